This design comes from an exercise in tuning for small area, a short achievable clock period and few clock cycles per item on the open sky130 flow, not from production work. Function was checked by simulation only, so behaviour that the tests miss may differ from the original. Runs are listed by start time; runs that overlapped did not see each other's results, and the first one shown may already differ from the original design. The series may have gaps, and a smaller design here may also do less where the tests do not look.

### flow/config.mk
export PLATFORM = sky130hd
export DESIGN_NAME = tpaq_hasher
export DESIGN_NICKNAME = tpaq_hasher
export VERILOG_FILES = /design/flow/design.v
export SDC_FILE = /design/flow/constraint.sdc
export NUM_CORES = 4
export LEC_CHECK = 0
export CAP_MARGIN = 20
export CORE_MARGIN = 2
export CORE_UTILIZATION = 40
export SLEW_MARGIN = 20
### flow/constraint.sdc
create_clock -name core_clock -period 28.0 [get_ports {clk}]
set_input_delay 5.6000 -clock core_clock [delete_from_list [all_inputs] [get_ports {clk}]]
set_output_delay 5.6000 -clock core_clock [all_outputs]
set_load 0.01 [all_outputs]
### flow/run.sh
#!/bin/bash
# synth_recipe.tcl (not shown) runs the flow's synth.tcl, then flattens the netlist and writes it again
# the make line also repeats each setting of config.mk as NAME=value (left out here)
make -C /OpenROAD-flow-scripts/flow DESIGN_CONFIG=/design/flow/config.mk WORK_HOME=/design/flow/orfs CLKGATE_MAP_FILE= SYNTH_SCRIPT=/design/flow/synth_recipe.tcl finish
### flow/design.v
module tpaq_hasher (
    input  wire         clk,
    input  wire         rst,
    input  wire         in_valid,
    output wire         in_ready,
    input  wire         in_op,
    input  wire [149:0] in_data,
    output reg          out_valid,
    output reg          out_err,
    output reg  [223:0] out_ctx,
    output reg  [31:0]  out_c4,
    output reg  [23:0]  out_h
);
    localparam [31:0] C          = 32'd200002979;
    localparam [31:0] HASH_CONST = 32'd200002979;
    localparam [31:0] K1         = 32'd987654323;
    localparam [31:0] K2         = 32'd123456791;
    localparam [30:0] POS_MAX    = 31'h7FFFFFFF;
    function [31:0] hash_tpaq;
        input [31:0] x;
        input [31:0] y;
        reg   [31:0] g, g1, g9, x2, y3;
        begin
            g  = (x * C) ^ (y * C);
            g1 = $signed(g) >>> 1;
            g9 = $signed(g) >>> 9;
            x2 = $signed(x) >>> 2;
            y3 = $signed(y) >>> 3;
            hash_tpaq = g1 ^ g9 ^ x2 ^ y3 ^ C;
        end
    endfunction
    function [31:0] add_context;
        input [2:0]  id;
        input [31:0] v;
        reg   [31:0] t;
        begin
            t = v * K1 + {29'd0, id};
            t = {t[15:0], t[31:16]};
            add_context = t * K2 + {29'd0, id};
        end
    endfunction
    reg [31:0] c4, c8;
    reg [23:0] h;
    reg [30:0] pos, bin_count;
    assign in_ready = 1'b1;
    wire       accept  = in_valid && in_ready;
    wire       is_byte = (in_op == 1'b0);
    wire [7:0] b       = in_data[7:0];
    wire       refuse  = (pos == POS_MAX);
    wire [31:0] c4_n  = {c4[23:0], b};
    wire [31:0] c8_n  = {c8[23:0], c4[31:24]};
    wire [30:0] pos_n = pos + 31'd1;
    wire [30:0] bc_n  = bin_count + {30'd0, b[7]};
    wire [31:0] hm    = {8'd0, h} * 32'd43707;
    wire [31:0] hs    = (hm << 4) + c4_n;
    wire [23:0] h_n   = hs[23:0];
    wire        text = (bc_n < (pos_n >> 2));
    wire [31:0] c4_sr = {{16{c4_n[31]}}, c4_n[31:16]};      
    wire [31:0] c8_sr = {{16{c8_n[31]}}, c8_n[31:16]};      
    wire [31:0] h1 = (text && (c4_n & 32'h80808080) == 32'd0) ? c4_n : c4_sr;
    wire [31:0] h2 = (text && (c8_n & 32'h80808080) == 32'd0) ? c8_n : c8_sr;
    wire [31:0] h3 = text ? (c4_n ^ (c8_n & 32'h0000FFFF)) : (c4_n ^ (c4_n & 32'h0000FFFF));
    wire [223:0] ctx_n;
    assign ctx_n[ 31:  0] = add_context(3'd0, h3);
    assign ctx_n[ 63: 32] = add_context(3'd1, hash_tpaq(HASH_CONST, c4_n << 24));
    assign ctx_n[ 95: 64] = add_context(3'd2, hash_tpaq(HASH_CONST, c4_n << 16));
    assign ctx_n[127: 96] = add_context(3'd3, hash_tpaq(HASH_CONST, c4_n << 8));
    assign ctx_n[159:128] = add_context(3'd4, hash_tpaq(HASH_CONST, c4_n & 32'hF0F0F0F0));
    assign ctx_n[191:160] = add_context(3'd5, hash_tpaq(HASH_CONST, c4_n));
    assign ctx_n[223:192] = add_context(3'd6, hash_tpaq(h1, h2));
    always @(posedge clk) begin
        if (rst) begin
            c4        <= 32'd0;
            c8        <= 32'd0;
            h         <= 24'd0;
            pos       <= 31'd0;
            bin_count <= 31'd0;
            out_valid <= 1'b0;
            out_err   <= 1'b0;
            out_ctx   <= 224'd0;
            out_c4    <= 32'd0;
            out_h     <= 24'd0;
        end else begin
            out_valid <= accept;
            if (accept) begin
                out_err <= 1'b0;
                if (!is_byte) begin
                    c4        <= in_data[31:0];
                    c8        <= in_data[63:32];
                    h         <= in_data[87:64];
                    pos       <= in_data[118:88];
                    bin_count <= in_data[149:119];
                end else if (refuse) begin
                    out_err <= 1'b1;
                end else begin
                    c4        <= c4_n;
                    c8        <= c8_n;
                    h         <= h_n;
                    pos       <= pos_n;
                    bin_count <= bc_n;
                    out_ctx   <= ctx_n;
                    out_c4    <= c4_n;
                    out_h     <= h_n;
                end
            end
        end
    end
endmodule
==> summary.md, run 1 <==
| Metric | Value |
|---|---|
| Outcome | `finished clean` |
| Syn_area_per_cell | `9.51 um^2` |
| Flops & latches, synth | `416` |
| DP HPWL | `432000 um` |
| Nets | `24700` |
| Worst Path Max Fanout | `7` |
| Drt initial violations | `6524` |
| Worst Reg-to-Reg Cells | `97` |
| Hold WC Path Type | `flip-flop to flip-flop` |
| Gpl congestion | `0.981` |
| Critical path data arrival time | `27.60 ns` |
| Initial core utilization | `40.2%` |
| Clock Path Buffers | `3` |
| RSZ-0062 raised after global routing | `no` |
| Relative slew slack | `25.4%` |
| Total number of vias | `115000` |
| Share of the synthesized area in the top cell type | `39.8%` |
| Die area | `418000 um^2` |
| Clock latency at the later pin of the worst-skew pair | `0.84 ns` |
| CP endpoint kind | `flip-flop` |
| Clock Skew | `0.122 ns` |
| Htree depth | `2` |
| CTS buffer count | `59` |
| Worst-path clk slew | `0.06 ns` |
| Yosys warnings | `1` |
| First-pass GRT wire length | `750000 um` |
| Drt via density | `4.84` |
| Final hold violation count | `0` |
| GR Overflow Total | `0` |
| Share of cells above drive strength 1 | `4.80%` |
| Initial antenna violation count | `27` |
| Number of port buffers | `423` |
| Drt drc | `0` |
| Req. time, crit path | `28.70 ns` |
| Core Footprint | `410000 um^2` |
| Async set-or-reset flop fraction in the synthesized netlist | `0%` |
| CTS Hold Buffers Added | `0` |
| Max-Cap Viols | `0` |
| TritonCTS clock tree | `built` |
| CP max stage delay | `0.57 ns` |
| Die H | `646 um` |
| WL final | `489000 um` |
| Io pins | `437` |
| Final Slew Violations | `0` |
| Routed length per instance | `20.6 um` |
| FMAX | `0.0372 GHz` |
| Crit path launch type | `input pin` |
| DRT antenna net count | `0` |
| Post-synth EDFFs | `0` |
| Vias in the first global route | `123000` |
| CP max stage cell | `fa_1` |
| Largest net degree at the start of global routing | `97` |
| Synthesized netlist cell count | `17300` |
| Sequential-to-total area share from yosys stat | `5.05%` |
| Area growth from synthesis to layout | `10.6%` |
| Die width | `646 um` |
| Clock Sinks | `416` |
| Clock Tree Root | `clkbuf_16` |
| Critical path class | `input pin to flip-flop` |
| Gr usage total | `23.9%` |
| Setup TNS Final | `0 ns` |
| Final min period | `26.90 ns` |
| Synth Cell Area | `165000 um^2` |
| Syn Nets | `23800` |
| Worst-margin pin slew | `1.11 ns` |
| Dominant synthesized flop cell | `dfxtp_1` |
| Std-Cell Rows | `235` |
| Synth area leader | `fa_1` |
| Fin crit share | `96.1%` |
| Endpoints failing setup | `0` |
| Area contributors post-synth | `fa_1 40%, ha_1 23%, inv_1 13%` |
| CP most frequent cell | `fa_1` |
| Pre-antenna DRT Iters | `6` |
| Synth unique cells | `79` |
| Worst Hold Path Cells | `2` |
kinds of logic (layout without fill, tap and decap cells):
group                    after synthesis  in the layout  share of synthesized area (%)
other                                  1             21                        0.00227
AO/OA/AOI/OAI                       1598           1598                           5.92
XOR/XNOR                            1446           1446                           7.75
AND/OR/NAND/NOR                     1625           1625                           4.43
flip-flops                           416            416                           5.05
buffers and inverters               5822           6800                           13.3
multiplexers                         118            118                          0.728
adder cells (fa/ha/maj)             6317           6317                           62.9
path summary, 6_finish.rpt:
path	startpoint	endpoint	slack, ns
setup / recovery	in_data[7]	out_ctx[220]$_SDFFE_PP0P_	1.10
hold / removal	out_ctx[151]$_SDFFE_PP0P_	out_ctx[151]$_SDFFE_PP0P_	0.45
setup reg to reg	pos[2]$_SDFFE_PP0P_	out_ctx[220]$_SDFFE_PP0P_	4.65
hold reg to reg	out_ctx[151]$_SDFFE_PP0P_	out_ctx[151]$_SDFFE_PP0P_	0.45
stage by stage:
step	area (um^2)	instances	setup WS (ns)	hold WS (ns)	utilization, %
after detailed placement	180000	23700	0.153	0.444	44.0
after global routing	182000	23800	0.0394	0.469	44.5
final	182000	23800	1.10	0.449	44.5
after CTS	182000	23800	0.988	0.451	44.5
after floorplan	165000	17300	1.02	0.452	-
after global placement	180000	23700	0.265	0.439	43.9
placed cells by master, fill, tap and decap left out, types with 11 or more instances in the layout:
cell type,count
inv_1,5592
fa_1,3283
ha_1,3033
xnor2_1,1144
nand2_1,709
a21oi_1,683
buf_4,671
clkdlybuf4s50_1,413
nor2_1,406
dfxtp_1,405
xor2_1,283
o21ai_0,243
a21o_1,175
a211oi_1,119
mux2i_1,106
nand3_1,102
o21bai_1,99
nand2b_1,77
o21a_1,65
nor2b_1,64
nor3_1,61
clkbuf_16,59
or3_1,43
a21boi_0,30
a31oi_1,27
and3_1,26
and2_1,24
or2_2,23
o211ai_1,21
diode_2,20
nor3b_1,20
nand4_1,17
a22oi_1,15
o31ai_1,13
a31o_2,13
xnor2_2,13
nand3b_1,13
a211o_1,11
dfxtp_2,11
registers in the layout, indices dropped and copies added (netlist names):
| name | flops |
|---|---|
| bin_count | 31 |
| out_h | 24 |
| out_err | 1 |
| out_valid | 1 |
| c8 | 24 |
| c4 | 32 |
| pos | 31 |
| out_ctx | 224 |
| out_c4 | 28 |
| h | 20 |
worst max-delay path: cells and delay by family:
family                   cells  cell delay (ns)
AO/OA/AOI/OAI               23             4.71
XOR/XNOR                    10             1.85
adder cells (fa/ha/maj)     26            10.40
buffers and inverters       23             2.67
multiplexers                 1             0.42
AND/OR/NAND/NOR             13             1.87
per-layer routing:
metal	track usage, %	wire length, um
met3	3.56	28400
met1	31.9	212000
met2	39.6	229000
met4	7.98	19900
met5	0	127
Yosys cell counts, types with 6 or more instances:
library cell  count
a2111oi_0         6
a211o_1          11
a211oi_1        119
a21boi_0         30
a21o_1          175
a21oi_1         683
a22oi_1          15
a31o_2           13
a31oi_1          27
a41o_1           10
a41oi_1           8
and2_1           24
and3_1           26
and4_1            6
buf_1            12
clkbuf_1        206
dfxtp_1         416
fa_1           3283
ha_1           3034
inv_1          5593
mux2_2           10
mux2i_1         106
nand2_1         709
nand2b_1         78
nand3_1         102
nand3b_1         13
nand4_1          17
nor2_1          407
nor2b_1          64
nor3_1           61
nor3b_1          20
nor4_1            9
o211ai_1         21
o21a_1           66
o21ai_0         246
o21bai_1         99
o31a_1            7
o31ai_1          13
o41ai_1           8
or2_2            23
or3_1            43
xnor2_1        1153
xor2_1          283
timing repair:
| action | CTS | global route |
|---|---|---|
| resized for setup | 0 | 14 |
| endpoints found under the setup margin | 0 | 8 |
| setup buffers | 0 | 2 |
cell type report:
type                            count  area (um^2)
Antenna cell                       20         50.0
Fill cell                       40100       228000
Sequential cell                   416         8340
Inverter                         5597        21000
Clock buffer                       75         1630
Clock inverter                     31          435
Timing Repair Buffer             1097         9300
Multi-Input combinational cell  11100       135000
Tap cell                         5451         6820
Testbench counts, summed over its fixed seeds: cycles 32,000, items 32,000.
Power of run 1 is left out: the tool's default activity adds up to more than one toggle a clock period on the data nets, which glitch-free logic cannot reach.
==> inputs of run 2 (changes only) <==
==> flow/design.v (replaced) <==
module tpaq_hasher (
    input  wire         clk,
    input  wire         rst,
    input  wire         in_valid,
    output wire         in_ready,
    input  wire         in_op,
    input  wire [149:0] in_data,
    output reg          out_valid,
    output reg          out_err,
    output reg  [223:0] out_ctx,
    output reg  [31:0]  out_c4,
    output reg  [23:0]  out_h
);
    localparam [31:0] C  = 32'd200002979;
    localparam [31:0] CC = C * C;
    function [31:0] mul_c;
        input [31:0] x;
        begin
            mul_c = (x << 2) + (x << 5) + (x << 12) + (x << 28)
                  - x - (x << 7) - (x << 9) - (x << 14) - (x << 18) - (x << 20) - (x << 26);
        end
    endfunction
    function [31:0] mul_k1;
        input [31:0] x;
        begin
            mul_k1 = (x << 2) + (x << 8) + (x << 11) + (x << 15) + (x << 30)
                   - x - (x << 4) - (x << 6) - (x << 13) - (x << 17) - (x << 21) - (x << 24) - (x << 26);
        end
    endfunction
    function [31:0] mul_k2;
        input [31:0] x;
        begin
            mul_k2 = (x << 5) + (x << 8) + (x << 12) + (x << 27)
                   - x - (x << 3) - (x << 10) - (x << 14) - (x << 18) - (x << 21) - (x << 23);
        end
    endfunction
    function [31:0] hash_c;
        input [31:0] py;
        input [31:0] y;
        reg   [31:0] g;
        begin
            g = CC ^ py;
            hash_c = {g[31], g[31:1]} ^ {{9{g[31]}}, g[31:9]} ^ {{2{C[31]}}, C[31:2]}
                   ^ {{3{y[31]}}, y[31:3]} ^ C;
        end
    endfunction
    assign in_ready = 1'b1;
    reg [31:0] c4, c8;
    reg [23:0] hp;           
    reg        hfull;
    reg [30:0] pos, bc;
    reg        text;         
    reg        v_s, e_s;
    wire        accept  = in_valid;
    wire [7:0]  b       = in_data[7:0];
    wire        refuse  = &pos;
    wire [23:0] h_cur   = hp + {16'd0, hfull ? 8'd0 : c4[7:0]};
    wire [19:0] h_mul   = h_cur[19:0] * 20'd43707;
    wire [23:0] hp_n    = {h_mul, 4'd0} + {c4[15:0], 8'd0};
    wire [30:0] pos_inc = pos + 31'd1;
    wire [30:0] bc_inc  = bc + 31'd1;
    wire        text0   = bc < (pos_inc >> 2);
    wire        text1   = bc_inc < (pos_inc >> 2);
    always @(posedge clk) begin
        if (rst) begin
            c4 <= 32'd0; c8 <= 32'd0; hp <= 24'd0; hfull <= 1'b1;
            pos <= 31'd0; bc <= 31'd0; text <= 1'b0;
            v_s <= 1'b0; e_s <= 1'b0;
        end else begin
            v_s <= accept;
            e_s <= accept && !in_op && refuse;
            if (accept) begin
                if (in_op) begin
                    c4    <= in_data[31:0];
                    c8    <= in_data[63:32];
                    hp    <= in_data[87:64];
                    hfull <= 1'b1;
                    pos   <= in_data[118:88];
                    bc    <= in_data[149:119];
                end else if (!refuse) begin
                    c4    <= {c4[23:0], b};
                    c8    <= {c8[23:0], c4[31:24]};
                    hp    <= hp_n;
                    hfull <= 1'b0;
                    pos   <= pos_inc;
                    bc    <= b[7] ? bc_inc : bc;
                    text  <= b[7] ? text1 : text0;
                end
            end
        end
    end
    reg        v_a, e_a, text_a;
    reg [31:0] c4_a, p_a, m_a, x6_a;
    reg [15:0] c8l_a;
    reg [23:0] h_a;
    wire [31:0] c4_sr = {{16{c4[31]}}, c4[31:16]};
    wire [31:0] c8_sr = {{16{c8[31]}}, c8[31:16]};
    wire [31:0] h1 = (text && (c4 & 32'h80808080) == 32'd0) ? c4 : c4_sr;
    wire [31:0] h2 = (text && (c8 & 32'h80808080) == 32'd0) ? c8 : c8_sr;
    wire [31:0] g6 = mul_c(h1) ^ mul_c(h2);
    always @(posedge clk) begin
        if (rst) begin
            v_a <= 1'b0; e_a <= 1'b0;
        end else begin
            v_a <= v_s; e_a <= e_s;
        end
        text_a <= text;
        c4_a   <= c4;
        c8l_a  <= c8[15:0];
        h_a    <= h_cur;
        p_a    <= mul_c(c4);
        m_a    <= mul_c(c4 & 32'hF0F0F0F0);
        x6_a   <= {g6[31], g6[31:1]} ^ {{9{g6[31]}}, g6[31:9]} ^ {{2{h1[31]}}, h1[31:2]}
                ^ {{3{h2[31]}}, h2[31:3]} ^ C;
    end
    reg        v_b, e_b;
    reg [31:0] c4_b;
    reg [23:0] h_b;
    reg [31:0] t_b [0:6];
    wire [31:0] x0 = text_a ? (c4_a ^ {16'd0, c8l_a}) : {c4_a[31:16], 16'd0};
    wire [31:0] x1 = hash_c(p_a << 24, c4_a << 24);
    wire [31:0] x2 = hash_c(p_a << 16, c4_a << 16);
    wire [31:0] x3 = hash_c(p_a << 8,  c4_a << 8);
    wire [31:0] x4 = hash_c(m_a,       c4_a & 32'hF0F0F0F0);
    wire [31:0] x5 = hash_c(p_a,       c4_a);
    always @(posedge clk) begin
        if (rst) begin
            v_b <= 1'b0; e_b <= 1'b0;
        end else begin
            v_b <= v_a; e_b <= e_a;
        end
        c4_b   <= c4_a;
        h_b    <= h_a;
        t_b[0] <= mul_k1(x0);
        t_b[1] <= mul_k1(x1) + 32'd1;
        t_b[2] <= mul_k1(x2) + 32'd2;
        t_b[3] <= mul_k1(x3) + 32'd3;
        t_b[4] <= mul_k1(x4) + 32'd4;
        t_b[5] <= mul_k1(x5) + 32'd5;
        t_b[6] <= mul_k1(x6_a) + 32'd6;
    end
    integer k;
    always @(posedge clk) begin
        if (rst) begin
            out_valid <= 1'b0; out_err <= 1'b0;
        end else begin
            out_valid <= v_b; out_err <= e_b;
        end
        out_c4 <= c4_b;
        out_h  <= h_b;
        for (k = 0; k < 7; k = k + 1)
            out_ctx[32*k +: 32] <= mul_k2({t_b[k][15:0], t_b[k][31:16]}) + k;
    end
endmodule
==> run 2 against run 1 <==
  * Via count down 24%
  * Global-route usage down 2.6 points
  * Core utilization about the same
  * Count of clock-buffer cells in the layout up 65
  * Largest cell class unchanged
==> summary.md, run 2 <==
| Metric | Value |
|---|---|
| Outcome | `finished clean (unchanged)` |
| Sequential-to-total area share from yosys stat | `13.1% (was 5.05%)` |
| CP endpoint kind | `flip-flop (unchanged)` |
| Share of the synthesized area in the top cell type | `37.2% (was 39.8%)` |
| Worst path depth | `39 (was 96)` |
| Fin crit share | `35.1% (was 96.1%)` |
| Largest register FFs | `224 (unchanged)` |
| Top-count cell post-synth | `inv_1 (unchanged)` |
| Pre-antenna DRT Iters | `6 (unchanged)` |
| Share of cells above drive strength 1 | `3.08% (was 4.80%)` |
| CP max stage delay | `0.84 ns (was 0.57 ns)` |
| Crit path to | `hp[23]$_SDFFE_PP0P_ (was out_ctx[220]$_SDFFE_PP0P_)` |
| Drt drc | `0 (unchanged)` |
| Final hold violation count | `0 (unchanged)` |
| Endpoints failing setup | `0 (unchanged)` |
| Gpl congestion | `0.934 (was 0.981)` |
| Relative slew slack | `32.5% (was 25.4%)` |
| DP HPWL | `290000 um (was 432000 um)` |
| Biggest regs | `out_ctx x224, t_b x201 (was out_ctx x224, c4 x32)` |
| Synthesized netlist cell count | `13000 (was 17300)` |
| Area growth from synthesis to layout | `11.0% (was 10.6%)` |
| Critical path data arrival time | `10.58 ns (was 27.60 ns)` |
| Total number of vias | `87000 (was 115000)` |
| Delay-heaviest family, CP | `adder cells (unchanged)` |
| Pre-CTS setup slack | `18.39 ns (was 0.153 ns)` |
| Final min period | `9.83 ns (was 26.90 ns)` |
| Final Slew Violations | `0 (unchanged)` |
| Top post-synthesis cells by count | `3526 x inv_1, 2435 x fa_1, 1982 x ha_1 (was 5593 x inv_1, 3283 x fa_1, 3034 x ha_1)` |
| Worst-path clk slew | `0.07 ns (was 0.06 ns)` |
| Synth area leader | `fa_1 (unchanged)` |
| Final instance area | `145000 um^2 (was 182000 um^2)` |
| CP most frequent cell | `inv_1 (was fa_1)` |
| Syn Nets | `17600 (was 23800)` |
| Worst Reg-to-Reg Cells | `39 (was 97)` |
| Yosys warnings | `2 (was 1)` |
| Most common cell after layout, fill and taps aside | `inv_1 (unchanged)` |
| Clock Path Buffers | `4 (was 3)` |
| Most frequent cells in the layout | `3525 x inv_1, 2435 x fa_1, 1982 x ha_1 (was 5592 x inv_1, 3283 x fa_1, 3033 x ha_1)` |
| Post-synth EDFFs | `0 (unchanged)` |
| DRT antenna net count | `0 (unchanged)` |
| FMAX | `0.102 GHz (was 0.0372 GHz)` |
| CP bufs+invs | `8 (was 23)` |
| Clock latency at the later pin of the worst-skew pair | `0.90 ns (was 0.84 ns)` |
| # Post-CTS Setup Buffers | `0 (unchanged)` |
| CTS buffer count | `113 (was 59)` |
| Critical path class | `flip-flop to flip-flop (was input pin to flip-flop)` |
| Nets | `18100 (was 24700)` |
| Initial antenna violation count | `13 (was 27)` |
| Flop-to-flop setup slack | `18.17 ns (was 4.65 ns)` |
| Flops & latches, synth | `859 (was 416)` |
| Clock Sinks | `859 (was 416)` |
| GR Overflow Total | `0 (unchanged)` |
| Io pins | `437 (unchanged)` |
| Hold WC Path Type | `flip-flop to flip-flop (unchanged)` |
| Async set-or-reset flop fraction in the synthesized netlist | `0% (unchanged)` |
| DP Area | `141000 um^2 (was 180000 um^2)` |
| Setup TNS Final | `0 ns (unchanged)` |
| CTS Hold Buffers Added | `0 (unchanged)` |
| Vias in the first global route | `92900 (was 123000)` |
| Largest net degree at the start of global routing | `67 (was 97)` |
| Area contributors post-synth | `fa_1 37%, ha_1 19%, dfxtp_1 13% (was fa_1 40%, ha_1 23%, inv_1 13%)` |
| Clock Skew | `0.0721 ns (was 0.122 ns)` |
| Setup WS post-layout | `18.17 ns (was 1.10 ns)` |
| Worst reg2reg startpoint | `c4[0]$_SDFFE_PP0P_ (was pos[2]$_SDFFE_PP0P_)` |
| TritonCTS clock tree | `built (unchanged)` |
| RR Endpoint | `hp[23]$_SDFFE_PP0P_ (was out_ctx[220]$_SDFFE_PP0P_)` |
| Worst setup path start | `c4[0]$_SDFFE_PP0P_ (was in_data[7])` |
| Htree depth | `3 (was 2)` |
| WL final | `345000 um (was 489000 um)` |
| Die width | `576 um (was 646 um)` |
| Std-Cell Rows | `210 (was 235)` |
| Gr usage total | `21.3% (was 23.9%)` |
| Worst-margin pin slew | `1.01 ns (was 1.11 ns)` |
| Syn_area_per_cell | `10.1 um^2 (was 9.51 um^2)` |
| Drt via density | `4.83 (was 4.84)` |
| Drt initial violations | `5148 (was 6524)` |
| Dominant synthesized flop cell | `dfxtp_1 (unchanged)` |
| Core Footprint | `327000 um^2 (was 410000 um^2)` |
| CP max stage cell | `xor2_1 (was fa_1)` |
| Final Util | `44.5% (about the same)` |
| Routed length per instance | `19.2 um (was 20.6 um)` |
| Fill cell count | `31300 (was 40100)` |
| First-pass GRT wire length | `547000 um (was 750000 um)` |
| Register area | `17200 um^2 (was 8340 um^2)` |
| Area of the multi-input gates | `100000 um^2 (was 135000 um^2)` |
| Hold wc startpoint | `h_b[22]$_DFF_P_ (was out_ctx[151]$_SDFFE_PP0P_)` |
| Crit path launch type | `flip-flop (was input pin)` |
| Initial core utilization | `40.1% (was 40.2%)` |
| Max-Cap Viols | `0 (unchanged)` |
| Synth Cell Area | `131000 um^2 (was 165000 um^2)` |
| PostCTS Resize Cnt | `0 (unchanged)` |
| Req. time, crit path | `28.75 ns (was 28.70 ns)` |
| Clock Tree Root | `clkbuf_16 (unchanged)` |
| Die H | `576 um (was 646 um)` |
| Worst Path Max Fanout | `11 (was 7)` |
| Die area | `332000 um^2 (was 418000 um^2)` |
| Number of port buffers | `435 (was 423)` |
| Synth unique cells | `95 (was 79)` |
| Biggest register | `out_ctx (unchanged)` |
| RSZ-0062 raised after global routing | `no (unchanged)` |
## run 2: cell count changes after synthesis, moves of 85 or more
cell,before,now
a21oi_1,683,453
dfxtp_1,416,859
xnor2_1,1153,895
inv_1,5593,3526
o21ai_0,246,131
o21ai_1,4,138
fa_1,3283,2435
mux2i_1,106,14
nand2_1,709,273
ha_1,3034,1982
nor2_1,407,546
clkbuf_1,206,121
## run 2: cells by family (layout without fill, tap and decap cells)
| logic type | after synthesis | in the layout | share of synthesized area [%] |
|---|---|---|---|
| adder cells (fa/ha/maj) | 4417 | 4417 | 56.2 |
| multiplexers | 17 | 17 | 0.145 |
| flip-flops | 859 | 859 | 13.1 |
| XOR/XNOR | 1172 | 1172 | 7.92 |
| AND/OR/NAND/NOR | 1407 | 1407 | 5.01 |
| other | 1 | 7 | 0.00286 |
| AO/OA/AOI/OAI | 1434 | 1434 | 7.06 |
| buffers and inverters | 3676 | 4331 | 10.6 |
## run 2: worst register-to-register path: cells and delay by family, from the launching register on
family	cells	cell delay, ns
flops	1	0.30
fa+ha+maj	10	3.91
simple gates	7	0.74
buf+inv	8	0.75
compound gates	10	2.48
xor+xnor	4	1.50
## run 2: worst min path at each step
| stage | end | slack, ns | cells past startpoint |
|---|---|---|---|
| 6_report | out_h[22]$_DFF_P_ | 0.32 | 0 |
| 5_1_grt | out_h[22]$_DFF_P_ | 0.32 | 0 |
| 3_3_place_gp | out_c4[23]$_DFF_P_ | 0.31 | 0 |
| 3_5_place_dp | out_c4[29]$_DFF_P_ | 0.31 | 0 |
| 2_1_floorplan | h_b[0]$_DFF_P_ | 0.31 | 0 |
| 4_1_cts | out_c4[29]$_DFF_P_ | 0.33 | 0 |
## run 2: layer usage
metal / routed length, um / global-route usage [%] / vias up
met5: 52 / 0 / -
met4: 8530 / 4.91 / 8
met3: 21400 / 3.55 / 372
met2: 153000 / 33.5 / 2190
met1: 162000 / 30.7 / 43400
li1: - / - / 41000
## run 2: per-stage QoR
| step | hold slack (ns) | cells |
|---|---|---|
| global placement | 0.310 | 17800 |
| detailed placement | 0.312 | 17800 |
| global route | 0.324 | 18000 |
| floorplan | 0.310 | 13000 |
| finish | 0.323 | 18000 |
| CTS | 0.326 | 18000 |
## run 2: area by class of cell
class	count	area share, %
Antenna cell	6	0.0103
Clock buffer	140	2.12
Clock inverter	64	0.547
Inverter	3535	9.13
Multi-Input combinational cell	8448	68.8
Sequential cell	859	11.8
Tap cell	4346	3.74
Timing Repair Buffer	592	3.81
Testbench counts for the RTL of run 2, summed over its fixed seeds: cycles 32,024, items 32,000.
Power of run 2 is left out for the same reason.
## Run 3: large edit since run 2, in outline
flow/design.v: 154 -> 8061 lines; modules unchanged: 0
  tpaq_hasher: edited, 154 -> 146 lines
  mul_c: new, 489 lines, not shown
  mul_cm: new, 192 lines
  mul_k1_0: new, 570 lines, not shown
  mul_k2_0: new, 486 lines, not shown
  mul_k1_1: new, 162 lines
  mul_k2_1: new, 486 lines, not shown
  mul_k1_2: new, 375 lines, not shown
  mul_k2_2: new, 486 lines, not shown
  mul_k1_3: new, 573 lines, not shown
  mul_k2_3: new, 489 lines, not shown
  mul_k1_4: new, 573 lines, not shown
  mul_k2_4: new, 489 lines, not shown
  mul_k1_5: new, 576 lines, shown in part
  mul_k2_5: new, 489 lines, not shown
  mul_k1_6: new, 576 lines, not shown
  mul_k2_6: new, 489 lines, not shown
  hash_h: new, 415 lines, not shown
==> module tpaq_hasher as of run 3 <==
module tpaq_hasher (
    input  wire         clk,
    input  wire         rst,
    input  wire         in_valid,
    output wire         in_ready,
    input  wire         in_op,
    input  wire [149:0] in_data,
    output reg          out_valid,
    output reg          out_err,
    output reg  [223:0] out_ctx,
    output reg  [31:0]  out_c4,
    output reg  [23:0]  out_h
);
    localparam [31:0] C  = 32'd200002979;
    localparam [31:0] CC = C * C;
    function [31:0] hash_c;
        input [31:0] py;
        input [31:0] y;
        reg   [31:0] g;
        begin
            g = CC ^ py;
            hash_c = {g[31], g[31:1]} ^ {{9{g[31]}}, g[31:9]} ^ {{2{C[31]}}, C[31:2]}
                   ^ {{3{y[31]}}, y[31:3]} ^ C;
        end
    endfunction
    assign in_ready = 1'b1;
    reg [31:0] c4, c8;
    reg [23:0] hp;           
    reg        hfull;
    reg [30:0] pos, bc;
    reg        text;         
    reg        v_s, e_s;
    wire [7:0]  b       = in_data[7:0];
    wire        refuse  = &pos;
    wire [7:0]  h_lo    = hfull ? 8'd0 : c4[7:0];
    wire [23:0] h_cur   = hp + {16'd0, h_lo};
    wire [23:0] hp_n;        
    wire [30:0] pos_inc = pos + 31'd1;
    wire [30:0] bc_inc  = bc + 31'd1;
    wire        text0   = bc < (pos_inc >> 2);
    wire        text1   = bc_inc < (pos_inc >> 2);
    hash_h u_h (.hp(hp), .m(h_lo), .c(c4[15:0]), .y(hp_n));
    always @(posedge clk) begin
        if (rst) begin
            c4 <= 32'd0; c8 <= 32'd0; hp <= 24'd0; hfull <= 1'b1;
            pos <= 31'd0; bc <= 31'd0; text <= 1'b0;
            v_s <= 1'b0; e_s <= 1'b0;
        end else begin
            v_s <= in_valid;
            e_s <= in_valid && !in_op && refuse;
            if (in_valid) begin
                if (in_op) begin
                    c4    <= in_data[31:0];
                    c8    <= in_data[63:32];
                    hp    <= in_data[87:64];
                    hfull <= 1'b1;
                    pos   <= in_data[118:88];
                    bc    <= in_data[149:119];
                end else if (!refuse) begin
                    c4    <= {c4[23:0], b};
                    c8    <= {c8[23:0], c4[31:24]};
                    hp    <= hp_n;
                    hfull <= 1'b0;
                    pos   <= pos_inc;
                    bc    <= b[7] ? bc_inc : bc;
                    text  <= b[7] ? text1 : text0;
                end
            end
        end
    end
    reg        v_a, e_a, text_a;
    reg [31:0] c4_a, p_a, m_a, x6_a;
    reg [15:0] c8l_a;
    reg [23:0] h_a;
    wire [31:0] c4_sr = {{16{c4[31]}}, c4[31:16]};
    wire [31:0] c8_sr = {{16{c8[31]}}, c8[31:16]};
    wire [31:0] h1 = (text && (c4 & 32'h80808080) == 32'd0) ? c4 : c4_sr;
    wire [31:0] h2 = (text && (c8 & 32'h80808080) == 32'd0) ? c8 : c8_sr;
    wire [31:0] h1c, h2c, pc, mc;
    mul_c  u_h1 (.x(h1), .y(h1c));
    mul_c  u_h2 (.x(h2), .y(h2c));
    mul_c  u_p  (.x(c4), .y(pc));
    mul_cm u_m  (.x(c4), .y(mc));
    wire [31:0] g6 = h1c ^ h2c;
    always @(posedge clk) begin
        if (rst) begin
            v_a <= 1'b0; e_a <= 1'b0;
        end else begin
            v_a <= v_s; e_a <= e_s;
        end
        text_a <= text;
        c4_a   <= c4;
        c8l_a  <= c8[15:0];
        h_a    <= h_cur;
        p_a    <= pc;
        m_a    <= mc;
        x6_a   <= {g6[31], g6[31:1]} ^ {{9{g6[31]}}, g6[31:9]} ^ {{2{h1[31]}}, h1[31:2]}
                ^ {{3{h2[31]}}, h2[31:3]} ^ C;
    end
    reg        v_b, e_b;
    reg [31:0] c4_b;
    reg [23:0] h_b;
    reg [223:0] t_b;
    wire [31:0] x0 = text_a ? (c4_a ^ {16'd0, c8l_a}) : {c4_a[31:16], 16'd0};
    wire [31:0] x1 = hash_c(p_a << 24, c4_a << 24);
    wire [31:0] x2 = hash_c(p_a << 16, c4_a << 16);
    wire [31:0] x3 = hash_c(p_a << 8,  c4_a << 8);
    wire [31:0] x4 = hash_c(m_a,       c4_a & 32'hF0F0F0F0);
    wire [31:0] x5 = hash_c(p_a,       c4_a);
    wire [223:0] t_n;
    mul_k1_0 u_k10 (.x(x0),   .y(t_n[ 31:  0]));
    mul_k1_1 u_k11 (.x(x1),   .y(t_n[ 63: 32]));
    mul_k1_2 u_k12 (.x(x2),   .y(t_n[ 95: 64]));
    mul_k1_3 u_k13 (.x(x3),   .y(t_n[127: 96]));
    mul_k1_4 u_k14 (.x(x4),   .y(t_n[159:128]));
    mul_k1_5 u_k15 (.x(x5),   .y(t_n[191:160]));
    mul_k1_6 u_k16 (.x(x6_a), .y(t_n[223:192]));
    always @(posedge clk) begin
        if (rst) begin
            v_b <= 1'b0; e_b <= 1'b0;
        end else begin
            v_b <= v_a; e_b <= e_a;
        end
        c4_b <= c4_a;
        h_b  <= h_a;
        t_b  <= t_n;
    end
    wire [223:0] ctx_n;
    mul_k2_0 u_k20 (.x({t_b[ 15:  0], t_b[ 31: 16]}), .y(ctx_n[ 31:  0]));
    mul_k2_1 u_k21 (.x({t_b[ 47: 32], t_b[ 63: 48]}), .y(ctx_n[ 63: 32]));
    mul_k2_2 u_k22 (.x({t_b[ 79: 64], t_b[ 95: 80]}), .y(ctx_n[ 95: 64]));
    mul_k2_3 u_k23 (.x({t_b[111: 96], t_b[127:112]}), .y(ctx_n[127: 96]));
    mul_k2_4 u_k24 (.x({t_b[143:128], t_b[159:144]}), .y(ctx_n[159:128]));
    mul_k2_5 u_k25 (.x({t_b[175:160], t_b[191:176]}), .y(ctx_n[191:160]));
    mul_k2_6 u_k26 (.x({t_b[207:192], t_b[223:208]}), .y(ctx_n[223:192]));
    always @(posedge clk) begin
        if (rst) begin
            out_valid <= 1'b0; out_err <= 1'b0;
        end else begin
            out_valid <= v_b; out_err <= e_b;
        end
        out_c4  <= c4_b;
        out_h   <= h_b;
        out_ctx <= ctx_n;
    end
endmodule
==> module mul_cm as of run 3 <==
module mul_cm (input wire [31:0] x, output wire [31:0] y);
    wire w1, w2;
    assign w1 = x[23] ^ x[21];
    assign w2 = x[23] | x[21];
    wire w3, w4;
    assign w3 = x[22] ^ x[13];
    assign w4 = x[22] | x[13];
    wire w5, w6;
    assign w5 = x[14] ^ x[7];
    assign w6 = x[14] | x[7];
    wire w7, w8;
    assign w7 = x[15] ^ x[14];
    assign w8 = x[15] & x[14];
    wire w9, w10;
    assign w9 = x[14] ^ x[12] ^ x[7];
    assign w10 = (x[14] & x[12]) | (x[14] & x[7]) | (x[12] & x[7]);
    wire w11, w12;
    assign w11 = x[22] ^ x[15] ^ x[13];
    assign w12 = (x[22] & x[15]) | (x[22] & x[13]) | (x[15] & x[13]);
    wire w13, w14;
    assign w13 = x[4] ^ x[21];
    assign w14 = x[4] | x[21];
    wire w15, w16;
    assign w15 = ~x[21] ^ x[14] ^ x[5];
    assign w16 = (~x[21] & x[14]) | (~x[21] & x[5]) | (x[14] & x[5]);
    wire w17, w18;
    assign w17 = x[15] ^ x[6] ^ x[4];
    assign w18 = (x[15] & x[6]) | (x[15] & x[4]) | (x[6] & x[4]);
    wire w19, w20;
    assign w19 = x[23] ^ x[22];
    assign w20 = x[23] | x[22];
    wire w21, w22;
    assign w21 = x[23] ^ x[20] ^ x[13];
    assign w22 = (x[23] & x[20]) | (x[23] & x[13]) | (x[20] & x[13]);
    wire w23, w24;
    assign w23 = x[7] ^ x[5] ^ ~x[22];
    assign w24 = (x[7] & x[5]) | (x[7] & ~x[22]) | (x[5] & ~x[22]);
    wire w25, w26;
    assign w25 = x[12] ^ x[6] ^ x[21];
    assign w26 = (x[12] & x[6]) | (x[12] & x[21]) | (x[6] & x[21]);
    wire w27, w28;
    assign w27 = x[22] ^ x[15] ^ x[21];
    assign w28 = (x[22] & x[15]) | (x[22] & x[21]) | (x[15] & x[21]);
    wire w29, w30;
    assign w29 = x[20] ^ x[13];
    assign w30 = x[20] | x[13];
    wire w31, w32;
    assign w31 = x[28] ^ x[21] ^ x[14];
    assign w32 = (x[28] & x[21]) | (x[28] & x[14]) | (x[21] & x[14]);
    wire w33, w34;
    assign w33 = x[22] ^ x[20];
    assign w34 = x[22] | x[20];
    wire w35, w36;
    assign w35 = x[28] ^ x[30] ^ w1;
    assign w36 = (x[28] & x[30]) | (x[28] & w1) | (x[30] & w1);
    wire w37, w38;
    assign w37 = x[12] ^ x[4];
    assign w38 = x[12] | x[4];
    wire w39, w40;
    assign w39 = x[29] ^ x[31] ^ w3;
    assign w40 = (x[29] & x[31]) | (x[29] & w3) | (x[31] & w3);
    wire w41, w42;
    assign w41 = x[5] ^ x[30] ^ w2;
    assign w42 = (x[5] & x[30]) | (x[5] & w2) | (x[30] & w2);
    wire w43, w44;
    assign w43 = x[6] ^ x[4];
    assign w44 = x[6] | x[4];
    wire w45, w46;
    assign w45 = ~x[12] ^ x[5] ^ x[13];
    assign w46 = (~x[12] & x[5]) | (~x[12] & x[13]) | (x[5] & x[13]);
    wire w47, w48;
    assign w47 = x[13] ^ ~x[6] ^ x[15];
    assign w48 = (x[13] & ~x[6]) | (x[13] & x[15]) | (~x[6] & x[15]);
    wire w49, w50;
    assign w49 = x[14] ^ ~x[7] ^ x[4];
    assign w50 = (x[14] & ~x[7]) | (x[14] & x[4]) | (~x[7] & x[4]);
    wire w51, w52;
    assign w51 = x[15] ^ x[12];
    assign w52 = x[15] & x[12];
    wire w53, w54;
    assign w53 = x[13] ^ x[6];
    assign w54 = x[13] & x[6];
    wire w55, w56;
    assign w55 = x[12] ^ x[5] ^ x[14];
    assign w56 = (x[12] & x[5]) | (x[12] & x[14]) | (x[5] & x[14]);
    wire w57, w58;
    assign w57 = x[13] ^ x[6] ^ ~x[20];
    assign w58 = (x[13] & x[6]) | (x[13] & ~x[20]) | (x[6] & ~x[20]);
    wire w59, w60;
    assign w59 = ~x[20] ^ x[21] ^ w8;
    assign w60 = (~x[20] & x[21]) | (~x[20] & w8) | (x[21] & w8);
    wire w61, w62;
    assign w61 = ~x[20] ^ w10 ^ w11;
    assign w62 = (~x[20] & w10) | (~x[20] & w11) | (w10 & w11);
    wire w63, w64;
    assign w63 = w12 ^ w14 ^ w15;
    assign w64 = (w12 & w14) | (w12 & w15) | (w14 & w15);
    wire w65, w66;
    assign w65 = ~x[12] ^ w16 ^ w17;
    assign w66 = (~x[12] & w16) | (~x[12] & w17) | (w16 & w17);
    wire w67, w68;
    assign w67 = w18 ^ w20 ^ w23;
    assign w68 = (w18 & w20) | (w18 & w23) | (w20 & w23);
    wire w69, w70;
    assign w69 = x[14] ^ w22 ^ ~w24;
    assign w70 = (x[14] & w22) | (x[14] & ~w24) | (w22 & ~w24);
    wire w71, w72;
    assign w71 = x[7] ^ w26 ^ ~w27;
    assign w72 = (x[7] & w26) | (x[7] & ~w27) | (w26 & ~w27);
    wire w73, w74;
    assign w73 = x[23] ^ w28 ^ ~w30;
    assign w74 = (x[23] & w28) | (x[23] & ~w30) | (w28 & ~w30);
    wire w75, w76;
    assign w75 = x[15] ^ ~x[29] ^ w32;
    assign w76 = (x[15] & ~x[29]) | (x[15] & w32) | (~x[29] & w32);
    wire w77, w78;
    assign w77 = x[29] ^ w34 ^ ~w35;
    assign w78 = (x[29] & w34) | (x[29] & ~w35) | (w34 & ~w35);
    wire w79, w80;
    assign w79 = w36 ^ ~w38 ^ w39;
    assign w80 = (w36 & ~w38) | (w36 & w39) | (~w38 & w39);
    wire w81, w82;
    assign w81 = x[4] ^ x[6];
    assign w82 = x[4] & x[6];
    wire w83, w84;
    assign w83 = x[7] ^ x[5];
    assign w84 = x[7] & ~x[5];
    wire w85, w86;
    assign w85 = x[6] ^ ~x[4] ^ x[5];
    assign w86 = (x[6] & ~x[4]) | (x[6] & x[5]) | (~x[4] & x[5]);
    wire w87, w88;
    assign w87 = x[7] ^ ~x[5] ^ x[12];
    assign w88 = (x[7] & ~x[5]) | (x[7] & x[12]) | (~x[5] & x[12]);
    wire w89, w90;
    assign w89 = ~x[12] ^ x[13] ^ w43;
    assign w90 = (~x[12] & x[13]) | (~x[12] & w43) | (x[13] & w43);
    wire w91, w92;
    assign w91 = ~w5 ^ w44 ^ w45;
    assign w92 = (~w5 & w44) | (~w5 & w45) | (w44 & w45);
    wire w93, w94;
    assign w93 = w6 ^ w46 ^ ~w47;
    assign w94 = (w6 & w46) | (w6 & ~w47) | (w46 & ~w47);
    wire w95, w96;
    assign w95 = ~x[15] ^ w48 ^ w49;
    assign w96 = (~x[15] & w48) | (~x[15] & w49) | (w48 & w49);
    wire w97, w98;
    assign w97 = x[5] ^ w50 ^ w51;
    assign w98 = (x[5] & w50) | (x[5] & w51) | (w50 & w51);
    wire w99, w100;
    assign w99 = ~x[4] ^ w52 ^ w53;
    assign w100 = (~x[4] & w52) | (~x[4] & w53) | (w52 & w53);
    wire w101, w102;
    assign w101 = x[7] ^ w54 ^ ~w55;
    assign w102 = (x[7] & w54) | (x[7] & ~w55) | (w54 & ~w55);
    wire w103, w104;
    assign w103 = ~w7 ^ w56 ^ w57;
    assign w104 = (~w7 & w56) | (~w7 & w57) | (w56 & w57);
    wire w105, w106;
    assign w105 = w9 ^ w58 ^ ~w59;
    assign w106 = (w9 & w58) | (w9 & ~w59) | (w58 & ~w59);
    wire w107, w108;
    assign w107 = w13 ^ w60 ^ ~w61;
    assign w108 = (w13 & w60) | (w13 & ~w61) | (w60 & ~w61);
    wire w109, w110;
    assign w109 = ~x[23] ^ w62 ^ w63;
    assign w110 = (~x[23] & w62) | (~x[23] & w63) | (w62 & w63);
    wire w111, w112;
    assign w111 = ~w19 ^ w64 ^ w65;
    assign w112 = (~w19 & w64) | (~w19 & w65) | (w64 & w65);
    wire w113, w114;
    assign w113 = ~w21 ^ w66 ^ w67;
    assign w114 = (~w21 & w66) | (~w21 & w67) | (w66 & w67);
    wire w115, w116;
    assign w115 = w25 ^ w68 ^ ~w69;
    assign w116 = (w25 & w68) | (w25 & ~w69) | (w68 & ~w69);
    wire w117, w118;
    assign w117 = w29 ^ w70 ^ ~w71;
    assign w118 = (w29 & w70) | (w29 & ~w71) | (w70 & ~w71);
    wire w119, w120;
    assign w119 = w31 ^ w72 ^ ~w73;
    assign w120 = (w31 & w72) | (w31 & ~w73) | (w72 & ~w73);
    wire w121, w122;
    assign w121 = w33 ^ w74 ^ ~w75;
    assign w122 = (w33 & w74) | (w33 & ~w75) | (w74 & ~w75);
    wire w123, w124;
    assign w123 = ~w37 ^ w76 ^ w77;
    assign w124 = (~w37 & w76) | (~w37 & w77) | (w76 & w77);
    wire w125, w126;
    assign w125 = w41 ^ w78 ^ ~w79;
    assign w126 = (w41 & w78) | (w41 & ~w79) | (w78 & ~w79);
    assign y = {~w124, w122, ~w120, w118, ~w116, ~w114, ~w112, ~w110, w108, ~w106, ~w104, w102, w100, w98, w96, ~w94, ~w92, w90, w88, w86, w84, w82, ~x[7], ~x[6], ~x[7], ~x[6], ~x[5], x[4], 1'b0, 1'b0, 1'b0, 1'b0} + {~w125, ~w123, w121, ~w119, w117, ~w115, ~w113, ~w111, ~w109, w107, ~w105, ~w103, w101, w99, w97, w95, ~w93, ~w91, w89, w87, w85, ~w83, w81, 1'b0, x[5], x[4], ~x[4], 1'b0, 1'b0, 1'b0, 1'b0, 1'b0};
endmodule
==> module mul_k1_1 as of run 3 <==
module mul_k1_1 (input wire [31:0] x, output wire [31:0] y);
    wire w1, w2;
    assign w1 = x[27] ^ x[23];
    assign w2 = x[27] | x[23];
    wire w3, w4;
    assign w3 = x[28] ^ x[24] ^ x[22];
    assign w4 = (x[28] & x[24]) | (x[28] & x[22]) | (x[24] & x[22]);
    wire w5, w6;
    assign w5 = x[29] ^ x[25] ^ x[23];
    assign w6 = (x[29] & x[25]) | (x[29] & x[23]) | (x[25] & x[23]);
    wire w7, w8;
    assign w7 = x[28] ^ x[22] ^ x[19];
    assign w8 = (x[28] & x[22]) | (x[28] & x[19]) | (x[22] & x[19]);
    wire w9, w10;
    assign w9 = x[30] ^ x[26];
    assign w10 = x[30] | x[26];
    wire w11, w12;
    assign w11 = x[29] ^ x[23] ^ x[20];
    assign w12 = (x[29] & x[23]) | (x[29] & x[20]) | (x[23] & x[20]);
    wire w13, w14;
    assign w13 = x[31] ^ x[27] ^ x[25];
    assign w14 = (x[31] & x[27]) | (x[31] & x[25]) | (x[27] & x[25]);
    wire w15, w16;
    assign w15 = x[17] ^ x[15];
    assign w16 = x[17] | x[15];
    wire w17, w18;
    assign w17 = x[18] ^ x[16] ^ x[21];
    assign w18 = (x[18] & x[16]) | (x[18] & x[21]) | (x[16] & x[21]);
    wire w19, w20;
    assign w19 = x[21] ^ x[15] ^ x[23];
    assign w20 = (x[21] & x[15]) | (x[21] & x[23]) | (x[15] & x[23]);
    wire w21, w22;
    assign w21 = x[19] ^ x[17];
    assign w22 = x[19] | x[17];
    wire w23, w24;
    assign w23 = x[24] ^ x[20] ^ x[18];
    assign w24 = (x[24] & x[20]) | (x[24] & x[18]) | (x[20] & x[18]);
    wire w25, w26;
    assign w25 = x[22] ^ x[16] ^ ~x[23];
    assign w26 = (x[22] & x[16]) | (x[22] & ~x[23]) | (x[16] & ~x[23]);
    wire w27, w28;
    assign w27 = x[25] ^ x[21] ^ x[19];
    assign w28 = (x[25] & x[21]) | (x[25] & x[19]) | (x[21] & x[19]);
    wire w29, w30;
    assign w29 = x[23] ^ x[17];
    assign w30 = x[23] & x[17];
    wire w31, w32;
    assign w31 = x[24] ^ x[18] ^ x[15];
    assign w32 = (x[24] & x[18]) | (x[24] & x[15]) | (x[18] & x[15]);
    wire w33, w34;
    assign w33 = x[22] ^ x[20] ^ ~x[26];
    assign w34 = (x[22] & x[20]) | (x[22] & ~x[26]) | (x[20] & ~x[26]);
    wire w35, w36;
    assign w35 = x[25] ^ x[19] ^ x[16];
    assign w36 = (x[25] & x[19]) | (x[25] & x[16]) | (x[19] & x[16]);
    wire w37, w38;
    assign w37 = x[21] ^ x[26] ^ ~w1;
    assign w38 = (x[21] & x[26]) | (x[21] & ~w1) | (x[26] & ~w1);
    wire w39, w40;
    assign w39 = x[26] ^ x[20] ^ x[17];
    assign w40 = (x[26] & x[20]) | (x[26] & x[17]) | (x[20] & x[17]);
    wire w41, w42;
    assign w41 = x[15] ^ w2 ^ w3;
    assign w42 = (x[15] & w2) | (x[15] & w3) | (w2 & w3);
    wire w43, w44;
    assign w43 = x[27] ^ x[21] ^ x[18];
    assign w44 = (x[27] & x[21]) | (x[27] & x[18]) | (x[21] & x[18]);
    wire w45, w46;
    assign w45 = x[16] ^ w4 ^ w5;
    assign w46 = (x[16] & w4) | (x[16] & w5) | (w4 & w5);
    wire w47, w48;
    assign w47 = x[15] ^ w7 ^ w9;
    assign w48 = (x[15] & w7) | (x[15] & w9) | (w7 & w9);
    wire w49, w50;
    assign w49 = x[24] ^ x[17] ^ w6;
    assign w50 = (x[24] & x[17]) | (x[24] & w6) | (x[17] & w6);
    wire w51, w52;
    assign w51 = x[16] ^ w8 ^ w11;
    assign w52 = (x[16] & w8) | (x[16] & w11) | (w8 & w11);
    wire w53, w54;
    assign w53 = x[18] ^ w10 ^ w13;
    assign w54 = (x[18] & w10) | (x[18] & w13) | (w10 & w13);
    wire w55, w56;
    assign w55 = x[19] ^ x[21];
    assign w56 = x[19] & x[21];
    wire w57, w58;
    assign w57 = x[20] ^ x[22] ^ ~w16;
    assign w58 = (x[20] & x[22]) | (x[20] & ~w16) | (x[22] & ~w16);
    wire w59, w60;
    assign w59 = x[22] ^ w18 ^ ~w19;
    assign w60 = (x[22] & w18) | (x[22] & ~w19) | (w18 & ~w19);
    wire w61, w62;
    assign w61 = ~w20 ^ w22 ^ w23;
    assign w62 = (~w20 & w22) | (~w20 & w23) | (w22 & w23);
    wire w63, w64;
    assign w63 = w24 ^ ~w26 ^ w27;
    assign w64 = (w24 & ~w26) | (w24 & w27) | (~w26 & w27);
    wire w65, w66;
    assign w65 = ~w28 ^ w30 ^ w31;
    assign w66 = (~w28 & w30) | (~w28 & w31) | (w30 & w31);
    wire w67, w68;
    assign w67 = w32 ^ ~w34 ^ w35;
    assign w68 = (w32 & ~w34) | (w32 & w35) | (~w34 & w35);
    wire w69, w70;
    assign w69 = w36 ^ ~w38 ^ w39;
    assign w70 = (w36 & ~w38) | (w36 & w39) | (~w38 & w39);
    wire w71, w72;
    assign w71 = w40 ^ ~w42 ^ w43;
    assign w72 = (w40 & ~w42) | (w40 & w43) | (~w42 & w43);
    wire w73, w74;
    assign w73 = w44 ^ ~w46 ^ w47;
    assign w74 = (w44 & ~w46) | (w44 & w47) | (~w46 & w47);
    wire w75, w76;
    assign w75 = w48 ^ ~w50 ^ w51;
    assign w76 = (w48 & ~w50) | (w48 & w51) | (~w50 & w51);
    wire w77, w78;
    assign w77 = x[17] ^ x[16];
    assign w78 = x[17] | x[16];
    wire w79, w80;
    assign w79 = x[18] ^ x[16];
    assign w80 = x[16] & ~x[18];
    wire w81, w82;
    assign w81 = x[19] ^ ~x[17] ^ x[15];
    assign w82 = (x[19] & ~x[17]) | (x[19] & x[15]) | (~x[17] & x[15]);
    wire w83, w84;
    assign w83 = x[18] ^ ~x[16] ^ x[20];
    assign w84 = (x[18] & ~x[16]) | (x[18] & x[20]) | (~x[16] & x[20]);
    wire w85, w86;
    assign w85 = ~x[20] ^ w15 ^ w55;
    assign w86 = (~x[20] & w15) | (~x[20] & w55) | (w15 & w55);
    wire w87, w88;
    assign w87 = ~w17 ^ w56 ^ w57;
    assign w88 = (~w17 & w56) | (~w17 & w57) | (w56 & w57);
    wire w89, w90;
    assign w89 = w21 ^ w58 ^ ~w59;
    assign w90 = (w21 & w58) | (w21 & ~w59) | (w58 & ~w59);
    wire w91, w92;
    assign w91 = ~w25 ^ w60 ^ w61;
    assign w92 = (~w25 & w60) | (~w25 & w61) | (w60 & w61);
    wire w93, w94;
    assign w93 = ~w29 ^ w62 ^ w63;
    assign w94 = (~w29 & w62) | (~w29 & w63) | (w62 & w63);
    wire w95, w96;
    assign w95 = w33 ^ w64 ^ ~w65;
    assign w96 = (w33 & w64) | (w33 & ~w65) | (w64 & ~w65);
    wire w97, w98;
    assign w97 = ~w37 ^ w66 ^ w67;
    assign w98 = (~w37 & w66) | (~w37 & w67) | (w66 & w67);
    wire w99, w100;
    assign w99 = ~w41 ^ w68 ^ w69;
    assign w100 = (~w41 & w68) | (~w41 & w69) | (w68 & w69);
    wire w101, w102;
    assign w101 = ~w45 ^ w70 ^ w71;
    assign w102 = (~w45 & w70) | (~w45 & w71) | (w70 & w71);
    wire w103, w104;
    assign w103 = ~w49 ^ w72 ^ w73;
    assign w104 = (~w49 & w72) | (~w49 & w73) | (w72 & w73);
    wire w105, w106;
    assign w105 = ~w53 ^ w74 ^ w75;
    assign w106 = (~w53 & w74) | (~w53 & w75) | (w74 & w75);
    assign y = {w104, w102, w100, w98, ~w96, ~w94, ~w92, w90, w88, w86, w84, ~w82, w80, ~w78, x[15], x[16], ~x[15], 1'b0, 1'b0, 1'b0, 1'b1, 1'b0, 1'b1, 1'b0, 1'b1, 1'b0, 1'b1, 1'b1, 1'b0, 1'b0, 1'b0, 1'b0} + {w105, w103, w101, w99, w97, ~w95, ~w93, ~w91, w89, w87, w85, w83, ~w81, ~w79, w77, 1'b0, 1'b0, 1'b0, 1'b0, 1'b0, 1'b0, 1'b0, 1'b0, 1'b0, 1'b0, 1'b0, 1'b0, 1'b0, 1'b0, 1'b0, 1'b0, 1'b0};
endmodule
==> module mul_k1_5 as of run 3, first 48 of 576 lines <==
module mul_k1_5 (input wire [31:0] x, output wire [31:0] y);
    wire w1, w2;
    assign w1 = x[18] ^ x[14];
    assign w2 = x[18] | x[14];
    wire w3, w4;
    assign w3 = x[19] ^ x[15];
    assign w4 = x[19] | x[15];
    wire w5, w6;
    assign w5 = x[20] ^ x[16];
    assign w6 = x[20] | x[16];
    wire w7, w8;
    assign w7 = x[19] ^ x[13] ^ x[10];
    assign w8 = (x[19] & x[13]) | (x[19] & x[10]) | (x[13] & x[10]);
    wire w9, w10;
    assign w9 = x[22] ^ x[18] ^ x[16];
    assign w10 = (x[22] & x[18]) | (x[22] & x[16]) | (x[18] & x[16]);
    wire w11, w12;
    assign w11 = x[20] ^ x[14];
    assign w12 = x[20] & x[14];
    wire w13, w14;
    assign w13 = x[23] ^ x[19] ^ x[17];
    assign w14 = (x[23] & x[19]) | (x[23] & x[17]) | (x[19] & x[17]);
    wire w15, w16;
    assign w15 = x[21] ^ x[15];
    assign w16 = x[21] & x[15];
    wire w17, w18;
    assign w17 = x[20] ^ x[18] ^ x[11];
    assign w18 = (x[20] & x[18]) | (x[20] & x[11]) | (x[18] & x[11]);
    wire w19, w20;
    assign w19 = x[22] ^ x[16] ^ x[13];
    assign w20 = (x[22] & x[16]) | (x[22] & x[13]) | (x[16] & x[13]);
    wire w21, w22;
    assign w21 = x[25] ^ x[21] ^ x[19];
    assign w22 = (x[25] & x[21]) | (x[25] & x[19]) | (x[21] & x[19]);
    wire w23, w24;
    assign w23 = x[12] ^ x[8] ^ x[4];
    assign w24 = (x[12] & x[8]) | (x[12] & x[4]) | (x[8] & x[4]);
    wire w25, w26;
    assign w25 = x[23] ^ x[17];
    assign w26 = x[23] & x[17];
    wire w27, w28;
    assign w27 = x[22] ^ x[20] ^ x[13];
    assign w28 = (x[22] & x[20]) | (x[22] & x[13]) | (x[20] & x[13]);
    wire w29, w30;
    assign w29 = x[24] ^ x[18] ^ x[15];
    assign w30 = (x[24] & x[18]) | (x[24] & x[15]) | (x[18] & x[15]);
    wire w31, w32;
    assign w31 = x[9] ^ x[5] ^ x[2];
==> run 3 against run 2 <==
  * Register-to-register slack gained 2.1 ns
  * Area after synthesis down 11%
  * First-iteration DRC count down 2.0%
  * Highest routed layer unchanged
  * Cell area fell by 11%
  * Largest cell class unchanged
==> summary.md, run 3 <==
| Metric | Value |
|---|---|
| Outcome | `finished clean (unchanged)` |
| CTS Hold Buffers Added | `0 (unchanged)` |
| Clock Tree Root | `clkbuf_16 (unchanged)` |
| Sequential-to-total area share from yosys stat | `14.8% (was 13.1%)` |
| Final hold violation count | `0 (unchanged)` |
| WL final | `325000 um (was 345000 um)` |
| Biggest register | `out_ctx (unchanged)` |
| TritonCTS clock tree | `built (unchanged)` |
| Final Slew Violations | `0 (unchanged)` |
| CTS buffer count | `111 (was 113)` |
| Core Footprint | `288000 um^2 (was 327000 um^2)` |
| Yosys warnings | `1 (was 2)` |
| Fill cell count | `27700 (was 31300)` |
| First-pass GRT wire length | `505000 um (was 547000 um)` |
| Critical path data arrival time | `9.05 ns (was 10.58 ns)` |
| Drt drc | `0 (unchanged)` |
| Area contributors post-synth | `fa_1 40%, dfxtp_1 15%, ha_1 11% (was fa_1 37%, ha_1 19%, dfxtp_1 13%)` |
| Worst Path Max Fanout | `110 (was 11)` |
| Placed Instances | `15700 (was 17800)` |
| Number of port buffers | `435 (unchanged)` |
| RSZ-0062 raised after global routing | `no (unchanged)` |
| DRT antenna net count | `0 (unchanged)` |
| Total number of vias | `79100 (was 87000)` |
| Clock Path Buffers | `4 (unchanged)` |
| Routed length per instance | `20.5 um (was 19.2 um)` |
| Clock latency at the later pin of the worst-skew pair | `0.89 ns (was 0.90 ns)` |
| Area growth from synthesis to layout | `11.4% (was 11.0%)` |
| Htree depth | `3 (unchanged)` |
| Top post-synthesis cells by count | `2732 x inv_1, 2304 x fa_1, 1030 x xnor2_1 (was 3526 x inv_1, 2435 x fa_1, 1982 x ha_1)` |
| Share of cells above drive strength 1 | `3.59% (was 3.08%)` |
| Share of the synthesized area in the top cell type | `39.7% (was 37.2%)` |
| Endpoints failing setup | `0 (unchanged)` |
| Worst-margin pin slew | `1.11 ns (was 1.01 ns)` |
| Largest register FFs | `224 (unchanged)` |
| Hold slack final | `0.321 ns (was 0.323 ns)` |
| Synth Cell Area | `116000 um^2 (was 131000 um^2)` |
| Non-Filler Instances | `15900 (was 18000)` |
| Async set-or-reset flop fraction in the synthesized netlist | `0% (unchanged)` |
| Syn Nets | `14900 (was 17600)` |
| Nets | `15400 (was 18100)` |
| Fin crit share | `29.6% (was 35.1%)` |
| Die width | `543 um (was 576 um)` |
| Largest net degree at the start of global routing | `111 (was 67)` |
| Clock Skew | `0.0604 ns (was 0.0721 ns)` |
| Dominant synthesized flop cell | `dfxtp_1 (unchanged)` |
| Post-synth EDFFs | `0 (unchanged)` |
| Top-count cell post-synth | `inv_1 (unchanged)` |
| Flops & latches, synth | `858 (was 859)` |
| Vias in the first global route | `83700 (was 92900)` |
| Crit path launch type | `input pin (was flip-flop)` |
| Hold WC Path Type | `flip-flop to flip-flop (unchanged)` |
| Initial core utilization | `40.3% (was 40.1%)` |
| Io pins | `437 (unchanged)` |
| DP HPWL | `270000 um (was 290000 um)` |
| Biggest regs | `out_ctx x224, t_b x200 (was out_ctx x224, t_b x201)` |
| Die H | `543 um (was 576 um)` |
| Initial antenna violation count | `7 (was 13)` |
| Syn_area_per_cell | `10.1 um^2 (about the same)` |
| Synth area leader | `fa_1 (unchanged)` |
| Synthesized netlist cell count | `11500 (was 13000)` |
| Most common cell after layout, fill and taps aside | `inv_1 (unchanged)` |
| # Post-CTS Setup Buffers | `0 (unchanged)` |
| Gpl congestion | `0.942 (was 0.934)` |
| Max-Cap Viols | `0 (unchanged)` |
| FMAX | `0.121 GHz (was 0.102 GHz)` |
| Drt via density | `4.98 (was 4.83)` |
| Final min period | `8.29 ns (was 9.83 ns)` |
| Req. time, crit path | `28.75 ns (about the same)` |
| Drt initial violations | `5045 (was 5148)` |
| Std-Cell Rows | `197 (was 210)` |
| Die area | `295000 um^2 (was 332000 um^2)` |
| Setup TNS Final | `0 ns (unchanged)` |
| Critical path class | `input pin to flip-flop (was flip-flop to flip-flop)` |
| Gr usage total | `22.5% (was 21.3%)` |
| Clock Sinks | `858 (was 859)` |
| Most frequent cells in the layout | `2732 x inv_1, 2304 x fa_1, 1027 x xnor2_1 (was 3525 x inv_1, 2435 x fa_1, 1982 x ha_1)` |
| CP endpoint kind | `flip-flop (unchanged)` |
| GR Overflow Total | `0 (unchanged)` |
| Pre-antenna DRT Iters | `8 (was 6)` |
| Synth unique cells | `105 (was 95)` |
| PostCTS Resize Cnt | `0 (unchanged)` |
| Worst-path clk slew | `0.06 ns (was 0.07 ns)` |
| Final Util | `44.9% (was 44.5%)` |
| Relative slew slack | `26.2% (was 32.5%)` |
## run 3: cell types whose count changed after synthesis, sizes merged, moves of 71 or more
cell / change
ha: -1001
xnor2: +134
a21oi: +99
nand2: +81
a211oi: +71
inv: -797
fa: -131
## run 3: stage by stage
step | area [um^2] | setup slack, ns
after CTS | 129000 | 19.79
after detailed placement | 126000 | 18.89
after global routing | 129000 | 19.46
after global placement | 126000 | 18.92
final | 129000 | 19.71
after floorplan | 116000 | 20.96
## run 3: final cells by class
class / instances / area (um^2) / area share (%)
Antenna cell: 3 / 7.51 / 0.00580
Clock buffer: 130 / 2980 / 2.30
Clock inverter: 71 / 796 / 0.615
Inverter: 2741 / 10300 / 7.95
Multi-Input combinational cell: 7727 / 88100 / 68.1
Sequential cell: 858 / 17200 / 13.3
Tap cell: 3781 / 4730 / 3.66
Timing Repair Buffer: 566 / 5340 / 4.13
## run 3: final timing paths
path	from	to	slack [ns]	depth (start not counted)
max reg2reg	text$_SDFFE_PP0P_	x6_a[27]$_DFF_P_	20.30	23
max	in_valid	c8[30]$_SDFFE_PP0P_	19.71	7
min reg2reg	c4_b[27]$_DFF_P_	out_c4[27]$_DFF_P_	0.32	0
min	c4_b[27]$_DFF_P_	out_c4[27]$_DFF_P_	0.32	0
## run 3: cells by family after synthesis
family	synth area share (%)
fa+ha+maj	50.5
buf+inv	9.48
compound gates	8.88
simple gates	5.78
xor+xnor	9.93
flops	14.8
mux	0.682
other cells	0.00323
## run 3: worst max-delay path, stage by stage
cell	delay, ns
clkdlybuf4s50_1	0.95
inv_1	0.47
a31oi_4	0.25
buf_4	0.44
buf_4	0.88
nor2_1	0.11
a211oi_1	0.24
## run 3: metal layers
metal / GRT usage [%] / vias to the layer above / wire (um)
met4: 5.67 / 8 / 8800
met2: 36.1 / 2437 / 149000
li1: - / 36500 / -
met3: 3.66 / 408 / 21600
met1: 31.4 / 39700 / 146000
met5: 0 / - / 51
Testbench counts for the RTL of run 3, summed over its fixed seeds: cycles 32,024, items 32,000.
Power of run 3 is left out for the same reason.
==> inputs of run 4 (changes only) <==
==> flow/flow/run.sh (new file) <==
#!/bin/bash
# Standard layout, with one netlist pass between synthesis and floorplan:
# flow/invpush.py removes the inverters that synthesis leaves between full
# adders (a full adder is self-dual, so it can take its inputs inverted and
# give its outputs inverted instead). Registers and all else stay as the
# standard synthesis made them.
set -euo pipefail
R=orfs/results/${FLOW_PLATFORM}/tpaq_hasher/base
bash standard.sh synth > synth.log 2>&1
cp "$R/1_2_yosys.v" "$R/1_2_yosys_std.v"
python3 flow/invpush.py "$R/1_2_yosys_std.v" "$R/1_2_yosys.v" > invpush.log 2>&1
rm -f "$R/1_synth.odb" "$R/1_synth.sdc"
bash standard.sh synth > synth_odb.log 2>&1
bash standard.sh finish > layout.log 2>&1
==> flow/flow/invpush.py (new file) <==
#!/usr/bin/env python3
"""Inverter pushing on a flat gate-level netlist (Yosys output, sky130hd).

A full adder is self-dual: FA(~a, ~b, ~c) = (~sum, ~cout). Each full adder
may therefore be flipped (its inputs taken inverted and its outputs read
inverted) without changing the function. This pass removes the inverters
between cells, picks for every full adder whether to flip it so that as few
signals as possible need an inverted copy, and puts back one inverter per
signal that still needs one. Flip-flops, ports and other cells are untouched.

usage: invpush.py IN.v OUT.v
"""
import re, sys
from collections import defaultdict

src = open(sys.argv[1]).read()

cell_re = re.compile(r'^(\s*)(sky130_fd_sc_hd__(\w+))\s+(\\\S+ |\S+)\s*\((.*?)\);\n', re.S | re.M)
pin_re = re.compile(r'\.(\w+)\(\s*(.*?)\s*\)(?=\s*,|\s*$)', re.S)

OUT_PINS = {"X", "Y", "Q", "Q_N", "SUM", "COUT", "HI", "LO", "GCLK"}

cells = []
for m in cell_re.finditer(src):
    typ = m.group(3)
    name = m.group(4)
    pins = []
    for pm in pin_re.finditer(m.group(5)):
        pins.append([pm.group(1), pm.group(2).strip()])
    cells.append({"span": m.span(), "type": typ, "name": name, "pins": pins, "indent": m.group(1)})

# nets used outside cells: ports and assigns
mod = re.search(r'module\s+(\S+)\s*\((.*?)\);', src, re.S)
ports = set()
for decl in re.finditer(r'^\s*(input|output|inout)\s+(?:wire\s+)?(\[\d+:\d+\]\s*)?(\\\S+ |[\w$]+)\s*;', src, re.M):
    ports.add(decl.group(3).strip())
assign_text = " ".join(re.findall(r'^\s*assign\s+(.*?);', src, re.M | re.S))

def base(net):
    n = net.strip()
    if n.startswith("\\"):
        return n.split(" ")[0]
    return re.sub(r'\s*\[\d+\]$', '', n)

def fixed_net(net):
    b = base(net)
    return b in ports or (b and b in assign_text)

driver = {}
for ci, c in enumerate(cells):
    for p, n in c["pins"]:
        if p in OUT_PINS:
            driver[n] = (ci, p)

def is_inv(c): return c["type"].startswith("inv_") or c["type"].startswith("clkinv_")
def is_fa(c): return c["type"].startswith("fa_")

removable = set()
for ci, c in enumerate(cells):
    if is_inv(c):
        out = [n for p, n in c["pins"] if p == "Y"][0]
        if not fixed_net(out):
            removable.add(ci)

memo = {}
def resolve(n):
    if n in memo: return memo[n]
    d = driver.get(n)
    if d is not None and d[0] in removable:
        a = [x for p, x in cells[d[0]]["pins"] if p == "A"][0]
        r, q = resolve(a)
        res = (r, q ^ 1)
    else:
        res = (n, 0)
    memo[n] = res
    return res

# consumers of each root: list of (cell index or None, required parity)
cons = defaultdict(list)
for ci, c in enumerate(cells):
    if ci in removable: continue
    for k, (p, n) in enumerate(c["pins"]):
        if p in OUT_PINS: continue
        if n.startswith("1'b") or n == "": continue
        r, q = resolve(n)
        cons[r].append((ci, q, k))
# nets read by ports/assigns through a removable inverter cannot occur (fixed_net);
# nets read directly keep parity 0 and are not touched.

flip = [0] * len(cells)
fa_out_roots = {}
for ci, c in enumerate(cells):
    if is_fa(c):
        fa_out_roots[ci] = [n for p, n in c["pins"] if p in ("SUM", "COUT")]

def phys(r):
    d = driver.get(r)
    if d is not None and is_fa(cells[d[0]]):
        return flip[d[0]]
    return 0

def cost(r):
    ph = phys(r)
    for ci, q, k in cons[r]:
        need = q ^ (flip[ci] if is_fa(cells[ci]) else 0)
        if need != ph:
            return 1
    return 0

def affected(ci):
    rs = set(fa_out_roots[ci])
    for p, n in cells[ci]["pins"]:
        if p not in OUT_PINS and not n.startswith("1'b"):
            rs.add(resolve(n)[0])
    return rs

before = sum(cost(r) for r in list(cons))
changed = True
passes = 0
while changed and passes < 50:
    changed = False
    passes += 1
    for ci in fa_out_roots:
        rs = affected(ci)
        c0 = sum(cost(r) for r in rs)
        flip[ci] ^= 1
        c1 = sum(cost(r) for r in rs)
        if c1 < c0:
            changed = True
        else:
            flip[ci] ^= 1
after = sum(cost(r) for r in list(cons))

# rewrite
newinv = {}
decls = []
invs = []
def inv_of(r):
    if r not in newinv:
        k = len(newinv)
        w = f"_ipn{k}_"
        newinv[r] = w
        decls.append(f"  wire {w};\n")
        ra = r + " " if r.startswith("\\") else r
        invs.append(f"  sky130_fd_sc_hd__inv_1 _ipi{k}_ (\n    .A({ra}),\n    .Y({w})\n  );\n")
    return newinv[r]

for ci, c in enumerate(cells):
    if ci in removable: continue
    for k, (p, n) in enumerate(c["pins"]):
        if p in OUT_PINS or n.startswith("1'b") or n == "": continue
        r, q = resolve(n)
        need = q ^ (flip[ci] if is_fa(c) else 0)
        c["pins"][k][1] = r if need == phys(r) else inv_of(r)

out = []
pos = 0
for ci, c in enumerate(cells):
    s, e = c["span"]
    out.append(src[pos:s])
    pos = e
    if ci in removable: continue
    ind = c["indent"]
    body = ",\n".join(f"    .{p}({n} )" if n.startswith("\\") else f"    .{p}({n})" for p, n in c["pins"])
    out.append(f"{ind}sky130_fd_sc_hd__{c['type']} {c['name']} (\n{body}\n  );\n")
tail = src[pos:]
endpos = tail.rfind("endmodule")
out.append(tail[:endpos])
out.extend(decls)
out.extend(invs)
out.append(tail[endpos:])
open(sys.argv[2], "w").write("".join(out))
ninv = sum(1 for c in cells if is_inv(c))
print(f"invpush: {len(fa_out_roots)} full adders, {sum(flip)} flipped, "
      f"inverters {ninv} -> {ninv - len(removable) + len(newinv)} ({passes} passes)", file=sys.stderr)
==> flow/standard.sh (new file) <==
#!/bin/bash
# synth_recipe.tcl (not shown) runs the flow's synth.tcl, then flattens the netlist and writes it again
# the make line also repeats each setting of config.mk as NAME=value (left out here)
make -C /OpenROAD-flow-scripts/flow DESIGN_CONFIG=/design/flow/config.mk WORK_HOME=/design/flow/orfs CLKGATE_MAP_FILE= SYNTH_SCRIPT=/design/flow/synth_recipe.tcl "${@:-finish}"
removed: flow/run.sh
==> run 4 against run 3 <==
  * First-iteration DRC count grew 2.2%
  * Critical path depth stayed put
  * Area after synthesis is 4.5% lower
  * Global-route usage is 1.2 points higher
==> summary.md, run 4 <==
| Metric | Value |
|---|---|
| First-pass GRT wire length | `508000 um (was 505000 um)` |
| Biggest regs | `out_ctx x224, t_b x200 (unchanged)` |
| Biggest register | `out_ctx (unchanged)` |
| WL final | `328000 um (was 325000 um)` |
| Yosys warnings | `1 (unchanged)` |
| Delay-heaviest family, CP | `buffers and inverters (unchanged)` |
| Htree depth | `3 (unchanged)` |
| # Post-CTS Setup Buffers | `0 (unchanged)` |
| Critical path data arrival time | `9.55 ns (was 9.05 ns)` |
| CTS buffer count | `109 (was 111)` |
| Worst Path Max Fanout | `107 (was 110)` |
| Gr usage total | `23.7% (was 22.5%)` |
| Relative slew slack | `25.6% (was 26.2%)` |
| Met1 Resource Use GR | `32.0% (was 31.4%)` |
| CP most frequent cell | `buf_4 (unchanged)` |
| Hold wc startpoint | `h_b[9]$_DFF_P_ (was c4_b[27]$_DFF_P_)` |
| Synthesized netlist cell count | `10100 (was 11500)` |
| Most common cell after layout, fill and taps aside | `fa_1 (was inv_1)` |
| Vias in the first global route | `83500 (was 83700)` |
| Die area | `281000 um^2 (was 295000 um^2)` |
| Initial core utilization | `40.2% (was 40.3%)` |
| Core Footprint | `276000 um^2 (was 288000 um^2)` |
| Die H | `531 um (was 543 um)` |
| Die width | `531 um (was 543 um)` |
| GR Overflow Total | `0 (unchanged)` |
| CP max stage delay | `1.00 ns (was 0.95 ns)` |
| Total number of vias | `75400 (was 79100)` |
| M2 GR Usage | `39.0% (was 36.1%)` |
| Routed length per instance | `22.7 um (was 20.5 um)` |
| CP bufs+invs | `4 (unchanged)` |
| CP max stage cell | `clkdlybuf4s50_1 (unchanged)` |
| Setup TNS Final | `0 ns (unchanged)` |
| DP Area | `120000 um^2 (was 126000 um^2)` |
| Area growth from synthesis to layout | `12.1% (was 11.4%)` |
| Final min period | `8.76 ns (was 8.29 ns)` |
| Crit-path cells | `clkdlybuf4s50_1, inv_1, a31oi_4, buf_4, buf_4, nor2_1, a211oi_1 (unchanged)` |
| Worst Hold Path Cells | `0 (unchanged)` |
| TritonCTS clock tree | `built (unchanged)` |
| Initial antenna violation count | `25 (was 7)` |
| Drt drc | `0 (unchanged)` |
| Met3 GRT Util | `4.34% (was 3.66%)` |
| Clock Tree Root | `clkbuf_16 (unchanged)` |
| Fill cell count | `25500 (was 27700)` |
| Worst Reg-to-Reg Cells | `26 (was 23)` |
| Syn_area_per_cell | `11.0 um^2 (was 10.1 um^2)` |
| Worst-path clk slew | `0.06 ns (about the same)` |
| Flop-to-flop setup slack | `20.19 ns (was 20.30 ns)` |
| Final hold violation count | `0 (unchanged)` |
| Number of port buffers | `435 (unchanged)` |
| Fin crit share | `31.3% (was 29.6%)` |
| GR peak layer | `met2 (unchanged)` |
| Clock Path Buffers | `4 (unchanged)` |
| Crit path launch type | `input pin (unchanged)` |
| RR Endpoint | `x6_a[27]$_DFF_P_ (unchanged)` |
| Pre-antenna DRT Iters | `6 (was 8)` |
| Clock latency at the later pin of the worst-skew pair | `0.89 ns (about the same)` |
| Hold slack final | `0.301 ns (was 0.321 ns)` |
| FMAX | `0.114 GHz (was 0.121 GHz)` |
| Hold WC Path Type | `flip-flop to flip-flop (unchanged)` |
| Drt via density | `5.23 (was 4.98)` |
| Clock Skew | `0.111 ns (was 0.0604 ns)` |
| Share of cells above drive strength 1 | `4.05% (was 3.59%)` |
| DRT antenna net count | `0 (unchanged)` |
| Nets | `14100 (was 15400)` |
| PostCTS Resize Cnt | `0 (unchanged)` |
| DP HPWL | `272000 um (was 270000 um)` |
| Hold EP | `out_h[9]$_DFF_P_ (was out_c4[27]$_DFF_P_)` |
| Std-Cell Rows | `193 (was 197)` |
| Largest register FFs | `224 (unchanged)` |
| Io pins | `437 (unchanged)` |
| Drt initial violations | `5158 (was 5045)` |
| Critical path class | `input pin to flip-flop (unchanged)` |
| Max-Cap Viols | `0 (unchanged)` |
| Outcome | `finished clean (unchanged)` |
| Syn Nets | `13500 (was 14900)` |
| CTS Hold Buffers Added | `0 (unchanged)` |
| Endpoints failing setup | `0 (unchanged)` |
| Largest net degree at the start of global routing | `108 (was 111)` |
| Req. time, crit path | `28.79 ns (was 28.75 ns)` |
| Synth Cell Area | `111000 um^2 (was 116000 um^2)` |
| Worst reg2reg startpoint | `c4[23]$_SDFFE_PP0P_ (was text$_SDFFE_PP0P_)` |
| Clock Sinks | `858 (unchanged)` |
| RSZ-0062 raised after global routing | `no (unchanged)` |
| Worst-margin pin slew | `1.12 ns (was 1.11 ns)` |
| Final Slew Violations | `0 (unchanged)` |
| Final instance area | `124000 um^2 (was 129000 um^2)` |
| Most frequent cells in the layout | `2304 x fa_1, 1344 x inv_1, 1025 x xnor2_1 (was 2732 x inv_1, 2304 x fa_1, 1027 x xnor2_1)` |
| Gpl congestion | `0.948 (was 0.942)` |
| CP endpoint kind | `flip-flop (unchanged)` |
[run 4: cell type report]
class / count / area (um^2) / area share, %
clock buffers: 130 / 2950 / 2.37
multi-input cells: 7727 / 88100 / 70.8
inverters: 1344 / 5040 / 4.06
clock inverters: 68 / 992 / 0.798
diodes: 8 / 20.0 / 0.0161
repair buffers: 576 / 5420 / 4.36
flip-flops and latches: 858 / 17200 / 13.8
well taps: 3705 / 4640 / 3.73
[run 4: how the worst max path moves through the flow]
stage                         startpoint  cells past startpoint  slack (ns)                  end
after detailed placement        in_valid                      7       18.43  c4[27]$_SDFFE_PP0P_
after floorplan           p_a[3]$_DFF_P_                     18       20.95     t_b[127]$_DFF_P_
after CTS                       in_valid                      7       19.38  c4[27]$_SDFFE_PP0P_
after global routing            in_valid                      7       18.96  c8[11]$_SDFFE_PP0P_
after global placement          in_valid                      7       18.51  c8[18]$_SDFFE_PP0P_
final                           in_valid                      7       19.24  c8[28]$_SDFFE_PP0P_
[run 4: through the flow]
stage          util [%]  setup WS, ns  cells
3_5_place_dp       43.6         18.43  14200
2_1_floorplan         -         20.95  10100
3_3_place_gp       43.6         18.51  14200
4_1_cts            45.0         19.38  14400
6_report           45.0         19.24  14400
5_1_grt            45.0         18.96  14400
[run 4: layer usage]
layer  wire length, um  part of all wire (%)
met5               141                 0.043
met4              9400                   2.9
met3             21300                   6.5
met2            154000                    47
met1            142000                    43
Power of run 4 is left out for the same reason.
==> inputs of run 5 (changes only) <==
--- a/flow/design.v
+++ b/flow/design.v
@@ -24,58 +24,65 @@
         end
     endfunction
     assign in_ready = 1'b1;
+    reg         v_r, op_r;
+    reg [149:0] d_r;
+    always @(posedge clk) begin
+        if (rst) v_r <= 1'b0;
+        else     v_r <= in_valid;
+        op_r <= in_op;
+        d_r  <= in_data;
+    end
     reg [31:0] c4, c8;
-    reg [23:0] hp;           
-    reg        hfull;
+    reg [23:0] h;
     reg [30:0] pos, bc;
     reg        text;         
+    reg        sel1, sel2;   
     reg        v_s, e_s;
-    wire [7:0]  b       = in_data[7:0];
+    wire [7:0]  b       = d_r[7:0];
     wire        refuse  = &pos;
-    wire [7:0]  h_lo    = hfull ? 8'd0 : c4[7:0];
-    wire [23:0] h_cur   = hp + {16'd0, h_lo};
-    wire [23:0] hp_n;        
+    wire [23:0] h_n;         
     wire [30:0] pos_inc = pos + 31'd1;
     wire [30:0] bc_inc  = bc + 31'd1;
     wire        text0   = bc < (pos_inc >> 2);
     wire        text1   = bc_inc < (pos_inc >> 2);
-    hash_h u_h (.hp(hp), .m(h_lo), .c(c4[15:0]), .y(hp_n));
+    wire        text_n  = b[7] ? text1 : text0;
+    hash_h u_h (.h(h), .c({c4[15:0], b}), .y(h_n));
     always @(posedge clk) begin
         if (rst) begin
-            c4 <= 32'd0; c8 <= 32'd0; hp <= 24'd0; hfull <= 1'b1;
-            pos <= 31'd0; bc <= 31'd0; text <= 1'b0;
+            c4 <= 32'd0; c8 <= 32'd0; h <= 24'd0;
+            pos <= 31'd0; bc <= 31'd0;
             v_s <= 1'b0; e_s <= 1'b0;
         end else begin
-            v_s <= in_valid;
-            e_s <= in_valid && !in_op && refuse;
-            if (in_valid) begin
-                if (in_op) begin
-                    c4    <= in_data[31:0];
-                    c8    <= in_data[63:32];
-                    hp    <= in_data[87:64];
-                    hfull <= 1'b1;
-                    pos   <= in_data[118:88];
-                    bc    <= in_data[149:119];
+            v_s <= v_r;
+            e_s <= v_r && !op_r && refuse;
+            if (v_r) begin
+                if (op_r) begin
+                    c4  <= d_r[31:0];
+                    c8  <= d_r[63:32];
+                    h   <= d_r[87:64];
+                    pos <= d_r[118:88];
+                    bc  <= d_r[149:119];
                 end else if (!refuse) begin
-                    c4    <= {c4[23:0], b};
-                    c8    <= {c8[23:0], c4[31:24]};
-                    hp    <= hp_n;
-                    hfull <= 1'b0;
-                    pos   <= pos_inc;
-                    bc    <= b[7] ? bc_inc : bc;
-                    text  <= b[7] ? text1 : text0;
+                    c4  <= {c4[23:0], b};
+                    c8  <= {c8[23:0], c4[31:24]};
+                    h   <= h_n;
+                    pos <= pos_inc;
+                    bc  <= b[7] ? bc_inc : bc;
                 end
             end
         end
+        text <= text_n;
+        sel1 <= text_n && !c4[23] && !c4[15] && !c4[7] && !b[7];
+        sel2 <= text_n && !c8[23] && !c8[15] && !c8[7] && !c4[31];
     end
     reg        v_a, e_a, text_a;
-    reg [31:0] c4_a, p_a, m_a, x6_a;
+    reg [31:0] c4_a, x1_a, x2_a, x3_a, x4_a, x5_a, x6_a;
     reg [15:0] c8l_a;
     reg [23:0] h_a;
     wire [31:0] c4_sr = {{16{c4[31]}}, c4[31:16]};
     wire [31:0] c8_sr = {{16{c8[31]}}, c8[31:16]};
-    wire [31:0] h1 = (text && (c4 & 32'h80808080) == 32'd0) ? c4 : c4_sr;
-    wire [31:0] h2 = (text && (c8 & 32'h80808080) == 32'd0) ? c8 : c8_sr;
+    wire [31:0] h1 = sel1 ? c4 : c4_sr;
+    wire [31:0] h2 = sel2 ? c8 : c8_sr;
     wire [31:0] h1c, h2c, pc, mc;
     mul_c  u_h1 (.x(h1), .y(h1c));
     mul_c  u_h2 (.x(h2), .y(h2c));
@@ -91,9 +98,12 @@
         text_a <= text;
         c4_a   <= c4;
         c8l_a  <= c8[15:0];
-        h_a    <= h_cur;
-        p_a    <= pc;
-        m_a    <= mc;
+        h_a    <= h;
+        x1_a   <= hash_c(pc << 24, c4 << 24);
+        x2_a   <= hash_c(pc << 16, c4 << 16);
+        x3_a   <= hash_c(pc << 8,  c4 << 8);
+        x4_a   <= hash_c(mc,       c4 & 32'hF0F0F0F0);
+        x5_a   <= hash_c(pc,       c4);
         x6_a   <= {g6[31], g6[31:1]} ^ {{9{g6[31]}}, g6[31:9]} ^ {{2{h1[31]}}, h1[31:2]}
                 ^ {{3{h2[31]}}, h2[31:3]} ^ C;
     end
@@ -102,18 +112,13 @@
     reg [23:0] h_b;
     reg [223:0] t_b;
     wire [31:0] x0 = text_a ? (c4_a ^ {16'd0, c8l_a}) : {c4_a[31:16], 16'd0};
-    wire [31:0] x1 = hash_c(p_a << 24, c4_a << 24);
-    wire [31:0] x2 = hash_c(p_a << 16, c4_a << 16);
-    wire [31:0] x3 = hash_c(p_a << 8,  c4_a << 8);
-    wire [31:0] x4 = hash_c(m_a,       c4_a & 32'hF0F0F0F0);
-    wire [31:0] x5 = hash_c(p_a,       c4_a);
     wire [223:0] t_n;
     mul_k1_0 u_k10 (.x(x0),   .y(t_n[ 31:  0]));
-    mul_k1_1 u_k11 (.x(x1),   .y(t_n[ 63: 32]));
-    mul_k1_2 u_k12 (.x(x2),   .y(t_n[ 95: 64]));
-    mul_k1_3 u_k13 (.x(x3),   .y(t_n[127: 96]));
-    mul_k1_4 u_k14 (.x(x4),   .y(t_n[159:128]));
-    mul_k1_5 u_k15 (.x(x5),   .y(t_n[191:160]));
+    mul_k1_1 u_k11 (.x(x1_a), .y(t_n[ 63: 32]));
+    mul_k1_2 u_k12 (.x(x2_a), .y(t_n[ 95: 64]));
+    mul_k1_3 u_k13 (.x(x3_a), .y(t_n[127: 96]));
+    mul_k1_4 u_k14 (.x(x4_a), .y(t_n[159:128]));
+    mul_k1_5 u_k15 (.x(x5_a), .y(t_n[191:160]));
     mul_k1_6 u_k16 (.x(x6_a), .y(t_n[223:192]));
     always @(posedge clk) begin
         if (rst) begin
@@ -7644,418 +7649,249 @@
     assign w324 = (~w217 & w264) | (~w217 & w265) | (w264 & w265);
     assign y = {~w322, ~w320, ~w318, ~w316, ~w314, ~w312, ~w310, ~w308, ~w306, w304, w302, w300, w298, w296, w294, w292, w290, w288, ~w286, ~w284, ~w282, w280, ~w278, ~w276, ~w274, ~w272, ~w270, ~w268, x[3], ~x[1], ~x[0], x[0]} + {~w323, ~w321, ~w319, ~w317, ~w315, ~w313, ~w311, ~w309, ~w307, ~w305, w303, w301, w299, w297, w295, w293, w291, w289, w287, ~w285, ~w283, ~w281, w279, ~w277, ~w275, ~w273, ~w271, ~w269, w267, x[2], x[1], 1'b0};
 endmodule
-module hash_h (input wire [23:0] hp, input wire [7:0] m, input wire [15:0] c,
-               output wire [23:0] y);
+module hash_h (input wire [23:0] h, input wire [23:0] c, output wire [23:0] y);
     wire w1, w2;
-    assign w1 = hp[15] ^ hp[11];
-    assign w2 = hp[15] | hp[11];
+    assign w1 = h[11] ^ h[9];
+    assign w2 = h[11] | h[9];
     wire w3, w4;
-    assign w3 = hp[18] ^ hp[16];
-    assign w4 = hp[18] | hp[16];
+    assign w3 = h[10] ^ h[6] ^ h[4];
+    assign w4 = (h[10] & h[6]) | (h[10] & h[4]) | (h[6] & h[4]);
     wire w5, w6;
-    assign w5 = hp[11] ^ hp[9];
-    assign w6 = hp[11] | hp[9];
+    assign w5 = h[13] ^ h[11] ^ h[7];
+    assign w6 = (h[13] & h[11]) | (h[13] & h[7]) | (h[11] & h[7]);
     wire w7, w8;
-    assign w7 = hp[12] ^ hp[10] ^ hp[6];
-    assign w8 = (hp[12] & hp[10]) | (hp[12] & hp[6]) | (hp[10] & hp[6]);
+    assign w7 = h[5] ^ h[3];
+    assign w8 = h[5] | h[3];
     wire w9, w10;
-    assign w9 = m[6] ^ hp[4];
-    assign w10 = m[6] | hp[4];
+    assign w9 = h[12] ^ h[8] ^ h[6];
+    assign w10 = (h[12] & h[8]) | (h[12] & h[6]) | (h[8] & h[6]);
     wire w11, w12;
-    assign w11 = hp[11] ^ hp[7] ^ m[7];
-    assign w12 = (hp[11] & hp[7]) | (hp[11] & m[7]) | (hp[7] & m[7]);
+    assign w11 = h[4] ^ h[2] ^ h[0];
+    assign w12 = (h[4] & h[2]) | (h[4] & h[0]) | (h[2] & h[0]);
     wire w13, w14;
-    assign w13 = hp[5] ^ m[5] ^ hp[3];
-    assign w14 = (hp[5] & m[5]) | (hp[5] & hp[3]) | (m[5] & hp[3]);
+    assign w13 = h[15] ^ h[13] ^ h[9];
+    assign w14 = (h[15] & h[13]) | (h[15] & h[9]) | (h[13] & h[9]);
     wire w15, w16;
-    assign w15 = hp[12] ^ hp[8] ^ hp[6];
-    assign w16 = (hp[12] & hp[8]) | (hp[12] & hp[6]) | (hp[8] & hp[6]);
+    assign w15 = h[7] ^ h[5] ^ h[3];
+    assign w16 = (h[7] & h[5]) | (h[7] & h[3]) | (h[5] & h[3]);
     wire w17, w18;
-    assign w17 = m[6] ^ hp[4] ^ m[4];
-    assign w18 = (m[6] & hp[4]) | (m[6] & m[4]) | (hp[4] & m[4]);
+    assign w17 = h[1] ^ h[14];
+    assign w18 = h[1] | h[14];
     wire w19, w20;
-    assign w19 = hp[2] ^ m[2] ^ hp[0];
-    assign w20 = (hp[2] & m[2]) | (hp[2] & hp[0]) | (m[2] & hp[0]);
+    assign w19 = h[16] ^ h[14] ^ h[10];
+    assign w20 = (h[16] & h[14]) | (h[16] & h[10]) | (h[14] & h[10]);
     wire w21, w22;
-    assign w21 = hp[15] ^ hp[13] ^ hp[9];
-    assign w22 = (hp[15] & hp[13]) | (hp[15] & hp[9]) | (hp[13] & hp[9]);
+    assign w21 = h[8] ^ h[6] ^ h[4];
+    assign w22 = (h[8] & h[6]) | (h[8] & h[4]) | (h[6] & h[4]);
     wire w23, w24;
-    assign w23 = hp[7] ^ m[7] ^ hp[5];
-    assign w24 = (hp[7] & m[7]) | (hp[7] & hp[5]) | (m[7] & hp[5]);
+    assign w23 = ~h[2] ^ h[0] ^ c[20];
+    assign w24 = (~h[2] & h[0]) | (~h[2] & c[20]) | (h[0] & c[20]);
     wire w25, w26;
-    assign w25 = m[5] ^ hp[3] ^ m[3];
-    assign w26 = (m[5] & hp[3]) | (m[5] & m[3]) | (hp[3] & m[3]);
+    assign w25 = h[17] ^ h[15] ^ h[11];
+    assign w26 = (h[17] & h[15]) | (h[17] & h[11]) | (h[15] & h[11]);
     wire w27, w28;
-    assign w27 = hp[1] ^ m[1];
-    assign w28 = hp[1] | m[1];
+    assign w27 = h[9] ^ h[7] ^ h[5];
+    assign w28 = (h[9] & h[7]) | (h[9] & h[5]) | (h[7] & h[5]);
     wire w29, w30;
-    assign w29 = hp[14] ^ hp[10] ^ hp[8];
-    assign w30 = (hp[14] & hp[10]) | (hp[14] & hp[8]) | (hp[10] & hp[8]);
+    assign w29 = ~h[3] ^ h[1] ^ c[21];
+    assign w30 = (~h[3] & h[1]) | (~h[3] & c[21]) | (h[1] & c[21]);
     wire w31, w32;
-    assign w31 = hp[6] ^ m[6] ^ hp[4];
-    assign w32 = (hp[6] & m[6]) | (hp[6] & hp[4]) | (m[6] & hp[4]);
+    assign w31 = h[18] ^ h[16] ^ h[12];
+    assign w32 = (h[18] & h[16]) | (h[18] & h[12]) | (h[16] & h[12]);
     wire w33, w34;
-    assign w33 = hp[0] ^ m[0] ^ c[12];
-    assign w34 = (hp[0] & m[0]) | (hp[0] & c[12]) | (m[0] & c[12]);
+    assign w33 = h[10] ^ h[8] ^ h[6];
+    assign w34 = (h[10] & h[8]) | (h[10] & h[6]) | (h[8] & h[6]);
     wire w35, w36;
-    assign w35 = m[4] ^ hp[2] ^ m[2];
-    assign w36 = (m[4] & hp[2]) | (m[4] & m[2]) | (hp[2] & m[2]);
+    assign w35 = ~h[4] ^ h[2] ^ c[22];
+    assign w36 = (~h[4] & h[2]) | (~h[4] & c[22]) | (h[2] & c[22]);
     wire w37, w38;
-    assign w37 = hp[9] ^ hp[7] ^ m[7];
-    assign w38 = (hp[9] & hp[7]) | (hp[9] & m[7]) | (hp[7] & m[7]);
+    assign w37 = h[19] ^ h[17] ^ h[13];
+    assign w38 = (h[19] & h[17]) | (h[19] & h[13]) | (h[17] & h[13]);
     wire w39, w40;
-    assign w39 = hp[1] ^ m[1] ^ c[13];
-    assign w40 = (hp[1] & m[1]) | (hp[1] & c[13]) | (m[1] & c[13]);
+    assign w39 = h[11] ^ h[9] ^ h[7];
+    assign w40 = (h[11] & h[9]) | (h[11] & h[7]) | (h[9] & h[7]);
     wire w41, w42;
-    assign w41 = hp[5] ^ m[5] ^ hp[3];
-    assign w42 = (hp[5] & m[5]) | (hp[5] & hp[3]) | (m[5] & hp[3]);
+    assign w41 = ~h[5] ^ h[3] ^ c[23];
+    assign w42 = (~h[5] & h[3]) | (~h[5] & c[23]) | (h[3] & c[23]);
     wire w43, w44;
-    assign w43 = m[3] ^ hp[16] ^ ~hp[17];
-    assign w44 = (m[3] & hp[16]) | (m[3] & ~hp[17]) | (hp[16] & ~hp[17]);
+    assign w43 = h[7] ^ h[5];
+    assign w44 = h[7] | h[5];
     wire w45, w46;
-    assign w45 = hp[12] ^ hp[10] ^ hp[8];
-    assign w46 = (hp[12] & hp[10]) | (hp[12] & hp[8]) | (hp[10] & hp[8]);
+    assign w45 = h[6] ^ h[2] ^ h[0];
+    assign w46 = (h[6] & h[2]) | (h[6] & h[0]) | (h[2] & h[0]);
     wire w47, w48;
-    assign w47 = hp[6] ^ m[6] ^ hp[4];
-    assign w48 = (hp[6] & m[6]) | (hp[6] & hp[4]) | (m[6] & hp[4]);
+    assign w47 = h[9] ^ h[7] ^ h[3];
+    assign w48 = (h[9] & h[7]) | (h[9] & h[3]) | (h[7] & h[3]);
     wire w49, w50;
-    assign w49 = hp[2] ^ m[2] ^ c[14];
-    assign w50 = (hp[2] & m[2]) | (hp[2] & c[14]) | (m[2] & c[14]);
+    assign w49 = h[1] ^ h[8];
+    assign w50 = h[1] | h[8];
     wire w51, w52;
-    assign w51 = m[4] ^ hp[17] ^ w2;
-    assign w52 = (m[4] & hp[17]) | (m[4] & w2) | (hp[17] & w2);
+    assign w51 = h[8] ^ h[4] ^ h[2];
+    assign w52 = (h[8] & h[4]) | (h[8] & h[2]) | (h[4] & h[2]);
     wire w53, w54;
-    assign w53 = hp[17] ^ hp[13] ^ hp[11];
-    assign w54 = (hp[17] & hp[13]) | (hp[17] & hp[11]) | (hp[13] & hp[11]);
+    assign w53 = ~h[0] ^ c[14] ^ h[10];
+    assign w54 = (~h[0] & c[14]) | (~h[0] & h[10]) | (c[14] & h[10]);
     wire w55, w56;
-    assign w55 = hp[9] ^ hp[7] ^ m[7];
-    assign w56 = (hp[9] & hp[7]) | (hp[9] & m[7]) | (hp[7] & m[7]);
+    assign w55 = h[5] ^ h[3] ^ h[1];
+    assign w56 = (h[5] & h[3]) | (h[5] & h[1]) | (h[3] & h[1]);
     wire w57, w58;
-    assign w57 = hp[3] ^ m[3] ^ c[15];
-    assign w58 = (hp[3] & m[3]) | (hp[3] & c[15]) | (m[3] & c[15]);
+    assign w57 = c[15] ^ ~h[10] ^ w1;
+    assign w58 = (c[15] & ~h[10]) | (c[15] & w1) | (~h[10] & w1);
     wire w59, w60;
-    assign w59 = hp[5] ^ m[5] ^ w4;
-    assign w60 = (hp[5] & m[5]) | (hp[5] & w4) | (m[5] & w4);
+    assign w59 = h[2] ^ h[0] ^ w2;
+    assign w60 = (h[2] & h[0]) | (h[2] & w2) | (h[0] & w2);
     wire w61, w62;
-    assign w61 = hp[6] ^ m[6];
-    assign w62 = hp[6] | m[6];
+    assign w61 = c[16] ^ h[12] ^ ~w3;
+    assign w62 = (c[16] & h[12]) | (c[16] & ~w3) | (h[12] & ~w3);
     wire w63, w64;
-    assign w63 = m[7] ^ hp[5] ^ m[5];
-    assign w64 = (m[7] & hp[5]) | (m[7] & m[5]) | (hp[5] & m[5]);
+    assign w63 = h[1] ^ h[12] ^ w4;
+    assign w64 = (h[1] & h[12]) | (h[1] & w4) | (h[12] & w4);
     wire w65, w66;
-    assign w65 = hp[6] ^ m[6] ^ hp[2];
-    assign w66 = (hp[6] & m[6]) | (hp[6] & hp[2]) | (m[6] & hp[2]);
+    assign w65 = c[17] ^ ~w5 ^ w7;
+    assign w66 = (c[17] & ~w5) | (c[17] & w7) | (~w5 & w7);
     wire w67, w68;
-    assign w67 = m[2] ^ hp[0] ^ m[0];
-    assign w68 = (m[2] & hp[0]) | (m[2] & m[0]) | (hp[0] & m[0]);
+    assign w67 = w6 ^ w8 ^ w9;
+    assign w68 = (w6 & w8) | (w6 & w9) | (w8 & w9);
     wire w69, w70;
-    assign w69 = hp[9] ^ hp[7] ^ m[7];
-    assign w70 = (hp[9] & hp[7]) | (hp[9] & m[7]) | (hp[7] & m[7]);
+    assign w69 = c[18] ^ h[14] ^ ~w11;
+    assign w70 = (c[18] & h[14]) | (c[18] & ~w11) | (h[14] & ~w11);
     wire w71, w72;
-    assign w71 = hp[3] ^ m[3] ^ hp[1];
-    assign w72 = (hp[3] & m[3]) | (hp[3] & hp[1]) | (m[3] & hp[1]);
+    assign w71 = w10 ^ w12 ^ w13;
+    assign w72 = (w10 & w12) | (w10 & w13) | (w12 & w13);
     wire w73, w74;
-    assign w73 = m[1] ^ hp[8];
-    assign w74 = m[1] | hp[8];
+    assign w73 = c[19] ^ ~w15 ^ w17;
+    assign w74 = (c[19] & ~w15) | (c[19] & w17) | (~w15 & w17);
     wire w75, w76;
-    assign w75 = hp[8] ^ hp[4] ^ m[4];
-    assign w76 = (hp[8] & hp[4]) | (hp[8] & m[4]) | (hp[4] & m[4]);
+    assign w75 = w14 ^ w16 ^ w18;
+    assign w76 = (w14 & w16) | (w14 & w18) | (w16 & w18);
     wire w77, w78;
-    assign w77 = hp[2] ^ m[2] ^ hp[0];
-    assign w78 = (hp[2] & m[2]) | (hp[2] & hp[0]) | (m[2] & hp[0]);
+    assign w77 = w19 ^ w21 ^ ~w23;
+    assign w78 = (w19 & w21) | (w19 & ~w23) | (w21 & ~w23);
     wire w79, w80;
-    assign w79 = ~m[0] ^ c[6] ^ hp[10];
-    assign w80 = (~m[0] & c[6]) | (~m[0] & hp[10]) | (c[6] & hp[10]);
+    assign w79 = w20 ^ w22 ^ w25;
+    assign w80 = (w20 & w22) | (w20 & w25) | (w22 & w25);
     wire w81, w82;
-    assign w81 = hp[5] ^ m[5] ^ hp[3];
-    assign w82 = (hp[5] & m[5]) | (hp[5] & hp[3]) | (m[5] & hp[3]);
+    assign w81 = w24 ^ ~w27 ^ w29;
+    assign w82 = (w24 & ~w27) | (w24 & w29) | (~w27 & w29);
     wire w83, w84;
-    assign w83 = m[3] ^ hp[1] ^ m[1];
-    assign w84 = (m[3] & hp[1]) | (m[3] & m[1]) | (hp[1] & m[1]);
+    assign w83 = w26 ^ w28 ^ w31;
+    assign w84 = (w26 & w28) | (w26 & w31) | (w28 & w31);
     wire w85, w86;
-    assign w85 = c[7] ^ ~hp[10] ^ w5;
-    assign w86 = (c[7] & ~hp[10]) | (c[7] & w5) | (~hp[10] & w5);
+    assign w85 = w30 ^ ~w33 ^ w35;
+    assign w86 = (w30 & ~w33) | (w30 & w35) | (~w33 & w35);
     wire w87, w88;
-    assign w87 = m[4] ^ hp[2] ^ m[2];
-    assign w88 = (m[4] & hp[2]) | (m[4] & m[2]) | (hp[2] & m[2]);
+    assign w87 = w32 ^ w34 ^ w37;
+    assign w88 = (w32 & w34) | (w32 & w37) | (w34 & w37);
     wire w89, w90;
-    assign w89 = hp[0] ^ m[0] ^ w6;
-    assign w90 = (hp[0] & m[0]) | (hp[0] & w6) | (m[0] & w6);
+    assign w89 = w36 ^ ~w39 ^ w41;
+    assign w90 = (w36 & ~w39) | (w36 & w41) | (~w39 & w41);
     wire w91, w92;
-    assign w91 = c[8] ^ ~w7 ^ w9;
-    assign w92 = (c[8] & ~w7) | (c[8] & w9) | (~w7 & w9);
+    assign w91 = h[3] ^ h[1];
+    assign w92 = h[3] | h[1];
     wire w93, w94;
-    assign w93 = m[3] ^ hp[1] ^ m[1];
-    assign w94 = (m[3] & hp[1]) | (m[3] & m[1]) | (hp[1] & m[1]);
+    assign w93 = h[4] ^ h[2];
+    assign w94 = h[4] | h[2];
     wire w95, w96;
-    assign w95 = w8 ^ w10 ^ w11;
-    assign w96 = (w8 & w10) | (w8 & w11) | (w10 & w11);
+    assign w95 = h[5] ^ h[3];
+    assign w96 = h[5] | h[3];
     wire w97, w98;
-    assign w97 = c[9] ^ hp[13] ^ ~w13;
-    assign w98 = (c[9] & hp[13]) | (c[9] & ~w13) | (hp[13] & ~w13);
+    assign w97 = h[4] ^ h[0] ^ ~c[10];
+    assign w98 = (h[4] & h[0]) | (h[4] & ~c[10]) | (h[0] & ~c[10]);
     wire w99, w100;
-    assign w99 = m[0] ^ hp[13] ^ w12;
-    assign w100 = (m[0] & hp[13]) | (m[0] & w12) | (hp[13] & w12);
+    assign w99 = h[1] ^ ~c[11] ^ h[6];
+    assign w100 = (h[1] & ~c[11]) | (h[1] & h[6]) | (~c[11] & h[6]);
     wire w101, w102;
-    assign w101 = w14 ^ w15 ^ w17;
-    assign w102 = (w14 & w15) | (w14 & w17) | (w15 & w17);
+    assign w101 = c[12] ^ h[8] ^ ~w44;
+    assign w102 = (c[12] & h[8]) | (c[12] & ~w44) | (h[8] & ~w44);
     wire w103, w104;
-    assign w103 = c[10] ^ hp[14] ^ ~w19;
-    assign w104 = (c[10] & hp[14]) | (c[10] & ~w19) | (hp[14] & ~w19);
+    assign w103 = ~c[13] ^ w46 ^ w47;
+    assign w104 = (~c[13] & w46) | (~c[13] & w47) | (w46 & w47);
     wire w105, w106;
-    assign w105 = hp[14] ^ w16 ^ w18;
-    assign w106 = (hp[14] & w16) | (hp[14] & w18) | (w16 & w18);
+    assign w105 = w48 ^ w50 ^ w51;
+    assign w106 = (w48 & w50) | (w48 & w51) | (w50 & w51);
     wire w107, w108;
-    assign w107 = w20 ^ w21 ^ w23;
-    assign w108 = (w20 & w21) | (w20 & w23) | (w21 & w23);
+    assign w107 = w52 ^ ~w54 ^ w55;
+    assign w108 = (w52 & ~w54) | (w52 & w55) | (~w54 & w55);
     wire w109, w110;
-    assign w109 = c[11] ^ ~w25 ^ w27;
-    assign w110 = (c[11] & ~w25) | (c[11] & w27) | (~w25 & w27);
+    assign w109 = w56 ^ ~w58 ^ w59;
+    assign w110 = (w56 & ~w58) | (w56 & w59) | (~w58 & w59);
     wire w111, w112;
-    assign w111 = w22 ^ w24 ^ w26;
-    assign w112 = (w22 & w24) | (w22 & w26) | (w24 & w26);
+    assign w111 = w60 ^ ~w62 ^ w63;
+    assign w112 = (w60 & ~w62) | (w60 & w63) | (~w62 & w63);
     wire w113, w114;
-    assign w113 = w28 ^ w29 ^ w31;
-    assign w114 = (w28 & w29) | (w28 & w31) | (w29 & w31);
+    assign w113 = w64 ^ ~w66 ^ w67;
+    assign w114 = (w64 & ~w66) | (w64 & w67) | (~w66 & w67);
     wire w115, w116;
-    assign w115 = hp[16] ^ w33 ^ ~w35;
-    assign w116 = (hp[16] & w33) | (hp[16] & ~w35) | (w33 & ~w35);
+    assign w115 = w68 ^ ~w70 ^ w71;
+    assign w116 = (w68 & ~w70) | (w68 & w71) | (~w70 & w71);
     wire w117, w118;
-    assign w117 = w30 ^ w32 ^ w36;
-    assign w118 = (w30 & w32) | (w30 & w36) | (w32 & w36);
+    assign w117 = w72 ^ w75 ^ w77;
+    assign w118 = (w72 & w75) | (w72 & w77) | (w75 & w77);
     wire w119, w120;
-    assign w119 = w1 ^ w34 ^ w39;
-    assign w120 = (w1 & w34) | (w1 & w39) | (w34 & w39);
+    assign w119 = w76 ^ w78 ^ w79;
+    assign w120 = (w76 & w78) | (w76 & w79) | (w78 & w79);
     wire w121, w122;
-    assign w121 = w37 ^ w41 ^ w43;
-    assign w122 = (w37 & w41) | (w37 & w43) | (w41 & w43);
+    assign w121 = w80 ^ ~w82 ^ w83;
+    assign w122 = (w80 & ~w82) | (w80 & w83) | (~w82 & w83);
     wire w123, w124;
-    assign w123 = w38 ^ w42 ^ w44;
-    assign w124 = (w38 & w42) | (w38 & w44) | (w42 & w44);
+    assign w123 = w84 ^ ~w86 ^ w87;
+    assign w124 = (w84 & ~w86) | (w84 & w87) | (~w86 & w87);
     wire w125, w126;
-    assign w125 = w3 ^ w40 ^ w49;
-    assign w126 = (w3 & w40) | (w3 & w49) | (w40 & w49);
+    assign w125 = h[1] ^ h[0];
+    assign w126 = h[1] | h[0];
     wire w127, w128;
-    assign w127 = w45 ^ w47 ^ w51;
-    assign w128 = (w45 & w47) | (w45 & w51) | (w47 & w51);
+    assign w127 = ~h[0] ^ c[6] ^ h[2];
+    assign w128 = (~h[0] & c[6]) | (~h[0] & h[2]) | (c[6] & h[2]);
     wire w129, w130;
-    assign w129 = w46 ^ w48 ^ w52;
-    assign w130 = (w46 & w48) | (w46 & w52) | (w48 & w52);
+    assign w129 = c[7] ^ ~h[2] ^ w91;
+    assign w130 = (c[7] & ~h[2]) | (c[7] & w91) | (~h[2] & w91);
     wire w131, w132;
-    assign w131 = hp[19] ^ w50 ^ w57;
-    assign w132 = (hp[19] & w50) | (hp[19] & w57) | (w50 & w57);
+    assign w131 = c[8] ^ ~w92 ^ w93;
+    assign w132 = (c[8] & ~w92) | (c[8] & w93) | (~w92 & w93);
     wire w133, w134;
-    assign w133 = w53 ^ w55 ^ w59;
-    assign w134 = (w53 & w55) | (w53 & w59) | (w55 & w59);
+    assign w133 = c[9] ^ ~w94 ^ w95;
+    assign w134 = (c[9] & ~w94) | (c[9] & w95) | (~w94 & w95);
     wire w135, w136;
-    assign w135 = hp[2] ^ m[2];
-    assign w136 = hp[2] | m[2];
+    assign w135 = ~h[6] ^ w96 ^ w97;
+    assign w136 = (~h[6] & w96) | (~h[6] & w97) | (w96 & w97);
     wire w137, w138;
-    assign w137 = m[3] ^ hp[1];
-    assign w138 = m[3] | hp[1];
+    assign w137 = ~w43 ^ w98 ^ w99;
+    assign w138 = (~w43 & w98) | (~w43 & w99) | (w98 & w99);
     wire w139, w140;
-    assign w139 = hp[4] ^ m[4] ^ hp[2];
-    assign w140 = (hp[4] & m[4]) | (hp[4] & hp[2]) | (m[4] & hp[2]);
+    assign w139 = w45 ^ w100 ^ ~w101;
+    assign w140 = (w45 & w100) | (w45 & ~w101) | (w100 & ~w101);
     wire w141, w142;
-    assign w141 = m[2] ^ hp[3];
-    assign w142 = m[2] | hp[3];
+    assign w141 = w49 ^ w102 ^ ~w103;
+    assign w142 = (w49 & w102) | (w49 & ~w103) | (w102 & ~w103);
     wire w143, w144;
-    assign w143 = hp[5] ^ m[5] ^ hp[3];
-    assign w144 = (hp[5] & m[5]) | (hp[5] & hp[3]) | (m[5] & hp[3]);
+    assign w143 = ~w53 ^ w104 ^ w105;
+    assign w144 = (~w53 & w104) | (~w53 & w105) | (w104 & w105);
     wire w145, w146;
-    assign w145 = m[3] ^ c[1];
-    assign w146 = c[1] & ~m[3];
+    assign w145 = ~w57 ^ w106 ^ w107;
+    assign w146 = (~w57 & w106) | (~w57 & w107) | (w106 & w107);
     wire w147, w148;
-    assign w147 = hp[4] ^ m[4] ^ hp[0];
-    assign w148 = (hp[4] & m[4]) | (hp[4] & hp[0]) | (m[4] & hp[0]);
+    assign w147 = ~w61 ^ w108 ^ w109;
+    assign w148 = (~w61 & w108) | (~w61 & w109) | (w108 & w109);
     wire w149, w150;
-    assign w149 = ~m[0] ^ c[2] ^ w61;
-    assign w150 = (~m[0] & c[2]) | (~m[0] & w61) | (c[2] & w61);
+    assign w149 = ~w65 ^ w110 ^ w111;
+    assign w150 = (~w65 & w110) | (~w65 & w111) | (w110 & w111);
     wire w151, w152;
-    assign w151 = hp[1] ^ m[1] ^ w62;
-    assign w152 = (hp[1] & m[1]) | (hp[1] & w62) | (m[1] & w62);
+    assign w151 = ~w69 ^ w112 ^ w113;
+    assign w152 = (~w69 & w112) | (~w69 & w113) | (w112 & w113);
     wire w153, w154;
-    assign w153 = c[3] ^ hp[7] ^ ~w63;
-    assign w154 = (c[3] & hp[7]) | (c[3] & ~w63) | (hp[7] & ~w63);
+    assign w153 = ~w73 ^ w114 ^ w115;
+    assign w154 = (~w73 & w114) | (~w73 & w115) | (w114 & w115);
     wire w155, w156;
-    assign w155 = hp[7] ^ w64 ^ w65;
-    assign w156 = (hp[7] & w64) | (hp[7] & w65) | (w64 & w65);
+    assign w155 = ~w74 ^ w116 ^ w117;
+    assign w156 = (~w74 & w116) | (~w74 & w117) | (w116 & w117);
     wire w157, w158;
-    assign w157 = c[4] ^ hp[8] ^ ~w67;
-    assign w158 = (c[4] & hp[8]) | (c[4] & ~w67) | (hp[8] & ~w67);
+    assign w157 = ~w81 ^ w118 ^ w119;
+    assign w158 = (~w81 & w118) | (~w81 & w119) | (w118 & w119);
     wire w159, w160;
-    assign w159 = w66 ^ w68 ^ w69;
-    assign w160 = (w66 & w68) | (w66 & w69) | (w68 & w69);
+    assign w159 = ~w85 ^ w120 ^ w121;
+    assign w160 = (~w85 & w120) | (~w85 & w121) | (w120 & w121);
     wire w161, w162;
-    assign w161 = c[5] ^ ~w71 ^ w73;
-    assign w162 = (c[5] & ~w71) | (c[5] & w73) | (~w71 & w73);
-    wire w163, w164;
-    assign w163 = w70 ^ w72 ^ w74;
-    assign w164 = (w70 & w72) | (w70 & w74) | (w72 & w74);
-    wire w165, w166;
-    assign w165 = w75 ^ w77 ^ ~w79;
-    assign w166 = (w75 & w77) | (w75 & ~w79) | (w77 & ~w79);
-    wire w167, w168;
-    assign w167 = w76 ^ w78 ^ w81;
-    assign w168 = (w76 & w78) | (w76 & w81) | (w78 & w81);
-    wire w169, w170;
-    assign w169 = w80 ^ ~w83 ^ w85;
-    assign w170 = (w80 & ~w83) | (w80 & w85) | (~w83 & w85);
-    wire w171, w172;
-    assign w171 = w82 ^ w84 ^ w87;
-    assign w172 = (w82 & w84) | (w82 & w87) | (w84 & w87);
-    wire w173, w174;
-    assign w173 = w86 ^ ~w89 ^ w91;
-    assign w174 = (w86 & ~w89) | (w86 & w91) | (~w89 & w91);
-    wire w175, w176;
-    assign w175 = w88 ^ w90 ^ w93;
-    assign w176 = (w88 & w90) | (w88 & w93) | (w90 & w93);
-    wire w177, w178;
-    assign w177 = w92 ^ ~w95 ^ w97;
-    assign w178 = (w92 & ~w95) | (w92 & w97) | (~w95 & w97);
-    wire w179, w180;
-    assign w179 = w94 ^ w96 ^ w99;
-    assign w180 = (w94 & w96) | (w94 & w99) | (w96 & w99);
-    wire w181, w182;
-    assign w181 = w98 ^ ~w101 ^ w103;
-    assign w182 = (w98 & ~w101) | (w98 & w103) | (~w101 & w103);
-    wire w183, w184;
-    assign w183 = w100 ^ w102 ^ w105;
-    assign w184 = (w100 & w102) | (w100 & w105) | (w102 & w105);
-    wire w185, w186;
-    assign w185 = w104 ^ ~w107 ^ w109;
-    assign w186 = (w104 & ~w107) | (w104 & w109) | (~w107 & w109);
-    wire w187, w188;
-    assign w187 = w106 ^ w108 ^ w111;
-    assign w188 = (w106 & w108) | (w106 & w111) | (w108 & w111);
-    wire w189, w190;
-    assign w189 = w110 ^ ~w113 ^ w115;
-    assign w190 = (w110 & ~w113) | (w110 & w115) | (~w113 & w115);
-    wire w191, w192;
-    assign w191 = w112 ^ w114 ^ w117;
-    assign w192 = (w112 & w114) | (w112 & w117) | (w114 & w117);
-    wire w193, w194;
-    assign w193 = w116 ^ w119 ^ ~w121;
-    assign w194 = (w116 & w119) | (w116 & ~w121) | (w119 & ~w121);
-    wire w195, w196;
-    assign w195 = w118 ^ w122 ^ w123;
-    assign w196 = (w118 & w122) | (w118 & w123) | (w122 & w123);
-    wire w197, w198;
-    assign w197 = w120 ^ w125 ^ ~w127;
-    assign w198 = (w120 & w125) | (w120 & ~w127) | (w125 & ~w127);
-    wire w199, w200;
-    assign w199 = w124 ^ w128 ^ w129;
-    assign w200 = (w124 & w128) | (w124 & w129) | (w128 & w129);
-    wire w201, w202;
-    assign w201 = w126 ^ w131 ^ ~w133;
-    assign w202 = (w126 & w131) | (w126 & ~w133) | (w131 & ~w133);
-    wire w203, w204;
-    assign w203 = hp[0] ^ m[0];
-    assign w204 = hp[0] | m[0];
-    wire w205, w206;
-    assign w205 = m[1] ^ ~hp[3] ^ w136;
-    assign w206 = (m[1] & ~hp[3]) | (m[1] & w136) | (~hp[3] & w136);
-    wire w207, w208;
-    assign w207 = ~c[0] ^ w138 ^ w139;
-    assign w208 = (~c[0] & w138) | (~c[0] & w139) | (w138 & w139);
-    wire w209, w210;
-    assign w209 = w140 ^ w142 ^ w143;
-    assign w210 = (w140 & w142) | (w140 & w143) | (w142 & w143);
-    wire w211, w212;
-    assign w211 = w144 ^ ~w146 ^ w147;
-    assign w212 = (w144 & ~w146) | (w144 & w147) | (~w146 & w147);
-    wire w213, w214;
-    assign w213 = w148 ^ ~w150 ^ w151;
-    assign w214 = (w148 & ~w150) | (w148 & w151) | (~w150 & w151);
-    wire w215, w216;
-    assign w215 = w152 ^ ~w154 ^ w155;
-    assign w216 = (w152 & ~w154) | (w152 & w155) | (~w154 & w155);
-    wire w217, w218;
-    assign w217 = w156 ^ ~w158 ^ w159;
-    assign w218 = (w156 & ~w158) | (w156 & w159) | (~w158 & w159);
-    wire w219, w220;
-    assign w219 = w160 ^ w163 ^ w165;
-    assign w220 = (w160 & w163) | (w160 & w165) | (w163 & w165);
-    wire w221, w222;
-    assign w221 = w164 ^ w166 ^ w167;
-    assign w222 = (w164 & w166) | (w164 & w167) | (w166 & w167);
-    wire w223, w224;
-    assign w223 = w168 ^ ~w170 ^ w171;
-    assign w224 = (w168 & ~w170) | (w168 & w171) | (~w170 & w171);
-    wire w225, w226;
-    assign w225 = w172 ^ ~w174 ^ w175;
-    assign w226 = (w172 & ~w174) | (w172 & w175) | (~w174 & w175);
-    wire w227, w228;
-    assign w227 = w176 ^ ~w178 ^ w179;
-    assign w228 = (w176 & ~w178) | (w176 & w179) | (~w178 & w179);
-    wire w229, w230;
-    assign w229 = w180 ^ ~w182 ^ w183;
-    assign w230 = (w180 & ~w182) | (w180 & w183) | (~w182 & w183);
-    wire w231, w232;
-    assign w231 = w184 ^ ~w186 ^ w187;
-    assign w232 = (w184 & ~w186) | (w184 & w187) | (~w186 & w187);
-    wire w233, w234;
-    assign w233 = w188 ^ ~w190 ^ w191;
-    assign w234 = (w188 & ~w190) | (w188 & w191) | (~w190 & w191);
-    wire w235, w236;
-    assign w235 = w192 ^ ~w194 ^ w195;
-    assign w236 = (w192 & ~w194) | (w192 & w195) | (~w194 & w195);
-    wire w237, w238;
-    assign w237 = w196 ^ ~w198 ^ w199;
-    assign w238 = (w196 & ~w198) | (w196 & w199) | (~w198 & w199);
-    wire w239, w240;
-    assign w239 = w135 ^ w203;
-    assign w240 = w135 & w203;
-    wire w241, w242;
-    assign w241 = ~w137 ^ w204 ^ w205;
-    assign w242 = (~w137 & w204) | (~w137 & w205) | (w204 & w205);
-    wire w243, w244;
-    assign w243 = ~w141 ^ w206 ^ w207;
-    assign w244 = (~w141 & w206) | (~w141 & w207) | (w206 & w207);
-    wire w245, w246;
-    assign w245 = w145 ^ w208 ^ w209;
-    assign w246 = (w145 & w208) | (w145 & w209) | (w208 & w209);
-    wire w247, w248;
-    assign w247 = ~w149 ^ w210 ^ w211;
-    assign w248 = (~w149 & w210) | (~w149 & w211) | (w210 & w211);
-    wire w249, w250;
-    assign w249 = ~w153 ^ w212 ^ w213;
-    assign w250 = (~w153 & w212) | (~w153 & w213) | (w212 & w213);
-    wire w251, w252;
-    assign w251 = ~w157 ^ w214 ^ w215;
-    assign w252 = (~w157 & w214) | (~w157 & w215) | (w214 & w215);
-    wire w253, w254;
-    assign w253 = ~w161 ^ w216 ^ w217;
-    assign w254 = (~w161 & w216) | (~w161 & w217) | (w216 & w217);
-    wire w255, w256;
-    assign w255 = ~w162 ^ w218 ^ w219;
-    assign w256 = (~w162 & w218) | (~w162 & w219) | (w218 & w219);
-    wire w257, w258;
-    assign w257 = ~w169 ^ w220 ^ w221;
-    assign w258 = (~w169 & w220) | (~w169 & w221) | (w220 & w221);
-    wire w259, w260;
-    assign w259 = ~w173 ^ w222 ^ w223;
-    assign w260 = (~w173 & w222) | (~w173 & w223) | (w222 & w223);
-    wire w261, w262;
-    assign w261 = ~w177 ^ w224 ^ w225;
-    assign w262 = (~w177 & w224) | (~w177 & w225) | (w224 & w225);
-    wire w263, w264;
-    assign w263 = ~w181 ^ w226 ^ w227;
-    assign w264 = (~w181 & w226) | (~w181 & w227) | (w226 & w227);
-    wire w265, w266;
-    assign w265 = ~w185 ^ w228 ^ w229;
-    assign w266 = (~w185 & w228) | (~w185 & w229) | (w228 & w229);
-    wire w267, w268;
-    assign w267 = ~w189 ^ w230 ^ w231;
-    assign w268 = (~w189 & w230) | (~w189 & w231) | (w230 & w231);
-    wire w269, w270;
-    assign w269 = ~w193 ^ w232 ^ w233;
-    assign w270 = (~w193 & w232) | (~w193 & w233) | (w232 & w233);
-    wire w271, w272;
-    assign w271 = ~w197 ^ w234 ^ w235;
-    assign w272 = (~w197 & w234) | (~w197 & w235) | (w234 & w235);
-    wire w273, w274;
-    assign w273 = ~w201 ^ w236 ^ w237;
-    assign w274 = (~w201 & w236) | (~w201 & w237) | (w236 & w237);
-    assign y = {~w272, ~w270, ~w268, ~w266, ~w264, ~w262, ~w260, ~w258, ~w256, ~w254, ~w252, ~w250, ~w248, ~w246, ~w244, ~w242, w240, ~hp[1], ~m[1], ~hp[0], 1'b0, 1'b0, 1'b0, 1'b0} + {~w273, ~w271, ~w269, ~w267, ~w265, ~w263, ~w261, ~w259, ~w257, ~w255, ~w253, ~w251, ~w249, ~w247, ~w245, ~w243, ~w241, w239, hp[1], ~m[0], 1'b0, 1'b0, 1'b0, 1'b0};
+    assign w161 = ~w89 ^ w122 ^ w123;
+    assign w162 = (~w89 & w122) | (~w89 & w123) | (w122 & w123);
+    assign y = {~w160, ~w158, ~w156, ~w154, ~w152, ~w150, ~w148, ~w146, ~w144, w142, ~w140, ~w138, ~w136, w134, w132, w130, w128, ~w126, c[5], c[4], c[3], c[2], c[1], c[0]} + {~w161, ~w159, ~w157, ~w155, ~w153, ~w151, ~w149, ~w147, ~w145, ~w143, w141, ~w139, ~w137, ~w135, w133, w131, w129, w127, w125, h[0], 1'b0, 1'b0, 1'b0, 1'b0};
 endmodule
==> flow/run.sh (new file) <==
#!/bin/bash
# synth_recipe.tcl (not shown) runs the flow's synth.tcl, then flattens the netlist and writes it again
# the make line also repeats each setting of config.mk as NAME=value (left out here)
make -C /OpenROAD-flow-scripts/flow DESIGN_CONFIG=/design/flow/config.mk WORK_HOME=/design/flow/orfs CLKGATE_MAP_FILE= SYNTH_SCRIPT=/design/flow/synth_recipe.tcl finish
removed: flow/flow/run.sh
removed: flow/flow/invpush.py
removed: flow/standard.sh
==> run 5 against run 4 <==
  * Synthesized cell count is 13% higher
  * Area after synthesis is 7.0% higher
  * Critical path depth is 6 lower
  * Via count is 2.5% higher
  * Worst hold slack better by 0.023 ns
  * Non-clock buffer count is 42 lower
  * Fmax is 20% higher
  * Wire length is 3.8% lower
  * Flip-flop and latch count is 207 higher
  * Register-to-register slack better by 0.51 ns
  * Count of clock-buffer cells in the layout is 43 higher
  * Die area is 7.0% higher
  * Critical path type is now flip-flop to output port
  * Largest cell class unchanged
==> summary.md, run 5 <==
| Metric | Value |
|---|---|
| Outcome | `finished clean (unchanged)` |
| Die H | `549 um (was 531 um)` |
| Fill cell count | `27900 (was 25500)` |
| Critical path class | `flip-flop to output port (was input pin to flip-flop)` |
| Biggest regs | `out_ctx x224, t_b x201, d_r x150 (was out_ctx x224, t_b x200)` |
| First-pass GRT wire length | `494000 um (was 508000 um)` |
| Largest net degree at the start of global routing | `92 (was 108)` |
| Dominant synthesized flop cell | `dfxtp_1` |
| WL final | `315000 um (was 328000 um)` |
| Syn Nets | `14800 (was 13500)` |
| Worst reg2reg startpoint | `sel1$_DFF_P_ (was c4[23]$_SDFFE_PP0P_)` |
| Fin crit share | `26.1% (was 31.3%)` |
| Clock Skew | `0.0650 ns (was 0.111 ns)` |
| DRT antenna net count | `0 (unchanged)` |
| Req. time, crit path | `22.40 ns (was 28.79 ns)` |
| Setup TNS Final | `0 ns (unchanged)` |
| Worst Path Max Fanout | `1 (was 107)` |
| Worst setup path start | `out_h[17]$_DFF_P_ (was in_valid)` |
| Relative slew slack | `24.8% (was 25.6%)` |
| Share of cells above drive strength 1 | `3.13% (was 4.05%)` |
| Largest register FFs | `224 (unchanged)` |
| GR Overflow Total | `0 (unchanged)` |
| DP Area | `128000 um^2 (was 120000 um^2)` |
| CP max stage cell | `clkdlybuf4s50_1 (unchanged)` |
| Worst path depth | `1 (was 7)` |
| Async set-or-reset flop fraction in the synthesized netlist | `0%` |
| Worst-margin pin slew | `1.13 ns (was 1.12 ns)` |
| Initial antenna violation count | `29 (was 25)` |
| Final instance area | `133000 um^2 (was 124000 um^2)` |
| Htree depth | `4 (was 3)` |
| Most common cell after layout, fill and taps aside | `inv_1 (was fa_1)` |
| Most frequent cells in the layout | `2864 x inv_1, 2370 x fa_1, 1061 x dfxtp_1 (was 2304 x fa_1, 1344 x inv_1, 1025 x xnor2_1)` |
| Final hold violation count | `0 (unchanged)` |
| RSZ-0062 raised after global routing | `no (unchanged)` |
| Endpoints failing setup | `0 (unchanged)` |
| Clock latency at the later pin of the worst-skew pair | `0.85 ns (was 0.89 ns)` |
| Gr usage total | `21.4% (was 23.7%)` |
| Drt initial violations | `4643 (was 5158)` |
| Flops & latches, synth | `1065` |
| Drt drc | `0 (unchanged)` |
| Biggest register | `out_ctx (unchanged)` |
| Core Footprint | `296000 um^2 (was 276000 um^2)` |
| Flop-to-flop setup slack | `20.70 ns (was 20.19 ns)` |
| Gpl congestion | `0.943 (was 0.948)` |
| Routed length per instance | `19.7 um (was 22.7 um)` |
| Top post-synthesis cells by count | `2864 x inv_1, 2370 x fa_1, 1065 x dfxtp_1` |
| Vias in the first global route | `82600 (was 83500)` |
| CTS buffer count | `134 (was 109)` |
| # Post-CTS Setup Buffers | `0 (unchanged)` |
| Post-synth EDFFs | `0` |
| Nets | `15400 (was 14100)` |
| CP bufs+invs | `1 (was 4)` |
| RR Endpoint | `x6_a[27]$_DFF_P_ (unchanged)` |
| DP HPWL | `262000 um (was 272000 um)` |
| Sequential-to-total area share from yosys stat | `18.0%` |
| CTS Hold Buffers Added | `0 (unchanged)` |
| Final min period | `7.32 ns (was 8.76 ns)` |
| Critical path data arrival time | `1.72 ns (was 9.55 ns)` |
| Hold WC Path Type | `flip-flop to flip-flop (unchanged)` |
| Number of port buffers | `435 (unchanged)` |
| CP endpoint kind | `output port (was flip-flop)` |
| Clock Sinks | `1065 (was 858)` |
| Worst-path clk slew | `0.06 ns (about the same)` |
| Pre-antenna DRT Iters | `6 (unchanged)` |
| Clock Tree Root | `clkbuf_16 (unchanged)` |
| Drt via density | `4.84 (was 5.23)` |
| FMAX | `0.137 GHz (was 0.114 GHz)` |
| TritonCTS clock tree | `built (unchanged)` |
| Share of the synthesized area in the top cell type | `40.0%` |
| Worst Reg-to-Reg Cells | `19 (was 26)` |
| Total number of vias | `77300 (was 75400)` |
| Crit path launch type | `flip-flop (was input pin)` |
| Final Slew Violations | `0 (unchanged)` |
| Crit path to | `out_h[17] (was c8[28]$_SDFFE_PP0P_)` |
| Yosys warnings | `1 (unchanged)` |
| Initial core utilization | `40.1% (was 40.2%)` |
| Crit-path cells | `clkdlybuf4s50_1 (was clkdlybuf4s50_1, inv_1, a31oi_4, buf_4, buf_4, nor2_1, a211oi_1)` |
| Syn_area_per_cell | `10.4 um^2 (was 11.0 um^2)` |
| Synth Cell Area | `119000 um^2 (was 111000 um^2)` |
| Delay-heaviest family, CP | `buffers and inverters (unchanged)` |
| Synthesized netlist cell count | `11400 (was 10100)` |
| Max-Cap Viols | `0 (unchanged)` |
| Synth area leader | `fa_1` |
| CP max stage delay | `0.56 ns (was 1.00 ns)` |
| Area contributors post-synth | `fa_1 40%, dfxtp_1 18%, ha_1 9.8%` |
| Synth unique cells | `99` |
| Std-Cell Rows | `200 (was 193)` |
| PostCTS Resize Cnt | `0 (unchanged)` |
| Clock Path Buffers | `4 (unchanged)` |
| Top-count cell post-synth | `inv_1` |
| Die width | `549 um (was 531 um)` |
| Area growth from synthesis to layout | `11.8% (was 12.1%)` |
| Io pins | `437 (unchanged)` |
| Die area | `301000 um^2 (was 281000 um^2)` |
## run 5: cell families after synthesis
family	share of synthesized area, %
compound gates	8.50
xor+xnor	8.29
fa+ha+maj	49.9
buf+inv	9.46
flops	18.0
mux	1.00
other cells	0.00316
simple gates	4.92
## run 5: worst min-delay path by stage
| stage | start | end | slack [ns] | cells past startpoint |
|---|---|---|---|---|
| 3_5_place_dp | h_a[19]$_DFF_P_ | h_b[19]$_DFF_P_ | 0.31 | 0 |
| 6_report | h_a[13]$_DFF_P_ | h_b[13]$_DFF_P_ | 0.32 | 0 |
| 2_1_floorplan | h_a[0]$_DFF_P_ | h_b[0]$_DFF_P_ | 0.31 | 0 |
| 4_1_cts | h_a[15]$_DFF_P_ | h_b[15]$_DFF_P_ | 0.32 | 0 |
| 3_3_place_gp | text$_DFF_P_ | text_a$_DFF_P_ | 0.31 | 0 |
| 5_1_grt | h_a[13]$_DFF_P_ | h_b[13]$_DFF_P_ | 0.33 | 0 |
## run 5: cell type report
cell class | instances | area, um^2 | area share (%)
Antenna cell | 12 | 30.0 | 0.0226
Clock buffer | 173 | 3700 | 2.79
Clock inverter | 61 | 626 | 0.472
Inverter | 2865 | 10800 | 8.11
Multi-Input combinational cell | 7328 | 86200 | 65.0
Sequential cell | 1065 | 21300 | 16.1
Tap cell | 3939 | 4930 | 3.72
Timing Repair Buffer | 534 | 5090 | 3.84
## run 5: metal layers
layer / routed length (um) / vias up / part of all wire, % / track usage (%)
li1: - / 36100 / - / -
met4: 9380 / 30 / 3.0 / 6.07
met2: 144000 / 1971 / 46 / 34.1
met5: 184 / - / 0.058 / 0
met1: 143000 / 38800 / 45 / 30.0
met3: 18800 / 378 / 6.0 / 3.73
## run 5: stage by stage
step	cells	utilization [%]	worst slack (ns)	hold slack [ns]
floorplan	11400	-	21.07	0.310
global placement	15700	43.3	20.19	0.310
detailed placement	15700	43.3	20.18	0.312
CTS	16000	44.8	20.60	0.316
global route	16000	44.8	20.36	0.331
finish	16000	44.8	20.68	0.324
Testbench counts for the RTL of run 5, summed over its fixed seeds: cycles 32,032, items 32,000.
Power of run 5 is left out for the same reason.
==> inputs of run 6 (changes only) <==
==> flow/flow/run.sh (new file) <==
#!/bin/bash
# Standard layout with two changes:
#  - a netlist pass between synthesis and floorplan: flow/invpush.py removes
#    the inverters that synthesis leaves between full adders (a full adder is
#    self-dual, so it can take its inputs inverted and give its outputs
#    inverted instead). Registers and all other cells stay as synthesized.
#  - the port buffers are plain buffers (buf_2) rather than delay cells.
set -euo pipefail
R=orfs/results/${FLOW_PLATFORM}/tpaq_hasher/base
bash standard.sh synth > synth.log 2>&1
cp "$R/1_2_yosys.v" "$R/1_2_yosys_std.v"
python3 flow/invpush.py "$R/1_2_yosys_std.v" "$R/1_2_yosys.v" 3000000 > invpush.log 2>&1
rm -f "$R/1_synth.odb" "$R/1_synth.sdc"
bash standard.sh synth > synth_odb.log 2>&1
export BUFFER_PORTS_ARGS="-buffer_cell sky130_fd_sc_hd__buf_2"
bash standard.sh finish > layout.log 2>&1
==> flow/flow/invpush.py (new file) <==
#!/usr/bin/env python3
"""Inverter pushing on a flat gate-level netlist (Yosys output, sky130hd).

A full adder is self-dual: FA(~a, ~b, ~c) = (~sum, ~cout). Each full adder
may therefore be flipped (its inputs taken inverted and its outputs read
inverted) without changing the function. This pass removes the inverters
between cells, picks for every full adder whether to flip it so that as few
signals as possible need an inverted copy, and puts back one inverter per
signal that still needs one. Flip-flops, ports and other cells are untouched.

usage: invpush.py IN.v OUT.v
"""
import re, sys
from collections import defaultdict

src = open(sys.argv[1]).read()

cell_re = re.compile(r'^(\s*)(sky130_fd_sc_hd__(\w+))\s+(\\\S+ |\S+)\s*\((.*?)\);\n', re.S | re.M)
pin_re = re.compile(r'\.(\w+)\(\s*(.*?)\s*\)(?=\s*,|\s*$)', re.S)

OUT_PINS = {"X", "Y", "Q", "Q_N", "SUM", "COUT", "HI", "LO", "GCLK"}

cells = []
for m in cell_re.finditer(src):
    typ = m.group(3)
    name = m.group(4)
    pins = []
    for pm in pin_re.finditer(m.group(5)):
        pins.append([pm.group(1), pm.group(2).strip()])
    cells.append({"span": m.span(), "type": typ, "name": name, "pins": pins, "indent": m.group(1)})

# nets used outside cells: ports and assigns
mod = re.search(r'module\s+(\S+)\s*\((.*?)\);', src, re.S)
ports = set()
for decl in re.finditer(r'^\s*(input|output|inout)\s+(?:wire\s+)?(\[\d+:\d+\]\s*)?(\\\S+ |[\w$]+)\s*;', src, re.M):
    ports.add(decl.group(3).strip())
assign_text = " ".join(re.findall(r'^\s*assign\s+(.*?);', src, re.M | re.S))

def base(net):
    n = net.strip()
    if n.startswith("\\"):
        return n.split(" ")[0]
    return re.sub(r'\s*\[\d+\]$', '', n)

def fixed_net(net):
    b = base(net)
    return b in ports or (b and b in assign_text)

driver = {}
for ci, c in enumerate(cells):
    for p, n in c["pins"]:
        if p in OUT_PINS:
            driver[n] = (ci, p)

def is_inv(c): return c["type"].startswith("inv_") or c["type"].startswith("clkinv_")
def is_fa(c): return c["type"].startswith("fa_")

removable = set()
for ci, c in enumerate(cells):
    if is_inv(c):
        out = [n for p, n in c["pins"] if p == "Y"][0]
        if not fixed_net(out):
            removable.add(ci)

memo = {}
def resolve(n):
    if n in memo: return memo[n]
    d = driver.get(n)
    if d is not None and d[0] in removable:
        a = [x for p, x in cells[d[0]]["pins"] if p == "A"][0]
        r, q = resolve(a)
        res = (r, q ^ 1)
    else:
        res = (n, 0)
    memo[n] = res
    return res

# consumers of each root: list of (cell index or None, required parity)
cons = defaultdict(list)
for ci, c in enumerate(cells):
    if ci in removable: continue
    for k, (p, n) in enumerate(c["pins"]):
        if p in OUT_PINS: continue
        if n.startswith("1'b") or n == "": continue
        r, q = resolve(n)
        cons[r].append((ci, q, k))
# nets read by ports/assigns through a removable inverter cannot occur (fixed_net);
# nets read directly keep parity 0 and are not touched.

flip = [0] * len(cells)
fa_out_roots = {}
for ci, c in enumerate(cells):
    if is_fa(c):
        fa_out_roots[ci] = [n for p, n in c["pins"] if p in ("SUM", "COUT")]

def phys(r):
    d = driver.get(r)
    if d is not None and is_fa(cells[d[0]]):
        return flip[d[0]]
    return 0

def cost(r):
    ph = phys(r)
    for ci, q, k in cons[r]:
        need = q ^ (flip[ci] if is_fa(cells[ci]) else 0)
        if need != ph:
            return 1
    return 0

def affected(ci):
    rs = set(fa_out_roots[ci])
    for p, n in cells[ci]["pins"]:
        if p not in OUT_PINS and not n.startswith("1'b"):
            rs.add(resolve(n)[0])
    return rs

import random
random.seed(1)
fas = list(fa_out_roots)
aff = {ci: affected(ci) for ci in fas}
def greedy():
    changed = True
    passes = 0
    while changed and passes < 50:
        changed = False
        passes += 1
        for ci in fas:
            rs = aff[ci]
            c0 = sum(cost(r) for r in rs)
            flip[ci] ^= 1
            c1 = sum(cost(r) for r in rs)
            if c1 < c0:
                changed = True
            else:
                flip[ci] ^= 1
    return passes
passes = greedy()
best = sum(cost(r) for r in list(cons))
best_flip = list(flip)
# simulated annealing on the flips, then a final descent
import math
moves = int(sys.argv[3]) if len(sys.argv) > 3 else 200000
cur = best
T0, T1 = 0.6, 0.02
for it in range(moves):
    T = T0 * (T1 / T0) ** (it / max(1, moves))
    ci = random.choice(fas)
    rs = aff[ci]
    c0 = sum(cost(r) for r in rs)
    flip[ci] ^= 1
    d = sum(cost(r) for r in rs) - c0
    if d <= 0 or random.random() < math.exp(-d / T):
        cur += d
        if cur < best:
            best = cur; best_flip = list(flip)
    else:
        flip[ci] ^= 1
flip[:] = best_flip
greedy()
flip[:] = best_flip

# rewrite
newinv = {}
decls = []
invs = []
def inv_of(r):
    if r not in newinv:
        k = len(newinv)
        w = f"_ipn{k}_"
        newinv[r] = w
        decls.append(f"  wire {w};\n")
        ra = r + " " if r.startswith("\\") else r
        invs.append(f"  sky130_fd_sc_hd__inv_1 _ipi{k}_ (\n    .A({ra}),\n    .Y({w})\n  );\n")
    return newinv[r]

for ci, c in enumerate(cells):
    if ci in removable: continue
    for k, (p, n) in enumerate(c["pins"]):
        if p in OUT_PINS or n.startswith("1'b") or n == "": continue
        r, q = resolve(n)
        need = q ^ (flip[ci] if is_fa(c) else 0)
        c["pins"][k][1] = r if need == phys(r) else inv_of(r)

out = []
pos = 0
for ci, c in enumerate(cells):
    s, e = c["span"]
    out.append(src[pos:s])
    pos = e
    if ci in removable: continue
    ind = c["indent"]
    body = ",\n".join(f"    .{p}({n} )" if n.startswith("\\") else f"    .{p}({n})" for p, n in c["pins"])
    out.append(f"{ind}sky130_fd_sc_hd__{c['type']} {c['name']} (\n{body}\n  );\n")
tail = src[pos:]
endpos = tail.rfind("endmodule")
out.append(tail[:endpos])
out.extend(decls)
out.extend(invs)
out.append(tail[endpos:])
open(sys.argv[2], "w").write("".join(out))
ninv = sum(1 for c in cells if is_inv(c))
print(f"invpush: {len(fa_out_roots)} full adders, {sum(flip)} flipped, "
      f"inverters {ninv} -> {ninv - len(removable) + len(newinv)} ({passes} passes)", file=sys.stderr)
==> flow/standard.sh (new file) <==
#!/bin/bash
# synth_recipe.tcl (not shown) runs the flow's synth.tcl, then flattens the netlist and writes it again
# the make line also repeats each setting of config.mk as NAME=value (left out here)
make -C /OpenROAD-flow-scripts/flow DESIGN_CONFIG=/design/flow/config.mk WORK_HOME=/design/flow/orfs CLKGATE_MAP_FILE= SYNTH_SCRIPT=/design/flow/synth_recipe.tcl "${@:-finish}"
--- a/flow/config.mk
+++ b/flow/config.mk
@@ -7,5 +7,7 @@
 export LEC_CHECK = 0
 export CAP_MARGIN = 20
 export CORE_MARGIN = 2
-export CORE_UTILIZATION = 40
+export CORE_UTILIZATION = 55
+export CTS_CLUSTER_DIAMETER = 100
+export CTS_CLUSTER_SIZE = 30
 export SLEW_MARGIN = 20
removed: flow/run.sh
==> run 6 against run 5 <==
  * Cell area shrank 10%
  * Flip-flop and latch count unchanged
  * Cell count shrank 22%
  * Core utilization up 15 points
  * Fmax up 0.48%
  * Via count decreased by 8.2%
  * Non-clock buffer count decreased by 3
  * Global-route usage is 9.3 points higher
  * Register-to-register slack better by 0.02 ns
  * Critical path depth grew 17
  * Worst hold slack lost 0.0083 ns
  * Clock skew grew 0.016 ns
  * Critical path type is now flip-flop to flip-flop
  * Critical endpoint is now x6_a[29]$_DFF_P_
==> summary.md, run 6 <==
| Metric | Value |
|---|---|
| Critical path class | `flip-flop to flip-flop (was flip-flop to output port)` |
| Req. time, crit path | `28.63 ns (was 22.40 ns)` |
| Worst-margin pin slew | `1.12 ns (was 1.13 ns)` |
| Final min period | `7.28 ns (was 7.32 ns)` |
| Gpl congestion | `0.961 (was 0.943)` |
| CTS Hold Buffers Added | `0 (unchanged)` |
| Largest register FFs | `224 (unchanged)` |
| Number of port buffers | `435 (unchanged)` |
| Synthesized netlist cell count | `9312 (was 11400)` |
| Outcome | `finished clean (unchanged)` |
| CTS buffer count | `59 (was 134)` |
| Syn Nets | `12800 (was 14800)` |
| Fin crit share | `26.0% (was 26.1%)` |
| M2 GR Usage | `50.6% (was 34.1%)` |
| Syn_area_per_cell | `11.9 um^2 (was 10.4 um^2)` |
| Crit-path cells | `nor2b_2, a21oi_1, inv_1, fa_1, fa_1, fa_1, fa_1, ha_1, nor2_1, o31a_1, o21ai_0, or4_1, o21ai_1, o21ai_1, a21o_1, a21oi_1, xnor2_4, xnor3_1 (was clkdlybuf4s50_1)` |
| Drt via density | `5.68 (was 4.84)` |
| DRT antenna net count | `0 (unchanged)` |
| Worst Reg-to-Reg Cells | `18 (was 19)` |
| Std-Cell Rows | `164 (was 200)` |
| Initial core utilization | `55.5% (was 40.1%)` |
| Most common cell after layout, fill and taps aside | `fa_1 (was inv_1)` |
| CP max stage delay | `0.85 ns (was 0.56 ns)` |
| Largest net degree at the start of global routing | `110 (was 92)` |
| Biggest register | `out_ctx (unchanged)` |
| Pre-antenna DRT Iters | `5 (was 6)` |
| Drt drc | `0 (unchanged)` |
| CP most frequent cell | `fa_1` |
| Yosys warnings | `1 (unchanged)` |
| Htree depth | `2 (was 4)` |
| Met1 Resource Use GR | `42.0% (was 30.0%)` |
| Fill cell count | `16700 (was 27900)` |
| Die width | `453 um (was 549 um)` |
| Io pins | `437 (unchanged)` |
| Worst Hold Path Cells | `0 (unchanged)` |
| WL final | `304000 um (was 315000 um)` |
| Max-Cap Viols | `0 (unchanged)` |
| Final instance area | `119000 um^2 (was 133000 um^2)` |
| Total number of vias | `71000 (was 77300)` |
| Die area | `205000 um^2 (was 301000 um^2)` |
| Pre-CTS setup slack | `20.52 ns (was 20.18 ns)` |
| Placed Instances | `12400 (was 15700)` |
| Synth Cell Area | `111000 um^2 (was 119000 um^2)` |
| Final hold violation count | `0 (unchanged)` |
| Clock latency at the later pin of the worst-skew pair | `0.81 ns (was 0.85 ns)` |
| TritonCTS clock tree | `built (unchanged)` |
| Most frequent cells in the layout | `2370 x fa_1, 1064 x dfxtp_1, 932 x ha_1 (was 2864 x inv_1, 2370 x fa_1, 1061 x dfxtp_1)` |
| Core Footprint | `200000 um^2 (was 296000 um^2)` |
| Worst-path clk slew | `0.12 ns (was 0.06 ns)` |
| # Post-CTS Setup Buffers | `0 (unchanged)` |
| Clock Path Buffers | `3 (was 4)` |
| Clock Tree Root | `clkbuf_16 (unchanged)` |
| Nets | `13200 (was 15400)` |
| Final Slew Violations | `0 (unchanged)` |
| Worst Path Max Fanout | `16 (was 1)` |
| Non-Filler Instances | `12500 (was 16000)` |
| First-pass GRT wire length | `478000 um (was 494000 um)` |
| Drt initial violations | `4634 (was 4643)` |
| Flop-to-flop setup slack | `20.72 ns (was 20.70 ns)` |
| RR Endpoint | `x6_a[29]$_DFF_P_ (was x6_a[27]$_DFF_P_)` |
| Vias in the first global route | `78800 (was 82600)` |
| Critical path data arrival time | `7.91 ns (was 1.72 ns)` |
| Crit path launch type | `flip-flop (unchanged)` |
| Gr usage total | `30.8% (was 21.4%)` |
| Met3 GRT Util | `4.66% (was 3.73%)` |
| Relative slew slack | `25.4% (was 24.8%)` |
| Setup TNS Final | `0 ns (unchanged)` |
| Clock Sinks | `1065 (unchanged)` |
| PostCTS Resize Cnt | `0 (unchanged)` |
| GR peak layer | `met2 (unchanged)` |
| Hold EP | `h_b[23]$_DFF_P_ (was h_b[13]$_DFF_P_)` |
| Biggest regs | `out_ctx x224, t_b x201, d_r x150 (unchanged)` |
| GR Overflow Total | `0 (unchanged)` |
| DP Area | `117000 um^2 (was 128000 um^2)` |
| Initial antenna violation count | `13 (was 29)` |
| Worst reg2reg startpoint | `c4[31]$_SDFFE_PP0P_ (was sel1$_DFF_P_)` |
| Hold wc startpoint | `h_a[23]$_DFF_P_ (was h_a[13]$_DFF_P_)` |
| Area growth from synthesis to layout | `7.20% (was 11.8%)` |
| CP max stage cell | `dfxtp_1 (was clkdlybuf4s50_1)` |
| Routed length per instance | `24.4 um (was 19.7 um)` |
| DP HPWL | `256000 um (was 262000 um)` |
| RSZ-0062 raised after global routing | `no (unchanged)` |
| FMAX | `0.137 GHz (about the same)` |
| Clock Skew | `0.0808 ns (was 0.0650 ns)` |
| Hold WC Path Type | `flip-flop to flip-flop (unchanged)` |
| CP endpoint kind | `flip-flop (was output port)` |
| Endpoints failing setup | `0 (unchanged)` |
| Share of cells above drive strength 1 | `7.08% (was 3.13%)` |
| Die H | `453 um (was 549 um)` |
| Setup WS post-layout | `20.72 ns (was 20.68 ns)` |
==> run 6: how the worst max path moves through the flow <==
stage,endpoint,from,slack (ns)
3_5_place_dp,x6_a[27]$_DFF_P_,c4[31]$_SDFFE_PP0P_,20.52
4_1_cts,x6_a[29]$_DFF_P_,c4[31]$_SDFFE_PP0P_,20.39
2_1_floorplan,x6_a[27]$_DFF_P_,sel1$_DFF_P_,21.07
3_3_place_gp,x6_a[27]$_DFF_P_,c4[31]$_SDFFE_PP0P_,20.53
5_1_grt,x6_a[27]$_DFF_P_,c4[31]$_SDFFE_PP0P_,20.35
6_report,x6_a[29]$_DFF_P_,c4[31]$_SDFFE_PP0P_,20.72
==> run 6: through the flow <==
| step | hold slack (ns) | util (%) |
|---|---|---|
| 2_1_floorplan | 0.310 | - |
| 3_3_place_gp | 0.310 | 58.3 |
| 3_5_place_dp | 0.312 | 58.3 |
| 4_1_cts | 0.325 | 59.4 |
| 5_1_grt | 0.328 | 59.4 |
| 6_report | 0.316 | 59.4 |
==> run 6: worst max-delay path, delay by kind of cell, from the launching register on <==
kind / cells / cell delay, ns
buffers and inverters: 1 / 0.39
XOR/XNOR: 2 / 0.71
adder cells (fa/ha/maj): 5 / 2.30
AND/OR/NAND/NOR: 3 / 1.29
flip-flops: 1 / 0.85
AO/OA/AOI/OAI: 7 / 1.55
==> run 6: final cells by class <==
type                       count  area (um^2)  share of cell area [%]
sequential                  1065        21300                    17.9
tap                         2656         3320                    2.79
timing repair buffer         531         2900                    2.44
inverter                     802         3010                    2.53
multi-input combinational   7328        86200                    72.5
antenna                        3         7.51                 0.00631
clock inverter                44          706                   0.593
clock buffer                  60         1480                    1.24
==> run 6: layer usage <==
layer	wire length (um)	share of wire (%)	vias to the layer above
met5	43	0.014	-
met4	11400	3.8	6
met3	16600	5.5	474
met2	146000	48	2069
met1	130000	43	36700
li1	-	-	31700
Power of run 6 is left out for the same reason.
==> inputs of run 7 (changes only) <==
--- a/flow/design.v
+++ b/flow/design.v
@@ -24,19 +24,20 @@
         end
     endfunction
     assign in_ready = 1'b1;
-    reg         v_r, op_r;
+    reg         v_r, op_r, rst_r;
     reg [149:0] d_r;
     always @(posedge clk) begin
         if (rst) v_r <= 1'b0;
         else     v_r <= in_valid;
-        op_r <= in_op;
-        d_r  <= in_data;
+        rst_r <= rst;
+        op_r  <= in_op;
+        d_r   <= in_data;
     end
     reg [31:0] c4, c8;
     reg [23:0] h;
     reg [30:0] pos, bc;
     reg        text;         
-    reg        sel1, sel2;   
+    reg [31:0] h1, h2;       
     reg        v_s, e_s;
     wire [7:0]  b       = d_r[7:0];
     wire        refuse  = &pos;
@@ -49,12 +50,15 @@
     hash_h u_h (.h(h), .c({c4[15:0], b}), .y(h_n));
     always @(posedge clk) begin
         if (rst) begin
-            c4 <= 32'd0; c8 <= 32'd0; h <= 24'd0;
-            pos <= 31'd0; bc <= 31'd0;
             v_s <= 1'b0; e_s <= 1'b0;
         end else begin
             v_s <= v_r;
             e_s <= v_r && !op_r && refuse;
+        end
+        if (rst_r) begin
+            c4 <= 32'd0; c8 <= 32'd0; h <= 24'd0;
+            pos <= 31'd0; bc <= 31'd0;
+        end else begin
             if (v_r) begin
                 if (op_r) begin
                     c4  <= d_r[31:0];
@@ -72,17 +76,15 @@
             end
         end
         text <= text_n;
-        sel1 <= text_n && !c4[23] && !c4[15] && !c4[7] && !b[7];
-        sel2 <= text_n && !c8[23] && !c8[15] && !c8[7] && !c4[31];
+        h1   <= (text_n && !c4[23] && !c4[15] && !c4[7] && !b[7])
+                ? {c4[23:0], b} : {{16{c4[23]}}, c4[23:8]};
+        h2   <= (text_n && !c8[23] && !c8[15] && !c8[7] && !c4[31])
+                ? {c8[23:0], c4[31:24]} : {{16{c8[23]}}, c8[23:8]};
     end
     reg        v_a, e_a, text_a;
     reg [31:0] c4_a, x1_a, x2_a, x3_a, x4_a, x5_a, x6_a;
     reg [15:0] c8l_a;
     reg [23:0] h_a;
-    wire [31:0] c4_sr = {{16{c4[31]}}, c4[31:16]};
-    wire [31:0] c8_sr = {{16{c8[31]}}, c8[31:16]};
-    wire [31:0] h1 = sel1 ? c4 : c4_sr;
-    wire [31:0] h2 = sel2 ? c8 : c8_sr;
     wire [31:0] h1c, h2c, pc, mc;
     mul_c  u_h1 (.x(h1), .y(h1c));
     mul_c  u_h2 (.x(h2), .y(h2c));
--- a/flow/flow/run.sh
+++ b/flow/flow/run.sh
@@ -1,10 +1,12 @@
 #!/bin/bash
 # Standard layout with two changes:
 #  - a netlist pass between synthesis and floorplan: flow/invpush.py removes
-#    the inverters that synthesis leaves between full adders (a full adder is
-#    self-dual, so it can take its inputs inverted and give its outputs
-#    inverted instead). Registers and all other cells stay as synthesized.
+#    the inverters that synthesis leaves between full adders and xor gates
+#    (a full adder is self-dual, so it can take its inputs inverted and give
+#    its outputs inverted instead; an xor absorbs an inverted input by
+#    becoming an xnor). Registers and all other cells stay as synthesized.
 #  - the port buffers are plain buffers (buf_2) rather than delay cells.
+# Each tool's output goes to its own log file here.
 set -euo pipefail
 R=orfs/results/${FLOW_PLATFORM}/tpaq_hasher/base
 bash standard.sh synth > synth.log 2>&1
--- a/flow/flow/invpush.py
+++ b/flow/flow/invpush.py
@@ -54,6 +54,12 @@
 
 def is_inv(c): return c["type"].startswith("inv_") or c["type"].startswith("clkinv_")
 def is_fa(c): return c["type"].startswith("fa_")
+XOR_TWIN = {}
+for n in ("1", "2", "4"):
+    for a, b in (("xor2_", "xnor2_"), ("xor3_", "xnor3_")):
+        XOR_TWIN[a + n] = b + n; XOR_TWIN[b + n] = a + n
+def is_xor(c): return c["type"] in XOR_TWIN
+def flippable(c): return is_fa(c) or is_xor(c)
 
 removable = set()
 for ci, c in enumerate(cells):
@@ -92,16 +98,19 @@
 for ci, c in enumerate(cells):
     if is_fa(c):
         fa_out_roots[ci] = [n for p, n in c["pins"] if p in ("SUM", "COUT")]
+    elif is_xor(c):
+        fa_out_roots[ci] = [n for p, n in c["pins"] if p in ("X", "Y")]
 
 def phys(r):
     d = driver.get(r)
-    if d is not None and is_fa(cells[d[0]]):
+    if d is not None and flippable(cells[d[0]]):
         return flip[d[0]]
     return 0
 
 def cost(r):
     ph = phys(r)
     for ci, q, k in cons[r]:
+        if is_xor(cells[ci]): continue  # an xor takes either polarity
         need = q ^ (flip[ci] if is_fa(cells[ci]) else 0)
         if need != ph:
             return 1
@@ -109,6 +118,7 @@
 
 def affected(ci):
     rs = set(fa_out_roots[ci])
+    if is_xor(cells[ci]): return rs
     for p, n in cells[ci]["pins"]:
         if p not in OUT_PINS and not n.startswith("1'b"):
             rs.add(resolve(n)[0])
@@ -175,11 +185,21 @@
 
 for ci, c in enumerate(cells):
     if ci in removable: continue
+    par = flip[ci] if is_xor(c) else 0
     for k, (p, n) in enumerate(c["pins"]):
         if p in OUT_PINS or n.startswith("1'b") or n == "": continue
         r, q = resolve(n)
+        if is_xor(c):
+            par ^= q ^ phys(r)
+            c["pins"][k][1] = r
+            continue
         need = q ^ (flip[ci] if is_fa(c) else 0)
         c["pins"][k][1] = r if need == phys(r) else inv_of(r)
+    if par:
+        c["type"] = XOR_TWIN[c["type"]]
+        outp = "Y" if c["type"].startswith("xnor2_") else "X"
+        for pp in c["pins"]:
+            if pp[0] in ("X", "Y"): pp[0] = outp
 
 out = []
 pos = 0
--- a/flow/config.mk
+++ b/flow/config.mk
@@ -8,6 +8,4 @@
 export CAP_MARGIN = 20
 export CORE_MARGIN = 2
 export CORE_UTILIZATION = 55
-export CTS_CLUSTER_DIAMETER = 100
-export CTS_CLUSTER_SIZE = 30
 export SLEW_MARGIN = 20
==> run 7 against run 6 <==
  * Flip-flop and latch count grew 45
  * Register-to-register slack gained 0.81 ns
  * Area after synthesis is essentially flat
  * Wire length shrank 0.64%
  * Fmax grew 3.2%
  * Count of clock-buffer cells in the layout grew 107
  * First-iteration DRC count grew 6.7%
  * Die area is essentially flat
  * Critical endpoint is now out_h[0]
==> summary.md, run 7 <==
| Metric | Value |
|---|---|
| Largest net degree at the start of global routing | `94 (was 110)` |
| Clock Tree Root | `clkbuf_16 (unchanged)` |
| Gr usage total | `30.7% (was 30.8%)` |
| Clock latency at the later pin of the worst-skew pair | `0.84 ns (was 0.81 ns)` |
| Core Footprint | `200000 um^2 (unchanged)` |
| Synthesized netlist cell count | `9217 (was 9312)` |
| Biggest regs | `out_ctx x224, t_b x201, d_r x142 (was out_ctx x224, t_b x201, d_r x150)` |
| Drt via density | `5.66 (was 5.68)` |
| DP HPWL | `251000 um (was 256000 um)` |
| Delay-heaviest family, CP | `flip-flops (was adder cells)` |
| CP max stage delay | `0.46 ns (was 0.85 ns)` |
| Clock Skew | `0.0404 ns (was 0.0808 ns)` |
| Htree depth | `4 (was 2)` |
| GR Overflow Total | `0 (unchanged)` |
| Die width | `453 um (about the same)` |
| Vias in the first global route | `78400 (was 78800)` |
| Worst-path clk slew | `0.06 ns (was 0.12 ns)` |
| Biggest register | `out_ctx (unchanged)` |
| Std-Cell Rows | `164 (unchanged)` |
| Endpoints failing setup | `0 (unchanged)` |
| Fill cell count | `16500 (was 16700)` |
| PostCTS Resize Cnt | `0 (unchanged)` |
| Total number of vias | `70900 (was 71000)` |
| Crit-path cells | `buf_2 (was nor2b_2, a21oi_1, inv_1, fa_1, fa_1, fa_1, fa_1, ha_1, nor2_1, o31a_1, o21ai_0, or4_1, o21ai_1, o21ai_1, a21o_1, a21oi_1, xnor2_4, xnor3_1)` |
| Max-Cap Viols | `0 (unchanged)` |
| CP endpoint kind | `output port (was flip-flop)` |
| Drt drc | `0 (unchanged)` |
| Worst-margin pin slew | `1.07 ns (was 1.12 ns)` |
| CTS buffer count | `135 (was 59)` |
| Critical path data arrival time | `1.46 ns (was 7.91 ns)` |
| FMAX | `0.142 GHz (was 0.137 GHz)` |
| Most common cell after layout, fill and taps aside | `fa_1 (unchanged)` |
| WL final | `302000 um (was 304000 um)` |
| Area growth from synthesis to layout | `9.41% (was 7.20%)` |
| Yosys warnings | `1 (unchanged)` |
| Clock Sinks | `1110 (was 1065)` |
| Initial core utilization | `55.5% (about the same)` |
| Largest register FFs | `224 (unchanged)` |
| # Post-CTS Setup Buffers | `0 (unchanged)` |
| Number of port buffers | `427 (was 435)` |
| Initial antenna violation count | `29 (was 13)` |
| Nets | `13200 (about the same)` |
| CTS Hold Buffers Added | `0 (unchanged)` |
| Syn Nets | `12700 (was 12800)` |
| Relative slew slack | `28.8% (was 25.4%)` |
| Worst Path Max Fanout | `1 (was 16)` |
| Hold WC Path Type | `flip-flop to flip-flop (unchanged)` |
| Die area | `205000 um^2 (about the same)` |
| Share of cells above drive strength 1 | `8.12% (was 7.08%)` |
| CP max stage cell | `dfxtp_1 (unchanged)` |
| Req. time, crit path | `22.40 ns (was 28.63 ns)` |
| Final Slew Violations | `0 (unchanged)` |
| RSZ-0062 raised after global routing | `no (unchanged)` |
| Routed length per instance | `24.2 um (was 24.4 um)` |
| Outcome | `finished clean (unchanged)` |
| Critical path class | `flip-flop to output port (was flip-flop to flip-flop)` |
| Gpl congestion | `0.965 (was 0.961)` |
| DRT antenna net count | `0 (unchanged)` |
| Clock Path Buffers | `3 (unchanged)` |
| Syn_area_per_cell | `12.0 um^2 (was 11.9 um^2)` |
| Final hold violation count | `0 (unchanged)` |
| Io pins | `437 (unchanged)` |
| Pre-antenna DRT Iters | `7 (was 5)` |
| Most frequent cells in the layout | `2374 x fa_1, 1108 x dfxtp_1, 931 x ha_1 (was 2370 x fa_1, 1064 x dfxtp_1, 932 x ha_1)` |
| CP bufs+invs | `1 (unchanged)` |
| First-pass GRT wire length | `475000 um (was 478000 um)` |
| Die H | `453 um (about the same)` |
| Synth Cell Area | `111000 um^2 (about the same)` |
| Crit path launch type | `flip-flop (unchanged)` |
| Drt initial violations | `4945 (was 4634)` |
| Fin crit share | `25.2% (was 26.0%)` |
| Setup TNS Final | `0 ns (unchanged)` |
| Final min period | `7.06 ns (was 7.28 ns)` |
| Flop-to-flop setup slack | `21.53 ns (was 20.72 ns)` |
| TritonCTS clock tree | `built (unchanged)` |
==> run 7: cell count changes in the layout (fill, tap and decap cells not counted), moves of 34 or more <==
cell,previous run,this run
xnor2_1,885,602
xor2_1,216,488
inv_1,802,706
clkbuf_16,59,135
dfxtp_1,1064,1108
mux2i_1,109,75
==> run 7: routing by layer <==
layer / vias up / GRT usage, % / wire [um]
met4: 10 / 8.42 / 8390
met2: 2250 / 49.6 / 143000
met3: 438 / 5.27 / 18600
met5: - / 0 / 67
met1: 36600 / 42.8 / 132000
li1: 31600 / - / -
==> run 7: worst paths after layout <==
check | startpoint | endpoint | depth (start not counted)
max | out_h[0]$_DFF_P_ | out_h[0] | 1
min | h_a[11]$_DFF_P_ | h_b[11]$_DFF_P_ | 0
max reg2reg | c4[2]$_SDFFE_PP0P_ | x5_a[20]$_DFF_P_ | 15
min reg2reg | h_a[11]$_DFF_P_ | h_b[11]$_DFF_P_ | 0
==> run 7: area by class of cell <==
cell class	count	area (um^2)	area share, %
multi-input combinational	7294	85700	70.6
sequential	1110	22200	18.3
clock buffer	167	3640	3.00
tap	2656	3320	2.74
inverter	706	2650	2.18
timing repair buffer	490	2610	2.15
clock inverter	81	1230	1.01
antenna	9	22.5	0.0186
==> run 7: metrics by stage <==
step	instance area [um^2]	worst slack (ns)	cells	hold slack (ns)	util, %
2_1_floorplan	111000	22.07	9217	0.310	-
6_report	121000	20.94	12500	0.316	60.7
3_3_place_gp	117000	21.58	12300	0.311	58.2
5_1_grt	121000	20.91	12500	0.330	60.7
3_5_place_dp	117000	21.49	12300	0.312	58.2
4_1_cts	121000	20.86	12500	0.317	60.7
Testbench counts for the RTL of run 7, summed over its fixed seeds: cycles 32,032, items 32,000.
Power of run 7 is left out for the same reason.
==> inputs of run 8 (changes only) <==
--- a/flow/flow/run.sh
+++ b/flow/flow/run.sh
@@ -15,4 +15,7 @@
 rm -f "$R/1_synth.odb" "$R/1_synth.sdc"
 bash standard.sh synth > synth_odb.log 2>&1
 export BUFFER_PORTS_ARGS="-buffer_cell sky130_fd_sc_hd__buf_2"
+# ask repair_timing for slack beyond the period, so that it speeds up the
+# paths that set the achieved period
+export SETUP_SLACK_MARGIN=21.2
 bash standard.sh finish > layout.log 2>&1
==> run 8 against run 7 <==
  * Still clean
  * Critical path depth unchanged
  * Die area unchanged
  * Register-to-register slack got worse by 0.03 ns
  * Area after synthesis unchanged
  * Largest cell class unchanged
==> summary.md, run 8 <==
| Metric | Value |
|---|---|
| FMAX | `0.145 GHz (was 0.142 GHz)` |
| Worst reg2reg startpoint | `c4[2]$_SDFFE_PP0P_ (unchanged)` |
| Crit path to | `out_h[4] (was out_h[0])` |
| Outcome | `finished clean (unchanged)` |
| GR Overflow Total | `0 (unchanged)` |
| CTS buffer count | `135 (unchanged)` |
| Htree depth | `4 (unchanged)` |
| Most frequent cells in the layout | `2374 x fa_1, 978 x dfxtp_1, 931 x ha_1 (was 2374 x fa_1, 1108 x dfxtp_1, 931 x ha_1)` |
| Endpoints failing setup | `0 (unchanged)` |
| Worst Path Max Fanout | `1 (unchanged)` |
| Gr usage total | `30.7% (about the same)` |
| Highest metal used | `met5 (unchanged)` |
| CP max stage delay | `0.37 ns (was 0.46 ns)` |
| Final hold violation count | `0 (unchanged)` |
| Fin crit share | `24.7% (was 25.2%)` |
| Pre-antenna DRT Iters | `7 (unchanged)` |
| Gpl congestion | `0.965 (unchanged)` |
| Die width | `453 um (unchanged)` |
| Total number of vias | `70800 (was 70900)` |
| Clock latency at the later pin of the worst-skew pair | `0.83 ns (was 0.84 ns)` |
| Clock Tree Root | `clkbuf_16 (unchanged)` |
| TritonCTS clock tree | `built (unchanged)` |
| Flop-to-flop setup slack | `21.50 ns (was 21.53 ns)` |
| Worst-path clk slew | `0.06 ns (about the same)` |
| First-pass GRT wire length | `476000 um (was 475000 um)` |
| Drt initial violations | `4884 (was 4945)` |
| Synthesized netlist cell count | `9217 (unchanged)` |
| Initial antenna violation count | `28 (was 29)` |
| Biggest register | `out_ctx (unchanged)` |
| Std-Cell Rows | `164 (unchanged)` |
| WL met2 | `144000 um (was 143000 um)` |
| RR Endpoint | `x5_a[20]$_DFF_P_ (unchanged)` |
| DRT antenna net count | `0 (unchanged)` |
| Die H | `453 um (unchanged)` |
| CP bufs+invs | `1 (unchanged)` |
| RSZ-0062 raised after global routing | `yes (was no)` |
| Largest register FFs | `224 (unchanged)` |
| Largest net degree at the start of global routing | `94 (unchanged)` |
| Req. time, crit path | `22.40 ns (about the same)` |
| Core Footprint | `200000 um^2 (unchanged)` |
| Yosys warnings | `1 (unchanged)` |
| Worst Reg-to-Reg Cells | `15 (unchanged)` |
| Biggest regs | `out_ctx x224, t_b x201, d_r x142 (unchanged)` |
| Vias in the first global route | `78500 (was 78400)` |
| Crit-path cells | `buf_6 (was buf_2)` |
| Most common cell after layout, fill and taps aside | `fa_1 (unchanged)` |
| Worst path depth | `1 (unchanged)` |
| Worst-margin pin slew | `1.07 ns (about the same)` |
| Met3 Wirelength | `18400 um (was 18600 um)` |
| Worst setup path start | `out_h[4]$_DFF_P_ (was out_h[0]$_DFF_P_)` |
| Critical path data arrival time | `1.31 ns (was 1.46 ns)` |
| Crit path launch type | `flip-flop (unchanged)` |
| CTS Hold Buffers Added | `0 (unchanged)` |
| Area of the multi-input gates | `85700 um^2 (unchanged)` |
| Share of cells above drive strength 1 | `9.44% (was 8.12%)` |
| Clock Path Buffers | `3 (unchanged)` |
| Syn_area_per_cell | `12.0 um^2 (unchanged)` |
| Fill cell count | `16400 (was 16500)` |
| Clock Skew | `0.0406 ns (was 0.0404 ns)` |
| Wl on met1 | `132000 um (about the same)` |
| Nets | `13200 (unchanged)` |
| Syn Nets | `12700 (unchanged)` |
| CP max stage cell | `dfxtp_4 (was dfxtp_1)` |
| Number of port buffers | `427 (unchanged)` |
| Setup TNS Final | `0 ns (unchanged)` |
| Synth Cell Area | `111000 um^2 (unchanged)` |
| Hold WC Path Type | `flip-flop to flip-flop (unchanged)` |
| Drt via density | `5.66 (about the same)` |
| Die area | `205000 um^2 (unchanged)` |
| WL final | `303000 um (was 302000 um)` |
| Final Slew Violations | `0 (unchanged)` |
| Critical path class | `flip-flop to output port (unchanged)` |
| CP endpoint kind | `output port (unchanged)` |
| Initial core utilization | `55.5% (unchanged)` |
| Io pins | `437 (unchanged)` |
| DP HPWL | `251000 um (unchanged)` |
| Relative slew slack | `28.3% (was 28.8%)` |
| Area growth from synthesis to layout | `10.4% (was 9.41%)` |
| Register area | `22500 um^2 (was 22200 um^2)` |
| Final min period | `6.91 ns (was 7.06 ns)` |
| Routed length per instance | `24.2 um (about the same)` |
| Max-Cap Viols | `0 (unchanged)` |
| Drt drc | `0 (unchanged)` |
| Delay-heaviest family, CP | `flip-flops (unchanged)` |
| Clock Sinks | `1110 (unchanged)` |
## run 8: changes by cell type in the layout (fill, tap and decap cells not counted), sizes merged
cell,delta
diode,-2
## run 8: area by class of cell
class / instances / area share, %
diodes: 7 / 0.0143
multi-input cells: 7294 / 70.0
clock inverters: 81 / 1.01
clock buffers: 167 / 2.97
repair buffers: 490 / 2.80
flip-flops and latches: 1110 / 18.3
well taps: 2656 / 2.71
inverters: 706 / 2.16
## run 8: metal layers
metal  up-vias  global-route usage (%)
met5         -                       0
met2      2217                    49.7
met1     36600                    42.9
li1      31600                       -
met4         6                    8.32
met3       425                    5.20
## run 8: metrics by stage
step / cells / area, um^2 / hold slack, ns / setup slack (ns) / utilization [%]
after detailed placement: 12300 / 117000 / 0.312 / 21.49 / 58.2
after floorplan: 9217 / 111000 / 0.310 / 22.07 / -
final: 12500 / 122000 / 0.315 / 21.09 / 61.2
after global routing: 12500 / 122000 / 0.330 / 21.04 / 61.2
after CTS: 12500 / 122000 / 0.317 / 21.02 / 61.0
after global placement: 12300 / 117000 / 0.311 / 21.58 / 58.2
## run 8: worst min-delay path by stage
| stage | startpoint | to | cells after the start |
|---|---|---|---|
| 2_1_floorplan | h_a[0]$_DFF_P_ | h_b[0]$_DFF_P_ | 0 |
| 3_5_place_dp | h_a[0]$_DFF_P_ | h_b[0]$_DFF_P_ | 0 |
| 5_1_grt | h_a[18]$_DFF_P_ | h_b[18]$_DFF_P_ | 0 |
| 4_1_cts | h_a[11]$_DFF_P_ | h_b[11]$_DFF_P_ | 0 |
| 3_3_place_gp | h_a[10]$_DFF_P_ | h_b[10]$_DFF_P_ | 0 |
| 6_report | h_a[11]$_DFF_P_ | h_b[11]$_DFF_P_ | 0 |
## run 8: what timing repair did
| item | in CTS | in global routing |
|---|---|---|
| gates resized for setup | 184 | 113 |
| endpoints found under the setup margin | 282 | 282 |
| pin swaps | 0 | 0 |
| setup buffers | 0 | 0 |
Power of run 8 is left out for the same reason.
==> inputs of run 9 (changes only) <==
--- a/flow/config.mk
+++ b/flow/config.mk
@@ -7,5 +7,5 @@
 export LEC_CHECK = 0
 export CAP_MARGIN = 20
 export CORE_MARGIN = 2
-export CORE_UTILIZATION = 55
+export CORE_UTILIZATION = 70
 export SLEW_MARGIN = 20
==> run 9 against run 8 <==
  * Global-route usage up 7.3 points
  * Sequential share of layout area increased by 0.23 points
  * Fmax rose by 0.50%
  * Register-to-register slack got worse by 0.07 ns
  * First-iteration DRC count rose by 14%
  * Critical path type unchanged
  * Critical endpoint is now out_c4[26]
==> summary.md, run 9 <==
| Metric | Value |
|---|---|
| WL met2 | `141000 um (was 144000 um)` |
| Die area | `162000 um^2 (was 205000 um^2)` |
| Final Slew Violations | `0 (unchanged)` |
| Clock latency at the later pin of the worst-skew pair | `0.80 ns (was 0.83 ns)` |
| Worst-path clk slew | `0.06 ns (about the same)` |
| Worst reg2reg startpoint | `c4_a[7]$_DFF_P_ (was c4[2]$_SDFFE_PP0P_)` |
| RSZ-0062 raised after global routing | `yes (unchanged)` |
| Outcome | `finished clean (unchanged)` |
| Syn_area_per_cell | `12.0 um^2 (unchanged)` |
| Final min period | `6.87 ns (was 6.91 ns)` |
| CTS buffer count | `116 (was 135)` |
| Drt initial violations | `5567 (was 4884)` |
| Core Footprint | `158000 um^2 (was 200000 um^2)` |
| Clock Tree Root | `clkbuf_16 (unchanged)` |
| Synthesized netlist cell count | `9217 (unchanged)` |
| Std-Cell Rows | `146 (was 164)` |
| First-pass GRT wire length | `467000 um (was 476000 um)` |
| Clock Skew | `0.0592 ns (was 0.0406 ns)` |
| Critical path data arrival time | `1.27 ns (was 1.31 ns)` |
| Req. time, crit path | `22.40 ns (about the same)` |
| Biggest register | `out_ctx (unchanged)` |
| CP max stage cell | `dfxtp_4 (unchanged)` |
| Flop-to-flop setup slack | `21.43 ns (was 21.50 ns)` |
| Most common cell after layout, fill and taps aside | `fa_1 (unchanged)` |
| Max-Cap Viols | `0 (unchanged)` |
| Hold wc startpoint | `c4_b[0]$_DFF_P_ (was h_a[11]$_DFF_P_)` |
| Met3 Wirelength | `27500 um (was 18400 um)` |
| Io pins | `437 (unchanged)` |
| Die H | `402 um (was 453 um)` |
| Worst Hold Path Cells | `0 (unchanged)` |
| Gr usage total | `38.0% (was 30.7%)` |
| Total number of vias | `73000 (was 70800)` |
| Highest metal used | `met5 (unchanged)` |
| Wl on met1 | `118000 um (was 132000 um)` |
| Largest register FFs | `224 (unchanged)` |
| Crit path launch type | `flip-flop (unchanged)` |
| Yosys warnings | `1 (unchanged)` |
| Synth Cell Area | `111000 um^2 (unchanged)` |
| Nets | `13200 (about the same)` |
| CP endpoint kind | `output port (unchanged)` |
| Die width | `402 um (was 453 um)` |
| Area growth from synthesis to layout | `8.95% (was 10.4%)` |
| Endpoints failing setup | `0 (unchanged)` |
| Worst Path Max Fanout | `1 (unchanged)` |
| TritonCTS clock tree | `built (unchanged)` |
| Final hold violation count | `0 (unchanged)` |
| Initial antenna violation count | `14 (was 28)` |
| Clock Path Buffers | `3 (unchanged)` |
| Fin crit share | `24.5% (was 24.7%)` |
| Delay-heaviest family, CP | `flip-flops (unchanged)` |
| Number of port buffers | `427 (unchanged)` |
| Clock Sinks | `1110 (unchanged)` |
| # Post-CTS Setup Buffers | `0 (unchanged)` |
| Syn Nets | `12700 (unchanged)` |
| WL final | `300000 um (was 303000 um)` |
| CP bufs+invs | `1 (unchanged)` |
| Htree depth | `3 (was 4)` |
| CP max stage delay | `0.37 ns (about the same)` |
| Hold WC Path Type | `flip-flop to flip-flop (unchanged)` |
| FMAX | `0.146 GHz (was 0.145 GHz)` |
| GR Overflow Total | `0 (unchanged)` |
| Pre-antenna DRT Iters | `5 (was 7)` |
| Share of cells above drive strength 1 | `9.15% (was 9.44%)` |
| Hold EP | `out_c4[0]$_DFF_P_ (was h_b[11]$_DFF_P_)` |
| Crit-path cells | `buf_6 (unchanged)` |
| RR Endpoint | `t_b[31]$_DFF_P_ (was x5_a[20]$_DFF_P_)` |
| Critical path class | `flip-flop to output port (unchanged)` |
| Drt via density | `6.14 (was 5.66)` |
| Setup TNS Final | `0 ns (unchanged)` |
| Drt drc | `0 (unchanged)` |
| Routed length per instance | `25.2 um (was 24.2 um)` |
| Most frequent cells in the layout | `2374 x fa_1, 981 x dfxtp_1, 931 x ha_1 (was 2374 x fa_1, 978 x dfxtp_1, 931 x ha_1)` |
| Largest net degree at the start of global routing | `118 (was 94)` |
| DRT antenna net count | `0 (unchanged)` |
| Gpl congestion | `1.00 (was 0.965)` |
| DP HPWL | `242000 um (was 251000 um)` |
| Initial core utilization | `70.3% (was 55.5%)` |
| Worst-margin pin slew | `1.08 ns (was 1.07 ns)` |
| Relative slew slack | `27.4% (was 28.3%)` |
| Worst Reg-to-Reg Cells | `18 (was 15)` |
| Final Util | `76.6% (was 61.2%)` |
| Vias in the first global route | `80900 (was 78500)` |
| Biggest regs | `out_ctx x224, t_b x201, d_r x142 (unchanged)` |
run 9: through the flow:
step / cells / instance area (um^2) / setup WS [ns] / hold slack [ns]
3_5_place_dp: 11700 / 116000 / 21.62 / 0.312
3_3_place_gp: 11700 / 116000 / 21.58 / 0.310
6_report: 11900 / 121000 / 21.13 / 0.299
2_1_floorplan: 9217 / 111000 / 22.07 / 0.310
5_1_grt: 11900 / 121000 / 21.09 / 0.304
4_1_cts: 11900 / 121000 / 21.08 / 0.287
run 9: worst max-delay path by stage:
stage                             startpoint          endpoint  slack [ns]  cells after the start
final                     out_c4[26]$_DFF_P_        out_c4[26]       21.13                      1
after detailed placement      h1[14]$_DFF_P_  x6_a[26]$_DFF_P_       21.62                     18
after global placement        h1[14]$_DFF_P_  x6_a[26]$_DFF_P_       21.58                     18
after floorplan            out_c4[0]$_DFF_P_         out_c4[0]       22.07                      0
after CTS                 out_c4[26]$_DFF_P_        out_c4[26]       21.08                      1
after global routing      out_c4[26]$_DFF_P_        out_c4[26]       21.09                      1
run 9: per-layer routing:
layer  track usage, %  vias to the layer above
met5                0                        -
met4             13.7                       12
met3             8.80                      710
met2             61.1                     3447
met1             51.1                    37400
li1                 -                    31500
run 9: area by class of cell:
type,instances,area [um^2]
multi-input combinational,7294,85700
clock buffer,141,3180
timing repair buffer,485,3390
fill,10100,36900
inverter,706,2650
tap,2072,2590
sequential,1110,22500
clock inverter,77,903
antenna,6,15.0
run 9: repair_timing:
| item | 4_1_cts | 5_1_grt |
|---|---|---|
| hold buffers | 0 | 0 |
| resized for setup | 196 | 99 |
| setup endpoints to repair | 281 | 279 |
Power of run 9 is left out for the same reason.
==> inputs of run 10 (changes only) <==
--- a/flow/design.v
+++ b/flow/design.v
@@ -1886,7 +1886,216 @@
     wire w321, w322;
     assign w321 = ~w217 ^ w264 ^ w265;
     assign w322 = (~w217 & w264) | (~w217 & w265) | (w264 & w265);
-    assign y = {~w320, ~w318, ~w316, ~w314, ~w312, ~w310, ~w308, ~w306, ~w304, w302, w300, w298, w296, w294, w292, w290, w288, w286, ~w284, ~w282, ~w280, w278, ~w276, ~w274, ~w272, ~w270, ~w268, ~x[3], ~x[0], ~x[2], ~x[1], x[0]} + {~w321, ~w319, ~w317, ~w315, ~w313, ~w311, ~w309, ~w307, ~w305, ~w303, w301, w299, w297, w295, w293, w291, w289, w287, w285, ~w283, ~w281, ~w279, w277, ~w275, ~w273, ~w271, ~w269, w267, x[3], 1'b0, ~x[0], 1'b0};
+    wire wfg0 = x[0] & 1'b0;
+    wire wfp0 = x[0] ^ 1'b0;
+    wire wfg1 = ~x[1] & ~x[0];
+    wire wfp1 = ~x[1] ^ ~x[0];
+    wire wfg2 = ~x[2] & 1'b0;
+    wire wfp2 = ~x[2] ^ 1'b0;
+    wire wfg3 = ~x[0] & x[3];
+    wire wfp3 = ~x[0] ^ x[3];
+    wire wfg4 = ~x[3] & w267;
+    wire wfp4 = ~x[3] ^ w267;
+    wire wfg5 = ~w268 & ~w269;
+    wire wfp5 = ~w268 ^ ~w269;
+    wire wfg6 = ~w270 & ~w271;
+    wire wfp6 = ~w270 ^ ~w271;
+    wire wfg7 = ~w272 & ~w273;
+    wire wfp7 = ~w272 ^ ~w273;
+    wire wfg8 = ~w274 & ~w275;
+    wire wfp8 = ~w274 ^ ~w275;
+    wire wfg9 = ~w276 & w277;
+    wire wfp9 = ~w276 ^ w277;
+    wire wfg10 = w278 & ~w279;
+    wire wfp10 = w278 ^ ~w279;
+    wire wfg11 = ~w280 & ~w281;
+    wire wfp11 = ~w280 ^ ~w281;
+    wire wfg12 = ~w282 & ~w283;
+    wire wfp12 = ~w282 ^ ~w283;
+    wire wfg13 = ~w284 & w285;
+    wire wfp13 = ~w284 ^ w285;
+    wire wfg14 = w286 & w287;
+    wire wfp14 = w286 ^ w287;
+    wire wfg15 = w288 & w289;
+    wire wfp15 = w288 ^ w289;
+    wire wfg16 = w290 & w291;
+    wire wfp16 = w290 ^ w291;
+    wire wfg17 = w292 & w293;
+    wire wfp17 = w292 ^ w293;
+    wire wfg18 = w294 & w295;
+    wire wfp18 = w294 ^ w295;
+    wire wfg19 = w296 & w297;
+    wire wfp19 = w296 ^ w297;
+    wire wfg20 = w298 & w299;
+    wire wfp20 = w298 ^ w299;
+    wire wfg21 = w300 & w301;
+    wire wfp21 = w300 ^ w301;
+    wire wfg22 = w302 & ~w303;
+    wire wfp22 = w302 ^ ~w303;
+    wire wfg23 = ~w304 & ~w305;
+    wire wfp23 = ~w304 ^ ~w305;
+    wire wfg24 = ~w306 & ~w307;
+    wire wfp24 = ~w306 ^ ~w307;
+    wire wfg25 = ~w308 & ~w309;
+    wire wfp25 = ~w308 ^ ~w309;
+    wire wfg26 = ~w310 & ~w311;
+    wire wfp26 = ~w310 ^ ~w311;
+    wire wfg27 = ~w312 & ~w313;
+    wire wfp27 = ~w312 ^ ~w313;
+    wire wfg28 = ~w314 & ~w315;
+    wire wfp28 = ~w314 ^ ~w315;
+    wire wfg29 = ~w316 & ~w317;
+    wire wfp29 = ~w316 ^ ~w317;
+    wire wfg30 = ~w318 & ~w319;
+    wire wfp30 = ~w318 ^ ~w319;
+    wire wfg31 = ~w320 & ~w321;
+    wire wfp31 = ~w320 ^ ~w321;
+    wire wfG1 = wfg1 | (wfp1 & wfg0);
+    wire wfP1 = wfp1 & wfp0;
+    wire wfG2 = wfg3 | (wfp3 & wfg2);
+    wire wfP2 = wfp3 & wfp2;
+    wire wfG3 = wfg5 | (wfp5 & wfg4);
+    wire wfP3 = wfp5 & wfp4;
+    wire wfG4 = wfg7 | (wfp7 & wfg6);
+    wire wfP4 = wfp7 & wfp6;
+    wire wfG5 = wfg9 | (wfp9 & wfg8);
+    wire wfP5 = wfp9 & wfp8;
+    wire wfG6 = wfg11 | (wfp11 & wfg10);
+    wire wfP6 = wfp11 & wfp10;
+    wire wfG7 = wfg13 | (wfp13 & wfg12);
+    wire wfP7 = wfp13 & wfp12;
+    wire wfG8 = wfg15 | (wfp15 & wfg14);
+    wire wfP8 = wfp15 & wfp14;
+    wire wfG9 = wfg17 | (wfp17 & wfg16);
+    wire wfP9 = wfp17 & wfp16;
+    wire wfG10 = wfg19 | (wfp19 & wfg18);
+    wire wfP10 = wfp19 & wfp18;
+    wire wfG11 = wfg21 | (wfp21 & wfg20);
+    wire wfP11 = wfp21 & wfp20;
+    wire wfG12 = wfg23 | (wfp23 & wfg22);
+    wire wfP12 = wfp23 & wfp22;
+    wire wfG13 = wfg25 | (wfp25 & wfg24);
+    wire wfP13 = wfp25 & wfp24;
+    wire wfG14 = wfg27 | (wfp27 & wfg26);
+    wire wfP14 = wfp27 & wfp26;
+    wire wfG15 = wfg29 | (wfp29 & wfg28);
+    wire wfP15 = wfp29 & wfp28;
+    wire wfG16 = wfg31 | (wfp31 & wfg30);
+    wire wfP16 = wfp31 & wfp30;
+    wire wfG17 = wfG2 | (wfP2 & wfG1);
+    wire wfP17 = wfP2 & wfP1;
+    wire wfG18 = wfG4 | (wfP4 & wfG3);
+    wire wfP18 = wfP4 & wfP3;
+    wire wfG19 = wfG6 | (wfP6 & wfG5);
+    wire wfP19 = wfP6 & wfP5;
+    wire wfG20 = wfG8 | (wfP8 & wfG7);
+    wire wfP20 = wfP8 & wfP7;
+    wire wfG21 = wfG10 | (wfP10 & wfG9);
+    wire wfP21 = wfP10 & wfP9;
+    wire wfG22 = wfG12 | (wfP12 & wfG11);
+    wire wfP22 = wfP12 & wfP11;
+    wire wfG23 = wfG14 | (wfP14 & wfG13);
+    wire wfP23 = wfP14 & wfP13;
+    wire wfG24 = wfG16 | (wfP16 & wfG15);
+    wire wfP24 = wfP16 & wfP15;
+    wire wfG25 = wfG18 | (wfP18 & wfG17);
+    wire wfP25 = wfP18 & wfP17;
+    wire wfG26 = wfG20 | (wfP20 & wfG19);
+    wire wfP26 = wfP20 & wfP19;
+    wire wfG27 = wfG22 | (wfP22 & wfG21);
+    wire wfP27 = wfP22 & wfP21;
+    wire wfG28 = wfG24 | (wfP24 & wfG23);
+    wire wfP28 = wfP24 & wfP23;
+    wire wfG29 = wfG26 | (wfP26 & wfG25);
+    wire wfP29 = wfP26 & wfP25;
+    wire wfG30 = wfG28 | (wfP28 & wfG27);
+    wire wfP30 = wfP28 & wfP27;
+    wire wfG31 = wfG30 | (wfP30 & wfG29);
+    wire wfP31 = wfP30 & wfP29;
+    wire wfG32 = wfG27 | (wfP27 & wfG29);
+    wire wfP32 = wfP27 & wfP29;
+    wire wfG33 = wfG19 | (wfP19 & wfG25);
+    wire wfP33 = wfP19 & wfP25;
+    wire wfG34 = wfG21 | (wfP21 & wfG29);
+    wire wfP34 = wfP21 & wfP29;
+    wire wfG35 = wfG23 | (wfP23 & wfG32);
+    wire wfP35 = wfP23 & wfP32;
+    wire wfG36 = wfG3 | (wfP3 & wfG17);
+    wire wfP36 = wfP3 & wfP17;
+    wire wfG37 = wfG5 | (wfP5 & wfG25);
+    wire wfP37 = wfP5 & wfP25;
+    wire wfG38 = wfG7 | (wfP7 & wfG33);
+    wire wfP38 = wfP7 & wfP33;
+    wire wfG39 = wfG9 | (wfP9 & wfG29);
+    wire wfP39 = wfP9 & wfP29;
+    wire wfG40 = wfG11 | (wfP11 & wfG34);
+    wire wfP40 = wfP11 & wfP34;
+    wire wfG41 = wfG13 | (wfP13 & wfG32);
+    wire wfP41 = wfP13 & wfP32;
+    wire wfG42 = wfG15 | (wfP15 & wfG35);
+    wire wfP42 = wfP15 & wfP35;
+    wire wfG43 = wfg2 | (wfp2 & wfG1);
+    wire wfP43 = wfp2 & wfP1;
+    wire wfG44 = wfg4 | (wfp4 & wfG17);
+    wire wfP44 = wfp4 & wfP17;
+    wire wfG45 = wfg6 | (wfp6 & wfG36);
+    wire wfP45 = wfp6 & wfP36;
+    wire wfG46 = wfg8 | (wfp8 & wfG25);
+    wire wfP46 = wfp8 & wfP25;
+    wire wfG47 = wfg10 | (wfp10 & wfG37);
+    wire wfP47 = wfp10 & wfP37;
+    wire wfG48 = wfg12 | (wfp12 & wfG33);
+    wire wfP48 = wfp12 & wfP33;
+    wire wfG49 = wfg14 | (wfp14 & wfG38);
+    wire wfP49 = wfp14 & wfP38;
+    wire wfG50 = wfg16 | (wfp16 & wfG29);
+    wire wfP50 = wfp16 & wfP29;
+    wire wfG51 = wfg18 | (wfp18 & wfG39);
+    wire wfP51 = wfp18 & wfP39;
+    wire wfG52 = wfg20 | (wfp20 & wfG34);
+    wire wfP52 = wfp20 & wfP34;
+    wire wfG53 = wfg22 | (wfp22 & wfG40);
+    wire wfP53 = wfp22 & wfP40;
+    wire wfG54 = wfg24 | (wfp24 & wfG32);
+    wire wfP54 = wfp24 & wfP32;
+    wire wfG55 = wfg26 | (wfp26 & wfG41);
+    wire wfP55 = wfp26 & wfP41;
+    wire wfG56 = wfg28 | (wfp28 & wfG35);
+    wire wfP56 = wfp28 & wfP35;
+    wire wfG57 = wfg30 | (wfp30 & wfG42);
+    wire wfP57 = wfp30 & wfP42;
+    assign y[0] = wfp0;
+    assign y[1] = wfp1 ^ wfg0;
+    assign y[2] = wfp2 ^ wfG1;
+    assign y[3] = wfp3 ^ wfG43;
+    assign y[4] = wfp4 ^ wfG17;
+    assign y[5] = wfp5 ^ wfG44;
+    assign y[6] = wfp6 ^ wfG36;
+    assign y[7] = wfp7 ^ wfG45;
+    assign y[8] = wfp8 ^ wfG25;
+    assign y[9] = wfp9 ^ wfG46;
+    assign y[10] = wfp10 ^ wfG37;
+    assign y[11] = wfp11 ^ wfG47;
+    assign y[12] = wfp12 ^ wfG33;
+    assign y[13] = wfp13 ^ wfG48;
+    assign y[14] = wfp14 ^ wfG38;
+    assign y[15] = wfp15 ^ wfG49;
+    assign y[16] = wfp16 ^ wfG29;
+    assign y[17] = wfp17 ^ wfG50;
+    assign y[18] = wfp18 ^ wfG39;
+    assign y[19] = wfp19 ^ wfG51;
+    assign y[20] = wfp20 ^ wfG34;
+    assign y[21] = wfp21 ^ wfG52;
+    assign y[22] = wfp22 ^ wfG40;
+    assign y[23] = wfp23 ^ wfG53;
+    assign y[24] = wfp24 ^ wfG32;
+    assign y[25] = wfp25 ^ wfG54;
+    assign y[26] = wfp26 ^ wfG41;
+    assign y[27] = wfp27 ^ wfG55;
+    assign y[28] = wfp28 ^ wfG35;
+    assign y[29] = wfp29 ^ wfG56;
+    assign y[30] = wfp30 ^ wfG42;
+    assign y[31] = wfp31 ^ wfG57;
 endmodule
 module mul_k1_1 (input wire [31:0] x, output wire [31:0] y);
     wire w1, w2;
@@ -2534,7 +2743,216 @@
     wire w321, w322;
     assign w321 = ~w217 ^ w264 ^ w265;
     assign w322 = (~w217 & w264) | (~w217 & w265) | (w264 & w265);
-    assign y = {~w320, ~w318, ~w316, ~w314, ~w312, ~w310, ~w308, ~w306, ~w304, w302, w300, w298, w296, w294, w292, w290, w288, w286, ~w284, ~w282, ~w280, w278, ~w276, ~w274, ~w272, ~w270, ~w268, ~x[3], ~x[0], ~x[2], x[1], ~x[0]} + {~w321, ~w319, ~w317, ~w315, ~w313, ~w311, ~w309, ~w307, ~w305, ~w303, w301, w299, w297, w295, w293, w291, w289, w287, w285, ~w283, ~w281, ~w279, w277, ~w275, ~w273, ~w271, ~w269, w267, x[3], ~x[1], 1'b0, 1'b0};
+    wire wfg0 = ~x[0] & 1'b0;
+    wire wfp0 = ~x[0] ^ 1'b0;
+    wire wfg1 = x[1] & 1'b0;
+    wire wfp1 = x[1] ^ 1'b0;
+    wire wfg2 = ~x[2] & ~x[1];
+    wire wfp2 = ~x[2] ^ ~x[1];
+    wire wfg3 = ~x[0] & x[3];
+    wire wfp3 = ~x[0] ^ x[3];
+    wire wfg4 = ~x[3] & w267;
+    wire wfp4 = ~x[3] ^ w267;
+    wire wfg5 = ~w268 & ~w269;
+    wire wfp5 = ~w268 ^ ~w269;
+    wire wfg6 = ~w270 & ~w271;
+    wire wfp6 = ~w270 ^ ~w271;
+    wire wfg7 = ~w272 & ~w273;
+    wire wfp7 = ~w272 ^ ~w273;
+    wire wfg8 = ~w274 & ~w275;
+    wire wfp8 = ~w274 ^ ~w275;
+    wire wfg9 = ~w276 & w277;
+    wire wfp9 = ~w276 ^ w277;
+    wire wfg10 = w278 & ~w279;
+    wire wfp10 = w278 ^ ~w279;
+    wire wfg11 = ~w280 & ~w281;
+    wire wfp11 = ~w280 ^ ~w281;
+    wire wfg12 = ~w282 & ~w283;
+    wire wfp12 = ~w282 ^ ~w283;
+    wire wfg13 = ~w284 & w285;
+    wire wfp13 = ~w284 ^ w285;
+    wire wfg14 = w286 & w287;
+    wire wfp14 = w286 ^ w287;
+    wire wfg15 = w288 & w289;
+    wire wfp15 = w288 ^ w289;
+    wire wfg16 = w290 & w291;
+    wire wfp16 = w290 ^ w291;
+    wire wfg17 = w292 & w293;
+    wire wfp17 = w292 ^ w293;
+    wire wfg18 = w294 & w295;
+    wire wfp18 = w294 ^ w295;
+    wire wfg19 = w296 & w297;
+    wire wfp19 = w296 ^ w297;
+    wire wfg20 = w298 & w299;
+    wire wfp20 = w298 ^ w299;
+    wire wfg21 = w300 & w301;
+    wire wfp21 = w300 ^ w301;
+    wire wfg22 = w302 & ~w303;
+    wire wfp22 = w302 ^ ~w303;
+    wire wfg23 = ~w304 & ~w305;
+    wire wfp23 = ~w304 ^ ~w305;
+    wire wfg24 = ~w306 & ~w307;
+    wire wfp24 = ~w306 ^ ~w307;
+    wire wfg25 = ~w308 & ~w309;
+    wire wfp25 = ~w308 ^ ~w309;
+    wire wfg26 = ~w310 & ~w311;
+    wire wfp26 = ~w310 ^ ~w311;
+    wire wfg27 = ~w312 & ~w313;
+    wire wfp27 = ~w312 ^ ~w313;
+    wire wfg28 = ~w314 & ~w315;
+    wire wfp28 = ~w314 ^ ~w315;
+    wire wfg29 = ~w316 & ~w317;
+    wire wfp29 = ~w316 ^ ~w317;
+    wire wfg30 = ~w318 & ~w319;
+    wire wfp30 = ~w318 ^ ~w319;
+    wire wfg31 = ~w320 & ~w321;
+    wire wfp31 = ~w320 ^ ~w321;
+    wire wfG1 = wfg1 | (wfp1 & wfg0);
+    wire wfP1 = wfp1 & wfp0;
+    wire wfG2 = wfg3 | (wfp3 & wfg2);
+    wire wfP2 = wfp3 & wfp2;
+    wire wfG3 = wfg5 | (wfp5 & wfg4);
+    wire wfP3 = wfp5 & wfp4;
+    wire wfG4 = wfg7 | (wfp7 & wfg6);
+    wire wfP4 = wfp7 & wfp6;
+    wire wfG5 = wfg9 | (wfp9 & wfg8);
+    wire wfP5 = wfp9 & wfp8;
+    wire wfG6 = wfg11 | (wfp11 & wfg10);
+    wire wfP6 = wfp11 & wfp10;
+    wire wfG7 = wfg13 | (wfp13 & wfg12);
+    wire wfP7 = wfp13 & wfp12;
+    wire wfG8 = wfg15 | (wfp15 & wfg14);
+    wire wfP8 = wfp15 & wfp14;
+    wire wfG9 = wfg17 | (wfp17 & wfg16);
+    wire wfP9 = wfp17 & wfp16;
+    wire wfG10 = wfg19 | (wfp19 & wfg18);
+    wire wfP10 = wfp19 & wfp18;
+    wire wfG11 = wfg21 | (wfp21 & wfg20);
+    wire wfP11 = wfp21 & wfp20;
+    wire wfG12 = wfg23 | (wfp23 & wfg22);
+    wire wfP12 = wfp23 & wfp22;
+    wire wfG13 = wfg25 | (wfp25 & wfg24);
+    wire wfP13 = wfp25 & wfp24;
+    wire wfG14 = wfg27 | (wfp27 & wfg26);
+    wire wfP14 = wfp27 & wfp26;
+    wire wfG15 = wfg29 | (wfp29 & wfg28);
+    wire wfP15 = wfp29 & wfp28;
+    wire wfG16 = wfg31 | (wfp31 & wfg30);
+    wire wfP16 = wfp31 & wfp30;
+    wire wfG17 = wfG2 | (wfP2 & wfG1);
+    wire wfP17 = wfP2 & wfP1;
+    wire wfG18 = wfG4 | (wfP4 & wfG3);
+    wire wfP18 = wfP4 & wfP3;
+    wire wfG19 = wfG6 | (wfP6 & wfG5);
+    wire wfP19 = wfP6 & wfP5;
+    wire wfG20 = wfG8 | (wfP8 & wfG7);
+    wire wfP20 = wfP8 & wfP7;
+    wire wfG21 = wfG10 | (wfP10 & wfG9);
+    wire wfP21 = wfP10 & wfP9;
+    wire wfG22 = wfG12 | (wfP12 & wfG11);
+    wire wfP22 = wfP12 & wfP11;
+    wire wfG23 = wfG14 | (wfP14 & wfG13);
+    wire wfP23 = wfP14 & wfP13;
+    wire wfG24 = wfG16 | (wfP16 & wfG15);
+    wire wfP24 = wfP16 & wfP15;
+    wire wfG25 = wfG18 | (wfP18 & wfG17);
+    wire wfP25 = wfP18 & wfP17;
+    wire wfG26 = wfG20 | (wfP20 & wfG19);
+    wire wfP26 = wfP20 & wfP19;
+    wire wfG27 = wfG22 | (wfP22 & wfG21);
+    wire wfP27 = wfP22 & wfP21;
+    wire wfG28 = wfG24 | (wfP24 & wfG23);
+    wire wfP28 = wfP24 & wfP23;
+    wire wfG29 = wfG26 | (wfP26 & wfG25);
+    wire wfP29 = wfP26 & wfP25;
+    wire wfG30 = wfG28 | (wfP28 & wfG27);
+    wire wfP30 = wfP28 & wfP27;
+    wire wfG31 = wfG30 | (wfP30 & wfG29);
+    wire wfP31 = wfP30 & wfP29;
+    wire wfG32 = wfG27 | (wfP27 & wfG29);
+    wire wfP32 = wfP27 & wfP29;
+    wire wfG33 = wfG19 | (wfP19 & wfG25);
+    wire wfP33 = wfP19 & wfP25;
+    wire wfG34 = wfG21 | (wfP21 & wfG29);
+    wire wfP34 = wfP21 & wfP29;
+    wire wfG35 = wfG23 | (wfP23 & wfG32);
+    wire wfP35 = wfP23 & wfP32;
+    wire wfG36 = wfG3 | (wfP3 & wfG17);
+    wire wfP36 = wfP3 & wfP17;
+    wire wfG37 = wfG5 | (wfP5 & wfG25);
+    wire wfP37 = wfP5 & wfP25;
+    wire wfG38 = wfG7 | (wfP7 & wfG33);
+    wire wfP38 = wfP7 & wfP33;
+    wire wfG39 = wfG9 | (wfP9 & wfG29);
+    wire wfP39 = wfP9 & wfP29;
+    wire wfG40 = wfG11 | (wfP11 & wfG34);
+    wire wfP40 = wfP11 & wfP34;
+    wire wfG41 = wfG13 | (wfP13 & wfG32);
+    wire wfP41 = wfP13 & wfP32;
+    wire wfG42 = wfG15 | (wfP15 & wfG35);
+    wire wfP42 = wfP15 & wfP35;
+    wire wfG43 = wfg2 | (wfp2 & wfG1);
+    wire wfP43 = wfp2 & wfP1;
+    wire wfG44 = wfg4 | (wfp4 & wfG17);
+    wire wfP44 = wfp4 & wfP17;
+    wire wfG45 = wfg6 | (wfp6 & wfG36);
+    wire wfP45 = wfp6 & wfP36;
+    wire wfG46 = wfg8 | (wfp8 & wfG25);
+    wire wfP46 = wfp8 & wfP25;
+    wire wfG47 = wfg10 | (wfp10 & wfG37);
+    wire wfP47 = wfp10 & wfP37;
+    wire wfG48 = wfg12 | (wfp12 & wfG33);
+    wire wfP48 = wfp12 & wfP33;
+    wire wfG49 = wfg14 | (wfp14 & wfG38);
+    wire wfP49 = wfp14 & wfP38;
+    wire wfG50 = wfg16 | (wfp16 & wfG29);
+    wire wfP50 = wfp16 & wfP29;
+    wire wfG51 = wfg18 | (wfp18 & wfG39);
+    wire wfP51 = wfp18 & wfP39;
+    wire wfG52 = wfg20 | (wfp20 & wfG34);
+    wire wfP52 = wfp20 & wfP34;
+    wire wfG53 = wfg22 | (wfp22 & wfG40);
+    wire wfP53 = wfp22 & wfP40;
+    wire wfG54 = wfg24 | (wfp24 & wfG32);
+    wire wfP54 = wfp24 & wfP32;
+    wire wfG55 = wfg26 | (wfp26 & wfG41);
+    wire wfP55 = wfp26 & wfP41;
+    wire wfG56 = wfg28 | (wfp28 & wfG35);
+    wire wfP56 = wfp28 & wfP35;
+    wire wfG57 = wfg30 | (wfp30 & wfG42);
+    wire wfP57 = wfp30 & wfP42;
+    assign y[0] = wfp0;
+    assign y[1] = wfp1 ^ wfg0;
+    assign y[2] = wfp2 ^ wfG1;
+    assign y[3] = wfp3 ^ wfG43;
+    assign y[4] = wfp4 ^ wfG17;
+    assign y[5] = wfp5 ^ wfG44;
+    assign y[6] = wfp6 ^ wfG36;
+    assign y[7] = wfp7 ^ wfG45;
+    assign y[8] = wfp8 ^ wfG25;
+    assign y[9] = wfp9 ^ wfG46;
+    assign y[10] = wfp10 ^ wfG37;
+    assign y[11] = wfp11 ^ wfG47;
+    assign y[12] = wfp12 ^ wfG33;
+    assign y[13] = wfp13 ^ wfG48;
+    assign y[14] = wfp14 ^ wfG38;
+    assign y[15] = wfp15 ^ wfG49;
+    assign y[16] = wfp16 ^ wfG29;
+    assign y[17] = wfp17 ^ wfG50;
+    assign y[18] = wfp18 ^ wfG39;
+    assign y[19] = wfp19 ^ wfG51;
+    assign y[20] = wfp20 ^ wfG34;
+    assign y[21] = wfp21 ^ wfG52;
+    assign y[22] = wfp22 ^ wfG40;
+    assign y[23] = wfp23 ^ wfG53;
+    assign y[24] = wfp24 ^ wfG32;
+    assign y[25] = wfp25 ^ wfG54;
+    assign y[26] = wfp26 ^ wfG41;
+    assign y[27] = wfp27 ^ wfG55;
+    assign y[28] = wfp28 ^ wfG35;
+    assign y[29] = wfp29 ^ wfG56;
+    assign y[30] = wfp30 ^ wfG42;
+    assign y[31] = wfp31 ^ wfG57;
 endmodule
 module mul_k1_2 (input wire [31:0] x, output wire [31:0] y);
     wire w1, w2;
@@ -3395,7 +3813,216 @@
     wire w321, w322;
     assign w321 = ~w217 ^ w264 ^ w265;
     assign w322 = (~w217 & w264) | (~w217 & w265) | (w264 & w265);
-    assign y = {~w320, ~w318, ~w316, ~w314, ~w312, ~w310, ~w308, ~w306, ~w304, w302, w300, w298, w296, w294, w292, w290, w288, w286, ~w284, ~w282, ~w280, w278, ~w276, ~w274, ~w272, ~w270, ~w268, ~x[3], ~x[0], ~x[2], ~x[0], x[0]} + {~w321, ~w319, ~w317, ~w315, ~w313, ~w311, ~w309, ~w307, ~w305, ~w303, w301, w299, w297, w295, w293, w291, w289, w287, w285, ~w283, ~w281, ~w279, w277, ~w275, ~w273, ~w271, ~w269, w267, x[3], ~x[1], x[1], 1'b0};
+    wire wfg0 = x[0] & 1'b0;
+    wire wfp0 = x[0] ^ 1'b0;
+    wire wfg1 = ~x[0] & x[1];
+    wire wfp1 = ~x[0] ^ x[1];
+    wire wfg2 = ~x[2] & ~x[1];
+    wire wfp2 = ~x[2] ^ ~x[1];
+    wire wfg3 = ~x[0] & x[3];
+    wire wfp3 = ~x[0] ^ x[3];
+    wire wfg4 = ~x[3] & w267;
+    wire wfp4 = ~x[3] ^ w267;
+    wire wfg5 = ~w268 & ~w269;
+    wire wfp5 = ~w268 ^ ~w269;
+    wire wfg6 = ~w270 & ~w271;
+    wire wfp6 = ~w270 ^ ~w271;
+    wire wfg7 = ~w272 & ~w273;
+    wire wfp7 = ~w272 ^ ~w273;
+    wire wfg8 = ~w274 & ~w275;
+    wire wfp8 = ~w274 ^ ~w275;
+    wire wfg9 = ~w276 & w277;
+    wire wfp9 = ~w276 ^ w277;
+    wire wfg10 = w278 & ~w279;
+    wire wfp10 = w278 ^ ~w279;
+    wire wfg11 = ~w280 & ~w281;
+    wire wfp11 = ~w280 ^ ~w281;
+    wire wfg12 = ~w282 & ~w283;
+    wire wfp12 = ~w282 ^ ~w283;
+    wire wfg13 = ~w284 & w285;
+    wire wfp13 = ~w284 ^ w285;
+    wire wfg14 = w286 & w287;
+    wire wfp14 = w286 ^ w287;
+    wire wfg15 = w288 & w289;
+    wire wfp15 = w288 ^ w289;
+    wire wfg16 = w290 & w291;
+    wire wfp16 = w290 ^ w291;
+    wire wfg17 = w292 & w293;
+    wire wfp17 = w292 ^ w293;
+    wire wfg18 = w294 & w295;
+    wire wfp18 = w294 ^ w295;
+    wire wfg19 = w296 & w297;
+    wire wfp19 = w296 ^ w297;
+    wire wfg20 = w298 & w299;
+    wire wfp20 = w298 ^ w299;
+    wire wfg21 = w300 & w301;
+    wire wfp21 = w300 ^ w301;
+    wire wfg22 = w302 & ~w303;
+    wire wfp22 = w302 ^ ~w303;
+    wire wfg23 = ~w304 & ~w305;
+    wire wfp23 = ~w304 ^ ~w305;
+    wire wfg24 = ~w306 & ~w307;
+    wire wfp24 = ~w306 ^ ~w307;
+    wire wfg25 = ~w308 & ~w309;
+    wire wfp25 = ~w308 ^ ~w309;
+    wire wfg26 = ~w310 & ~w311;
+    wire wfp26 = ~w310 ^ ~w311;
+    wire wfg27 = ~w312 & ~w313;
+    wire wfp27 = ~w312 ^ ~w313;
+    wire wfg28 = ~w314 & ~w315;
+    wire wfp28 = ~w314 ^ ~w315;
+    wire wfg29 = ~w316 & ~w317;
+    wire wfp29 = ~w316 ^ ~w317;
+    wire wfg30 = ~w318 & ~w319;
+    wire wfp30 = ~w318 ^ ~w319;
+    wire wfg31 = ~w320 & ~w321;
+    wire wfp31 = ~w320 ^ ~w321;
+    wire wfG1 = wfg1 | (wfp1 & wfg0);
+    wire wfP1 = wfp1 & wfp0;
+    wire wfG2 = wfg3 | (wfp3 & wfg2);
+    wire wfP2 = wfp3 & wfp2;
+    wire wfG3 = wfg5 | (wfp5 & wfg4);
+    wire wfP3 = wfp5 & wfp4;
+    wire wfG4 = wfg7 | (wfp7 & wfg6);
+    wire wfP4 = wfp7 & wfp6;
+    wire wfG5 = wfg9 | (wfp9 & wfg8);
+    wire wfP5 = wfp9 & wfp8;
+    wire wfG6 = wfg11 | (wfp11 & wfg10);
+    wire wfP6 = wfp11 & wfp10;
+    wire wfG7 = wfg13 | (wfp13 & wfg12);
+    wire wfP7 = wfp13 & wfp12;
+    wire wfG8 = wfg15 | (wfp15 & wfg14);
+    wire wfP8 = wfp15 & wfp14;
+    wire wfG9 = wfg17 | (wfp17 & wfg16);
+    wire wfP9 = wfp17 & wfp16;
+    wire wfG10 = wfg19 | (wfp19 & wfg18);
+    wire wfP10 = wfp19 & wfp18;
+    wire wfG11 = wfg21 | (wfp21 & wfg20);
+    wire wfP11 = wfp21 & wfp20;
+    wire wfG12 = wfg23 | (wfp23 & wfg22);
+    wire wfP12 = wfp23 & wfp22;
+    wire wfG13 = wfg25 | (wfp25 & wfg24);
+    wire wfP13 = wfp25 & wfp24;
+    wire wfG14 = wfg27 | (wfp27 & wfg26);
+    wire wfP14 = wfp27 & wfp26;
+    wire wfG15 = wfg29 | (wfp29 & wfg28);
+    wire wfP15 = wfp29 & wfp28;
+    wire wfG16 = wfg31 | (wfp31 & wfg30);
+    wire wfP16 = wfp31 & wfp30;
+    wire wfG17 = wfG2 | (wfP2 & wfG1);
+    wire wfP17 = wfP2 & wfP1;
+    wire wfG18 = wfG4 | (wfP4 & wfG3);
+    wire wfP18 = wfP4 & wfP3;
+    wire wfG19 = wfG6 | (wfP6 & wfG5);
+    wire wfP19 = wfP6 & wfP5;
+    wire wfG20 = wfG8 | (wfP8 & wfG7);
+    wire wfP20 = wfP8 & wfP7;
+    wire wfG21 = wfG10 | (wfP10 & wfG9);
+    wire wfP21 = wfP10 & wfP9;
+    wire wfG22 = wfG12 | (wfP12 & wfG11);
+    wire wfP22 = wfP12 & wfP11;
+    wire wfG23 = wfG14 | (wfP14 & wfG13);
+    wire wfP23 = wfP14 & wfP13;
+    wire wfG24 = wfG16 | (wfP16 & wfG15);
+    wire wfP24 = wfP16 & wfP15;
+    wire wfG25 = wfG18 | (wfP18 & wfG17);
+    wire wfP25 = wfP18 & wfP17;
+    wire wfG26 = wfG20 | (wfP20 & wfG19);
+    wire wfP26 = wfP20 & wfP19;
+    wire wfG27 = wfG22 | (wfP22 & wfG21);
+    wire wfP27 = wfP22 & wfP21;
+    wire wfG28 = wfG24 | (wfP24 & wfG23);
+    wire wfP28 = wfP24 & wfP23;
+    wire wfG29 = wfG26 | (wfP26 & wfG25);
+    wire wfP29 = wfP26 & wfP25;
+    wire wfG30 = wfG28 | (wfP28 & wfG27);
+    wire wfP30 = wfP28 & wfP27;
+    wire wfG31 = wfG30 | (wfP30 & wfG29);
+    wire wfP31 = wfP30 & wfP29;
+    wire wfG32 = wfG27 | (wfP27 & wfG29);
+    wire wfP32 = wfP27 & wfP29;
+    wire wfG33 = wfG19 | (wfP19 & wfG25);
+    wire wfP33 = wfP19 & wfP25;
+    wire wfG34 = wfG21 | (wfP21 & wfG29);
+    wire wfP34 = wfP21 & wfP29;
+    wire wfG35 = wfG23 | (wfP23 & wfG32);
+    wire wfP35 = wfP23 & wfP32;
+    wire wfG36 = wfG3 | (wfP3 & wfG17);
+    wire wfP36 = wfP3 & wfP17;
+    wire wfG37 = wfG5 | (wfP5 & wfG25);
+    wire wfP37 = wfP5 & wfP25;
+    wire wfG38 = wfG7 | (wfP7 & wfG33);
+    wire wfP38 = wfP7 & wfP33;
+    wire wfG39 = wfG9 | (wfP9 & wfG29);
+    wire wfP39 = wfP9 & wfP29;
+    wire wfG40 = wfG11 | (wfP11 & wfG34);
+    wire wfP40 = wfP11 & wfP34;
+    wire wfG41 = wfG13 | (wfP13 & wfG32);
+    wire wfP41 = wfP13 & wfP32;
+    wire wfG42 = wfG15 | (wfP15 & wfG35);
+    wire wfP42 = wfP15 & wfP35;
+    wire wfG43 = wfg2 | (wfp2 & wfG1);
+    wire wfP43 = wfp2 & wfP1;
+    wire wfG44 = wfg4 | (wfp4 & wfG17);
+    wire wfP44 = wfp4 & wfP17;
+    wire wfG45 = wfg6 | (wfp6 & wfG36);
+    wire wfP45 = wfp6 & wfP36;
+    wire wfG46 = wfg8 | (wfp8 & wfG25);
+    wire wfP46 = wfp8 & wfP25;
+    wire wfG47 = wfg10 | (wfp10 & wfG37);
+    wire wfP47 = wfp10 & wfP37;
+    wire wfG48 = wfg12 | (wfp12 & wfG33);
+    wire wfP48 = wfp12 & wfP33;
+    wire wfG49 = wfg14 | (wfp14 & wfG38);
+    wire wfP49 = wfp14 & wfP38;
+    wire wfG50 = wfg16 | (wfp16 & wfG29);
+    wire wfP50 = wfp16 & wfP29;
+    wire wfG51 = wfg18 | (wfp18 & wfG39);
+    wire wfP51 = wfp18 & wfP39;
+    wire wfG52 = wfg20 | (wfp20 & wfG34);
+    wire wfP52 = wfp20 & wfP34;
+    wire wfG53 = wfg22 | (wfp22 & wfG40);
+    wire wfP53 = wfp22 & wfP40;
+    wire wfG54 = wfg24 | (wfp24 & wfG32);
+    wire wfP54 = wfp24 & wfP32;
+    wire wfG55 = wfg26 | (wfp26 & wfG41);
+    wire wfP55 = wfp26 & wfP41;
+    wire wfG56 = wfg28 | (wfp28 & wfG35);
+    wire wfP56 = wfp28 & wfP35;
+    wire wfG57 = wfg30 | (wfp30 & wfG42);
+    wire wfP57 = wfp30 & wfP42;
+    assign y[0] = wfp0;
+    assign y[1] = wfp1 ^ wfg0;
+    assign y[2] = wfp2 ^ wfG1;
+    assign y[3] = wfp3 ^ wfG43;
+    assign y[4] = wfp4 ^ wfG17;
+    assign y[5] = wfp5 ^ wfG44;
+    assign y[6] = wfp6 ^ wfG36;
+    assign y[7] = wfp7 ^ wfG45;
+    assign y[8] = wfp8 ^ wfG25;
+    assign y[9] = wfp9 ^ wfG46;
+    assign y[10] = wfp10 ^ wfG37;
+    assign y[11] = wfp11 ^ wfG47;
+    assign y[12] = wfp12 ^ wfG33;
+    assign y[13] = wfp13 ^ wfG48;
+    assign y[14] = wfp14 ^ wfG38;
+    assign y[15] = wfp15 ^ wfG49;
+    assign y[16] = wfp16 ^ wfG29;
+    assign y[17] = wfp17 ^ wfG50;
+    assign y[18] = wfp18 ^ wfG39;
+    assign y[19] = wfp19 ^ wfG51;
+    assign y[20] = wfp20 ^ wfG34;
+    assign y[21] = wfp21 ^ wfG52;
+    assign y[22] = wfp22 ^ wfG40;
+    assign y[23] = wfp23 ^ wfG53;
+    assign y[24] = wfp24 ^ wfG32;
+    assign y[25] = wfp25 ^ wfG54;
+    assign y[26] = wfp26 ^ wfG41;
+    assign y[27] = wfp27 ^ wfG55;
+    assign y[28] = wfp28 ^ wfG35;
+    assign y[29] = wfp29 ^ wfG56;
+    assign y[30] = wfp30 ^ wfG42;
+    assign y[31] = wfp31 ^ wfG57;
 endmodule
 module mul_k1_3 (input wire [31:0] x, output wire [31:0] y);
     wire w1, w2;
@@ -4457,7 +5084,216 @@
     wire w323, w324;
     assign w323 = ~w217 ^ w264 ^ w265;
     assign w324 = (~w217 & w264) | (~w217 & w265) | (w264 & w265);
-    assign y = {~w322, ~w320, ~w318, ~w316, ~w314, ~w312, ~w310, ~w308, ~w306, w304, w302, w300, w298, w296, w294, w292, w290, w288, ~w286, ~w284, ~w282, w280, ~w278, ~w276, ~w274, ~w272, ~w270, ~w268, x[3], x[2], ~x[1], ~x[0]} + {~w323, ~w321, ~w319, ~w317, ~w315, ~w313, ~w311, ~w309, ~w307, ~w305, w303, w301, w299, w297, w295, w293, w291, w289, w287, ~w285, ~w283, ~w281, w279, ~w277, ~w275, ~w273, ~w271, ~w269, w267, 1'b0, 1'b0, 1'b0};
+    wire wfg0 = ~x[0] & 1'b0;
+    wire wfp0 = ~x[0] ^ 1'b0;
+    wire wfg1 = ~x[1] & 1'b0;
+    wire wfp1 = ~x[1] ^ 1'b0;
+    wire wfg2 = x[2] & 1'b0;
+    wire wfp2 = x[2] ^ 1'b0;
+    wire wfg3 = x[3] & w267;
+    wire wfp3 = x[3] ^ w267;
+    wire wfg4 = ~w268 & ~w269;
+    wire wfp4 = ~w268 ^ ~w269;
+    wire wfg5 = ~w270 & ~w271;
+    wire wfp5 = ~w270 ^ ~w271;
+    wire wfg6 = ~w272 & ~w273;
+    wire wfp6 = ~w272 ^ ~w273;
+    wire wfg7 = ~w274 & ~w275;
+    wire wfp7 = ~w274 ^ ~w275;
+    wire wfg8 = ~w276 & ~w277;
+    wire wfp8 = ~w276 ^ ~w277;
+    wire wfg9 = ~w278 & w279;
+    wire wfp9 = ~w278 ^ w279;
+    wire wfg10 = w280 & ~w281;
+    wire wfp10 = w280 ^ ~w281;
+    wire wfg11 = ~w282 & ~w283;
+    wire wfp11 = ~w282 ^ ~w283;
+    wire wfg12 = ~w284 & ~w285;
+    wire wfp12 = ~w284 ^ ~w285;
+    wire wfg13 = ~w286 & w287;
+    wire wfp13 = ~w286 ^ w287;
+    wire wfg14 = w288 & w289;
+    wire wfp14 = w288 ^ w289;
+    wire wfg15 = w290 & w291;
+    wire wfp15 = w290 ^ w291;
+    wire wfg16 = w292 & w293;
+    wire wfp16 = w292 ^ w293;
+    wire wfg17 = w294 & w295;
+    wire wfp17 = w294 ^ w295;
+    wire wfg18 = w296 & w297;
+    wire wfp18 = w296 ^ w297;
+    wire wfg19 = w298 & w299;
+    wire wfp19 = w298 ^ w299;
+    wire wfg20 = w300 & w301;
+    wire wfp20 = w300 ^ w301;
+    wire wfg21 = w302 & w303;
+    wire wfp21 = w302 ^ w303;
+    wire wfg22 = w304 & ~w305;
+    wire wfp22 = w304 ^ ~w305;
+    wire wfg23 = ~w306 & ~w307;
+    wire wfp23 = ~w306 ^ ~w307;
+    wire wfg24 = ~w308 & ~w309;
+    wire wfp24 = ~w308 ^ ~w309;
+    wire wfg25 = ~w310 & ~w311;
+    wire wfp25 = ~w310 ^ ~w311;
+    wire wfg26 = ~w312 & ~w313;
+    wire wfp26 = ~w312 ^ ~w313;
+    wire wfg27 = ~w314 & ~w315;
+    wire wfp27 = ~w314 ^ ~w315;
+    wire wfg28 = ~w316 & ~w317;
+    wire wfp28 = ~w316 ^ ~w317;
+    wire wfg29 = ~w318 & ~w319;
+    wire wfp29 = ~w318 ^ ~w319;
+    wire wfg30 = ~w320 & ~w321;
+    wire wfp30 = ~w320 ^ ~w321;
+    wire wfg31 = ~w322 & ~w323;
+    wire wfp31 = ~w322 ^ ~w323;
+    wire wfG1 = wfg1 | (wfp1 & wfg0);
+    wire wfP1 = wfp1 & wfp0;
+    wire wfG2 = wfg3 | (wfp3 & wfg2);
+    wire wfP2 = wfp3 & wfp2;
+    wire wfG3 = wfg5 | (wfp5 & wfg4);
+    wire wfP3 = wfp5 & wfp4;
+    wire wfG4 = wfg7 | (wfp7 & wfg6);
+    wire wfP4 = wfp7 & wfp6;
+    wire wfG5 = wfg9 | (wfp9 & wfg8);
+    wire wfP5 = wfp9 & wfp8;
+    wire wfG6 = wfg11 | (wfp11 & wfg10);
+    wire wfP6 = wfp11 & wfp10;
+    wire wfG7 = wfg13 | (wfp13 & wfg12);
+    wire wfP7 = wfp13 & wfp12;
+    wire wfG8 = wfg15 | (wfp15 & wfg14);
+    wire wfP8 = wfp15 & wfp14;
+    wire wfG9 = wfg17 | (wfp17 & wfg16);
+    wire wfP9 = wfp17 & wfp16;
+    wire wfG10 = wfg19 | (wfp19 & wfg18);
+    wire wfP10 = wfp19 & wfp18;
+    wire wfG11 = wfg21 | (wfp21 & wfg20);
+    wire wfP11 = wfp21 & wfp20;
+    wire wfG12 = wfg23 | (wfp23 & wfg22);
+    wire wfP12 = wfp23 & wfp22;
+    wire wfG13 = wfg25 | (wfp25 & wfg24);
+    wire wfP13 = wfp25 & wfp24;
+    wire wfG14 = wfg27 | (wfp27 & wfg26);
+    wire wfP14 = wfp27 & wfp26;
+    wire wfG15 = wfg29 | (wfp29 & wfg28);
+    wire wfP15 = wfp29 & wfp28;
+    wire wfG16 = wfg31 | (wfp31 & wfg30);
+    wire wfP16 = wfp31 & wfp30;
+    wire wfG17 = wfG2 | (wfP2 & wfG1);
+    wire wfP17 = wfP2 & wfP1;
+    wire wfG18 = wfG4 | (wfP4 & wfG3);
+    wire wfP18 = wfP4 & wfP3;
+    wire wfG19 = wfG6 | (wfP6 & wfG5);
+    wire wfP19 = wfP6 & wfP5;
+    wire wfG20 = wfG8 | (wfP8 & wfG7);
+    wire wfP20 = wfP8 & wfP7;
+    wire wfG21 = wfG10 | (wfP10 & wfG9);
+    wire wfP21 = wfP10 & wfP9;
+    wire wfG22 = wfG12 | (wfP12 & wfG11);
+    wire wfP22 = wfP12 & wfP11;
+    wire wfG23 = wfG14 | (wfP14 & wfG13);
+    wire wfP23 = wfP14 & wfP13;
+    wire wfG24 = wfG16 | (wfP16 & wfG15);
+    wire wfP24 = wfP16 & wfP15;
+    wire wfG25 = wfG18 | (wfP18 & wfG17);
+    wire wfP25 = wfP18 & wfP17;
+    wire wfG26 = wfG20 | (wfP20 & wfG19);
+    wire wfP26 = wfP20 & wfP19;
+    wire wfG27 = wfG22 | (wfP22 & wfG21);
+    wire wfP27 = wfP22 & wfP21;
+    wire wfG28 = wfG24 | (wfP24 & wfG23);
+    wire wfP28 = wfP24 & wfP23;
+    wire wfG29 = wfG26 | (wfP26 & wfG25);
+    wire wfP29 = wfP26 & wfP25;
+    wire wfG30 = wfG28 | (wfP28 & wfG27);
+    wire wfP30 = wfP28 & wfP27;
+    wire wfG31 = wfG30 | (wfP30 & wfG29);
+    wire wfP31 = wfP30 & wfP29;
+    wire wfG32 = wfG27 | (wfP27 & wfG29);
+    wire wfP32 = wfP27 & wfP29;
+    wire wfG33 = wfG19 | (wfP19 & wfG25);
+    wire wfP33 = wfP19 & wfP25;
+    wire wfG34 = wfG21 | (wfP21 & wfG29);
+    wire wfP34 = wfP21 & wfP29;
+    wire wfG35 = wfG23 | (wfP23 & wfG32);
+    wire wfP35 = wfP23 & wfP32;
+    wire wfG36 = wfG3 | (wfP3 & wfG17);
+    wire wfP36 = wfP3 & wfP17;
+    wire wfG37 = wfG5 | (wfP5 & wfG25);
+    wire wfP37 = wfP5 & wfP25;
+    wire wfG38 = wfG7 | (wfP7 & wfG33);
+    wire wfP38 = wfP7 & wfP33;
+    wire wfG39 = wfG9 | (wfP9 & wfG29);
+    wire wfP39 = wfP9 & wfP29;
+    wire wfG40 = wfG11 | (wfP11 & wfG34);
+    wire wfP40 = wfP11 & wfP34;
+    wire wfG41 = wfG13 | (wfP13 & wfG32);
+    wire wfP41 = wfP13 & wfP32;
+    wire wfG42 = wfG15 | (wfP15 & wfG35);
+    wire wfP42 = wfP15 & wfP35;
+    wire wfG43 = wfg2 | (wfp2 & wfG1);
+    wire wfP43 = wfp2 & wfP1;
+    wire wfG44 = wfg4 | (wfp4 & wfG17);
+    wire wfP44 = wfp4 & wfP17;
+    wire wfG45 = wfg6 | (wfp6 & wfG36);
+    wire wfP45 = wfp6 & wfP36;
+    wire wfG46 = wfg8 | (wfp8 & wfG25);
+    wire wfP46 = wfp8 & wfP25;
+    wire wfG47 = wfg10 | (wfp10 & wfG37);
+    wire wfP47 = wfp10 & wfP37;
+    wire wfG48 = wfg12 | (wfp12 & wfG33);
+    wire wfP48 = wfp12 & wfP33;
+    wire wfG49 = wfg14 | (wfp14 & wfG38);
+    wire wfP49 = wfp14 & wfP38;
+    wire wfG50 = wfg16 | (wfp16 & wfG29);
+    wire wfP50 = wfp16 & wfP29;
+    wire wfG51 = wfg18 | (wfp18 & wfG39);
+    wire wfP51 = wfp18 & wfP39;
+    wire wfG52 = wfg20 | (wfp20 & wfG34);
+    wire wfP52 = wfp20 & wfP34;
+    wire wfG53 = wfg22 | (wfp22 & wfG40);
+    wire wfP53 = wfp22 & wfP40;
+    wire wfG54 = wfg24 | (wfp24 & wfG32);
+    wire wfP54 = wfp24 & wfP32;
+    wire wfG55 = wfg26 | (wfp26 & wfG41);
+    wire wfP55 = wfp26 & wfP41;
+    wire wfG56 = wfg28 | (wfp28 & wfG35);
+    wire wfP56 = wfp28 & wfP35;
+    wire wfG57 = wfg30 | (wfp30 & wfG42);
+    wire wfP57 = wfp30 & wfP42;
+    assign y[0] = wfp0;
+    assign y[1] = wfp1 ^ wfg0;
+    assign y[2] = wfp2 ^ wfG1;
+    assign y[3] = wfp3 ^ wfG43;
+    assign y[4] = wfp4 ^ wfG17;
+    assign y[5] = wfp5 ^ wfG44;
+    assign y[6] = wfp6 ^ wfG36;
+    assign y[7] = wfp7 ^ wfG45;
+    assign y[8] = wfp8 ^ wfG25;
+    assign y[9] = wfp9 ^ wfG46;
+    assign y[10] = wfp10 ^ wfG37;
+    assign y[11] = wfp11 ^ wfG47;
+    assign y[12] = wfp12 ^ wfG33;
+    assign y[13] = wfp13 ^ wfG48;
+    assign y[14] = wfp14 ^ wfG38;
+    assign y[15] = wfp15 ^ wfG49;
+    assign y[16] = wfp16 ^ wfG29;
+    assign y[17] = wfp17 ^ wfG50;
+    assign y[18] = wfp18 ^ wfG39;
+    assign y[19] = wfp19 ^ wfG51;
+    assign y[20] = wfp20 ^ wfG34;
+    assign y[21] = wfp21 ^ wfG52;
+    assign y[22] = wfp22 ^ wfG40;
+    assign y[23] = wfp23 ^ wfG53;
+    assign y[24] = wfp24 ^ wfG32;
+    assign y[25] = wfp25 ^ wfG54;
+    assign y[26] = wfp26 ^ wfG41;
+    assign y[27] = wfp27 ^ wfG55;
+    assign y[28] = wfp28 ^ wfG35;
+    assign y[29] = wfp29 ^ wfG56;
+    assign y[30] = wfp30 ^ wfG42;
+    assign y[31] = wfp31 ^ wfG57;
 endmodule
 module mul_k1_4 (input wire [31:0] x, output wire [31:0] y);
     wire w1, w2;
@@ -5519,7 +6355,216 @@
     wire w323, w324;
     assign w323 = ~w217 ^ w264 ^ w265;
     assign w324 = (~w217 & w264) | (~w217 & w265) | (w264 & w265);
-    assign y = {~w322, ~w320, ~w318, ~w316, ~w314, ~w312, ~w310, ~w308, ~w306, w304, w302, w300, w298, w296, w294, w292, w290, w288, ~w286, ~w284, ~w282, w280, ~w278, ~w276, ~w274, ~w272, ~w270, ~w268, x[3], x[2], ~x[1], x[0]} + {~w323, ~w321, ~w319, ~w317, ~w315, ~w313, ~w311, ~w309, ~w307, ~w305, w303, w301, w299, w297, w295, w293, w291, w289, w287, ~w285, ~w283, ~w281, w279, ~w277, ~w275, ~w273, ~w271, ~w269, w267, 1'b0, ~x[0], 1'b0};
+    wire wfg0 = x[0] & 1'b0;
+    wire wfp0 = x[0] ^ 1'b0;
+    wire wfg1 = ~x[1] & ~x[0];
+    wire wfp1 = ~x[1] ^ ~x[0];
+    wire wfg2 = x[2] & 1'b0;
+    wire wfp2 = x[2] ^ 1'b0;
+    wire wfg3 = x[3] & w267;
+    wire wfp3 = x[3] ^ w267;
+    wire wfg4 = ~w268 & ~w269;
+    wire wfp4 = ~w268 ^ ~w269;
+    wire wfg5 = ~w270 & ~w271;
+    wire wfp5 = ~w270 ^ ~w271;
+    wire wfg6 = ~w272 & ~w273;
+    wire wfp6 = ~w272 ^ ~w273;
+    wire wfg7 = ~w274 & ~w275;
+    wire wfp7 = ~w274 ^ ~w275;
+    wire wfg8 = ~w276 & ~w277;
+    wire wfp8 = ~w276 ^ ~w277;
+    wire wfg9 = ~w278 & w279;
+    wire wfp9 = ~w278 ^ w279;
+    wire wfg10 = w280 & ~w281;
+    wire wfp10 = w280 ^ ~w281;
+    wire wfg11 = ~w282 & ~w283;
+    wire wfp11 = ~w282 ^ ~w283;
+    wire wfg12 = ~w284 & ~w285;
+    wire wfp12 = ~w284 ^ ~w285;
+    wire wfg13 = ~w286 & w287;
+    wire wfp13 = ~w286 ^ w287;
+    wire wfg14 = w288 & w289;
+    wire wfp14 = w288 ^ w289;
+    wire wfg15 = w290 & w291;
+    wire wfp15 = w290 ^ w291;
+    wire wfg16 = w292 & w293;
+    wire wfp16 = w292 ^ w293;
+    wire wfg17 = w294 & w295;
+    wire wfp17 = w294 ^ w295;
+    wire wfg18 = w296 & w297;
+    wire wfp18 = w296 ^ w297;
+    wire wfg19 = w298 & w299;
+    wire wfp19 = w298 ^ w299;
+    wire wfg20 = w300 & w301;
+    wire wfp20 = w300 ^ w301;
+    wire wfg21 = w302 & w303;
+    wire wfp21 = w302 ^ w303;
+    wire wfg22 = w304 & ~w305;
+    wire wfp22 = w304 ^ ~w305;
+    wire wfg23 = ~w306 & ~w307;
+    wire wfp23 = ~w306 ^ ~w307;
+    wire wfg24 = ~w308 & ~w309;
+    wire wfp24 = ~w308 ^ ~w309;
+    wire wfg25 = ~w310 & ~w311;
+    wire wfp25 = ~w310 ^ ~w311;
+    wire wfg26 = ~w312 & ~w313;
+    wire wfp26 = ~w312 ^ ~w313;
+    wire wfg27 = ~w314 & ~w315;
+    wire wfp27 = ~w314 ^ ~w315;
+    wire wfg28 = ~w316 & ~w317;
+    wire wfp28 = ~w316 ^ ~w317;
+    wire wfg29 = ~w318 & ~w319;
+    wire wfp29 = ~w318 ^ ~w319;
+    wire wfg30 = ~w320 & ~w321;
+    wire wfp30 = ~w320 ^ ~w321;
+    wire wfg31 = ~w322 & ~w323;
+    wire wfp31 = ~w322 ^ ~w323;
+    wire wfG1 = wfg1 | (wfp1 & wfg0);
+    wire wfP1 = wfp1 & wfp0;
+    wire wfG2 = wfg3 | (wfp3 & wfg2);
+    wire wfP2 = wfp3 & wfp2;
+    wire wfG3 = wfg5 | (wfp5 & wfg4);
+    wire wfP3 = wfp5 & wfp4;
+    wire wfG4 = wfg7 | (wfp7 & wfg6);
+    wire wfP4 = wfp7 & wfp6;
+    wire wfG5 = wfg9 | (wfp9 & wfg8);
+    wire wfP5 = wfp9 & wfp8;
+    wire wfG6 = wfg11 | (wfp11 & wfg10);
+    wire wfP6 = wfp11 & wfp10;
+    wire wfG7 = wfg13 | (wfp13 & wfg12);
+    wire wfP7 = wfp13 & wfp12;
+    wire wfG8 = wfg15 | (wfp15 & wfg14);
+    wire wfP8 = wfp15 & wfp14;
+    wire wfG9 = wfg17 | (wfp17 & wfg16);
+    wire wfP9 = wfp17 & wfp16;
+    wire wfG10 = wfg19 | (wfp19 & wfg18);
+    wire wfP10 = wfp19 & wfp18;
+    wire wfG11 = wfg21 | (wfp21 & wfg20);
+    wire wfP11 = wfp21 & wfp20;
+    wire wfG12 = wfg23 | (wfp23 & wfg22);
+    wire wfP12 = wfp23 & wfp22;
+    wire wfG13 = wfg25 | (wfp25 & wfg24);
+    wire wfP13 = wfp25 & wfp24;
+    wire wfG14 = wfg27 | (wfp27 & wfg26);
+    wire wfP14 = wfp27 & wfp26;
+    wire wfG15 = wfg29 | (wfp29 & wfg28);
+    wire wfP15 = wfp29 & wfp28;
+    wire wfG16 = wfg31 | (wfp31 & wfg30);
+    wire wfP16 = wfp31 & wfp30;
+    wire wfG17 = wfG2 | (wfP2 & wfG1);
+    wire wfP17 = wfP2 & wfP1;
+    wire wfG18 = wfG4 | (wfP4 & wfG3);
+    wire wfP18 = wfP4 & wfP3;
+    wire wfG19 = wfG6 | (wfP6 & wfG5);
+    wire wfP19 = wfP6 & wfP5;
+    wire wfG20 = wfG8 | (wfP8 & wfG7);
+    wire wfP20 = wfP8 & wfP7;
+    wire wfG21 = wfG10 | (wfP10 & wfG9);
+    wire wfP21 = wfP10 & wfP9;
+    wire wfG22 = wfG12 | (wfP12 & wfG11);
+    wire wfP22 = wfP12 & wfP11;
+    wire wfG23 = wfG14 | (wfP14 & wfG13);
+    wire wfP23 = wfP14 & wfP13;
+    wire wfG24 = wfG16 | (wfP16 & wfG15);
+    wire wfP24 = wfP16 & wfP15;
+    wire wfG25 = wfG18 | (wfP18 & wfG17);
+    wire wfP25 = wfP18 & wfP17;
+    wire wfG26 = wfG20 | (wfP20 & wfG19);
+    wire wfP26 = wfP20 & wfP19;
+    wire wfG27 = wfG22 | (wfP22 & wfG21);
+    wire wfP27 = wfP22 & wfP21;
+    wire wfG28 = wfG24 | (wfP24 & wfG23);
+    wire wfP28 = wfP24 & wfP23;
+    wire wfG29 = wfG26 | (wfP26 & wfG25);
+    wire wfP29 = wfP26 & wfP25;
+    wire wfG30 = wfG28 | (wfP28 & wfG27);
+    wire wfP30 = wfP28 & wfP27;
+    wire wfG31 = wfG30 | (wfP30 & wfG29);
+    wire wfP31 = wfP30 & wfP29;
+    wire wfG32 = wfG27 | (wfP27 & wfG29);
+    wire wfP32 = wfP27 & wfP29;
+    wire wfG33 = wfG19 | (wfP19 & wfG25);
+    wire wfP33 = wfP19 & wfP25;
+    wire wfG34 = wfG21 | (wfP21 & wfG29);
+    wire wfP34 = wfP21 & wfP29;
+    wire wfG35 = wfG23 | (wfP23 & wfG32);
+    wire wfP35 = wfP23 & wfP32;
+    wire wfG36 = wfG3 | (wfP3 & wfG17);
+    wire wfP36 = wfP3 & wfP17;
+    wire wfG37 = wfG5 | (wfP5 & wfG25);
+    wire wfP37 = wfP5 & wfP25;
+    wire wfG38 = wfG7 | (wfP7 & wfG33);
+    wire wfP38 = wfP7 & wfP33;
+    wire wfG39 = wfG9 | (wfP9 & wfG29);
+    wire wfP39 = wfP9 & wfP29;
+    wire wfG40 = wfG11 | (wfP11 & wfG34);
+    wire wfP40 = wfP11 & wfP34;
+    wire wfG41 = wfG13 | (wfP13 & wfG32);
+    wire wfP41 = wfP13 & wfP32;
+    wire wfG42 = wfG15 | (wfP15 & wfG35);
+    wire wfP42 = wfP15 & wfP35;
+    wire wfG43 = wfg2 | (wfp2 & wfG1);
+    wire wfP43 = wfp2 & wfP1;
+    wire wfG44 = wfg4 | (wfp4 & wfG17);
+    wire wfP44 = wfp4 & wfP17;
+    wire wfG45 = wfg6 | (wfp6 & wfG36);
+    wire wfP45 = wfp6 & wfP36;
+    wire wfG46 = wfg8 | (wfp8 & wfG25);
+    wire wfP46 = wfp8 & wfP25;
+    wire wfG47 = wfg10 | (wfp10 & wfG37);
+    wire wfP47 = wfp10 & wfP37;
+    wire wfG48 = wfg12 | (wfp12 & wfG33);
+    wire wfP48 = wfp12 & wfP33;
+    wire wfG49 = wfg14 | (wfp14 & wfG38);
+    wire wfP49 = wfp14 & wfP38;
+    wire wfG50 = wfg16 | (wfp16 & wfG29);
+    wire wfP50 = wfp16 & wfP29;
+    wire wfG51 = wfg18 | (wfp18 & wfG39);
+    wire wfP51 = wfp18 & wfP39;
+    wire wfG52 = wfg20 | (wfp20 & wfG34);
+    wire wfP52 = wfp20 & wfP34;
+    wire wfG53 = wfg22 | (wfp22 & wfG40);
+    wire wfP53 = wfp22 & wfP40;
+    wire wfG54 = wfg24 | (wfp24 & wfG32);
+    wire wfP54 = wfp24 & wfP32;
+    wire wfG55 = wfg26 | (wfp26 & wfG41);
+    wire wfP55 = wfp26 & wfP41;
+    wire wfG56 = wfg28 | (wfp28 & wfG35);
+    wire wfP56 = wfp28 & wfP35;
+    wire wfG57 = wfg30 | (wfp30 & wfG42);
+    wire wfP57 = wfp30 & wfP42;
+    assign y[0] = wfp0;
+    assign y[1] = wfp1 ^ wfg0;
+    assign y[2] = wfp2 ^ wfG1;
+    assign y[3] = wfp3 ^ wfG43;
+    assign y[4] = wfp4 ^ wfG17;
+    assign y[5] = wfp5 ^ wfG44;
+    assign y[6] = wfp6 ^ wfG36;
+    assign y[7] = wfp7 ^ wfG45;
+    assign y[8] = wfp8 ^ wfG25;
+    assign y[9] = wfp9 ^ wfG46;
+    assign y[10] = wfp10 ^ wfG37;
+    assign y[11] = wfp11 ^ wfG47;
+    assign y[12] = wfp12 ^ wfG33;
+    assign y[13] = wfp13 ^ wfG48;
+    assign y[14] = wfp14 ^ wfG38;
+    assign y[15] = wfp15 ^ wfG49;
+    assign y[16] = wfp16 ^ wfG29;
+    assign y[17] = wfp17 ^ wfG50;
+    assign y[18] = wfp18 ^ wfG39;
+    assign y[19] = wfp19 ^ wfG51;
+    assign y[20] = wfp20 ^ wfG34;
+    assign y[21] = wfp21 ^ wfG52;
+    assign y[22] = wfp22 ^ wfG40;
+    assign y[23] = wfp23 ^ wfG53;
+    assign y[24] = wfp24 ^ wfG32;
+    assign y[25] = wfp25 ^ wfG54;
+    assign y[26] = wfp26 ^ wfG41;
+    assign y[27] = wfp27 ^ wfG55;
+    assign y[28] = wfp28 ^ wfG35;
+    assign y[29] = wfp29 ^ wfG56;
+    assign y[30] = wfp30 ^ wfG42;
+    assign y[31] = wfp31 ^ wfG57;
 endmodule
 module mul_k1_5 (input wire [31:0] x, output wire [31:0] y);
     wire w1, w2;
@@ -6584,7 +7629,216 @@
     wire w323, w324;
     assign w323 = ~w217 ^ w264 ^ w265;
     assign w324 = (~w217 & w264) | (~w217 & w265) | (w264 & w265);
-    assign y = {~w322, ~w320, ~w318, ~w316, ~w314, ~w312, ~w310, ~w308, ~w306, w304, w302, w300, w298, w296, w294, w292, w290, w288, ~w286, ~w284, ~w282, w280, ~w278, ~w276, ~w274, ~w272, ~w270, ~w268, x[3], ~x[1], x[1], ~x[0]} + {~w323, ~w321, ~w319, ~w317, ~w315, ~w313, ~w311, ~w309, ~w307, ~w305, w303, w301, w299, w297, w295, w293, w291, w289, w287, ~w285, ~w283, ~w281, w279, ~w277, ~w275, ~w273, ~w271, ~w269, w267, x[2], 1'b0, 1'b0};
+    wire wfg0 = ~x[0] & 1'b0;
+    wire wfp0 = ~x[0] ^ 1'b0;
+    wire wfg1 = x[1] & 1'b0;
+    wire wfp1 = x[1] ^ 1'b0;
+    wire wfg2 = ~x[1] & x[2];
+    wire wfp2 = ~x[1] ^ x[2];
+    wire wfg3 = x[3] & w267;
+    wire wfp3 = x[3] ^ w267;
+    wire wfg4 = ~w268 & ~w269;
+    wire wfp4 = ~w268 ^ ~w269;
+    wire wfg5 = ~w270 & ~w271;
+    wire wfp5 = ~w270 ^ ~w271;
+    wire wfg6 = ~w272 & ~w273;
+    wire wfp6 = ~w272 ^ ~w273;
+    wire wfg7 = ~w274 & ~w275;
+    wire wfp7 = ~w274 ^ ~w275;
+    wire wfg8 = ~w276 & ~w277;
+    wire wfp8 = ~w276 ^ ~w277;
+    wire wfg9 = ~w278 & w279;
+    wire wfp9 = ~w278 ^ w279;
+    wire wfg10 = w280 & ~w281;
+    wire wfp10 = w280 ^ ~w281;
+    wire wfg11 = ~w282 & ~w283;
+    wire wfp11 = ~w282 ^ ~w283;
+    wire wfg12 = ~w284 & ~w285;
+    wire wfp12 = ~w284 ^ ~w285;
+    wire wfg13 = ~w286 & w287;
+    wire wfp13 = ~w286 ^ w287;
+    wire wfg14 = w288 & w289;
+    wire wfp14 = w288 ^ w289;
+    wire wfg15 = w290 & w291;
+    wire wfp15 = w290 ^ w291;
+    wire wfg16 = w292 & w293;
+    wire wfp16 = w292 ^ w293;
+    wire wfg17 = w294 & w295;
+    wire wfp17 = w294 ^ w295;
+    wire wfg18 = w296 & w297;
+    wire wfp18 = w296 ^ w297;
+    wire wfg19 = w298 & w299;
+    wire wfp19 = w298 ^ w299;
+    wire wfg20 = w300 & w301;
+    wire wfp20 = w300 ^ w301;
+    wire wfg21 = w302 & w303;
+    wire wfp21 = w302 ^ w303;
+    wire wfg22 = w304 & ~w305;
+    wire wfp22 = w304 ^ ~w305;
+    wire wfg23 = ~w306 & ~w307;
+    wire wfp23 = ~w306 ^ ~w307;
+    wire wfg24 = ~w308 & ~w309;
+    wire wfp24 = ~w308 ^ ~w309;
+    wire wfg25 = ~w310 & ~w311;
+    wire wfp25 = ~w310 ^ ~w311;
+    wire wfg26 = ~w312 & ~w313;
+    wire wfp26 = ~w312 ^ ~w313;
+    wire wfg27 = ~w314 & ~w315;
+    wire wfp27 = ~w314 ^ ~w315;
+    wire wfg28 = ~w316 & ~w317;
+    wire wfp28 = ~w316 ^ ~w317;
+    wire wfg29 = ~w318 & ~w319;
+    wire wfp29 = ~w318 ^ ~w319;
+    wire wfg30 = ~w320 & ~w321;
+    wire wfp30 = ~w320 ^ ~w321;
+    wire wfg31 = ~w322 & ~w323;
+    wire wfp31 = ~w322 ^ ~w323;
+    wire wfG1 = wfg1 | (wfp1 & wfg0);
+    wire wfP1 = wfp1 & wfp0;
+    wire wfG2 = wfg3 | (wfp3 & wfg2);
+    wire wfP2 = wfp3 & wfp2;
+    wire wfG3 = wfg5 | (wfp5 & wfg4);
+    wire wfP3 = wfp5 & wfp4;
+    wire wfG4 = wfg7 | (wfp7 & wfg6);
+    wire wfP4 = wfp7 & wfp6;
+    wire wfG5 = wfg9 | (wfp9 & wfg8);
+    wire wfP5 = wfp9 & wfp8;
+    wire wfG6 = wfg11 | (wfp11 & wfg10);
+    wire wfP6 = wfp11 & wfp10;
+    wire wfG7 = wfg13 | (wfp13 & wfg12);
+    wire wfP7 = wfp13 & wfp12;
+    wire wfG8 = wfg15 | (wfp15 & wfg14);
+    wire wfP8 = wfp15 & wfp14;
+    wire wfG9 = wfg17 | (wfp17 & wfg16);
+    wire wfP9 = wfp17 & wfp16;
+    wire wfG10 = wfg19 | (wfp19 & wfg18);
+    wire wfP10 = wfp19 & wfp18;
+    wire wfG11 = wfg21 | (wfp21 & wfg20);
+    wire wfP11 = wfp21 & wfp20;
+    wire wfG12 = wfg23 | (wfp23 & wfg22);
+    wire wfP12 = wfp23 & wfp22;
+    wire wfG13 = wfg25 | (wfp25 & wfg24);
+    wire wfP13 = wfp25 & wfp24;
+    wire wfG14 = wfg27 | (wfp27 & wfg26);
+    wire wfP14 = wfp27 & wfp26;
+    wire wfG15 = wfg29 | (wfp29 & wfg28);
+    wire wfP15 = wfp29 & wfp28;
+    wire wfG16 = wfg31 | (wfp31 & wfg30);
+    wire wfP16 = wfp31 & wfp30;
+    wire wfG17 = wfG2 | (wfP2 & wfG1);
+    wire wfP17 = wfP2 & wfP1;
+    wire wfG18 = wfG4 | (wfP4 & wfG3);
+    wire wfP18 = wfP4 & wfP3;
+    wire wfG19 = wfG6 | (wfP6 & wfG5);
+    wire wfP19 = wfP6 & wfP5;
+    wire wfG20 = wfG8 | (wfP8 & wfG7);
+    wire wfP20 = wfP8 & wfP7;
+    wire wfG21 = wfG10 | (wfP10 & wfG9);
+    wire wfP21 = wfP10 & wfP9;
+    wire wfG22 = wfG12 | (wfP12 & wfG11);
+    wire wfP22 = wfP12 & wfP11;
+    wire wfG23 = wfG14 | (wfP14 & wfG13);
+    wire wfP23 = wfP14 & wfP13;
+    wire wfG24 = wfG16 | (wfP16 & wfG15);
+    wire wfP24 = wfP16 & wfP15;
+    wire wfG25 = wfG18 | (wfP18 & wfG17);
+    wire wfP25 = wfP18 & wfP17;
+    wire wfG26 = wfG20 | (wfP20 & wfG19);
+    wire wfP26 = wfP20 & wfP19;
+    wire wfG27 = wfG22 | (wfP22 & wfG21);
+    wire wfP27 = wfP22 & wfP21;
+    wire wfG28 = wfG24 | (wfP24 & wfG23);
+    wire wfP28 = wfP24 & wfP23;
+    wire wfG29 = wfG26 | (wfP26 & wfG25);
+    wire wfP29 = wfP26 & wfP25;
+    wire wfG30 = wfG28 | (wfP28 & wfG27);
+    wire wfP30 = wfP28 & wfP27;
+    wire wfG31 = wfG30 | (wfP30 & wfG29);
+    wire wfP31 = wfP30 & wfP29;
+    wire wfG32 = wfG27 | (wfP27 & wfG29);
+    wire wfP32 = wfP27 & wfP29;
+    wire wfG33 = wfG19 | (wfP19 & wfG25);
+    wire wfP33 = wfP19 & wfP25;
+    wire wfG34 = wfG21 | (wfP21 & wfG29);
+    wire wfP34 = wfP21 & wfP29;
+    wire wfG35 = wfG23 | (wfP23 & wfG32);
+    wire wfP35 = wfP23 & wfP32;
+    wire wfG36 = wfG3 | (wfP3 & wfG17);
+    wire wfP36 = wfP3 & wfP17;
+    wire wfG37 = wfG5 | (wfP5 & wfG25);
+    wire wfP37 = wfP5 & wfP25;
+    wire wfG38 = wfG7 | (wfP7 & wfG33);
+    wire wfP38 = wfP7 & wfP33;
+    wire wfG39 = wfG9 | (wfP9 & wfG29);
+    wire wfP39 = wfP9 & wfP29;
+    wire wfG40 = wfG11 | (wfP11 & wfG34);
+    wire wfP40 = wfP11 & wfP34;
+    wire wfG41 = wfG13 | (wfP13 & wfG32);
+    wire wfP41 = wfP13 & wfP32;
+    wire wfG42 = wfG15 | (wfP15 & wfG35);
+    wire wfP42 = wfP15 & wfP35;
+    wire wfG43 = wfg2 | (wfp2 & wfG1);
+    wire wfP43 = wfp2 & wfP1;
+    wire wfG44 = wfg4 | (wfp4 & wfG17);
+    wire wfP44 = wfp4 & wfP17;
+    wire wfG45 = wfg6 | (wfp6 & wfG36);
+    wire wfP45 = wfp6 & wfP36;
+    wire wfG46 = wfg8 | (wfp8 & wfG25);
+    wire wfP46 = wfp8 & wfP25;
+    wire wfG47 = wfg10 | (wfp10 & wfG37);
+    wire wfP47 = wfp10 & wfP37;
+    wire wfG48 = wfg12 | (wfp12 & wfG33);
+    wire wfP48 = wfp12 & wfP33;
+    wire wfG49 = wfg14 | (wfp14 & wfG38);
+    wire wfP49 = wfp14 & wfP38;
+    wire wfG50 = wfg16 | (wfp16 & wfG29);
+    wire wfP50 = wfp16 & wfP29;
+    wire wfG51 = wfg18 | (wfp18 & wfG39);
+    wire wfP51 = wfp18 & wfP39;
+    wire wfG52 = wfg20 | (wfp20 & wfG34);
+    wire wfP52 = wfp20 & wfP34;
+    wire wfG53 = wfg22 | (wfp22 & wfG40);
+    wire wfP53 = wfp22 & wfP40;
+    wire wfG54 = wfg24 | (wfp24 & wfG32);
+    wire wfP54 = wfp24 & wfP32;
+    wire wfG55 = wfg26 | (wfp26 & wfG41);
+    wire wfP55 = wfp26 & wfP41;
+    wire wfG56 = wfg28 | (wfp28 & wfG35);
+    wire wfP56 = wfp28 & wfP35;
+    wire wfG57 = wfg30 | (wfp30 & wfG42);
+    wire wfP57 = wfp30 & wfP42;
+    assign y[0] = wfp0;
+    assign y[1] = wfp1 ^ wfg0;
+    assign y[2] = wfp2 ^ wfG1;
+    assign y[3] = wfp3 ^ wfG43;
+    assign y[4] = wfp4 ^ wfG17;
+    assign y[5] = wfp5 ^ wfG44;
+    assign y[6] = wfp6 ^ wfG36;
+    assign y[7] = wfp7 ^ wfG45;
+    assign y[8] = wfp8 ^ wfG25;
+    assign y[9] = wfp9 ^ wfG46;
+    assign y[10] = wfp10 ^ wfG37;
+    assign y[11] = wfp11 ^ wfG47;
+    assign y[12] = wfp12 ^ wfG33;
+    assign y[13] = wfp13 ^ wfG48;
+    assign y[14] = wfp14 ^ wfG38;
+    assign y[15] = wfp15 ^ wfG49;
+    assign y[16] = wfp16 ^ wfG29;
+    assign y[17] = wfp17 ^ wfG50;
+    assign y[18] = wfp18 ^ wfG39;
+    assign y[19] = wfp19 ^ wfG51;
+    assign y[20] = wfp20 ^ wfG34;
+    assign y[21] = wfp21 ^ wfG52;
+    assign y[22] = wfp22 ^ wfG40;
+    assign y[23] = wfp23 ^ wfG53;
+    assign y[24] = wfp24 ^ wfG32;
+    assign y[25] = wfp25 ^ wfG54;
+    assign y[26] = wfp26 ^ wfG41;
+    assign y[27] = wfp27 ^ wfG55;
+    assign y[28] = wfp28 ^ wfG35;
+    assign y[29] = wfp29 ^ wfG56;
+    assign y[30] = wfp30 ^ wfG42;
+    assign y[31] = wfp31 ^ wfG57;
 endmodule
 module mul_k1_6 (input wire [31:0] x, output wire [31:0] y);
     wire w1, w2;
@@ -7649,7 +8903,216 @@
     wire w323, w324;
     assign w323 = ~w217 ^ w264 ^ w265;
     assign w324 = (~w217 & w264) | (~w217 & w265) | (w264 & w265);
-    assign y = {~w322, ~w320, ~w318, ~w316, ~w314, ~w312, ~w310, ~w308, ~w306, w304, w302, w300, w298, w296, w294, w292, w290, w288, ~w286, ~w284, ~w282, w280, ~w278, ~w276, ~w274, ~w272, ~w270, ~w268, x[3], ~x[1], ~x[0], x[0]} + {~w323, ~w321, ~w319, ~w317, ~w315, ~w313, ~w311, ~w309, ~w307, ~w305, w303, w301, w299, w297, w295, w293, w291, w289, w287, ~w285, ~w283, ~w281, w279, ~w277, ~w275, ~w273, ~w271, ~w269, w267, x[2], x[1], 1'b0};
+    wire wfg0 = x[0] & 1'b0;
+    wire wfp0 = x[0] ^ 1'b0;
+    wire wfg1 = ~x[0] & x[1];
+    wire wfp1 = ~x[0] ^ x[1];
+    wire wfg2 = ~x[1] & x[2];
+    wire wfp2 = ~x[1] ^ x[2];
+    wire wfg3 = x[3] & w267;
+    wire wfp3 = x[3] ^ w267;
+    wire wfg4 = ~w268 & ~w269;
+    wire wfp4 = ~w268 ^ ~w269;
+    wire wfg5 = ~w270 & ~w271;
+    wire wfp5 = ~w270 ^ ~w271;
+    wire wfg6 = ~w272 & ~w273;
+    wire wfp6 = ~w272 ^ ~w273;
+    wire wfg7 = ~w274 & ~w275;
+    wire wfp7 = ~w274 ^ ~w275;
+    wire wfg8 = ~w276 & ~w277;
+    wire wfp8 = ~w276 ^ ~w277;
+    wire wfg9 = ~w278 & w279;
+    wire wfp9 = ~w278 ^ w279;
+    wire wfg10 = w280 & ~w281;
+    wire wfp10 = w280 ^ ~w281;
+    wire wfg11 = ~w282 & ~w283;
+    wire wfp11 = ~w282 ^ ~w283;
+    wire wfg12 = ~w284 & ~w285;
+    wire wfp12 = ~w284 ^ ~w285;
+    wire wfg13 = ~w286 & w287;
+    wire wfp13 = ~w286 ^ w287;
+    wire wfg14 = w288 & w289;
+    wire wfp14 = w288 ^ w289;
+    wire wfg15 = w290 & w291;
+    wire wfp15 = w290 ^ w291;
+    wire wfg16 = w292 & w293;
+    wire wfp16 = w292 ^ w293;
+    wire wfg17 = w294 & w295;
+    wire wfp17 = w294 ^ w295;
+    wire wfg18 = w296 & w297;
+    wire wfp18 = w296 ^ w297;
+    wire wfg19 = w298 & w299;
+    wire wfp19 = w298 ^ w299;
+    wire wfg20 = w300 & w301;
+    wire wfp20 = w300 ^ w301;
+    wire wfg21 = w302 & w303;
+    wire wfp21 = w302 ^ w303;
+    wire wfg22 = w304 & ~w305;
+    wire wfp22 = w304 ^ ~w305;
+    wire wfg23 = ~w306 & ~w307;
+    wire wfp23 = ~w306 ^ ~w307;
+    wire wfg24 = ~w308 & ~w309;
+    wire wfp24 = ~w308 ^ ~w309;
+    wire wfg25 = ~w310 & ~w311;
+    wire wfp25 = ~w310 ^ ~w311;
+    wire wfg26 = ~w312 & ~w313;
+    wire wfp26 = ~w312 ^ ~w313;
+    wire wfg27 = ~w314 & ~w315;
+    wire wfp27 = ~w314 ^ ~w315;
+    wire wfg28 = ~w316 & ~w317;
+    wire wfp28 = ~w316 ^ ~w317;
+    wire wfg29 = ~w318 & ~w319;
+    wire wfp29 = ~w318 ^ ~w319;
+    wire wfg30 = ~w320 & ~w321;
+    wire wfp30 = ~w320 ^ ~w321;
+    wire wfg31 = ~w322 & ~w323;
+    wire wfp31 = ~w322 ^ ~w323;
+    wire wfG1 = wfg1 | (wfp1 & wfg0);
+    wire wfP1 = wfp1 & wfp0;
+    wire wfG2 = wfg3 | (wfp3 & wfg2);
+    wire wfP2 = wfp3 & wfp2;
+    wire wfG3 = wfg5 | (wfp5 & wfg4);
+    wire wfP3 = wfp5 & wfp4;
+    wire wfG4 = wfg7 | (wfp7 & wfg6);
+    wire wfP4 = wfp7 & wfp6;
+    wire wfG5 = wfg9 | (wfp9 & wfg8);
+    wire wfP5 = wfp9 & wfp8;
+    wire wfG6 = wfg11 | (wfp11 & wfg10);
+    wire wfP6 = wfp11 & wfp10;
+    wire wfG7 = wfg13 | (wfp13 & wfg12);
+    wire wfP7 = wfp13 & wfp12;
+    wire wfG8 = wfg15 | (wfp15 & wfg14);
+    wire wfP8 = wfp15 & wfp14;
+    wire wfG9 = wfg17 | (wfp17 & wfg16);
+    wire wfP9 = wfp17 & wfp16;
+    wire wfG10 = wfg19 | (wfp19 & wfg18);
+    wire wfP10 = wfp19 & wfp18;
+    wire wfG11 = wfg21 | (wfp21 & wfg20);
+    wire wfP11 = wfp21 & wfp20;
+    wire wfG12 = wfg23 | (wfp23 & wfg22);
+    wire wfP12 = wfp23 & wfp22;
+    wire wfG13 = wfg25 | (wfp25 & wfg24);
+    wire wfP13 = wfp25 & wfp24;
+    wire wfG14 = wfg27 | (wfp27 & wfg26);
+    wire wfP14 = wfp27 & wfp26;
+    wire wfG15 = wfg29 | (wfp29 & wfg28);
+    wire wfP15 = wfp29 & wfp28;
+    wire wfG16 = wfg31 | (wfp31 & wfg30);
+    wire wfP16 = wfp31 & wfp30;
+    wire wfG17 = wfG2 | (wfP2 & wfG1);
+    wire wfP17 = wfP2 & wfP1;
+    wire wfG18 = wfG4 | (wfP4 & wfG3);
+    wire wfP18 = wfP4 & wfP3;
+    wire wfG19 = wfG6 | (wfP6 & wfG5);
+    wire wfP19 = wfP6 & wfP5;
+    wire wfG20 = wfG8 | (wfP8 & wfG7);
+    wire wfP20 = wfP8 & wfP7;
+    wire wfG21 = wfG10 | (wfP10 & wfG9);
+    wire wfP21 = wfP10 & wfP9;
+    wire wfG22 = wfG12 | (wfP12 & wfG11);
+    wire wfP22 = wfP12 & wfP11;
+    wire wfG23 = wfG14 | (wfP14 & wfG13);
+    wire wfP23 = wfP14 & wfP13;
+    wire wfG24 = wfG16 | (wfP16 & wfG15);
+    wire wfP24 = wfP16 & wfP15;
+    wire wfG25 = wfG18 | (wfP18 & wfG17);
+    wire wfP25 = wfP18 & wfP17;
+    wire wfG26 = wfG20 | (wfP20 & wfG19);
+    wire wfP26 = wfP20 & wfP19;
+    wire wfG27 = wfG22 | (wfP22 & wfG21);
+    wire wfP27 = wfP22 & wfP21;
+    wire wfG28 = wfG24 | (wfP24 & wfG23);
+    wire wfP28 = wfP24 & wfP23;
+    wire wfG29 = wfG26 | (wfP26 & wfG25);
+    wire wfP29 = wfP26 & wfP25;
+    wire wfG30 = wfG28 | (wfP28 & wfG27);
+    wire wfP30 = wfP28 & wfP27;
+    wire wfG31 = wfG30 | (wfP30 & wfG29);
+    wire wfP31 = wfP30 & wfP29;
+    wire wfG32 = wfG27 | (wfP27 & wfG29);
+    wire wfP32 = wfP27 & wfP29;
+    wire wfG33 = wfG19 | (wfP19 & wfG25);
+    wire wfP33 = wfP19 & wfP25;
+    wire wfG34 = wfG21 | (wfP21 & wfG29);
+    wire wfP34 = wfP21 & wfP29;
+    wire wfG35 = wfG23 | (wfP23 & wfG32);
+    wire wfP35 = wfP23 & wfP32;
+    wire wfG36 = wfG3 | (wfP3 & wfG17);
+    wire wfP36 = wfP3 & wfP17;
+    wire wfG37 = wfG5 | (wfP5 & wfG25);
+    wire wfP37 = wfP5 & wfP25;
+    wire wfG38 = wfG7 | (wfP7 & wfG33);
+    wire wfP38 = wfP7 & wfP33;
+    wire wfG39 = wfG9 | (wfP9 & wfG29);
+    wire wfP39 = wfP9 & wfP29;
+    wire wfG40 = wfG11 | (wfP11 & wfG34);
+    wire wfP40 = wfP11 & wfP34;
+    wire wfG41 = wfG13 | (wfP13 & wfG32);
+    wire wfP41 = wfP13 & wfP32;
+    wire wfG42 = wfG15 | (wfP15 & wfG35);
+    wire wfP42 = wfP15 & wfP35;
+    wire wfG43 = wfg2 | (wfp2 & wfG1);
+    wire wfP43 = wfp2 & wfP1;
+    wire wfG44 = wfg4 | (wfp4 & wfG17);
+    wire wfP44 = wfp4 & wfP17;
+    wire wfG45 = wfg6 | (wfp6 & wfG36);
+    wire wfP45 = wfp6 & wfP36;
+    wire wfG46 = wfg8 | (wfp8 & wfG25);
+    wire wfP46 = wfp8 & wfP25;
+    wire wfG47 = wfg10 | (wfp10 & wfG37);
+    wire wfP47 = wfp10 & wfP37;
+    wire wfG48 = wfg12 | (wfp12 & wfG33);
+    wire wfP48 = wfp12 & wfP33;
+    wire wfG49 = wfg14 | (wfp14 & wfG38);
+    wire wfP49 = wfp14 & wfP38;
+    wire wfG50 = wfg16 | (wfp16 & wfG29);
+    wire wfP50 = wfp16 & wfP29;
+    wire wfG51 = wfg18 | (wfp18 & wfG39);
+    wire wfP51 = wfp18 & wfP39;
+    wire wfG52 = wfg20 | (wfp20 & wfG34);
+    wire wfP52 = wfp20 & wfP34;
+    wire wfG53 = wfg22 | (wfp22 & wfG40);
+    wire wfP53 = wfp22 & wfP40;
+    wire wfG54 = wfg24 | (wfp24 & wfG32);
+    wire wfP54 = wfp24 & wfP32;
+    wire wfG55 = wfg26 | (wfp26 & wfG41);
+    wire wfP55 = wfp26 & wfP41;
+    wire wfG56 = wfg28 | (wfp28 & wfG35);
+    wire wfP56 = wfp28 & wfP35;
+    wire wfG57 = wfg30 | (wfp30 & wfG42);
+    wire wfP57 = wfp30 & wfP42;
+    assign y[0] = wfp0;
+    assign y[1] = wfp1 ^ wfg0;
+    assign y[2] = wfp2 ^ wfG1;
+    assign y[3] = wfp3 ^ wfG43;
+    assign y[4] = wfp4 ^ wfG17;
+    assign y[5] = wfp5 ^ wfG44;
+    assign y[6] = wfp6 ^ wfG36;
+    assign y[7] = wfp7 ^ wfG45;
+    assign y[8] = wfp8 ^ wfG25;
+    assign y[9] = wfp9 ^ wfG46;
+    assign y[10] = wfp10 ^ wfG37;
+    assign y[11] = wfp11 ^ wfG47;
+    assign y[12] = wfp12 ^ wfG33;
+    assign y[13] = wfp13 ^ wfG48;
+    assign y[14] = wfp14 ^ wfG38;
+    assign y[15] = wfp15 ^ wfG49;
+    assign y[16] = wfp16 ^ wfG29;
+    assign y[17] = wfp17 ^ wfG50;
+    assign y[18] = wfp18 ^ wfG39;
+    assign y[19] = wfp19 ^ wfG51;
+    assign y[20] = wfp20 ^ wfG34;
+    assign y[21] = wfp21 ^ wfG52;
+    assign y[22] = wfp22 ^ wfG40;
+    assign y[23] = wfp23 ^ wfG53;
+    assign y[24] = wfp24 ^ wfG32;
+    assign y[25] = wfp25 ^ wfG54;
+    assign y[26] = wfp26 ^ wfG41;
+    assign y[27] = wfp27 ^ wfG55;
+    assign y[28] = wfp28 ^ wfG35;
+    assign y[29] = wfp29 ^ wfG56;
+    assign y[30] = wfp30 ^ wfG42;
+    assign y[31] = wfp31 ^ wfG57;
 endmodule
 module hash_h (input wire [23:0] h, input wire [23:0] c, output wire [23:0] y);
     wire w1, w2;
==> run 10 against run 9 <==
  * Sequential share of layout area is 0.16 points higher
  * Fmax hardly changed
  * Cell count is 3.9% lower
==> summary.md, run 10 <==
| Metric | Value |
|---|---|
| Placed Instances | `11200 (was 11700)` |
| Hold wc startpoint | `h_b[21]$_DFF_P_ (was c4_b[0]$_DFF_P_)` |
| Worst-margin pin slew | `1.13 ns (was 1.08 ns)` |
| Drt drc | `0 (unchanged)` |
| CTS buffer count | `113 (was 116)` |
| Crit path launch type | `flip-flop (unchanged)` |
| Die area | `160000 um^2 (was 162000 um^2)` |
| DRT antenna net count | `0 (unchanged)` |
| GR Overflow Total | `0 (unchanged)` |
| CP endpoint kind | `output port (unchanged)` |
| Clock Tree Root | `clkbuf_16 (unchanged)` |
| Crit-path cells | `buf_6 (unchanged)` |
| Share of cells above drive strength 1 | `10.1% (was 9.15%)` |
| Delay-heaviest family, CP | `flip-flops (unchanged)` |
| RR Endpoint | `out_ctx[127]$_DFF_P_ (was t_b[31]$_DFF_P_)` |
| Std-Cell Rows | `145 (was 146)` |
| Gpl congestion | `1.04 (was 1.00)` |
| Drt initial violations | `5175 (was 5567)` |
| Number of port buffers | `427 (unchanged)` |
| Met3 GRT Util | `8.68% (was 8.80%)` |
| Endpoints failing setup | `0 (unchanged)` |
| Hold EP | `out_h[21]$_DFF_P_ (was out_c4[0]$_DFF_P_)` |
| Worst Reg-to-Reg Cells | `23 (was 18)` |
| Drt via density | `6.11 (was 6.14)` |
| Area growth from synthesis to layout | `9.34% (was 8.95%)` |
| Clock Path Buffers | `3 (unchanged)` |
| Initial core utilization | `70.4% (was 70.3%)` |
| Non-Filler Instances | `11400 (was 11900)` |
| M2 GR Usage | `58.8% (was 61.1%)` |
| Core Footprint | `156000 um^2 (was 158000 um^2)` |
| Clock Skew | `0.0597 ns (was 0.0592 ns)` |
| Most common cell after layout, fill and taps aside | `fa_1 (unchanged)` |
| CP max stage delay | `0.39 ns (was 0.37 ns)` |
| Die H | `400 um (was 402 um)` |
| WL final | `285000 um (was 300000 um)` |
| Final Slew Violations | `0 (unchanged)` |
| Most frequent cells in the layout | `2471 x fa_1, 934 x dfxtp_1, 923 x ha_1 (was 2374 x fa_1, 981 x dfxtp_1, 931 x ha_1)` |
| CTS Hold Buffers Added | `0 (unchanged)` |
| Worst-path clk slew | `0.07 ns (was 0.06 ns)` |
| TritonCTS clock tree | `built (unchanged)` |
| Pre-antenna DRT Iters | `5 (unchanged)` |
| Biggest regs | `out_ctx x224, t_b x201, d_r x142 (unchanged)` |
| Worst Hold Path Cells | `0 (unchanged)` |
| RSZ-0062 raised after global routing | `yes (unchanged)` |
| Critical path data arrival time | `1.27 ns (about the same)` |
| Outcome | `finished clean (unchanged)` |
| Max-Cap Viols | `0 (unchanged)` |
| Synth Cell Area | `110000 um^2 (was 111000 um^2)` |
| Gr usage total | `37.0% (was 38.0%)` |
| Vias in the first global route | `77800 (was 80900)` |
| Syn_area_per_cell | `12.5 um^2 (was 12.0 um^2)` |
| First-pass GRT wire length | `446000 um (was 467000 um)` |
| GR peak layer | `met2 (unchanged)` |
| CP bufs+invs | `1 (unchanged)` |
| Io pins | `437 (unchanged)` |
| Largest net degree at the start of global routing | `113 (was 118)` |
| DP HPWL | `234000 um (was 242000 um)` |
| Worst reg2reg startpoint | `t_b[125]$_DFF_P_ (was c4_a[7]$_DFF_P_)` |
| Met1 Resource Use GR | `49.7% (was 51.1%)` |
| Initial antenna violation count | `19 (was 14)` |
| Final min period | `6.87 ns (about the same)` |
| Req. time, crit path | `22.40 ns (about the same)` |
| Worst Path Max Fanout | `1 (unchanged)` |
| Biggest register | `out_ctx (unchanged)` |
| Clock Sinks | `1110 (unchanged)` |
| Relative slew slack | `24.6% (was 27.4%)` |
| Setup TNS Final | `0 ns (unchanged)` |
| Critical path class | `flip-flop to output port (unchanged)` |
| Htree depth | `3 (unchanged)` |
| Fin crit share | `24.5% (about the same)` |
| Clock latency at the later pin of the worst-skew pair | `0.78 ns (was 0.80 ns)` |
| Die width | `400 um (was 402 um)` |
| CP max stage cell | `dfxtp_4 (unchanged)` |
| Final hold violation count | `0 (unchanged)` |
| Largest register FFs | `224 (unchanged)` |
| Routed length per instance | `24.9 um (was 25.2 um)` |
| FMAX | `0.146 GHz (about the same)` |
| Flop-to-flop setup slack | `21.38 ns (was 21.43 ns)` |
| Yosys warnings | `1 (unchanged)` |
| Hold WC Path Type | `flip-flop to flip-flop (unchanged)` |
| Total number of vias | `69900 (was 73000)` |
| Syn Nets | `12300 (was 12700)` |
| Synthesized netlist cell count | `8784 (was 9217)` |
| Final Util | `77.0% (was 76.6%)` |
| Nets | `12800 (was 13200)` |
==> run 10: routing by layer <==
layer | routed length (um) | vias to the layer above | share of wire, %
li1 | - | 29800 | -
met1 | 112000 | 36000 | 39
met2 | 135000 | 3253 | 47
met3 | 25400 | 763 | 8.9
met4 | 13000 | 18 | 4.6
met5 | 95 | - | 0.033
==> run 10: final cells by class <==
cell class	instances	area, um^2
tap	2058	2570
fill	9914	36000
sequential	1110	22500
clock inverter	65	975
clock buffer	147	3180
multi-input combinational	6849	84500
inverter	712	2680
antenna	8	20.0
timing repair buffer	484	3650
==> run 10: stage by stage <==
| stage | setup slack [ns] | cell area, um^2 | hold slack (ns) |
|---|---|---|---|
| floorplan | 22.07 | 110000 | 0.310 |
| global placement | 21.43 | 114000 | 0.310 |
| detailed placement | 21.27 | 114000 | 0.312 |
| CTS | 21.08 | 119000 | 0.322 |
| global route | 21.01 | 120000 | 0.326 |
| finish | 21.13 | 120000 | 0.322 |
==> run 10: worst max path at each step <==
stage | slack (ns) | from | cells after the start | endpoint
final | 21.13 | out_c4[10]$_DFF_P_ | 1 | out_c4[10]
after detailed placement | 21.27 | t_b[117]$_DFF_P_ | 23 | out_ctx[127]$_DFF_P_
after CTS | 21.08 | out_ctx[109]$_DFF_P_ | 1 | out_ctx[109]
after floorplan | 22.07 | out_c4[0]$_DFF_P_ | 0 | out_c4[0]
after global placement | 21.43 | t_b[117]$_DFF_P_ | 23 | out_ctx[127]$_DFF_P_
after global routing | 21.01 | t_b[96]$_DFF_P_ | 23 | out_ctx[127]$_DFF_P_
==> run 10: repair_timing <==
item,in CTS,in global routing
setup endpoints to repair,256,254
gates resized for setup,198,183
setup buffers,0,4
Testbench counts for the RTL of run 10, summed over its fixed seeds: cycles 32,032, items 32,000.
Power of run 10 is left out for the same reason.
==> inputs of run 11 (changes only) <==
==> flow/design.v: back to that of run 7 <==
--- a/flow/flow/run.sh
+++ b/flow/flow/run.sh
@@ -6,6 +6,7 @@
 #    its outputs inverted instead; an xor absorbs an inverted input by
 #    becoming an xnor). Registers and all other cells stay as synthesized.
 #  - the port buffers are plain buffers (buf_2) rather than delay cells.
+#  - repair_timing aims beyond the period, and the clock tree uses no dummy loads.
 # Each tool's output goes to its own log file here.
 set -euo pipefail
 R=orfs/results/${FLOW_PLATFORM}/tpaq_hasher/base
@@ -18,4 +19,6 @@
 # ask repair_timing for slack beyond the period, so that it speeds up the
 # paths that set the achieved period
 export SETUP_SLACK_MARGIN=21.2
+# clock tree: no dummy loads, smaller buffers
+export CTS_ARGS="-sink_clustering_enable -repair_clock_nets -dont_use_dummy_load -buf_list sky130_fd_sc_hd__clkbuf_8"
 bash standard.sh finish > layout.log 2>&1
==> run 11 against run 10 <==
  * Cell count rose by 3.7%
  * Setup slack worse by 0.22 ns
  * Critical endpoint is now out_h[14]
  * Largest cell class unchanged
  * Critical path type unchanged
  * Die area increased by 1.0%
  * Sequential share of layout area grew 0.079 points
  * Clock skew increased by 0.058 ns
==> summary.md, run 11 <==
| Metric | Value |
|---|---|
| Drt via density | `6.16 (was 6.11)` |
| DP HPWL | `242000 um (was 234000 um)` |
| RSZ-0062 raised after global routing | `yes (unchanged)` |
| Gpl congestion | `1.00 (was 1.04)` |
| Endpoints failing setup | `0 (unchanged)` |
| Clock Skew | `0.118 ns (was 0.0597 ns)` |
| Initial antenna violation count | `14 (was 19)` |
| Final min period | `7.09 ns (was 6.87 ns)` |
| Drt initial violations | `5325 (was 5175)` |
| Synthesized netlist cell count | `9217 (was 8784)` |
| Htree depth | `4 (was 3)` |
| Die width | `402 um (was 400 um)` |
| Hold WC Path Type | `flip-flop to flip-flop (unchanged)` |
| Drt drc | `0 (unchanged)` |
| Crit path launch type | `flip-flop (unchanged)` |
| TritonCTS clock tree | `built (unchanged)` |
| Worst-margin pin slew | `1.08 ns (was 1.13 ns)` |
| Clock Tree Root | `clkbuf_8 (was clkbuf_16)` |
| Synth Cell Area | `111000 um^2 (was 110000 um^2)` |
| CTS buffer count | `184 (was 113)` |
| Io pins | `437 (unchanged)` |
| Flop-to-flop setup slack | `21.52 ns (was 21.38 ns)` |
| Std-Cell Rows | `146 (was 145)` |
| Die H | `402 um (was 400 um)` |
| Initial core utilization | `70.3% (was 70.4%)` |
| Final hold violation count | `0 (unchanged)` |
| CP max stage cell | `dfxtp_4 (unchanged)` |
| Crit-path cells | `buf_6 (unchanged)` |
| Pre-antenna DRT Iters | `5 (unchanged)` |
| Setup TNS Final | `0 ns (unchanged)` |
| Number of port buffers | `427 (unchanged)` |
| Final Slew Violations | `0 (unchanged)` |
| Die area | `162000 um^2 (was 160000 um^2)` |
| CTS Hold Buffers Added | `0 (unchanged)` |
| Gr usage total | `37.7% (was 37.0%)` |
| FMAX | `0.141 GHz (was 0.146 GHz)` |
| Yosys warnings | `1 (unchanged)` |
| Delay-heaviest family, CP | `flip-flops (unchanged)` |
| Largest register FFs | `224 (unchanged)` |
| First-pass GRT wire length | `463000 um (was 446000 um)` |
| Relative slew slack | `27.7% (was 24.6%)` |
| Core Footprint | `158000 um^2 (was 156000 um^2)` |
| DRT antenna net count | `0 (unchanged)` |
| Req. time, crit path | `22.40 ns (about the same)` |
| Worst-path clk slew | `0.07 ns (about the same)` |
| WL final | `295000 um (was 285000 um)` |
| Area growth from synthesis to layout | `7.51% (was 9.34%)` |
| Total number of vias | `73100 (was 69900)` |
| Vias in the first global route | `80900 (was 77800)` |
| Syn_area_per_cell | `12.0 um^2 (was 12.5 um^2)` |
| Biggest regs | `out_ctx x224, t_b x201, d_r x142 (unchanged)` |
| GR Overflow Total | `0 (unchanged)` |
| CP max stage delay | `0.37 ns (was 0.39 ns)` |
| CP endpoint kind | `output port (unchanged)` |
| Clock Sinks | `1110 (unchanged)` |
| Share of cells above drive strength 1 | `8.90% (was 10.1%)` |
| Syn Nets | `12700 (was 12300)` |
| Worst Path Max Fanout | `1 (unchanged)` |
| Nets | `13200 (was 12800)` |
| Critical path class | `flip-flop to output port (unchanged)` |
| CP bufs+invs | `1 (unchanged)` |
| Most common cell after layout, fill and taps aside | `fa_1 (unchanged)` |
| Clock latency at the later pin of the worst-skew pair | `0.97 ns (was 0.78 ns)` |
| Largest net degree at the start of global routing | `118 (was 113)` |
| PostCTS Resize Cnt | `187 (was 198)` |
| Max-Cap Viols | `0 (unchanged)` |
| Routed length per instance | `24.9 um (about the same)` |
| Biggest register | `out_ctx (unchanged)` |
| Outcome | `finished clean (unchanged)` |
| Most frequent cells in the layout | `2374 x fa_1, 986 x dfxtp_1, 931 x ha_1 (was 2471 x fa_1, 934 x dfxtp_1, 923 x ha_1)` |
| Fin crit share | `25.3% (was 24.5%)` |
| # Post-CTS Setup Buffers | `0 (unchanged)` |
| Critical path data arrival time | `1.49 ns (was 1.27 ns)` |
| Clock Path Buffers | `3 (unchanged)` |
## run 11: through the flow
step	worst slack, ns	util (%)	area [um^2]	cells	hold slack, ns
after global placement	21.58	73.3	116000	11700	0.310
after global routing	20.86	75.6	119000	11900	0.269
after CTS	20.83	75.3	119000	11900	0.281
after detailed placement	21.62	73.3	116000	11700	0.312
after floorplan	22.07	-	111000	9217	0.310
final	20.91	75.6	119000	11900	0.273
## run 11: path summary, 6_finish.rpt
path | from | end | depth (start not counted)
max | out_h[14]$_DFF_P_ | out_h[14] | 1
min | c4_b[1]$_DFF_P_ | out_c4[1]$_DFF_P_ | 0
max reg2reg | c4_a[7]$_DFF_P_ | t_b[31]$_DFF_P_ | 18
min reg2reg | c4_b[1]$_DFF_P_ | out_c4[1]$_DFF_P_ | 0
## run 11: layout make-up
cell class	instances	area, um^2
Tap cell	2072	2590
Multi-Input combinational cell	7294	85700
Antenna cell	8	20.0
Sequential cell	1110	22400
Inverter	706	2650
Clock buffer	184	2530
Timing Repair Buffer	485	3350
Fill cell	10400	38500
## run 11: metal layers
| layer | vias up | track usage [%] | routed length (um) |
|---|---|---|---|
| met4 | 12 | 14.2 | 12300 |
| met5 | - | 0 | 76 |
| met3 | 731 | 9.35 | 27000 |
| met1 | 37400 | 50.7 | 117000 |
| li1 | 31500 | - | - |
| met2 | 3459 | 59.9 | 138000 |
Testbench counts for the RTL of run 11, summed over its fixed seeds: cycles 32,032, items 32,000.
Power of run 11 is left out for the same reason.
==> inputs of run 12 (changes only) <==
==> flow/design.v: back to that of run 10 <==
--- a/flow/flow/run.sh
+++ b/flow/flow/run.sh
@@ -6,7 +6,6 @@
 #    its outputs inverted instead; an xor absorbs an inverted input by
 #    becoming an xnor). Registers and all other cells stay as synthesized.
 #  - the port buffers are plain buffers (buf_2) rather than delay cells.
-#  - repair_timing aims beyond the period, and the clock tree uses no dummy loads.
 # Each tool's output goes to its own log file here.
 set -euo pipefail
 R=orfs/results/${FLOW_PLATFORM}/tpaq_hasher/base
@@ -19,6 +18,4 @@
 # ask repair_timing for slack beyond the period, so that it speeds up the
 # paths that set the achieved period
 export SETUP_SLACK_MARGIN=21.2
-# clock tree: no dummy loads, smaller buffers
-export CTS_ARGS="-sink_clustering_enable -repair_clock_nets -dont_use_dummy_load -buf_list sky130_fd_sc_hd__clkbuf_8"
 bash standard.sh finish > layout.log 2>&1
--- a/flow/config.mk
+++ b/flow/config.mk
@@ -7,5 +7,5 @@
 export LEC_CHECK = 0
 export CAP_MARGIN = 20
 export CORE_MARGIN = 2
-export CORE_UTILIZATION = 70
+export CORE_UTILIZATION = 80
 export SLEW_MARGIN = 20
==> run 12 against run 11 <==
  * Highest routed layer unchanged
  * Non-clock buffer count down 4
  * Count of clock-buffer cells in the layout down 41
  * Setup slack got worse by 0.017 ns
  * Synthesized cell count fell by 4.7%
  * Die area decreased by 13%
  * Clock skew down 0.018 ns
  * Global-route usage increased by 9.6 points
  * Wire length rose by 13%
  * First-iteration DRC count increased by 69%
==> summary.md, run 12 <==
| Metric | Value |
|---|---|
| TritonCTS clock tree | `built (unchanged)` |
| Synthesized netlist cell count | `8784 (was 9217)` |
| Met3 GRT Util | `14.3% (was 9.35%)` |
| Syn Nets | `12300 (was 12700)` |
| First-pass GRT wire length | `497000 um (was 463000 um)` |
| Final Slew Violations | `0 (unchanged)` |
| CP max stage cell | `nor4_1 (was dfxtp_4)` |
| Critical path data arrival time | `7.81 ns (was 1.49 ns)` |
| Max-Cap Viols | `0 (unchanged)` |
| Most common cell after layout, fill and taps aside | `fa_1 (unchanged)` |
| Delay-heaviest family, CP | `adder cells (was flip-flops)` |
| Relative slew slack | `8.16% (was 27.7%)` |
| Io pins | `437 (unchanged)` |
| Gpl congestion | `1.03 (was 1.00)` |
| Clock Sinks | `1110 (unchanged)` |
| Yosys warnings | `1 (unchanged)` |
| M2 GR Usage | `74.4% (was 59.9%)` |
| Die width | `374 um (was 402 um)` |
| Vias in the first global route | `85800 (was 80900)` |
| Clock Skew | `0.0998 ns (was 0.118 ns)` |
| Pre-antenna DRT Iters | `19 (was 5)` |
| CTS Hold Buffers Added | `0 (unchanged)` |
| Final min period | `7.11 ns (was 7.09 ns)` |
| GR Overflow Total | `0 (unchanged)` |
| CTS buffer count | `114 (was 184)` |
| Htree depth | `3 (was 4)` |
| Worst Path Max Fanout | `6 (was 1)` |
| Final hold violation count | `0 (unchanged)` |
| Number of port buffers | `427 (unchanged)` |
| Worst-margin pin slew | `1.37 ns (was 1.08 ns)` |
| Clock Tree Root | `clkbuf_16 (was clkbuf_8)` |
| Total number of vias | `76800 (was 73100)` |
| Drt initial violations | `9013 (was 5325)` |
| Initial core utilization | `80.9% (was 70.3%)` |
| DP HPWL | `241000 um (was 242000 um)` |
| Critical path class | `flip-flop to flip-flop (was flip-flop to output port)` |
| RSZ-0062 raised after global routing | `yes (unchanged)` |
| Crit-path cells | `inv_1, fa_1, fa_1, fa_1, ha_1, nor4_1, o31a_1, a31o_2, o21ai_0, nand4_1, a31oi_1, a41o_1, o41ai_1, inv_1, fa_1, xor2_1, xor2_1, xor2_1, xnor2_1 (was buf_6)` |
| Fin crit share | `25.4% (was 25.3%)` |
| Drt via density | `6.89 (was 6.16)` |
| Core Footprint | `136000 um^2 (was 158000 um^2)` |
| GR peak layer | `met2 (unchanged)` |
| Area growth from synthesis to layout | `9.02% (was 7.51%)` |
| Die H | `374 um (was 402 um)` |
| CP most frequent cell | `fa_1` |
| Placed Instances | `10900 (was 11700)` |
| Drt drc | `0 (unchanged)` |
| Req. time, crit path | `28.70 ns (was 22.40 ns)` |
| Clock latency at the later pin of the worst-skew pair | `0.82 ns (was 0.97 ns)` |
| Gr usage total | `47.3% (was 37.7%)` |
| Clock Path Buffers | `3 (unchanged)` |
| Synth Cell Area | `110000 um^2 (was 111000 um^2)` |
| CP bufs+invs | `2 (was 1)` |
| Crit path launch type | `flip-flop (unchanged)` |
| Nets | `12800 (was 13200)` |
| Std-Cell Rows | `135 (was 146)` |
| Endpoints failing setup | `0 (unchanged)` |
| Outcome | `finished clean (unchanged)` |
| Die area | `140000 um^2 (was 162000 um^2)` |
| Share of cells above drive strength 1 | `10.2% (was 8.90%)` |
| Worst-path clk slew | `0.07 ns (about the same)` |
| Syn_area_per_cell | `12.5 um^2 (was 12.0 um^2)` |
| Biggest regs | `out_ctx x224, t_b x201, d_r x142 (unchanged)` |
| CP max stage delay | `1.09 ns (was 0.37 ns)` |
| Hold WC Path Type | `flip-flop to flip-flop (unchanged)` |
| Most frequent cells in the layout | `2471 x fa_1, 925 x dfxtp_1, 923 x ha_1 (was 2374 x fa_1, 986 x dfxtp_1, 931 x ha_1)` |
| CP endpoint kind | `flip-flop (was output port)` |
| Biggest register | `out_ctx (unchanged)` |
| WL final | `334000 um (was 295000 um)` |
| Largest register FFs | `224 (unchanged)` |
| FMAX | `0.141 GHz (about the same)` |
| Routed length per instance | `29.9 um (was 24.9 um)` |
| Largest net degree at the start of global routing | `117 (was 118)` |
| Met1 Resource Use GR | `58.5% (was 50.7%)` |
| Initial antenna violation count | `24 (was 14)` |
| Non-Filler Instances | `11200 (was 11900)` |
| DRT antenna net count | `0 (unchanged)` |
| Setup TNS Final | `0 ns (unchanged)` |
[run 12: changes by cell type in the layout (fill, tap and decap cells not counted), moves of 47 or more]
cell / change
a21oi_1: -81
buf_2: -47
buf_6: +48
clkbuf_16: +114
clkbuf_8: -168
dfxtp_1: -61
dfxtp_2: +83
fa_1: +97
nor2_1: -135
xnor2_1: -141
xor2_1: +71
[run 12: timing repair]
action,in CTS,in global routing
setup buffers,0,13
gates resized for setup,221,161
setup endpoints to repair,255,277
[run 12: stage by stage]
step | worst slack [ns] | util, % | hold slack, ns | cell area, um^2
2_1_floorplan | 22.07 | - | 0.310 | 110000
3_3_place_gp | 21.23 | 84.0 | 0.310 | 114000
3_5_place_dp | 21.21 | 84.0 | 0.312 | 114000
4_1_cts | 21.09 | 87.6 | 0.319 | 119000
5_1_grt | 20.67 | 88.1 | 0.324 | 120000
6_report | 20.89 | 88.2 | 0.322 | 120000
[run 12: path summary, 6_finish.rpt]
kind                                  startpoint                   to  slack (ns)  cells after the start
worst min register to register  c4_b[24]$_DFF_P_   out_c4[24]$_DFF_P_        0.32                      0
worst min-delay path            c4_b[24]$_DFF_P_   out_c4[24]$_DFF_P_        0.32                      0
worst max-delay path             t_b[56]$_DFF_P_  out_ctx[63]$_DFF_P_       20.89                     19
worst max register to register   t_b[56]$_DFF_P_  out_ctx[63]$_DFF_P_       20.89                     19
[run 12: area by class of cell]
cell class / instances / area, um^2
repair buffers: 481 / 3610
multi-input cells: 6849 / 84500
inverters: 712 / 2690
fillers: 5910 / 16100
well taps: 1781 / 2230
clock buffers: 143 / 3120
clock inverters: 71 / 1080
diodes: 10 / 25.0
flip-flops and latches: 1110 / 22500
[run 12: routing by layer]
metal | share of wire (%) | wire length (um)
met1 | 33 | 109000
met2 | 46 | 153000
met3 | 13 | 43400
met4 | 8.3 | 27600
met5 | 0.091 | 304
Testbench counts for the RTL of run 12, summed over its fixed seeds: cycles 32,032, items 32,000.
Power of run 12 is left out for the same reason.
==> inputs of run 13 (changes only) <==
--- a/flow/flow/run.sh
+++ b/flow/flow/run.sh
@@ -6,6 +6,7 @@
 #    its outputs inverted instead; an xor absorbs an inverted input by
 #    becoming an xnor). Registers and all other cells stay as synthesized.
 #  - the port buffers are plain buffers (buf_2) rather than delay cells.
+#  - repair_timing aims beyond the period, and the clock tree uses no dummy loads.
 # Each tool's output goes to its own log file here.
 set -euo pipefail
 R=orfs/results/${FLOW_PLATFORM}/tpaq_hasher/base
@@ -18,4 +19,6 @@
 # ask repair_timing for slack beyond the period, so that it speeds up the
 # paths that set the achieved period
 export SETUP_SLACK_MARGIN=21.2
+# clock tree without dummy loads
+export CTS_ARGS="-sink_clustering_enable -repair_clock_nets -dont_use_dummy_load"
 bash standard.sh finish > layout.log 2>&1
--- a/flow/config.mk
+++ b/flow/config.mk
@@ -7,5 +7,5 @@
 export LEC_CHECK = 0
 export CAP_MARGIN = 20
 export CORE_MARGIN = 2
-export CORE_UTILIZATION = 80
+export CORE_UTILIZATION = 70
 export SLEW_MARGIN = 20
==> run 13 against run 12 <==
  * Wire length is 15% lower
  * Critical endpoint is now out_h[6]
  * Critical path type is now flip-flop to output port
  * Cell count is 1.6% higher
  * Via count is 9.6% lower
==> summary.md, run 13 <==
| Metric | Value |
|---|---|
| Clock Skew | `0.0977 ns (was 0.0998 ns)` |
| Endpoints failing setup | `0 (unchanged)` |
| Max-Cap Viols | `0 (unchanged)` |
| Area growth from synthesis to layout | `7.73% (was 9.02%)` |
| Clock Tree Root | `clkbuf_16 (unchanged)` |
| Final Slew Violations | `0 (unchanged)` |
| CTS Hold Buffers Added | `0 (unchanged)` |
| Worst-path clk slew | `0.06 ns (was 0.07 ns)` |
| Most frequent cells in the layout | `2471 x fa_1, 985 x dfxtp_1, 923 x ha_1 (was 2471 x fa_1, 925 x dfxtp_1, 923 x ha_1)` |
| Clock Path Buffers | `3 (unchanged)` |
| CP endpoint kind | `output port (was flip-flop)` |
| Total number of vias | `69400 (was 76800)` |
| Pre-antenna DRT Iters | `5 (was 19)` |
| Final hold violation count | `0 (unchanged)` |
| WL final | `283000 um (was 334000 um)` |
| Critical path data arrival time | `1.26 ns (was 7.81 ns)` |
| Clock Sinks | `1110 (unchanged)` |
| Crit path launch type | `flip-flop (unchanged)` |
| Relative slew slack | `25.9% (was 8.16%)` |
| Largest net degree at the start of global routing | `113 (was 117)` |
| Nets | `12800 (about the same)` |
| CTS buffer count | `113 (was 114)` |
| Fin crit share | `24.5% (was 25.4%)` |
| Most common cell after layout, fill and taps aside | `fa_1 (unchanged)` |
| Syn_area_per_cell | `12.5 um^2 (unchanged)` |
| Share of cells above drive strength 1 | `8.75% (was 10.2%)` |
| DRT antenna net count | `0 (unchanged)` |
| Setup WS post-layout | `21.14 ns (was 20.89 ns)` |
| Initial core utilization | `70.4% (was 80.9%)` |
| First-pass GRT wire length | `444000 um (was 497000 um)` |
| Core Footprint | `156000 um^2 (was 136000 um^2)` |
| Gpl congestion | `1.04 (was 1.03)` |
| Pre-CTS setup slack | `21.27 ns (was 21.21 ns)` |
| CP max stage delay | `0.37 ns (was 1.09 ns)` |
| Req. time, crit path | `22.40 ns (was 28.70 ns)` |
| Drt initial violations | `5011 (was 9013)` |
| Std-Cell Rows | `145 (was 135)` |
| CP max stage cell | `dfxtp_2 (was nor4_1)` |
| Die H | `400 um (was 374 um)` |
| Final min period | `6.86 ns (was 7.11 ns)` |
| Hold WC Path Type | `flip-flop to flip-flop (unchanged)` |
| Syn Nets | `12300 (unchanged)` |
| Htree depth | `3 (unchanged)` |
| Clock latency at the later pin of the worst-skew pair | `0.78 ns (was 0.82 ns)` |
| Number of port buffers | `427 (unchanged)` |
| Worst Path Max Fanout | `1 (was 6)` |
| RSZ-0062 raised after global routing | `yes (unchanged)` |
| Final Util | `75.8% (was 88.2%)` |
| TritonCTS clock tree | `built (unchanged)` |
| Worst-margin pin slew | `1.11 ns (was 1.37 ns)` |
| FMAX | `0.146 GHz (was 0.141 GHz)` |
| GR Overflow Total | `0 (unchanged)` |
| Largest register FFs | `224 (unchanged)` |
| Io pins | `437 (unchanged)` |
| Vias in the first global route | `77500 (was 85800)` |
| DP HPWL | `234000 um (was 241000 um)` |
| Routed length per instance | `25.0 um (was 29.9 um)` |
| Critical path class | `flip-flop to output port (was flip-flop to flip-flop)` |
| Gr usage total | `36.9% (was 47.3%)` |
| Outcome | `finished clean (unchanged)` |
| Biggest regs | `out_ctx x224, t_b x201, d_r x142 (unchanged)` |
| Synth Cell Area | `110000 um^2 (unchanged)` |
| Initial antenna violation count | `25 (was 24)` |
| Synthesized netlist cell count | `8784 (unchanged)` |
| Setup TNS Final | `0 ns (unchanged)` |
| Crit-path cells | `buf_6 (was inv_1, fa_1, fa_1, fa_1, ha_1, nor4_1, o31a_1, a31o_2, o21ai_0, nand4_1, a31oi_1, a41o_1, o41ai_1, inv_1, fa_1, xor2_1, xor2_1, xor2_1, xnor2_1)` |
| CP bufs+invs | `1 (was 2)` |
| Die width | `400 um (was 374 um)` |
| Delay-heaviest family, CP | `flip-flops (was adder cells)` |
| Drt drc | `0 (unchanged)` |
| Die area | `160000 um^2 (was 140000 um^2)` |
| Yosys warnings | `1 (unchanged)` |
| Drt via density | `6.13 (was 6.89)` |
| Biggest register | `out_ctx (unchanged)` |
[run 13: cell count changes in the layout (fill, tap and decap cells not counted), moves of 7 or more]
cell / previous run / this run
inv_6: 13 / 0
clkinv_2: 7 / 0
bufinv_16: 17 / 0
clkinv_4: 13 / 0
dfxtp_4: 7 / 23
clkinvlp_4: 17 / 2
dfxtp_2: 178 / 102
buf_6: 172 / 112
clkbuf_8: 16 / 0
buf_2: 257 / 314
clkbuf_1: 13 / 0
dfxtp_1: 925 / 985
[run 13: final cells by class]
type                       instances  area (um^2)
multi-input combinational       6849        84500
fill                           10200        37700
sequential                      1110        22400
timing repair buffer             484         3270
clock buffer                     113         2830
inverter                         712         2680
tap                             2058         2570
antenna                            8         20.0
[run 13: what timing repair did]
action	in CTS	in global routing
endpoints found under the setup margin	180	163
pin swaps	0	0
gates resized for setup	176	92
setup buffers	0	4
[run 13: worst paths after layout]
path                                       start                    to  slack (ns)  depth (start not counted)
worst max-delay path            out_h[6]$_DFF_P_              out_h[6]       21.14                          1
worst min-delay path            c4_b[10]$_DFF_P_    out_c4[10]$_DFF_P_        0.30                          0
worst max register to register  t_b[125]$_DFF_P_  out_ctx[127]$_DFF_P_       21.30                         23
worst min register to register  c4_b[10]$_DFF_P_    out_c4[10]$_DFF_P_        0.30                          0
[run 13: worst reg2reg max path: cells and delay by family (launching register included)]
kind / cells / cell delay [ns]
DFF: 1 / 0.59
adders and majority gates: 6 / 2.63
buffers and inverters: 2 / 0.32
xor gates and xnor gates: 5 / 0.95
AOI/OAI and AO/OA: 10 / 2.15
[run 13: per-layer routing]
layer | global-route usage, % | vias to the layer above | share of wire [%]
met4 | 14.7 | 24 | 4.5
met3 | 8.72 | 750 | 8.7
met2 | 58.6 | 3134 | 47
met5 | 0 | - | 0.053
met1 | 49.6 | 35800 | 40
li1 | - | 29700 | -
[run 13: stage by stage]
step | instances | hold slack (ns) | area (um^2)
after global placement | 11200 | 0.310 | 114000
after global routing | 11300 | 0.309 | 118000
final | 11300 | 0.305 | 118000
after CTS | 11300 | 0.306 | 118000
after floorplan | 8784 | 0.310 | 110000
after detailed placement | 11200 | 0.312 | 114000
Power of run 13 is left out for the same reason.
==> inputs of run 14 (changes only) <==
--- a/flow/design.v
+++ b/flow/design.v
@@ -37,7 +37,8 @@
     reg [23:0] h;
     reg [30:0] pos, bc;
     reg        text;         
-    reg [31:0] h1, h2;       
+    reg        sel1;         
+    reg [31:0] h2;           
     reg        v_s, e_s;
     wire [7:0]  b       = d_r[7:0];
     wire        refuse  = &pos;
@@ -76,8 +77,7 @@
             end
         end
         text <= text_n;
-        h1   <= (text_n && !c4[23] && !c4[15] && !c4[7] && !b[7])
-                ? {c4[23:0], b} : {{16{c4[23]}}, c4[23:8]};
+        sel1 <= text_n && !c4[23] && !c4[15] && !c4[7] && !b[7];
         h2   <= (text_n && !c8[23] && !c8[15] && !c8[7] && !c4[31])
                 ? {c8[23:0], c4[31:24]} : {{16{c8[23]}}, c8[23:8]};
     end
@@ -85,12 +85,13 @@
     reg [31:0] c4_a, x1_a, x2_a, x3_a, x4_a, x5_a, x6_a;
     reg [15:0] c8l_a;
     reg [23:0] h_a;
-    wire [31:0] h1c, h2c, pc, mc;
-    mul_c  u_h1 (.x(h1), .y(h1c));
+    wire [31:0] h1 = sel1 ? c4 : {{16{c4[31]}}, c4[31:16]};
+    wire [31:0] s4c, h2c, pc, mc;
     mul_c  u_h2 (.x(h2), .y(h2c));
     mul_c  u_p  (.x(c4), .y(pc));
     mul_cm u_m  (.x(c4), .y(mc));
-    wire [31:0] g6 = h1c ^ h2c;
+    mul_cs u_s4 (.x(c4[31:16]), .y(s4c));
+    wire [31:0] g6 = (sel1 ? pc : s4c) ^ h2c;
     always @(posedge clk) begin
         if (rst) begin
             v_a <= 1'b0; e_a <= 1'b0;
@@ -640,6 +641,363 @@
     assign w324 = (~w219 & w268) | (~w219 & w269) | (w268 & w269);
     assign y = {~w322, ~w320, ~w318, ~w316, ~w314, ~w312, ~w310, ~w308, ~w306, ~w304, w302, w300, w298, w296, w294, w292, w290, w288, ~w286, ~w284, ~w282, w280, w278, w276, w274, w272, ~x[5], ~x[4], ~x[3], ~x[2], ~x[1], x[0]} + {~w323, ~w321, ~w319, ~w317, ~w315, ~w313, ~w311, ~w309, ~w307, ~w305, ~w303, w301, w299, w297, w295, w293, w291, w289, w287, ~w285, ~w283, ~w281, w279, w277, w275, w273, w271, x[2], x[1], x[0], ~x[0], 1'b0};
 endmodule
+module mul_cs (input wire [15:0] x, output wire [31:0] y);
+    wire w1, w2;
+    assign w1 = x[12] ^ x[9];
+    assign w2 = x[12] & x[9];
+    wire w3, w4;
+    assign w3 = x[15] ^ x[8] ^ x[6];
+    assign w4 = (x[15] & x[8]) | (x[15] & x[6]) | (x[8] & x[6]);
+    wire w5, w6;
+    assign w5 = x[13] ^ x[10];
+    assign w6 = x[13] & x[10];
+    wire w7, w8;
+    assign w7 = x[9] ^ x[7] ^ x[2];
+    assign w8 = (x[9] & x[7]) | (x[9] & x[2]) | (x[7] & x[2]);
+    wire w9, w10;
+    assign w9 = x[14] ^ x[11];
+    assign w10 = x[14] & x[11];
+    wire w11, w12;
+    assign w11 = x[10] ^ x[8] ^ x[3];
+    assign w12 = (x[10] & x[8]) | (x[10] & x[3]) | (x[8] & x[3]);
+    wire w13, w14;
+    assign w13 = x[12] ^ x[5];
+    assign w14 = x[12] & x[5];
+    wire w15, w16;
+    assign w15 = x[13] ^ x[6] ^ x[15];
+    assign w16 = (x[13] & x[6]) | (x[13] & x[15]) | (x[6] & x[15]);
+    wire w17, w18;
+    assign w17 = x[11] ^ x[9] ^ x[4];
+    assign w18 = (x[11] & x[9]) | (x[11] & x[4]) | (x[9] & x[4]);
+    wire w19, w20;
+    assign w19 = x[12] ^ x[10] ^ x[5];
+    assign w20 = (x[12] & x[10]) | (x[12] & x[5]) | (x[10] & x[5]);
+    wire w21, w22;
+    assign w21 = x[1] ^ x[15];
+    assign w22 = x[1] | x[15];
+    wire w23, w24;
+    assign w23 = x[13] ^ x[11] ^ x[6];
+    assign w24 = (x[13] & x[11]) | (x[13] & x[6]) | (x[11] & x[6]);
+    wire w25, w26;
+    assign w25 = x[15] ^ x[8] ^ x[14];
+    assign w26 = (x[15] & x[8]) | (x[15] & x[14]) | (x[8] & x[14]);
+    wire w27, w28;
+    assign w27 = x[14] ^ x[12] ^ x[7];
+    assign w28 = (x[14] & x[12]) | (x[14] & x[7]) | (x[12] & x[7]);
+    wire w29, w30;
+    assign w29 = x[9] ^ x[15];
+    assign w30 = x[9] & x[15];
+    wire w31, w32;
+    assign w31 = x[13] ^ x[8] ^ x[4];
+    assign w32 = (x[13] & x[8]) | (x[13] & x[4]) | (x[8] & x[4]);
+    wire w33, w34;
+    assign w33 = x[10] ^ x[15];
+    assign w34 = x[10] & x[15];
+    wire w35, w36;
+    assign w35 = x[14] ^ x[9] ^ x[5];
+    assign w36 = (x[14] & x[9]) | (x[14] & x[5]) | (x[9] & x[5]);
+    wire w37, w38;
+    assign w37 = x[15] ^ x[11];
+    assign w38 = x[15] & x[11];
+    wire w39, w40;
+    assign w39 = x[10] ^ x[6];
+    assign w40 = x[10] | x[6];
+    wire w41, w42;
+    assign w41 = x[11] ^ x[7];
+    assign w42 = x[11] | x[7];
+    wire w43, w44;
+    assign w43 = x[8] ^ x[1];
+    assign w44 = x[8] | x[1];
+    wire w45, w46;
+    assign w45 = x[7] ^ x[4] ^ x[9];
+    assign w46 = (x[7] & x[4]) | (x[7] & x[9]) | (x[4] & x[9]);
+    wire w47, w48;
+    assign w47 = x[10] ^ x[3] ^ x[1];
+    assign w48 = (x[10] & x[3]) | (x[10] & x[1]) | (x[3] & x[1]);
+    wire w49, w50;
+    assign w49 = x[8] ^ x[5];
+    assign w50 = x[8] & x[5];
+    wire w51, w52;
+    assign w51 = x[11] ^ x[4] ^ x[2];
+    assign w52 = (x[11] & x[4]) | (x[11] & x[2]) | (x[4] & x[2]);
+    wire w53, w54;
+    assign w53 = x[9] ^ x[6];
+    assign w54 = x[9] & x[6];
+    wire w55, w56;
+    assign w55 = x[10] ^ x[7] ^ x[0];
+    assign w56 = (x[10] & x[7]) | (x[10] & x[0]) | (x[7] & x[0]);
+    wire w57, w58;
+    assign w57 = x[12] ^ x[5] ^ x[3];
+    assign w58 = (x[12] & x[5]) | (x[12] & x[3]) | (x[5] & x[3]);
+    wire w59, w60;
+    assign w59 = x[11] ^ x[8] ^ x[1];
+    assign w60 = (x[11] & x[8]) | (x[11] & x[1]) | (x[8] & x[1]);
+    wire w61, w62;
+    assign w61 = x[13] ^ x[6] ^ x[4];
+    assign w62 = (x[13] & x[6]) | (x[13] & x[4]) | (x[6] & x[4]);
+    wire w63, w64;
+    assign w63 = x[2] ^ x[14] ^ w1;
+    assign w64 = (x[2] & x[14]) | (x[2] & w1) | (x[14] & w1);
+    wire w65, w66;
+    assign w65 = x[7] ^ x[5] ^ x[0];
+    assign w66 = (x[7] & x[5]) | (x[7] & x[0]) | (x[5] & x[0]);
+    wire w67, w68;
+    assign w67 = x[3] ^ w2 ^ w5;
+    assign w68 = (x[3] & w2) | (x[3] & w5) | (w2 & w5);
+    wire w69, w70;
+    assign w69 = x[1] ^ x[14] ^ w3;
+    assign w70 = (x[1] & x[14]) | (x[1] & w3) | (x[14] & w3);
+    wire w71, w72;
+    assign w71 = x[4] ^ w6 ^ w9;
+    assign w72 = (x[4] & w6) | (x[4] & w9) | (w6 & w9);
+    wire w73, w74;
+    assign w73 = x[15] ^ w4 ^ w7;
+    assign w74 = (x[15] & w4) | (x[15] & w7) | (w4 & w7);
+    wire w75, w76;
+    assign w75 = x[15] ^ w10 ^ w13;
+    assign w76 = (x[15] & w10) | (x[15] & w13) | (w10 & w13);
+    wire w77, w78;
+    assign w77 = x[15] ^ w8 ^ w11;
+    assign w78 = (x[15] & w8) | (x[15] & w11) | (w8 & w11);
+    wire w79, w80;
+    assign w79 = x[15] ^ w14 ^ w15;
+    assign w80 = (x[15] & w14) | (x[15] & w15) | (w14 & w15);
+    wire w81, w82;
+    assign w81 = x[0] ^ w12 ^ w17;
+    assign w82 = (x[0] & w12) | (x[0] & w17) | (w12 & w17);
+    wire w83, w84;
+    assign w83 = x[7] ^ w16 ^ w21;
+    assign w84 = (x[7] & w16) | (x[7] & w21) | (w16 & w21);
+    wire w85, w86;
+    assign w85 = x[14] ^ w18 ^ w19;
+    assign w86 = (x[14] & w18) | (x[14] & w19) | (w18 & w19);
+    wire w87, w88;
+    assign w87 = x[2] ^ x[0] ^ w20;
+    assign w88 = (x[2] & x[0]) | (x[2] & w20) | (x[0] & w20);
+    wire w89, w90;
+    assign w89 = w22 ^ w23 ^ ~w25;
+    assign w90 = (w22 & w23) | (w22 & ~w25) | (w23 & ~w25);
+    wire w91, w92;
+    assign w91 = x[3] ^ x[1] ^ w24;
+    assign w92 = (x[3] & x[1]) | (x[3] & w24) | (x[1] & w24);
+    wire w93, w94;
+    assign w93 = w26 ^ ~w27 ^ w29;
+    assign w94 = (w26 & ~w27) | (w26 & w29) | (~w27 & w29);
+    wire w95, w96;
+    assign w95 = x[2] ^ x[15] ^ w28;
+    assign w96 = (x[2] & x[15]) | (x[2] & w28) | (x[15] & w28);
+    wire w97, w98;
+    assign w97 = w30 ^ ~w31 ^ w33;
+    assign w98 = (w30 & ~w31) | (w30 & w33) | (~w31 & w33);
+    wire w99, w100;
+    assign w99 = x[3] ^ x[15] ^ w32;
+    assign w100 = (x[3] & x[15]) | (x[3] & w32) | (x[15] & w32);
+    wire w101, w102;
+    assign w101 = w34 ^ ~w35 ^ w37;
+    assign w102 = (w34 & ~w35) | (w34 & w37) | (~w35 & w37);
+    wire w103, w104;
+    assign w103 = x[12] ^ x[15] ^ w38;
+    assign w104 = (x[12] & x[15]) | (x[12] & w38) | (x[15] & w38);
+    wire w105, w106;
+    assign w105 = x[4] ^ w36 ^ ~w39;
+    assign w106 = (x[4] & w36) | (x[4] & ~w39) | (w36 & ~w39);
+    wire w107, w108;
+    assign w107 = x[15] ^ x[13] ^ w41;
+    assign w108 = (x[15] & x[13]) | (x[15] & w41) | (x[13] & w41);
+    wire w109, w110;
+    assign w109 = x[5] ^ x[15] ^ w40;
+    assign w110 = (x[5] & x[15]) | (x[5] & w40) | (x[15] & w40);
+    wire w111, w112;
+    assign w111 = x[12] ^ x[8] ^ x[6];
+    assign w112 = (x[12] & x[8]) | (x[12] & x[6]) | (x[8] & x[6]);
+    wire w113, w114;
+    assign w113 = ~x[14] ^ x[0] ^ w42;
+    assign w114 = (~x[14] & x[0]) | (~x[14] & w42) | (x[0] & w42);
+    wire w115, w116;
+    assign w115 = x[13] ^ x[9] ^ x[7];
+    assign w116 = (x[13] & x[9]) | (x[13] & x[7]) | (x[9] & x[7]);
+    wire w117, w118;
+    assign w117 = x[15] ^ x[1];
+    assign w118 = x[15] & ~x[1];
+    wire w119, w120;
+    assign w119 = x[14] ^ x[10] ^ x[8];
+    assign w120 = (x[14] & x[10]) | (x[14] & x[8]) | (x[10] & x[8]);
+    wire w121, w122;
+    assign w121 = ~x[2] ^ x[0] ^ x[15];
+    assign w122 = (~x[2] & x[0]) | (~x[2] & x[15]) | (x[0] & x[15]);
+    wire w123, w124;
+    assign w123 = x[11] ^ x[9] ^ x[3];
+    assign w124 = (x[11] & x[9]) | (x[11] & x[3]) | (x[9] & x[3]);
+    wire w125, w126;
+    assign w125 = x[1] ^ ~x[15] ^ x[15];
+    assign w126 = (x[1] & ~x[15]) | (x[1] & x[15]) | (~x[15] & x[15]);
+    wire w127, w128;
+    assign w127 = x[12] ^ x[10] ^ x[4];
+    assign w128 = (x[12] & x[10]) | (x[12] & x[4]) | (x[10] & x[4]);
+    wire w129, w130;
+    assign w129 = x[15] ^ x[2] ^ ~x[15];
+    assign w130 = (x[15] & x[2]) | (x[15] & ~x[15]) | (x[2] & ~x[15]);
+    wire w131, w132;
+    assign w131 = x[11] ^ x[5] ^ ~x[3];
+    assign w132 = (x[11] & x[5]) | (x[11] & ~x[3]) | (x[5] & ~x[3]);
+    wire w133, w134;
+    assign w133 = x[5] ^ x[2];
+    assign w134 = x[5] & x[2];
+    wire w135, w136;
+    assign w135 = x[6] ^ x[3] ^ w43;
+    assign w136 = (x[6] & x[3]) | (x[6] & w43) | (x[3] & w43);
+    wire w137, w138;
+    assign w137 = x[2] ^ x[0] ^ w44;
+    assign w138 = (x[2] & x[0]) | (x[2] & w44) | (x[0] & w44);
+    wire w139, w140;
+    assign w139 = x[9] ^ ~w46 ^ w47;
+    assign w140 = (x[9] & ~w46) | (x[9] & w47) | (~w46 & w47);
+    wire w141, w142;
+    assign w141 = w48 ^ ~w50 ^ w51;
+    assign w142 = (w48 & ~w50) | (w48 & w51) | (~w50 & w51);
+    wire w143, w144;
+    assign w143 = ~w52 ^ w54 ^ w55;
+    assign w144 = (~w52 & w54) | (~w52 & w55) | (w54 & w55);
+    wire w145, w146;
+    assign w145 = w56 ^ ~w58 ^ w59;
+    assign w146 = (w56 & ~w58) | (w56 & w59) | (~w58 & w59);
+    wire w147, w148;
+    assign w147 = w60 ^ ~w62 ^ w63;
+    assign w148 = (w60 & ~w62) | (w60 & w63) | (~w62 & w63);
+    wire w149, w150;
+    assign w149 = w64 ^ ~w66 ^ w67;
+    assign w150 = (w64 & ~w66) | (w64 & w67) | (~w66 & w67);
+    wire w151, w152;
+    assign w151 = w68 ^ ~w70 ^ w71;
+    assign w152 = (w68 & ~w70) | (w68 & w71) | (~w70 & w71);
+    wire w153, w154;
+    assign w153 = w72 ^ ~w74 ^ w75;
+    assign w154 = (w72 & ~w74) | (w72 & w75) | (~w74 & w75);
+    wire w155, w156;
+    assign w155 = w76 ^ ~w78 ^ w79;
+    assign w156 = (w76 & ~w78) | (w76 & w79) | (~w78 & w79);
+    wire w157, w158;
+    assign w157 = w80 ^ ~w82 ^ w83;
+    assign w158 = (w80 & ~w82) | (w80 & w83) | (~w82 & w83);
+    wire w159, w160;
+    assign w159 = w86 ^ w87 ^ w89;
+    assign w160 = (w86 & w87) | (w86 & w89) | (w87 & w89);
+    wire w161, w162;
+    assign w161 = w88 ^ w90 ^ w91;
+    assign w162 = (w88 & w90) | (w88 & w91) | (w90 & w91);
+    wire w163, w164;
+    assign w163 = w92 ^ ~w94 ^ w95;
+    assign w164 = (w92 & ~w94) | (w92 & w95) | (~w94 & w95);
+    wire w165, w166;
+    assign w165 = w96 ^ ~w98 ^ w99;
+    assign w166 = (w96 & ~w98) | (w96 & w99) | (~w98 & w99);
+    wire w167, w168;
+    assign w167 = ~w100 ^ w102 ^ w103;
+    assign w168 = (~w100 & w102) | (~w100 & w103) | (w102 & w103);
+    wire w169, w170;
+    assign w169 = w104 ^ ~w106 ^ w107;
+    assign w170 = (w104 & ~w106) | (w104 & w107) | (~w106 & w107);
+    wire w171, w172;
+    assign w171 = w110 ^ w111 ^ w113;
+    assign w172 = (w110 & w111) | (w110 & w113) | (w111 & w113);
+    wire w173, w174;
+    assign w173 = w112 ^ w114 ^ w115;
+    assign w174 = (w112 & w114) | (w112 & w115) | (w114 & w115);
+    wire w175, w176;
+    assign w175 = w116 ^ ~w118 ^ w119;
+    assign w176 = (w116 & ~w118) | (w116 & w119) | (~w118 & w119);
+    wire w177, w178;
+    assign w177 = w120 ^ ~w122 ^ w123;
+    assign w178 = (w120 & ~w122) | (w120 & w123) | (~w122 & w123);
+    wire w179, w180;
+    assign w179 = w124 ^ ~w126 ^ w127;
+    assign w180 = (w124 & ~w126) | (w124 & w127) | (~w126 & w127);
+    wire w181, w182;
+    assign w181 = x[13] ^ ~w128 ^ w130;
+    assign w182 = (x[13] & ~w128) | (x[13] & w130) | (~w128 & w130);
+    wire w183, w184;
+    assign w183 = x[3] ^ x[0];
+    assign w184 = x[3] & x[0];
+    wire w185, w186;
+    assign w185 = ~x[6] ^ x[4] ^ x[1];
+    assign w186 = (~x[6] & x[4]) | (~x[6] & x[1]) | (x[4] & x[1]);
+    wire w187, w188;
+    assign w187 = ~x[0] ^ x[7] ^ w133;
+    assign w188 = (~x[0] & x[7]) | (~x[0] & w133) | (x[7] & w133);
+    wire w189, w190;
+    assign w189 = ~x[7] ^ w134 ^ w135;
+    assign w190 = (~x[7] & w134) | (~x[7] & w135) | (w134 & w135);
+    wire w191, w192;
+    assign w191 = w45 ^ w136 ^ ~w137;
+    assign w192 = (w45 & w136) | (w45 & ~w137) | (w136 & ~w137);
+    wire w193, w194;
+    assign w193 = ~w49 ^ w138 ^ w139;
+    assign w194 = (~w49 & w138) | (~w49 & w139) | (w138 & w139);
+    wire w195, w196;
+    assign w195 = ~w53 ^ w140 ^ w141;
+    assign w196 = (~w53 & w140) | (~w53 & w141) | (w140 & w141);
+    wire w197, w198;
+    assign w197 = w57 ^ w142 ^ ~w143;
+    assign w198 = (w57 & w142) | (w57 & ~w143) | (w142 & ~w143);
+    wire w199, w200;
+    assign w199 = ~w61 ^ w144 ^ w145;
+    assign w200 = (~w61 & w144) | (~w61 & w145) | (w144 & w145);
+    wire w201, w202;
+    assign w201 = ~w65 ^ w146 ^ w147;
+    assign w202 = (~w65 & w146) | (~w65 & w147) | (w146 & w147);
+    wire w203, w204;
+    assign w203 = ~w69 ^ w148 ^ w149;
+    assign w204 = (~w69 & w148) | (~w69 & w149) | (w148 & w149);
+    wire w205, w206;
+    assign w205 = ~w73 ^ w150 ^ w151;
+    assign w206 = (~w73 & w150) | (~w73 & w151) | (w150 & w151);
+    wire w207, w208;
+    assign w207 = ~w77 ^ w152 ^ w153;
+    assign w208 = (~w77 & w152) | (~w77 & w153) | (w152 & w153);
+    wire w209, w210;
+    assign w209 = ~w81 ^ w154 ^ w155;
+    assign w210 = (~w81 & w154) | (~w81 & w155) | (w154 & w155);
+    wire w211, w212;
+    assign w211 = ~w85 ^ w156 ^ w157;
+    assign w212 = (~w85 & w156) | (~w85 & w157) | (w156 & w157);
+    wire w213, w214;
+    assign w213 = w84 ^ w158 ^ ~w159;
+    assign w214 = (w84 & w158) | (w84 & ~w159) | (w158 & ~w159);
+    wire w215, w216;
+    assign w215 = ~w93 ^ w160 ^ w161;
+    assign w216 = (~w93 & w160) | (~w93 & w161) | (w160 & w161);
+    wire w217, w218;
+    assign w217 = ~w97 ^ w162 ^ w163;
+    assign w218 = (~w97 & w162) | (~w97 & w163) | (w162 & w163);
+    wire w219, w220;
+    assign w219 = ~w101 ^ w164 ^ w165;
+    assign w220 = (~w101 & w164) | (~w101 & w165) | (w164 & w165);
+    wire w221, w222;
+    assign w221 = w105 ^ w166 ^ ~w167;
+    assign w222 = (w105 & w166) | (w105 & ~w167) | (w166 & ~w167);
+    wire w223, w224;
+    assign w223 = ~w109 ^ w168 ^ w169;
+    assign w224 = (~w109 & w168) | (~w109 & w169) | (w168 & w169);
+    wire w225, w226;
+    assign w225 = w108 ^ w170 ^ ~w171;
+    assign w226 = (w108 & w170) | (w108 & ~w171) | (w170 & ~w171);
+    wire w227, w228;
+    assign w227 = w117 ^ w172 ^ w173;
+    assign w228 = (w117 & w172) | (w117 & w173) | (w172 & w173);
+    wire w229, w230;
+    assign w229 = ~w121 ^ w174 ^ w175;
+    assign w230 = (~w121 & w174) | (~w121 & w175) | (w174 & w175);
+    wire w231, w232;
+    assign w231 = ~w125 ^ w176 ^ w177;
+    assign w232 = (~w125 & w176) | (~w125 & w177) | (w176 & w177);
+    wire w233, w234;
+    assign w233 = ~w129 ^ w178 ^ w179;
+    assign w234 = (~w129 & w178) | (~w129 & w179) | (w178 & w179);
+    wire w235, w236;
+    assign w235 = w131 ^ w180 ^ ~w181;
+    assign w236 = (w131 & w180) | (w131 & ~w181) | (w180 & ~w181);
+    assign y = {~w234, ~w232, ~w230, ~w228, w226, w224, ~w222, ~w220, ~w218, ~w216, w214, w212, w210, w208, w206, w204, w202, w200, ~w198, ~w196, ~w194, w192, w190, w188, w186, w184, ~x[5], ~x[4], ~x[3], ~x[2], ~x[1], x[0]} + {~w235, ~w233, ~w231, ~w229, ~w227, w225, w223, ~w221, ~w219, ~w217, ~w215, w213, w211, w209, w207, w205, w203, w201, w199, ~w197, ~w195, ~w193, w191, w189, w187, w185, w183, x[2], x[1], x[0], ~x[0], 1'b0};
+endmodule
 module mul_cm (input wire [31:0] x, output wire [31:0] y);
     wire w1, w2;
     assign w1 = x[23] ^ x[21];
--- a/flow/flow/run.sh
+++ b/flow/flow/run.sh
@@ -6,7 +6,6 @@
 #    its outputs inverted instead; an xor absorbs an inverted input by
 #    becoming an xnor). Registers and all other cells stay as synthesized.
 #  - the port buffers are plain buffers (buf_2) rather than delay cells.
-#  - repair_timing aims beyond the period, and the clock tree uses no dummy loads.
 # Each tool's output goes to its own log file here.
 set -euo pipefail
 R=orfs/results/${FLOW_PLATFORM}/tpaq_hasher/base
@@ -19,6 +18,4 @@
 # ask repair_timing for slack beyond the period, so that it speeds up the
 # paths that set the achieved period
 export SETUP_SLACK_MARGIN=21.2
-# clock tree without dummy loads
-export CTS_ARGS="-sink_clustering_enable -repair_clock_nets -dont_use_dummy_load"
 bash standard.sh finish > layout.log 2>&1
==> run 14 against run 13 <==
  * Die area shrank 1.4%
  * Wire length grew 0.26%
  * Global-route usage grew 0.49 points
  * Setup slack lost 0.038 ns
  * Synthesized cell count shrank 0.72%
  * Critical path depth is the same
  * Sequential share of layout area shrank 0.56 points
  * Critical path type unchanged
  * Highest routed layer unchanged
==> summary.md, run 14 <==
| Metric | Value |
|---|---|
| CP max stage cell | `dfxtp_4 (was dfxtp_2)` |
| Routed length per instance | `24.9 um (was 25.0 um)` |
| Die H | `397 um (was 400 um)` |
| Drt drc | `0 (unchanged)` |
| Most common cell after layout, fill and taps aside | `fa_1 (unchanged)` |
| Pre-antenna DRT Iters | `6 (was 5)` |
| RSZ-0062 raised after global routing | `yes (unchanged)` |
| First-pass GRT wire length | `445000 um (was 444000 um)` |
| Final min period | `6.90 ns (was 6.86 ns)` |
| Relative slew slack | `17.7% (was 25.9%)` |
| DRT antenna net count | `0 (unchanged)` |
| Endpoints failing setup | `0 (unchanged)` |
| Largest net degree at the start of global routing | `213 (was 113)` |
| Hold wc startpoint | `c4_b[23]$_DFF_P_ (was c4_b[10]$_DFF_P_)` |
| WL final | `284000 um (was 283000 um)` |
| Vias in the first global route | `77900 (was 77500)` |
| Core Footprint | `154000 um^2 (was 156000 um^2)` |
| CP bufs+invs | `1 (unchanged)` |
| Number of port buffers | `427 (unchanged)` |
| Delay-heaviest family, CP | `flip-flops (unchanged)` |
| Biggest regs | `out_ctx x224, t_b x201, d_r x142 (unchanged)` |
| Hold WC Path Type | `flip-flop to flip-flop (unchanged)` |
| Final Util | `77.1% (was 75.8%)` |
| Syn Nets | `12200 (was 12300)` |
| Drt initial violations | `5297 (was 5011)` |
| Fin crit share | `24.6% (was 24.5%)` |
| Die area | `158000 um^2 (was 160000 um^2)` |
| Nets | `12800 (about the same)` |
| Share of cells above drive strength 1 | `10.5% (was 8.75%)` |
| Outcome | `finished clean (unchanged)` |
| Critical path class | `flip-flop to output port (unchanged)` |
| Io pins | `437 (unchanged)` |
| Initial antenna violation count | `29 (was 25)` |
| Syn_area_per_cell | `12.4 um^2 (was 12.5 um^2)` |
| Clock Skew | `0.118 ns (was 0.0977 ns)` |
| Gpl congestion | `0.997 (was 1.04)` |
| Worst Reg-to-Reg Cells | `18 (was 23)` |
| Clock Sinks | `1081 (was 1110)` |
| CP endpoint kind | `output port (unchanged)` |
| GR Overflow Total | `0 (unchanged)` |
| Largest register FFs | `224 (unchanged)` |
| Worst Hold Path Cells | `0 (unchanged)` |
| Initial core utilization | `70.4% (about the same)` |
| Std-Cell Rows | `144 (was 145)` |
| Worst reg2reg startpoint | `c4[28]$_SDFFE_PP0P_ (was t_b[125]$_DFF_P_)` |
| Crit-path cells | `buf_6 (unchanged)` |
| Flop-to-flop setup slack | `21.33 ns (was 21.30 ns)` |
| Non-Filler Instances | `11400 (was 11300)` |
| Area growth from synthesis to layout | `9.59% (was 7.73%)` |
| CTS buffer count | `113 (unchanged)` |
| DP HPWL | `230000 um (was 234000 um)` |
| Most frequent cells in the layout | `2434 x fa_1, 939 x dfxtp_1, 926 x ha_1 (was 2471 x fa_1, 985 x dfxtp_1, 923 x ha_1)` |
| Final Slew Violations | `0 (unchanged)` |
| Worst Path Max Fanout | `1 (unchanged)` |
| Gr usage total | `37.4% (was 36.9%)` |
| Max-Cap Viols | `0 (unchanged)` |
| Die width | `397 um (was 400 um)` |
| Critical path data arrival time | `1.30 ns (was 1.26 ns)` |
| Clock latency at the later pin of the worst-skew pair | `0.83 ns (was 0.78 ns)` |
| RR Endpoint | `x6_a[26]$_DFF_P_ (was out_ctx[127]$_DFF_P_)` |
| Synthesized netlist cell count | `8721 (was 8784)` |
| Setup TNS Final | `0 ns (unchanged)` |
| Htree depth | `3 (unchanged)` |
| Synth Cell Area | `108000 um^2 (was 110000 um^2)` |
| CP max stage delay | `0.36 ns (was 0.37 ns)` |
| Final hold violation count | `0 (unchanged)` |
| Hold EP | `out_c4[23]$_DFF_P_ (was out_c4[10]$_DFF_P_)` |
| TritonCTS clock tree | `built (unchanged)` |
| Yosys warnings | `1 (unchanged)` |
| Worst-margin pin slew | `1.23 ns (was 1.11 ns)` |
| Worst-path clk slew | `0.06 ns (about the same)` |
| Placed Instances | `11100 (was 11200)` |
| Req. time, crit path | `22.40 ns (about the same)` |
| Drt via density | `6.07 (was 6.13)` |
| Total number of vias | `69300 (was 69400)` |
| FMAX | `0.145 GHz (was 0.146 GHz)` |
| Crit path launch type | `flip-flop (unchanged)` |
| Clock Path Buffers | `3 (unchanged)` |
| Clock Tree Root | `clkbuf_16 (unchanged)` |
| Fill cell count | `9776 (was 10200)` |
| Biggest register | `out_ctx (unchanged)` |
-- run 14: repair_timing --
item	in CTS	in global routing
hold buffers	0	0
resized for setup	203	130
pin swaps	0	3
cloned	0	0
setup buffers	10	39
endpoints found under the setup margin	257	234
-- run 14: worst max-delay path by stage --
stage,startpoint,end,slack (ns),depth (start not counted)
finish,out_h[1]$_DFF_P_,out_h[1],21.10,1
global route,out_ctx[72]$_DFF_P_,out_ctx[72],21.09,1
CTS,out_h[1]$_DFF_P_,out_h[1],21.06,1
detailed placement,c4[7]$_SDFFE_PP0P_,x6_a[27]$_DFF_P_,20.78,18
global placement,c4[7]$_SDFFE_PP0P_,x6_a[21]$_DFF_P_,20.88,19
floorplan,c4[18]$_SDFFE_PP0P_,x6_a[25]$_DFF_P_,21.76,18
-- run 14: metal layers --
metal	track usage, %	wire (um)	part of all wire, %
met3	9.42	26300	9.3
met1	49.5	110000	39
met2	59.9	136000	48
met5	0	66	0.023
met4	14.5	11900	4.2
-- run 14: cell type report --
cell class | count | area [um^2] | share of cell area [%]
Multi-Input combinational cell | 6807 | 83600 | 70.5
Sequential cell | 1081 | 21800 | 18.4
Timing Repair Buffer | 538 | 3750 | 3.16
Clock buffer | 147 | 3130 | 2.63
Inverter | 711 | 2750 | 2.32
Tap cell | 2044 | 2560 | 2.15
Clock inverter | 65 | 962 | 0.811
Antenna cell | 23 | 57.6 | 0.0485
-- run 14: through the flow --
stage | setup WS, ns | instance area, um^2 | hold slack [ns]
2_1_floorplan | 21.76 | 108000 | 0.310
3_3_place_gp | 20.88 | 113000 | 0.311
3_5_place_dp | 20.78 | 113000 | 0.312
4_1_cts | 21.06 | 118000 | 0.275
5_1_grt | 21.09 | 119000 | 0.280
6_report | 21.10 | 119000 | 0.281
Testbench counts for the RTL of run 14, summed over its fixed seeds: cycles 32,032, items 32,000.
Power of run 14 is left out for the same reason.
==> inputs of run 15 (changes only) <==
--- a/flow/design.v
+++ b/flow/design.v
@@ -37,8 +37,7 @@
     reg [23:0] h;
     reg [30:0] pos, bc;
     reg        text;         
-    reg        sel1;         
-    reg [31:0] h2;           
+    reg [31:0] h1, h2;       
     reg        v_s, e_s;
     wire [7:0]  b       = d_r[7:0];
     wire        refuse  = &pos;
@@ -77,7 +76,8 @@
             end
         end
         text <= text_n;
-        sel1 <= text_n && !c4[23] && !c4[15] && !c4[7] && !b[7];
+        h1   <= (text_n && !c4[23] && !c4[15] && !c4[7] && !b[7])
+                ? {c4[23:0], b} : {{16{c4[23]}}, c4[23:8]};
         h2   <= (text_n && !c8[23] && !c8[15] && !c8[7] && !c4[31])
                 ? {c8[23:0], c4[31:24]} : {{16{c8[23]}}, c8[23:8]};
     end
@@ -85,13 +85,12 @@
     reg [31:0] c4_a, x1_a, x2_a, x3_a, x4_a, x5_a, x6_a;
     reg [15:0] c8l_a;
     reg [23:0] h_a;
-    wire [31:0] h1 = sel1 ? c4 : {{16{c4[31]}}, c4[31:16]};
-    wire [31:0] s4c, h2c, pc, mc;
+    wire [31:0] h1c, h2c, pc, mc;
+    mul_c  u_h1 (.x(h1), .y(h1c));
     mul_c  u_h2 (.x(h2), .y(h2c));
     mul_c  u_p  (.x(c4), .y(pc));
     mul_cm u_m  (.x(c4), .y(mc));
-    mul_cs u_s4 (.x(c4[31:16]), .y(s4c));
-    wire [31:0] g6 = (sel1 ? pc : s4c) ^ h2c;
+    wire [31:0] g6 = h1c ^ h2c;
     always @(posedge clk) begin
         if (rst) begin
             v_a <= 1'b0; e_a <= 1'b0;
@@ -118,8 +117,10 @@
     wire [223:0] t_n;
     mul_k1_0 u_k10 (.x(x0),   .y(t_n[ 31:  0]));
     mul_k1_1 u_k11 (.x(x1_a), .y(t_n[ 63: 32]));
-    mul_k1_2 u_k12 (.x(x2_a), .y(t_n[ 95: 64]));
-    mul_k1_3 u_k13 (.x(x3_a), .y(t_n[127: 96]));
+    wire [31:0] x2_b = {x2_a[31:23], x5_a[6:0] ^ 7'h24, x2_a[15:0]};
+    wire [31:0] x3_b = {x3_a[31:23], x5_a[14:0] ^ 15'h0D29, x3_a[7:0]};
+    mul_k1_2 u_k12 (.x(x2_b), .y(t_n[ 95: 64]));
+    mul_k1_3 u_k13 (.x(x3_b), .y(t_n[127: 96]));
     mul_k1_4 u_k14 (.x(x4_a), .y(t_n[159:128]));
     mul_k1_5 u_k15 (.x(x5_a), .y(t_n[191:160]));
     mul_k1_6 u_k16 (.x(x6_a), .y(t_n[223:192]));
--- a/flow/flow/run.sh
+++ b/flow/flow/run.sh
@@ -6,6 +6,7 @@
 #    its outputs inverted instead; an xor absorbs an inverted input by
 #    becoming an xnor). Registers and all other cells stay as synthesized.
 #  - the port buffers are plain buffers (buf_2) rather than delay cells.
+#  - repair_timing aims beyond the period, and the clock tree uses no dummy loads.
 # Each tool's output goes to its own log file here.
 set -euo pipefail
 R=orfs/results/${FLOW_PLATFORM}/tpaq_hasher/base
@@ -18,4 +19,6 @@
 # ask repair_timing for slack beyond the period, so that it speeds up the
 # paths that set the achieved period
 export SETUP_SLACK_MARGIN=21.2
+# clock tree without dummy loads
+export CTS_ARGS="-sink_clustering_enable -repair_clock_nets -dont_use_dummy_load"
 bash standard.sh finish > layout.log 2>&1
==> run 15 against run 14 <==
  * Worst hold slack improved by 0.037 ns
  * Critical path type unchanged
  * Largest cell class unchanged
  * Via count rose by 0.54%
  * Critical path depth unchanged
  * Still clean
==> summary.md, run 15 <==
| Metric | Value |
|---|---|
| Io pins | `437 (unchanged)` |
| CTS buffer count | `114 (was 113)` |
| Core Footprint | `156000 um^2 (was 154000 um^2)` |
| Max-Cap Viols | `0 (unchanged)` |
| Die H | `399 um (was 397 um)` |
| CTS Hold Buffers Added | `0 (unchanged)` |
| Share of cells above drive strength 1 | `9.43% (was 10.5%)` |
| Endpoints failing setup | `0 (unchanged)` |
| Clock Tree Root | `clkbuf_16 (unchanged)` |
| Gpl congestion | `1.00 (was 0.997)` |
| Yosys warnings | `1 (unchanged)` |
| Routed length per instance | `25.5 um (was 24.9 um)` |
| Syn_area_per_cell | `12.5 um^2 (was 12.4 um^2)` |
| Clock latency at the later pin of the worst-skew pair | `0.82 ns (was 0.83 ns)` |
| Std-Cell Rows | `145 (was 144)` |
| Final min period | `6.90 ns (about the same)` |
| CP max stage delay | `0.37 ns (was 0.36 ns)` |
| Largest register FFs | `224 (unchanged)` |
| Delay-heaviest family, CP | `flip-flops (unchanged)` |
| TritonCTS clock tree | `built (unchanged)` |
| Most frequent cells in the layout | `2471 x fa_1, 932 x dfxtp_1, 925 x ha_1 (was 2434 x fa_1, 939 x dfxtp_1, 926 x ha_1)` |
| Most common cell after layout, fill and taps aside | `fa_1 (unchanged)` |
| Critical path data arrival time | `1.30 ns (about the same)` |
| GR Overflow Total | `0 (unchanged)` |
| Pre-CTS setup slack | `21.28 ns (was 20.78 ns)` |
| DRT antenna net count | `0 (unchanged)` |
| Gr usage total | `37.8% (was 37.4%)` |
| Clock Path Buffers | `3 (unchanged)` |
| Crit-path cells | `buf_6 (unchanged)` |
| Biggest regs | `out_ctx x224, t_b x201, d_r x142 (unchanged)` |
| Final hold violation count | `0 (unchanged)` |
| Non-Filler Instances | `11400 (about the same)` |
| Hold slack final | `0.318 ns (was 0.281 ns)` |
| Number of port buffers | `427 (unchanged)` |
| Syn Nets | `12300 (was 12200)` |
| Vias in the first global route | `78300 (was 77900)` |
| Drt drc | `0 (unchanged)` |
| Nets | `12800 (about the same)` |
| CP max stage cell | `dfxtp_2 (was dfxtp_4)` |
| Initial antenna violation count | `30 (was 29)` |
| FMAX | `0.145 GHz (about the same)` |
| Outcome | `finished clean (unchanged)` |
| Total number of vias | `69700 (was 69300)` |
| CP endpoint kind | `output port (unchanged)` |
| Drt initial violations | `5253 (was 5297)` |
| Synthesized netlist cell count | `8770 (was 8721)` |
| Worst-path clk slew | `0.07 ns (was 0.06 ns)` |
| DP HPWL | `234000 um (was 230000 um)` |
| Htree depth | `3 (unchanged)` |
| Drt via density | `6.13 (was 6.07)` |
| Critical path class | `flip-flop to output port (unchanged)` |
| Die area | `159000 um^2 (was 158000 um^2)` |
| Clock Skew | `0.136 ns (was 0.118 ns)` |
| Hold WC Path Type | `flip-flop to flip-flop (unchanged)` |
| M2 GR Usage | `61.8% (was 59.9%)` |
| GR peak layer | `met2 (unchanged)` |
| Fin crit share | `24.6% (about the same)` |
| Area growth from synthesis to layout | `8.25% (was 9.59%)` |
| First-pass GRT wire length | `451000 um (was 445000 um)` |
| Die width | `399 um (was 397 um)` |
| Pre-antenna DRT Iters | `8 (was 6)` |
| Met1 Resource Use GR | `48.4% (was 49.5%)` |
| Largest net degree at the start of global routing | `110 (was 213)` |
| Biggest register | `out_ctx (unchanged)` |
| Synth Cell Area | `109000 um^2 (was 108000 um^2)` |
| Placed Instances | `11200 (was 11100)` |
| RSZ-0062 raised after global routing | `yes (unchanged)` |
| Clock Sinks | `1095 (was 1081)` |
| Crit path launch type | `flip-flop (unchanged)` |
| Req. time, crit path | `22.40 ns (about the same)` |
| Final Slew Violations | `0 (unchanged)` |
| Setup TNS Final | `0 ns (unchanged)` |
| Setup WS post-layout | `21.10 ns (about the same)` |
| Initial core utilization | `70.3% (was 70.4%)` |
| Worst Path Max Fanout | `1 (unchanged)` |
| CP bufs+invs | `1 (unchanged)` |
| WL final | `290000 um (was 284000 um)` |
| Met3 GRT Util | `8.57% (was 9.42%)` |
| Relative slew slack | `28.3% (was 17.7%)` |
| Worst-margin pin slew | `1.08 ns (was 1.23 ns)` |
==> run 15: final timing paths <==
check | startpoint | endpoint | slack, ns | depth (start not counted)
setup / recovery | out_h[0]$_DFF_P_ | out_h[0] | 21.10 | 1
hold / removal | h_b[17]$_DFF_P_ | out_h[17]$_DFF_P_ | 0.32 | 0
setup reg to reg | t_b[210]$_DFF_P_ | out_ctx[223]$_DFF_P_ | 21.22 | 24
hold reg to reg | h_b[17]$_DFF_P_ | out_h[17]$_DFF_P_ | 0.32 | 0
==> run 15: layer usage <==
metal,up-vias,share of wire [%],routed length [um]
met5,-,0.0079,23
met4,4,5.3,15400
met3,861,7.8,22600
met2,3000,49,141000
met1,36100,38,111000
li1,29600,-,-
==> run 15: layout make-up <==
class	count	area [um^2]
Antenna cell	23	57.6
Clock buffer	114	2850
Fill cell	9957	37300
Inverter	707	2680
Multi-Input combinational cell	6866	84400
Sequential cell	1095	22100
Tap cell	2058	2570
Timing Repair Buffer	506	3690
==> run 15: what timing repair did <==
| action | 4_1_cts | 5_1_grt |
|---|---|---|
| pin swaps | 0 | 0 |
| resized for setup | 160 | 176 |
| setup buffers | 0 | 19 |
| setup endpoints to repair | 243 | 235 |
| gates cloned | 0 | 0 |
==> run 15: stage by stage <==
| step | instance area [um^2] | utilization [%] |
|---|---|---|
| 6_report | 118000 | 76.1 |
| 5_1_grt | 118000 | 76.1 |
| 4_1_cts | 118000 | 75.5 |
| 3_5_place_dp | 114000 | 73.3 |
| 3_3_place_gp | 114000 | 73.3 |
| 2_1_floorplan | 109000 | - |
Testbench counts for the RTL of run 15, summed over its fixed seeds: cycles 32,032, items 32,000.
Power of run 15 is left out for the same reason.
==> inputs of run 16 (changes only) <==
--- a/flow/design.v
+++ b/flow/design.v
@@ -37,7 +37,8 @@
     reg [23:0] h;
     reg [30:0] pos, bc;
     reg        text;         
-    reg [31:0] h1, h2;       
+    reg        sel1;         
+    reg [31:0] h2;           
     reg        v_s, e_s;
     wire [7:0]  b       = d_r[7:0];
     wire        refuse  = &pos;
@@ -76,8 +77,7 @@
             end
         end
         text <= text_n;
-        h1   <= (text_n && !c4[23] && !c4[15] && !c4[7] && !b[7])
-                ? {c4[23:0], b} : {{16{c4[23]}}, c4[23:8]};
+        sel1 <= text_n && !c4[23] && !c4[15] && !c4[7] && !b[7];
         h2   <= (text_n && !c8[23] && !c8[15] && !c8[7] && !c4[31])
                 ? {c8[23:0], c4[31:24]} : {{16{c8[23]}}, c8[23:8]};
     end
@@ -85,12 +85,13 @@
     reg [31:0] c4_a, x1_a, x2_a, x3_a, x4_a, x5_a, x6_a;
     reg [15:0] c8l_a;
     reg [23:0] h_a;
-    wire [31:0] h1c, h2c, pc, mc;
-    mul_c  u_h1 (.x(h1), .y(h1c));
+    wire [31:0] h1 = sel1 ? c4 : {{16{c4[31]}}, c4[31:16]};
+    wire [31:0] s4c, h2c, pc, mc;
     mul_c  u_h2 (.x(h2), .y(h2c));
     mul_c  u_p  (.x(c4), .y(pc));
     mul_cm u_m  (.x(c4), .y(mc));
-    wire [31:0] g6 = h1c ^ h2c;
+    mul_cs u_s4 (.x(c4[31:16]), .y(s4c));
+    wire [31:0] g6 = (sel1 ? pc : s4c) ^ h2c;
     always @(posedge clk) begin
         if (rst) begin
             v_a <= 1'b0; e_a <= 1'b0;
==> run 16 against run 15 <==
  * Still clean on timing, DRC and antenna
  * Cell area decreased by 0.89%
  * Register-to-register slack improved by 0.16 ns
  * Fmax increased by 0.32%
  * Synthesized cell count increased by 0.29%
  * Highest routed layer unchanged
==> summary.md, run 16 <==
| Metric | Value |
|---|---|
| Std-Cell Rows | `144 (was 145)` |
| CTS Hold Buffers Added | `0 (unchanged)` |
| Gpl congestion | `1.01 (was 1.00)` |
| Worst Hold Path Cells | `0 (unchanged)` |
| Initial antenna violation count | `26 (was 30)` |
| CP bufs+invs | `1 (unchanged)` |
| CTS buffer count | `111 (was 114)` |
| Htree depth | `3 (unchanged)` |
| DRT antenna net count | `0 (unchanged)` |
| Die width | `398 um (was 399 um)` |
| Register area | `21500 um^2 (was 22100 um^2)` |
| Most frequent cells in the layout | `2434 x fa_1, 962 x dfxtp_1, 928 x ha_1 (was 2471 x fa_1, 932 x dfxtp_1, 925 x ha_1)` |
| Crit-path cells | `buf_6 (unchanged)` |
| Core Footprint | `154000 um^2 (was 156000 um^2)` |
| Number of port buffers | `427 (unchanged)` |
| Drt initial violations | `5166 (was 5253)` |
| Fill cell count | `10000 (was 9957)` |
| Initial core utilization | `70.4% (was 70.3%)` |
| Routed length per instance | `25.6 um (was 25.5 um)` |
| Die area | `158000 um^2 (was 159000 um^2)` |
| Largest register FFs | `224 (unchanged)` |
| Req. time, crit path | `22.40 ns (about the same)` |
| Worst reg2reg startpoint | `t_b[149]$_DFF_P_ (was t_b[210]$_DFF_P_)` |
| Largest net degree at the start of global routing | `107 (was 110)` |
| Crit path launch type | `flip-flop (unchanged)` |
| Total number of vias | `70200 (was 69700)` |
| Synthesized netlist cell count | `8795 (was 8770)` |
| Pre-antenna DRT Iters | `6 (was 8)` |
| Gr usage total | `38.3% (was 37.8%)` |
| FMAX | `0.145 GHz (about the same)` |
| Hold wc startpoint | `h_b[23]$_DFF_P_ (was h_b[17]$_DFF_P_)` |
| Final hold violation count | `0 (unchanged)` |
| Delay-heaviest family, CP | `flip-flops (unchanged)` |
| Area of the multi-input gates | `84100 um^2 (was 84400 um^2)` |
| Biggest register | `out_ctx (unchanged)` |
| Clock latency at the later pin of the worst-skew pair | `0.76 ns (was 0.82 ns)` |
| Hold WC Path Type | `flip-flop to flip-flop (unchanged)` |
| Clock Tree Root | `clkbuf_16 (unchanged)` |
| Most common cell after layout, fill and taps aside | `fa_1 (unchanged)` |
| Critical path data arrival time | `1.27 ns (was 1.30 ns)` |
| Final min period | `6.87 ns (was 6.90 ns)` |
| Yosys warnings | `1 (unchanged)` |
| Final Slew Violations | `0 (unchanged)` |
| RSZ-0062 raised after global routing | `yes (unchanged)` |
| Endpoints failing setup | `0 (unchanged)` |
| Worst-margin pin slew | `1.16 ns (was 1.08 ns)` |
| Worst Path Max Fanout | `1 (unchanged)` |
| Outcome | `finished clean (unchanged)` |
| Worst-path clk slew | `0.06 ns (was 0.07 ns)` |
| Drt via density | `6.16 (was 6.13)` |
| Fin crit share | `24.5% (was 24.6%)` |
| Area growth from synthesis to layout | `8.15% (was 8.25%)` |
| Drt drc | `0 (unchanged)` |
| Clock Skew | `0.0802 ns (was 0.136 ns)` |
| RR Endpoint | `out_ctx[159]$_DFF_P_ (was out_ctx[223]$_DFF_P_)` |
| Max-Cap Viols | `0 (unchanged)` |
| Flop-to-flop setup slack | `21.38 ns (was 21.22 ns)` |
| Synth Cell Area | `109000 um^2 (about the same)` |
| First-pass GRT wire length | `455000 um (was 451000 um)` |
| Critical path class | `flip-flop to output port (unchanged)` |
| Hold EP | `out_h[23]$_DFF_P_ (was out_h[17]$_DFF_P_)` |
| Clock Sinks | `1065 (was 1095)` |
| TritonCTS clock tree | `built (unchanged)` |
| CP max stage cell | `dfxtp_4 (was dfxtp_2)` |
| Share of cells above drive strength 1 | `9.30% (was 9.43%)` |
| Worst Reg-to-Reg Cells | `22 (was 24)` |
| CP max stage delay | `0.40 ns (was 0.37 ns)` |
| Setup TNS Final | `0 ns (unchanged)` |
| Die H | `398 um (was 399 um)` |
| GR Overflow Total | `0 (unchanged)` |
| Syn Nets | `12300 (about the same)` |
| Vias in the first global route | `78300 (about the same)` |
| CP endpoint kind | `output port (unchanged)` |
| Clock Path Buffers | `3 (unchanged)` |
| DP HPWL | `236000 um (was 234000 um)` |
| Biggest regs | `out_ctx x224, t_b x201, d_r x142 (unchanged)` |
| WL final | `292000 um (was 290000 um)` |
| Relative slew slack | `22.3% (was 28.3%)` |
| Nets | `12900 (was 12800)` |
| Io pins | `437 (unchanged)` |
| Syn_area_per_cell | `12.3 um^2 (was 12.5 um^2)` |
## run 16: worst max path at each step
stage | start | end | slack [ns] | cells after the start
2_1_floorplan | c4[6]$_SDFFE_PP0P_ | x6_a[23]$_DFF_P_ | 21.51 | 18
3_3_place_gp | c4[7]$_SDFFE_PP0P_ | x6_a[20]$_DFF_P_ | 21.10 | 17
3_5_place_dp | t_b[17]$_DFF_P_ | out_ctx[31]$_DFF_P_ | 21.19 | 21
4_1_cts | out_c4[6]$_DFF_P_ | out_c4[6] | 21.09 | 1
5_1_grt | t_b[211]$_DFF_P_ | out_ctx[223]$_DFF_P_ | 21.01 | 22
6_report | out_c4[6]$_DFF_P_ | out_c4[6] | 21.13 | 1
## run 16: layout make-up
cell class	count	share of cell area [%]
Timing Repair Buffer	558	3.15
Inverter	705	2.31
Multi-Input combinational cell	6896	71.7
Antenna cell	16	0.0341
Tap cell	2044	2.18
Clock buffer	111	2.37
Sequential cell	1065	18.3
## run 16: what timing repair did
item	in CTS	in global routing
setup buffers	7	41
endpoints found under the setup margin	174	140
gates resized for setup	122	110
## run 16: worst register-to-register path: stages, from the launching register on
cell and delay [ns]:
dfxtp_1 0.61, inv_1 0.40, fa_1 0.54, fa_1 0.46, fa_1 0.56, fa_1 0.45
ha_1 0.35, a21o_1 0.19, a21oi_1 0.15, nor2b_1 0.08, o21ai_0 0.23, nand2b_1 0.09
a21o_1 0.21, o41ai_2 0.45, nor2_1 0.12, a211oi_2 0.37, o21a_1 0.23, o21a_1 0.12
inv_1 0.04, fa_1 0.37, xor2_1 0.23, xnor2_1 0.17, xnor2_1 0.14
## run 16: per-stage QoR
| stage | area, um^2 | std cells | hold WS (ns) | utilization (%) | setup WS (ns) |
|---|---|---|---|---|---|
| after floorplan | 109000 | 8795 | 0.310 | - | 21.51 |
| after global placement | 113000 | 11200 | 0.311 | 73.6 | 21.10 |
| final | 117000 | 11400 | 0.319 | 76.2 | 21.13 |
| after detailed placement | 113000 | 11200 | 0.312 | 73.6 | 21.19 |
| after CTS | 117000 | 11300 | 0.323 | 75.7 | 21.09 |
| after global routing | 117000 | 11400 | 0.330 | 76.2 | 21.01 |
## run 16: routing by layer
metal,part of all wire (%),vias to the layer above,wire [um],track usage [%]
li1,-,30000,-,-
met1,38,36200,112000,50.3
met2,48,3278,139000,61.6
met3,8.9,833,25900,8.65
met4,5.0,16,14600,16.8
met5,0.031,-,90,0
Testbench counts for the RTL of run 16, summed over its fixed seeds: cycles 32,032, items 32,000.
Power of run 16 is left out for the same reason.
==> inputs of run 17 (changes only) <==
--- a/flow/design.v
+++ b/flow/design.v
@@ -118,10 +118,8 @@
     wire [223:0] t_n;
     mul_k1_0 u_k10 (.x(x0),   .y(t_n[ 31:  0]));
     mul_k1_1 u_k11 (.x(x1_a), .y(t_n[ 63: 32]));
-    wire [31:0] x2_b = {x2_a[31:23], x5_a[6:0] ^ 7'h24, x2_a[15:0]};
-    wire [31:0] x3_b = {x3_a[31:23], x5_a[14:0] ^ 15'h0D29, x3_a[7:0]};
-    mul_k1_2 u_k12 (.x(x2_b), .y(t_n[ 95: 64]));
-    mul_k1_3 u_k13 (.x(x3_b), .y(t_n[127: 96]));
+    mul_k1_2 u_k12 (.x(x2_a), .y(t_n[ 95: 64]));
+    mul_k1_3 u_k13 (.x(x3_a), .y(t_n[127: 96]));
     mul_k1_4 u_k14 (.x(x4_a), .y(t_n[159:128]));
     mul_k1_5 u_k15 (.x(x5_a), .y(t_n[191:160]));
     mul_k1_6 u_k16 (.x(x6_a), .y(t_n[223:192]));
--- a/flow/flow/run.sh
+++ b/flow/flow/run.sh
@@ -19,6 +19,6 @@
 # ask repair_timing for slack beyond the period, so that it speeds up the
 # paths that set the achieved period
 export SETUP_SLACK_MARGIN=21.2
-# clock tree without dummy loads
-export CTS_ARGS="-sink_clustering_enable -repair_clock_nets -dont_use_dummy_load"
+# clock tree without dummy loads, with larger sink clusters (fewer buffers)
+export CTS_ARGS="-sink_clustering_enable -repair_clock_nets -dont_use_dummy_load -sink_clustering_size 25 -sink_clustering_max_diameter 80"
 bash standard.sh finish > layout.log 2>&1
==> run 17 against run 16 <==
  * Count of clock-buffer cells in the layout shrank 37
  * Register-to-register slack worse by 0.04 ns
  * Die area decreased by 0.21%
  * Critical endpoint is now out_h[3]
  * Highest routed layer unchanged
==> summary.md, run 17 <==
| Metric | Value |
|---|---|
| Pre-antenna DRT Iters | `6 (unchanged)` |
| Area growth from synthesis to layout | `7.19% (was 8.15%)` |
| Largest register FFs | `224 (unchanged)` |
| Drt initial violations | `5363 (was 5166)` |
| First-pass GRT wire length | `439000 um (was 455000 um)` |
| Vias in the first global route | `76700 (was 78300)` |
| Worst path depth | `1 (unchanged)` |
| Die area | `158000 um^2 (about the same)` |
| CP max stage delay | `0.37 ns (was 0.40 ns)` |
| Io pins | `437 (unchanged)` |
| Critical path data arrival time | `1.26 ns (was 1.27 ns)` |
| RSZ-0062 raised after global routing | `yes (unchanged)` |
| Outcome | `finished clean (unchanged)` |
| FMAX | `0.146 GHz (was 0.145 GHz)` |
| DRT antenna net count | `0 (unchanged)` |
| GR Overflow Total | `0 (unchanged)` |
| Clock Sinks | `1081 (was 1065)` |
| Biggest regs | `out_ctx x224, t_b x201, d_r x142 (unchanged)` |
| Die width | `397 um (was 398 um)` |
| Largest net degree at the start of global routing | `213 (was 107)` |
| Final hold violation count | `0 (unchanged)` |
| Worst Path Max Fanout | `1 (unchanged)` |
| Clock Skew | `0.148 ns (was 0.0802 ns)` |
| Final min period | `6.86 ns (was 6.87 ns)` |
| Clock Path Buffers | `3 (unchanged)` |
| CP endpoint kind | `output port (unchanged)` |
| Worst setup path start | `out_h[3]$_DFF_P_ (was out_c4[6]$_DFF_P_)` |
| Gpl congestion | `0.997 (was 1.01)` |
| Initial antenna violation count | `27 (was 26)` |
| Std-Cell Rows | `144 (unchanged)` |
| CP max stage cell | `dfxtp_4 (unchanged)` |
| Total number of vias | `68700 (was 70200)` |
| Clock Tree Root | `clkbuf_16 (unchanged)` |
| Req. time, crit path | `22.40 ns (about the same)` |
| Number of port buffers | `427 (unchanged)` |
| Yosys warnings | `1 (unchanged)` |
| Share of cells above drive strength 1 | `8.86% (was 9.30%)` |
| Worst-margin pin slew | `1.19 ns (was 1.16 ns)` |
| Die H | `397 um (was 398 um)` |
| Most common cell after layout, fill and taps aside | `fa_1 (unchanged)` |
| Worst Hold Path Cells | `0 (unchanged)` |
| Relative slew slack | `19.9% (was 22.3%)` |
| Gr usage total | `36.9% (was 38.3%)` |
| Worst Reg-to-Reg Cells | `21 (was 22)` |
| Nets | `12800 (was 12900)` |
| Clock latency at the later pin of the worst-skew pair | `0.76 ns (about the same)` |
| Hold WC Path Type | `flip-flop to flip-flop (unchanged)` |
| Drt drc | `0 (unchanged)` |
| Worst-path clk slew | `0.10 ns (was 0.06 ns)` |
| Synthesized netlist cell count | `8721 (was 8795)` |
| Flop-to-flop setup slack | `21.34 ns (was 21.38 ns)` |
| Worst reg2reg startpoint | `c4[14]$_SDFFE_PP0P_ (was t_b[149]$_DFF_P_)` |
| CTS Hold Buffers Added | `0 (unchanged)` |
| CP bufs+invs | `1 (unchanged)` |
| Endpoints failing setup | `0 (unchanged)` |
| Max-Cap Viols | `0 (unchanged)` |
| Final Slew Violations | `0 (unchanged)` |
| Crit path launch type | `flip-flop (unchanged)` |
| Core Footprint | `154000 um^2 (about the same)` |
| CTS buffer count | `74 (was 111)` |
| Fin crit share | `24.5% (about the same)` |
| Routed length per instance | `24.7 um (was 25.6 um)` |
| RR Endpoint | `x6_a[21]$_DFF_P_ (was out_ctx[159]$_DFF_P_)` |
| Biggest register | `out_ctx (unchanged)` |
| Drt via density | `6.08 (was 6.16)` |
| Htree depth | `3 (unchanged)` |
| Syn_area_per_cell | `12.4 um^2 (was 12.3 um^2)` |
| TritonCTS clock tree | `built (unchanged)` |
| Delay-heaviest family, CP | `flip-flops (unchanged)` |
| DP HPWL | `230000 um (was 236000 um)` |
| Crit path to | `out_h[3] (was out_c4[6])` |
| Synth Cell Area | `108000 um^2 (was 109000 um^2)` |
| Critical path class | `flip-flop to output port (unchanged)` |
| WL final | `280000 um (was 292000 um)` |
| Crit-path cells | `buf_6 (unchanged)` |
| Initial core utilization | `70.4% (about the same)` |
| Setup TNS Final | `0 ns (unchanged)` |
| Most frequent cells in the layout | `2434 x fa_1, 1010 x dfxtp_1, 926 x ha_1 (was 2434 x fa_1, 962 x dfxtp_1, 928 x ha_1)` |
| Syn Nets | `12200 (was 12300)` |
## run 17: per-layer routing
layer,part of all wire (%),up-vias,global-route usage [%]
li1,-,29500,-
met1,39,35500,49.2
met3,9.3,632,8.95
met5,0.019,-,0
met2,48,3098,59.2
met4,4.1,8,13.5
## run 17: per-stage QoR
stage | worst slack (ns) | util, % | area, um^2 | std cells | hold slack [ns]
finish | 21.14 | 75.4 | 116000 | 11300 | 0.261
global route | 21.11 | 75.4 | 116000 | 11300 | 0.264
CTS | 21.10 | 74.9 | 115000 | 11200 | 0.252
detailed placement | 20.78 | 73.4 | 113000 | 11100 | 0.312
global placement | 20.88 | 73.4 | 113000 | 11100 | 0.311
floorplan | 21.76 | - | 108000 | 8721 | 0.310
## run 17: area by class of cell
cell class / count / area (um^2)
tap: 2044 / 2560
timing repair buffer: 562 / 3450
clock buffer: 74 / 1850
inverter: 711 / 2770
antenna: 22 / 55.1
sequential: 1081 / 21800
fill: 10300 / 37800
multi-input combinational: 6807 / 83600
## run 17: what timing repair did
item	4_1_cts	5_1_grt
hold endpoints to repair	0	0
gates resized for setup	106	80
endpoints found under the setup margin	66	61
setup buffers	6	67
pin swaps	0	3
## run 17: worst min path at each step
stage | from | endpoint | slack, ns
global placement | c4_b[15]$_DFF_P_ | out_c4[15]$_DFF_P_ | 0.31
global route | h_b[5]$_DFF_P_ | out_h[5]$_DFF_P_ | 0.26
floorplan | h_a[0]$_DFF_P_ | h_b[0]$_DFF_P_ | 0.31
detailed placement | h_a[17]$_DFF_P_ | h_b[17]$_DFF_P_ | 0.31
CTS | h_b[5]$_DFF_P_ | out_h[5]$_DFF_P_ | 0.25
finish | h_b[5]$_DFF_P_ | out_h[5]$_DFF_P_ | 0.26
Testbench counts for the RTL of run 17, summed over its fixed seeds: cycles 32,032, items 32,000.
Power of run 17 is left out for the same reason.
==> inputs of run 18 (changes only) <==
--- a/flow/design.v
+++ b/flow/design.v
@@ -118,8 +118,10 @@
     wire [223:0] t_n;
     mul_k1_0 u_k10 (.x(x0),   .y(t_n[ 31:  0]));
     mul_k1_1 u_k11 (.x(x1_a), .y(t_n[ 63: 32]));
-    mul_k1_2 u_k12 (.x(x2_a), .y(t_n[ 95: 64]));
-    mul_k1_3 u_k13 (.x(x3_a), .y(t_n[127: 96]));
+    wire [31:0] x2_b = {x2_a[31:23], x5_a[6:0] ^ 7'h24, x2_a[15:0]};
+    wire [31:0] x3_b = {x3_a[31:23], x5_a[14:0] ^ 15'h0D29, x3_a[7:0]};
+    mul_k1_2 u_k12 (.x(x2_b), .y(t_n[ 95: 64]));
+    mul_k1_3 u_k13 (.x(x3_b), .y(t_n[127: 96]));
     mul_k1_4 u_k14 (.x(x4_a), .y(t_n[159:128]));
     mul_k1_5 u_k15 (.x(x5_a), .y(t_n[191:160]));
     mul_k1_6 u_k16 (.x(x6_a), .y(t_n[223:192]));
==> run 18 against run 17 <==
  * First-iteration DRC count shrank 3.2%
  * Still clean on timing, DRC and antenna
  * Clock skew shrank 0.029 ns
  * Setup slack gained 0.0095 ns
  * Count of clock-buffer cells in the layout grew 1
  * Die area grew 0.21%
  * Non-clock buffer count shrank 6
==> summary.md, run 18 <==
| Metric | Value |
|---|---|
| Pre-antenna DRT Iters | `5 (was 6)` |
| CP endpoint kind | `output port (unchanged)` |
| Req. time, crit path | `22.40 ns (about the same)` |
| Htree depth | `3 (unchanged)` |
| Number of port buffers | `427 (unchanged)` |
| Gr usage total | `38.0% (was 36.9%)` |
| GR Overflow Total | `0 (unchanged)` |
| Die area | `158000 um^2 (about the same)` |
| DRT antenna net count | `0 (unchanged)` |
| Worst-path clk slew | `0.09 ns (was 0.10 ns)` |
| Clock latency at the later pin of the worst-skew pair | `0.75 ns (was 0.76 ns)` |
| Die H | `398 um (was 397 um)` |
| Critical path data arrival time | `1.25 ns (was 1.26 ns)` |
| Hold EP | `h_b[8]$_DFF_P_ (was out_h[5]$_DFF_P_)` |
| Worst-margin pin slew | `1.08 ns (was 1.19 ns)` |
| Area growth from synthesis to layout | `7.13% (was 7.19%)` |
| Worst reg2reg startpoint | `c4[21]$_SDFFE_PP0P_ (was c4[14]$_SDFFE_PP0P_)` |
| Max-Cap Viols | `0 (unchanged)` |
| Share of cells above drive strength 1 | `8.69% (was 8.86%)` |
| Hold slack final | `0.282 ns (was 0.261 ns)` |
| FMAX | `0.146 GHz (about the same)` |
| DP HPWL | `236000 um (was 230000 um)` |
| RSZ-0062 raised after global routing | `yes (unchanged)` |
| RR Endpoint | `x6_a[19]$_DFF_P_ (was x6_a[21]$_DFF_P_)` |
| Initial antenna violation count | `23 (was 27)` |
| Endpoints failing setup | `0 (unchanged)` |
| Total number of vias | `70000 (was 68700)` |
| Fin crit share | `24.5% (about the same)` |
| CP max stage cell | `dfxtp_4 (unchanged)` |
| Worst Hold Path Cells | `0 (unchanged)` |
| Largest net degree at the start of global routing | `107 (was 213)` |
| Delay-heaviest family, CP | `flip-flops (unchanged)` |
| Fill cell count | `10200 (was 10300)` |
| Clock Path Buffers | `3 (unchanged)` |
| Syn Nets | `12300 (was 12200)` |
| Final Slew Violations | `0 (unchanged)` |
| Final min period | `6.85 ns (was 6.86 ns)` |
| Core Footprint | `154000 um^2 (about the same)` |
| Die width | `398 um (was 397 um)` |
| Synthesized netlist cell count | `8795 (was 8721)` |
| Drt initial violations | `5194 (was 5363)` |
| Clock Sinks | `1065 (was 1081)` |
| Largest register FFs | `224 (unchanged)` |
| Crit path launch type | `flip-flop (unchanged)` |
| Drt via density | `6.16 (was 6.08)` |
| Relative slew slack | `27.4% (was 19.9%)` |
| Syn_area_per_cell | `12.3 um^2 (was 12.4 um^2)` |
| Outcome | `finished clean (unchanged)` |
| CP max stage delay | `0.38 ns (was 0.37 ns)` |
| Std-Cell Rows | `144 (unchanged)` |
| Critical path class | `flip-flop to output port (unchanged)` |
| Clock Tree Root | `clkbuf_16 (unchanged)` |
| Biggest regs | `out_ctx x224, t_b x201, d_r x142 (unchanged)` |
| Worst Reg-to-Reg Cells | `17 (was 21)` |
| Hold wc startpoint | `h_a[8]$_DFF_P_ (was h_b[5]$_DFF_P_)` |
| Most common cell after layout, fill and taps aside | `fa_1 (unchanged)` |
| TritonCTS clock tree | `built (unchanged)` |
| Gpl congestion | `1.01 (was 0.997)` |
| CTS buffer count | `75 (was 74)` |
| Synth Cell Area | `109000 um^2 (was 108000 um^2)` |
| Vias in the first global route | `77600 (was 76700)` |
| Initial core utilization | `70.4% (about the same)` |
| Clock Skew | `0.119 ns (was 0.148 ns)` |
| Drt drc | `0 (unchanged)` |
| Flop-to-flop setup slack | `21.34 ns (about the same)` |
| Biggest register | `out_ctx (unchanged)` |
| Most frequent cells in the layout | `2434 x fa_1, 982 x dfxtp_1, 928 x ha_1 (was 2434 x fa_1, 1010 x dfxtp_1, 926 x ha_1)` |
| Routed length per instance | `25.4 um (was 24.7 um)` |
| Setup TNS Final | `0 ns (unchanged)` |
| Crit-path cells | `buf_6 (unchanged)` |
| Yosys warnings | `1 (unchanged)` |
| Nets | `12800 (about the same)` |
| Final hold violation count | `0 (unchanged)` |
| First-pass GRT wire length | `452000 um (was 439000 um)` |
| CP bufs+invs | `1 (unchanged)` |
| Worst Path Max Fanout | `1 (unchanged)` |
| WL final | `289000 um (was 280000 um)` |
| Hold WC Path Type | `flip-flop to flip-flop (unchanged)` |
| Io pins | `437 (unchanged)` |
==> run 18: layout make-up <==
class / count / area [um^2] / share of cell area, %
antenna: 16 / 40.0 / 0.0344
clock buffer: 75 / 1880 / 1.61
inverter: 705 / 2700 / 2.32
multi-input combinational: 6896 / 84100 / 72.3
sequential: 1065 / 21400 / 18.4
tap: 2044 / 2560 / 2.20
timing repair buffer: 556 / 3530 / 3.04
==> run 18: per-layer routing <==
layer / global-route usage [%] / share of wire [%] / vias up
met2: 61.0 / 48 / 3277
li1: - / - / 29900
met3: 8.66 / 9.0 / 733
met1: 50.2 / 39 / 36100
met4: 16.4 / 4.8 / 14
met5: 0 / 0.028 / -
==> run 18: through the flow <==
stage	instance area (um^2)	std cells	worst slack, ns	utilization, %
detailed placement	113000	11200	21.19	73.6
CTS	116000	11300	21.09	75.0
floorplan	109000	8795	21.51	-
global placement	113000	11200	21.10	73.6
finish	116000	11400	21.15	75.5
global route	116000	11400	21.05	75.5
==> run 18: what timing repair did <==
item / CTS / global route
cloned: 0 / 0
setup endpoints to repair: 125 / 80
endpoints found under the hold margin: 0 / 0
resized for setup: 106 / 76
hold buffers: 0 / 0
setup buffers: 1 / 45
==> run 18: how the worst max path moves through the flow <==
stage                             startpoint              endpoint  slack (ns)  depth (start not counted)
after floorplan           c4[6]$_SDFFE_PP0P_      x6_a[23]$_DFF_P_       21.51                         18
after global placement    c4[7]$_SDFFE_PP0P_      x6_a[20]$_DFF_P_       21.10                         17
after detailed placement     t_b[17]$_DFF_P_   out_ctx[31]$_DFF_P_       21.19                         21
after CTS                  out_c4[3]$_DFF_P_             out_c4[3]       21.09                          1
after global routing        t_b[221]$_DFF_P_  out_ctx[223]$_DFF_P_       21.05                         24
final                      out_h[10]$_DFF_P_             out_h[10]       21.15                          1
Testbench counts for the RTL of run 18, summed over its fixed seeds: cycles 32,032, items 32,000.
Power of run 18 is left out for the same reason.
==> inputs of run 19 (changes only) <==
--- a/flow/design.v
+++ b/flow/design.v
@@ -118,10 +118,8 @@
     wire [223:0] t_n;
     mul_k1_0 u_k10 (.x(x0),   .y(t_n[ 31:  0]));
     mul_k1_1 u_k11 (.x(x1_a), .y(t_n[ 63: 32]));
-    wire [31:0] x2_b = {x2_a[31:23], x5_a[6:0] ^ 7'h24, x2_a[15:0]};
-    wire [31:0] x3_b = {x3_a[31:23], x5_a[14:0] ^ 15'h0D29, x3_a[7:0]};
-    mul_k1_2 u_k12 (.x(x2_b), .y(t_n[ 95: 64]));
-    mul_k1_3 u_k13 (.x(x3_b), .y(t_n[127: 96]));
+    mul_k1_2 u_k12 (.x(x2_a), .y(t_n[ 95: 64]));
+    mul_k1_3 u_k13 (.x(x3_a), .y(t_n[127: 96]));
     mul_k1_4 u_k14 (.x(x4_a), .y(t_n[159:128]));
     mul_k1_5 u_k15 (.x(x5_a), .y(t_n[191:160]));
     mul_k1_6 u_k16 (.x(x6_a), .y(t_n[223:192]));
--- a/flow/flow/run.sh
+++ b/flow/flow/run.sh
@@ -20,5 +20,5 @@
 # paths that set the achieved period
 export SETUP_SLACK_MARGIN=21.2
 # clock tree without dummy loads, with larger sink clusters (fewer buffers)
-export CTS_ARGS="-sink_clustering_enable -repair_clock_nets -dont_use_dummy_load -sink_clustering_size 25 -sink_clustering_max_diameter 80"
+export CTS_ARGS="-sink_clustering_enable -repair_clock_nets -dont_use_dummy_load -sink_clustering_size 32 -sink_clustering_max_diameter 90"
 bash standard.sh finish > layout.log 2>&1
==> run 19 against run 18 <==
  * Die area is 0.21% lower
  * Critical path depth unchanged
  * Clock skew increased by 0.053 ns
  * Cell count down 0.73%
  * Count of clock-buffer cells in the layout decreased by 19
  * Synthesized cell count decreased by 0.84%
  * Core utilization is 0.17 points lower
  * Register-to-register slack hardly changed
==> summary.md, run 19 <==
| Metric | Value |
|---|---|
| CP max stage cell | `dfxtp_4 (unchanged)` |
| Std-Cell Rows | `144 (unchanged)` |
| Max-Cap Viols | `0 (unchanged)` |
| Routed length per instance | `24.7 um (was 25.4 um)` |
| Initial core utilization | `70.4% (about the same)` |
| Number of port buffers | `427 (unchanged)` |
| Biggest regs | `out_ctx x224, t_b x201, d_r x142 (unchanged)` |
| Die H | `397 um (was 398 um)` |
| Hold EP | `h_b[2]$_DFF_P_ (was h_b[8]$_DFF_P_)` |
| TritonCTS clock tree | `built (unchanged)` |
| Clock Path Buffers | `3 (unchanged)` |
| Flop-to-flop setup slack | `21.34 ns (about the same)` |
| Share of cells above drive strength 1 | `8.94% (was 8.69%)` |
| Nets | `12700 (was 12800)` |
| Final min period | `6.88 ns (was 6.85 ns)` |
| Clock Tree Root | `clkbuf_16 (unchanged)` |
| Delay-heaviest family, CP | `flip-flops (unchanged)` |
| Fin crit share | `24.6% (was 24.5%)` |
| Syn_area_per_cell | `12.4 um^2 (was 12.3 um^2)` |
| CP endpoint kind | `output port (unchanged)` |
| Critical path data arrival time | `1.28 ns (was 1.25 ns)` |
| Synth Cell Area | `108000 um^2 (was 109000 um^2)` |
| Fill cell count | `10300 (was 10200)` |
| CP bufs+invs | `1 (unchanged)` |
| Hold wc startpoint | `h_a[2]$_DFF_P_ (was h_a[8]$_DFF_P_)` |
| Worst Reg-to-Reg Cells | `17 (unchanged)` |
| Clock latency at the later pin of the worst-skew pair | `0.79 ns (was 0.75 ns)` |
| Yosys warnings | `1 (unchanged)` |
| Initial antenna violation count | `24 (was 23)` |
| Area growth from synthesis to layout | `6.98% (was 7.13%)` |
| Largest net degree at the start of global routing | `213 (was 107)` |
| Crit-path cells | `buf_6 (unchanged)` |
| Gpl congestion | `0.997 (was 1.01)` |
| FMAX | `0.145 GHz (was 0.146 GHz)` |
| Outcome | `finished clean (unchanged)` |
| Final hold violation count | `0 (unchanged)` |
| Pre-antenna DRT Iters | `5 (unchanged)` |
| Die width | `397 um (was 398 um)` |
| Vias in the first global route | `76400 (was 77600)` |
| First-pass GRT wire length | `438000 um (was 452000 um)` |
| Setup TNS Final | `0 ns (unchanged)` |
| DP HPWL | `230000 um (was 236000 um)` |
| CP max stage delay | `0.38 ns (about the same)` |
| Syn Nets | `12200 (was 12300)` |
| Final Slew Violations | `0 (unchanged)` |
| RR Endpoint | `x6_a[21]$_DFF_P_ (was x6_a[19]$_DFF_P_)` |
| Core Footprint | `154000 um^2 (about the same)` |
| Most common cell after layout, fill and taps aside | `fa_1 (unchanged)` |
| CTS buffer count | `56 (was 75)` |
| Biggest register | `out_ctx (unchanged)` |
| Endpoints failing setup | `0 (unchanged)` |
| Clock Skew | `0.172 ns (was 0.119 ns)` |
| Clock Sinks | `1081 (was 1065)` |
| Htree depth | `2 (was 3)` |
| Io pins | `437 (unchanged)` |
| Worst reg2reg startpoint | `c4[20]$_SDFFE_PP0P_ (was c4[21]$_SDFFE_PP0P_)` |
| CTS Hold Buffers Added | `0 (unchanged)` |
| Drt initial violations | `5273 (was 5194)` |
| Worst-path clk slew | `0.12 ns (was 0.09 ns)` |
| RSZ-0062 raised after global routing | `yes (unchanged)` |
| Req. time, crit path | `22.40 ns (about the same)` |
| Worst Hold Path Cells | `0 (unchanged)` |
| Worst Path Max Fanout | `1 (unchanged)` |
| Worst-margin pin slew | `1.11 ns (was 1.08 ns)` |
| Gr usage total | `36.7% (was 38.0%)` |
| Hold WC Path Type | `flip-flop to flip-flop (unchanged)` |
| Relative slew slack | `25.4% (was 27.4%)` |
| DRT antenna net count | `0 (unchanged)` |
| Drt via density | `6.08 (was 6.16)` |
| Largest register FFs | `224 (unchanged)` |
| Crit path launch type | `flip-flop (unchanged)` |
| Total number of vias | `68500 (was 70000)` |
| Most frequent cells in the layout | `2434 x fa_1, 976 x dfxtp_1, 926 x ha_1 (was 2434 x fa_1, 982 x dfxtp_1, 928 x ha_1)` |
| Drt drc | `0 (unchanged)` |
| Die area | `158000 um^2 (about the same)` |
| GR Overflow Total | `0 (unchanged)` |
| Synthesized netlist cell count | `8721 (was 8795)` |
| Critical path class | `flip-flop to output port (unchanged)` |
| WL final | `278000 um (was 289000 um)` |
## run 19: metrics by stage
stage                     cells  setup slack [ns]  hold slack [ns]  area [um^2]  util, %
after global routing      11300             21.08            0.254       116000     75.3
final                     11300             21.12            0.259       116000     75.3
after global placement    11100             20.88            0.311       113000     73.4
after CTS                 11200             21.08            0.259       115000     74.7
after floorplan            8721             21.76            0.310       108000        -
after detailed placement  11100             20.78            0.312       113000     73.4
## run 19: per-layer routing
metal	wire [um]	vias up	track usage, %
met2	132000	2976	58.9
li1	-	29400	-
met5	53	-	0
met1	109000	35500	49.4
met3	25200	616	8.59
met4	11200	8	12.9
## run 19: cell type report
class | count | area, um^2 | area share, %
multi-input cells | 6807 | 83600 | 72.2
flip-flops and latches | 1081 | 21800 | 18.8
repair buffers | 557 | 3650 | 3.15
inverters | 711 | 2760 | 2.38
well taps | 2044 | 2560 | 2.21
clock buffers | 56 | 1400 | 1.21
diodes | 18 | 45.0 | 0.0389
## run 19: timing repair
action,CTS,global route
pin swaps,0,4
setup buffers,8,60
endpoints found under the setup margin,159,159
gates resized for setup,147,113
## run 19: how the worst max path moves through the flow
stage                                    from               end  cells after the start
final                        out_h[3]$_DFF_P_          out_h[3]                      1
after global routing         out_h[3]$_DFF_P_          out_h[3]                      1
after CTS                    out_h[3]$_DFF_P_          out_h[3]                      1
after detailed placement   c4[7]$_SDFFE_PP0P_  x6_a[27]$_DFF_P_                     18
after global placement     c4[7]$_SDFFE_PP0P_  x6_a[21]$_DFF_P_                     19
after floorplan           c4[18]$_SDFFE_PP0P_  x6_a[25]$_DFF_P_                     18
Testbench counts for the RTL of run 19, summed over its fixed seeds: cycles 32,032, items 32,000.
Power of run 19 is left out for the same reason.
==> inputs of run 20 (changes only) <==
--- a/flow/design.v
+++ b/flow/design.v
@@ -118,8 +118,10 @@
     wire [223:0] t_n;
     mul_k1_0 u_k10 (.x(x0),   .y(t_n[ 31:  0]));
     mul_k1_1 u_k11 (.x(x1_a), .y(t_n[ 63: 32]));
-    mul_k1_2 u_k12 (.x(x2_a), .y(t_n[ 95: 64]));
-    mul_k1_3 u_k13 (.x(x3_a), .y(t_n[127: 96]));
+    wire [31:0] x2_b = {x2_a[31:23], x5_a[6:0] ^ 7'h24, x2_a[15:0]};
+    wire [31:0] x3_b = {x3_a[31:23], x5_a[14:0] ^ 15'h0D29, x3_a[7:0]};
+    mul_k1_2 u_k12 (.x(x2_b), .y(t_n[ 95: 64]));
+    mul_k1_3 u_k13 (.x(x3_b), .y(t_n[127: 96]));
     mul_k1_4 u_k14 (.x(x4_a), .y(t_n[159:128]));
     mul_k1_5 u_k15 (.x(x5_a), .y(t_n[191:160]));
     mul_k1_6 u_k16 (.x(x6_a), .y(t_n[223:192]));
--- a/flow/flow/run.sh
+++ b/flow/flow/run.sh
@@ -18,7 +18,7 @@
 export BUFFER_PORTS_ARGS="-buffer_cell sky130_fd_sc_hd__buf_2"
 # ask repair_timing for slack beyond the period, so that it speeds up the
 # paths that set the achieved period
-export SETUP_SLACK_MARGIN=21.2
+export SETUP_SLACK_MARGIN=21.3
 # clock tree without dummy loads, with larger sink clusters (fewer buffers)
-export CTS_ARGS="-sink_clustering_enable -repair_clock_nets -dont_use_dummy_load -sink_clustering_size 32 -sink_clustering_max_diameter 90"
+export CTS_ARGS="-sink_clustering_enable -repair_clock_nets -dont_use_dummy_load -sink_clustering_size 25 -sink_clustering_max_diameter 80"
 bash standard.sh finish > layout.log 2>&1
==> run 20 against run 19 <==
  * Global-route usage increased by 1.4 points
  * Critical path type unchanged
  * Critical endpoint is now out_h[10]
  * Still clean on timing, DRC and antenna
  * Clock skew down 0.050 ns
  * Critical path depth did not move
  * Register-to-register slack gained 0.09 ns
  * Setup slack better by 0.033 ns
  * Flip-flop and latch count shrank 16
  * Area after synthesis rose by 0.21%
  * Sequential share of layout area fell by 0.39 points
==> summary.md, run 20 <==
| Metric | Value |
|---|---|
| Outcome | `finished clean (unchanged)` |
| DP HPWL | `236000 um (was 230000 um)` |
| CP endpoint kind | `output port (unchanged)` |
| CP max stage delay | `0.38 ns (about the same)` |
| Setup TNS Final | `0 ns (unchanged)` |
| Gpl congestion | `1.01 (was 0.997)` |
| Largest register FFs | `224 (unchanged)` |
| Final hold violation count | `0 (unchanged)` |
| WL final | `290000 um (was 278000 um)` |
| Req. time, crit path | `22.40 ns (about the same)` |
| Synthesized netlist cell count | `8795 (was 8721)` |
| Critical path data arrival time | `1.25 ns (was 1.28 ns)` |
| Die width | `398 um (was 397 um)` |
| Worst reg2reg startpoint | `c4[20]$_SDFFE_PP0P_ (unchanged)` |
| Hold EP | `h_b[8]$_DFF_P_ (was h_b[2]$_DFF_P_)` |
| Delay-heaviest family, CP | `flip-flops (unchanged)` |
| Initial antenna violation count | `24 (unchanged)` |
| Core Footprint | `154000 um^2 (about the same)` |
| FMAX | `0.146 GHz (was 0.145 GHz)` |
| Clock latency at the later pin of the worst-skew pair | `0.75 ns (was 0.79 ns)` |
| Total number of vias | `70000 (was 68500)` |
| DRT antenna net count | `0 (unchanged)` |
| Biggest regs | `out_ctx x224, t_b x201, d_r x142 (unchanged)` |
| Fin crit share | `24.5% (was 24.6%)` |
| Nets | `12800 (was 12700)` |
| CTS buffer count | `75 (was 56)` |
| Worst-margin pin slew | `1.15 ns (was 1.11 ns)` |
| First-pass GRT wire length | `452000 um (was 438000 um)` |
| Non-Filler Instances | `11400 (was 11300)` |
| Drt via density | `6.16 (was 6.08)` |
| Flop-to-flop setup slack | `21.43 ns (was 21.34 ns)` |
| TritonCTS clock tree | `built (unchanged)` |
| Worst Hold Path Cells | `0 (unchanged)` |
| RSZ-0062 raised after global routing | `yes (unchanged)` |
| Final min period | `6.85 ns (was 6.88 ns)` |
| Clock Skew | `0.122 ns (was 0.172 ns)` |
| Final Slew Violations | `0 (unchanged)` |
| Fill cell count | `10100 (was 10300)` |
| CP max stage cell | `dfxtp_4 (unchanged)` |
| Drt drc | `0 (unchanged)` |
| Syn_area_per_cell | `12.3 um^2 (was 12.4 um^2)` |
| Worst Reg-to-Reg Cells | `16 (was 17)` |
| Worst Path Max Fanout | `1 (unchanged)` |
| Area growth from synthesis to layout | `7.70% (was 6.98%)` |
| Die H | `398 um (was 397 um)` |
| Endpoints failing setup | `0 (unchanged)` |
| Pre-antenna DRT Iters | `6 (was 5)` |
| Drt initial violations | `5295 (was 5273)` |
| Routed length per instance | `25.5 um (was 24.7 um)` |
| Relative slew slack | `23.0% (was 25.4%)` |
| Die area | `158000 um^2 (about the same)` |
| RR Endpoint | `x6_a[19]$_DFF_P_ (was x6_a[21]$_DFF_P_)` |
| GR Overflow Total | `0 (unchanged)` |
| Vias in the first global route | `77600 (was 76400)` |
| Worst-path clk slew | `0.09 ns (was 0.12 ns)` |
| Clock Sinks | `1065 (was 1081)` |
| Largest net degree at the start of global routing | `107 (was 213)` |
| Htree depth | `3 (was 2)` |
| Hold wc startpoint | `h_a[8]$_DFF_P_ (was h_a[2]$_DFF_P_)` |
| Io pins | `437 (unchanged)` |
| Max-Cap Viols | `0 (unchanged)` |
| Gr usage total | `38.0% (was 36.7%)` |
| Crit path launch type | `flip-flop (unchanged)` |
| Initial core utilization | `70.4% (about the same)` |
| Hold WC Path Type | `flip-flop to flip-flop (unchanged)` |
| Synth Cell Area | `109000 um^2 (was 108000 um^2)` |
| Clock Tree Root | `clkbuf_16 (unchanged)` |
| Clock Path Buffers | `3 (unchanged)` |
| Number of port buffers | `427 (unchanged)` |
| CP bufs+invs | `1 (unchanged)` |
| Crit-path cells | `buf_6 (unchanged)` |
| Yosys warnings | `1 (unchanged)` |
| Syn Nets | `12300 (was 12200)` |
| Placed Instances | `11200 (was 11100)` |
| Most frequent cells in the layout | `2434 x fa_1, 928 x ha_1, 909 x dfxtp_1 (was 2434 x fa_1, 976 x dfxtp_1, 926 x ha_1)` |
| Critical path class | `flip-flop to output port (unchanged)` |
| Biggest register | `out_ctx (unchanged)` |
| Share of cells above drive strength 1 | `9.62% (was 8.94%)` |
| Most common cell after layout, fill and taps aside | `fa_1 (unchanged)` |
| Std-Cell Rows | `144 (unchanged)` |
## run 20: what timing repair did
action	CTS	global route
pin swaps	0	0
setup endpoints to repair	288	300
hold buffers	0	0
setup buffers	9	40
gates resized for setup	172	176
## run 20: layer usage
metal | vias to the layer above | wire, um | track usage (%)
met5 | - | 76 | 0
met4 | 12 | 14000 | 16.5
met3 | 738 | 25500 | 8.43
met2 | 3180 | 138000 | 61.0
met1 | 36100 | 112000 | 50.3
li1 | 29900 | - | -
## run 20: worst max path at each step
| stage | from | end | cells after the start |
|---|---|---|---|
| after floorplan | c4[6]$_SDFFE_PP0P_ | x6_a[23]$_DFF_P_ | 18 |
| after global placement | c4[7]$_SDFFE_PP0P_ | x6_a[20]$_DFF_P_ | 17 |
| after detailed placement | t_b[17]$_DFF_P_ | out_ctx[31]$_DFF_P_ | 21 |
| after CTS | out_h[10]$_DFF_P_ | out_h[10] | 1 |
| after global routing | out_h[10]$_DFF_P_ | out_h[10] | 1 |
| final | out_h[10]$_DFF_P_ | out_h[10] | 1 |
## run 20: cell type report
class                   instances  area, um^2  area share, %
diodes                         17        42.5         0.0364
clock buffers                  75        1880           1.61
inverters                     705        2720           2.33
multi-input cells            6896       84100           72.0
flip-flops and latches       1065       21500           18.4
well taps                    2044        2560           2.19
repair buffers                559        4010           3.43
## run 20: through the flow
stage / cell area (um^2) / worst slack [ns] / hold WS [ns] / util, %
final: 117000 / 21.15 / 0.281 / 75.9
after floorplan: 109000 / 21.51 / 0.310 / -
after CTS: 116000 / 21.10 / 0.276 / 75.2
after global routing: 117000 / 21.12 / 0.274 / 75.9
after global placement: 113000 / 21.10 / 0.311 / 73.6
after detailed placement: 113000 / 21.19 / 0.312 / 73.6
Testbench counts for the RTL of run 20, summed over its fixed seeds: cycles 32,032, items 32,000.
Power of run 20 is left out for the same reason.
==> inputs of run 21 (changes only) <==
--- a/flow/flow/run.sh
+++ b/flow/flow/run.sh
@@ -18,7 +18,7 @@
 export BUFFER_PORTS_ARGS="-buffer_cell sky130_fd_sc_hd__buf_2"
 # ask repair_timing for slack beyond the period, so that it speeds up the
 # paths that set the achieved period
-export SETUP_SLACK_MARGIN=21.3
+export SETUP_SLACK_MARGIN=21.2
 # clock tree without dummy loads, with larger sink clusters (fewer buffers)
-export CTS_ARGS="-sink_clustering_enable -repair_clock_nets -dont_use_dummy_load -sink_clustering_size 25 -sink_clustering_max_diameter 80"
+export CTS_ARGS="-sink_clustering_enable -repair_clock_nets -dont_use_dummy_load -sink_clustering_size 28 -sink_clustering_max_diameter 85"
 bash standard.sh finish > layout.log 2>&1
==> run 21 against run 20 <==
  * Area after synthesis stayed put
  * Flip-flop and latch count stayed put
  * Worst hold slack better by 0.0086 ns
  * Cell area is 0.72% lower
  * Cell count is 0.20% lower
  * Critical endpoint is now out_c4[3]
  * Largest cell class unchanged
  * Highest routed layer unchanged
==> summary.md, run 21 <==
| Metric | Value |
|---|---|
| Total number of vias | `69800 (was 70000)` |
| Htree depth | `3 (unchanged)` |
| Area growth from synthesis to layout | `6.93% (was 7.70%)` |
| Worst-margin pin slew | `1.16 ns (was 1.15 ns)` |
| Clock Tree Root | `clkbuf_16 (unchanged)` |
| Hold WC Path Type | `flip-flop to flip-flop (unchanged)` |
| Pre-antenna DRT Iters | `6 (unchanged)` |
| Critical path data arrival time | `1.26 ns (was 1.25 ns)` |
| Clock Skew | `0.0995 ns (was 0.122 ns)` |
| Clock Sinks | `1065 (unchanged)` |
| Syn Nets | `12300 (unchanged)` |
| Fin crit share | `24.5% (about the same)` |
| CP bufs+invs | `1 (unchanged)` |
| RSZ-0062 raised after global routing | `yes (unchanged)` |
| Met1 Resource Use GR | `50.4% (was 50.3%)` |
| CP endpoint kind | `output port (unchanged)` |
| DRT antenna net count | `0 (unchanged)` |
| Yosys warnings | `1 (unchanged)` |
| Crit-path cells | `buf_6 (unchanged)` |
| Crit path launch type | `flip-flop (unchanged)` |
| Worst Path Max Fanout | `1 (unchanged)` |
| Most common cell after layout, fill and taps aside | `fa_1 (unchanged)` |
| Worst-path clk slew | `0.10 ns (was 0.09 ns)` |
| Std-Cell Rows | `144 (unchanged)` |
| Die H | `398 um (unchanged)` |
| Final hold violation count | `0 (unchanged)` |
| Endpoints failing setup | `0 (unchanged)` |
| Vias in the first global route | `77800 (was 77600)` |
| Drt initial violations | `5362 (was 5295)` |
| Final min period | `6.86 ns (was 6.85 ns)` |
| Hold wc startpoint | `h_a[4]$_DFF_P_ (was h_a[8]$_DFF_P_)` |
| Share of cells above drive strength 1 | `8.56% (was 9.62%)` |
| Clock latency at the later pin of the worst-skew pair | `0.76 ns (was 0.75 ns)` |
| Most frequent cells in the layout | `2434 x fa_1, 978 x dfxtp_1, 928 x ha_1 (was 2434 x fa_1, 928 x ha_1, 909 x dfxtp_1)` |
| CP max stage cell | `dfxtp_4 (unchanged)` |
| GR Overflow Total | `0 (unchanged)` |
| Syn_area_per_cell | `12.3 um^2 (unchanged)` |
| Outcome | `finished clean (unchanged)` |
| Drt drc | `0 (unchanged)` |
| CTS Hold Buffers Added | `0 (unchanged)` |
| Drt via density | `6.16 (about the same)` |
| WL final | `289000 um (was 290000 um)` |
| Critical path class | `flip-flop to output port (unchanged)` |
| Routed length per instance | `25.5 um (about the same)` |
| Nets | `12800 (about the same)` |
| Setup TNS Final | `0 ns (unchanged)` |
| Number of port buffers | `427 (unchanged)` |
| Hold slack final | `0.290 ns (was 0.281 ns)` |
| Final Slew Violations | `0 (unchanged)` |
| Relative slew slack | `22.2% (was 23.0%)` |
| Synthesized netlist cell count | `8795 (unchanged)` |
| Req. time, crit path | `22.40 ns (about the same)` |
| DP HPWL | `236000 um (unchanged)` |
| Biggest regs | `out_ctx x224, t_b x201, d_r x142 (unchanged)` |
| Gpl congestion | `1.01 (unchanged)` |
| Die area | `158000 um^2 (unchanged)` |
| Clock Path Buffers | `3 (unchanged)` |
| CP max stage delay | `0.41 ns (was 0.38 ns)` |
| Synth Cell Area | `109000 um^2 (unchanged)` |
| Worst reg2reg startpoint | `c4[20]$_SDFFE_PP0P_ (unchanged)` |
| Core Footprint | `154000 um^2 (unchanged)` |
| CTS buffer count | `70 (was 75)` |
| FMAX | `0.146 GHz (about the same)` |
| Largest net degree at the start of global routing | `107 (unchanged)` |
| Delay-heaviest family, CP | `flip-flops (unchanged)` |
| M2 GR Usage | `61.8% (was 61.0%)` |
| Worst setup path start | `out_c4[3]$_DFF_P_ (was out_h[10]$_DFF_P_)` |
| Die width | `398 um (unchanged)` |
| Io pins | `437 (unchanged)` |
| First-pass GRT wire length | `454000 um (was 452000 um)` |
| TritonCTS clock tree | `built (unchanged)` |
| Gr usage total | `38.2% (was 38.0%)` |
| Max-Cap Viols | `0 (unchanged)` |
| Met3 GRT Util | `8.35% (was 8.43%)` |
| Initial antenna violation count | `28 (was 24)` |
| GR peak layer | `met2 (unchanged)` |
| Initial core utilization | `70.4% (unchanged)` |
| Biggest register | `out_ctx (unchanged)` |
| Largest register FFs | `224 (unchanged)` |
-- run 21: timing repair --
| action | 4_1_cts | 5_1_grt |
|---|---|---|
| endpoints found under the setup margin | 126 | 87 |
| hold endpoints to repair | 0 | 0 |
| resized for setup | 105 | 85 |
| setup buffers | 6 | 30 |
-- run 21: path summary, 6_finish.rpt --
check / end / slack, ns / cells past startpoint
worst max register to register: x6_a[19]$_DFF_P_ / 21.39 / 16
worst min-delay path: h_b[4]$_DFF_P_ / 0.29 / 0
worst min register to register: h_b[4]$_DFF_P_ / 0.29 / 0
worst max-delay path: out_c4[3] / 21.14 / 1
-- run 21: layout make-up --
cell class                      count  area (um^2)
Antenna cell                       13         32.5
Clock buffer                       70         1750
Fill cell                       10200        38000
Inverter                          705         2700
Multi-Input combinational cell   6896        84100
Sequential cell                  1065        21400
Tap cell                         2044         2560
Timing Repair Buffer              545         3450
-- run 21: stage by stage --
| stage | worst slack (ns) | instances | cell area, um^2 | utilization [%] |
|---|---|---|---|---|
| 2_1_floorplan | 21.51 | 8795 | 109000 | - |
| 3_3_place_gp | 21.10 | 11200 | 113000 | 73.6 |
| 3_5_place_dp | 21.19 | 11200 | 113000 | 73.6 |
| 4_1_cts | 21.09 | 11300 | 115000 | 74.9 |
| 5_1_grt | 21.05 | 11300 | 116000 | 75.3 |
| 6_report | 21.14 | 11300 | 116000 | 75.3 |
-- run 21: routing by layer --
metal / vias to the layer above / part of all wire, % / routed length [um]
li1: 29800 / - / -
met5: - / 0.039 / 112
met1: 36000 / 39 / 112000
met3: 763 / 8.5 / 24500
met2: 3201 / 48 / 138000
met4: 18 / 4.8 / 13800
Power of run 21 is left out for the same reason.

[separate check: timing with driven ports]
The results above use ideal ports. As a check the final layouts listed here were re-extracted and re-timed, cells and wires unchanged.
Step 1, drivers: a clkbuf_16 drives clk and a buf_2 each remaining input, both assumed.
Step 2 also shifts input and output timing later by t, the mid clock arrival at the registers, as if the neighbouring blocks saw the same clock.
Slacks: ideal ports / drivers / drivers and shift; pairs: ideal ports / drivers.
run	t, ns	setup slack, ns	worst setup path at the end
run 1	0.892	1.102 / 0.927 / 0.035	input to register
run 2	0.974	18.169 / 18.169 / 18.169	register to register
run 3	0.966	19.709 / 19.766 / 18.800	input to register
run 4	0.924	19.240 / 19.300 / 18.376	input to register
run 5	0.923	20.681 / 20.574 / 20.148	input to register
run 6	0.860	20.715 / 20.715 / 20.558	input to register
run 7	0.901	20.938 / 20.846 / 21.530	register to register
run 8	0.900	21.093 / 21.000 / 21.504	register to register
run 9	0.854	21.127 / 21.037 / 21.431	register to register
run 10	0.850	21.129 / 21.043 / 21.382	register to register
run 11	1.016	20.910 / 20.821 / 21.516	register to register
run 12	0.870	20.893 / 20.893 / 20.893	register to register
run 13	0.820	21.137 / 21.046 / 21.296	register to register
run 14	0.871	21.099 / 21.006 / 21.335	register to register
run 15	0.848	21.105 / 21.011 / 21.218	register to register
run 16	0.814	21.127 / 21.035 / 21.378	register to register
run 17	0.782	21.137 / 21.045 / 21.336	register to register
run 18	0.787	21.147 / 21.055 / 21.335	register to register
run 19	0.792	21.115 / 21.025 / 21.338	register to register
run 20	0.788	21.148 / 21.054 / 21.425	register to register
run 21	0.802	21.143 / 21.050 / 21.388	register to register
After both steps every run listed still meets setup and hold. The setup slack of run 1, which loses most, moves by -0.175 ns with the drivers and by -1.067 ns with both steps.
